This is an optimization exercise on Yosys and OpenROAD, whose aim is small area, not a production implementation.
At most, simulation tests tie the RTL to the original design; equivalence was not proved.
Order is by start time. A run may have started before the one above it ended, and the first run may already hold edits.
Not every run is shown, and edits may drop behaviour that the tests do not exercise.
Only the layout flow was run in runs 3 to 10, 14, 15, 19, 21, 23 and 26; the RTL was not checked for function there.
No driver is modelled on the clock port, so clocking that relies on it looks cheaper here than on a real chip.
Power figures rest on the tool's default switching activity, not on a simulated workload.

**flow/config.mk**
```make
export PLATFORM = sky130hd
export DESIGN_NAME = crc32_engine
export DESIGN_NICKNAME = crc32_engine
export VERILOG_FILES = /design/flow/design.v
export SDC_FILE = /design/flow/constraint.sdc
export NUM_CORES = 4
export LEC_CHECK = 0
export CAP_MARGIN = 20
export CORE_MARGIN = 2
export CORE_UTILIZATION = 40
export SLEW_MARGIN = 20
export SYNTH_MEMORY_MAX_BITS = 65536
```
**flow/constraint.sdc**
```tcl
create_clock -name core_clock -period 8.0 [get_ports {clk}]
set_input_delay 1.6000 -clock core_clock [delete_from_list [all_inputs] [get_ports {clk}]]
set_output_delay 1.6000 -clock core_clock [all_outputs]
set_load 0.01 [all_outputs]
```
**flow/design.v**
```verilog
module crc32_rom (
    input  wire [7:0]  idx,
    output reg  [31:0] data
);
    always @(*) begin
        case (idx)
            8'h00: data = 32'h00000000;
            8'h01: data = 32'h77073096;
            8'h02: data = 32'hEE0E612C;
            8'h03: data = 32'h990951BA;
            8'h04: data = 32'h076DC419;
            8'h05: data = 32'h706AF48F;
            8'h06: data = 32'hE963A535;
            8'h07: data = 32'h9E6495A3;
            8'h08: data = 32'h0EDB8832;
            8'h09: data = 32'h79DCB8A4;
            8'h0A: data = 32'hE0D5E91E;
            8'h0B: data = 32'h97D2D988;
            8'h0C: data = 32'h09B64C2B;
            8'h0D: data = 32'h7EB17CBD;
            8'h0E: data = 32'hE7B82D07;
            8'h0F: data = 32'h90BF1D91;
            8'h10: data = 32'h1DB71064;
            8'h11: data = 32'h6AB020F2;
            8'h12: data = 32'hF3B97148;
            8'h13: data = 32'h84BE41DE;
            8'h14: data = 32'h1ADAD47D;
            8'h15: data = 32'h6DDDE4EB;
            8'h16: data = 32'hF4D4B551;
            8'h17: data = 32'h83D385C7;
            8'h18: data = 32'h136C9856;
            8'h19: data = 32'h646BA8C0;
            8'h1A: data = 32'hFD62F97A;
            8'h1B: data = 32'h8A65C9EC;
            8'h1C: data = 32'h14015C4F;
            8'h1D: data = 32'h63066CD9;
            8'h1E: data = 32'hFA0F3D63;
            8'h1F: data = 32'h8D080DF5;
            8'h20: data = 32'h3B6E20C8;
            8'h21: data = 32'h4C69105E;
            8'h22: data = 32'hD56041E4;
            8'h23: data = 32'hA2677172;
            8'h24: data = 32'h3C03E4D1;
            8'h25: data = 32'h4B04D447;
            8'h26: data = 32'hD20D85FD;
            8'h27: data = 32'hA50AB56B;
            8'h28: data = 32'h35B5A8FA;
            8'h29: data = 32'h42B2986C;
            8'h2A: data = 32'hDBBBC9D6;
            8'h2B: data = 32'hACBCF940;
            8'h2C: data = 32'h32D86CE3;
            8'h2D: data = 32'h45DF5C75;
            8'h2E: data = 32'hDCD60DCF;
            8'h2F: data = 32'hABD13D59;
            8'h30: data = 32'h26D930AC;
            8'h31: data = 32'h51DE003A;
            8'h32: data = 32'hC8D75180;
            8'h33: data = 32'hBFD06116;
            8'h34: data = 32'h21B4F4B5;
            8'h35: data = 32'h56B3C423;
            8'h36: data = 32'hCFBA9599;
            8'h37: data = 32'hB8BDA50F;
            8'h38: data = 32'h2802B89E;
            8'h39: data = 32'h5F058808;
            8'h3A: data = 32'hC60CD9B2;
            8'h3B: data = 32'hB10BE924;
            8'h3C: data = 32'h2F6F7C87;
            8'h3D: data = 32'h58684C11;
            8'h3E: data = 32'hC1611DAB;
            8'h3F: data = 32'hB6662D3D;
            8'h40: data = 32'h76DC4190;
            8'h41: data = 32'h01DB7106;
            8'h42: data = 32'h98D220BC;
            8'h43: data = 32'hEFD5102A;
            8'h44: data = 32'h71B18589;
            8'h45: data = 32'h06B6B51F;
            8'h46: data = 32'h9FBFE4A5;
            8'h47: data = 32'hE8B8D433;
            8'h48: data = 32'h7807C9A2;
            8'h49: data = 32'h0F00F934;
            8'h4A: data = 32'h9609A88E;
            8'h4B: data = 32'hE10E9818;
            8'h4C: data = 32'h7F6A0DBB;
            8'h4D: data = 32'h086D3D2D;
            8'h4E: data = 32'h91646C97;
            8'h4F: data = 32'hE6635C01;
            8'h50: data = 32'h6B6B51F4;
            8'h51: data = 32'h1C6C6162;
            8'h52: data = 32'h856530D8;
            8'h53: data = 32'hF262004E;
            8'h54: data = 32'h6C0695ED;
            8'h55: data = 32'h1B01A57B;
            8'h56: data = 32'h8208F4C1;
            8'h57: data = 32'hF50FC457;
            8'h58: data = 32'h65B0D9C6;
            8'h59: data = 32'h12B7E950;
            8'h5A: data = 32'h8BBEB8EA;
            8'h5B: data = 32'hFCB9887C;
            8'h5C: data = 32'h62DD1DDF;
            8'h5D: data = 32'h15DA2D49;
            8'h5E: data = 32'h8CD37CF3;
            8'h5F: data = 32'hFBD44C65;
            8'h60: data = 32'h4DB26158;
            8'h61: data = 32'h3AB551CE;
            8'h62: data = 32'hA3BC0074;
            8'h63: data = 32'hD4BB30E2;
            8'h64: data = 32'h4ADFA541;
            8'h65: data = 32'h3DD895D7;
            8'h66: data = 32'hA4D1C46D;
            8'h67: data = 32'hD3D6F4FB;
            8'h68: data = 32'h4369E96A;
            8'h69: data = 32'h346ED9FC;
            8'h6A: data = 32'hAD678846;
            8'h6B: data = 32'hDA60B8D0;
            8'h6C: data = 32'h44042D73;
            8'h6D: data = 32'h33031DE5;
            8'h6E: data = 32'hAA0A4C5F;
            8'h6F: data = 32'hDD0D7CC9;
            8'h70: data = 32'h5005713C;
            8'h71: data = 32'h270241AA;
            8'h72: data = 32'hBE0B1010;
            8'h73: data = 32'hC90C2086;
            8'h74: data = 32'h5768B525;
            8'h75: data = 32'h206F85B3;
            8'h76: data = 32'hB966D409;
            8'h77: data = 32'hCE61E49F;
            8'h78: data = 32'h5EDEF90E;
            8'h79: data = 32'h29D9C998;
            8'h7A: data = 32'hB0D09822;
            8'h7B: data = 32'hC7D7A8B4;
            8'h7C: data = 32'h59B33D17;
            8'h7D: data = 32'h2EB40D81;
            8'h7E: data = 32'hB7BD5C3B;
            8'h7F: data = 32'hC0BA6CAD;
            8'h80: data = 32'hEDB88320;
            8'h81: data = 32'h9ABFB3B6;
            8'h82: data = 32'h03B6E20C;
            8'h83: data = 32'h74B1D29A;
            8'h84: data = 32'hEAD54739;
            8'h85: data = 32'h9DD277AF;
            8'h86: data = 32'h04DB2615;
            8'h87: data = 32'h73DC1683;
            8'h88: data = 32'hE3630B12;
            8'h89: data = 32'h94643B84;
            8'h8A: data = 32'h0D6D6A3E;
            8'h8B: data = 32'h7A6A5AA8;
            8'h8C: data = 32'hE40ECF0B;
            8'h8D: data = 32'h9309FF9D;
            8'h8E: data = 32'h0A00AE27;
            8'h8F: data = 32'h7D079EB1;
            8'h90: data = 32'hF00F9344;
            8'h91: data = 32'h8708A3D2;
            8'h92: data = 32'h1E01F268;
            8'h93: data = 32'h6906C2FE;
            8'h94: data = 32'hF762575D;
            8'h95: data = 32'h806567CB;
            8'h96: data = 32'h196C3671;
            8'h97: data = 32'h6E6B06E7;
            8'h98: data = 32'hFED41B76;
            8'h99: data = 32'h89D32BE0;
            8'h9A: data = 32'h10DA7A5A;
            8'h9B: data = 32'h67DD4ACC;
            8'h9C: data = 32'hF9B9DF6F;
            8'h9D: data = 32'h8EBEEFF9;
            8'h9E: data = 32'h17B7BE43;
            8'h9F: data = 32'h60B08ED5;
            8'hA0: data = 32'hD6D6A3E8;
            8'hA1: data = 32'hA1D1937E;
            8'hA2: data = 32'h38D8C2C4;
            8'hA3: data = 32'h4FDFF252;
            8'hA4: data = 32'hD1BB67F1;
            8'hA5: data = 32'hA6BC5767;
            8'hA6: data = 32'h3FB506DD;
            8'hA7: data = 32'h48B2364B;
            8'hA8: data = 32'hD80D2BDA;
            8'hA9: data = 32'hAF0A1B4C;
            8'hAA: data = 32'h36034AF6;
            8'hAB: data = 32'h41047A60;
            8'hAC: data = 32'hDF60EFC3;
            8'hAD: data = 32'hA867DF55;
            8'hAE: data = 32'h316E8EEF;
            8'hAF: data = 32'h4669BE79;
            8'hB0: data = 32'hCB61B38C;
            8'hB1: data = 32'hBC66831A;
            8'hB2: data = 32'h256FD2A0;
            8'hB3: data = 32'h5268E236;
            8'hB4: data = 32'hCC0C7795;
            8'hB5: data = 32'hBB0B4703;
            8'hB6: data = 32'h220216B9;
            8'hB7: data = 32'h5505262F;
            8'hB8: data = 32'hC5BA3BBE;
            8'hB9: data = 32'hB2BD0B28;
            8'hBA: data = 32'h2BB45A92;
            8'hBB: data = 32'h5CB36A04;
            8'hBC: data = 32'hC2D7FFA7;
            8'hBD: data = 32'hB5D0CF31;
            8'hBE: data = 32'h2CD99E8B;
            8'hBF: data = 32'h5BDEAE1D;
            8'hC0: data = 32'h9B64C2B0;
            8'hC1: data = 32'hEC63F226;
            8'hC2: data = 32'h756AA39C;
            8'hC3: data = 32'h026D930A;
            8'hC4: data = 32'h9C0906A9;
            8'hC5: data = 32'hEB0E363F;
            8'hC6: data = 32'h72076785;
            8'hC7: data = 32'h05005713;
            8'hC8: data = 32'h95BF4A82;
            8'hC9: data = 32'hE2B87A14;
            8'hCA: data = 32'h7BB12BAE;
            8'hCB: data = 32'h0CB61B38;
            8'hCC: data = 32'h92D28E9B;
            8'hCD: data = 32'hE5D5BE0D;
            8'hCE: data = 32'h7CDCEFB7;
            8'hCF: data = 32'h0BDBDF21;
            8'hD0: data = 32'h86D3D2D4;
            8'hD1: data = 32'hF1D4E242;
            8'hD2: data = 32'h68DDB3F8;
            8'hD3: data = 32'h1FDA836E;
            8'hD4: data = 32'h81BE16CD;
            8'hD5: data = 32'hF6B9265B;
            8'hD6: data = 32'h6FB077E1;
            8'hD7: data = 32'h18B74777;
            8'hD8: data = 32'h88085AE6;
            8'hD9: data = 32'hFF0F6A70;
            8'hDA: data = 32'h66063BCA;
            8'hDB: data = 32'h11010B5C;
            8'hDC: data = 32'h8F659EFF;
            8'hDD: data = 32'hF862AE69;
            8'hDE: data = 32'h616BFFD3;
            8'hDF: data = 32'h166CCF45;
            8'hE0: data = 32'hA00AE278;
            8'hE1: data = 32'hD70DD2EE;
            8'hE2: data = 32'h4E048354;
            8'hE3: data = 32'h3903B3C2;
            8'hE4: data = 32'hA7672661;
            8'hE5: data = 32'hD06016F7;
            8'hE6: data = 32'h4969474D;
            8'hE7: data = 32'h3E6E77DB;
            8'hE8: data = 32'hAED16A4A;
            8'hE9: data = 32'hD9D65ADC;
            8'hEA: data = 32'h40DF0B66;
            8'hEB: data = 32'h37D83BF0;
            8'hEC: data = 32'hA9BCAE53;
            8'hED: data = 32'hDEBB9EC5;
            8'hEE: data = 32'h47B2CF7F;
            8'hEF: data = 32'h30B5FFE9;
            8'hF0: data = 32'hBDBDF21C;
            8'hF1: data = 32'hCABAC28A;
            8'hF2: data = 32'h53B39330;
            8'hF3: data = 32'h24B4A3A6;
            8'hF4: data = 32'hBAD03605;
            8'hF5: data = 32'hCDD70693;
            8'hF6: data = 32'h54DE5729;
            8'hF7: data = 32'h23D967BF;
            8'hF8: data = 32'hB3667A2E;
            8'hF9: data = 32'hC4614AB8;
            8'hFA: data = 32'h5D681B02;
            8'hFB: data = 32'h2A6F2B94;
            8'hFC: data = 32'hB40BBE37;
            8'hFD: data = 32'hC30C8EA1;
            8'hFE: data = 32'h5A05DF1B;
            8'hFF: data = 32'h2D02EF8D;
            default: data = 32'h00000000;
        endcase
    end
endmodule
module crc32_engine (
    input  wire        clk,
    input  wire        rst,
    input  wire        cmd_valid,
    output wire        cmd_ready,
    input  wire [7:0]  cmd,
    input  wire [31:0] din,
    output wire [31:0] dout,
    output wire        err
);
    localparam [31:0] CRC_INIT   = 32'hFFFFFFFF;
    localparam [31:0] CRC_XOROUT = 32'hFFFFFFFF;
    localparam [3:0] OP_NOP     = 4'h0;
    localparam [3:0] OP_INIT    = 4'h1;
    localparam [3:0] OP_LOAD    = 4'h2;
    localparam [3:0] OP_UPDATE  = 4'h3;
    localparam [3:0] OP_RDSTATE = 4'h4;
    localparam [3:0] OP_FINAL   = 4'h5;
    localparam [3:0] OP_RDTAB   = 4'h6;
    reg [31:0] s_q;       
    reg [31:0] dout_q;    
    reg        err_q;     
    reg        ready_q;   
    wire [3:0] op  = cmd[7:4];
    wire [1:0] rsv = cmd[3:2];
    wire [1:0] n   = cmd[1:0];
    wire legal = (op <= OP_RDTAB) && (rsv == 2'b00) &&
                 ((op == OP_UPDATE) || (n == 2'b00));
    wire accept = cmd_valid && ready_q;
    wire [31:0] t0, t1, t2, t3;
    wire [31:0] s1, s2, s3, s4;
    crc32_rom u_rom0 (.idx(s_q[7:0] ^ din[7:0]),   .data(t0));
    assign s1 = {8'h00, s_q[31:8]} ^ t0;
    crc32_rom u_rom1 (.idx(s1[7:0] ^ din[15:8]),   .data(t1));
    assign s2 = {8'h00, s1[31:8]} ^ t1;
    crc32_rom u_rom2 (.idx(s2[7:0] ^ din[23:16]),  .data(t2));
    assign s3 = {8'h00, s2[31:8]} ^ t2;
    crc32_rom u_rom3 (.idx(s3[7:0] ^ din[31:24]),  .data(t3));
    assign s4 = {8'h00, s3[31:8]} ^ t3;
    reg [31:0] s_upd;
    always @(*) begin
        case (n)
            2'd0:    s_upd = s1;
            2'd1:    s_upd = s2;
            2'd2:    s_upd = s3;
            default: s_upd = s4;
        endcase
    end
    wire [31:0] t_rd;
    crc32_rom u_rom_rd (.idx(din[7:0]), .data(t_rd));
    always @(posedge clk) begin
        if (rst) begin
            s_q     <= CRC_INIT;
            dout_q  <= 32'h00000000;
            err_q   <= 1'b0;
            ready_q <= 1'b0;
        end else begin
            ready_q <= 1'b1;
            if (accept) begin
                if (!legal) begin
                    err_q <= 1'b1;
                end else begin
                    case (op)
                        OP_INIT:    s_q    <= CRC_INIT;
                        OP_LOAD:    s_q    <= din;
                        OP_UPDATE:  s_q    <= s_upd;
                        OP_RDSTATE: dout_q <= s_q;
                        OP_FINAL:   dout_q <= s_q ^ CRC_XOROUT;
                        OP_RDTAB:   dout_q <= t_rd;
                        default:    ;   
                    endcase
                end
            end
        end
    end
    assign cmd_ready = ready_q;
    assign dout      = dout_q;
    assign err       = err_q;
endmodule
```
**flow/run.sh**
```bash
#!/bin/bash
# synth_recipe.tcl (not shown) runs the flow's synth.tcl, then flattens the netlist and writes it again
# the make line also repeats each setting of config.mk as NAME=value (left out here)
make -C /OpenROAD-flow-scripts/flow DESIGN_CONFIG=/design/flow/config.mk WORK_HOME=/design/flow/orfs CLKGATE_MAP_FILE= SYNTH_SCRIPT=/design/flow/synth_recipe.tcl finish
```
==> results of run 1 <==
## registers in the layout, summed over array words and instances, names as in the netlist
signal and cells:
dout_q 32, err_q 1, ready_q 1, s_q 32
## worst max-delay path: cells and delay by family
kind | cells | cell delay [ns]
buffers and inverters | 2 | 0.90
and+or+nand+nor | 2 | 0.34
AOI/OAI and AO/OA | 1 | 0.34
muxes | 1 | 0.15
adders and majority gates | 1 | 0.24
xor gates and xnor gates | 7 | 4.04
## cells in the mapped netlist, drive strengths merged (8+ instances only)
master,number
nor2,125
o22ai,22
a221oi,24
xor3,15
ha,8
dfxtp,66
buf,15
xnor2,198
mux2i,14
nand2,32
xnor3,53
xor2,73
inv,13
a211oi,37
clkbuf,51
o21ai,42
a21oi,85
nand3,8
## metal layers
| layer | GRT usage | up-vias | wire, microns |
|---|---|---|---|
| met5 | 0 | - | 0 |
| li1 | - | 3318 | - |
| met4 | 0.117 | 0 | 1450 |
| met2 | 0.446 | 395 | 13600 |
| met3 | 0.0739 | 82 | 3060 |
| met1 | 0.363 | 3399 | 12400 |
## area by class of cell
cell class / count / area, sq um / share of cell area
Sequential cell: 66 / 1320 / 0.137
Clock inverter: 6 / 95.1 / 0.00986
Inverter: 13 / 48.8 / 0.00506
Multi-Input combinational cell: 782 / 6700 / 0.694
Tap cell: 270 / 338 / 0.0350
Clock buffer: 10 / 239 / 0.0248
Timing Repair Buffer: 96 / 906 / 0.0939
## cell families (layout without fill, tap and decap cells)
| family | after synthesis | in the layout | synth area share |
|---|---|---|---|
| AO/OA/AOI/OAI | 233 | 233 | 0.174 |
| XOR/XNOR | 339 | 339 | 0.500 |
| adder cells (fa/ha/maj) | 8 | 8 | 0.0120 |
| buffers and inverters | 79 | 125 | 0.0399 |
| flip-flops | 66 | 66 | 0.158 |
| multiplexers | 17 | 17 | 0.0249 |
| AND/OR/NAND/NOR | 185 | 185 | 0.0901 |
## stage by stage
step | setup WS [ns] | cells | util
6_report | 0.592 | 1243 | 0.474
2_1_floorplan | 2.29 | 927 | -
3_3_place_gp | 0.275 | 1227 | 0.457
5_1_grt | 0.389 | 1243 | 0.474
3_5_place_dp | 0.383 | 1227 | 0.457
4_1_cts | 0.699 | 1243 | 0.474
## worst min path at each step
stage                              end  slack (ns)  depth (start not counted)
2_1_floorplan     s_q[30]$_SDFFE_PP1P_        0.47                          2
6_report            err_q$_SDFFE_PP0P_        0.47                          2
3_5_place_dp        err_q$_SDFFE_PP0P_        0.46                          2
4_1_cts             err_q$_SDFFE_PP0P_        0.48                          2
5_1_grt        dout_q[19]$_SDFFE_PP0P_        0.51                          2
3_3_place_gp        err_q$_SDFFE_PP0P_        0.47                          2
==> flow_summary_export.csv, run 1 <==
group,metric,value,unit
run_status,run_status,"timing/DRC/antenna clean",
finish,fin_nets,1019,
worst_setup_path,setup.worst_path.start_class,"input port",
synthesis,synthDominantCellAreaShare,0.190,
clock_tree,cts_htree_levels,3,
floorplan,floorplan.rows,52,
worst_setup_path,critical-path-top-cell-by-count,"sky130_fd_sc_hd__xnor2_1",
finish,share_of_layout_cells_above_drive_strength_1,0.0771,
detailed_routing,detail_route.iter0.violations,700,
worst_hold_path,min_from,"err_q$_SDFFE_PP0P_",
sta,hold_violations,0,
synthesis,yosysUniqueCellTypes,53,
worst_setup_path,worstSetupEndpointType,"flop",
synthesis,synth_async_sr_flop_share,0,
floorplan,design.core.area,0.0204,sq mm
finish,num_antenna_cells,0,
synthesis,postSynth.topFlopCell,"sky130_fd_sc_hd__dfxtp_1",
synthesis,synth_seq_cells,66,
clock_tree,clock_tree_sinks,66,
floorplan,floorplan.initialDensity,0.410,
synthesis,netlist_top_cells_area,"sky130_fd_sc_hd__xnor2_1 19%, sky130_fd_sc_hd__dfxtp_1 16%, sky130_fd_sc_hd__xnor3_1 12%",
clock_tree,clkLatencyLatePin,0.35,ns
finish,synthToLayoutAreaGrowth,15.6,%
worst_setup_path,r2r_cells,13,
sta,worst-slew-pin-transition,0.962,ns
global_route,global_route_wire_length_before_repair,45.5,mm
worst_setup_path,critical_path_required,8.23,ns
worst_setup_path,crit_path_top_delay_cell,"sky130_fd_sc_hd__xor2_1",
finish,layout.cells.most_common_list,"181 x sky130_fd_sc_hd__xnor2_1, 125 x sky130_fd_sc_hd__nor2_1, 85 x sky130_fd_sc_hd__a21oi_1",
detailed_routing,dr.pass1.iters,5,
global_route,initial_antenna_violation_count,0,
placement,place_congestion,0.996,
synthesis,ys_warn_count,2,
detailed_routing,vias_per_cell,5.79,
detailed_routing,vias,7194,
sta,worst_hold_slack,0.472,ns
worst_setup_path,crit_fanout,11,
finish,mostFrequentLayoutCell,"sky130_fd_sc_hd__xnor2_1",
clock_tree,tritoncts,"built",
worst_hold_path,holdCritPathClass,"flop to flop",
sta,rsz0062_at_grt,"false",
finish,final_design_area_no_fill,0.00965,sq mm
sta,finalMaxSlewViolations,0,
sta,finalSetupViolCount,0,
sta,post_route_fraction_of_the_period_consumed_by_the_critical_path,0.926,
placement,placed_cell_area,0.00931,sq mm
global_route,gr-total-overflow,0,
worst_setup_path,regToRegEndpoint,"s_q[8]$_SDFFE_PP1P_",
clock_tree,tritoncts.num_buffers,9,
clock_tree,post_cts.repair.setup_buffers,0,
floorplan,io_pins,77,
sta,final.setup.tns,0,ns
placement,port_buffers,76,
synthesis,netlist.top_cell.by_area,"sky130_fd_sc_hd__xnor2_1",
finish,fill_cells,2026,
worst_setup_path,timing.critical_path.arrival,7.64,ns
clock_tree,ctsResizeCount,0,
sta,timing.fmax,0.135,GHz
worst_setup_path,timing.reg2reg.setup_slack,2.26,ns
synthesis,synth_fp_nets,978,
synthesis,syn-mean-instance-area,9.00,sq um
detailed_routing,wl_per_cell,24.5,microns
clock_tree,cts_max_path_bufs,2,
detailed_routing,post-route-drc-count,0,
synthesis,number_of_enable_flip_flop_cells_after_synthesis,0,
clock_tree,clkSlewWorstSetupHoldPaths,0.06,ns
worst_setup_path,slowest_delay,0.81,ns
sta,slew_headroom,0.357,
synthesis,synthesis.area,0.00835,sq mm
clock_tree,ctsRootBufferMaster,"sky130_fd_sc_hd__clkbuf_16",
worst_setup_path,critical_path_class,"input port to flop",
global_route,grt_usage,0.281,
placement,post_dp_hpwl,23.6,mm
worst_setup_path,crit_chain,"clkdlybuf4s50_1, xnor2_1, xor2_1, xor3_1, xnor2_1, xor2_1, xnor3_1, inv_1, ha_1, nor2_1, mux2i_1, xnor2_1, nand2_1, a311o_1",
clock_tree,holdBufCountCts,0,
worst_setup_path,crit_path_start,"din[7]",
detailed_routing,totalWireLength,30.5,mm
global_route,largest_net_degree_at_the_start_of_global_routing,68,
detailed_routing,drtAntennaViolNets,0,
worst_setup_path,rr_startpoint,"s_q[7]$_SDFFE_PP1P_",
sta,final.min_clock_period,7.41,ns
floorplan,chipHeight,148,microns
synthesis,seq_area_frac_synth,0.158,
floorplan,chipWidth,148,microns
global_route,first_global_vias,6841,
floorplan,design.die.area,0.0220,sq mm
synthesis,syn-instance-count,927,
worst_setup_path,timing.critical_path.to,"s_q[8]$_SDFFE_PP1P_",
sta,fin_worst_skew,0.0106,ns
flow_run,drv_cap,0,
Power of run 1 is not shown: default switching activity piles up to over one toggle a cycle in this logic, so the estimate is an artifact.
==> run 2: changes to the inputs <==
==> flow/design.v (replaced) <==
module crc32_engine (
    input  wire        clk,
    input  wire        rst,
    input  wire        cmd_valid,
    output wire        cmd_ready,
    input  wire [7:0]  cmd,
    input  wire [31:0] din,
    output wire [31:0] dout,
    output wire        err
);
    localparam [31:0] POLY = 32'hEDB88320;
    reg [31:0] sn;        
    reg [31:0] d_q;       
    reg        err_q;     
    reg        ready_q;
    reg [2:0]  op_q;      
    reg [4:0]  cnt_q;     
    wire [3:0] op  = cmd[7:4];
    wire [1:0] n   = cmd[1:0];
    wire legal = (op <= 4'h6) && (cmd[3:2] == 2'b00) &&
                 ((op == 4'h3) || (n == 2'b00));
    wire accept = cmd_valid && ready_q && !rst;
    wire acc_ok = accept && legal;
    wire is_init = (op == 4'h1);
    wire is_load = (op == 4'h2);
    wire is_upd  = (op == 4'h3);
    wire is_tab  = (op == 4'h6);
    wire is_long = (op >= 4'h2);       
    wire sh_s  = (op_q == 3'd2) || (op_q == 3'd3) ||
                 (op_q == 3'd4) || (op_q == 3'd5);
    wire crc_s = (op_q == 3'd3);
    wire inv_s = (op_q == 3'd2);
    wire sh_d  = op_q[2];
    wire crc_d = (op_q == 3'd6);
    wire fin   = op_q[0];
    wire last  = (cnt_q == 5'd31);
    wire       clr_s = rst || (acc_ok && (is_init || is_load));
    wire [3:0] dm;
    assign dm[0] = acc_ok && (is_load || is_upd);
    assign dm[1] = acc_ok && (is_load || (is_upd && n != 2'd0));
    assign dm[2] = acc_ok && (is_load || (is_upd && n[1]));
    assign dm[3] = acc_ok && (is_load || (is_upd && n == 2'd3));
    wire        fb_s   = crc_s && !sn[0];
    wire [31:0] sn_shift = {sn[0] ^ inv_s, sn[31:1] ^ ({31{fb_s}} & POLY[30:0])};
    wire [31:0] sn_par   = (sn & {32{!clr_s}}) ^
                           (din & {{8{dm[3]}}, {8{dm[2]}}, {8{dm[1]}}, {8{dm[0]}}});
    always @(posedge clk)
        sn <= (sh_s && !rst) ? sn_shift : sn_par;
    wire        clr_d = rst || (acc_ok && is_tab);
    wire        ld_d  = acc_ok && is_tab;
    wire        fb_d  = crc_d && d_q[0];
    wire        d_in  = crc_d ? d_q[0] : (sn[0] ^ !fin);
    wire [31:0] d_sh  = sh_d ? {d_in, d_q[31:1] ^ ({31{fb_d}} & POLY[30:0])} : d_q;
    always @(posedge clk)
        d_q <= (d_sh & {32{!clr_d}}) | {24'h0, din[7:0] & {8{ld_d}}};
    always @(posedge clk) begin
        if (rst) begin
            err_q   <= 1'b0;
            ready_q <= 1'b0;
            op_q    <= 3'd0;
        end else if (accept) begin
            if (!legal) err_q <= 1'b1;
            if (legal && is_long) begin
                ready_q <= 1'b0;
                op_q    <= op[2:0];
            end
        end else if (op_q == 3'd0 || last) begin
            ready_q <= 1'b1;
            op_q    <= 3'd0;
        end
    end
    always @(posedge clk)
        cnt_q <= accept ? {~n & {2{is_upd || is_tab}}, 3'b000} : cnt_q + 5'd1;
    assign cmd_ready = ready_q;
    assign dout      = d_q;
    assign err       = err_q;
endmodule
==> run 2 against run 1 <==
Compared with the run above: register-to-register slack gained 3.4 ns; critical path type unchanged; via count fell by 54%; worst hold slack lost 0.012 ns; still clean on timing, DRC and antenna; worst setup slack gained 3.4 ns; first-iteration DRC count is 82% lower.
==> flow_summary_export.csv, run 2 <==
group,metric,value,unit
run_status,run_status,"timing/DRC/antenna clean",
finish,final_design_area_no_fill,0.00503,sq mm
sta,fin_worst_skew,0.00947,ns
sta,hold_violations,0,
global_route,first_global_vias,3191,
worst_hold_path,timing.hold.worst_path_depth,1,
placement,placed_cell_area,0.00477,sq mm
floorplan,io_pins,77,
worst_setup_path,critical_path_class,"input port to flop",
worst_setup_path,r2r_cells,5,
clock_tree,clkSlewWorstSetupHoldPaths,0.08,ns
synthesis,synth_async_sr_flop_share,0,
placement,place_congestion,0.759,
clock_tree,clock_tree_sinks,74,
synthesis,synthesis.area,0.00404,sq mm
finish,finalNonFillerCells,657,
synthesis,postSynth.topFlopCell,"sky130_fd_sc_hd__dfxtp_1",
detailed_routing,totalWireLength,9.05,mm
sta,worst_hold_slack,0.460,ns
detailed_routing,vias_per_cell,5.06,
sta,rsz0062_at_grt,"false",
finish,synthToLayoutAreaGrowth,24.4,%
power_and_ir_drop,cellPowerDensity,162,mW/mm^2
detailed_routing,post-route-drc-count,0,
floorplan,design.core.area,0.00977,sq mm
finish,mostFrequentLayoutCell,"sky130_fd_sc_hd__clkdlybuf4s50_1",
clock_tree,ctsResizeCount,0,
synthesis,syn-mean-instance-area,8.58,sq um
floorplan,floorplan.rows,36,
clock_tree,ctsRootBufferMaster,"sky130_fd_sc_hd__clkbuf_8",
placement,post_dp_hpwl,5.97,mm
synthesis,yosys.area_share.simple,0.214,
sta,finalSetupViolCount,0,
clock_tree,post_cts.repair.setup_buffers,0,
finish,share_of_layout_cells_above_drive_strength_1,0.0840,
flow_run,drv_cap,0,
floorplan,chipWidth,105,microns
worst_hold_path,hold_path_endpoint,"cnt_q[0]$_SDFF_PN0_",
finish,fin_nets,564,
floorplan,design.die.area,0.0109,sq mm
synthesis,synth_compound_area_frac,0.141,
synthesis,post_synth_most_frequent_cells,"74 x sky130_fd_sc_hd__dfxtp_1, 69 x sky130_fd_sc_hd__nor2_1, 35 x sky130_fd_sc_hd__a21oi_1",
clock_tree,cts_htree_levels,3,
clock_tree,clkLatencyLatePin,0.34,ns
worst_setup_path,regToRegEndpoint,"sn[30]$_DFF_P_",
sta,finalMaxSlewViolations,0,
detailed_routing,wl_per_cell,13.8,microns
worst_setup_path,crit_fanout,48,
synthesis,synth_seq_cells,74,
worst_hold_path,min_from,"cnt_q[0]$_SDFF_PN0_",
sta,worst-slew-pin-transition,0.911,ns
synthesis,yosysUniqueCellTypes,45,
detailed_routing,dr.pass1.iters,4,
finish,largest_registers_ranked_by_flip_flop_count,"d_q: 32 flops, sn: 32 flops, cnt_q: 5 flops",
worst_hold_path,holdCritPathClass,"flop to flop",
sta,timing.fmax,0.250,GHz
placement,dp_cells,641,
global_route,grt_usage,0.167,
clock_tree,holdBufCountCts,0,
sta,final.min_clock_period,4.00,ns
detailed_routing,vias,3327,
global_route,global_route_wire_length_before_repair,15.1,mm
worst_setup_path,timing.reg2reg.setup_slack,5.69,ns
clock_tree,tritoncts.num_buffers,9,
placement,port_buffers,76,
finish,fill_cells,939,
clock_tree,cts_max_path_bufs,2,
worst_setup_path,timing.critical_path.arrival,4.19,ns
synthesis,netlist.top_cell.by_area,"sky130_fd_sc_hd__dfxtp_1",
worst_setup_path,rr_startpoint,"ready_q$_SDFFE_PP0P_",
synthesis,synth_fp_nets,516,
synthesis,syn-instance-count,471,
global_route,largest_net_degree_at_the_start_of_global_routing,65,
power_and_ir_drop,ir_worst_vdd,0.0000945,V
synthesis,seq_area_frac_synth,0.366,
worst_setup_path,worstSetupEndpointType,"flop",
global_route,gr-total-overflow,0,
global_route,initial_antenna_violation_count,0,
sta,final.setup.tns,0,ns
synthesis,number_of_enable_flip_flop_cells_after_synthesis,0,
detailed_routing,detail_route.iter0.violations,129,
detailed_routing,drtAntennaViolNets,0,
floorplan,chipHeight,105,microns
worst_setup_path,setup.worst_path.start_class,"input port",
sta,post_route_fraction_of_the_period_consumed_by_the_critical_path,0.500,
synthesis,synth_comb_area_leader,"simple AND/OR/NAND/NOR gates",
floorplan,floorplan.initialDensity,0.414,
synthesis,synthDominantCellAreaShare,0.366,
finish,num_antenna_cells,0,
synthesis,synthMuxAreaShare,0.0693,
synthesis,synth_xor_area_frac,0.139,
clock_tree,tritoncts,"built",
worst_setup_path,critical_path_required,8.19,ns
power_and_ir_drop,total_leakage_power,0.00186,uW
synthesis,synth.most_common_cell,"sky130_fd_sc_hd__dfxtp_1",
synthesis,ys_warn_count,1,
synthesis,synth_adder_area_share,0.00619,
finish,layout.cells.most_common_list,"76 x sky130_fd_sc_hd__clkdlybuf4s50_1, 73 x sky130_fd_sc_hd__dfxtp_1, 69 x sky130_fd_sc_hd__nor2_1",
sta,slew_headroom,0.392,
synthesis,netlist_top_cells_area,"sky130_fd_sc_hd__dfxtp_1 37%, sky130_fd_sc_hd__xnor2_1 7.4%, sky130_fd_sc_hd__xor2_1 6.5%",
==> run 2: final cells by class <==
type	instances	area, sq um	share of cell area
timing repair buffer	79	783	0.156
multi-input combinational	351	2330	0.464
clock inverter	7	125	0.0249
inverter	4	15.0	0.00299
clock buffer	9	124	0.0246
sequential	74	1480	0.295
tap	133	166	0.0331
==> run 2: kinds of logic after synthesis <==
kind of cell / count (synthesis)
AO/OA/AOI/OAI: 92
XOR/XNOR: 64
adder cells (fa/ha/maj): 2
buffers and inverters: 46
flip-flops: 74
multiplexers: 27
AND/OR/NAND/NOR: 166
==> run 2: metal layers <==
layer / routed length (microns) / global-route usage / up-vias
met4: 215 / 0.0685 / 0
met2: 4050 / 0.274 / 78
met1: 4410 / 0.214 / 1535
li1: - / - / 1695
met5: 0 / 0 / -
met3: 373 / 0.0324 / 19
==> run 2: stage by stage <==
| step | util | power (uW) | setup slack [ns] |
|---|---|---|---|
| 5_1_grt | 0.515 | 845 | 3.79 |
| 4_1_cts | 0.514 | 823 | 3.89 |
| 3_3_place_gp | 0.488 | 462 | 3.33 |
| 6_report | 0.515 | 814 | 4.00 |
| 2_1_floorplan | - | 433 | 5.03 |
| 3_5_place_dp | 0.488 | 464 | 3.53 |
==> run 2: report_power, final <==
part / leakage, uW / internal [uW] / total, uW / switching, uW
Clock: 0.000124 / 210 / 359 / 149
Combinational: 0.00114 / 35.0 / 67.1 / 32.1
Sequential: 0.000599 / 380 / 387 / 7.08
==> run 2: worst max-delay path by stage <==
stage / slack (ns) / start / cells past startpoint / end
floorplan: 5.03 / cmd[6] / 8 / d_q[5]$_DFF_P_
global placement: 3.33 / rst / 7 / sn[11]$_DFF_P_
detailed placement: 3.53 / cmd[6] / 6 / d_q[5]$_DFF_P_
CTS: 3.89 / cmd[6] / 6 / d_q[5]$_DFF_P_
global route: 3.79 / rst / 7 / sn[29]$_DFF_P_
finish: 4.00 / rst / 7 / sn[30]$_DFF_P_
==> run 2: critical path, stage by stage <==
cell and delay, ns:
sky130_fd_sc_hd__clkdlybuf4s50_1 0.40, sky130_fd_sc_hd__buf_4 0.28, sky130_fd_sc_hd__and3b_1 0.51, sky130_fd_sc_hd__and3_1 0.83, sky130_fd_sc_hd__nand4_1 0.25, sky130_fd_sc_hd__xnor2_1 0.21, sky130_fd_sc_hd__a21oi_1 0.08
==> run 3: changes to the inputs <==
--- a/flow/design.v
+++ b/flow/design.v
@@ -1 +1,32 @@
+module crc32_sbit #(
+    parameter TAP = 1'b0
+) (
+    input  wire s,       
+    input  wire s_up,    
+    input  wire d,       
+    input  wire sh,      
+    input  wire clr,     
+    input  wire dm,      
+    input  wire fb,      
+    output wire y
+);
+    wire keep = (sh ? s_up : s) & ~clr;
+    assign y = keep ^ ((d & dm) | (fb & TAP));
+endmodule
+module crc32_dbit #(
+    parameter TAP = 1'b0,
+    parameter LD  = 1'b0
+) (
+    input  wire q,       
+    input  wire q_up,    
+    input  wire d,       
+    input  wire sh,      
+    input  wire clr,     
+    input  wire ld,      
+    input  wire fb,      
+    output wire y
+);
+    wire keep = (sh ? q_up : q) & ~clr;
+    assign y = (keep ^ (fb & TAP)) | (d & ld & LD);
+endmodule
 module crc32_engine (
@@ -42,15 +73,30 @@
     assign dm[3] = acc_ok && (is_load || (is_upd && n == 2'd3));
-    wire        fb_s   = crc_s && !sn[0];
-    wire [31:0] sn_shift = {sn[0] ^ inv_s, sn[31:1] ^ ({31{fb_s}} & POLY[30:0])};
-    wire [31:0] sn_par   = (sn & {32{!clr_s}}) ^
-                           (din & {{8{dm[3]}}, {8{dm[2]}}, {8{dm[1]}}, {8{dm[0]}}});
+    wire        fb_s    = crc_s && !sn[0] && !rst;
+    wire [31:0] sn_nxt  = {sn[0] ^ inv_s, sn[31:1]};
+    wire [31:0] sn_d;
+    genvar i;
+    generate
+        for (i = 0; i < 32; i = i + 1) begin : g_s
+            crc32_sbit #(.TAP(i < 31 ? POLY[i] : 1'b0)) u_s (
+                .s(sn[i]), .s_up(sn_nxt[i]), .d(din[i]), .sh(sh_s),
+                .clr(clr_s), .dm(dm[i / 8]), .fb(fb_s), .y(sn_d[i]));
+        end
+    endgenerate
     always @(posedge clk)
-        sn <= (sh_s && !rst) ? sn_shift : sn_par;
+        sn <= sn_d;
     wire        clr_d = rst || (acc_ok && is_tab);
     wire        ld_d  = acc_ok && is_tab;
-    wire        fb_d  = crc_d && d_q[0];
+    wire        fb_d  = crc_d && d_q[0] && !rst;
     wire        d_in  = crc_d ? d_q[0] : (sn[0] ^ !fin);
-    wire [31:0] d_sh  = sh_d ? {d_in, d_q[31:1] ^ ({31{fb_d}} & POLY[30:0])} : d_q;
+    wire [31:0] d_nxt = {d_in, d_q[31:1]};
+    wire [31:0] d_d;
+    generate
+        for (i = 0; i < 32; i = i + 1) begin : g_d
+            crc32_dbit #(.TAP(i < 31 ? POLY[i] : 1'b0), .LD(i < 8 ? 1'b1 : 1'b0)) u_d (
+                .q(d_q[i]), .q_up(d_nxt[i]), .d(din[i]), .sh(sh_d),
+                .clr(clr_d), .ld(ld_d), .fb(fb_d), .y(d_d[i]));
+        end
+    endgenerate
     always @(posedge clk)
-        d_q <= (d_sh & {32{!clr_d}}) | {24'h0, din[7:0] & {8{ld_d}}};
+        d_q <= d_d;
     always @(posedge clk) begin
==> flow/flow/run.sh (new file) <==
#!/bin/bash
# Layout: the standard flow (standard.sh), with two changes:
#  - the port buffers are the smallest buffer (buf_1) instead of the
#    buffer_ports default;
#  - clock tree synthesis inserts no dummy load cells.
# Every input and output port still gets its own buffer. The output of the
# whole run goes to flow_run.log in this folder; ORFS keeps each step's log
# under orfs/logs/.
set -euo pipefail
bash standard.sh \
  BUFFER_PORTS_ARGS="-buffer_cell sky130_fd_sc_hd__buf_1" \
  CTS_ARGS="-sink_clustering_enable -repair_clock_nets -dont_use_dummy_load" \
  finish > flow_run.log 2>&1
==> flow/standard.sh (new file) <==
#!/bin/bash
# synth_recipe.tcl (not shown) runs the flow's synth.tcl, then flattens the netlist and writes it again
# the make line also repeats each setting of config.mk as NAME=value (left out here)
make -C /OpenROAD-flow-scripts/flow DESIGN_CONFIG=/design/flow/config.mk WORK_HOME=/design/flow/orfs CLKGATE_MAP_FILE= SYNTH_SCRIPT=/design/flow/synth_recipe.tcl "${@:-finish}"
--- a/flow/config.mk
+++ b/flow/config.mk
@@ -11,2 +11,4 @@
 export SLEW_MARGIN = 20
+export SYNTH_HIERARCHICAL = 1
 export SYNTH_MEMORY_MAX_BITS = 65536
+export SYNTH_MINIMUM_KEEP_SIZE = 0
removed: flow/run.sh
==> run 3 against run 2 <==
Compared with the run above: sequential share of layout area is 7.5 points higher; sequential power hardly changed; clock power is 39% lower; critical path type unchanged; synthesized cell count is 24% lower; worst setup slack better by 0.52 ns; global-route usage is 0.11 points lower; largest cell class unchanged; cell count is 16% lower; first-iteration DRC count is 43% lower; sequential cell count stayed put; clock-buffer cell count stayed put.
==> flow_summary_export.csv, run 3 <==
group,metric,value,unit
clock_tree,post_cts.repair.setup_buffers,0,
clock_tree,cts_htree_levels,3,
sta,post_route_fraction_of_the_period_consumed_by_the_critical_path,0.435,
clock_tree,tritoncts.num_buffers,9,
sta,fin_ws,4.52,ns
floorplan,design.die.area,0.00927,sq mm
finish,layout.cells.most_common_list,"76 x sky130_fd_sc_hd__buf_1, 73 x sky130_fd_sc_hd__dfxtp_1, 64 x sky130_fd_sc_hd__mux2i_1",
placement,placement.setup.worst_slack,4.12,ns
global_route,first_global_vias,2495,
sta,worst_hold_slack,0.442,ns
sta,worst-slew-pin-transition,0.770,ns
sta,hold_violations,0,
synthesis,post_synth_most_frequent_cells,"74 x sky130_fd_sc_hd__dfxtp_1, 64 x sky130_fd_sc_hd__mux2i_1, 60 x sky130_fd_sc_hd__nor2_1",
detailed_routing,drtAntennaViolNets,0,
sta,timing.fmax,0.288,GHz
worst_setup_path,cp_top_family,"compound AO/OA/AOI/OAI gates",
finish,final_core_utilization,0.487,
power_and_ir_drop,ir_worst_vdd,0.0000878,V
global_route,largest_net_degree_at_the_start_of_global_routing,41,
synthesis,netlist.top_cell.by_area,"sky130_fd_sc_hd__dfxtp_1",
placement,post_dp_hpwl,4.98,mm
worst_setup_path,crit_fanout,10,
clock_tree,ctsRootBufferMaster,"sky130_fd_sc_hd__clkbuf_8",
clock_tree,cts_max_path_bufs,2,
global_route,initial_antenna_violation_count,0,
synthesis,synthDominantCellAreaShare,0.435,
worst_setup_path,critical_path_class,"input port to flop",
floorplan,design.core.area,0.00822,sq mm
clock_tree,clock_tree_sinks,74,
synthesis,synth_seq_cells,74,
worst_setup_path,crit_path_start,"cmd[4]",
finish,fill_cells,822,
synthesis,syn-mean-instance-area,9.51,sq um
worst_setup_path,worstSetupEndpointType,"flop",
floorplan,io_pins,77,
detailed_routing,vias_per_cell,4.87,
sta,slew_headroom,0.486,
power_and_ir_drop,cellPowerDensity,164,mW/mm^2
detailed_routing,detail_route.iter0.violations,74,
global_route,global_route_wire_length_before_repair,12.0,mm
synthesis,ys_warn_count,7,
synthesis,synth_async_sr_flop_share,0,
placement,place_congestion,0.755,
detailed_routing,totalWireLength,7.17,mm
worst_setup_path,critical_path_cell_count,7,
worst_setup_path,timing.reg2reg.setup_slack,5.58,ns
synthesis,number_of_enable_flip_flop_cells_after_synthesis,0,
finish,largest_registers_ranked_by_flip_flop_count,"d_q: 32 flops, sn: 32 flops, cnt_q: 5 flops",
global_route,gr-total-overflow,0,
global_route,busiest_layer,"met2",
finish,fin_nets,493,
finish,num_antenna_cells,0,
worst_setup_path,timing.critical_path.to,"sn[8]$_DFF_P_",
clock_tree,tritoncts,"built",
detailed_routing,vias,2684,
global_route,met1_usage,0.221,
worst_setup_path,slowest_delay,0.62,ns
run_status,run_status,"timing/DRC/antenna clean",
worst_setup_path,crit_path_top_delay_cell,"sky130_fd_sc_hd__a31oi_1",
worst_setup_path,crit_chain,"buf_1, o2bb2ai_1, and4b_1, nand3_1, a31oi_1, a21oi_1, xnor2_1",
worst_setup_path,regToRegEndpoint,"sn[20]$_DFF_P_",
detailed_routing,post-route-drc-count,0,
clock_tree,clkSlewWorstSetupHoldPaths,0.06,ns
worst_hold_path,holdCritPathClass,"flop to flop",
finish,share_of_layout_cells_above_drive_strength_1,0.0628,
synthesis,synthesis.area,0.00340,sq mm
synthesis,yosysUniqueCellTypes,34,
sta,final.setup.tns,0,ns
sta,finalSetupViolCount,0,
worst_setup_path,crit_buf_inv,1,
placement,port_buffers,76,
detailed_routing,wl_per_cell,13.0,microns
synthesis,synth_fp_nets,403,
sta,finalMaxSlewViolations,0,
floorplan,floorplan.rows,33,
finish,synthToLayoutAreaGrowth,17.6,%
global_route,globalRouteMet2Util,0.240,
worst_setup_path,r2r_cells,6,
synthesis,netlist_top_cells_area,"sky130_fd_sc_hd__dfxtp_1 44%, sky130_fd_sc_hd__mux2i_1 19%, sky130_fd_sc_hd__xnor2_1 9.3%",
sta,final.min_clock_period,3.48,ns
clock_tree,clkLatencyLatePin,0.35,ns
sta,fin_worst_skew,0.0257,ns
synthesis,syn-instance-count,358,
synthesis,synth.most_common_cell,"sky130_fd_sc_hd__dfxtp_1",
worst_setup_path,timing.critical_path.arrival,3.69,ns
synthesis,postSynth.topFlopCell,"sky130_fd_sc_hd__dfxtp_1",
floorplan,floorplan.initialDensity,0.414,
worst_setup_path,rr_startpoint,"op_q[2]$_SDFFE_PP0P_",
detailed_routing,dr.pass1.iters,4,
worst_setup_path,critical_path_required,8.22,ns
clock_tree,ctsResizeCount,0,
sta,rsz0062_at_grt,"false",
global_route,grt_usage,0.166,
floorplan,chipHeight,96.3,microns
clock_tree,holdBufCountCts,0,
global_route,grt_use_met3,0.0673,
floorplan,chipWidth,96.3,microns
flow_run,drv_cap,0,
finish,mostFrequentLayoutCell,"sky130_fd_sc_hd__buf_1",
synthesis,seq_area_frac_synth,0.435,
worst_setup_path,setup.worst_path.start_class,"input port",
power_and_ir_drop,total_leakage_power,0.00136,uW
## run 3: cell types whose count changed after synthesis, moves of 16 or more
cell | before | now
sky130_fd_sc_hd__nand2_1 | 7 | 37
sky130_fd_sc_hd__xor2_1 | 30 | 14
sky130_fd_sc_hd__nor2b_1 | 31 | 0
sky130_fd_sc_hd__mux2i_1 | 19 | 64
sky130_fd_sc_hd__a21oi_1 | 35 | 19
sky130_fd_sc_hd__nand4_1 | 16 | 0
sky130_fd_sc_hd__nand3_1 | 24 | 8
## run 3: worst min path at each step
stage,startpoint,to,slack (ns),cells past startpoint
final,cnt_q[0]$_SDFF_PN0_,cnt_q[0]$_SDFF_PN0_,0.44,1
after CTS,cnt_q[0]$_SDFF_PN0_,cnt_q[0]$_SDFF_PN0_,0.45,1
after global routing,cnt_q[0]$_SDFF_PN0_,cnt_q[0]$_SDFF_PN0_,0.47,1
after global placement,cnt_q[0]$_SDFF_PN0_,cnt_q[0]$_SDFF_PN0_,0.43,1
after floorplan,cnt_q[0]$_SDFF_PN0_,cnt_q[0]$_SDFF_PN0_,0.42,1
after detailed placement,cnt_q[0]$_SDFF_PN0_,cnt_q[0]$_SDFF_PN0_,0.44,1
## run 3: logic make-up (layout without fill, tap and decap cells)
| logic type | count (synthesis) | in the layout | share of synthesized area |
|---|---|---|---|
| AO/OA/AOI/OAI | 40 | 40 | 0.0706 |
| XOR/XNOR | 50 | 50 | 0.129 |
| adder cells (fa/ha/maj) | 2 | 2 | 0.00735 |
| buffers and inverters | 9 | 97 | 0.0143 |
| flip-flops | 74 | 74 | 0.435 |
| multiplexers | 65 | 65 | 0.193 |
| AND/OR/NAND/NOR | 118 | 118 | 0.151 |
## run 3: cell type report
class	instances	area [sq um]	share of cell area
Clock buffer	9	124	0.0309
Inverter	6	22.5	0.00562
Multi-Input combinational cell	275	1910	0.478
Sequential cell	74	1480	0.370
Tap cell	105	131	0.0328
Timing Repair Buffer	82	330	0.0825
## run 3: through the flow
stage | instance area [sq um] | std cells | total power (uW)
after floorplan | 3400 | 358 | 427
after global placement | 3880 | 542 | 444
after detailed placement | 3880 | 542 | 446
after CTS | 4000 | 551 | 667
after global routing | 4010 | 551 | 692
final | 4010 | 551 | 655
## run 3: metal layers
layer,vias up,routed length (microns),share of wire
li1,1398,-,-
met1,1202,3490,0.49
met2,74,2960,0.41
met3,10,622,0.087
met4,0,95,0.013
met5,-,0,0
## run 3: where the power goes
part	leakage, uW	switching [uW]	internal [uW]
Clock	0.0000647	117	100
Combinational	0.000696	26.9	22.7
Sequential	0.000598	7.37	380
==> run 4: changes to the inputs <==
--- a/flow/design.v
+++ b/flow/design.v
@@ -6,4 +6,4 @@
     input  wire d,       
-    input  wire sh,      
-    input  wire clr,     
+    input  wire p,       
+    input  wire q,       
     input  wire dm,      
@@ -12,3 +12,3 @@
 );
-    wire keep = (sh ? s_up : s) & ~clr;
+    wire keep = (p & s_up) | (q & s);
     assign y = keep ^ ((d & dm) | (fb & TAP));
@@ -19,7 +19,7 @@
 ) (
+    input  wire o,       
+    input  wire o_up,    
+    input  wire d,       
+    input  wire p,       
     input  wire q,       
-    input  wire q_up,    
-    input  wire d,       
-    input  wire sh,      
-    input  wire clr,     
     input  wire ld,      
@@ -28,3 +28,3 @@
 );
-    wire keep = (sh ? q_up : q) & ~clr;
+    wire keep = (p & o_up) | (q & o);
     assign y = (keep ^ (fb & TAP)) | (d & ld & LD);
@@ -74,2 +74,4 @@
     wire        fb_s    = crc_s && !sn[0] && !rst;
+    wire        p_s     = sh_s && !rst;             
+    wire        q_s     = !sh_s && !clr_s;          
     wire [31:0] sn_nxt  = {sn[0] ^ inv_s, sn[31:1]};
@@ -80,4 +82,4 @@
             crc32_sbit #(.TAP(i < 31 ? POLY[i] : 1'b0)) u_s (
-                .s(sn[i]), .s_up(sn_nxt[i]), .d(din[i]), .sh(sh_s),
-                .clr(clr_s), .dm(dm[i / 8]), .fb(fb_s), .y(sn_d[i]));
+                .s(sn[i]), .s_up(sn_nxt[i]), .d(din[i]), .p(p_s),
+                .q(q_s), .dm(dm[i / 8]), .fb(fb_s), .y(sn_d[i]));
         end
@@ -89,2 +91,4 @@
     wire        fb_d  = crc_d && d_q[0] && !rst;
+    wire        p_d   = sh_d && !rst;
+    wire        q_d   = !sh_d && !clr_d;
     wire        d_in  = crc_d ? d_q[0] : (sn[0] ^ !fin);
@@ -95,4 +99,4 @@
             crc32_dbit #(.TAP(i < 31 ? POLY[i] : 1'b0), .LD(i < 8 ? 1'b1 : 1'b0)) u_d (
-                .q(d_q[i]), .q_up(d_nxt[i]), .d(din[i]), .sh(sh_d),
-                .clr(clr_d), .ld(ld_d), .fb(fb_d), .y(d_d[i]));
+                .o(d_q[i]), .o_up(d_nxt[i]), .d(din[i]), .p(p_d),
+                .q(q_d), .ld(ld_d), .fb(fb_d), .y(d_d[i]));
         end
==> run 4 against run 3 <==
Compared with the run above: worst setup slack better by 0.037 ns; critical path depth unchanged; critical path type unchanged; clock power about the same; cell count fell by 12%; largest power group unchanged; die area is 4.1% lower; still clean; sequential power about the same; cell area shrank 3.7%.
==> flow_summary_export.csv, run 4 <==
group,metric,value,unit
run_status,run_status,"timing/DRC/antenna clean",
sta,rsz0062_at_grt,"false",
sta,timing.fmax,0.291,GHz
clock_tree,ctsResizeCount,0,
finish,num_antenna_cells,0,
power_and_ir_drop,total_leakage_power,0.00124,uW
floorplan,design.die.area,0.00889,sq mm
worst_setup_path,crit_path_start,"cmd[4]",
worst_setup_path,crit_fanout,9,
worst_hold_path,min_from,"cnt_q[0]$_SDFF_PN0_",
global_route,initial_antenna_violation_count,0,
placement,port_buffers,76,
power_and_ir_drop,ir_worst_vdd,0.000103,V
finish,synthToLayoutAreaGrowth,18.3,%
clock_tree,cts_htree_levels,3,
floorplan,floorplan.rows,32,
floorplan,floorplan.initialDensity,0.417,
clock_tree,holdBufCountCts,0,
synthesis,synthMuxAreaShare,0.00653,
synthesis,yosysUniqueCellTypes,39,
synthesis,yosys.area_share.simple,0.0902,
floorplan,io_pins,77,
placement,place_congestion,0.819,
worst_setup_path,critical_path_class,"input port to flop",
clock_tree,clkLatencyLatePin,0.34,ns
worst_setup_path,setup.worst_path.start_class,"input port",
detailed_routing,post-route-drc-count,0,
detailed_routing,vias_per_cell,5.23,
finish,mostFrequentLayoutCell,"sky130_fd_sc_hd__buf_1",
floorplan,chipHeight,94.3,microns
flow_run,drv_cap,0,
clock_tree,clock_tree_sinks,74,
sta,finalSetupViolCount,0,
detailed_routing,drtAntennaViolNets,0,
synthesis,synthesis.area,0.00326,sq mm
power_and_ir_drop,cellPowerDensity,170,mW/mm^2
clock_tree,tritoncts,"built",
worst_setup_path,critical_path_required,8.21,ns
synthesis,netlist.top_cell.by_area,"sky130_fd_sc_hd__dfxtp_1",
floorplan,chipWidth,94.3,microns
sta,worst-slew-pin-transition,0.720,ns
detailed_routing,dr.pass1.iters,4,
sta,hold_violations,0,
synthesis,seq_area_frac_synth,0.455,
clock_tree,cts_max_path_bufs,2,
clock_tree,post_cts.repair.setup_buffers,0,
detailed_routing,wl_per_cell,14.7,microns
detailed_routing,totalWireLength,7.13,mm
worst_hold_path,holdCritPathClass,"flop to flop",
sta,post_route_fraction_of_the_period_consumed_by_the_critical_path,0.430,
global_route,largest_net_degree_at_the_start_of_global_routing,34,
synthesis,syn-mean-instance-area,11.0,sq um
power_and_ir_drop,fin_total_pwr,654,uW
sta,finalMaxSlewViolations,0,
finish,layout.cells.most_common_list,"76 x sky130_fd_sc_hd__buf_1, 74 x sky130_fd_sc_hd__dfxtp_1, 45 x sky130_fd_sc_hd__a22oi_2",
synthesis,synth_comb_area_leader,"compound AO/OA/AOI/OAI gates",
sta,slew_headroom,0.520,
detailed_routing,vias,2544,
synthesis,synth.most_common_cell,"sky130_fd_sc_hd__dfxtp_1",
finish,share_of_layout_cells_above_drive_strength_1,0.182,
worst_setup_path,rr_startpoint,"ready_q$_SDFFE_PP0P_",
clock_tree,ctsRootBufferMaster,"sky130_fd_sc_hd__clkbuf_8",
finish,fin_nets,431,
synthesis,synth_seq_cells,74,
synthesis,synth_adder_area_share,0.00768,
placement,post_dp_hpwl,4.83,mm
synthesis,netlist_top_cells_area,"sky130_fd_sc_hd__dfxtp_1 45%, sky130_fd_sc_hd__a22oi_2 17%, sky130_fd_sc_hd__xor2_1 9.4%",
floorplan,design.core.area,0.00781,sq mm
global_route,grt_usage,0.165,
synthesis,synth_async_sr_flop_share,0,
sta,worst_hold_slack,0.447,ns
synthesis,postSynth.topFlopCell,"sky130_fd_sc_hd__dfxtp_1",
finish,largest_registers_ranked_by_flip_flop_count,"d_q: 32 flops, sn: 32 flops, cnt_q: 5 flops",
synthesis,ys_warn_count,7,
global_route,gr-total-overflow,0,
worst_setup_path,timing.critical_path.arrival,3.65,ns
clock_tree,tritoncts.num_buffers,9,
synthesis,post_synth_most_frequent_cells,"74 x sky130_fd_sc_hd__dfxtp_1, 45 x sky130_fd_sc_hd__a22oi_2, 35 x sky130_fd_sc_hd__xor2_1",
sta,fin_worst_skew,0.0311,ns
clock_tree,clkSlewWorstSetupHoldPaths,0.06,ns
worst_setup_path,worstSetupEndpointType,"flop",
synthesis,synth_compound_area_frac,0.285,
synthesis,syn-instance-count,296,
global_route,first_global_vias,2500,
sta,final.setup.tns,0,ns
detailed_routing,detail_route.iter0.violations,110,
global_route,global_route_wire_length_before_repair,11.6,mm
synthesis,synthDominantCellAreaShare,0.455,
sta,final.min_clock_period,3.44,ns
synthesis,synth_xor_area_frac,0.134,
synthesis,number_of_enable_flip_flop_cells_after_synthesis,0,
synthesis,synth_fp_nets,341,
run 4: changes by cell type after synthesis, moves of 3 or more:
| cell | delta |
|---|---|
| sky130_fd_sc_hd__o21ai_0 | -3 |
| sky130_fd_sc_hd__mux2i_1 | -63 |
| sky130_fd_sc_hd__nand2b_1 | +3 |
| sky130_fd_sc_hd__a222oi_1 | +7 |
| sky130_fd_sc_hd__inv_1 | +8 |
| sky130_fd_sc_hd__nor2_1 | -53 |
| sky130_fd_sc_hd__a22oi_2 | +45 |
| sky130_fd_sc_hd__nand3_1 | -5 |
| sky130_fd_sc_hd__xnor2_1 | -21 |
| sky130_fd_sc_hd__xor2_1 | +21 |
| sky130_fd_sc_hd__nand2_1 | -9 |
| sky130_fd_sc_hd__a22o_1 | +12 |
| sky130_fd_sc_hd__o21ai_1 | -7 |
run 4: final cells by class:
class	instances	area, sq um
fillers	760	3950
multi-input cells	206	1730
flip-flops and latches	74	1480
repair buffers	82	343
well taps	102	128
clock buffers	9	124
inverters	13	48.8
run 4: power by group:
part | switching [uW] | total [uW] | internal (uW)
clock | 117 | 217 | 100
combinational | 28.6 | 49.1 | 20.5
sequential | 6.85 | 388 | 381
total | 152 | 654 | 502
run 4: through the flow:
stage               area, sq um  worst slack [ns]  utilization  cells
global route               3850              4.39        0.494    486
global placement           3710              4.32        0.475    476
finish                     3850              4.56        0.494    486
detailed placement         3710              4.25        0.475    476
CTS                        3830              4.60        0.491    485
floorplan                  3260              3.12            -    296
run 4: worst max-delay path, stage by stage:
cell and delay [ns]:
sky130_fd_sc_hd__buf_1 0.36, sky130_fd_sc_hd__o2bb2ai_1 0.24, sky130_fd_sc_hd__nand4_4 0.19, sky130_fd_sc_hd__or3_4 0.39
sky130_fd_sc_hd__a21oi_1 0.51, sky130_fd_sc_hd__a21oi_1 0.17, sky130_fd_sc_hd__xor2_1 0.18
run 4: per-layer routing:
metal,up-vias,share of wire,global-route usage
met5,-,0,0
met4,0,0.014,0.0628
met3,10,0.074,0.0538
met2,67,0.45,0.263
met1,1203,0.46,0.207
li1,1264,-,-
run 4: path summary, 6_finish.rpt:
check | to | slack [ns] | cells after the start
setup / recovery | sn[21]$_DFF_P_ | 4.56 | 7
hold / removal | cnt_q[0]$_SDFF_PN0_ | 0.45 | 1
setup reg to reg | sn[21]$_DFF_P_ | 5.75 | 6
hold reg to reg | cnt_q[0]$_SDFF_PN0_ | 0.45 | 1
run 4: cell families (layout without fill, tap and decap cells):
| kind of cell | count (synthesis) | after routing |
|---|---|---|
| fa+ha+maj | 2 | 2 |
| mux | 2 | 2 |
| simple gates | 57 | 57 |
| flops | 74 | 74 |
| xor+xnor | 50 | 50 |
| compound gates | 95 | 95 |
| buf+inv | 16 | 104 |
==> run 5: changes to the inputs <==
--- a/flow/flow/run.sh
+++ b/flow/flow/run.sh
@@ -1,3 +1,6 @@
 #!/bin/bash
-# Layout: the standard flow (standard.sh), with two changes:
+# Layout: the standard flow (standard.sh), with these changes:
+#  - after floorplan, every combinational cell is sized down to the smallest
+#    cell of its function (flow/downsize.tcl); repair_design and
+#    repair_timing size up again where needed;
 #  - the port buffers are the smallest buffer (buf_1) instead of the
@@ -9,3 +12,5 @@
 set -euo pipefail
+here=$(pwd)
 bash standard.sh \
+  POST_FLOORPLAN_TCL="$here/flow/downsize.tcl" \
   BUFFER_PORTS_ARGS="-buffer_cell sky130_fd_sc_hd__buf_1" \
==> flow/flow/downsize.tcl (new file) <==
# Hook run after floorplan (POST_FLOORPLAN_TCL): size every combinational
# cell down to the smallest cell of the same function (same name, lower
# drive). Later steps (repair_design, repair_timing) size up again where the
# slew, capacitance or timing limits call for it.
set db [ord::get_db]
set block [ord::get_db_block]
proc is_dont_use { name } {
  foreach pat $::env(DONT_USE_CELLS) {
    if { [string match $pat $name] } { return 1 }
  }
  return 0
}
set count 0
foreach inst [$block getInsts] {
  set master [$inst getMaster]
  set name [$master getName]
  if { ![regexp {^(sky130_fd_sc_hd__[a-z0-9]+)_([0-9]+)$} $name -> base size] } { continue }
  if { [regexp {df|dl|clk|tap|conb|fill|decap|diode} $base] } { continue }
  set best $name
  set best_area [expr { [$master getWidth] * [$master getHeight] }]
  foreach s { 0 1 2 4 } {
    set cand ${base}_$s
    if { $cand eq $name || [is_dont_use $cand] } { continue }
    set cm [$db findMaster $cand]
    if { $cm == "NULL" } { continue }
    set area [expr { [$cm getWidth] * [$cm getHeight] }]
    if { $area < $best_area } {
      set best $cand
      set best_area $area
    }
  }
  if { $best ne $name } {
    replace_cell [$inst getName] $best
    incr count
  }
}
puts "downsize.tcl: sized down $count cells"
==> run 5 against run 4 <==
Compared with the run above: maximum frequency shrank 3.8%; core utilization shrank 3.6 points; cell area shrank 7.3%; critical path type unchanged; critical endpoint is now sn[15]$_DFF_P_.
==> flow_summary_export.csv, run 5 <==
group,metric,value,unit
run_status,run_status,"timing/DRC/antenna clean",
synthesis,synth_seq_cells,74,
finish,synthToLayoutAreaGrowth,9.64,%
worst_setup_path,timing.reg2reg.setup_slack,5.56,ns
finish,num_antenna_cells,0,
synthesis,post_synth_most_frequent_cells,"74 x sky130_fd_sc_hd__dfxtp_1, 45 x sky130_fd_sc_hd__a22oi_2, 35 x sky130_fd_sc_hd__xor2_1",
global_route,gr-total-overflow,0,
worst_setup_path,critical_path_required,8.21,ns
global_route,met1_usage,0.207,
detailed_routing,dr.pass1.iters,5,
clock_tree,clkSlewWorstSetupHoldPaths,0.06,ns
worst_setup_path,cp_top_family,"simple AND/OR/NAND/NOR gates",
clock_tree,clock_tree_sinks,74,
global_route,global_route_wire_length_before_repair,11.3,mm
worst_setup_path,slowest_delay,0.56,ns
detailed_routing,detail_route.iter0.violations,121,
sta,rsz0062_at_grt,"false",
detailed_routing,totalWireLength,6.90,mm
worst_setup_path,crit_fanout,8,
sta,final.min_clock_period,3.58,ns
worst_setup_path,timing.critical_path.arrival,3.79,ns
sta,worst-slew-pin-transition,0.982,ns
worst_hold_path,timing.hold.worst_path_depth,1,
global_route,grt_usage,0.160,
clock_tree,tritoncts.num_buffers,9,
global_route,globalRouteMet2Util,0.240,
worst_hold_path,holdCritPathClass,"flop to flop",
clock_tree,holdBufCountCts,0,
detailed_routing,vias,2519,
worst_setup_path,rr_startpoint,"ready_q$_SDFFE_PP0P_",
synthesis,synth_async_sr_flop_share,0,
worst_setup_path,regToRegEndpoint,"sn[15]$_DFF_P_",
clock_tree,clkLatencyLatePin,0.34,ns
floorplan,io_pins,77,
synthesis,synthesis.area,0.00326,sq mm
global_route,initial_antenna_violation_count,0,
power_and_ir_drop,total_leakage_power,0.00121,uW
clock_tree,cts_max_path_bufs,2,
clock_tree,ctsRootBufferMaster,"sky130_fd_sc_hd__clkbuf_8",
floorplan,floorplan.initialDensity,0.417,
sta,fin_worst_skew,0.00962,ns
sta,finalMaxSlewViolations,0,
worst_hold_path,min_from,"cnt_q[0]$_SDFF_PN0_",
placement,placement.setup.worst_slack,4.09,ns
power_and_ir_drop,cellPowerDensity,182,mW/mm^2
worst_setup_path,setup.worst_path.start_class,"input port",
sta,hold_violations,0,
worst_setup_path,crit_buf_inv,1,
sta,final.setup.tns,0,ns
sta,post_route_fraction_of_the_period_consumed_by_the_critical_path,0.447,
detailed_routing,post-route-drc-count,0,
synthesis,postSynth.topFlopCell,"sky130_fd_sc_hd__dfxtp_1",
detailed_routing,wl_per_cell,14.2,microns
finish,fin_nets,430,
finish,multiInputGateArea,0.00147,sq mm
floorplan,chipWidth,94.3,microns
placement,placed_cell_area,0.00345,sq mm
clock_tree,post_cts.repair.setup_buffers,0,
synthesis,ys_warn_count,7,
worst_setup_path,worstSetupEndpointType,"flop",
global_route,busiest_layer,"met2",
finish,fill_cells,792,
worst_hold_path,hold_path_endpoint,"cnt_q[0]$_SDFF_PN0_",
synthesis,syn-instance-count,296,
sta,finalSetupViolCount,0,
finish,seq_area,0.00148,sq mm
finish,largest_registers_ranked_by_flip_flop_count,"d_q: 32 flops, sn: 32 flops, cnt_q: 5 flops",
synthesis,synthDominantCellAreaShare,0.455,
placement,place_congestion,0.775,
floorplan,floorplan.rows,32,
synthesis,netlist.top_cell.by_area,"sky130_fd_sc_hd__dfxtp_1",
worst_setup_path,critical_path_class,"input port to flop",
worst_setup_path,r2r_cells,6,
global_route,largest_net_degree_at_the_start_of_global_routing,34,
flow_run,drv_cap,0,
sta,worst_hold_slack,0.465,ns
placement,port_buffers,76,
finish,final_design_area_no_fill,0.00357,sq mm
global_route,first_global_vias,2428,
detailed_routing,drtAntennaViolNets,0,
finish,final_core_utilization,0.458,
floorplan,chipHeight,94.3,microns
worst_setup_path,crit_chain,"buf_1, and3b_1, nand4_1, or3_1, a31oi_1, a21oi_1, xor2_1",
finish,mostFrequentLayoutCell,"sky130_fd_sc_hd__buf_1",
clock_tree,cts_htree_levels,3,
clock_tree,ctsResizeCount,0,
finish,share_of_layout_cells_above_drive_strength_1,0.0522,
power_and_ir_drop,ir_worst_vdd,0.000116,V
global_route,grt_use_met3,0.0698,
sta,timing.fmax,0.280,GHz
synthesis,synth_fp_nets,341,
sta,fin_ws,4.42,ns
synthesis,seq_area_frac_synth,0.455,
synthesis,synth.most_common_cell,"sky130_fd_sc_hd__dfxtp_1",
placement,post_dp_hpwl,4.74,mm
synthesis,number_of_enable_flip_flop_cells_after_synthesis,0,
floorplan,design.die.area,0.00889,sq mm
worst_setup_path,crit_path_top_delay_cell,"sky130_fd_sc_hd__a31oi_1",
floorplan,design.core.area,0.00781,sq mm
clock_tree,tritoncts,"built",
synthesis,yosysUniqueCellTypes,39,
synthesis,netlist_top_cells_area,"sky130_fd_sc_hd__dfxtp_1 45%, sky130_fd_sc_hd__a22oi_2 17%, sky130_fd_sc_hd__xor2_1 9.4%",
sta,slew_headroom,0.345,
synthesis,syn-mean-instance-area,11.0,sq um
finish,layout.cells.most_common_list,"76 x sky130_fd_sc_hd__buf_1, 74 x sky130_fd_sc_hd__dfxtp_1, 45 x sky130_fd_sc_hd__a22oi_1",
detailed_routing,vias_per_cell,5.19,
## run 5: cell counts after synthesis
No cell type changed its count.
## run 5: report_power, final
part	leakage (uW)	internal, uW	switching, uW	total [uW]
Clock	0.0000647	100	115	216
Combinational	0.000547	19.9	25.0	44.9
Sequential	0.000598	381	7.46	388
## run 5: stage by stage
step | instances | total power, uW
2_1_floorplan | 296 | 426
3_3_place_gp | 476 | 441
3_5_place_dp | 476 | 441
4_1_cts | 485 | 658
5_1_grt | 485 | 678
6_report | 485 | 649
## run 5: worst max path at each step
stage,cells after the start,end,slack [ns],start
2_1_floorplan,7,d_q[15]$_DFF_P_,3.12,cmd[4]
3_3_place_gp,7,sn[8]$_DFF_P_,4.14,cmd[4]
3_5_place_dp,7,sn[15]$_DFF_P_,4.09,cmd[4]
4_1_cts,7,sn[15]$_DFF_P_,4.44,rst
5_1_grt,7,sn[14]$_DFF_P_,4.14,rst
6_report,7,sn[15]$_DFF_P_,4.42,rst
## run 5: area by class of cell
cell class | count | area share
sequential | 74 | 0.415
multi-input combinational | 206 | 0.411
timing repair buffer | 81 | 0.0903
tap | 102 | 0.0357
clock buffer | 9 | 0.0347
inverter | 13 | 0.0137
## run 5: logic make-up after synthesis
logic type,count (synthesis),share of synthesized area
AO/OA/AOI/OAI,95,0.285
flip-flops,74,0.455
AND/OR/NAND/NOR,57,0.0902
XOR/XNOR,50,0.134
buffers and inverters,16,0.0219
multiplexers,2,0.00653
adder cells (fa/ha/maj),2,0.00768
## run 5: layer usage
layer  routed length, microns  vias to the layer above
met4                       75                        0
met3                      583                        8
met2                     2980                       76
met1                     3260                     1176
li1                         -                     1259
met5                        0                        -
==> run 6: changes to the inputs <==
--- a/flow/flow/run.sh
+++ b/flow/flow/run.sh
@@ -7,3 +7,4 @@
 #    buffer_ports default;
-#  - clock tree synthesis inserts no dummy load cells.
+#  - clock tree synthesis uses clkbuf_4 and clkbuf_8 and inserts no dummy
+#    load cells.
 # Every input and output port still gets its own buffer. The output of the
@@ -16,3 +17,3 @@
   BUFFER_PORTS_ARGS="-buffer_cell sky130_fd_sc_hd__buf_1" \
-  CTS_ARGS="-sink_clustering_enable -repair_clock_nets -dont_use_dummy_load" \
+  CTS_ARGS="-sink_clustering_enable -repair_clock_nets -dont_use_dummy_load -buf_list {sky130_fd_sc_hd__clkbuf_4 sky130_fd_sc_hd__clkbuf_8}" \
   finish > flow_run.log 2>&1
==> run 6 against run 5 <==
Compared with the run above: global-route usage unchanged; sequential cell count unchanged; critical path type unchanged; cell area unchanged; largest cell class unchanged; via count unchanged; register-to-register slack about the same; first-iteration DRC count unchanged; core utilization unchanged.
==> flow_summary_export.csv, run 6 <==
group,metric,value,unit
worst_hold_path,min_from,"cnt_q[0]$_SDFF_PN0_",
finish,num_antenna_cells,0,
detailed_routing,vias_per_cell,5.19,
power_and_ir_drop,fin_total_pwr,649,uW
floorplan,chipWidth,94.3,microns
sta,finalSetupViolCount,0,
synthesis,synthMuxAreaShare,0.00653,
floorplan,chipHeight,94.3,microns
sta,worst_hold_slack,0.465,ns
worst_hold_path,hold_path_endpoint,"cnt_q[0]$_SDFF_PN0_",
worst_setup_path,crit_buf_inv,1,
worst_setup_path,timing.reg2reg.setup_slack,5.56,ns
worst_setup_path,r2r_cells,6,
run_status,run_status,"timing/DRC/antenna clean",
clock_tree,cts_htree_levels,3,
sta,finalMaxSlewViolations,0,
worst_setup_path,crit_chain,"buf_1, and3b_1, nand4_1, or3_1, a31oi_1, a21oi_1, xor2_1",
finish,share_of_layout_cells_above_drive_strength_1,0.0522,
detailed_routing,post-route-drc-count,0,
detailed_routing,detail_route.iter0.violations,121,
synthesis,synth.most_common_cell,"sky130_fd_sc_hd__dfxtp_1",
synthesis,synth_async_sr_flop_share,0,
synthesis,number_of_enable_flip_flop_cells_after_synthesis,0,
clock_tree,clkSlewWorstSetupHoldPaths,0.06,ns
synthesis,synthDominantCellAreaShare,0.455,
detailed_routing,wl_per_cell,14.2,microns
synthesis,post_synth_most_frequent_cells,"74 x sky130_fd_sc_hd__dfxtp_1, 45 x sky130_fd_sc_hd__a22oi_2, 35 x sky130_fd_sc_hd__xor2_1",
clock_tree,holdBufCountCts,0,
worst_setup_path,critical_path_cell_count,7,
synthesis,netlist.top_cell.by_area,"sky130_fd_sc_hd__dfxtp_1",
sta,final.setup.tns,0,ns
floorplan,design.core.area,0.00781,sq mm
synthesis,synth_xor_area_frac,0.134,
synthesis,synth_seq_cells,74,
worst_setup_path,worstSetupEndpointType,"flop",
detailed_routing,totalWireLength,6.90,mm
sta,slew_headroom,0.345,
worst_setup_path,crit_fanout,8,
synthesis,postSynth.topFlopCell,"sky130_fd_sc_hd__dfxtp_1",
floorplan,floorplan.initialDensity,0.417,
sta,fin_worst_skew,0.00962,ns
flow_run,drv_cap,0,
floorplan,design.die.area,0.00889,sq mm
detailed_routing,drtAntennaViolNets,0,
clock_tree,cts_max_path_bufs,2,
synthesis,synth_adder_area_share,0.00768,
synthesis,syn-instance-count,296,
worst_hold_path,timing.hold.worst_path_depth,1,
finish,largest_registers_ranked_by_flip_flop_count,"d_q: 32 flops, sn: 32 flops, cnt_q: 5 flops",
global_route,grt_usage,0.160,
sta,rsz0062_at_grt,"false",
synthesis,syn-mean-instance-area,11.0,sq um
worst_setup_path,slowest_delay,0.56,ns
clock_tree,tritoncts.num_buffers,9,
worst_hold_path,holdCritPathClass,"flop to flop",
worst_setup_path,critical_path_required,8.21,ns
clock_tree,clock_tree_sinks,74,
synthesis,yosysUniqueCellTypes,39,
synthesis,synthesis.area,0.00326,sq mm
floorplan,io_pins,77,
global_route,initial_antenna_violation_count,0,
worst_setup_path,setup.worst_path.start_class,"input port",
clock_tree,post_cts.repair.setup_buffers,0,
synthesis,yosys.area_share.simple,0.0902,
power_and_ir_drop,total_leakage_power,0.00121,uW
power_and_ir_drop,ir_worst_vdd,0.000116,V
worst_setup_path,cp_top_family,"simple AND/OR/NAND/NOR gates",
finish,final_core_utilization,0.458,
placement,post_dp_hpwl,4.74,mm
clock_tree,tritoncts,"built",
global_route,gr-total-overflow,0,
finish,mostFrequentLayoutCell,"sky130_fd_sc_hd__buf_1",
finish,synthToLayoutAreaGrowth,9.64,%
finish,fin_nets,430,
sta,worst-slew-pin-transition,0.982,ns
floorplan,floorplan.rows,32,
synthesis,synth_fp_nets,341,
detailed_routing,dr.pass1.iters,5,
detailed_routing,vias,2519,
clock_tree,ctsResizeCount,0,
global_route,global_route_wire_length_before_repair,11.3,mm
finish,layout.cells.most_common_list,"76 x sky130_fd_sc_hd__buf_1, 74 x sky130_fd_sc_hd__dfxtp_1, 45 x sky130_fd_sc_hd__a22oi_1",
synthesis,synth_comb_area_leader,"compound AO/OA/AOI/OAI gates",
worst_setup_path,crit_path_top_delay_cell,"sky130_fd_sc_hd__a31oi_1",
clock_tree,ctsRootBufferMaster,"sky130_fd_sc_hd__clkbuf_8",
placement,place_congestion,0.775,
synthesis,ys_warn_count,7,
global_route,largest_net_degree_at_the_start_of_global_routing,34,
synthesis,seq_area_frac_synth,0.455,
synthesis,synth_compound_area_frac,0.285,
sta,post_route_fraction_of_the_period_consumed_by_the_critical_path,0.447,
power_and_ir_drop,cellPowerDensity,182,mW/mm^2
synthesis,netlist_top_cells_area,"sky130_fd_sc_hd__dfxtp_1 45%, sky130_fd_sc_hd__a22oi_2 17%, sky130_fd_sc_hd__xor2_1 9.4%",
sta,final.min_clock_period,3.58,ns
sta,timing.fmax,0.280,GHz
clock_tree,clkLatencyLatePin,0.34,ns
placement,port_buffers,76,
worst_setup_path,timing.critical_path.arrival,3.79,ns
global_route,first_global_vias,2428,
worst_setup_path,critical_path_class,"input port to flop",
worst_setup_path,regToRegEndpoint,"sn[15]$_DFF_P_",
sta,hold_violations,0,
worst_setup_path,rr_startpoint,"ready_q$_SDFFE_PP0P_",
## run 6: cell counts after synthesis
Identical to the previous run, type by type.
## run 6: worst reg2reg max path, cell delays in order, from the launching register on
cell	delay, ns
sky130_fd_sc_hd__dfxtp_1	0.38
sky130_fd_sc_hd__and3b_1	0.29
sky130_fd_sc_hd__nand4_1	0.28
sky130_fd_sc_hd__or3_1	0.46
sky130_fd_sc_hd__a31oi_1	0.56
sky130_fd_sc_hd__a21oi_1	0.17
sky130_fd_sc_hd__xor2_1	0.18
## run 6: power breakdown
group	total, uW	leakage, uW	internal [uW]	switching, uW
registers	388	0.000598	381	7.46
clock network	216	0.0000647	100	115
logic	44.9	0.000547	19.9	25.0
## run 6: cell type report
cell class	count	area, sq um
Clock buffer	9	124
Sequential cell	74	1480
Timing Repair Buffer	81	323
Tap cell	102	128
Fill cell	792	4230
Multi-Input combinational cell	206	1470
Inverter	13	48.8
## run 6: how the worst max path moves through the flow
| stage | startpoint | to | slack, ns |
|---|---|---|---|
| final | rst | sn[15]$_DFF_P_ | 4.42 |
| after CTS | rst | sn[15]$_DFF_P_ | 4.44 |
| after detailed placement | cmd[4] | sn[15]$_DFF_P_ | 4.09 |
| after global routing | rst | sn[14]$_DFF_P_ | 4.14 |
| after floorplan | cmd[4] | d_q[15]$_DFF_P_ | 3.12 |
| after global placement | cmd[4] | sn[8]$_DFF_P_ | 4.14 |
## run 6: cells by family (layout without fill, tap and decap cells)
family,count (synthesis),count (layout)
DFF,74,74
AOI/OAI and AO/OA,95,95
xor gates and xnor gates,50,50
muxes,2,2
and+or+nand+nor,57,57
adders and majority gates,2,2
buffers and inverters,16,103
## run 6: stage by stage
step	std cells	setup slack, ns	area (sq um)
detailed placement	476	4.09	3450
global placement	476	4.14	3450
finish	485	4.42	3570
floorplan	296	3.12	3260
CTS	485	4.44	3570
global route	485	4.14	3570
## run 6: per-layer routing
metal / share of wire / wire length, microns / global-route usage / vias to the layer above
li1: - / - / - / 1259
met1: 0.47 / 3260 / 0.207 / 1176
met2: 0.43 / 2980 / 0.240 / 76
met3: 0.085 / 583 / 0.0698 / 8
met4: 0.011 / 75 / 0.0495 / 0
met5: 0 / 0 / 0 / -
==> run 7: changes to the inputs <==
--- a/flow/flow/run.sh
+++ b/flow/flow/run.sh
@@ -7,4 +7,3 @@
 #    buffer_ports default;
-#  - clock tree synthesis uses clkbuf_4 and clkbuf_8 and inserts no dummy
-#    load cells.
+#  - clock tree synthesis inserts no dummy load cells.
 # Every input and output port still gets its own buffer. The output of the
@@ -17,3 +16,3 @@
   BUFFER_PORTS_ARGS="-buffer_cell sky130_fd_sc_hd__buf_1" \
-  CTS_ARGS="-sink_clustering_enable -repair_clock_nets -dont_use_dummy_load -buf_list {sky130_fd_sc_hd__clkbuf_4 sky130_fd_sc_hd__clkbuf_8}" \
+  CTS_ARGS="-sink_clustering_enable -repair_clock_nets -dont_use_dummy_load -buf_list sky130_fd_sc_hd__clkbuf_8 -sink_clustering_size 40 -sink_clustering_max_diameter 200" \
   finish > flow_run.log 2>&1
==> run 7 against run 6 <==
Compared with the run above: still clean; global-route usage is the same; clock power about the same; cell count is the same; sequential cell count did not move; worst hold slack unchanged; clock skew is the same; core utilization stayed put; critical endpoint unchanged; highest routed layer unchanged.
==> flow_summary_export.csv, run 7 <==
group,metric,value,unit
run_status,run_status,"timing/DRC/antenna clean",
worst_setup_path,slowest_delay,0.56,ns
worst_setup_path,crit_path_top_delay_cell,"sky130_fd_sc_hd__a31oi_1",
worst_setup_path,crit_chain,"buf_1, and3b_1, nand4_1, or3_1, a31oi_1, a21oi_1, xor2_1",
detailed_routing,totalWireLength,6.90,mm
worst_setup_path,crit_fanout,8,
floorplan,chipWidth,94.3,microns
worst_setup_path,crit_path_start,"rst",
finish,fill_cells,792,
floorplan,design.core.area,0.00781,sq mm
placement,post_dp_hpwl,4.74,mm
worst_setup_path,timing.critical_path.arrival,3.79,ns
finish,mostFrequentLayoutCell,"sky130_fd_sc_hd__buf_1",
worst_setup_path,timing.reg2reg.setup_slack,5.56,ns
finish,final_design_area_no_fill,0.00357,sq mm
synthesis,number_of_enable_flip_flop_cells_after_synthesis,0,
clock_tree,clock_tree_sinks,74,
synthesis,postSynth.topFlopCell,"sky130_fd_sc_hd__dfxtp_1",
synthesis,post_synth_most_frequent_cells,"74 x sky130_fd_sc_hd__dfxtp_1, 45 x sky130_fd_sc_hd__a22oi_2, 35 x sky130_fd_sc_hd__xor2_1",
power_and_ir_drop,total_leakage_power,0.00121,uW
sta,worst-slew-pin-transition,0.982,ns
clock_tree,cts_max_path_bufs,2,
floorplan,floorplan.initialDensity,0.417,
synthesis,syn-instance-count,296,
clock_tree,cts_htree_levels,3,
sta,hold_violations,0,
sta,final.min_clock_period,3.58,ns
global_route,first_global_vias,2428,
worst_setup_path,rr_startpoint,"ready_q$_SDFFE_PP0P_",
clock_tree,tritoncts,"built",
floorplan,floorplan.rows,32,
finish,share_of_layout_cells_above_drive_strength_1,0.0522,
finish,largest_registers_ranked_by_flip_flop_count,"d_q: 32 flops, sn: 32 flops, cnt_q: 5 flops",
detailed_routing,vias_per_cell,5.19,
synthesis,synth_fp_nets,341,
clock_tree,tritoncts.num_buffers,9,
sta,timing.fmax,0.280,GHz
clock_tree,clkSlewWorstSetupHoldPaths,0.06,ns
detailed_routing,wl_per_cell,14.2,microns
sta,finalSetupViolCount,0,
global_route,initial_antenna_violation_count,0,
worst_setup_path,setup.worst_path.start_class,"input port",
synthesis,yosysUniqueCellTypes,39,
synthesis,synthDominantCellAreaShare,0.455,
global_route,grt_usage,0.160,
worst_setup_path,worstSetupEndpointType,"flop",
synthesis,ys_warn_count,7,
worst_setup_path,crit_buf_inv,1,
detailed_routing,post-route-drc-count,0,
placement,place_congestion,0.775,
sta,post_route_fraction_of_the_period_consumed_by_the_critical_path,0.447,
worst_hold_path,holdCritPathClass,"flop to flop",
flow_run,drv_cap,0,
worst_hold_path,min_from,"cnt_q[0]$_SDFF_PN0_",
synthesis,synth_seq_cells,74,
sta,rsz0062_at_grt,"false",
clock_tree,post_cts.repair.setup_buffers,0,
synthesis,netlist.top_cell.by_area,"sky130_fd_sc_hd__dfxtp_1",
power_and_ir_drop,cellPowerDensity,182,mW/mm^2
synthesis,synth_async_sr_flop_share,0,
floorplan,io_pins,77,
finish,synthToLayoutAreaGrowth,9.64,%
floorplan,chipHeight,94.3,microns
detailed_routing,dr.pass1.iters,5,
synthesis,synthesis.area,0.00326,sq mm
synthesis,syn-mean-instance-area,11.0,sq um
finish,layout.cells.most_common_list,"76 x sky130_fd_sc_hd__buf_1, 74 x sky130_fd_sc_hd__dfxtp_1, 45 x sky130_fd_sc_hd__a22oi_1",
finish,num_antenna_cells,0,
global_route,global_route_wire_length_before_repair,11.3,mm
clock_tree,ctsResizeCount,0,
sta,final.setup.tns,0,ns
detailed_routing,vias,2519,
synthesis,netlist_top_cells_area,"sky130_fd_sc_hd__dfxtp_1 45%, sky130_fd_sc_hd__a22oi_2 17%, sky130_fd_sc_hd__xor2_1 9.4%",
synthesis,seq_area_frac_synth,0.455,
placement,placed_cell_area,0.00345,sq mm
placement,port_buffers,76,
sta,finalMaxSlewViolations,0,
floorplan,design.die.area,0.00889,sq mm
sta,slew_headroom,0.345,
power_and_ir_drop,ir_worst_vdd,0.000116,V
worst_setup_path,critical_path_class,"input port to flop",
sta,fin_worst_skew,0.00962,ns
detailed_routing,detail_route.iter0.violations,121,
detailed_routing,drtAntennaViolNets,0,
synthesis,synth.most_common_cell,"sky130_fd_sc_hd__dfxtp_1",
clock_tree,clkLatencyLatePin,0.34,ns
global_route,largest_net_degree_at_the_start_of_global_routing,34,
finish,fin_nets,430,
worst_setup_path,cp_top_family,"simple AND/OR/NAND/NOR gates",
clock_tree,ctsRootBufferMaster,"sky130_fd_sc_hd__clkbuf_8",
sta,worst_hold_slack,0.465,ns
global_route,gr-total-overflow,0,
clock_tree,holdBufCountCts,0,
worst_setup_path,critical_path_required,8.21,ns
run 7: cell counts after synthesis:
No cell type changed its count.
run 7: report_power, final:
group	switching (uW)	internal [uW]
clock network	115	100
registers	7.46	381
logic	25.0	19.9
total	148	501
run 7: final cells by class:
cell class | instances | area [sq um] | area share
tap | 102 | 128 | 0.0357
inverter | 13 | 48.8 | 0.0137
multi-input combinational | 206 | 1470 | 0.411
timing repair buffer | 81 | 323 | 0.0903
clock buffer | 9 | 124 | 0.0347
sequential | 74 | 1480 | 0.415
run 7: cells by family (layout without fill, tap and decap cells):
group	after synthesis	after routing	share of synthesized area
adder cells (fa/ha/maj)	2	2	0.00768
AND/OR/NAND/NOR	57	57	0.0902
buffers and inverters	16	103	0.0219
AO/OA/AOI/OAI	95	95	0.285
XOR/XNOR	50	50	0.134
flip-flops	74	74	0.455
multiplexers	2	2	0.00653
run 7: worst reg2reg max path, stage by stage, from the launching register on:
cell	delay, ns
sky130_fd_sc_hd__dfxtp_1	0.38
sky130_fd_sc_hd__and3b_1	0.29
sky130_fd_sc_hd__nand4_1	0.28
sky130_fd_sc_hd__or3_1	0.46
sky130_fd_sc_hd__a31oi_1	0.56
sky130_fd_sc_hd__a21oi_1	0.17
sky130_fd_sc_hd__xor2_1	0.18
run 7: routing by layer:
layer / up-vias / global-route usage / share of wire
met5: - / 0 / 0
met4: 0 / 0.0495 / 0.011
met3: 8 / 0.0698 / 0.085
met2: 76 / 0.240 / 0.43
met1: 1176 / 0.207 / 0.47
li1: 1259 / - / -
run 7: path summary, 6_finish.rpt:
kind                         endpoint  depth (start not counted)
setup reg to reg       sn[15]$_DFF_P_                          6
hold / removal    cnt_q[0]$_SDFF_PN0_                          1
hold reg to reg   cnt_q[0]$_SDFF_PN0_                          1
setup / recovery       sn[15]$_DFF_P_                          7
run 7: through the flow:
stage	cells	utilization	setup slack (ns)	power, uW
floorplan	296	-	3.12	426
global placement	476	0.442	4.14	441
detailed placement	476	0.442	4.09	441
CTS	485	0.458	4.44	658
global route	485	0.458	4.14	678
finish	485	0.458	4.42	649
==> run 8: changes to the inputs <==
--- a/flow/flow/run.sh
+++ b/flow/flow/run.sh
@@ -16,3 +16,3 @@
   BUFFER_PORTS_ARGS="-buffer_cell sky130_fd_sc_hd__buf_1" \
-  CTS_ARGS="-sink_clustering_enable -repair_clock_nets -dont_use_dummy_load -buf_list sky130_fd_sc_hd__clkbuf_8 -sink_clustering_size 40 -sink_clustering_max_diameter 200" \
+  CTS_ARGS="-sink_clustering_enable -repair_clock_nets -dont_use_dummy_load -buf_list sky130_fd_sc_hd__clkbuf_16 -sink_clustering_size 80 -sink_clustering_max_diameter 500" \
   finish > flow_run.log 2>&1
==> run 8 against run 7 <==
Compared with the run above: still clean on timing, DRC and antenna; first-iteration DRC count rose by 1.7%; clock power rose by 51%; critical path depth did not move; critical endpoint unchanged.
==> flow_summary_export.csv, run 8 <==
group,metric,value,unit
sta,worst_hold_slack,0.465,ns
worst_setup_path,cp_top_family,"compound AO/OA/AOI/OAI gates",
floorplan,design.die.area,0.00889,sq mm
sta,finalMaxSlewViolations,0,
sta,fin_worst_skew,0.00806,ns
clock_tree,clkSlewWorstSetupHoldPaths,0.05,ns
sta,final.setup.tns,0,ns
synthesis,syn-instance-count,296,
synthesis,netlist.top_cell.by_area,"sky130_fd_sc_hd__dfxtp_1",
finish,layout.cells.most_common_list,"76 x sky130_fd_sc_hd__buf_1, 74 x sky130_fd_sc_hd__dfxtp_1, 45 x sky130_fd_sc_hd__a22oi_1",
sta,worst-slew-pin-transition,0.999,ns
synthesis,synth_adder_area_share,0.00768,
finish,final_core_utilization,0.471,
finish,mostFrequentLayoutCell,"sky130_fd_sc_hd__buf_1",
power_and_ir_drop,cellPowerDensity,207,mW/mm^2
detailed_routing,routed-wl-met3,599,microns
synthesis,postSynth.topFlopCell,"sky130_fd_sc_hd__dfxtp_1",
finish,num_antenna_cells,0,
power_and_ir_drop,total_leakage_power,0.00126,uW
worst_hold_path,hold_path_endpoint,"cnt_q[0]$_SDFF_PN0_",
worst_hold_path,min_from,"cnt_q[0]$_SDFF_PN0_",
worst_setup_path,r2r_cells,6,
worst_setup_path,setup.worst_path.start_class,"input port",
clock_tree,post_cts.repair.setup_buffers,0,
sta,post_route_fraction_of_the_period_consumed_by_the_critical_path,0.450,
clock_tree,holdBufCountCts,0,
global_route,first_global_vias,2426,
synthesis,syn-mean-instance-area,11.0,sq um
detailed_routing,detail_route.iter0.violations,123,
run_status,run_status,"timing/DRC/antenna clean",
flow_run,drv_cap,0,
worst_hold_path,holdCritPathClass,"flop to flop",
worst_setup_path,critical_path_class,"input port to flop",
synthesis,synthMuxAreaShare,0.00653,
placement,placed_cell_area,0.00345,sq mm
floorplan,chipWidth,94.3,microns
synthesis,number_of_enable_flip_flop_cells_after_synthesis,0,
clock_tree,ctsResizeCount,0,
clock_tree,tritoncts.num_buffers,9,
worst_setup_path,critical_path_required,8.19,ns
global_route,largest_net_degree_at_the_start_of_global_routing,34,
worst_setup_path,timing.critical_path.arrival,3.79,ns
worst_setup_path,slowest_delay,0.56,ns
synthesis,synthesis.area,0.00326,sq mm
synthesis,synth_seq_cells,74,
finish,largest_registers_ranked_by_flip_flop_count,"d_q: 32 flops, sn: 32 flops, cnt_q: 5 flops",
clock_tree,clkLatencyLatePin,0.32,ns
synthesis,synth_fp_nets,341,
synthesis,synth_compound_area_frac,0.285,
detailed_routing,dr.pass1.iters,5,
clock_tree,ctsRootBufferMaster,"sky130_fd_sc_hd__clkbuf_16",
detailed_routing,detail_route.wirelength.met1,3.30,mm
synthesis,seq_area_frac_synth,0.455,
placement,place_congestion,0.775,
worst_setup_path,crit_buf_inv,1,
worst_setup_path,timing.reg2reg.setup_slack,5.56,ns
synthesis,synth.most_common_cell,"sky130_fd_sc_hd__dfxtp_1",
worst_setup_path,rr_startpoint,"ready_q$_SDFFE_PP0P_",
placement,port_buffers,76,
sta,timing.fmax,0.278,GHz
finish,fin_nets,430,
worst_setup_path,crit_path_start,"cmd[4]",
clock_tree,tritoncts,"built",
finish,final_design_area_no_fill,0.00367,sq mm
detailed_routing,vias,2502,
worst_setup_path,crit_fanout,9,
sta,slew_headroom,0.334,
floorplan,chipHeight,94.3,microns
detailed_routing,wl_per_cell,14.3,microns
synthesis,ys_warn_count,7,
worst_setup_path,worstSetupEndpointType,"flop",
global_route,initial_antenna_violation_count,0,
floorplan,design.core.area,0.00781,sq mm
worst_setup_path,regToRegEndpoint,"sn[15]$_DFF_P_",
synthesis,post_synth_most_frequent_cells,"74 x sky130_fd_sc_hd__dfxtp_1, 45 x sky130_fd_sc_hd__a22oi_2, 35 x sky130_fd_sc_hd__xor2_1",
detailed_routing,post-route-drc-count,0,
worst_setup_path,crit_chain,"buf_1, o2bb2ai_1, nand4_1, or3_1, a31oi_1, a21oi_1, xor2_1",
synthesis,yosys.area_share.simple,0.0902,
floorplan,floorplan.rows,32,
floorplan,floorplan.initialDensity,0.417,
detailed_routing,wl_met2,3.00,mm
power_and_ir_drop,ir_worst_vdd,0.000143,V
clock_tree,clock_tree_sinks,74,
finish,synthToLayoutAreaGrowth,12.7,%
synthesis,synth_comb_area_leader,"compound AO/OA/AOI/OAI gates",
detailed_routing,maxUsedRoutingLayer,"met4",
global_route,global_route_wire_length_before_repair,11.4,mm
sta,hold_violations,0,
global_route,gr-total-overflow,0,
finish,share_of_layout_cells_above_drive_strength_1,0.0522,
floorplan,io_pins,77,
sta,rsz0062_at_grt,"false",
placement,post_dp_hpwl,4.74,mm
synthesis,yosysUniqueCellTypes,39,
sta,finalSetupViolCount,0,
synthesis,synthDominantCellAreaShare,0.455,
power_and_ir_drop,fin_total_pwr,760,uW
synthesis,netlist_top_cells_area,"sky130_fd_sc_hd__dfxtp_1 45%, sky130_fd_sc_hd__a22oi_2 17%, sky130_fd_sc_hd__xor2_1 9.4%",
synthesis,synth_xor_area_frac,0.134,
clock_tree,cts_max_path_bufs,2,
sta,final.min_clock_period,3.60,ns
worst_hold_path,timing.hold.worst_path_depth,1,
worst_setup_path,crit_path_top_delay_cell,"sky130_fd_sc_hd__a31oi_1",
synthesis,synth_async_sr_flop_share,0,
clock_tree,cts_htree_levels,3,
detailed_routing,vias_per_cell,5.16,
detailed_routing,drtAntennaViolNets,0,
detailed_routing,totalWireLength,6.95,mm
global_route,grt_usage,0.163,
## run 8: cell counts after synthesis
Identical to the previous run, type by type.
## run 8: where the power goes
group | switching, uW | leakage (uW) | internal (uW) | total [uW]
registers | 7.45 | 0.000598 | 381 | 389
logic | 25.0 | 0.000547 | 19.9 | 44.9
clock network | 129 | 0.000111 | 197 | 326
total | 162 | 0.00126 | 598 | 760
## run 8: final cells by class
| type | instances | area, sq um |
|---|---|---|
| fillers | 783 | 4130 |
| flip-flops and latches | 74 | 1480 |
| multi-input cells | 206 | 1470 |
| repair buffers | 81 | 323 |
| clock buffers | 9 | 225 |
| well taps | 102 | 128 |
| inverters | 13 | 48.8 |
## run 8: cells by family (layout without fill, tap and decap cells)
group | after synthesis | count (layout)
buffers and inverters | 16 | 103
AO/OA/AOI/OAI | 95 | 95
AND/OR/NAND/NOR | 57 | 57
XOR/XNOR | 50 | 50
multiplexers | 2 | 2
flip-flops | 74 | 74
adder cells (fa/ha/maj) | 2 | 2
## run 8: metrics by stage
stage,instances,setup slack [ns]
2_1_floorplan,296,3.12
3_3_place_gp,476,4.14
3_5_place_dp,476,4.09
4_1_cts,485,4.42
5_1_grt,485,4.12
6_report,485,4.40
## run 8: worst max-delay path by stage
stage                            to  slack, ns  cells past startpoint
floorplan           d_q[15]$_DFF_P_       3.12                      7
global placement      sn[8]$_DFF_P_       4.14                      7
detailed placement   sn[15]$_DFF_P_       4.09                      7
CTS                  sn[15]$_DFF_P_       4.42                      7
global route         sn[14]$_DFF_P_       4.12                      7
finish               sn[15]$_DFF_P_       4.40                      7
## run 8: layer usage
metal | up-vias | GRT usage
li1 | 1263 | -
met2 | 74 | 0.240
met3 | 4 | 0.0746
met4 | 0 | 0.0495
met1 | 1161 | 0.214
met5 | - | 0
==> run 9: changes to the inputs <==
--- a/flow/flow/run.sh
+++ b/flow/flow/run.sh
@@ -16,3 +16,3 @@
   BUFFER_PORTS_ARGS="-buffer_cell sky130_fd_sc_hd__buf_1" \
-  CTS_ARGS="-sink_clustering_enable -repair_clock_nets -dont_use_dummy_load -buf_list sky130_fd_sc_hd__clkbuf_16 -sink_clustering_size 80 -sink_clustering_max_diameter 500" \
+  CTS_ARGS="-sink_clustering_enable -repair_clock_nets -dont_use_dummy_load -buf_list sky130_fd_sc_hd__clkbuf_4" \
   finish > flow_run.log 2>&1
==> run 9 against run 8 <==
Compared with the run above: sequential power hardly changed; register-to-register slack worse by 0.02 ns; worst setup slack better by 0.074 ns; sequential share of layout area is 1.8 points higher; area after synthesis stayed put; clock skew is 0.011 ns higher; clock-buffer cell count stayed put.
==> flow_summary_export.csv, run 9 <==
group,metric,value,unit
sta,fin_worst_skew,0.0188,ns
worst_hold_path,holdCritPathClass,"flop to flop",
finish,num_antenna_cells,0,
global_route,gr-total-overflow,0,
placement,placed_cell_area,0.00345,sq mm
finish,synthToLayoutAreaGrowth,7.91,%
worst_setup_path,worstSetupEndpointType,"flop",
global_route,initial_antenna_violation_count,0,
floorplan,chipWidth,94.3,microns
power_and_ir_drop,cellPowerDensity,169,mW/mm^2
sta,finalMaxSlewViolations,0,
floorplan,design.die.area,0.00889,sq mm
sta,fin_ws,4.47,ns
sta,post_route_fraction_of_the_period_consumed_by_the_critical_path,0.441,
floorplan,design.core.area,0.00781,sq mm
sta,worst_hold_slack,0.476,ns
power_and_ir_drop,fin_total_pwr,593,uW
finish,fin_nets,430,
placement,port_buffers,76,
finish,largest_registers_ranked_by_flip_flop_count,"d_q: 32 flops, sn: 32 flops, cnt_q: 5 flops",
synthesis,ys_warn_count,7,
synthesis,postSynth.topFlopCell,"sky130_fd_sc_hd__dfxtp_1",
synthesis,netlist.top_cell.by_area,"sky130_fd_sc_hd__dfxtp_1",
placement,place_congestion,0.775,
detailed_routing,wl_per_cell,14.1,microns
global_route,first_global_vias,2418,
clock_tree,ctsRootBufferMaster,"sky130_fd_sc_hd__clkbuf_4",
sta,worst-slew-pin-transition,0.978,ns
synthesis,netlist_top_cells_area,"sky130_fd_sc_hd__dfxtp_1 45%, sky130_fd_sc_hd__a22oi_2 17%, sky130_fd_sc_hd__xor2_1 9.4%",
finish,layout.cells.most_common_list,"76 x sky130_fd_sc_hd__buf_1, 74 x sky130_fd_sc_hd__dfxtp_1, 45 x sky130_fd_sc_hd__a22oi_1",
worst_setup_path,crit_chain,"buf_1, and3b_1, nand4_1, or3_1, a31oi_1, a21oi_1, xor2_1",
finish,final_design_area_no_fill,0.00352,sq mm
sta,final.min_clock_period,3.53,ns
worst_setup_path,crit_fanout,8,
synthesis,yosysUniqueCellTypes,39,
worst_setup_path,crit_buf_inv,1,
clock_tree,post_cts.repair.setup_buffers,0,
global_route,global_route_wire_length_before_repair,11.3,mm
clock_tree,clock_tree_sinks,74,
worst_setup_path,timing.reg2reg.setup_slack,5.54,ns
sta,rsz0062_at_grt,"false",
detailed_routing,dr.pass1.iters,4,
synthesis,synth_async_sr_flop_share,0,
clock_tree,clkLatencyLatePin,0.40,ns
clock_tree,tritoncts,"built",
worst_setup_path,critical_path_class,"input port to flop",
synthesis,synth_seq_cells,74,
detailed_routing,detail_route.iter0.violations,129,
synthesis,synthesis.area,0.00326,sq mm
power_and_ir_drop,ir_worst_vdd,0.000104,V
finish,mostFrequentLayoutCell,"sky130_fd_sc_hd__buf_1",
sta,final.setup.tns,0,ns
clock_tree,holdBufCountCts,0,
worst_setup_path,cp_top_family,"simple AND/OR/NAND/NOR gates",
global_route,grt_usage,0.161,
synthesis,synth.most_common_cell,"sky130_fd_sc_hd__dfxtp_1",
synthesis,syn-instance-count,296,
synthesis,post_synth_most_frequent_cells,"74 x sky130_fd_sc_hd__dfxtp_1, 45 x sky130_fd_sc_hd__a22oi_2, 35 x sky130_fd_sc_hd__xor2_1",
placement,placement.setup.worst_slack,4.09,ns
detailed_routing,vias_per_cell,5.20,
detailed_routing,drtAntennaViolNets,0,
clock_tree,ctsResizeCount,0,
detailed_routing,post-route-drc-count,0,
sta,finalSetupViolCount,0,
worst_setup_path,slowest_delay,0.57,ns
worst_setup_path,critical_path_required,8.27,ns
clock_tree,clkSlewWorstSetupHoldPaths,0.09,ns
worst_setup_path,setup.worst_path.start_class,"input port",
sta,timing.fmax,0.284,GHz
floorplan,chipHeight,94.3,microns
synthesis,seq_area_frac_synth,0.455,
power_and_ir_drop,total_leakage_power,0.00119,uW
detailed_routing,totalWireLength,6.86,mm
sta,slew_headroom,0.348,
finish,share_of_layout_cells_above_drive_strength_1,0.0522,
synthesis,number_of_enable_flip_flop_cells_after_synthesis,0,
synthesis,synthDominantCellAreaShare,0.455,
synthesis,synth_fp_nets,341,
placement,post_dp_hpwl,4.74,mm
synthesis,syn-mean-instance-area,11.0,sq um
global_route,largest_net_degree_at_the_start_of_global_routing,34,
clock_tree,tritoncts.num_buffers,9,
run_status,run_status,"timing/DRC/antenna clean",
floorplan,floorplan.initialDensity,0.417,
sta,hold_violations,0,
detailed_routing,vias,2520,
clock_tree,cts_htree_levels,3,
worst_setup_path,timing.critical_path.arrival,3.80,ns
flow_run,drv_cap,0,
floorplan,floorplan.rows,32,
floorplan,io_pins,77,
clock_tree,cts_max_path_bufs,2,
worst_setup_path,crit_path_top_delay_cell,"sky130_fd_sc_hd__a31oi_1",
## run 9: cell count changes in the layout (fill, tap and decap cells not counted)
cell	change
sky130_fd_sc_hd__clkbuf_16	-9
sky130_fd_sc_hd__clkbuf_4	+9
## run 9: kinds of logic after synthesis
logic type	share of synthesized area
buffers and inverters	0.0219
AOI/OAI and AO/OA	0.285
DFF	0.455
and+or+nand+nor	0.0902
adders and majority gates	0.00768
xor gates and xnor gates	0.134
muxes	0.00653
## run 9: per-stage QoR
step | instances | utilization
2_1_floorplan | 296 | -
3_3_place_gp | 476 | 0.442
3_5_place_dp | 476 | 0.442
4_1_cts | 485 | 0.450
5_1_grt | 485 | 0.450
6_report | 485 | 0.450
## run 9: worst paths after layout
kind | depth (start not counted) | to | from
worst max-delay path | 7 | sn[15]$_DFF_P_ | rst
worst min-delay path | 1 | cnt_q[0]$_SDFF_PN0_ | cnt_q[0]$_SDFF_PN0_
worst max register to register | 6 | sn[15]$_DFF_P_ | ready_q$_SDFFE_PP0P_
worst min register to register | 1 | cnt_q[0]$_SDFF_PN0_ | cnt_q[0]$_SDFF_PN0_
## run 9: final cells by class
type	count	area, sq um
clock buffers	9	67.6
fillers	803	4290
inverters	13	48.8
multi-input cells	206	1470
flip-flops and latches	74	1480
well taps	102	128
repair buffers	81	323
## run 9: where the power goes
| group | internal [uW] | switching, uW |
|---|---|---|
| combinational | 19.9 | 24.9 |
| clock | 52.4 | 108 |
| sequential | 380 | 7.45 |
| total | 453 | 140 |
## run 9: routing by layer
metal	GRT usage	vias to the layer above	part of all wire
met5	0	-	0
met4	0.0350	0	0.0089
met3	0.0770	6	0.087
met2	0.242	74	0.44
met1	0.209	1178	0.47
li1	-	1262	-
==> run 10: changes to the inputs <==
--- a/flow/flow/run.sh
+++ b/flow/flow/run.sh
@@ -16,3 +16,3 @@
   BUFFER_PORTS_ARGS="-buffer_cell sky130_fd_sc_hd__buf_1" \
-  CTS_ARGS="-sink_clustering_enable -repair_clock_nets -dont_use_dummy_load -buf_list sky130_fd_sc_hd__clkbuf_4" \
+  CTS_ARGS="-sink_clustering_enable -repair_clock_nets -dont_use_dummy_load -buf_list sky130_fd_sc_hd__clkbuf_8 -sink_clustering_size 30 -sink_clustering_max_diameter 200 -sink_clustering_levels 1" \
   finish > flow_run.log 2>&1
==> run 10 against run 9 <==
Compared with the run above: first-iteration DRC count fell by 6.2%; non-clock buffer count unchanged; via count is essentially flat; die area unchanged; sequential power is essentially flat; clock-buffer cell count unchanged; critical path depth unchanged; area after synthesis did not move; sequential share of layout area shrank 0.66 points; critical path type unchanged; largest cell class unchanged; largest power group unchanged; highest routed layer unchanged.
==> flow_summary_export.csv, run 10 <==
group,metric,value,unit
finish,synthToLayoutAreaGrowth,9.64,%
clock_tree,clock_tree_sinks,74,
sta,final.min_clock_period,3.58,ns
sta,fin_ws,4.42,ns
synthesis,synth.most_common_cell,"sky130_fd_sc_hd__dfxtp_1",
synthesis,synth_async_sr_flop_share,0,
synthesis,post_synth_most_frequent_cells,"74 x sky130_fd_sc_hd__dfxtp_1, 45 x sky130_fd_sc_hd__a22oi_2, 35 x sky130_fd_sc_hd__xor2_1",
worst_setup_path,worstSetupEndpointType,"flop",
power_and_ir_drop,total_leakage_power,0.00121,uW
floorplan,floorplan.rows,32,
placement,placed_cell_area,0.00345,sq mm
synthesis,synth_seq_cells,74,
detailed_routing,vias_per_cell,5.19,
synthesis,synthesis.area,0.00326,sq mm
clock_tree,tritoncts.num_buffers,9,
detailed_routing,totalWireLength,6.90,mm
floorplan,floorplan.initialDensity,0.417,
synthesis,netlist.top_cell.by_area,"sky130_fd_sc_hd__dfxtp_1",
floorplan,io_pins,77,
placement,port_buffers,76,
worst_setup_path,crit_fanout,8,
synthesis,syn-mean-instance-area,11.0,sq um
synthesis,synth_fp_nets,341,
detailed_routing,dr.pass1.iters,5,
floorplan,chipWidth,94.3,microns
sta,finalSetupViolCount,0,
sta,post_route_fraction_of_the_period_consumed_by_the_critical_path,0.447,
detailed_routing,detail_route.iter0.violations,121,
power_and_ir_drop,combPwrFrac,0.069,
floorplan,chipHeight,94.3,microns
global_route,grt_usage,0.160,
sta,fin_worst_skew,0.00962,ns
floorplan,design.die.area,0.00889,sq mm
worst_setup_path,timing.critical_path.arrival,3.79,ns
detailed_routing,post-route-drc-count,0,
synthesis,netlist_top_cells_area,"sky130_fd_sc_hd__dfxtp_1 45%, sky130_fd_sc_hd__a22oi_2 17%, sky130_fd_sc_hd__xor2_1 9.4%",
finish,num_antenna_cells,0,
clock_tree,holdBufCountCts,0,
clock_tree,tritoncts,"built",
sta,finalMaxSlewViolations,0,
clock_tree,post_cts.repair.setup_buffers,0,
finish,share_of_layout_cells_above_drive_strength_1,0.0522,
power_and_ir_drop,cellPowerDensity,182,mW/mm^2
power_and_ir_drop,power.switching_fraction,0.228,
power_and_ir_drop,clock_power_share,0.333,
sta,final.setup.tns,0,ns
global_route,gr-total-overflow,0,
detailed_routing,drtAntennaViolNets,0,
global_route,first_global_vias,2428,
placement,post_dp_hpwl,4.74,mm
clock_tree,cts_max_path_bufs,2,
run_status,run_status,"timing/DRC/antenna clean",
floorplan,design.core.area,0.00781,sq mm
global_route,global_route_wire_length_before_repair,11.3,mm
worst_setup_path,setup.worst_path.start_class,"input port",
sta,slew_headroom,0.345,
clock_tree,cts_htree_levels,3,
synthesis,yosysUniqueCellTypes,39,
finish,final_core_utilization,0.458,
clock_tree,ctsResizeCount,0,
sta,timing.fmax,0.280,GHz
sta,hold_violations,0,
synthesis,postSynth.topFlopCell,"sky130_fd_sc_hd__dfxtp_1",
power_and_ir_drop,net_switching_power_of_the_design,148,uW
clock_tree,clkSlewWorstSetupHoldPaths,0.06,ns
finish,largest_registers_ranked_by_flip_flop_count,"d_q: 32 flops, sn: 32 flops, cnt_q: 5 flops",
placement,place_congestion,0.775,
global_route,initial_antenna_violation_count,0,
worst_setup_path,critical_path_class,"input port to flop",
synthesis,seq_area_frac_synth,0.455,
detailed_routing,vias,2519,
power_and_ir_drop,ir_worst_vdd,0.000116,V
worst_hold_path,holdCritPathClass,"flop to flop",
synthesis,syn-instance-count,296,
worst_setup_path,critical_path_required,8.21,ns
detailed_routing,wl_per_cell,14.2,microns
finish,final_design_area_no_fill,0.00357,sq mm
clock_tree,clkLatencyLatePin,0.34,ns
global_route,largest_net_degree_at_the_start_of_global_routing,34,
synthesis,ys_warn_count,7,
synthesis,synthDominantCellAreaShare,0.455,
finish,fin_nets,430,
finish,layout.cells.most_common_list,"76 x sky130_fd_sc_hd__buf_1, 74 x sky130_fd_sc_hd__dfxtp_1, 45 x sky130_fd_sc_hd__a22oi_1",
finish,mostFrequentLayoutCell,"sky130_fd_sc_hd__buf_1",
power_and_ir_drop,p_seq_frac,0.598,
synthesis,number_of_enable_flip_flop_cells_after_synthesis,0,
power_and_ir_drop,cellInternalPower,501,uW
sta,worst-slew-pin-transition,0.982,ns
placement,placement.setup.worst_slack,4.09,ns
flow_run,drv_cap,0,
clock_tree,ctsRootBufferMaster,"sky130_fd_sc_hd__clkbuf_8",
sta,rsz0062_at_grt,"false",
## run 10: cell types whose count changed in the layout (fill, tap and decap cells not counted)
cell	before	now
sky130_fd_sc_hd__clkbuf_4	9	0
sky130_fd_sc_hd__clkbuf_8	0	9
## run 10: worst paths after layout
check | startpoint | slack [ns] | to | depth (start not counted)
setup / recovery | rst | 4.42 | sn[15]$_DFF_P_ | 7
setup reg to reg | ready_q$_SDFFE_PP0P_ | 5.56 | sn[15]$_DFF_P_ | 6
hold / removal | cnt_q[0]$_SDFF_PN0_ | 0.47 | cnt_q[0]$_SDFF_PN0_ | 1
hold reg to reg | cnt_q[0]$_SDFF_PN0_ | 0.47 | cnt_q[0]$_SDFF_PN0_ | 1
## run 10: worst max-delay path, stage by stage
cell and delay [ns]:
sky130_fd_sc_hd__buf_1 0.18, sky130_fd_sc_hd__and3b_1 0.37, sky130_fd_sc_hd__nand4_1 0.28, sky130_fd_sc_hd__or3_1 0.46, sky130_fd_sc_hd__a31oi_1 0.56, sky130_fd_sc_hd__a21oi_1 0.16
sky130_fd_sc_hd__xor2_1 0.18
## run 10: per-layer routing
layer,up-vias,wire (microns),global-route usage
li1,1259,-,-
met1,1176,3260,0.207
met2,76,2980,0.240
met3,8,583,0.0698
met4,0,75,0.0495
met5,-,0,0
## run 10: cells by family after synthesis
kind of cell / Yosys count / synth area share
adders and majority gates: 2 / 0.00768
buffers and inverters: 16 / 0.0219
muxes: 2 / 0.00653
DFF: 74 / 0.455
xor gates and xnor gates: 50 / 0.134
and+or+nand+nor: 57 / 0.0902
AOI/OAI and AO/OA: 95 / 0.285
## run 10: per-stage QoR
| step | hold slack (ns) | power, uW | cells |
|---|---|---|---|
| 2_1_floorplan | 0.417 | 426 | 296 |
| 6_report | 0.465 | 649 | 485 |
| 5_1_grt | 0.503 | 678 | 485 |
| 3_3_place_gp | 0.453 | 441 | 476 |
| 3_5_place_dp | 0.455 | 441 | 476 |
| 4_1_cts | 0.470 | 658 | 485 |
## run 10: area by class of cell
type	count	area (sq um)
repair buffers	81	323
multi-input cells	206	1470
well taps	102	128
clock buffers	9	124
inverters	13	48.8
fillers	792	4230
flip-flops and latches	74	1480
## run 10: power by group through the flow
stage | Sequential (uW) | Combinational [uW] | Clock, uW
2_1_floorplan | 395 | 31.0 | 0
3_3_place_gp | 396 | 45.2 | 0
3_5_place_dp | 396 | 44.8 | 0
4_1_cts | 388 | 45.3 | 225
5_1_grt | 390 | 51.5 | 237
6_report | 388 | 44.9 | 216
==> run 11: changes to the inputs <==
==> flow/design.v (replaced) <==
module crc32_sbit #(
    parameter TAP = 1'b0
) (
    input  wire s,       
    input  wire s_up,    
    input  wire d,       
    input  wire p,       
    input  wire q,       
    input  wire dm,      
    input  wire fb,      
    output wire y
);
    wire keep = (p & s_up) | (q & s);
    assign y = keep ^ ((d & dm) | (fb & TAP));
endmodule
module crc32_dbit #(
    parameter TAP = 1'b0,
    parameter LD  = 1'b0
) (
    input  wire o,       
    input  wire o_up,    
    input  wire d,       
    input  wire p,       
    input  wire q,       
    input  wire ld,      
    input  wire fb,      
    output wire y
);
    wire keep = (p & o_up) | (q & o);
    assign y = (keep ^ (fb & TAP)) | (d & ld & LD);
endmodule
module crc32_engine (
    input  wire        clk,
    input  wire        rst,
    input  wire        cmd_valid,
    output wire        cmd_ready,
    input  wire [7:0]  cmd,
    input  wire [31:0] din,
    output wire [31:0] dout,
    output wire        err
);
    localparam [31:0] POLY = 32'hEDB88320;
    reg [31:0] sn;        
    reg [31:0] d_q;       
    reg        err_q;     
    reg [2:0]  op_q;
    reg [4:0]  cnt_q;     
    wire ready = (op_q == 3'd0);
    wire [1:0] n    = cmd[1:0];
    wire z    = !cmd[7] && (cmd[3:2] == 2'b00);      
    wire zn   = z && (n == 2'b00);
    wire c_upd  = z  && (cmd[6:4] == 3'd3);
    wire c_init = zn && (cmd[6:4] == 3'd1);
    wire c_load = zn && (cmd[6:4] == 3'd2);
    wire c_tab  = zn && (cmd[6:4] == 3'd6);
    wire c_long = c_upd || (zn && (cmd[6:4] == 3'd2 || cmd[6:4] == 3'd4 ||
                                   cmd[6:4] == 3'd5 || cmd[6:4] == 3'd6));
    wire legal  = c_long || (zn && (cmd[6:4] == 3'd0 || cmd[6:4] == 3'd1));
    wire acc  = cmd_valid && ready && !rst;
    wire go   = acc && c_long;
    wire sh_s  = op_q[2] ^ op_q[1];                   
    wire crc_s = (op_q == 3'd3);
    wire inv_s = (op_q == 3'd2);
    wire sh_d  = op_q[2];                             
    wire crc_d = op_q[2] && op_q[1];                  
    wire fin   = op_q[0];
    wire last  = (cnt_q == 5'd31);
    wire done  = last || (op_q == 3'd1);
    wire       clr_s = rst || (acc && (c_init || c_load));
    wire [3:0] dm;
    assign dm[0] = acc && (c_load || c_upd);
    assign dm[1] = acc && (c_load || (c_upd && n != 2'd0));
    assign dm[2] = acc && (c_load || (c_upd && n[1]));
    assign dm[3] = acc && (c_load || (c_upd && n == 2'd3));
    wire        fb_s   = crc_s && !sn[0] && !rst;
    wire        p_s    = sh_s && !rst;              
    wire        q_s    = !sh_s && !clr_s;           
    wire [31:0] sn_nxt = {sn[0] ^ inv_s, sn[31:1]};
    wire [31:0] sn_d;
    genvar i;
    generate
        for (i = 0; i < 32; i = i + 1) begin : g_s
            crc32_sbit #(.TAP(i < 31 ? POLY[i] : 1'b0)) u_s (
                .s(sn[i]), .s_up(sn_nxt[i]), .d(din[i]), .p(p_s),
                .q(q_s), .dm(dm[i / 8]), .fb(fb_s), .y(sn_d[i]));
        end
    endgenerate
    always @(posedge clk)
        sn <= sn_d;
    wire        ld_d  = acc && c_tab;
    wire        fb_d  = crc_d && d_q[0] && !rst;
    wire        p_d   = sh_d && !rst;
    wire        q_d   = !sh_d && !rst && !ld_d;
    wire        d_in  = crc_d ? d_q[0] : (sn[0] ^ !fin);
    wire [31:0] d_nxt = {d_in, d_q[31:1]};
    wire [31:0] d_d;
    generate
        for (i = 0; i < 32; i = i + 1) begin : g_d
            crc32_dbit #(.TAP(i < 31 ? POLY[i] : 1'b0), .LD(i < 8 ? 1'b1 : 1'b0)) u_d (
                .o(d_q[i]), .o_up(d_nxt[i]), .d(din[i]), .p(p_d),
                .q(q_d), .ld(ld_d), .fb(fb_d), .y(d_d[i]));
        end
    endgenerate
    always @(posedge clk)
        d_q <= d_d;
    always @(posedge clk) begin
        err_q <= !rst && (err_q || (acc && !legal));
        if (rst)
            op_q <= 3'd1;
        else if (go)
            op_q <= cmd[6:4];
        else if (done)
            op_q <= 3'd0;
        cnt_q <= acc ? {~n & {2{cmd[5] && (cmd[4] ^ cmd[6])}}, 3'b000} : cnt_q + 5'd1;
    end
    assign cmd_ready = ready;
    assign dout      = d_q;
    assign err       = err_q;
endmodule
--- a/flow/flow/run.sh
+++ b/flow/flow/run.sh
@@ -7,3 +7,5 @@
 #    buffer_ports default;
-#  - clock tree synthesis inserts no dummy load cells.
+#  - clock tree synthesis uses clkbuf_4, in clusters of at most 10 sinks,
+#    and inserts no dummy load cells; after it, a clock buffer whose sinks
+#    see too slow a slew is sized up (flow/clkfix.tcl).
 # Every input and output port still gets its own buffer. The output of the
@@ -15,4 +17,5 @@
   POST_FLOORPLAN_TCL="$here/flow/downsize.tcl" \
+  POST_CTS_TCL="$here/flow/clkfix.tcl" \
   BUFFER_PORTS_ARGS="-buffer_cell sky130_fd_sc_hd__buf_1" \
-  CTS_ARGS="-sink_clustering_enable -repair_clock_nets -dont_use_dummy_load -buf_list sky130_fd_sc_hd__clkbuf_8 -sink_clustering_size 30 -sink_clustering_max_diameter 200 -sink_clustering_levels 1" \
+  CTS_ARGS="-sink_clustering_enable -repair_clock_nets -dont_use_dummy_load -buf_list sky130_fd_sc_hd__clkbuf_4 -sink_clustering_size 10" \
   finish > flow_run.log 2>&1
==> flow/flow/clkfix.tcl (new file) <==
estimate_parasitics -placement
set bigger [dict create \
  sky130_fd_sc_hd__clkbuf_1 sky130_fd_sc_hd__clkbuf_2 \
  sky130_fd_sc_hd__clkbuf_2 sky130_fd_sc_hd__clkbuf_4 \
  sky130_fd_sc_hd__clkbuf_4 sky130_fd_sc_hd__clkbuf_8 \
  sky130_fd_sc_hd__clkbuf_8 sky130_fd_sc_hd__clkbuf_16]
set count 0
foreach inst [get_cells *] {
  set ref [get_property $inst ref_name]
  if { ![dict exists $bigger $ref] } { continue }
  set out [get_pins -of_objects $inst -filter "direction == output"]
  set net [get_nets -of_objects $out]
  set worst 0
  foreach pin [get_pins -of_objects $net -filter "direction == input"] {
    set s [get_property $pin slew_max]
    if { $s > $worst } { set worst $s }
  }
  if { $worst > 0.100 } {
    replace_cell [get_property $inst name] [dict get $bigger $ref]
    incr count
  }
}
puts "clkfix.tcl: sized up $count clock buffers"
if { $count > 0 } {
  detailed_placement
  check_placement -verbose
  estimate_parasitics -placement
}
==> run 11 against run 10 <==
Compared with the run above: first-iteration DRC count down 4.1%; via count hardly changed; cell area down 1.2%; clock power down 18%; core utilization shrank 0.54 points; combinational power is 8.5% higher; maximum frequency decreased by 4.9%; cell count decreased by 1.0%; worst setup slack worse by 0.19 ns; global-route usage is 0.13 points lower; register-to-register slack worse by 0.44 ns; clock skew rose by 0.016 ns; largest cell class is now multi-input gates; largest power group unchanged; highest routed layer unchanged.
==> flow_summary_export.csv, run 11 <==
group,metric,value,unit
sta,final.min_clock_period,3.76,ns
detailed_routing,wl_met2,3.20,mm
synthesis,post_synth_most_frequent_cells,"73 x sky130_fd_sc_hd__dfxtp_1, 45 x sky130_fd_sc_hd__a22oi_2, 35 x sky130_fd_sc_hd__xor2_1",
power_and_ir_drop,cellPowerDensity,173,mW/mm^2
worst_setup_path,critical_path_required,8.22,ns
placement,port_buffers,76,
finish,mostFrequentLayoutCell,"sky130_fd_sc_hd__buf_1",
clock_tree,clkSlewWorstSetupHoldPaths,0.09,ns
global_route,gr-total-overflow,0,
synthesis,netlist.top_cell.by_area,"sky130_fd_sc_hd__dfxtp_1",
detailed_routing,drtAntennaViolNets,0,
power_and_ir_drop,fin_total_pwr,610,uW
finish,largest_registers_ranked_by_flip_flop_count,"d_q: 32 flops, sn: 32 flops, cnt_q: 5 flops",
synthesis,synth_async_sr_flop_share,0,
sta,timing.fmax,0.266,GHz
floorplan,floorplan.rows,32,
detailed_routing,post-route-drc-count,0,
finish,layout.cells.most_common_list,"76 x sky130_fd_sc_hd__buf_1, 73 x sky130_fd_sc_hd__dfxtp_1, 45 x sky130_fd_sc_hd__a22oi_1",
clock_tree,tritoncts,"built",
synthesis,yosysUniqueCellTypes,40,
floorplan,chipHeight,94.2,microns
synthesis,synth_seq_cells,73,
detailed_routing,detail_route.wirelength.met1,3.16,mm
detailed_routing,detail_route.iter0.violations,116,
sta,final.setup.tns,0,ns
finish,fill_cells,791,
detailed_routing,vias,2521,
detailed_routing,maxUsedRoutingLayer,"met4",
floorplan,floorplan.initialDensity,0.417,
worst_setup_path,critical_path_class,"input port to flop",
detailed_routing,routed-wl-met3,475,microns
worst_setup_path,worstSetupEndpointType,"flop",
floorplan,chipWidth,94.2,microns
finish,num_antenna_cells,0,
worst_setup_path,setup.worst_path.start_class,"input port",
sta,rsz0062_at_grt,"false",
placement,post_dp_hpwl,4.68,mm
detailed_routing,vias_per_cell,5.25,
global_route,initial_antenna_violation_count,0,
worst_setup_path,crit_fanout,8,
synthesis,number_of_enable_flip_flop_cells_after_synthesis,0,
floorplan,design.die.area,0.00888,sq mm
floorplan,io_pins,77,
synthesis,netlist_top_cells_area,"sky130_fd_sc_hd__dfxtp_1 45%, sky130_fd_sc_hd__a22oi_2 17%, sky130_fd_sc_hd__xor2_1 9.4%",
finish,synthToLayoutAreaGrowth,8.41,%
synthesis,syn-mean-instance-area,11.0,sq um
detailed_routing,wl_per_cell,14.5,microns
power_and_ir_drop,total_leakage_power,0.00118,uW
sta,slew_headroom,0.293,
detailed_routing,totalWireLength,6.97,mm
synthesis,syn-instance-count,295,
worst_hold_path,holdCritPathClass,"flop to flop",
synthesis,seq_area_frac_synth,0.449,
synthesis,postSynth.topFlopCell,"sky130_fd_sc_hd__dfxtp_1",
detailed_routing,dr.pass1.iters,6,
flow_run,drv_cap,0,
synthesis,ys_warn_count,7,
clock_tree,clock_tree_sinks,73,
synthesis,synth_fp_nets,341,
global_route,first_global_vias,2334,
sta,finalSetupViolCount,0,
placement,place_congestion,0.799,
global_route,largest_net_degree_at_the_start_of_global_routing,34,
synthesis,synthDominantCellAreaShare,0.449,
power_and_ir_drop,ir_worst_vdd,0.000109,V
sta,finalMaxSlewViolations,0,
finish,final_core_utilization,0.452,
sta,hold_violations,0,
clock_tree,clkLatencyLatePin,0.34,ns
run_status,run_status,"timing/DRC/antenna clean",
global_route,grt_usage,0.159,
finish,fin_nets,426,
synthesis,synth.most_common_cell,"sky130_fd_sc_hd__dfxtp_1",
sta,fin_worst_skew,0.0261,ns
sta,worst-slew-pin-transition,1.05,ns
global_route,global_route_wire_length_before_repair,11.1,mm
sta,post_route_fraction_of_the_period_consumed_by_the_critical_path,0.470,
finish,share_of_layout_cells_above_drive_strength_1,0.0450,
worst_setup_path,timing.critical_path.arrival,3.99,ns
floorplan,design.core.area,0.00781,sq mm
synthesis,synthesis.area,0.00326,sq mm
==> run 11: changes by cell type after synthesis, moves of 2 or more <==
| cell | delta |
|---|---|
| sky130_fd_sc_hd__o22ai_1 | -2 |
| sky130_fd_sc_hd__nor2b_1 | +2 |
| sky130_fd_sc_hd__clkbuf_1 | +3 |
| sky130_fd_sc_hd__nor2_1 | +2 |
| sky130_fd_sc_hd__nand2b_1 | -3 |
| sky130_fd_sc_hd__a211oi_2 | +2 |
| sky130_fd_sc_hd__or3_1 | +4 |
| sky130_fd_sc_hd__a21oi_1 | -2 |
| sky130_fd_sc_hd__nand2_1 | -6 |
==> run 11: layout make-up <==
cell class | instances | area [sq um] | area share
repair buffers | 80 | 315 | 0.0893
multi-input cells | 204 | 1500 | 0.423
well taps | 102 | 128 | 0.0361
clock buffers | 9 | 86.3 | 0.0245
inverters | 12 | 45.0 | 0.0128
flip-flops and latches | 73 | 1460 | 0.414
==> run 11: worst max-delay path: stages <==
cell and delay, ns:
sky130_fd_sc_hd__buf_1 0.21, sky130_fd_sc_hd__or4b_1 0.49, sky130_fd_sc_hd__or3_1 0.44, sky130_fd_sc_hd__a211oi_1 0.86
sky130_fd_sc_hd__nand2_1 0.17, sky130_fd_sc_hd__xor2_1 0.21
==> run 11: kinds of logic (layout without fill, tap and decap cells) <==
group	after synthesis	in the layout	synth area share
XOR/XNOR	50	50	0.134
adder cells (fa/ha/maj)	3	3	0.0115
multiplexers	1	1	0.00307
AND/OR/NAND/NOR	52	52	0.0822
AO/OA/AOI/OAI	98	98	0.297
flip-flops	73	73	0.449
buffers and inverters	18	101	0.0230
==> run 11: final timing paths <==
kind                        startpoint             endpoint  slack [ns]  cells after the start
setup / recovery                cmd[5]       sn[10]$_DFF_P_        4.24                      6
hold / removal     cnt_q[0]$_SDFF_PP0_  cnt_q[0]$_SDFF_PP0_        0.46                      1
setup reg to reg  op_q[2]$_SDFFE_PP0P_       sn[10]$_DFF_P_        5.12                      5
hold reg to reg    cnt_q[0]$_SDFF_PP0_  cnt_q[0]$_SDFF_PP0_        0.46                      1
==> run 11: metal layers <==
layer | track usage | vias to the layer above
li1 | - | 1263
met1 | 0.201 | 1174
met2 | 0.242 | 73
met3 | 0.0586 | 11
met4 | 0.0676 | 0
met5 | 0 | -
==> run 11: metrics by stage <==
step | cells | cell area, sq um | hold WS [ns] | setup WS (ns)
floorplan | 295 | 3260 | 0.417 | 2.03
global placement | 471 | 3440 | 0.440 | 3.92
detailed placement | 471 | 3440 | 0.451 | 3.90
global route | 480 | 3530 | 0.489 | 4.02
finish | 480 | 3530 | 0.461 | 4.24
==> run 11: report_power, final <==
group          total, uW  switching, uW  internal, uW
Sequential           383           7.43           376
Clock                178            109          68.9
Combinational       48.7           27.6          21.1
Total                610            144           466
==> run 12: changes to the inputs <==
--- a/flow/config.mk
+++ b/flow/config.mk
@@ -9,3 +9,3 @@
 export CORE_MARGIN = 2
-export CORE_UTILIZATION = 40
+export CORE_UTILIZATION = 60
 export SLEW_MARGIN = 20
==> run 12 against run 11 <==
Compared with the run above: sequential power is essentially flat; cell area shrank 0.71%; clock skew grew 0.0023 ns; routed wire length shrank 8.1%; highest routed layer unchanged; via count shrank 0.28%; still clean on timing, DRC and antenna.
==> flow_summary_export.csv, run 12 <==
group,metric,value,unit
sta,finalMaxSlewViolations,0,
clock_tree,clkLatencyLatePin,0.35,ns
sta,timing.fmax,0.267,GHz
worst_hold_path,timing.hold.worst_path_depth,1,
worst_setup_path,crit_path_start,"cmd[5]",
sta,hold_violations,0,
synthesis,synthDominantCellAreaShare,0.449,
global_route,largest_net_degree_at_the_start_of_global_routing,33,
synthesis,synth_seq_cells,73,
finish,num_antenna_cells,0,
power_and_ir_drop,p_seq_frac,0.612,
synthesis,ys_warn_count,7,
worst_setup_path,slowest_delay,0.86,ns
clock_tree,clkSlewWorstSetupHoldPaths,0.07,ns
power_and_ir_drop,net_switching_power_of_the_design,145,uW
detailed_routing,detail_route.iter0.violations,135,
placement,port_buffers,76,
worst_setup_path,timing.critical_path.arrival,3.96,ns
synthesis,postSynth.topFlopCell,"sky130_fd_sc_hd__dfxtp_1",
detailed_routing,totalWireLength,6.40,mm
power_and_ir_drop,clock_power_share,0.311,
sta,finalSetupViolCount,0,
power_and_ir_drop,power.switching_fraction,0.231,
clock_tree,tritoncts,"built",
finish,fill_cells,441,
global_route,first_global_vias,2360,
worst_setup_path,r2r_cells,5,
floorplan,chipHeight,77.7,microns
power_and_ir_drop,cellPowerDensity,179,mW/mm^2
synthesis,synth_xor_area_frac,0.134,
global_route,initial_antenna_violation_count,0,
worst_setup_path,timing.reg2reg.setup_slack,5.15,ns
synthesis,synth_fp_nets,341,
finish,multiInputGateArea,0.00150,sq mm
power_and_ir_drop,total_leakage_power,0.00118,uW
power_and_ir_drop,fin_total_pwr,626,uW
worst_setup_path,crit_fanout,8,
floorplan,design.die.area,0.00603,sq mm
floorplan,design.core.area,0.00517,sq mm
detailed_routing,wl_per_cell,14.3,microns
synthesis,syn-mean-instance-area,11.0,sq um
worst_setup_path,setup.worst_path.start_class,"input port",
synthesis,syn-instance-count,295,
synthesis,synth_comb_area_leader,"compound AO/OA/AOI/OAI gates",
synthesis,synthesis.area,0.00326,sq mm
synthesis,post_synth_most_frequent_cells,"73 x sky130_fd_sc_hd__dfxtp_1, 45 x sky130_fd_sc_hd__a22oi_2, 35 x sky130_fd_sc_hd__xor2_1",
detailed_routing,drtAntennaViolNets,0,
floorplan,floorplan.initialDensity,0.630,
synthesis,synth_async_sr_flop_share,0,
synthesis,synth_adder_area_share,0.0115,
global_route,gr-total-overflow,0,
finish,seq_area,0.00146,sq mm
finish,largest_registers_ranked_by_flip_flop_count,"d_q: 32 flops, sn: 32 flops, cnt_q: 5 flops",
placement,post_dp_hpwl,4.45,mm
detailed_routing,dr.pass1.iters,4,
placement,place_congestion,0.771,
synthesis,synth_compound_area_frac,0.297,
worst_hold_path,holdCritPathClass,"flop to flop",
synthesis,seq_area_frac_synth,0.449,
worst_setup_path,crit_path_top_delay_cell,"sky130_fd_sc_hd__a211oi_1",
finish,synthToLayoutAreaGrowth,7.64,%
power_and_ir_drop,combPwrFrac,0.077,
worst_setup_path,crit_chain,"buf_1, or4b_1, or3_1, a211oi_1, a21oi_1, xor2_1",
sta,final.setup.tns,0,ns
worst_hold_path,min_from,"cnt_q[0]$_SDFF_PP0_",
global_route,global_route_wire_length_before_repair,10.8,mm
flow_run,drv_cap,0,
power_and_ir_drop,ir_worst_vdd,0.000150,V
sta,fin_ws,4.25,ns
worst_setup_path,rr_startpoint,"op_q[2]$_SDFFE_PP0P_",
global_route,grt_usage,0.223,
floorplan,io_pins,77,
power_and_ir_drop,cellInternalPower,482,uW
sta,final.min_clock_period,3.75,ns
worst_hold_path,hold_path_endpoint,"cnt_q[0]$_SDFF_PP0_",
sta,fin_worst_skew,0.0284,ns
finish,layout.cells.most_common_list,"76 x sky130_fd_sc_hd__buf_1, 73 x sky130_fd_sc_hd__dfxtp_1, 45 x sky130_fd_sc_hd__a22oi_1",
detailed_routing,vias_per_cell,5.62,
synthesis,netlist_top_cells_area,"sky130_fd_sc_hd__dfxtp_1 45%, sky130_fd_sc_hd__a22oi_2 17%, sky130_fd_sc_hd__xor2_1 9.4%",
sta,worst-slew-pin-transition,1.04,ns
synthesis,yosysUniqueCellTypes,40,
synthesis,synthMuxAreaShare,0.00307,
finish,mostFrequentLayoutCell,"sky130_fd_sc_hd__buf_1",
worst_setup_path,critical_path_required,8.21,ns
finish,fin_nets,425,
floorplan,chipWidth,77.7,microns
synthesis,synth.most_common_cell,"sky130_fd_sc_hd__dfxtp_1",
sta,rsz0062_at_grt,"false",
worst_setup_path,critical_path_class,"input port to flop",
synthesis,netlist.top_cell.by_area,"sky130_fd_sc_hd__dfxtp_1",
detailed_routing,vias,2514,
worst_setup_path,regToRegEndpoint,"sn[8]$_DFF_P_",
synthesis,yosys.area_share.simple,0.0822,
clock_tree,clock_tree_sinks,73,
sta,post_route_fraction_of_the_period_consumed_by_the_critical_path,0.468,
sta,slew_headroom,0.299,
synthesis,number_of_enable_flip_flop_cells_after_synthesis,0,
run_status,run_status,"timing/DRC/antenna clean",
placement,placement.setup.worst_slack,3.90,ns
finish,share_of_layout_cells_above_drive_strength_1,0.0398,
worst_setup_path,worstSetupEndpointType,"flop",
floorplan,floorplan.rows,26,
detailed_routing,post-route-drc-count,0,
## run 12: cell types whose count changed in the layout (fill, tap and decap cells not counted)
cell | previous run | this run
sky130_fd_sc_hd__nor2b_4 | 0 | 1
sky130_fd_sc_hd__clkbuf_4 | 6 | 3
sky130_fd_sc_hd__clkbuf_8 | 3 | 6
sky130_fd_sc_hd__o21a_2 | 1 | 0
sky130_fd_sc_hd__o21a_1 | 0 | 1
sky130_fd_sc_hd__nor2b_2 | 2 | 1
sky130_fd_sc_hd__buf_4 | 4 | 3
## run 12: area by class of cell
class                           instances  area share
Tap cell                               70      0.0250
Timing Repair Buffer                   79      0.0878
Inverter                               12      0.0128
Multi-Input combinational cell        204       0.428
Clock buffer                            9      0.0300
Sequential cell                        73       0.417
## run 12: worst max-delay path by stage
stage | end | depth (start not counted) | slack (ns)
final | sn[8]$_DFF_P_ | 6 | 4.25
after global placement | sn[8]$_DFF_P_ | 6 | 3.94
after global routing | sn[10]$_DFF_P_ | 6 | 4.08
after floorplan | sn[15]$_DFF_P_ | 6 | 2.03
after detailed placement | sn[9]$_DFF_P_ | 6 | 3.90
## run 12: power groups by stage
stage               sequential [uW]  combinational [uW]  clock, uW
global route                    385                55.9        216
detailed placement              392                47.9          0
global placement                391                47.0          0
floorplan                       390                33.8          0
finish                          383                48.2        195
## run 12: stage by stage
step                      area, sq um  hold slack [ns]   util  cells
after floorplan                  3260            0.417      -    295
after global placement           3400            0.433  0.657    438
after detailed placement         3400            0.444  0.657    438
after global routing             3510            0.483  0.678    447
final                            3510            0.446  0.678    447
## run 12: per-layer routing
layer,global-route usage,vias up,share of wire
met2,0.362,64,0.47
met4,0.0714,0,0.014
li1,-,1265,-
met5,0,-,0
met3,0.0814,8,0.059
met1,0.274,1177,0.46
## run 12: logic make-up after synthesis
| kind of cell | Yosys count |
|---|---|
| AOI/OAI and AO/OA | 98 |
| xor gates and xnor gates | 50 |
| adders and majority gates | 3 |
| buffers and inverters | 18 |
| DFF | 73 |
| muxes | 1 |
| and+or+nand+nor | 52 |
## run 12: critical path: cells and delay by family
family                    cells  cell delay [ns]
AOI/OAI and AO/OA             2             1.03
buffers and inverters         1             0.23
and+or+nand+nor               2             0.92
xor gates and xnor gates      1             0.19
==> run 13: changes to the inputs <==
--- a/flow/config.mk
+++ b/flow/config.mk
@@ -9,3 +9,3 @@
 export CORE_MARGIN = 2
-export CORE_UTILIZATION = 60
+export CORE_UTILIZATION = 75
 export SLEW_MARGIN = 20
==> run 13 against run 12 <==
Compared with the run above: worst hold slack improved by 0.0056 ns; combinational power increased by 3%; cell area decreased by 1.2%; register-to-register slack about the same; worst setup slack got worse by 0.022 ns; global-route usage increased by 6.4 points; power decreased by 2.3%; first-iteration DRC count increased by 130%; clock skew decreased by 0.0011 ns; routed wire length increased by 7.7%; critical path type unchanged; critical endpoint is now sn[9]$_DFF_P_; largest cell class unchanged.
==> flow_summary_export.csv, run 13 <==
group,metric,value,unit
detailed_routing,routed-wl-met3,472,microns
clock_tree,clkLatencyLatePin,0.35,ns
sta,timing.fmax,0.265,GHz
worst_setup_path,slowest_delay,0.85,ns
synthesis,synthDominantCellAreaShare,0.449,
detailed_routing,maxUsedRoutingLayer,"met4",
worst_setup_path,crit_path_top_delay_cell,"sky130_fd_sc_hd__a211oi_1",
finish,final_core_utilization,0.847,
detailed_routing,detail_route.wirelength.met1,2.94,mm
worst_hold_path,holdCritPathClass,"flop to flop",
worst_setup_path,critical_path_class,"input port to flop",
synthesis,synth_seq_cells,73,
sta,post_route_fraction_of_the_period_consumed_by_the_critical_path,0.471,
finish,synthToLayoutAreaGrowth,6.30,%
power_and_ir_drop,cellPowerDensity,177,mW/mm^2
synthesis,syn-instance-count,295,
detailed_routing,vias,2654,
power_and_ir_drop,total_leakage_power,0.00117,uW
sta,rsz0062_at_grt,"false",
detailed_routing,dr.pass1.iters,5,
global_route,gr-total-overflow,0,
run_status,run_status,"timing/DRC/antenna clean",
finish,share_of_layout_cells_above_drive_strength_1,0.0398,
synthesis,synth_fp_nets,341,
floorplan,floorplan.rows,23,
floorplan,design.die.area,0.00489,sq mm
clock_tree,clkSlewWorstSetupHoldPaths,0.08,ns
floorplan,chipHeight,69.9,microns
global_route,grt_usage,0.287,
worst_setup_path,worstSetupEndpointType,"flop",
synthesis,seq_area_frac_synth,0.449,
synthesis,syn-mean-instance-area,11.0,sq um
detailed_routing,wl_met2,3.39,mm
power_and_ir_drop,fin_total_pwr,612,uW
finish,finalNonFillerCells,427,
placement,post_dp_hpwl,4.73,mm
sta,hold_violations,0,
worst_setup_path,crit_buf_inv,1,
synthesis,netlist.top_cell.by_area,"sky130_fd_sc_hd__dfxtp_1",
clock_tree,clock_tree_sinks,73,
floorplan,chipWidth,69.9,microns
synthesis,postSynth.topFlopCell,"sky130_fd_sc_hd__dfxtp_1",
finish,fin_nets,425,
floorplan,io_pins,77,
worst_setup_path,timing.critical_path.arrival,3.97,ns
global_route,largest_net_degree_at_the_start_of_global_routing,33,
placement,place_congestion,0.795,
sta,slew_headroom,0.263,
worst_setup_path,cp_top_family,"compound AO/OA/AOI/OAI gates",
synthesis,yosysUniqueCellTypes,40,
detailed_routing,drtAntennaViolNets,0,
placement,placed_cell_area,0.00338,sq mm
global_route,first_global_vias,2467,
detailed_routing,totalWireLength,6.90,mm
detailed_routing,vias_per_cell,6.22,
synthesis,ys_warn_count,7,
worst_setup_path,critical_path_required,8.21,ns
detailed_routing,wl_per_cell,16.1,microns
finish,mostFrequentLayoutCell,"sky130_fd_sc_hd__buf_1",
sta,finalSetupViolCount,0,
sta,finalMaxSlewViolations,0,
finish,fill_cells,247,
synthesis,synth.most_common_cell,"sky130_fd_sc_hd__dfxtp_1",
finish,layout.cells.most_common_list,"76 x sky130_fd_sc_hd__buf_1, 73 x sky130_fd_sc_hd__dfxtp_1, 45 x sky130_fd_sc_hd__a22oi_1",
sta,final.setup.tns,0,ns
flow_run,drv_cap,0,
global_route,global_route_wire_length_before_repair,11.2,mm
synthesis,netlist_top_cells_area,"sky130_fd_sc_hd__dfxtp_1 45%, sky130_fd_sc_hd__a22oi_2 17%, sky130_fd_sc_hd__xor2_1 9.4%",
floorplan,design.core.area,0.00409,sq mm
synthesis,number_of_enable_flip_flop_cells_after_synthesis,0,
finish,largest_registers_ranked_by_flip_flop_count,"d_q: 32 flops, sn: 32 flops, cnt_q: 5 flops",
finish,seq_area,0.00146,sq mm
power_and_ir_drop,ir_worst_vdd,0.000147,V
finish,multiInputGateArea,0.00150,sq mm
sta,worst-slew-pin-transition,1.11,ns
sta,fin_worst_skew,0.0273,ns
synthesis,post_synth_most_frequent_cells,"73 x sky130_fd_sc_hd__dfxtp_1, 45 x sky130_fd_sc_hd__a22oi_2, 35 x sky130_fd_sc_hd__xor2_1",
worst_setup_path,setup.worst_path.start_class,"input port",
detailed_routing,detail_route.iter0.violations,313,
worst_setup_path,crit_fanout,8,
clock_tree,tritoncts,"built",
floorplan,floorplan.initialDensity,0.797,
finish,num_antenna_cells,0,
synthesis,synthesis.area,0.00326,sq mm
placement,dp_cells,418,
finish,final_design_area_no_fill,0.00346,sq mm
detailed_routing,post-route-drc-count,0,
synthesis,synth_async_sr_flop_share,0,
worst_setup_path,crit_chain,"buf_1, or4b_1, or3_1, a211oi_1, a21oi_1, xor2_1",
global_route,initial_antenna_violation_count,0,
sta,final.min_clock_period,3.77,ns
placement,port_buffers,76,
## run 13: kinds of logic after synthesis
| kind of cell | Yosys count | share of synthesized area |
|---|---|---|
| xor+xnor | 50 | 0.134 |
| flops | 73 | 0.449 |
| buf+inv | 18 | 0.0230 |
| fa+ha+maj | 3 | 0.0115 |
| simple gates | 52 | 0.0822 |
| mux | 1 | 0.00307 |
| compound gates | 98 | 0.297 |
## run 13: worst register-to-register path: cells and delay by family (launching register included)
kind / cells / cell delay [ns]
AOI/OAI and AO/OA: 2 / 1.04
xor gates and xnor gates: 1 / 0.20
DFF: 1 / 0.37
and+or+nand+nor: 2 / 1.12
## run 13: final timing paths
path                                           start                   to  slack [ns]  cells past startpoint
worst min register to register   cnt_q[0]$_SDFF_PP0_  cnt_q[0]$_SDFF_PP0_        0.45                      1
worst max register to register  op_q[2]$_SDFFE_PP0P_        sn[9]$_DFF_P_        5.15                      5
worst min-delay path             cnt_q[0]$_SDFF_PP0_  cnt_q[0]$_SDFF_PP0_        0.45                      1
worst max-delay path                          cmd[5]        sn[9]$_DFF_P_        4.23                      6
## run 13: power breakdown
group          total [uW]  switching (uW)  internal (uW)
sequential            383            7.63            376
combinational        49.6            28.4           21.2
clock                 179             110           68.9
## run 13: layer usage
metal	GRT usage	vias up
li1	-	1260
met4	0.0983	0
met5	0	-
met3	0.0779	14
met1	0.359	1266
met2	0.478	114
## run 13: area by class of cell
| class | count | area share |
|---|---|---|
| Inverter | 12 | 0.0130 |
| Sequential cell | 73 | 0.422 |
| Timing Repair Buffer | 79 | 0.0889 |
| Clock buffer | 9 | 0.0249 |
| Multi-Input combinational cell | 204 | 0.433 |
| Tap cell | 50 | 0.0181 |
## run 13: per-stage QoR
stage	hold slack (ns)	setup slack [ns]
floorplan	0.417	2.03
global placement	0.433	4.01
detailed placement	0.445	3.89
global route	0.472	4.08
finish	0.451	4.23
==> run 14: changes to the inputs <==
==> flow/design.v (replaced) <==
module crc32_sbit #(
    parameter TAP = 1'b0
) (
    input  wire s,       
    input  wire s_up,    
    input  wire d,       
    input  wire p,       
    input  wire q,       
    input  wire dm,      
    input  wire fb,      
    output wire y
);
    wire keep = (p & s_up) | (q & s);
    assign y = keep ^ ((d & dm) | (fb & TAP));
endmodule
module crc32_dbit #(
    parameter TAP = 1'b0,
    parameter LD  = 1'b0
) (
    input  wire o,       
    input  wire o_up,    
    input  wire d,       
    input  wire p,       
    input  wire q,       
    input  wire ld,      
    input  wire fb,      
    output wire y
);
    wire keep = (p & o_up) | (q & o);
    assign y = (keep ^ (fb & TAP)) | (d & ld & LD);
endmodule
module crc32_engine (
    input  wire        clk,
    input  wire        rst,
    input  wire        cmd_valid,
    output wire        cmd_ready,
    input  wire [7:0]  cmd,
    input  wire [31:0] din,
    output wire [31:0] dout,
    output wire        err
);
    localparam [31:0] POLY = 32'hEDB88320;
    reg [31:0] sn;        
    reg [31:0] d_q;       
    reg        err_q;     
    reg [2:0]  op_q;
    reg [4:0]  cnt_q;     
    wire ready = !(op_q[2] | op_q[1] | op_q[0]);
    wire k0 = cmd[0], k1 = cmd[1], k4 = cmd[4], k5 = cmd[5], k6 = cmd[6];
    wire z   = !(cmd[7] | cmd[3] | cmd[2]);         
    wire n0  = !(k1 | k0);                          
    wire acc = cmd_valid & ready & !rst;
    wire az  = acc & z;
    wire azn = az & n0;
    wire azw = az & !k6 & k5;                       
    wire [3:0] dm;
    assign dm[0] = azw & (k4 | n0);                 
    assign dm[1] = dm[0] & !(k4 & n0);
    assign dm[2] = dm[1] & (k1 | n0);
    assign dm[3] = dm[2] & (k0 | n0);
    wire a_ci  = azn & !k6 & (k5 ^ k4);             
    wire a_tab = azn & k6 & k5 & !k4;               
    wire go    = dm[0] | (azn & k6 & !(k5 & k4));
    wire legal = z & ((!k6 & k5 & k4) | (n0 & !(k6 & k5 & k4)));
    wire sh_s = op_q[2] ^ op_q[1];                  
    wire last = &cnt_q;
    wire done = last | (!op_q[2] & !op_q[1] & op_q[0]);
    wire        fb_s   = !op_q[2] & op_q[1] & op_q[0] & !sn[0] & !rst;   
    wire        p_s    = sh_s & !rst;               
    wire        q_s    = !(sh_s | rst | a_ci);      
    wire [31:0] sn_nxt = {sn[0] ^ (op_q[1] & !op_q[0]), sn[31:1]};
    wire [31:0] sn_d;
    genvar i;
    generate
        for (i = 0; i < 32; i = i + 1) begin : g_s
            crc32_sbit #(.TAP(i < 31 ? POLY[i] : 1'b0)) u_s (
                .s(sn[i]), .s_up(sn_nxt[i]), .d(din[i]), .p(p_s),
                .q(q_s), .dm(dm[i / 8]), .fb(fb_s), .y(sn_d[i]));
        end
    endgenerate
    always @(posedge clk)
        sn <= sn_d;
    wire        fb_d  = op_q[2] & op_q[1] & d_q[0] & !rst;    
    wire        p_d   = op_q[2] & !rst;
    wire        q_d   = !(op_q[2] | rst | a_tab);
    wire        d_in  = op_q[1] ? d_q[0] : (sn[0] ^ !op_q[0]);
    wire [31:0] d_nxt = {d_in, d_q[31:1]};
    wire [31:0] d_d;
    generate
        for (i = 0; i < 32; i = i + 1) begin : g_d
            crc32_dbit #(.TAP(i < 31 ? POLY[i] : 1'b0), .LD(i < 8 ? 1'b1 : 1'b0)) u_d (
                .o(d_q[i]), .o_up(d_nxt[i]), .d(din[i]), .p(p_d),
                .q(q_d), .ld(a_tab), .fb(fb_d), .y(d_d[i]));
        end
    endgenerate
    always @(posedge clk)
        d_q <= d_d;
    wire nd = !done & !rst;
    always @(posedge clk) begin
        err_q <= !rst & (err_q | (acc & !legal));
        op_q  <= ({3{go}} & cmd[6:4]) | ({3{nd}} & op_q) | {2'b00, rst};
        cnt_q <= acc ? {~cmd[1:0] & {2{k5 & (k4 ^ k6)}}, 3'b000} : cnt_q + 5'd1;
    end
    assign cmd_ready = ready;
    assign dout      = d_q;
    assign err       = err_q;
endmodule
--- a/flow/config.mk
+++ b/flow/config.mk
@@ -9,3 +9,3 @@
 export CORE_MARGIN = 2
-export CORE_UTILIZATION = 75
+export CORE_UTILIZATION = 40
 export SLEW_MARGIN = 20
==> run 14 against run 13 <==
Compared with the run above: combinational power down 5.6%; critical path depth up 1; die area up 82%; still clean; worst hold slack better by 0.0041 ns; clock-buffer cell count unchanged; first-iteration DRC count down 49%; global-route usage down 14 points; sequential power about the same; area after synthesis about the same; cell area up 3.4%; worst setup slack better by 0.23 ns; core utilization down 39 points.
==> flow_summary_export.csv, run 14 <==
group,metric,value,unit
finish,num_antenna_cells,0,
sta,hold_violations,0,
finish,share_of_layout_cells_above_drive_strength_1,0.0550,
worst_setup_path,r2r_cells,8,
floorplan,io_pins,77,
finish,mostFrequentLayoutCell,"sky130_fd_sc_hd__buf_1",
floorplan,design.core.area,0.00781,sq mm
detailed_routing,wl_per_cell,13.7,microns
global_route,first_global_vias,2193,
sta,final.min_clock_period,3.54,ns
worst_setup_path,setup.worst_path.start_class,"input port",
finish,layout.cells.most_common_list,"76 x sky130_fd_sc_hd__buf_1, 73 x sky130_fd_sc_hd__dfxtp_1, 45 x sky130_fd_sc_hd__a22oi_1",
sta,final.setup.tns,0,ns
sta,worst-slew-pin-transition,0.762,ns
synthesis,yosysUniqueCellTypes,37,
worst_setup_path,crit_fanout,10,
detailed_routing,totalWireLength,6.65,mm
detailed_routing,dr.pass1.iters,4,
finish,largest_registers_ranked_by_flip_flop_count,"d_q: 32 flops, sn: 32 flops, cnt_q: 5 flops",
synthesis,synth_seq_cells,73,
synthesis,synth_fp_nets,343,
synthesis,synthDominantCellAreaShare,0.449,
sta,worst_hold_slack,0.455,ns
placement,port_buffers,76,
synthesis,synthesis.area,0.00325,sq mm
run_status,run_status,"timing/DRC/antenna clean",
synthesis,synth_async_sr_flop_share,0,
worst_setup_path,rr_startpoint,"op_q[2]$_DFF_P_",
worst_setup_path,critical_path_class,"input port to flop",
detailed_routing,detail_route.iter0.violations,161,
floorplan,floorplan.initialDensity,0.417,
power_and_ir_drop,total_leakage_power,0.00123,uW
detailed_routing,vias_per_cell,5.14,
finish,synthToLayoutAreaGrowth,9.96,%
detailed_routing,post-route-drc-count,0,
sta,finalSetupViolCount,0,
finish,fin_nets,433,
global_route,global_route_wire_length_before_repair,10.5,mm
worst_setup_path,timing.critical_path.to,"sn[14]$_DFF_P_",
worst_setup_path,critical_path_required,8.20,ns
floorplan,design.die.area,0.00887,sq mm
sta,rsz0062_at_grt,"false",
finish,final_core_utilization,0.458,
synthesis,netlist.top_cell.by_area,"sky130_fd_sc_hd__dfxtp_1",
sta,fin_worst_skew,0.0226,ns
flow_run,drv_cap,0,
worst_hold_path,min_from,"cnt_q[0]$_SDFF_PN0_",
worst_setup_path,timing.reg2reg.setup_slack,5.33,ns
floorplan,chipHeight,94.2,microns
power_and_ir_drop,cellPowerDensity,170,mW/mm^2
worst_setup_path,worstSetupEndpointType,"flop",
clock_tree,clock_tree_sinks,73,
clock_tree,clkSlewWorstSetupHoldPaths,0.08,ns
clock_tree,tritoncts,"built",
floorplan,chipWidth,94.2,microns
floorplan,floorplan.rows,32,
sta,post_route_fraction_of_the_period_consumed_by_the_critical_path,0.442,
worst_setup_path,crit_path_start,"rst",
detailed_routing,drtAntennaViolNets,0,
synthesis,synth.most_common_cell,"sky130_fd_sc_hd__dfxtp_1",
sta,slew_headroom,0.492,
global_route,grt_usage,0.150,
sta,finalMaxSlewViolations,0,
clock_tree,clkLatencyLatePin,0.33,ns
placement,post_dp_hpwl,4.71,mm
synthesis,syn-mean-instance-area,11.1,sq um
synthesis,postSynth.topFlopCell,"sky130_fd_sc_hd__dfxtp_1",
power_and_ir_drop,ir_worst_vdd,0.000122,V
detailed_routing,vias,2490,
synthesis,number_of_enable_flip_flop_cells_after_synthesis,0,
worst_setup_path,regToRegEndpoint,"sn[14]$_DFF_P_",
synthesis,syn-instance-count,294,
power_and_ir_drop,fin_total_pwr,610,uW
worst_hold_path,holdCritPathClass,"flop to flop",
sta,timing.fmax,0.283,GHz
worst_setup_path,timing.critical_path.arrival,3.74,ns
global_route,largest_net_degree_at_the_start_of_global_routing,33,
synthesis,seq_area_frac_synth,0.449,
placement,place_congestion,0.822,
global_route,gr-total-overflow,0,
global_route,initial_antenna_violation_count,0,
synthesis,post_synth_most_frequent_cells,"73 x sky130_fd_sc_hd__dfxtp_1, 45 x sky130_fd_sc_hd__a22oi_2, 35 x sky130_fd_sc_hd__xor2_1",
synthesis,netlist_top_cells_area,"sky130_fd_sc_hd__dfxtp_1 45%, sky130_fd_sc_hd__a22oi_2 17%, sky130_fd_sc_hd__xor2_1 9.4%",
synthesis,ys_warn_count,7,
-- run 14: cell types whose count changed after synthesis, moves of 3 or more --
cell,previous run,this run
sky130_fd_sc_hd__clkbuf_1,4,1
sky130_fd_sc_hd__ha_1,3,6
sky130_fd_sc_hd__nand2b_1,0,3
sky130_fd_sc_hd__or3_1,4,0
-- run 14: per-stage QoR --
| stage | std cells | worst slack, ns | cell area (sq um) |
|---|---|---|---|
| 2_1_floorplan | 294 | 2.05 | 3250 |
| 3_3_place_gp | 475 | 4.26 | 3490 |
| 3_5_place_dp | 475 | 4.14 | 3490 |
| 5_1_grt | 484 | 4.29 | 3580 |
| 6_report | 484 | 4.46 | 3580 |
-- run 14: report_power, final --
group	total, uW	internal (uW)	switching (uW)
combinational	46.8	21.3	25.5
clock	181	74.3	107
sequential	382	375	6.91
-- run 14: final cells by class --
class	count	area [sq um]
fillers	783	4230
multi-input cells	205	1520
flip-flops and latches	73	1460
repair buffers	82	330
well taps	102	128
clock buffers	9	92.6
inverters	13	48.8
-- run 14: cells by family after synthesis --
| group | Yosys count | share of synthesized area |
|---|---|---|
| flip-flops | 73 | 0.449 |
| AND/OR/NAND/NOR | 55 | 0.0873 |
| XOR/XNOR | 49 | 0.132 |
| multiplexers | 2 | 0.00615 |
| adder cells (fa/ha/maj) | 6 | 0.0231 |
| AO/OA/AOI/OAI | 93 | 0.281 |
| buffers and inverters | 16 | 0.0219 |
-- run 14: layer usage --
layer / wire length, microns / vias up / track usage
met1: 3030 / 1164 / 0.199
met4: 67 / 0 / 0.0688
li1: - / 1260 / -
met2: 3220 / 62 / 0.236
met5: 0 / - / 0
met3: 330 / 4 / 0.0257
-- run 14: worst max-delay path, stage by stage --
cell and delay, ns:
sky130_fd_sc_hd__buf_1 0.25, sky130_fd_sc_hd__nor4bb_1 0.46, sky130_fd_sc_hd__buf_4 0.24, sky130_fd_sc_hd__nand4_1 0.18, sky130_fd_sc_hd__a21oi_1 0.66, sky130_fd_sc_hd__nand2_1 0.15, sky130_fd_sc_hd__xor2_1 0.20
-- run 14: worst min-delay path by stage --
stage                                      to  cells past startpoint
after floorplan           cnt_q[0]$_SDFF_PN0_                      1
after global placement    cnt_q[0]$_SDFF_PN0_                      1
after detailed placement  cnt_q[0]$_SDFF_PN0_                      1
after global routing      cnt_q[0]$_SDFF_PN0_                      1
final                     cnt_q[0]$_SDFF_PN0_                      1
==> run 15: changes to the inputs <==
--- a/flow/design.v
+++ b/flow/design.v
@@ -31,2 +31,23 @@
 endmodule
+module crc32_nor2   (input wire a, b, output wire y);       assign y = !(a | b);                endmodule
+module crc32_nor3   (input wire a, b, c, output wire y);    assign y = !(a | b | c);            endmodule
+module crc32_nand2  (input wire a, b, output wire y);       assign y = !(a & b);                endmodule
+module crc32_nand3  (input wire a, b, c, output wire y);    assign y = !(a & b & c);            endmodule
+module crc32_nand4  (input wire a, b, c, d, output wire y); assign y = !(a & b & c & d);        endmodule
+module crc32_and2   (input wire a, b, output wire y);       assign y = a & b;                   endmodule
+module crc32_xor2   (input wire a, b, output wire y);       assign y = a ^ b;                   endmodule
+module crc32_xnor2  (input wire a, b, output wire y);       assign y = !(a ^ b);                endmodule
+module crc32_mux2   (input wire a0, a1, s, output wire y);  assign y = s ? a1 : a0;             endmodule
+module crc32_nor2b  (input wire a, bn, output wire y);      assign y = !a & bn;                 endmodule
+module crc32_and3b  (input wire an, b, c, output wire y);   assign y = !an & b & c;             endmodule
+module crc32_and4b  (input wire an, b, c, d, output wire y); assign y = !an & b & c & d;        endmodule
+module crc32_nor3b  (input wire a, b, cn, output wire y);   assign y = !a & !b & cn;            endmodule
+module crc32_nor4b  (input wire a, b, c, dn, output wire y); assign y = !a & !b & !c & dn;      endmodule
+module crc32_o21a   (input wire a1, a2, b1, output wire y); assign y = (a1 | a2) & b1;         endmodule
+module crc32_a21boi (input wire a1, a2, b1n, output wire y); assign y = !(a1 & a2) & b1n;       endmodule
+module crc32_a21oi  (input wire a1, a2, b1, output wire y); assign y = !((a1 & a2) | b1);       endmodule
+module crc32_a211oi (input wire a1, a2, b1, c1, output wire y); assign y = !((a1 & a2) | b1 | c1); endmodule
+module crc32_a31o   (input wire a1, a2, a3, b1, output wire y); assign y = (a1 & a2 & a3) | b1; endmodule
+module crc32_a22o   (input wire a1, a2, b1, b2, output wire y); assign y = (a1 & a2) | (b1 & b2); endmodule
+module crc32_a221o  (input wire a1, a2, b1, b2, c1, output wire y); assign y = (a1 & a2) | (b1 & b2) | c1; endmodule
 module crc32_engine (
@@ -47,26 +68,44 @@
     reg [4:0]  cnt_q;     
-    wire ready = !(op_q[2] | op_q[1] | op_q[0]);
-    wire k0 = cmd[0], k1 = cmd[1], k4 = cmd[4], k5 = cmd[5], k6 = cmd[6];
-    wire z   = !(cmd[7] | cmd[3] | cmd[2]);         
-    wire n0  = !(k1 | k0);                          
-    wire acc = cmd_valid & ready & !rst;
-    wire az  = acc & z;
-    wire azn = az & n0;
-    wire azw = az & !k6 & k5;                       
+    wire [2:0] op = op_q;
+    wire [4:0] c  = cnt_q;
+    wire [7:0] k  = cmd;
+    wire ready, acc;
+    crc32_nor3  u_rdy (.a(op[2]), .b(op[1]), .c(op[0]), .y(ready));
+    crc32_and3b u_acc (.an(rst), .b(cmd_valid), .c(ready), .y(acc));
+    wire z, n0, az, azn, w, azw;
+    crc32_nor3  u_z   (.a(k[7]), .b(k[3]), .c(k[2]), .y(z));       
+    crc32_nor2  u_n0  (.a(k[1]), .b(k[0]), .y(n0));                
+    crc32_and2  u_az  (.a(acc), .b(z), .y(az));
+    crc32_and2  u_azn (.a(az), .b(n0), .y(azn));
+    crc32_nor2b u_w   (.a(k[6]), .bn(k[5]), .y(w));                
+    crc32_and2  u_azw (.a(az), .b(w), .y(azw));
     wire [3:0] dm;
-    assign dm[0] = azw & (k4 | n0);                 
-    assign dm[1] = dm[0] & !(k4 & n0);
-    assign dm[2] = dm[1] & (k1 | n0);
-    assign dm[3] = dm[2] & (k0 | n0);
-    wire a_ci  = azn & !k6 & (k5 ^ k4);             
-    wire a_tab = azn & k6 & k5 & !k4;               
-    wire go    = dm[0] | (azn & k6 & !(k5 & k4));
-    wire legal = z & ((!k6 & k5 & k4) | (n0 & !(k6 & k5 & k4)));
-    wire sh_s = op_q[2] ^ op_q[1];                  
-    wire last = &cnt_q;
-    wire done = last | (!op_q[2] & !op_q[1] & op_q[0]);
-    wire        fb_s   = !op_q[2] & op_q[1] & op_q[0] & !sn[0] & !rst;   
-    wire        p_s    = sh_s & !rst;               
-    wire        q_s    = !(sh_s | rst | a_ci);      
-    wire [31:0] sn_nxt = {sn[0] ^ (op_q[1] & !op_q[0]), sn[31:1]};
+    crc32_o21a   u_dm0 (.a1(k[4]), .a2(n0), .b1(azw), .y(dm[0]));
+    crc32_a21boi u_dm1 (.a1(k[4]), .a2(n0), .b1n(dm[0]), .y(dm[1]));
+    crc32_o21a   u_dm2 (.a1(k[1]), .a2(n0), .b1(dm[1]), .y(dm[2]));
+    crc32_o21a   u_dm3 (.a1(k[0]), .a2(n0), .b1(dm[2]), .y(dm[3]));
+    wire x54, v;
+    crc32_xor2  u_x54 (.a(k[5]), .b(k[4]), .y(x54));
+    crc32_nor2b u_v   (.a(k[6]), .bn(x54), .y(v));
+    wire t6, a_tab;
+    crc32_and3b u_t6  (.an(k[4]), .b(k[6]), .c(k[5]), .y(t6));
+    crc32_and2  u_tab (.a(azn), .b(t6), .y(a_tab));
+    wire nk54, go;
+    crc32_nand2 u_nk54 (.a(k[5]), .b(k[4]), .y(nk54));
+    crc32_a31o  u_go   (.a1(azn), .a2(k[6]), .a3(nk54), .b1(dm[0]), .y(go));
+    wire nk654, lg, nlegal, e1, err_d;
+    crc32_nand3 u_nk654 (.a(k[6]), .b(k[5]), .c(k[4]), .y(nk654));
+    crc32_a22o  u_lg    (.a1(w), .a2(k[4]), .b1(n0), .b2(nk654), .y(lg));
+    crc32_nand2 u_nl    (.a(z), .b(lg), .y(nlegal));
+    crc32_a21oi u_e1    (.a1(acc), .a2(nlegal), .b1(err_q), .y(e1));
+    crc32_nor2  u_err   (.a(rst), .b(e1), .y(err_d));
+    wire sh_s, p_s, q_s, a10, fb_s, iv, sn_in;
+    crc32_xor2   u_shs (.a(op[2]), .b(op[1]), .y(sh_s));          
+    crc32_nor2b  u_ps  (.a(rst), .bn(sh_s), .y(p_s));             
+    crc32_a211oi u_qs  (.a1(azn), .a2(v), .b1(rst), .c1(sh_s), .y(q_s));   
+    crc32_and2   u_a10 (.a(op[1]), .b(op[0]), .y(a10));
+    crc32_nor4b  u_fbs (.a(op[2]), .b(sn[0]), .c(rst), .dn(a10), .y(fb_s));   
+    crc32_nor2b  u_iv  (.a(op[0]), .bn(op[1]), .y(iv));
+    crc32_xor2   u_snin (.a(sn[0]), .b(iv), .y(sn_in));
+    wire [31:0] sn_nxt = {sn_in, sn[31:1]};
     wire [31:0] sn_d;
@@ -82,6 +121,8 @@
         sn <= sn_d;
-    wire        fb_d  = op_q[2] & op_q[1] & d_q[0] & !rst;    
-    wire        p_d   = op_q[2] & !rst;
-    wire        q_d   = !(op_q[2] | rst | a_tab);
-    wire        d_in  = op_q[1] ? d_q[0] : (sn[0] ^ !op_q[0]);
+    wire p_d, q_d, fb_d, xn, d_in;
+    crc32_nor2b u_pd  (.a(rst), .bn(op[2]), .y(p_d));             
+    crc32_nor3  u_qd  (.a(op[2]), .b(rst), .c(a_tab), .y(q_d));
+    crc32_and4b u_fbd (.an(rst), .b(op[2]), .c(op[1]), .d(d_q[0]), .y(fb_d));   
+    crc32_xnor2 u_xn  (.a(sn[0]), .b(op[0]), .y(xn));
+    crc32_mux2  u_din (.a0(xn), .a1(d_q[0]), .s(op[1]), .y(d_in));
     wire [31:0] d_nxt = {d_in, d_q[31:1]};
@@ -97,7 +138,32 @@
         d_q <= d_d;
-    wire nd = !done & !rst;
+    wire e, last, p1, nd;
+    wire [2:0] op_d;
+    crc32_nand4 u_e    (.a(c[3]), .b(c[2]), .c(c[1]), .d(c[0]), .y(e));
+    crc32_nor2b u_last (.a(e), .bn(c[4]), .y(last));               
+    crc32_nor3b u_p1   (.a(op[2]), .b(op[1]), .cn(op[0]), .y(p1));  
+    crc32_nor3  u_nd   (.a(last), .b(p1), .c(rst), .y(nd));         
+    crc32_a22o  u_op2  (.a1(k[6]), .a2(go), .b1(op[2]), .b2(nd), .y(op_d[2]));
+    crc32_a22o  u_op1  (.a1(k[5]), .a2(go), .b1(op[1]), .b2(nd), .y(op_d[1]));
+    crc32_a221o u_op0  (.a1(k[4]), .a2(go), .b1(op[0]), .b2(nd), .c1(rst), .y(op_d[0]));
+    wire x1, n10, x2, n210, x3, x4, x46, nt, s3, s4;
+    wire [4:0] cnt_d;
+    crc32_nor2  u_c0   (.a(c[0]), .b(acc), .y(cnt_d[0]));
+    crc32_xnor2 u_x1   (.a(c[1]), .b(c[0]), .y(x1));
+    crc32_nor2  u_c1   (.a(x1), .b(acc), .y(cnt_d[1]));
+    crc32_nand2 u_n10  (.a(c[1]), .b(c[0]), .y(n10));
+    crc32_xor2  u_x2   (.a(c[2]), .b(n10), .y(x2));
+    crc32_nor2  u_c2   (.a(x2), .b(acc), .y(cnt_d[2]));
+    crc32_nand3 u_n210 (.a(c[2]), .b(c[1]), .c(c[0]), .y(n210));
+    crc32_xnor2 u_x3   (.a(c[3]), .b(n210), .y(x3));
+    crc32_xnor2 u_x4   (.a(c[4]), .b(e), .y(x4));
+    crc32_xor2  u_x46  (.a(k[4]), .b(k[6]), .y(x46));
+    crc32_nand2 u_nt   (.a(k[5]), .b(x46), .y(nt));                
+    crc32_nor2  u_s3   (.a(k[0]), .b(nt), .y(s3));
+    crc32_nor2  u_s4   (.a(k[1]), .b(nt), .y(s4));
+    crc32_mux2  u_c3   (.a0(x3), .a1(s3), .s(acc), .y(cnt_d[3]));
+    crc32_mux2  u_c4   (.a0(x4), .a1(s4), .s(acc), .y(cnt_d[4]));
     always @(posedge clk) begin
-        err_q <= !rst & (err_q | (acc & !legal));
-        op_q  <= ({3{go}} & cmd[6:4]) | ({3{nd}} & op_q) | {2'b00, rst};
-        cnt_q <= acc ? {~cmd[1:0] & {2{k5 & (k4 ^ k6)}}, 3'b000} : cnt_q + 5'd1;
+        err_q <= err_d;
+        op_q  <= op_d;
+        cnt_q <= cnt_d;
     end
==> run 15 against run 14 <==
Compared with the run above: critical endpoint is now sn[24]$_DFF_P_; cell count decreased by 2.3%; largest power group unchanged; combinational power about the same; register-to-register slack got worse by 0.39 ns; highest routed layer unchanged; sequential share of layout area increased by 0.52 points; sequential power increased by 1%; largest cell class unchanged; routed wire length increased by 2.7%; clock skew increased by 0.0028 ns; critical path type unchanged; maximum frequency decreased by 12%; critical path depth increased by 4; sequential cell count unchanged.
==> flow_summary_export.csv, run 15 <==
group,metric,value,unit
power_and_ir_drop,total_leakage_power,0.00120,uW
worst_setup_path,crit_path_start,"rst",
worst_setup_path,worstSetupEndpointType,"flop",
sta,final.setup.tns,0,ns
power_and_ir_drop,cellInternalPower,488,uW
power_and_ir_drop,p_seq_frac,0.604,
finish,final_design_area_no_fill,0.00353,sq mm
worst_setup_path,timing.critical_path.arrival,4.25,ns
power_and_ir_drop,power.switching_fraction,0.236,
clock_tree,clock_tree_sinks,73,
worst_setup_path,crit_fanout,10,
floorplan,design.die.area,0.00889,sq mm
worst_setup_path,crit_path_top_delay_cell,"sky130_fd_sc_hd__and3b_1",
sta,timing.fmax,0.248,GHz
sta,rsz0062_at_grt,"false",
detailed_routing,vias,2449,
floorplan,io_pins,77,
sta,finalMaxSlewViolations,0,
power_and_ir_drop,cellPowerDensity,181,mW/mm^2
sta,slew_headroom,0.478,
sta,worst-slew-pin-transition,0.783,ns
placement,placed_cell_area,0.00342,sq mm
detailed_routing,vias_per_cell,5.18,
global_route,first_global_vias,2421,
synthesis,netlist_top_cells_area,"sky130_fd_sc_hd__dfxtp_1 45%, sky130_fd_sc_hd__a22oi_2 17%, sky130_fd_sc_hd__xor2_1 9.9%",
global_route,global_route_wire_length_before_repair,11.6,mm
clock_tree,tritoncts,"built",
synthesis,synth_fp_nets,323,
synthesis,synthDominantCellAreaShare,0.448,
detailed_routing,totalWireLength,6.84,mm
global_route,gr-total-overflow,0,
detailed_routing,detail_route.iter0.violations,161,
flow_run,drv_cap,0,
synthesis,ys_warn_count,7,
power_and_ir_drop,clock_power_share,0.322,
worst_setup_path,rr_startpoint,"op_q[1]$_DFF_P_",
worst_hold_path,holdCritPathClass,"flop to flop",
clock_tree,clkLatencyLatePin,0.35,ns
floorplan,chipWidth,94.3,microns
synthesis,yosysUniqueCellTypes,28,
synthesis,seq_area_frac_synth,0.448,
finish,share_of_layout_cells_above_drive_strength_1,0.0539,
finish,fin_nets,416,
power_and_ir_drop,combPwrFrac,0.074,
sta,fin_worst_skew,0.0254,ns
synthesis,syn-mean-instance-area,11.6,sq um
floorplan,floorplan.initialDensity,0.418,
run_status,run_status,"timing/DRC/antenna clean",
clock_tree,clkSlewWorstSetupHoldPaths,0.07,ns
synthesis,number_of_enable_flip_flop_cells_after_synthesis,0,
sta,post_route_fraction_of_the_period_consumed_by_the_critical_path,0.504,
worst_setup_path,crit_buf_inv,2,
worst_hold_path,min_from,"cnt_q[0]$_DFF_P_",
floorplan,chipHeight,94.3,microns
detailed_routing,drtAntennaViolNets,0,
worst_setup_path,critical_path_class,"input port to flop",
global_route,grt_usage,0.166,
synthesis,synth_seq_cells,73,
synthesis,synthesis.area,0.00326,sq mm
power_and_ir_drop,net_switching_power_of_the_design,151,uW
floorplan,design.core.area,0.00781,sq mm
finish,fill_cells,799,
detailed_routing,wl_per_cell,14.5,microns
placement,place_congestion,0.734,
power_and_ir_drop,ir_worst_vdd,0.0000871,V
finish,synthToLayoutAreaGrowth,8.37,%
synthesis,syn-instance-count,280,
worst_setup_path,slowest_delay,0.44,ns
detailed_routing,dr.pass1.iters,7,
worst_setup_path,critical_path_required,8.22,ns
worst_setup_path,setup.worst_path.start_class,"input port",
placement,port_buffers,76,
worst_setup_path,critical-path-top-cell-by-count,"sky130_fd_sc_hd__o21a_1",
finish,largest_registers_ranked_by_flip_flop_count,"d_q: 32 flops, sn: 32 flops, cnt_q: 5 flops",
global_route,largest_net_degree_at_the_start_of_global_routing,33,
synthesis,post_synth_most_frequent_cells,"73 x sky130_fd_sc_hd__dfxtp_1, 45 x sky130_fd_sc_hd__a22oi_2, 37 x sky130_fd_sc_hd__xor2_1",
worst_setup_path,cp_top_family,"compound AO/OA/AOI/OAI gates",
finish,num_antenna_cells,0,
sta,finalSetupViolCount,0,
synthesis,netlist.top_cell.by_area,"sky130_fd_sc_hd__dfxtp_1",
floorplan,floorplan.rows,32,
finish,mostFrequentLayoutCell,"sky130_fd_sc_hd__buf_1",
synthesis,synth.most_common_cell,"sky130_fd_sc_hd__dfxtp_1",
global_route,initial_antenna_violation_count,0,
detailed_routing,post-route-drc-count,0,
synthesis,postSynth.topFlopCell,"sky130_fd_sc_hd__dfxtp_1",
worst_setup_path,crit_chain,"buf_1, and3b_1, and2_1, and2_1, o21a_1, a21boi_0, buf_4, o21a_1, o21a_1, a21oi_1, xor2_1",
placement,post_dp_hpwl,4.62,mm
sta,final.min_clock_period,4.03,ns
sta,hold_violations,0,
synthesis,synth_async_sr_flop_share,0,
finish,layout.cells.most_common_list,"76 x sky130_fd_sc_hd__buf_1, 73 x sky130_fd_sc_hd__dfxtp_1, 45 x sky130_fd_sc_hd__a22oi_1",
run 15: cell count changes after synthesis, moves of 4 or more:
cell	before	now
sky130_fd_sc_hd__ha_1	6	0
sky130_fd_sc_hd__nor2b_4	0	6
sky130_fd_sc_hd__nor3_2	0	4
sky130_fd_sc_hd__and2_1	1	5
sky130_fd_sc_hd__inv_1	13	7
run 15: routing by layer:
layer,GRT usage,share of wire,wire length [microns],vias to the layer above
met5,0,0,0,-
met4,0.0507,0.011,72,0
met3,0.0722,0.091,619,10
met2,0.244,0.43,2910,76
met1,0.218,0.47,3230,1146
li1,-,-,-,1217
run 15: kinds of logic (layout without fill, tap and decap cells):
group                     after synthesis  after routing  synth area share
DFF                                    73             73             0.448
buffers and inverters                   7             98           0.00806
AOI/OAI and AO/OA                      90             90             0.281
muxes                                   4              4            0.0169
and+or+nand+nor                        53             53             0.104
xor gates and xnor gates               53             53             0.142
run 15: modules after synthesis (local to each module, per instance), a selection:
| module | flip-flops and latches | cells | area, sq um |
|---|---|---|---|
| crc32_and4b | 0 | 1 | 10.0 |
| crc32_a221o | 0 | 1 | 10.0 |
| crc32_and3b | 0 | 1 | 8.76 |
| crc32_nor3b | 0 | 1 | 12.5 |
| crc32_nor2b | 0 | 1 | 13.8 |
| crc32_nor2 | 0 | 1 | 3.75 |
| crc32_o21a | 0 | 1 | 7.51 |
| crc32_nor4b | 0 | 1 | 15.0 |
| crc32_and2 | 0 | 1 | 6.26 |
| crc32_a31o | 0 | 1 | 8.76 |
| crc32_nor3 | 0 | 1 | 10.0 |
| crc32_a22o | 0 | 1 | 8.76 |
| crc32_nand2 | 0 | 1 | 3.75 |
| crc32_engine | 73 | 73 | 1460 |
run 15: per-stage QoR:
step | hold WS [ns] | utilization | power [uW] | cells | worst slack (ns)
6_report | 0.470 | 0.453 | 639 | 473 | 3.97
2_1_floorplan | 0.434 | - | 431 | 280 | 3.50
5_1_grt | 0.511 | 0.453 | 672 | 473 | 3.72
3_5_place_dp | 0.459 | 0.438 | 441 | 464 | 3.57
3_3_place_gp | 0.450 | 0.438 | 441 | 464 | 3.70
run 15: path summary, 6_finish.rpt:
kind	cells after the start	endpoint	slack, ns
max	11	sn[24]$_DFF_P_	3.97
min	1	cnt_q[0]$_DFF_P_	0.47
max reg2reg	11	sn[24]$_DFF_P_	4.94
min reg2reg	1	cnt_q[0]$_DFF_P_	0.47
run 15: layout make-up:
| type | instances | area, sq um | share of cell area |
|---|---|---|---|
| Clock buffer | 9 | 111 | 0.0315 |
| Inverter | 7 | 26.3 | 0.00744 |
| Multi-Input combinational cell | 200 | 1480 | 0.418 |
| Sequential cell | 73 | 1460 | 0.414 |
| Tap cell | 102 | 128 | 0.0361 |
| Timing Repair Buffer | 82 | 330 | 0.0935 |
run 15: power by group through the flow:
stage / Sequential [uW] / Combinational, uW / Clock [uW]
final: 386 / 47.1 / 206
after global routing: 388 / 53.6 / 231
after detailed placement: 394 / 46.9 / 0
after global placement: 394 / 47.3 / 0
after floorplan: 393 / 38.2 / 0
==> run 16: changes to the inputs <==
--- a/flow/design.v
+++ b/flow/design.v
@@ -101,8 +101,12 @@
     crc32_nor2  u_err   (.a(rst), .b(e1), .y(err_d));
-    wire sh_s, p_s, q_s, a10, fb_s, iv, sn_in;
-    crc32_xor2   u_shs (.a(op[2]), .b(op[1]), .y(sh_s));          
-    crc32_nor2b  u_ps  (.a(rst), .bn(sh_s), .y(p_s));             
-    crc32_a211oi u_qs  (.a1(azn), .a2(v), .b1(rst), .c1(sh_s), .y(q_s));   
-    crc32_and2   u_a10 (.a(op[1]), .b(op[0]), .y(a10));
-    crc32_nor4b  u_fbs (.a(op[2]), .b(sn[0]), .c(rst), .dn(a10), .y(fb_s));   
+    wire sh_s, a10, iv, sn_in;
+    wire [1:0] p_s, q_s, fb_s;
+    crc32_xor2   u_shs  (.a(op[2]), .b(op[1]), .y(sh_s));         
+    crc32_nor2b  u_ps0  (.a(rst), .bn(sh_s), .y(p_s[0]));         
+    crc32_nor2b  u_ps1  (.a(rst), .bn(sh_s), .y(p_s[1]));
+    crc32_a211oi u_qs0  (.a1(azn), .a2(v), .b1(rst), .c1(sh_s), .y(q_s[0]));   
+    crc32_a211oi u_qs1  (.a1(azn), .a2(v), .b1(rst), .c1(sh_s), .y(q_s[1]));
+    crc32_and2   u_a10  (.a(op[1]), .b(op[0]), .y(a10));
+    crc32_nor4b  u_fbs0 (.a(op[2]), .b(sn[0]), .c(rst), .dn(a10), .y(fb_s[0]));   
+    crc32_nor4b  u_fbs1 (.a(op[2]), .b(sn[0]), .c(rst), .dn(a10), .y(fb_s[1]));
     crc32_nor2b  u_iv  (.a(op[0]), .bn(op[1]), .y(iv));
@@ -115,4 +119,4 @@
             crc32_sbit #(.TAP(i < 31 ? POLY[i] : 1'b0)) u_s (
-                .s(sn[i]), .s_up(sn_nxt[i]), .d(din[i]), .p(p_s),
-                .q(q_s), .dm(dm[i / 8]), .fb(fb_s), .y(sn_d[i]));
+                .s(sn[i]), .s_up(sn_nxt[i]), .d(din[i]), .p(p_s[i / 16]),
+                .q(q_s[i / 16]), .dm(dm[i / 8]), .fb(fb_s[i / 16]), .y(sn_d[i]));
         end
@@ -121,5 +125,8 @@
         sn <= sn_d;
-    wire p_d, q_d, fb_d, xn, d_in;
-    crc32_nor2b u_pd  (.a(rst), .bn(op[2]), .y(p_d));             
-    crc32_nor3  u_qd  (.a(op[2]), .b(rst), .c(a_tab), .y(q_d));
+    wire fb_d, xn, d_in;
+    wire [1:0] p_d, q_d;
+    crc32_nor2b u_pd0 (.a(rst), .bn(op[2]), .y(p_d[0]));          
+    crc32_nor2b u_pd1 (.a(rst), .bn(op[2]), .y(p_d[1]));
+    crc32_nor3  u_qd0 (.a(op[2]), .b(rst), .c(a_tab), .y(q_d[0]));
+    crc32_nor3  u_qd1 (.a(op[2]), .b(rst), .c(a_tab), .y(q_d[1]));
     crc32_and4b u_fbd (.an(rst), .b(op[2]), .c(op[1]), .d(d_q[0]), .y(fb_d));   
@@ -132,4 +139,4 @@
             crc32_dbit #(.TAP(i < 31 ? POLY[i] : 1'b0), .LD(i < 8 ? 1'b1 : 1'b0)) u_d (
-                .o(d_q[i]), .o_up(d_nxt[i]), .d(din[i]), .p(p_d),
-                .q(q_d), .ld(a_tab), .fb(fb_d), .y(d_d[i]));
+                .o(d_q[i]), .o_up(d_nxt[i]), .d(din[i]), .p(p_d[i / 16]),
+                .q(q_d[i / 16]), .ld(a_tab), .fb(fb_d), .y(d_d[i]));
         end
--- a/flow/flow/clkfix.tcl
+++ b/flow/flow/clkfix.tcl
@@ -17,3 +17,3 @@
   }
-  if { $worst > 0.100 } {
+  if { $worst > 0.110 } {
     replace_cell [get_property $inst name] [dict get $bigger $ref]
==> run 16 against run 15 <==
Compared with the run above: still clean; clock-buffer cell count is the same; critical path depth decreased by 1; core utilization is 2.1 points lower; die area is 1.9% higher; area after synthesis increased by 2.0%; global-route usage shrank 1.3 points; clock skew decreased by 0.0043 ns; non-clock buffer count decreased by 3; sequential power hardly changed; worst setup slack got worse by 0.65 ns; power fell by 4.4%; critical path type unchanged.
==> flow_summary_export.csv, run 16 <==
group,metric,value,unit
placement,post_dp_hpwl,4.73,mm
finish,num_antenna_cells,0,
worst_setup_path,slowest_delay,0.89,ns
sta,post_route_fraction_of_the_period_consumed_by_the_critical_path,0.585,
worst_hold_path,min_from,"cnt_q[0]$_DFF_P_",
worst_setup_path,cp_top_family,"compound AO/OA/AOI/OAI gates",
finish,fill_cells,826,
sta,fin_worst_skew,0.0211,ns
worst_setup_path,crit_buf_inv,1,
finish,fin_nets,418,
worst_setup_path,critical_path_required,8.21,ns
worst_hold_path,holdCritPathClass,"flop to flop",
synthesis,ys_warn_count,7,
synthesis,syn-mean-instance-area,11.7,sq um
floorplan,design.die.area,0.00906,sq mm
global_route,grt_usage,0.153,
worst_setup_path,critical_path_class,"input port to flop",
power_and_ir_drop,ir_worst_vdd,0.000108,V
worst_setup_path,timing.reg2reg.setup_slack,4.29,ns
detailed_routing,detail_route.iter0.violations,137,
sta,final.min_clock_period,4.68,ns
worst_setup_path,critical-path-top-cell-by-count,"sky130_fd_sc_hd__o21a_1",
floorplan,design.core.area,0.00813,sq mm
worst_setup_path,timing.critical_path.arrival,4.89,ns
sta,slew_headroom,0.282,
global_route,first_global_vias,2286,
floorplan,floorplan.initialDensity,0.409,
global_route,largest_net_degree_at_the_start_of_global_routing,17,
sta,finalMaxSlewViolations,0,
worst_setup_path,crit_path_top_delay_cell,"sky130_fd_sc_hd__a21boi_0",
finish,multiInputGateArea,0.00149,sq mm
synthesis,seq_area_frac_synth,0.439,
flow_run,drv_cap,0,
detailed_routing,vias_per_cell,5.14,
sta,worst-slew-pin-transition,1.07,ns
worst_setup_path,setup.worst_path.start_class,"input port",
global_route,global_route_wire_length_before_repair,10.8,mm
worst_hold_path,hold_path_endpoint,"cnt_q[0]$_DFF_P_",
worst_setup_path,rr_startpoint,"op_q[2]$_DFF_P_",
synthesis,yosysUniqueCellTypes,28,
synthesis,synth.most_common_cell,"sky130_fd_sc_hd__dfxtp_1",
detailed_routing,totalWireLength,6.74,mm
global_route,gr-total-overflow,0,
detailed_routing,drtAntennaViolNets,0,
run_status,run_status,"timing/DRC/antenna clean",
synthesis,number_of_enable_flip_flop_cells_after_synthesis,0,
synthesis,syn-instance-count,285,
worst_hold_path,timing.hold.worst_path_depth,1,
detailed_routing,wl_per_cell,14.1,microns
floorplan,io_pins,77,
clock_tree,clkLatencyLatePin,0.33,ns
clock_tree,clkSlewWorstSetupHoldPaths,0.08,ns
synthesis,synth_seq_cells,73,
detailed_routing,dr.pass1.iters,5,
synthesis,postSynth.topFlopCell,"sky130_fd_sc_hd__dfxtp_1",
placement,port_buffers,76,
worst_setup_path,crit_fanout,15,
sta,hold_violations,0,
synthesis,netlist_top_cells_area,"sky130_fd_sc_hd__dfxtp_1 44%, sky130_fd_sc_hd__a22oi_2 17%, sky130_fd_sc_hd__xor2_1 9.7%",
global_route,initial_antenna_violation_count,0,
sta,finalSetupViolCount,0,
power_and_ir_drop,total_leakage_power,0.00118,uW
synthesis,post_synth_most_frequent_cells,"73 x sky130_fd_sc_hd__dfxtp_1, 45 x sky130_fd_sc_hd__a22oi_2, 37 x sky130_fd_sc_hd__xor2_1",
sta,final.setup.tns,0,ns
finish,mostFrequentLayoutCell,"sky130_fd_sc_hd__buf_1",
floorplan,chipHeight,95.2,microns
synthesis,synthDominantCellAreaShare,0.439,
clock_tree,tritoncts,"built",
floorplan,floorplan.rows,33,
power_and_ir_drop,cellPowerDensity,174,mW/mm^2
synthesis,synth_async_sr_flop_share,0,
worst_setup_path,crit_chain,"buf_1, and3b_1, and2_1, and2_1, o21a_1, a21boi_0, o21a_1, o21a_1, a21oi_1, xor2_1",
synthesis,synth_fp_nets,328,
power_and_ir_drop,fin_total_pwr,610,uW
worst_setup_path,worstSetupEndpointType,"flop",
sta,timing.fmax,0.214,GHz
sta,rsz0062_at_grt,"false",
detailed_routing,vias,2457,
finish,seq_area,0.00146,sq mm
detailed_routing,post-route-drc-count,0,
floorplan,chipWidth,95.2,microns
worst_setup_path,r2r_cells,10,
finish,layout.cells.most_common_list,"76 x sky130_fd_sc_hd__buf_1, 73 x sky130_fd_sc_hd__dfxtp_1, 45 x sky130_fd_sc_hd__a22oi_1",
finish,synthToLayoutAreaGrowth,5.46,%
synthesis,netlist.top_cell.by_area,"sky130_fd_sc_hd__dfxtp_1",
finish,share_of_layout_cells_above_drive_strength_1,0.0402,
synthesis,synthesis.area,0.00333,sq mm
clock_tree,clock_tree_sinks,73,
finish,largest_registers_ranked_by_flip_flop_count,"d_q: 32 flops, sn: 32 flops, cnt_q: 5 flops",
worst_setup_path,regToRegEndpoint,"sn[30]$_DFF_P_",
placement,place_congestion,0.747,
run 16: area by class of cell:
class	count	area share
clock buffers	9	0.0246
inverters	7	0.00749
multi-input cells	205	0.426
flip-flops and latches	73	0.417
well taps	105	0.0375
repair buffers	79	0.0878
run 16: power breakdown:
group | internal (uW) | switching [uW]
clock network | 69.0 | 109
logic | 22.5 | 24.3
registers | 375 | 10.4
run 16: how the worst max path moves through the flow:
stage / end / cells past startpoint / startpoint
2_1_floorplan: sn[24]$_DFF_P_ / 9 / rst
3_3_place_gp: sn[31]$_DFF_P_ / 10 / rst
6_report: sn[30]$_DFF_P_ / 10 / rst
5_1_grt: sn[28]$_DFF_P_ / 10 / rst
3_5_place_dp: sn[28]$_DFF_P_ / 10 / rst
run 16: per-module statistics from Yosys, one instance, submodules excluded, a selection:
module	flip-flops and latches	times used	area, sq um
crc32_nor4b	0	2	15.0
crc32_o21a	0	3	7.51
crc32_a31o	0	1	8.76
crc32_nand2	0	4	3.75
crc32_a22o	0	3	8.76
crc32_and4b	0	1	10.0
crc32_xnor2	0	4	8.76
crc32_xor2	0	5	8.76
crc32_a211oi	0	2	12.5
crc32_nand4	0	1	6.26
crc32_a21oi	0	1	8.76
crc32_nor3	0	5	10.0
crc32_a221o	0	1	10.0
run 16: metrics by stage:
step	util	setup slack, ns	cell area (sq um)	instances	hold slack, ns
6_report	0.431	3.32	3510	478	0.474
5_1_grt	0.431	3.03	3510	478	0.505
3_5_place_dp	0.420	3.01	3420	469	0.463
3_3_place_gp	0.420	3.14	3420	469	0.464
2_1_floorplan	-	4.27	3330	285	0.434
run 16: worst register-to-register path: cells and delay by family, from the launching register on:
family,cells,cell delay (ns)
flops,1,0.43
xor+xnor,1,0.15
compound gates,5,2.10
simple gates,4,0.91
run 16: cells by family after synthesis:
group / synth area share
AOI/OAI and AO/OA: 0.279
muxes: 0.0166
xor gates and xnor gates: 0.140
buffers and inverters: 0.00790
DFF: 0.439
and+or+nand+nor: 0.117
run 16: per-layer routing:
layer  track usage  vias up  wire length [microns]
li1              -     1235                      -
met1         0.199     1157                   3110
met2         0.235       61                   3110
met3        0.0648        4                    484
met4        0.0362        0                     34
met5             0        -                      0
==> run 17: changes to the inputs <==
--- a/flow/config.mk
+++ b/flow/config.mk
@@ -10,2 +10,3 @@
 export CORE_UTILIZATION = 40
+export GPL_TIMING_DRIVEN = 0
 export SLEW_MARGIN = 20
==> run 17 against run 16 <==
Compared with the run above: first-iteration DRC count increased by 5.8%; core utilization increased by 0.42 points; area after synthesis unchanged; sequential share of layout area decreased by 0.40 points; cell area increased by 0.96%; worst setup slack improved by 0.097 ns; maximum frequency increased by 2.1%; cell count increased by 0.42%; die area unchanged; non-clock buffer count increased by 2; critical endpoint is now sn[29]$_DFF_P_; largest cell class unchanged.
==> flow_summary_export.csv, run 17 <==
group,metric,value,unit
worst_hold_path,holdCritPathClass,"flop to flop",
finish,largest_registers_ranked_by_flip_flop_count,"d_q: 32 flops, sn: 32 flops, cnt_q: 5 flops",
power_and_ir_drop,cellPowerDensity,173,mW/mm^2
worst_setup_path,setup.worst_path.start_class,"input port",
sta,timing.fmax,0.218,GHz
global_route,grt_usage,0.154,
global_route,first_global_vias,2305,
clock_tree,clock_tree_sinks,73,
global_route,global_route_wire_length_before_repair,10.9,mm
global_route,largest_net_degree_at_the_start_of_global_routing,17,
worst_setup_path,worstSetupEndpointType,"flop",
synthesis,post_synth_most_frequent_cells,"73 x sky130_fd_sc_hd__dfxtp_1, 45 x sky130_fd_sc_hd__a22oi_2, 37 x sky130_fd_sc_hd__xor2_1",
finish,layout.cells.most_common_list,"76 x sky130_fd_sc_hd__buf_1, 73 x sky130_fd_sc_hd__dfxtp_1, 45 x sky130_fd_sc_hd__a22oi_1",
floorplan,io_pins,77,
placement,post_dp_hpwl,4.83,mm
global_route,initial_antenna_violation_count,0,
detailed_routing,wl_per_cell,14.1,microns
finish,mostFrequentLayoutCell,"sky130_fd_sc_hd__buf_1",
sta,finalSetupViolCount,0,
run_status,run_status,"timing/DRC/antenna clean",
synthesis,syn-instance-count,285,
power_and_ir_drop,total_leakage_power,0.00119,uW
sta,post_route_fraction_of_the_period_consumed_by_the_critical_path,0.573,
sta,final.min_clock_period,4.58,ns
sta,finalMaxSlewViolations,0,
floorplan,chipHeight,95.2,microns
detailed_routing,detail_route.iter0.violations,145,
synthesis,synth_fp_nets,328,
placement,place_congestion,0.714,
global_route,gr-total-overflow,0,
sta,worst-slew-pin-transition,1.03,ns
power_and_ir_drop,ir_worst_vdd,0.0000970,V
synthesis,synth.most_common_cell,"sky130_fd_sc_hd__dfxtp_1",
worst_setup_path,crit_fanout,15,
floorplan,chipWidth,95.2,microns
synthesis,synthesis.area,0.00333,sq mm
clock_tree,clkSlewWorstSetupHoldPaths,0.08,ns
synthesis,yosysUniqueCellTypes,28,
sta,rsz0062_at_grt,"false",
worst_setup_path,crit_chain,"buf_1, and3b_1, and2_1, and2_1, o21a_1, a21boi_1, o21a_1, o21a_1, a21oi_1, xor2_1",
sta,worst_hold_slack,0.476,ns
floorplan,design.die.area,0.00906,sq mm
synthesis,number_of_enable_flip_flop_cells_after_synthesis,0,
worst_setup_path,cp_top_family,"compound AO/OA/AOI/OAI gates",
placement,port_buffers,76,
detailed_routing,dr.pass1.iters,7,
sta,hold_violations,0,
sta,fin_worst_skew,0.0208,ns
synthesis,seq_area_frac_synth,0.439,
detailed_routing,totalWireLength,6.79,mm
detailed_routing,vias,2509,
worst_setup_path,slowest_delay,0.68,ns
synthesis,postSynth.topFlopCell,"sky130_fd_sc_hd__dfxtp_1",
synthesis,synthDominantCellAreaShare,0.439,
worst_setup_path,critical_path_required,8.21,ns
worst_setup_path,critical_path_class,"input port to flop",
sta,slew_headroom,0.309,
floorplan,design.core.area,0.00813,sq mm
clock_tree,tritoncts,"built",
worst_setup_path,crit_path_top_delay_cell,"sky130_fd_sc_hd__a21boi_1",
detailed_routing,vias_per_cell,5.23,
worst_setup_path,crit_buf_inv,1,
finish,num_antenna_cells,0,
finish,fin_nets,420,
synthesis,synth_async_sr_flop_share,0,
detailed_routing,post-route-drc-count,0,
flow_run,drv_cap,0,
worst_setup_path,critical-path-top-cell-by-count,"sky130_fd_sc_hd__o21a_1",
synthesis,synth_seq_cells,73,
synthesis,ys_warn_count,7,
synthesis,netlist_top_cells_area,"sky130_fd_sc_hd__dfxtp_1 44%, sky130_fd_sc_hd__a22oi_2 17%, sky130_fd_sc_hd__xor2_1 9.7%",
placement,placement.setup.worst_slack,3.06,ns
synthesis,netlist.top_cell.by_area,"sky130_fd_sc_hd__dfxtp_1",
detailed_routing,drtAntennaViolNets,0,
sta,fin_ws,3.42,ns
sta,final.setup.tns,0,ns
floorplan,floorplan.rows,33,
finish,share_of_layout_cells_above_drive_strength_1,0.0587,
clock_tree,clkLatencyLatePin,0.33,ns
floorplan,floorplan.initialDensity,0.409,
worst_setup_path,timing.critical_path.arrival,4.79,ns
finish,synthToLayoutAreaGrowth,6.47,%
synthesis,syn-mean-instance-area,11.7,sq um
## run 17: cell count changes in the layout (fill, tap and decap cells not counted), sizes merged
cell	delta
buf	+2
## run 17: cells by family after synthesis
group / count (synthesis) / share of synthesized area
AO/OA/AOI/OAI: 91 / 0.279
XOR/XNOR: 53 / 0.140
buffers and inverters: 7 / 0.00790
flip-flops: 73 / 0.439
multiplexers: 4 / 0.0166
AND/OR/NAND/NOR: 57 / 0.117
## run 17: path summary, 6_finish.rpt
| check | to | cells after the start | start | slack [ns] |
|---|---|---|---|---|
| max | sn[29]$_DFF_P_ | 10 | rst | 3.42 |
| max reg2reg | sn[29]$_DFF_P_ | 10 | op_q[2]$_DFF_P_ | 4.38 |
| min reg2reg | cnt_q[0]$_DFF_P_ | 1 | cnt_q[0]$_DFF_P_ | 0.48 |
| min | cnt_q[0]$_DFF_P_ | 1 | cnt_q[0]$_DFF_P_ | 0.48 |
## run 17: layout make-up
type,instances,area [sq um]
Clock buffer,9,86.3
Fill cell,821,4590
Timing Repair Buffer,81,320
Tap cell,105,131
Inverter,7,26.3
Multi-Input combinational cell,205,1520
Sequential cell,73,1460
## run 17: report_power, final
part	leakage (uW)	switching [uW]	internal, uW
combinational	0.000550	24.3	23.3
clock	0.0000492	109	68.9
sequential	0.000590	10.8	375
total	0.00119	144	468
## run 17: worst reg2reg max path, cell delays in order, from the launching register on
cell and delay (ns):
sky130_fd_sc_hd__dfxtp_1 0.44, sky130_fd_sc_hd__nor3_1 0.33, sky130_fd_sc_hd__and3b_1 0.35, sky130_fd_sc_hd__and2_1 0.18, sky130_fd_sc_hd__and2_1 0.12, sky130_fd_sc_hd__o21a_1 0.33, sky130_fd_sc_hd__a21boi_1 0.68, sky130_fd_sc_hd__o21a_1 0.40
sky130_fd_sc_hd__o21a_1 0.37, sky130_fd_sc_hd__a21oi_1 0.14, sky130_fd_sc_hd__xor2_1 0.16
## run 17: through the flow
step	instances	instance area [sq um]	util	power, uW
2_1_floorplan	285	3330	-	432
6_report	480	3540	0.435	612
3_3_place_gp	466	3390	0.416	438
3_5_place_dp	471	3450	0.424	442
5_1_grt	480	3540	0.435	644
## run 17: per-layer routing
layer  GRT usage  vias up  wire length (microns)
met3      0.0696        2                    450
met2       0.243       59                   3230
met5           0        -                      0
met1       0.195     1208                   3090
met4      0.0326        0                     19
li1            -     1240                      -
## run 17: Yosys stat by module, one instance, submodules excluded, excerpt
module | area [sq um] | times used | cells
crc32_nor4b | 15.0 | 2 | 1
crc32_nor2b | 13.8 | 8 | 1
crc32_a211oi | 12.5 | 2 | 1
crc32_nor3 | 10.0 | 5 | 1
crc32_a21oi | 8.76 | 1 | 1
crc32_o21a | 7.51 | 3 | 1
crc32_nor2 | 3.75 | 7 | 1
==> run 18: changes to the inputs <==
--- a/flow/config.mk
+++ b/flow/config.mk
@@ -7,7 +7,6 @@
 export LEC_CHECK = 0
-export CAP_MARGIN = 20
+export CAP_MARGIN = 0
 export CORE_MARGIN = 2
 export CORE_UTILIZATION = 40
-export GPL_TIMING_DRIVEN = 0
-export SLEW_MARGIN = 20
+export SLEW_MARGIN = 0
 export SYNTH_HIERARCHICAL = 1
==> run 18 against run 17 <==
Compared with the run above: register-to-register slack worse by 0.08 ns; still clean on timing, DRC and antenna; critical path type unchanged; die area unchanged; largest cell class unchanged; area after synthesis unchanged.
==> flow_summary_export.csv, run 18 <==
group,metric,value,unit
run_status,run_status,"timing/DRC/antenna clean",
worst_setup_path,timing.reg2reg.setup_slack,4.30,ns
clock_tree,clock_tree_sinks,73,
worst_setup_path,critical-path-top-cell-by-count,"sky130_fd_sc_hd__o21a_1",
worst_setup_path,crit_chain,"buf_1, and3b_1, and2_1, and2_1, o21a_1, a21boi_0, o21a_1, o21a_1, a21oi_1, xor2_1",
sta,worst_hold_slack,0.474,ns
synthesis,syn-mean-instance-area,11.7,sq um
worst_setup_path,critical_path_required,8.21,ns
synthesis,synth_fp_nets,328,
global_route,initial_antenna_violation_count,0,
placement,place_congestion,0.747,
power_and_ir_drop,cellPowerDensity,174,mW/mm^2
clock_tree,clkSlewWorstSetupHoldPaths,0.08,ns
finish,fin_nets,418,
synthesis,number_of_enable_flip_flop_cells_after_synthesis,0,
placement,post_dp_hpwl,4.73,mm
worst_setup_path,rr_startpoint,"op_q[2]$_DFF_P_",
detailed_routing,dr.pass1.iters,5,
synthesis,synth.most_common_cell,"sky130_fd_sc_hd__dfxtp_1",
worst_setup_path,slowest_delay,0.87,ns
finish,synthToLayoutAreaGrowth,5.38,%
floorplan,chipHeight,95.2,microns
global_route,gr-total-overflow,0,
synthesis,synth_async_sr_flop_share,0,
floorplan,floorplan.initialDensity,0.409,
synthesis,yosysUniqueCellTypes,28,
worst_hold_path,timing.hold.worst_path_depth,1,
synthesis,syn-instance-count,285,
floorplan,chipWidth,95.2,microns
placement,placed_cell_area,0.00342,sq mm
power_and_ir_drop,combPwrFrac,0.077,
power_and_ir_drop,ir_worst_vdd,0.000108,V
flow_run,drv_cap,0,
synthesis,netlist_top_cells_area,"sky130_fd_sc_hd__dfxtp_1 44%, sky130_fd_sc_hd__a22oi_2 17%, sky130_fd_sc_hd__xor2_1 9.7%",
detailed_routing,post-route-drc-count,0,
synthesis,seq_area_frac_synth,0.439,
synthesis,netlist.top_cell.by_area,"sky130_fd_sc_hd__dfxtp_1",
worst_hold_path,hold_path_endpoint,"cnt_q[0]$_DFF_P_",
detailed_routing,vias_per_cell,5.10,
power_and_ir_drop,total_leakage_power,0.00118,uW
worst_setup_path,setup.worst_path.start_class,"input port",
detailed_routing,drtAntennaViolNets,0,
global_route,first_global_vias,2286,
power_and_ir_drop,cellInternalPower,467,uW
sta,final.setup.tns,0,ns
finish,final_core_utilization,0.431,
worst_setup_path,critical_path_class,"input port to flop",
global_route,grt_usage,0.153,
detailed_routing,totalWireLength,6.74,mm
synthesis,postSynth.topFlopCell,"sky130_fd_sc_hd__dfxtp_1",
finish,mostFrequentLayoutCell,"sky130_fd_sc_hd__buf_1",
sta,worst-slew-pin-transition,1.07,ns
floorplan,io_pins,77,
synthesis,synth_seq_cells,73,
sta,post_route_fraction_of_the_period_consumed_by_the_critical_path,0.581,
clock_tree,tritoncts,"built",
sta,fin_worst_skew,0.0214,ns
floorplan,design.die.area,0.00906,sq mm
worst_setup_path,crit_path_top_delay_cell,"sky130_fd_sc_hd__a21boi_0",
power_and_ir_drop,clock_power_share,0.292,
global_route,global_route_wire_length_before_repair,10.8,mm
synthesis,synthDominantCellAreaShare,0.439,
finish,final_design_area_no_fill,0.00350,sq mm
sta,slew_headroom,0.282,
power_and_ir_drop,p_seq_frac,0.632,
clock_tree,clkLatencyLatePin,0.33,ns
sta,finalMaxSlewViolations,0,
worst_setup_path,crit_fanout,15,
placement,port_buffers,76,
global_route,largest_net_degree_at_the_start_of_global_routing,17,
power_and_ir_drop,net_switching_power_of_the_design,144,uW
worst_setup_path,r2r_cells,10,
synthesis,post_synth_most_frequent_cells,"73 x sky130_fd_sc_hd__dfxtp_1, 45 x sky130_fd_sc_hd__a22oi_2, 37 x sky130_fd_sc_hd__xor2_1",
worst_setup_path,regToRegEndpoint,"sn[30]$_DFF_P_",
worst_hold_path,holdCritPathClass,"flop to flop",
sta,hold_violations,0,
sta,timing.fmax,0.215,GHz
finish,layout.cells.most_common_list,"76 x sky130_fd_sc_hd__buf_1, 73 x sky130_fd_sc_hd__dfxtp_1, 45 x sky130_fd_sc_hd__a22oi_1",
worst_hold_path,min_from,"cnt_q[0]$_DFF_P_",
finish,largest_registers_ranked_by_flip_flop_count,"d_q: 32 flops, sn: 32 flops, cnt_q: 5 flops",
detailed_routing,vias,2437,
finish,num_antenna_cells,0,
sta,final.min_clock_period,4.65,ns
detailed_routing,detail_route.iter0.violations,149,
worst_setup_path,timing.critical_path.arrival,4.86,ns
sta,finalSetupViolCount,0,
floorplan,floorplan.rows,33,
worst_setup_path,worstSetupEndpointType,"flop",
finish,share_of_layout_cells_above_drive_strength_1,0.0375,
sta,rsz0062_at_grt,"false",
floorplan,design.core.area,0.00813,sq mm
detailed_routing,wl_per_cell,14.1,microns
synthesis,ys_warn_count,7,
power_and_ir_drop,power.switching_fraction,0.236,
synthesis,synthesis.area,0.00333,sq mm
## run 18: cell families after synthesis
| logic type | after synthesis | synth area share |
|---|---|---|
| xor+xnor | 53 | 0.140 |
| simple gates | 57 | 0.117 |
| mux | 4 | 0.0166 |
| flops | 73 | 0.439 |
| compound gates | 91 | 0.279 |
| buf+inv | 7 | 0.00790 |
## run 18: per-layer routing
layer  global-route usage  part of all wire  vias to the layer above
met4               0.0362            0.0037                        0
met2                0.235              0.46                       65
met5                    0                 0                        -
met1                0.199              0.47                     1139
li1                     -                 -                     1231
met3               0.0648             0.069                        2
## run 18: critical path, delay by kind of cell
kind            cells  cell delay [ns]
xor+xnor            1             0.16
buf+inv             1             0.27
compound gates      5             2.10
simple gates        3             0.74
## run 18: final cells by class
class / instances / area, sq um
multi-input combinational: 205 / 1490
fill: 825 / 4630
inverter: 7 / 26.3
timing repair buffer: 79 / 308
sequential: 73 / 1460
tap: 105 / 131
clock buffer: 9 / 86.3
## run 18: power by group through the flow
stage	Combinational (uW)	Clock, uW	Sequential (uW)
6_report	46.7	178	386
5_1_grt	52.5	202	387
3_5_place_dp	47.1	0	395
3_3_place_gp	47.2	0	394
2_1_floorplan	38.9	0	393
## run 18: worst max path at each step
stage / endpoint / slack [ns] / from
floorplan: sn[24]$_DFF_P_ / 4.27 / rst
global placement: sn[31]$_DFF_P_ / 3.14 / rst
detailed placement: sn[28]$_DFF_P_ / 3.01 / rst
finish: sn[30]$_DFF_P_ / 3.35 / rst
global route: sn[28]$_DFF_P_ / 3.05 / rst
## run 18: metrics by stage
| step | instances | power [uW] | setup slack [ns] |
|---|---|---|---|
| 2_1_floorplan | 285 | 432 | 4.27 |
| 3_3_place_gp | 469 | 441 | 3.14 |
| 3_5_place_dp | 469 | 442 | 3.01 |
| 5_1_grt | 478 | 642 | 3.05 |
| 6_report | 478 | 611 | 3.35 |
## run 18: Yosys stat by module (local to each module, per instance), excerpt
module	area, sq um	flip-flops and latches
crc32_nor4b	15.0	0
crc32_nor3b	12.5	0
crc32_a21boi	11.3	0
crc32_and3b	8.76	0
crc32_a31o	8.76	0
crc32_xor2	8.76	0
crc32_nand4	6.26	0
==> run 19: changes to the inputs <==
--- a/flow/design.v
+++ b/flow/design.v
@@ -28,4 +28,13 @@
 );
-    wire keep = (p & o_up) | (q & o);
-    assign y = (keep ^ (fb & TAP)) | (d & ld & LD);
+    generate
+        if (TAP && LD) begin : g_tl
+            wire keep_n, k;
+            crc32_a22oi u_k (.a1(p), .a2(o_up), .b1(q), .b2(o), .y(keep_n));
+            crc32_xnor2 u_f (.a(keep_n), .b(fb), .y(k));
+            crc32_a21o  u_y (.a1(d), .a2(ld), .b1(k), .y(y));
+        end else begin : g_b
+            wire keep = (p & o_up) | (q & o);
+            assign y = (keep ^ (fb & TAP)) | (d & ld & LD);
+        end
+    endgenerate
 endmodule
@@ -50,2 +59,4 @@
 module crc32_a31o   (input wire a1, a2, a3, b1, output wire y); assign y = (a1 & a2 & a3) | b1; endmodule
+module crc32_a21o   (input wire a1, a2, b1, output wire y); assign y = (a1 & a2) | b1;         endmodule
+module crc32_a22oi  (input wire a1, a2, b1, b2, output wire y); assign y = !((a1 & a2) | (b1 & b2)); endmodule
 module crc32_a22o   (input wire a1, a2, b1, b2, output wire y); assign y = (a1 & a2) | (b1 & b2); endmodule
==> flow/flow/clkfix.tcl (replaced) <==
# Hook run at the end of CTS (POST_CTS_TCL): while some flip-flop clock pin
# sees a slew over 110 ps (placement parasitics), the clock buffer that
# drives it is replaced by the next larger clock buffer, one buffer at a
# time, worst first; then the placement is legalised again.
set bigger [dict create \
  sky130_fd_sc_hd__clkbuf_1 sky130_fd_sc_hd__clkbuf_2 \
  sky130_fd_sc_hd__clkbuf_2 sky130_fd_sc_hd__clkbuf_4 \
  sky130_fd_sc_hd__clkbuf_4 sky130_fd_sc_hd__clkbuf_8 \
  sky130_fd_sc_hd__clkbuf_8 sky130_fd_sc_hd__clkbuf_16]
set count 0
for { set iter 0 } { $iter < 20 } { incr iter } {
  estimate_parasitics -placement
  set worst_inst ""
  set worst 0.110
  foreach inst [get_cells *] {
    set ref [get_property $inst ref_name]
    if { ![dict exists $bigger $ref] } { continue }
    set out [get_pins -of_objects $inst -filter "direction == output"]
    set net [get_nets -of_objects $out]
    foreach pin [get_pins -of_objects $net -filter "direction == input"] {
      if { [get_property $pin name] ne "CLK" } { continue }
      set s [get_property $pin slew_max]
      if { $s > $worst } {
        set worst $s
        set worst_inst $inst
      }
    }
  }
  if { $worst_inst eq "" } { break }
  set ref [get_property $worst_inst ref_name]
  puts "clkfix.tcl: [get_property $worst_inst name] $ref -> [dict get $bigger $ref] (slew $worst)"
  replace_cell [get_property $worst_inst name] [dict get $bigger $ref]
  incr count
}
puts "clkfix.tcl: sized up $count clock buffers"
if { $count > 0 } {
  detailed_placement
  check_placement -verbose
  estimate_parasitics -placement
}
--- a/flow/config.mk
+++ b/flow/config.mk
@@ -7,6 +7,6 @@
 export LEC_CHECK = 0
-export CAP_MARGIN = 0
+export CAP_MARGIN = 20
 export CORE_MARGIN = 2
 export CORE_UTILIZATION = 40
-export SLEW_MARGIN = 0
+export SLEW_MARGIN = 20
 export SYNTH_HIERARCHICAL = 1
==> run 19 against run 18 <==
Compared with the run above: die area shrank 0.18%; sequential cell count did not move; clock power about the same; first-iteration DRC count decreased by 13%; highest routed layer unchanged; via count up 1.1%; worst hold slack better by 0.0022 ns; core utilization is 0.12 points higher; maximum frequency up 1.1%; still clean; clock skew down 0.0028 ns.
==> flow_summary_export.csv, run 19 <==
group,metric,value,unit
run_status,run_status,"timing/DRC/antenna clean",
synthesis,post_synth_most_frequent_cells,"73 x sky130_fd_sc_hd__dfxtp_1, 45 x sky130_fd_sc_hd__a22oi_2, 37 x sky130_fd_sc_hd__xor2_1",
finish,final_core_utilization,0.432,
detailed_routing,totalWireLength,6.88,mm
finish,mostFrequentLayoutCell,"sky130_fd_sc_hd__buf_1",
synthesis,seq_area_frac_synth,0.440,
clock_tree,clkLatencyLatePin,0.41,ns
global_route,gr-total-overflow,0,
sta,finalSetupViolCount,0,
floorplan,floorplan.rows,33,
placement,place_congestion,0.751,
sta,rsz0062_at_grt,"false",
synthesis,synthesis.area,0.00332,sq mm
synthesis,yosysUniqueCellTypes,27,
placement,port_buffers,76,
finish,fin_nets,419,
worst_hold_path,holdCritPathClass,"flop to flop",
worst_setup_path,timing.critical_path.arrival,4.87,ns
worst_setup_path,critical_path_class,"input port to flop",
clock_tree,tritoncts,"built",
synthesis,synth_async_sr_flop_share,0,
sta,timing.fmax,0.218,GHz
synthesis,postSynth.topFlopCell,"sky130_fd_sc_hd__dfxtp_1",
detailed_routing,drtAntennaViolNets,0,
worst_setup_path,crit_chain,"buf_1, and3b_1, and2_1, and2_1, o21a_1, a21boi_0, o21a_1, o21a_1, nand2_1, xor2_1",
sta,hold_violations,0,
synthesis,syn-mean-instance-area,11.7,sq um
synthesis,synthDominantCellAreaShare,0.440,
synthesis,netlist_top_cells_area,"sky130_fd_sc_hd__dfxtp_1 44%, sky130_fd_sc_hd__a22oi_2 17%, sky130_fd_sc_hd__xor2_1 9.8%",
worst_setup_path,crit_fanout,15,
floorplan,design.die.area,0.00904,sq mm
global_route,first_global_vias,2230,
floorplan,chipWidth,95.1,microns
finish,multiInputGateArea,0.00149,sq mm
detailed_routing,post-route-drc-count,0,
power_and_ir_drop,combPwrFrac,0.079,
clock_tree,clkSlewWorstSetupHoldPaths,0.09,ns
worst_setup_path,crit_path_start,"rst",
global_route,grt_usage,0.156,
power_and_ir_drop,cellInternalPower,461,uW
power_and_ir_drop,clock_power_share,0.288,
sta,worst-slew-pin-transition,1.03,ns
detailed_routing,dr.pass1.iters,5,
power_and_ir_drop,fin_total_pwr,609,uW
worst_setup_path,slowest_delay,0.86,ns
finish,fill_cells,821,
worst_setup_path,r2r_cells,10,
finish,synthToLayoutAreaGrowth,5.88,%
detailed_routing,wl_per_cell,14.4,microns
global_route,largest_net_degree_at_the_start_of_global_routing,17,
synthesis,synth.most_common_cell,"sky130_fd_sc_hd__dfxtp_1",
sta,slew_headroom,0.307,
synthesis,netlist.top_cell.by_area,"sky130_fd_sc_hd__dfxtp_1",
worst_setup_path,worstSetupEndpointType,"flop",
sta,final.min_clock_period,4.60,ns
finish,finalNonFillerCells,479,
power_and_ir_drop,ir_worst_vdd,0.000102,V
power_and_ir_drop,p_seq_frac,0.634,
sta,finalMaxSlewViolations,0,
synthesis,syn-instance-count,284,
synthesis,number_of_enable_flip_flop_cells_after_synthesis,0,
worst_hold_path,hold_path_endpoint,"cnt_q[0]$_DFF_P_",
power_and_ir_drop,power.switching_fraction,0.242,
worst_setup_path,critical-path-top-cell-by-count,"sky130_fd_sc_hd__o21a_1",
flow_run,drv_cap,0,
floorplan,chipHeight,95.1,microns
worst_setup_path,crit_buf_inv,1,
detailed_routing,detail_route.iter0.violations,130,
sta,post_route_fraction_of_the_period_consumed_by_the_critical_path,0.574,
power_and_ir_drop,net_switching_power_of_the_design,147,uW
detailed_routing,vias_per_cell,5.14,
worst_hold_path,timing.hold.worst_path_depth,1,
worst_setup_path,cp_top_family,"compound AO/OA/AOI/OAI gates",
finish,share_of_layout_cells_above_drive_strength_1,0.0508,
power_and_ir_drop,total_leakage_power,0.00118,uW
synthesis,synth_seq_cells,73,
power_and_ir_drop,cellPowerDensity,173,mW/mm^2
worst_setup_path,crit_path_top_delay_cell,"sky130_fd_sc_hd__a21boi_0",
floorplan,design.core.area,0.00813,sq mm
finish,seq_area,0.00146,sq mm
worst_setup_path,rr_startpoint,"op_q[2]$_DFF_P_",
worst_setup_path,setup.worst_path.start_class,"input port",
global_route,initial_antenna_violation_count,0,
worst_hold_path,min_from,"cnt_q[0]$_DFF_P_",
placement,dp_cells,470,
detailed_routing,vias,2463,
global_route,global_route_wire_length_before_repair,10.9,mm
floorplan,floorplan.initialDensity,0.408,
worst_setup_path,timing.reg2reg.setup_slack,4.26,ns
finish,largest_registers_ranked_by_flip_flop_count,"d_q: 32 flops, sn: 32 flops, cnt_q: 5 flops",
sta,fin_worst_skew,0.0186,ns
worst_setup_path,critical_path_required,8.28,ns
placement,post_dp_hpwl,4.84,mm
worst_setup_path,regToRegEndpoint,"sn[28]$_DFF_P_",
sta,final.setup.tns,0,ns
finish,num_antenna_cells,0,
synthesis,ys_warn_count,7,
clock_tree,clock_tree_sinks,73,
synthesis,synth_fp_nets,327,
finish,layout.cells.most_common_list,"76 x sky130_fd_sc_hd__buf_1, 73 x sky130_fd_sc_hd__dfxtp_1, 45 x sky130_fd_sc_hd__a22oi_1",
floorplan,io_pins,77,
run 19: how the worst max path moves through the flow:
stage	depth (start not counted)	slack [ns]	to
5_1_grt	10	3.10	sn[31]$_DFF_P_
3_3_place_gp	10	3.15	sn[31]$_DFF_P_
6_report	10	3.40	sn[28]$_DFF_P_
2_1_floorplan	9	4.27	sn[24]$_DFF_P_
3_5_place_dp	10	2.97	sn[24]$_DFF_P_
run 19: modules after synthesis, one instance, submodules excluded, excerpt:
module | cells inside | times used | flops+latches
crc32_nor3b | 1 | 1 | 0
crc32_and3b | 1 | 2 | 0
crc32_a221o | 1 | 1 | 0
crc32_a21o | 1 | 1 | 0
crc32_a31o | 1 | 1 | 0
crc32_o21a | 1 | 3 | 0
crc32_engine | 73 | 1 | 73
crc32_nor2 | 1 | 7 | 0
crc32_nand4 | 1 | 1 | 0
crc32_xor2 | 1 | 5 | 0
crc32_nor2b | 1 | 8 | 0
crc32_a22oi | 1 | 1 | 0
crc32_and2 | 1 | 5 | 0
crc32_a22o | 1 | 3 | 0
run 19: final cells by class:
| cell class | instances | share of cell area |
|---|---|---|
| well taps | 105 | 0.0374 |
| clock buffers | 9 | 0.0228 |
| multi-input cells | 204 | 0.425 |
| flip-flops and latches | 73 | 0.416 |
| repair buffers | 81 | 0.0918 |
| inverters | 7 | 0.00748 |
run 19: layer usage:
layer / routed length [microns] / up-vias / global-route usage
met1: 3250 / 1159 / 0.196
met4: 65 / 0 / 0.0435
li1: - / 1230 / -
met2: 3110 / 66 / 0.244
met5: 0 / - / 0
met3: 450 / 8 / 0.0672
run 19: power groups by stage:
| stage | sequential (uW) | clock (uW) | combinational [uW] |
|---|---|---|---|
| 2_1_floorplan | 393 | 0 | 38.9 |
| 3_3_place_gp | 394 | 0 | 47.5 |
| 3_5_place_dp | 394 | 0 | 48.0 |
| 5_1_grt | 387 | 199 | 54.0 |
| 6_report | 386 | 175 | 48.0 |
run 19: logic make-up after synthesis:
| family | synth area share |
|---|---|
| compound gates | 0.278 |
| flops | 0.440 |
| simple gates | 0.118 |
| xor+xnor | 0.142 |
| buf+inv | 0.00792 |
| mux | 0.0136 |
run 19: metrics by stage:
step                hold WS [ns]  area, sq um  setup slack [ns]
detailed placement         0.463         3430              2.97
floorplan                  0.434         3320              4.27
global route               0.511         3510              3.10
finish                     0.477         3510              3.40
global placement           0.463         3430              3.15
==> run 20: changes to the inputs <==
--- a/flow/design.v
+++ b/flow/design.v
@@ -28,13 +28,4 @@
 );
-    generate
-        if (TAP && LD) begin : g_tl
-            wire keep_n, k;
-            crc32_a22oi u_k (.a1(p), .a2(o_up), .b1(q), .b2(o), .y(keep_n));
-            crc32_xnor2 u_f (.a(keep_n), .b(fb), .y(k));
-            crc32_a21o  u_y (.a1(d), .a2(ld), .b1(k), .y(y));
-        end else begin : g_b
-            wire keep = (p & o_up) | (q & o);
-            assign y = (keep ^ (fb & TAP)) | (d & ld & LD);
-        end
-    endgenerate
+    wire keep = (p & o_up) | (q & o);
+    assign y = (keep ^ (fb & TAP)) | (d & ld & LD);
 endmodule
@@ -59,4 +50,2 @@
 module crc32_a31o   (input wire a1, a2, a3, b1, output wire y); assign y = (a1 & a2 & a3) | b1; endmodule
-module crc32_a21o   (input wire a1, a2, b1, output wire y); assign y = (a1 & a2) | b1;         endmodule
-module crc32_a22oi  (input wire a1, a2, b1, b2, output wire y); assign y = !((a1 & a2) | (b1 & b2)); endmodule
 module crc32_a22o   (input wire a1, a2, b1, b2, output wire y); assign y = (a1 & a2) | (b1 & b2); endmodule
==> run 20 against run 19 <==
Compared with the run above: power down 0.73%; maximum frequency shrank 0.63%; sequential share of layout area rose by 0.16 points; routed wire length down 2.8%; sequential cell count unchanged; area after synthesis rose by 0.19%; highest routed layer unchanged; worst hold slack lost 0.0031 ns; non-clock buffer count fell by 2; cell area decreased by 0.39%; clock power is essentially flat; sequential power about the same.
==> flow_summary_export.csv, run 20 <==
group,metric,value,unit
floorplan,design.die.area,0.00906,sq mm
run_status,run_status,"timing/DRC/antenna clean",
sta,finalMaxSlewViolations,0,
worst_setup_path,regToRegEndpoint,"sn[30]$_DFF_P_",
synthesis,syn-instance-count,285,
worst_setup_path,crit_fanout,15,
synthesis,synth.most_common_cell,"sky130_fd_sc_hd__dfxtp_1",
finish,layout.cells.most_common_list,"76 x sky130_fd_sc_hd__buf_1, 73 x sky130_fd_sc_hd__dfxtp_1, 45 x sky130_fd_sc_hd__a22oi_1",
synthesis,synthDominantCellAreaShare,0.439,
synthesis,post_synth_most_frequent_cells,"73 x sky130_fd_sc_hd__dfxtp_1, 45 x sky130_fd_sc_hd__a22oi_2, 37 x sky130_fd_sc_hd__xor2_1",
finish,fin_nets,418,
sta,fin_ws,3.38,ns
finish,final_core_utilization,0.430,
power_and_ir_drop,ir_worst_vdd,0.000107,V
finish,largest_registers_ranked_by_flip_flop_count,"d_q: 32 flops, sn: 32 flops, cnt_q: 5 flops",
worst_setup_path,timing.reg2reg.setup_slack,4.30,ns
clock_tree,tritoncts,"built",
floorplan,floorplan.rows,33,
detailed_routing,dr.pass1.iters,5,
floorplan,io_pins,77,
detailed_routing,detail_route.iter0.violations,166,
synthesis,syn-mean-instance-area,11.7,sq um
placement,placement.setup.worst_slack,3.01,ns
detailed_routing,totalWireLength,6.69,mm
worst_setup_path,timing.critical_path.arrival,4.89,ns
clock_tree,clkLatencyLatePin,0.39,ns
worst_setup_path,setup.worst_path.start_class,"input port",
synthesis,number_of_enable_flip_flop_cells_after_synthesis,0,
global_route,largest_net_degree_at_the_start_of_global_routing,17,
synthesis,yosysUniqueCellTypes,28,
power_and_ir_drop,fin_total_pwr,604,uW
floorplan,floorplan.initialDensity,0.409,
worst_hold_path,min_from,"cnt_q[0]$_DFF_P_",
sta,worst_hold_slack,0.474,ns
global_route,first_global_vias,2286,
finish,share_of_layout_cells_above_drive_strength_1,0.0402,
placement,place_congestion,0.747,
clock_tree,clock_tree_sinks,73,
synthesis,netlist.top_cell.by_area,"sky130_fd_sc_hd__dfxtp_1",
floorplan,chipWidth,95.2,microns
synthesis,synth_fp_nets,328,
sta,worst-slew-pin-transition,1.06,ns
detailed_routing,drtAntennaViolNets,0,
clock_tree,clkSlewWorstSetupHoldPaths,0.08,ns
detailed_routing,vias,2451,
power_and_ir_drop,total_leakage_power,0.00117,uW
floorplan,design.core.area,0.00813,sq mm
finish,synthToLayoutAreaGrowth,5.27,%
synthesis,synth_adder_area_share,0,
sta,final.min_clock_period,4.62,ns
global_route,initial_antenna_violation_count,0,
synthesis,synth_comb_area_leader,"compound AO/OA/AOI/OAI gates",
synthesis,seq_area_frac_synth,0.439,
floorplan,chipHeight,95.2,microns
global_route,global_route_wire_length_before_repair,10.8,mm
sta,fin_worst_skew,0.0232,ns
synthesis,synthMuxAreaShare,0.0166,
synthesis,synthesis.area,0.00333,sq mm
global_route,grt_usage,0.153,
worst_hold_path,holdCritPathClass,"flop to flop",
finish,multiInputGateArea,0.00149,sq mm
global_route,gr-total-overflow,0,
sta,final.setup.tns,0,ns
synthesis,synth_seq_cells,73,
synthesis,synth_async_sr_flop_share,0,
detailed_routing,vias_per_cell,5.13,
synthesis,synth_xor_area_frac,0.140,
power_and_ir_drop,cellPowerDensity,173,mW/mm^2
worst_setup_path,critical_path_required,8.27,ns
worst_setup_path,rr_startpoint,"op_q[2]$_DFF_P_",
detailed_routing,post-route-drc-count,0,
placement,post_dp_hpwl,4.73,mm
sta,rsz0062_at_grt,"false",
finish,fill_cells,825,
finish,num_antenna_cells,0,
sta,finalSetupViolCount,0,
sta,post_route_fraction_of_the_period_consumed_by_the_critical_path,0.578,
flow_run,drv_cap,0,
synthesis,postSynth.topFlopCell,"sky130_fd_sc_hd__dfxtp_1",
worst_setup_path,timing.critical_path.to,"sn[30]$_DFF_P_",
sta,timing.fmax,0.216,GHz
sta,hold_violations,0,
synthesis,yosys.area_share.simple,0.117,
sta,slew_headroom,0.286,
synthesis,synth_compound_area_frac,0.279,
worst_setup_path,crit_path_start,"rst",
finish,seq_area,0.00146,sq mm
placement,port_buffers,76,
worst_setup_path,r2r_cells,10,
worst_setup_path,critical_path_class,"input port to flop",
synthesis,netlist_top_cells_area,"sky130_fd_sc_hd__dfxtp_1 44%, sky130_fd_sc_hd__a22oi_2 17%, sky130_fd_sc_hd__xor2_1 9.7%",
detailed_routing,wl_per_cell,14.0,microns
worst_setup_path,worstSetupEndpointType,"flop",
finish,mostFrequentLayoutCell,"sky130_fd_sc_hd__buf_1",
synthesis,ys_warn_count,7,
## run 20: changes by cell type after synthesis
cell	before	now
sky130_fd_sc_hd__mux2i_1	0	1
sky130_fd_sc_hd__xnor2_1	17	16
sky130_fd_sc_hd__a21o_1	1	0
sky130_fd_sc_hd__a21boi_0	0	1
sky130_fd_sc_hd__a21oi_1	13	14
## run 20: cell families (layout without fill, tap and decap cells)
logic type	count (synthesis)	count (layout)
xor+xnor	53	53
buf+inv	7	95
simple gates	57	57
flops	73	73
compound gates	91	91
mux	4	4
## run 20: worst max-delay path, cell delays in order
cell and delay (ns):
sky130_fd_sc_hd__buf_1 0.28, sky130_fd_sc_hd__and3b_1 0.45, sky130_fd_sc_hd__and2_1 0.18, sky130_fd_sc_hd__and2_1 0.12, sky130_fd_sc_hd__o21a_1 0.32, sky130_fd_sc_hd__a21boi_0 0.89, sky130_fd_sc_hd__o21a_1 0.43, sky130_fd_sc_hd__o21a_1 0.34
sky130_fd_sc_hd__a21oi_1 0.12, sky130_fd_sc_hd__xor2_1 0.15
## run 20: report_power, final
group,switching [uW],total (uW),leakage [uW],internal [uW]
registers,10.4,386,0.000590,375
clock network,109,172,0.0000466,63.0
logic,24.3,46.8,0.000537,22.5
total,143,604,0.00117,461
## run 20: Yosys stat by module (local to each module, per instance), excerpt
module / cells inside / copies in the design / flip-flops and latches
crc32_a21boi: 1 / 1 / 0
crc32_xor2: 1 / 5 / 0
crc32_a21oi: 1 / 1 / 0
crc32_and2: 1 / 5 / 0
crc32_nand3: 1 / 2 / 0
crc32_nand2: 1 / 4 / 0
## run 20: final cells by class
type / count / area share
timing repair buffer: 79 / 0.0879
tap: 105 / 0.0375
inverter: 7 / 0.00751
clock buffer: 9 / 0.0229
sequential: 73 / 0.417
multi-input combinational: 205 / 0.427
## run 20: how the worst min path moves through the flow
stage	slack, ns	cells after the start	to
2_1_floorplan	0.43	1	cnt_q[0]$_DFF_P_
3_3_place_gp	0.46	1	cnt_q[0]$_DFF_P_
3_5_place_dp	0.46	1	cnt_q[0]$_DFF_P_
5_1_grt	0.51	1	cnt_q[0]$_DFF_P_
6_report	0.47	1	cnt_q[0]$_DFF_P_
## run 20: layer usage
| metal | wire (microns) | GRT usage |
|---|---|---|
| met5 | 0 | 0 |
| met4 | 29 | 0.0362 |
| met3 | 447 | 0.0648 |
| met2 | 3120 | 0.235 |
| met1 | 3090 | 0.199 |
## run 20: through the flow
stage | cells | area [sq um]
2_1_floorplan | 285 | 3330
3_3_place_gp | 469 | 3420
3_5_place_dp | 469 | 3420
5_1_grt | 478 | 3500
6_report | 478 | 3500
==> run 21: changes to the inputs <==
--- a/flow/design.v
+++ b/flow/design.v
@@ -28,4 +28,13 @@
 );
-    wire keep = (p & o_up) | (q & o);
-    assign y = (keep ^ (fb & TAP)) | (d & ld & LD);
+    generate
+        if (TAP && LD) begin : g_tl
+            wire keep_n, k;
+            crc32_a22oi u_k (.a1(p), .a2(o_up), .b1(q), .b2(o), .y(keep_n));
+            crc32_xnor2 u_f (.a(keep_n), .b(fb), .y(k));
+            crc32_a21o  u_y (.a1(d), .a2(ld), .b1(k), .y(y));
+        end else begin : g_b
+            wire keep = (p & o_up) | (q & o);
+            assign y = (keep ^ (fb & TAP)) | (d & ld & LD);
+        end
+    endgenerate
 endmodule
@@ -33,2 +42,5 @@
 module crc32_nor3   (input wire a, b, c, output wire y);    assign y = !(a | b | c);            endmodule
+module crc32_nor4   (input wire a, b, c, d, output wire y); assign y = !(a | b | c | d);        endmodule
+module crc32_or3    (input wire a, b, c, output wire y);    assign y = a | b | c;               endmodule
+module crc32_and3   (input wire a, b, c, output wire y);    assign y = a & b & c;               endmodule
 module crc32_nand2  (input wire a, b, output wire y);       assign y = !(a & b);                endmodule
@@ -50,2 +62,4 @@
 module crc32_a31o   (input wire a1, a2, a3, b1, output wire y); assign y = (a1 & a2 & a3) | b1; endmodule
+module crc32_a21o   (input wire a1, a2, b1, output wire y); assign y = (a1 & a2) | b1;         endmodule
+module crc32_a22oi  (input wire a1, a2, b1, b2, output wire y); assign y = !((a1 & a2) | (b1 & b2)); endmodule
 module crc32_a22o   (input wire a1, a2, b1, b2, output wire y); assign y = (a1 & a2) | (b1 & b2); endmodule
@@ -86,5 +100,4 @@
     crc32_o21a   u_dm3 (.a1(k[0]), .a2(n0), .b1(dm[2]), .y(dm[3]));
-    wire x54, v;
-    crc32_xor2  u_x54 (.a(k[5]), .b(k[4]), .y(x54));
-    crc32_nor2b u_v   (.a(k[6]), .bn(x54), .y(v));
+    wire a_load;
+    crc32_nor2b u_ald (.a(k[4]), .bn(dm[0]), .y(a_load));
     wire t6, a_tab;
@@ -92,5 +105,2 @@
     crc32_and2  u_tab (.a(azn), .b(t6), .y(a_tab));
-    wire nk54, go;
-    crc32_nand2 u_nk54 (.a(k[5]), .b(k[4]), .y(nk54));
-    crc32_a31o  u_go   (.a1(azn), .a2(k[6]), .a3(nk54), .b1(dm[0]), .y(go));
     wire nk654, lg, nlegal, e1, err_d;
@@ -99,4 +109,9 @@
     crc32_nand2 u_nl    (.a(z), .b(lg), .y(nlegal));
+    wire k654, go;
+    crc32_or3   u_k654 (.a(k[6]), .b(k[5]), .c(k[4]), .y(k654));
+    crc32_and3  u_go   (.a(az), .b(lg), .c(k654), .y(go));
     crc32_a21oi u_e1    (.a1(acc), .a2(nlegal), .b1(err_q), .y(e1));
     crc32_nor2  u_err   (.a(rst), .b(e1), .y(err_d));
+    wire p1;
+    crc32_nor3b u_p1   (.a(op[2]), .b(op[1]), .cn(op[0]), .y(p1));  
     wire sh_s, a10, iv, sn_in;
@@ -106,4 +121,4 @@
     crc32_nor2b  u_ps1  (.a(rst), .bn(sh_s), .y(p_s[1]));
-    crc32_a211oi u_qs0  (.a1(azn), .a2(v), .b1(rst), .c1(sh_s), .y(q_s[0]));   
-    crc32_a211oi u_qs1  (.a1(azn), .a2(v), .b1(rst), .c1(sh_s), .y(q_s[1]));
+    crc32_nor4   u_qs0  (.a(sh_s), .b(rst), .c(a_load), .d(p1), .y(q_s[0]));   
+    crc32_nor4   u_qs1  (.a(sh_s), .b(rst), .c(a_load), .d(p1), .y(q_s[1]));
     crc32_and2   u_a10  (.a(op[1]), .b(op[0]), .y(a10));
@@ -145,3 +160,3 @@
         d_q <= d_d;
-    wire e, last, p1, nd;
+    wire e, last, nd;
     wire [2:0] op_d;
@@ -149,3 +164,2 @@
     crc32_nor2b u_last (.a(e), .bn(c[4]), .y(last));               
-    crc32_nor3b u_p1   (.a(op[2]), .b(op[1]), .cn(op[0]), .y(p1));  
     crc32_nor3  u_nd   (.a(last), .b(p1), .c(rst), .y(nd));         
==> run 21 against run 20 <==
Compared with the run above: combinational power grew 2%; routed wire length is 0.18% higher; register-to-register slack got worse by 0.08 ns; first-iteration DRC count is 13% lower; die area decreased by 0.43%; critical path type unchanged; critical endpoint is now sn[25]$_DFF_P_.
==> flow_summary_export.csv, run 21 <==
group,metric,value,unit
power_and_ir_drop,p_seq_frac,0.629,
synthesis,netlist_top_cells_area,"sky130_fd_sc_hd__dfxtp_1 44%, sky130_fd_sc_hd__a22oi_2 17%, sky130_fd_sc_hd__xor2_1 9.5%",
worst_setup_path,crit_path_top_delay_cell,"sky130_fd_sc_hd__a21boi_0",
floorplan,chipHeight,95.0,microns
global_route,gr-total-overflow,0,
power_and_ir_drop,clock_power_share,0.293,
clock_tree,clkLatencyLatePin,0.41,ns
sta,worst-slew-pin-transition,1.16,ns
global_route,largest_net_degree_at_the_start_of_global_routing,17,
sta,finalSetupViolCount,0,
finish,final_core_utilization,0.431,
power_and_ir_drop,ir_worst_vdd,0.0000848,V
worst_hold_path,timing.hold.worst_path_depth,1,
placement,placed_cell_area,0.00342,sq mm
worst_setup_path,slowest_delay,0.82,ns
synthesis,synthDominantCellAreaShare,0.441,
synthesis,synth_fp_nets,326,
synthesis,synthesis.area,0.00331,sq mm
power_and_ir_drop,combPwrFrac,0.078,
finish,finalNonFillerCells,477,
worst_hold_path,hold_path_endpoint,"cnt_q[0]$_DFF_P_",
synthesis,synth_seq_cells,73,
floorplan,design.core.area,0.00813,sq mm
power_and_ir_drop,power.switching_fraction,0.239,
worst_setup_path,crit_buf_inv,1,
finish,seq_area,0.00146,sq mm
detailed_routing,wl_per_cell,14.0,microns
sta,fin_worst_skew,0.0324,ns
detailed_routing,post-route-drc-count,0,
detailed_routing,vias,2426,
finish,largest_registers_ranked_by_flip_flop_count,"d_q: 32 flops, sn: 32 flops, cnt_q: 5 flops",
placement,post_dp_hpwl,4.66,mm
worst_setup_path,timing.reg2reg.setup_slack,4.22,ns
sta,hold_violations,0,
finish,final_design_area_no_fill,0.00351,sq mm
detailed_routing,vias_per_cell,5.09,
worst_setup_path,crit_chain,"buf_1, and3b_1, and2_1, and2_1, o21a_1, a21boi_0, o21a_1, o21a_1, nand2_1, xor2_1",
detailed_routing,dr.pass1.iters,6,
global_route,global_route_wire_length_before_repair,10.9,mm
power_and_ir_drop,net_switching_power_of_the_design,146,uW
clock_tree,clkSlewWorstSetupHoldPaths,0.10,ns
worst_setup_path,crit_fanout,15,
detailed_routing,drtAntennaViolNets,0,
synthesis,netlist.top_cell.by_area,"sky130_fd_sc_hd__dfxtp_1",
global_route,grt_usage,0.156,
synthesis,ys_warn_count,7,
finish,mostFrequentLayoutCell,"sky130_fd_sc_hd__buf_1",
worst_setup_path,worstSetupEndpointType,"flop",
synthesis,syn-instance-count,283,
sta,final.min_clock_period,4.63,ns
finish,fill_cells,821,
worst_setup_path,regToRegEndpoint,"sn[25]$_DFF_P_",
finish,share_of_layout_cells_above_drive_strength_1,0.0511,
power_and_ir_drop,total_leakage_power,0.00118,uW
floorplan,design.die.area,0.00902,sq mm
power_and_ir_drop,cellInternalPower,466,uW
worst_setup_path,cp_top_family,"compound AO/OA/AOI/OAI gates",
placement,dp_cells,468,
worst_hold_path,holdCritPathClass,"flop to flop",
finish,synthToLayoutAreaGrowth,6.01,%
global_route,initial_antenna_violation_count,0,
worst_setup_path,critical_path_required,8.27,ns
clock_tree,clock_tree_sinks,73,
flow_run,drv_cap,0,
sta,final.setup.tns,0,ns
finish,layout.cells.most_common_list,"76 x sky130_fd_sc_hd__buf_1, 73 x sky130_fd_sc_hd__dfxtp_1, 45 x sky130_fd_sc_hd__a22oi_1",
floorplan,io_pins,77,
finish,multiInputGateArea,0.00149,sq mm
power_and_ir_drop,cellPowerDensity,175,mW/mm^2
finish,fin_nets,417,
worst_setup_path,crit_path_start,"rst",
synthesis,synth.most_common_cell,"sky130_fd_sc_hd__dfxtp_1",
worst_setup_path,rr_startpoint,"op_q[2]$_DFF_P_",
clock_tree,tritoncts,"built",
synthesis,postSynth.topFlopCell,"sky130_fd_sc_hd__dfxtp_1",
sta,post_route_fraction_of_the_period_consumed_by_the_critical_path,0.578,
sta,slew_headroom,0.217,
finish,num_antenna_cells,0,
worst_setup_path,critical_path_class,"input port to flop",
placement,place_congestion,0.729,
detailed_routing,detail_route.iter0.violations,145,
global_route,first_global_vias,2297,
worst_hold_path,min_from,"cnt_q[0]$_DFF_P_",
sta,timing.fmax,0.216,GHz
worst_setup_path,critical-path-top-cell-by-count,"sky130_fd_sc_hd__o21a_1",
worst_setup_path,timing.critical_path.arrival,4.89,ns
synthesis,seq_area_frac_synth,0.441,
synthesis,synth_async_sr_flop_share,0,
sta,rsz0062_at_grt,"false",
worst_setup_path,setup.worst_path.start_class,"input port",
sta,finalMaxSlewViolations,0,
placement,port_buffers,76,
worst_setup_path,r2r_cells,10,
floorplan,floorplan.initialDensity,0.407,
floorplan,floorplan.rows,33,
detailed_routing,totalWireLength,6.70,mm
floorplan,chipWidth,95.0,microns
run_status,run_status,"timing/DRC/antenna clean",
synthesis,post_synth_most_frequent_cells,"73 x sky130_fd_sc_hd__dfxtp_1, 45 x sky130_fd_sc_hd__a22oi_2, 36 x sky130_fd_sc_hd__xor2_1",
synthesis,yosysUniqueCellTypes,28,
synthesis,syn-mean-instance-area,11.7,sq um
synthesis,number_of_enable_flip_flop_cells_after_synthesis,0,
run 21: cell type report:
cell class,instances,share of cell area
Multi-Input combinational cell,203,0.424
Sequential cell,73,0.416
Timing Repair Buffer,80,0.0898
Tap cell,105,0.0374
Clock buffer,9,0.0246
Inverter,7,0.00749
run 21: worst register-to-register path, cell delays in order (launching register included):
cell,delay [ns]
sky130_fd_sc_hd__dfxtp_1,0.43
sky130_fd_sc_hd__nor3_1,0.32
sky130_fd_sc_hd__and3b_1,0.36
sky130_fd_sc_hd__and2_1,0.20
sky130_fd_sc_hd__and2_1,0.14
sky130_fd_sc_hd__o21a_1,0.32
sky130_fd_sc_hd__a21boi_0,0.82
sky130_fd_sc_hd__o21a_1,0.41
sky130_fd_sc_hd__o21a_1,0.34
sky130_fd_sc_hd__nand2_1,0.12
sky130_fd_sc_hd__xor2_1,0.17
run 21: worst max path at each step:
| stage | depth (start not counted) | end |
|---|---|---|
| after floorplan | 8 | sn[19]$_DFF_P_ |
| after global placement | 10 | sn[28]$_DFF_P_ |
| after detailed placement | 10 | sn[25]$_DFF_P_ |
| after global routing | 10 | sn[24]$_DFF_P_ |
| final | 10 | sn[25]$_DFF_P_ |
run 21: power by group through the flow:
stage	sequential, uW	clock (uW)	combinational (uW)
floorplan	393	0	38.4
global placement	394	0	47.2
detailed placement	394	0	48.0
global route	388	204	53.8
finish	385	179	47.9
run 21: metal layers:
layer	part of all wire	vias to the layer above	track usage	wire (microns)
met3	0.067	6	0.0607	450
met1	0.47	1135	0.203	3150
met4	0.010	0	0.0435	69
li1	-	1224	-	-
met2	0.45	61	0.242	3030
met5	0	-	0	0
run 21: through the flow:
stage | total power (uW) | hold WS, ns | worst slack [ns]
final | 612 | 0.487 | 3.37
after global routing | 646 | 0.519 | 3.02
after global placement | 441 | 0.461 | 3.12
after floorplan | 431 | 0.434 | 3.84
after detailed placement | 442 | 0.474 | 2.96
run 21: Yosys stat by module (local to each module, per instance), a selection:
module        area, sq um  cells inside  times used  flip-flops and latches
crc32_nor2           3.75             1           7                       0
crc32_nor3b          12.5             1           1                       0
crc32_nor4b          15.0             1           2                       0
crc32_a22o           8.76             1           3                       0
crc32_engine         1460            73           1                      73
crc32_nor4           12.5             1           2                       0
crc32_a21oi          8.76             1           1                       0
crc32_nor3           10.0             1           5                       0
crc32_xnor2          8.76             1           5                       0
run 21: logic make-up (layout without fill, tap and decap cells):
kind of cell | count (synthesis) | after routing | share of synthesized area
simple gates | 60 | 60 | 0.128
mux | 3 | 3 | 0.0136
buf+inv | 7 | 96 | 0.00794
flops | 73 | 73 | 0.441
xor+xnor | 53 | 53 | 0.140
compound gates | 87 | 87 | 0.269
==> run 22: changes to the inputs <==
--- a/flow/design.v
+++ b/flow/design.v
@@ -40,2 +40,4 @@
 endmodule
+module crc32_inv    (input wire a, output wire y);          assign y = !a;                      endmodule
+module crc32_or2    (input wire a, b, output wire y);       assign y = a | b;                   endmodule
 module crc32_nor2   (input wire a, b, output wire y);       assign y = !(a | b);                endmodule
@@ -55,2 +57,3 @@
 module crc32_and4b  (input wire an, b, c, d, output wire y); assign y = !an & b & c & d;        endmodule
+module crc32_nand3b (input wire an, b, c, output wire y);   assign y = !(!an & b & c);          endmodule
 module crc32_nor3b  (input wire a, b, cn, output wire y);   assign y = !a & !b & cn;            endmodule
@@ -116,12 +119,14 @@
     crc32_nor3b u_p1   (.a(op[2]), .b(op[1]), .cn(op[0]), .y(p1));  
-    wire sh_s, a10, iv, sn_in;
+    wire sh_s, nsh_s, clr_s, nupd, iv, sn_in;
     wire [1:0] p_s, q_s, fb_s;
     crc32_xor2   u_shs  (.a(op[2]), .b(op[1]), .y(sh_s));         
-    crc32_nor2b  u_ps0  (.a(rst), .bn(sh_s), .y(p_s[0]));         
-    crc32_nor2b  u_ps1  (.a(rst), .bn(sh_s), .y(p_s[1]));
-    crc32_nor4   u_qs0  (.a(sh_s), .b(rst), .c(a_load), .d(p1), .y(q_s[0]));   
-    crc32_nor4   u_qs1  (.a(sh_s), .b(rst), .c(a_load), .d(p1), .y(q_s[1]));
-    crc32_and2   u_a10  (.a(op[1]), .b(op[0]), .y(a10));
-    crc32_nor4b  u_fbs0 (.a(op[2]), .b(sn[0]), .c(rst), .dn(a10), .y(fb_s[0]));   
-    crc32_nor4b  u_fbs1 (.a(op[2]), .b(sn[0]), .c(rst), .dn(a10), .y(fb_s[1]));
+    crc32_inv    u_nshs (.a(sh_s), .y(nsh_s));
+    crc32_or3    u_clrs (.a(rst), .b(a_load), .c(p1), .y(clr_s));
+    crc32_nor2   u_ps0  (.a(rst), .b(nsh_s), .y(p_s[0]));         
+    crc32_nor2   u_ps1  (.a(rst), .b(nsh_s), .y(p_s[1]));
+    crc32_nor2   u_qs0  (.a(sh_s), .b(clr_s), .y(q_s[0]));        
+    crc32_nor2   u_qs1  (.a(sh_s), .b(clr_s), .y(q_s[1]));
+    crc32_nand3b u_nupd (.an(op[2]), .b(op[1]), .c(op[0]), .y(nupd));   
+    crc32_nor3   u_fbs0 (.a(nupd), .b(sn[0]), .c(rst), .y(fb_s[0]));
+    crc32_nor3   u_fbs1 (.a(nupd), .b(sn[0]), .c(rst), .y(fb_s[1]));
     crc32_nor2b  u_iv  (.a(op[0]), .bn(op[1]), .y(iv));
@@ -142,6 +147,9 @@
     wire [1:0] p_d, q_d;
-    crc32_nor2b u_pd0 (.a(rst), .bn(op[2]), .y(p_d[0]));          
-    crc32_nor2b u_pd1 (.a(rst), .bn(op[2]), .y(p_d[1]));
-    crc32_nor3  u_qd0 (.a(op[2]), .b(rst), .c(a_tab), .y(q_d[0]));
-    crc32_nor3  u_qd1 (.a(op[2]), .b(rst), .c(a_tab), .y(q_d[1]));
+    wire nop2, clr_d;
+    crc32_inv   u_nop2 (.a(op[2]), .y(nop2));
+    crc32_or2   u_clrd (.a(rst), .b(a_tab), .y(clr_d));
+    crc32_nor2  u_pd0  (.a(rst), .b(nop2), .y(p_d[0]));           
+    crc32_nor2  u_pd1  (.a(rst), .b(nop2), .y(p_d[1]));
+    crc32_nor2  u_qd0  (.a(op[2]), .b(clr_d), .y(q_d[0]));
+    crc32_nor2  u_qd1  (.a(op[2]), .b(clr_d), .y(q_d[1]));
     crc32_and4b u_fbd (.an(rst), .b(op[2]), .c(op[1]), .d(d_q[0]), .y(fb_d));   
==> run 22 against run 21 <==
Compared with the run above: critical path depth is the same; still clean; clock skew decreased by 0.0082 ns; cell count is 0.42% lower; synthesized cell count up 1.4%; worst setup slack improved by 0.070 ns; largest power group unchanged; non-clock buffer count decreased by 3; maximum frequency grew 1.5%; sequential share of layout area rose by 0.71 points.
==> flow_summary_export.csv, run 22 <==
group,metric,value,unit
run_status,run_status,"timing/DRC/antenna clean",
synthesis,synth_async_sr_flop_share,0,
placement,place_congestion,0.788,
finish,share_of_layout_cells_above_drive_strength_1,0.0295,
synthesis,syn-mean-instance-area,11.3,sq um
detailed_routing,dr.pass1.iters,4,
global_route,global_route_wire_length_before_repair,10.9,mm
worst_setup_path,critical_path_class,"input port to flop",
synthesis,synth.most_common_cell,"sky130_fd_sc_hd__dfxtp_1",
global_route,globalRouteMet2Util,0.242,
finish,synthToLayoutAreaGrowth,6.12,%
synthesis,seq_area_frac_synth,0.449,
synthesis,synthDominantCellAreaShare,0.449,
synthesis,syn-instance-count,287,
finish,fill_cells,791,
synthesis,yosysUniqueCellTypes,28,
sta,final.min_clock_period,4.56,ns
global_route,initial_antenna_violation_count,0,
worst_hold_path,hold_path_endpoint,"cnt_q[0]$_DFF_P_",
floorplan,floorplan.rows,32,
synthesis,postSynth.topFlopCell,"sky130_fd_sc_hd__dfxtp_1",
clock_tree,clkSlewWorstSetupHoldPaths,0.09,ns
synthesis,number_of_enable_flip_flop_cells_after_synthesis,0,
worst_setup_path,regToRegEndpoint,"sn[30]$_DFF_P_",
detailed_routing,detail_route.iter0.violations,141,
sta,rsz0062_at_grt,"false",
clock_tree,clock_tree_sinks,73,
sta,post_route_fraction_of_the_period_consumed_by_the_critical_path,0.570,
worst_setup_path,timing.critical_path.arrival,4.82,ns
worst_setup_path,rr_startpoint,"op_q[1]$_DFF_P_",
synthesis,synthesis.area,0.00325,sq mm
sta,finalSetupViolCount,0,
sta,final.setup.tns,0,ns
detailed_routing,wl_per_cell,14.0,microns
sta,worst-slew-pin-transition,1.06,ns
synthesis,synth_seq_cells,73,
detailed_routing,totalWireLength,6.66,mm
detailed_routing,vias,2437,
floorplan,chipWidth,94.2,microns
global_route,met1_usage,0.194,
synthesis,synth_fp_nets,330,
clock_tree,tritoncts,"built",
placement,port_buffers,76,
floorplan,chipHeight,94.2,microns
finish,largest_registers_ranked_by_flip_flop_count,"d_q: 32 flops, sn: 32 flops, cnt_q: 5 flops",
worst_setup_path,setup.worst_path.start_class,"input port",
synthesis,ys_warn_count,7,
global_route,grt_use_met3,0.0674,
placement,post_dp_hpwl,4.67,mm
worst_setup_path,critical_path_required,8.26,ns
global_route,largest_net_degree_at_the_start_of_global_routing,17,
floorplan,design.core.area,0.00781,sq mm
power_and_ir_drop,ir_worst_vdd,0.0000867,V
clock_tree,clkLatencyLatePin,0.40,ns
worst_hold_path,timing.hold.worst_path_depth,1,
worst_hold_path,min_from,"cnt_q[0]$_DFF_P_",
finish,layout.cells.most_common_list,"76 x sky130_fd_sc_hd__buf_1, 73 x sky130_fd_sc_hd__dfxtp_1, 45 x sky130_fd_sc_hd__a22oi_1",
sta,timing.fmax,0.219,GHz
flow_run,drv_cap,0,
global_route,grt_usage,0.155,
global_route,busiest_layer,"met2",
floorplan,io_pins,77,
worst_hold_path,holdCritPathClass,"flop to flop",
floorplan,design.die.area,0.00887,sq mm
worst_setup_path,r2r_cells,10,
detailed_routing,vias_per_cell,5.13,
global_route,gr-total-overflow,0,
detailed_routing,drtAntennaViolNets,0,
worst_setup_path,timing.reg2reg.setup_slack,4.32,ns
global_route,first_global_vias,2357,
placement,placed_cell_area,0.00337,sq mm
synthesis,netlist.top_cell.by_area,"sky130_fd_sc_hd__dfxtp_1",
finish,mostFrequentLayoutCell,"sky130_fd_sc_hd__buf_1",
worst_setup_path,worstSetupEndpointType,"flop",
synthesis,netlist_top_cells_area,"sky130_fd_sc_hd__dfxtp_1 45%, sky130_fd_sc_hd__a22oi_2 17%, sky130_fd_sc_hd__xor2_1 9.7%",
power_and_ir_drop,total_leakage_power,0.00116,uW
detailed_routing,post-route-drc-count,0,
synthesis,post_synth_most_frequent_cells,"73 x sky130_fd_sc_hd__dfxtp_1, 45 x sky130_fd_sc_hd__a22oi_2, 36 x sky130_fd_sc_hd__xor2_1",
sta,finalMaxSlewViolations,0,
finish,fin_nets,418,
worst_setup_path,crit_fanout,13,
finish,num_antenna_cells,0,
sta,slew_headroom,0.294,
floorplan,floorplan.initialDensity,0.417,
finish,final_design_area_no_fill,0.00345,sq mm
power_and_ir_drop,cellPowerDensity,174,mW/mm^2
sta,fin_worst_skew,0.0242,ns
sta,hold_violations,0,
-- run 22: cell count changes in the layout (fill, tap and decap cells not counted), sizes merged, moves of 2 or more --
cell	before	now
nor2	7	15
nor2b	8	4
buf	80	77
inv	7	9
nor4	2	0
nor4b	2	0
-- run 22: final cells by class --
cell class                 instances  area (sq um)  area share
clock buffer                       9          80.1      0.0232
inverter                           9          33.8     0.00979
multi-input combinational        205          1460       0.422
sequential                        73          1460       0.423
tap                              102           128      0.0370
timing repair buffer              77           293      0.0848
-- run 22: logic make-up after synthesis --
kind of cell           count (synthesis)  synth area share
XOR/XNOR                              53             0.143
buffers and inverters                  9            0.0104
AO/OA/AOI/OAI                         87             0.274
multiplexers                           3            0.0139
AND/OR/NAND/NOR                       62             0.110
flip-flops                            73             0.449
-- run 22: where the power goes --
group          internal [uW]  switching, uW  total [uW]
Clock                   62.9            106         168
Sequential               375           10.1         385
Combinational           21.6           24.8        46.4
Total                    460            140         600
-- run 22: per-stage QoR --
| step | total power (uW) | std cells | setup slack, ns | utilization | hold slack (ns) |
|---|---|---|---|---|---|
| floorplan | 431 | 287 | 3.75 | - | 0.434 |
| global placement | 439 | 466 | 3.17 | 0.431 | 0.459 |
| detailed placement | 441 | 466 | 3.06 | 0.431 | 0.466 |
| global route | 637 | 475 | 3.16 | 0.442 | 0.520 |
| finish | 600 | 475 | 3.44 | 0.442 | 0.479 |
-- run 22: how the worst max path moves through the flow --
stage,from,to
2_1_floorplan,rst,sn[15]$_DFF_P_
3_3_place_gp,rst,sn[24]$_DFF_P_
3_5_place_dp,rst,sn[30]$_DFF_P_
5_1_grt,rst,sn[30]$_DFF_P_
6_report,rst,sn[30]$_DFF_P_
-- run 22: modules after synthesis (local to each module, per instance), a selection --
| module | copies in the design | flip-flops and latches | cells | cell area, sq um |
|---|---|---|---|---|
| crc32_a221o | 1 | 0 | 1 | 10.0 |
| crc32_and2 | 4 | 0 | 1 | 6.26 |
| crc32_inv | 2 | 0 | 1 | 3.75 |
| crc32_nand2 | 3 | 0 | 1 | 3.75 |
| crc32_nand3b | 1 | 0 | 1 | 7.51 |
| crc32_nor3 | 5 | 0 | 1 | 10.0 |
| crc32_nor3b | 1 | 0 | 1 | 12.5 |
| crc32_o21a | 3 | 0 | 1 | 7.51 |
| crc32_or2 | 1 | 0 | 1 | 6.26 |
| crc32_xnor2 | 5 | 0 | 1 | 8.76 |
-- run 22: per-layer routing --
metal | vias to the layer above | share of wire
li1 | 1227 | -
met1 | 1139 | 0.47
met2 | 69 | 0.44
met3 | 2 | 0.078
met4 | 0 | 0.0044
met5 | - | 0
-- run 22: worst max-delay path, cell delays in order --
cell and delay (ns):
sky130_fd_sc_hd__buf_1 0.25, sky130_fd_sc_hd__and3b_1 0.43, sky130_fd_sc_hd__and2_1 0.19, sky130_fd_sc_hd__and2_1 0.13, sky130_fd_sc_hd__o21a_1 0.30, sky130_fd_sc_hd__a21boi_0 0.81, sky130_fd_sc_hd__o21a_1 0.43, sky130_fd_sc_hd__o21a_1 0.35
sky130_fd_sc_hd__a21oi_1 0.13, sky130_fd_sc_hd__xor2_1 0.19
==> run 23: changes to the inputs <==
--- a/flow/design.v
+++ b/flow/design.v
@@ -61,2 +61,3 @@
 module crc32_o21a   (input wire a1, a2, b1, output wire y); assign y = (a1 | a2) & b1;         endmodule
+module crc32_o21ai  (input wire a1, a2, b1, output wire y); assign y = !((a1 | a2) & b1);      endmodule
 module crc32_a21boi (input wire a1, a2, b1n, output wire y); assign y = !(a1 & a2) & b1n;       endmodule
@@ -176,3 +177,3 @@
     crc32_a221o u_op0  (.a1(k[4]), .a2(go), .b1(op[0]), .b2(nd), .c1(rst), .y(op_d[0]));
-    wire x1, n10, x2, n210, x3, x4, x46, nt, s3, s4;
+    wire x1, n10, x2, n210, x3, x4, nt, s3, s4;
     wire [4:0] cnt_d;
@@ -187,4 +188,3 @@
     crc32_xnor2 u_x4   (.a(c[4]), .b(e), .y(x4));
-    crc32_xor2  u_x46  (.a(k[4]), .b(k[6]), .y(x46));
-    crc32_nand2 u_nt   (.a(k[5]), .b(x46), .y(nt));                
+    crc32_o21ai u_nt   (.a1(k[4]), .a2(k[6]), .b1(k[5]), .y(nt));  
     crc32_nor2  u_s3   (.a(k[0]), .b(nt), .y(s3));
==> run 23 against run 22 <==
Compared with the run above: register-to-register slack worse by 0.03 ns; sequential cell count unchanged; global-route usage up 0.35 points; cell area down 0.33%; clock-buffer cell count unchanged.
==> flow_summary_export.csv, run 23 <==
group,metric,value,unit
sta,final.min_clock_period,4.54,ns
detailed_routing,vias,2458,
sta,finalMaxSlewViolations,0,
sta,hold_violations,0,
synthesis,synth_seq_cells,73,
synthesis,number_of_enable_flip_flop_cells_after_synthesis,0,
finish,mostFrequentLayoutCell,"sky130_fd_sc_hd__buf_1",
power_and_ir_drop,total_leakage_power,0.00115,uW
detailed_routing,dr.pass1.iters,4,
synthesis,seq_area_frac_synth,0.450,
finish,seq_area,0.00146,sq mm
synthesis,syn-mean-instance-area,11.3,sq um
finish,largest_registers_ranked_by_flip_flop_count,"d_q: 32 flops, sn: 32 flops, cnt_q: 5 flops",
global_route,first_global_vias,2353,
synthesis,yosysUniqueCellTypes,29,
synthesis,syn-instance-count,286,
worst_setup_path,crit_fanout,13,
placement,post_dp_hpwl,4.74,mm
floorplan,floorplan.rows,32,
clock_tree,tritoncts,"built",
power_and_ir_drop,power.switching_fraction,0.240,
detailed_routing,vias_per_cell,5.19,
finish,layout.cells.most_common_list,"76 x sky130_fd_sc_hd__buf_1, 73 x sky130_fd_sc_hd__dfxtp_1, 45 x sky130_fd_sc_hd__a22oi_1",
worst_hold_path,timing.hold.worst_path_depth,1,
floorplan,chipWidth,94.1,microns
finish,multiInputGateArea,0.00145,sq mm
worst_hold_path,holdCritPathClass,"flop to flop",
sta,post_route_fraction_of_the_period_consumed_by_the_critical_path,0.567,
placement,dp_cells,465,
worst_setup_path,crit_chain,"buf_1, and3b_1, and2_1, and2_1, o21a_1, a21boi_0, o21a_1, o21a_1, a21oi_1, xor2_1",
worst_setup_path,setup.worst_path.start_class,"input port",
clock_tree,clkSlewWorstSetupHoldPaths,0.10,ns
floorplan,design.die.area,0.00885,sq mm
finish,synthToLayoutAreaGrowth,6.02,%
synthesis,postSynth.topFlopCell,"sky130_fd_sc_hd__dfxtp_1",
finish,fin_nets,417,
power_and_ir_drop,cellInternalPower,455,uW
detailed_routing,detail_route.iter0.violations,134,
detailed_routing,wl_per_cell,14.2,microns
run_status,run_status,"timing/DRC/antenna clean",
worst_setup_path,rr_startpoint,"op_q[2]$_DFF_P_",
worst_setup_path,critical_path_cell_count,10,
worst_setup_path,critical-path-top-cell-by-count,"sky130_fd_sc_hd__o21a_1",
worst_hold_path,min_from,"cnt_q[0]$_DFF_P_",
finish,num_antenna_cells,0,
worst_setup_path,crit_buf_inv,1,
sta,fin_worst_skew,0.0279,ns
synthesis,synth_fp_nets,329,
floorplan,io_pins,77,
synthesis,synthDominantCellAreaShare,0.450,
floorplan,design.core.area,0.00781,sq mm
detailed_routing,drtAntennaViolNets,0,
placement,port_buffers,76,
global_route,grt_usage,0.159,
worst_setup_path,cp_top_family,"compound AO/OA/AOI/OAI gates",
worst_setup_path,slowest_delay,0.86,ns
worst_setup_path,crit_path_top_delay_cell,"sky130_fd_sc_hd__a21boi_0",
finish,share_of_layout_cells_above_drive_strength_1,0.0296,
global_route,gr-total-overflow,0,
sta,slew_headroom,0.306,
synthesis,post_synth_most_frequent_cells,"73 x sky130_fd_sc_hd__dfxtp_1, 45 x sky130_fd_sc_hd__a22oi_2, 35 x sky130_fd_sc_hd__xor2_1",
worst_setup_path,crit_path_start,"rst",
worst_setup_path,timing.reg2reg.setup_slack,4.29,ns
placement,place_congestion,0.772,
sta,finalSetupViolCount,0,
worst_setup_path,timing.critical_path.arrival,4.80,ns
sta,final.setup.tns,0,ns
synthesis,ys_warn_count,7,
finish,finalNonFillerCells,474,
detailed_routing,totalWireLength,6.73,mm
clock_tree,clock_tree_sinks,73,
power_and_ir_drop,clock_power_share,0.279,
worst_setup_path,worstSetupEndpointType,"flop",
power_and_ir_drop,combPwrFrac,0.077,
power_and_ir_drop,ir_worst_vdd,0.0000948,V
synthesis,netlist.top_cell.by_area,"sky130_fd_sc_hd__dfxtp_1",
floorplan,chipHeight,94.1,microns
global_route,largest_net_degree_at_the_start_of_global_routing,17,
floorplan,floorplan.initialDensity,0.416,
power_and_ir_drop,cellPowerDensity,174,mW/mm^2
worst_setup_path,critical_path_class,"input port to flop",
sta,rsz0062_at_grt,"false",
finish,fill_cells,810,
synthesis,synthesis.area,0.00324,sq mm
global_route,global_route_wire_length_before_repair,11.0,mm
worst_setup_path,regToRegEndpoint,"sn[27]$_DFF_P_",
detailed_routing,post-route-drc-count,0,
flow_run,drv_cap,0,
synthesis,netlist_top_cells_area,"sky130_fd_sc_hd__dfxtp_1 45%, sky130_fd_sc_hd__a22oi_2 17%, sky130_fd_sc_hd__xor2_1 9.4%",
power_and_ir_drop,net_switching_power_of_the_design,144,uW
worst_setup_path,timing.critical_path.to,"sn[27]$_DFF_P_",
sta,worst-slew-pin-transition,1.03,ns
power_and_ir_drop,p_seq_frac,0.644,
synthesis,synth_async_sr_flop_share,0,
worst_setup_path,r2r_cells,10,
clock_tree,clkLatencyLatePin,0.40,ns
sta,timing.fmax,0.220,GHz
worst_setup_path,critical_path_required,8.26,ns
global_route,initial_antenna_violation_count,0,
synthesis,synth.most_common_cell,"sky130_fd_sc_hd__dfxtp_1",
run 23: cell types whose count changed after synthesis, sizes merged:
cell,change
nand2,-1
xor2,-1
o21ai,+1
run 23: layout make-up:
type,instances,share of cell area
Sequential cell,73,0.425
Tap cell,102,0.0371
Clock buffer,9,0.0215
Timing Repair Buffer,77,0.0851
Inverter,9,0.00982
Multi-Input combinational cell,204,0.422
run 23: stage by stage:
| step | area [sq um] | power, uW | setup WS (ns) | utilization | hold slack [ns] |
|---|---|---|---|---|---|
| after floorplan | 3240 | 432 | 3.75 | - | 0.434 |
| after global routing | 3440 | 635 | 3.15 | 0.441 | 0.536 |
| final | 3440 | 599 | 3.46 | 0.441 | 0.481 |
| after global placement | 3360 | 440 | 3.18 | 0.430 | 0.458 |
| after detailed placement | 3360 | 441 | 3.06 | 0.430 | 0.460 |
run 23: logic make-up (layout without fill, tap and decap cells):
family | count (synthesis) | after routing | share of synthesized area
AOI/OAI and AO/OA | 88 | 88 | 0.276
xor gates and xnor gates | 52 | 52 | 0.140
buffers and inverters | 9 | 95 | 0.0104
DFF | 73 | 73 | 0.450
muxes | 3 | 3 | 0.0139
and+or+nand+nor | 61 | 61 | 0.109
run 23: power by group through the flow:
stage | combinational [uW] | clock, uW | sequential, uW
after floorplan | 38.7 | 0 | 393
after global placement | 45.8 | 0 | 394
after detailed placement | 46.5 | 0 | 395
after global routing | 51.9 | 196 | 387
final | 46.1 | 167 | 386
run 23: worst register-to-register path, cell delays in order, from the launching register on:
cell and delay (ns):
sky130_fd_sc_hd__dfxtp_1 0.42, sky130_fd_sc_hd__nor3_1 0.28, sky130_fd_sc_hd__and3b_1 0.35, sky130_fd_sc_hd__and2_1 0.19, sky130_fd_sc_hd__and2_1 0.12, sky130_fd_sc_hd__o21a_1 0.30, sky130_fd_sc_hd__a21boi_0 0.86, sky130_fd_sc_hd__o21a_1 0.42
sky130_fd_sc_hd__o21a_1 0.34, sky130_fd_sc_hd__a21oi_1 0.13, sky130_fd_sc_hd__xor2_1 0.17
run 23: worst min-delay path by stage:
| stage | endpoint |
|---|---|
| finish | cnt_q[0]$_DFF_P_ |
| global placement | cnt_q[0]$_DFF_P_ |
| floorplan | cnt_q[0]$_DFF_P_ |
| detailed placement | cnt_q[0]$_DFF_P_ |
| global route | d_q[11]$_DFF_P_ |
run 23: per-layer routing:
layer,up-vias,wire length [microns],global-route usage,part of all wire
met3,4,535,0.0738,0.080
met2,65,3140,0.257,0.47
met5,-,0,0,0
li1,1226,-,-,-
met4,0,48,0.0435,0.0071
met1,1163,3000,0.190,0.45
run 23: Yosys stat by module (local to each module, per instance), a selection:
module        area (sq um)  cells  copies in the design
crc32_o21ai           5.00      1                     1
crc32_nor2b           13.8      1                     4
crc32_inv             3.75      1                     2
crc32_nand3b          7.51      1                     1
crc32_xnor2           8.76      1                     5
crc32_or3             6.26      1                     2
crc32_xor2            8.76      1                     3
crc32_nor2            3.75      1                    15
crc32_or2             6.26      1                     1
crc32_a21boi          11.3      1                     1
crc32_and3            6.26      1                     1
crc32_a21o            7.51      1                     1
crc32_nor3            10.0      1                     5
crc32_and4b           10.0      1                     1
crc32_nand3           5.00      1                     2
==> run 24: changes to the inputs <==
--- a/flow/design.v
+++ b/flow/design.v
@@ -92,3 +92,3 @@
     crc32_and3b u_acc (.an(rst), .b(cmd_valid), .c(ready), .y(acc));
-    wire z, n0, az, azn, w, azw;
+    wire z, n0, az, w, azw;
     crc32_nor3  u_z   (.a(k[7]), .b(k[3]), .c(k[2]), .y(z));       
@@ -96,3 +96,2 @@
     crc32_and2  u_az  (.a(acc), .b(z), .y(az));
-    crc32_and2  u_azn (.a(az), .b(n0), .y(azn));
     crc32_nor2b u_w   (.a(k[6]), .bn(k[5]), .y(w));                
@@ -107,4 +106,4 @@
     wire t6, a_tab;
-    crc32_and3b u_t6  (.an(k[4]), .b(k[6]), .c(k[5]), .y(t6));
-    crc32_and2  u_tab (.a(azn), .b(t6), .y(a_tab));
+    crc32_and4b u_t6  (.an(k[4]), .b(k[6]), .c(k[5]), .d(n0), .y(t6));
+    crc32_and2  u_tab (.a(az), .b(t6), .y(a_tab));
     wire nk654, lg, nlegal, e1, err_d;
==> run 24 against run 23 <==
Compared with the run above: non-clock buffer count rose by 1; routed wire length shrank 2.1%; clock power fell by 2%; cell count is the same; register-to-register slack better by 0.05 ns; critical endpoint is now sn[29]$_DFF_P_; largest power group unchanged.
==> flow_summary_export.csv, run 24 <==
group,metric,value,unit
run_status,run_status,"timing/DRC/antenna clean",
synthesis,syn-mean-instance-area,11.4,sq um
synthesis,seq_area_frac_synth,0.451,
placement,post_dp_hpwl,4.64,mm
worst_hold_path,holdCritPathClass,"flop to flop",
worst_hold_path,hold_path_endpoint,"cnt_q[0]$_DFF_P_",
power_and_ir_drop,p_seq_frac,0.649,
sta,finalSetupViolCount,0,
finish,fin_nets,417,
synthesis,synthDominantCellAreaShare,0.451,
finish,final_design_area_no_fill,0.00344,sq mm
sta,fin_worst_skew,0.0227,ns
placement,placed_cell_area,0.00336,sq mm
detailed_routing,vias_per_cell,5.07,
sta,timing.fmax,0.221,GHz
sta,post_route_fraction_of_the_period_consumed_by_the_critical_path,0.565,
synthesis,netlist.top_cell.by_area,"sky130_fd_sc_hd__dfxtp_1",
synthesis,netlist_top_cells_area,"sky130_fd_sc_hd__dfxtp_1 45%, sky130_fd_sc_hd__a22oi_2 17%, sky130_fd_sc_hd__xor2_1 9.5%",
synthesis,yosysUniqueCellTypes,29,
power_and_ir_drop,net_switching_power_of_the_design,140,uW
power_and_ir_drop,combPwrFrac,0.077,
finish,share_of_layout_cells_above_drive_strength_1,0.0323,
power_and_ir_drop,cellPowerDensity,173,mW/mm^2
power_and_ir_drop,total_leakage_power,0.00115,uW
power_and_ir_drop,fin_total_pwr,596,uW
sta,slew_headroom,0.312,
floorplan,chipWidth,94.0,microns
detailed_routing,totalWireLength,6.59,mm
placement,place_congestion,0.776,
clock_tree,tritoncts,"built",
placement,port_buffers,76,
global_route,gr-total-overflow,0,
finish,fill_cells,814,
sta,final.min_clock_period,4.52,ns
detailed_routing,vias,2405,
finish,largest_registers_ranked_by_flip_flop_count,"d_q: 32 flops, sn: 32 flops, cnt_q: 5 flops",
detailed_routing,drtAntennaViolNets,0,
global_route,initial_antenna_violation_count,0,
worst_setup_path,r2r_cells,10,
power_and_ir_drop,clock_power_share,0.274,
power_and_ir_drop,ir_worst_vdd,0.000110,V
synthesis,syn-instance-count,285,
finish,num_antenna_cells,0,
worst_setup_path,timing.reg2reg.setup_slack,4.34,ns
detailed_routing,post-route-drc-count,0,
worst_hold_path,min_from,"cnt_q[0]$_DFF_P_",
synthesis,synth_seq_cells,73,
worst_setup_path,worstSetupEndpointType,"flop",
floorplan,floorplan.rows,32,
floorplan,chipHeight,94.0,microns
floorplan,floorplan.initialDensity,0.417,
sta,worst-slew-pin-transition,1.02,ns
finish,synthToLayoutAreaGrowth,6.18,%
sta,rsz0062_at_grt,"false",
sta,final.setup.tns,0,ns
worst_setup_path,critical_path_class,"input port to flop",
detailed_routing,wl_per_cell,13.9,microns
finish,layout.cells.most_common_list,"76 x sky130_fd_sc_hd__buf_1, 73 x sky130_fd_sc_hd__dfxtp_1, 45 x sky130_fd_sc_hd__a22oi_1",
worst_setup_path,crit_fanout,13,
floorplan,io_pins,77,
global_route,first_global_vias,2358,
floorplan,design.core.area,0.00777,sq mm
synthesis,synth.most_common_cell,"sky130_fd_sc_hd__dfxtp_1",
placement,placement.setup.worst_slack,3.06,ns
global_route,grt_usage,0.161,
power_and_ir_drop,power.switching_fraction,0.236,
clock_tree,clkSlewWorstSetupHoldPaths,0.10,ns
finish,mostFrequentLayoutCell,"sky130_fd_sc_hd__buf_1",
global_route,global_route_wire_length_before_repair,11.2,mm
detailed_routing,detail_route.iter0.violations,108,
worst_hold_path,timing.hold.worst_path_depth,1,
clock_tree,clkLatencyLatePin,0.38,ns
worst_setup_path,timing.critical_path.arrival,4.79,ns
worst_setup_path,rr_startpoint,"op_q[1]$_DFF_P_",
worst_setup_path,setup.worst_path.start_class,"input port",
sta,worst_hold_slack,0.494,ns
global_route,largest_net_degree_at_the_start_of_global_routing,17,
synthesis,number_of_enable_flip_flop_cells_after_synthesis,0,
power_and_ir_drop,cellInternalPower,455,uW
clock_tree,clock_tree_sinks,73,
detailed_routing,dr.pass1.iters,7,
synthesis,ys_warn_count,7,
sta,finalMaxSlewViolations,0,
worst_setup_path,critical_path_required,8.27,ns
synthesis,synth_fp_nets,328,
synthesis,synthesis.area,0.00324,sq mm
flow_run,drv_cap,0,
synthesis,synth_async_sr_flop_share,0,
sta,fin_ws,3.48,ns
floorplan,design.die.area,0.00883,sq mm
worst_setup_path,regToRegEndpoint,"sn[29]$_DFF_P_",
synthesis,post_synth_most_frequent_cells,"73 x sky130_fd_sc_hd__dfxtp_1, 45 x sky130_fd_sc_hd__a22oi_2, 35 x sky130_fd_sc_hd__xor2_1",
sta,hold_violations,0,
synthesis,postSynth.topFlopCell,"sky130_fd_sc_hd__dfxtp_1",
[run 24: area by class of cell]
cell class	count	area, sq um	share of cell area
Clock buffer	9	73.8	0.0215
Inverter	9	33.8	0.00982
Multi-Input combinational cell	203	1440	0.419
Sequential cell	73	1460	0.425
Tap cell	102	128	0.0371
Timing Repair Buffer	78	300	0.0873
[run 24: power by group through the flow]
stage	registers [uW]	clock network (uW)	logic, uW
2_1_floorplan	393	0	38.6
3_3_place_gp	394	0	46.4
3_5_place_dp	395	0	46.0
6_report	387	163	45.8
5_1_grt	389	193	52.2
[run 24: per-module statistics from Yosys (local to each module, per instance), a selection]
module,flops+latches,times used,cells
crc32_mux2,0,3,1
crc32_a22oi,0,1,1
crc32_nor3b,0,1,1
crc32_a21boi,0,1,1
crc32_a221o,0,1,1
crc32_xor2,0,3,1
crc32_a21oi,0,1,1
crc32_o21a,0,3,1
crc32_or3,0,2,1
crc32_and3,0,1,1
crc32_and2,0,3,1
crc32_or2,0,1,1
crc32_o21ai,0,1,1
crc32_nand3,0,2,1
crc32_nand2,0,2,1
[run 24: routing by layer]
layer  GRT usage  part of all wire  up-vias
met5           0                 0        -
li1            -                 -     1224
met1       0.208              0.47     1117
met4      0.0471            0.0033        0
met3      0.0867             0.087        2
met2       0.233              0.44       62
[run 24: critical path: stages]
cell and delay, ns:
sky130_fd_sc_hd__buf_1 0.22, sky130_fd_sc_hd__and3b_1 0.43, sky130_fd_sc_hd__and2_1 0.20, sky130_fd_sc_hd__and2_1 0.13, sky130_fd_sc_hd__o21a_1 0.31, sky130_fd_sc_hd__a21boi_0 0.82
sky130_fd_sc_hd__o21a_1 0.44, sky130_fd_sc_hd__o21a_1 0.34, sky130_fd_sc_hd__a21oi_1 0.12, sky130_fd_sc_hd__xor2_1 0.19
[run 24: cells by family after synthesis]
group / synth area share
AOI/OAI and AO/OA: 0.276
xor gates and xnor gates: 0.141
buffers and inverters: 0.0104
DFF: 0.451
muxes: 0.0139
and+or+nand+nor: 0.108
[run 24: how the worst max path moves through the flow]
stage | startpoint | endpoint | cells past startpoint
2_1_floorplan | rst | sn[15]$_DFF_P_ | 9
3_3_place_gp | rst | sn[29]$_DFF_P_ | 10
3_5_place_dp | rst | sn[30]$_DFF_P_ | 10
5_1_grt | rst | sn[29]$_DFF_P_ | 10
6_report | rst | sn[29]$_DFF_P_ | 10
[run 24: metrics by stage]
step | cells | utilization
final | 474 | 0.443
after global placement | 465 | 0.433
after detailed placement | 465 | 0.433
after floorplan | 285 | -
after global routing | 474 | 0.443
==> run 25: changes to the inputs <==
--- a/flow/design.v
+++ b/flow/design.v
@@ -146,3 +146,3 @@
     wire fb_d, xn, d_in;
-    wire [1:0] p_d, q_d;
+    wire [2:0] p_d, q_d;
     wire nop2, clr_d;
@@ -152,4 +152,6 @@
     crc32_nor2  u_pd1  (.a(rst), .b(nop2), .y(p_d[1]));
+    crc32_nor2  u_pd2  (.a(rst), .b(nop2), .y(p_d[2]));
     crc32_nor2  u_qd0  (.a(op[2]), .b(clr_d), .y(q_d[0]));
     crc32_nor2  u_qd1  (.a(op[2]), .b(clr_d), .y(q_d[1]));
+    crc32_nor2  u_qd2  (.a(op[2]), .b(clr_d), .y(q_d[2]));
     crc32_and4b u_fbd (.an(rst), .b(op[2]), .c(op[1]), .d(d_q[0]), .y(fb_d));   
@@ -162,4 +164,4 @@
             crc32_dbit #(.TAP(i < 31 ? POLY[i] : 1'b0), .LD(i < 8 ? 1'b1 : 1'b0)) u_d (
-                .o(d_q[i]), .o_up(d_nxt[i]), .d(din[i]), .p(p_d[i / 16]),
-                .q(q_d[i / 16]), .ld(a_tab), .fb(fb_d), .y(d_d[i]));
+                .o(d_q[i]), .o_up(d_nxt[i]), .d(din[i]), .p(p_d[i < 8 ? 0 : i < 16 ? 1 : 2]),
+                .q(q_d[i < 8 ? 0 : i < 16 ? 1 : 2]), .ld(a_tab), .fb(fb_d), .y(d_d[i]));
         end
==> run 25 against run 24 <==
Compared with the run above: first-iteration DRC count grew 26%; cell area shrank 0.15%; sequential power about the same; clock-buffer cell count did not move; core utilization fell by 0.29 points; area after synthesis rose by 0.23%; highest routed layer unchanged.
==> flow_summary_export.csv, run 25 <==
group,metric,value,unit
run_status,run_status,"timing/DRC/antenna clean",
synthesis,netlist.top_cell.by_area,"sky130_fd_sc_hd__dfxtp_1",
worst_hold_path,timing.hold.worst_path_depth,1,
finish,fill_cells,797,
synthesis,netlist_top_cells_area,"sky130_fd_sc_hd__dfxtp_1 45%, sky130_fd_sc_hd__a22oi_2 17%, sky130_fd_sc_hd__xor2_1 9.4%",
power_and_ir_drop,combPwrFrac,0.078,
worst_setup_path,rr_startpoint,"op_q[2]$_DFF_P_",
worst_hold_path,min_from,"cnt_q[0]$_DFF_P_",
detailed_routing,totalWireLength,6.75,mm
worst_setup_path,critical-path-top-cell-by-count,"sky130_fd_sc_hd__and2_1",
worst_setup_path,timing.critical_path.arrival,4.70,ns
synthesis,ys_warn_count,7,
floorplan,io_pins,77,
synthesis,synth_async_sr_flop_share,0,
placement,placement.setup.worst_slack,3.05,ns
synthesis,postSynth.topFlopCell,"sky130_fd_sc_hd__dfxtp_1",
synthesis,synth_fp_nets,330,
synthesis,synthDominantCellAreaShare,0.450,
detailed_routing,drtAntennaViolNets,0,
worst_setup_path,crit_fanout,16,
finish,final_core_utilization,0.440,
finish,mostFrequentLayoutCell,"sky130_fd_sc_hd__buf_1",
power_and_ir_drop,cellPowerDensity,174,mW/mm^2
sta,fin_ws,3.60,ns
detailed_routing,wl_per_cell,14.2,microns
detailed_routing,detail_route.iter0.violations,136,
global_route,global_route_wire_length_before_repair,10.8,mm
sta,timing.fmax,0.227,GHz
sta,worst-slew-pin-transition,1.04,ns
finish,multiInputGateArea,0.00145,sq mm
floorplan,floorplan.rows,32,
sta,final.min_clock_period,4.40,ns
clock_tree,clkSlewWorstSetupHoldPaths,0.10,ns
worst_setup_path,critical_path_required,8.29,ns
flow_run,drv_cap,0,
detailed_routing,vias_per_cell,5.15,
finish,share_of_layout_cells_above_drive_strength_1,0.0269,
clock_tree,clock_tree_sinks,73,
finish,fin_nets,417,
clock_tree,clkLatencyLatePin,0.41,ns
power_and_ir_drop,net_switching_power_of_the_design,144,uW
sta,hold_violations,0,
placement,place_congestion,0.820,
worst_setup_path,worstSetupEndpointType,"flop",
power_and_ir_drop,fin_total_pwr,599,uW
finish,largest_registers_ranked_by_flip_flop_count,"d_q: 32 flops, sn: 32 flops, cnt_q: 5 flops",
placement,port_buffers,76,
synthesis,yosysUniqueCellTypes,29,
synthesis,seq_area_frac_synth,0.450,
detailed_routing,dr.pass1.iters,5,
floorplan,design.core.area,0.00781,sq mm
power_and_ir_drop,power.switching_fraction,0.241,
worst_setup_path,critical_path_class,"input port to flop",
worst_setup_path,regToRegEndpoint,"sn[26]$_DFF_P_",
detailed_routing,vias,2441,
sta,finalMaxSlewViolations,0,
global_route,gr-total-overflow,0,
synthesis,synth_seq_cells,73,
worst_hold_path,hold_path_endpoint,"cnt_q[0]$_DFF_P_",
floorplan,chipWidth,94.1,microns
global_route,initial_antenna_violation_count,0,
global_route,grt_usage,0.157,
power_and_ir_drop,ir_worst_vdd,0.0000893,V
power_and_ir_drop,cellInternalPower,455,uW
worst_setup_path,timing.reg2reg.setup_slack,4.54,ns
worst_setup_path,setup.worst_path.start_class,"input port",
synthesis,post_synth_most_frequent_cells,"73 x sky130_fd_sc_hd__dfxtp_1, 45 x sky130_fd_sc_hd__a22oi_2, 35 x sky130_fd_sc_hd__xor2_1",
sta,final.setup.tns,0,ns
finish,layout.cells.most_common_list,"76 x sky130_fd_sc_hd__buf_1, 73 x sky130_fd_sc_hd__dfxtp_1, 45 x sky130_fd_sc_hd__a22oi_1",
finish,synthToLayoutAreaGrowth,5.78,%
detailed_routing,post-route-drc-count,0,
floorplan,floorplan.initialDensity,0.416,
worst_setup_path,crit_chain,"buf_1, and3b_1, and2_1, and2_1, o21a_1, nor2b_1, or3_1, nor2_1, a22oi_1, xor2_1",
power_and_ir_drop,total_leakage_power,0.00115,uW
floorplan,chipHeight,94.1,microns
sta,finalSetupViolCount,0,
clock_tree,tritoncts,"built",
sta,post_route_fraction_of_the_period_consumed_by_the_critical_path,0.550,
global_route,largest_net_degree_at_the_start_of_global_routing,17,
worst_setup_path,r2r_cells,10,
synthesis,synth.most_common_cell,"sky130_fd_sc_hd__dfxtp_1",
sta,rsz0062_at_grt,"false",
power_and_ir_drop,p_seq_frac,0.645,
synthesis,synthesis.area,0.00325,sq mm
sta,fin_worst_skew,0.0201,ns
synthesis,number_of_enable_flip_flop_cells_after_synthesis,0,
worst_setup_path,slowest_delay,0.77,ns
global_route,first_global_vias,2265,
synthesis,syn-mean-instance-area,11.3,sq um
finish,seq_area,0.00146,sq mm
power_and_ir_drop,clock_power_share,0.277,
synthesis,syn-instance-count,287,
worst_hold_path,holdCritPathClass,"flop to flop",
finish,num_antenna_cells,0,
sta,slew_headroom,0.306,
worst_setup_path,crit_path_top_delay_cell,"sky130_fd_sc_hd__nor2_1",
floorplan,design.die.area,0.00885,sq mm
placement,post_dp_hpwl,4.77,mm
run 25: cell types whose count changed after synthesis, sizes merged:
cell	previous run	this run
nor2	15	17
run 25: kinds of logic after synthesis:
family	after synthesis	share of synthesized area
mux	3	0.0139
simple gates	62	0.110
xor+xnor	52	0.140
flops	73	0.450
compound gates	88	0.276
buf+inv	9	0.0104
run 25: final cells by class:
| type | instances | area share |
|---|---|---|
| tap | 102 | 0.0372 |
| multi-input combinational | 205 | 0.423 |
| inverter | 9 | 0.00984 |
| timing repair buffer | 76 | 0.0831 |
| clock buffer | 9 | 0.0215 |
| sequential | 73 | 0.426 |
run 25: worst max-delay path: cells and delay by family:
kind	cells	cell delay [ns]
AO/OA/AOI/OAI	2	0.42
buffers and inverters	1	0.45
AND/OR/NAND/NOR	6	2.02
XOR/XNOR	1	0.21
run 25: per-stage QoR:
stage	hold slack, ns	cell area (sq um)	instances
finish	0.487	3430	474
global route	0.533	3430	474
detailed placement	0.473	3360	465
global placement	0.468	3360	465
floorplan	0.434	3250	287
run 25: worst max path at each step:
stage | start | end | slack [ns] | depth (start not counted)
finish | rst | sn[16]$_DFF_P_ | 3.60 | 10
global route | rst | sn[19]$_DFF_P_ | 3.37 | 10
detailed placement | rst | sn[29]$_DFF_P_ | 3.05 | 10
global placement | rst | sn[24]$_DFF_P_ | 3.11 | 10
floorplan | rst | sn[15]$_DFF_P_ | 3.75 | 9
run 25: power groups by stage:
stage / Sequential (uW) / Combinational [uW] / Clock, uW
final: 387 / 46.6 / 166
after global placement: 394 / 45.9 / 0
after floorplan: 393 / 38.7 / 0
after global routing: 388 / 51.5 / 190
after detailed placement: 395 / 46.7 / 0
run 25: per-layer routing:
| layer | share of wire | global-route usage | routed length [microns] | vias to the layer above |
|---|---|---|---|---|
| met4 | 0.017 | 0.0568 | 112 | 0 |
| li1 | - | - | - | 1222 |
| met1 | 0.47 | 0.196 | 3170 | 1140 |
| met2 | 0.44 | 0.241 | 2990 | 69 |
| met5 | 0 | 0 | 0 | - |
| met3 | 0.070 | 0.0658 | 473 | 10 |
run 25: per-module statistics from Yosys, one instance, submodules excluded, a selection:
module | flops+latches | cell area, sq um
crc32_xor2 | 0 | 8.76
crc32_xnor2 | 0 | 8.76
crc32_engine | 73 | 1460
crc32_o21a | 0 | 7.51
crc32_nand3 | 0 | 5.00
crc32_and4b | 0 | 10.0
crc32_inv | 0 | 3.75
==> run 26: changes to the inputs <==
==> flow/design.v (replaced) <==
module crc32_sbit (
    input  wire s,       
    input  wire s_up,    
    input  wire o,       
    input  wire p,
    input  wire q,
    input  wire l,
    input  wire d,       
    input  wire dm,
    input  wire f,
    output wire y
);
    assign y = ((p & s_up) | (q & s) | (l & o)) ^ ((d & dm) | f);
endmodule
module crc32_dbit (
    input  wire o,       
    input  wire s,       
    input  wire pl,
    input  wire q,
    output wire y
);
    assign y = (pl & s) | (q & o);
endmodule
module crc32_engine (
    input  wire        clk,
    input  wire        rst,
    input  wire        cmd_valid,
    output wire        cmd_ready,
    input  wire [7:0]  cmd,
    input  wire [31:0] din,
    output wire [31:0] dout,
    output wire        err
);
    localparam [31:0] POLY = 32'hEDB88320;
    reg [31:0] s_q;       
    reg [31:0] d_q;       
    reg        err_q;     
    reg [2:0]  op_q;
    reg [4:0]  cnt_q;     
    wire ready = (op_q == 3'd0);
    wire [2:0] opc = cmd[6:4];
    wire [1:0] n   = cmd[1:0];
    wire z   = !cmd[7] && (cmd[3:2] == 2'b00);
    wire zn  = z && (n == 2'b00);
    wire acc = cmd_valid && ready && !rst;
    wire a_init = acc && zn && (opc == 3'd1);
    wire a_load = acc && zn && (opc == 3'd2);
    wire a_upd  = acc && z  && (opc == 3'd3);
    wire a_rd   = acc && zn && (opc == 3'd4);
    wire a_fin  = acc && zn && (opc == 3'd5);
    wire a_tab  = acc && zn && (opc == 3'd6);
    wire legal  = z && ((opc == 3'd3) || (n == 2'b00 && opc != 3'd7));
    wire go     = a_upd || a_fin || a_tab;
    wire last  = (cnt_q == 5'd31);
    wire upd_b = (op_q == 3'd3);
    wire fin_b = (op_q == 3'd5);
    wire tab_b = (op_q == 3'd6);
    wire crc   = upd_b || (tab_b && !last);      
    wire sw    = tab_b && last;                  
    wire done  = last || (op_q == 3'd1) || fin_b;
    wire [3:0] dm;
    assign dm[0] = a_load || a_upd || a_tab;
    assign dm[1] = a_load || (a_upd && n != 2'd0);
    assign dm[2] = a_load || (a_upd && n[1]);
    assign dm[3] = a_load || (a_upd && n == 2'd3);
    wire p_s  = crc && !rst;
    wire l_s  = sw && !rst;
    wire q_s  = !(rst || crc || sw || a_init || a_load || a_tab);
    wire f    = rst || a_init || a_fin || fin_b;       
    wire fb   = crc && s_q[0] && !rst;                 
    wire [31:0] s_up = {s_q[0], s_q[31:1]};
    wire [31:0] s_d;
    genvar i;
    generate
        for (i = 0; i < 32; i = i + 1) begin : g_s
            crc32_sbit u_s (
                .s(s_q[i]), .s_up(s_up[i]), .o(d_q[i]), .p(p_s), .q(q_s), .l(l_s),
                .d(din[i]), .dm(dm[i / 8]),
                .f((i < 31 && POLY[i]) ? (f || fb) : f), .y(s_d[i]));
        end
    endgenerate
    always @(posedge clk)
        s_q <= s_d;
    wire pl_d = !rst && (a_rd || a_tab || fin_b || sw);
    wire q_d  = !rst && !(a_rd || a_tab || fin_b || sw);
    wire [31:0] d_d;
    generate
        for (i = 0; i < 32; i = i + 1) begin : g_d
            crc32_dbit u_d (.o(d_q[i]), .s(s_q[i]), .pl(pl_d), .q(q_d), .y(d_d[i]));
        end
    endgenerate
    always @(posedge clk)
        d_q <= d_d;
    always @(posedge clk) begin
        err_q <= !rst && (err_q || (acc && !legal));
        if (rst)
            op_q <= 3'd1;
        else if (go)
            op_q <= opc;
        else if (done)
            op_q <= 3'd0;
        cnt_q <= acc ? {~cmd[1], ~(cmd[0] | cmd[6]), {3{cmd[6]}}} : cnt_q + 5'd1;
    end
    assign cmd_ready = ready;
    assign dout      = d_q;
    assign err       = err_q;
endmodule
==> run 26 against run 25 <==
Compared with the run above: critical path depth is 4 lower; area after synthesis shrank 5.8%; largest cell class is now multi-input gates; sequential cell count stayed put; still clean; routed wire length increased by 18%; clock-buffer cell count unchanged; critical path type unchanged; die area fell by 5.5%; largest power group unchanged.
==> flow_summary_export.csv, run 26 <==
group,metric,value,unit
run_status,run_status,"timing/DRC/antenna clean",
finish,num_antenna_cells,0,
floorplan,floorplan.initialDensity,0.417,
floorplan,design.die.area,0.00836,sq mm
floorplan,chipHeight,91.5,microns
sta,hold_violations,0,
placement,place_congestion,0.742,
sta,slew_headroom,0.342,
detailed_routing,drtAntennaViolNets,0,
floorplan,chipWidth,91.5,microns
synthesis,synth_seq_cells,73,
synthesis,seq_area_frac_synth,0.478,
global_route,grt_usage,0.196,
detailed_routing,vias,2646,
finish,final_core_utilization,0.484,
flow_run,drv_cap,0,
detailed_routing,post-route-drc-count,0,
global_route,global_route_wire_length_before_repair,12.8,mm
worst_setup_path,critical_path_required,8.27,ns
worst_setup_path,timing.critical_path.arrival,3.75,ns
floorplan,floorplan.rows,31,
sta,finalMaxSlewViolations,0,
synthesis,synthesis.area,0.00306,sq mm
synthesis,netlist.top_cell.by_area,"sky130_fd_sc_hd__dfxtp_1",
detailed_routing,detail_route.iter0.violations,234,
worst_setup_path,worstSetupEndpointType,"flop",
synthesis,syn-instance-count,279,
global_route,initial_antenna_violation_count,0,
clock_tree,clkSlewWorstSetupHoldPaths,0.09,ns
synthesis,post_synth_most_frequent_cells,"73 x sky130_fd_sc_hd__dfxtp_1, 40 x sky130_fd_sc_hd__a21oi_1, 33 x sky130_fd_sc_hd__xor2_1",
synthesis,postSynth.topFlopCell,"sky130_fd_sc_hd__dfxtp_1",
worst_setup_path,setup.worst_path.start_class,"input port",
finish,synthToLayoutAreaGrowth,15.9,%
synthesis,ys_warn_count,7,
sta,timing.fmax,0.288,GHz
finish,fin_nets,413,
worst_hold_path,min_from,"cnt_q[0]$_DFF_P_",
sta,final.min_clock_period,3.47,ns
synthesis,yosysUniqueCellTypes,40,
worst_setup_path,rr_startpoint,"op_q[2]$_SDFFE_PP0P_",
global_route,largest_net_degree_at_the_start_of_global_routing,33,
detailed_routing,wl_per_cell,17.2,microns
synthesis,number_of_enable_flip_flop_cells_after_synthesis,0,
sta,post_route_fraction_of_the_period_consumed_by_the_critical_path,0.434,
placement,post_dp_hpwl,5.25,mm
worst_hold_path,holdCritPathClass,"flop to flop",
floorplan,io_pins,77,
worst_setup_path,crit_fanout,12,
synthesis,synth_adder_area_share,0.00818,
synthesis,netlist_top_cells_area,"sky130_fd_sc_hd__dfxtp_1 48%, sky130_fd_sc_hd__a222oi_1 10%, sky130_fd_sc_hd__xor2_1 9.4%",
clock_tree,tritoncts,"built",
sta,final.setup.tns,0,ns
synthesis,synth_xor_area_frac,0.100,
finish,share_of_layout_cells_above_drive_strength_1,0.0601,
synthesis,synth_comb_area_leader,"compound AO/OA/AOI/OAI gates",
clock_tree,clkLatencyLatePin,0.41,ns
synthesis,synth_fp_nets,324,
sta,worst-slew-pin-transition,0.981,ns
synthesis,synth_compound_area_frac,0.309,
finish,largest_registers_ranked_by_flip_flop_count,"d_q: 32 flops, s_q: 32 flops, cnt_q: 5 flops",
floorplan,design.core.area,0.00733,sq mm
global_route,first_global_vias,2494,
synthesis,synth.most_common_cell,"sky130_fd_sc_hd__dfxtp_1",
synthesis,synthMuxAreaShare,0.00736,
sta,fin_worst_skew,0.0311,ns
detailed_routing,totalWireLength,8.00,mm
synthesis,syn-mean-instance-area,11.0,sq um
synthesis,synth_async_sr_flop_share,0,
detailed_routing,vias_per_cell,5.69,
sta,rsz0062_at_grt,"false",
sta,finalSetupViolCount,0,
finish,layout.cells.most_common_list,"76 x sky130_fd_sc_hd__buf_1, 73 x sky130_fd_sc_hd__dfxtp_1, 39 x sky130_fd_sc_hd__a21oi_1",
global_route,gr-total-overflow,0,
placement,port_buffers,76,
synthesis,yosys.area_share.simple,0.0851,
synthesis,synthDominantCellAreaShare,0.478,
detailed_routing,dr.pass1.iters,7,
power_and_ir_drop,cellPowerDensity,197,mW/mm^2
power_and_ir_drop,total_leakage_power,0.00127,uW
worst_setup_path,crit_path_start,"rst",
finish,mostFrequentLayoutCell,"sky130_fd_sc_hd__buf_1",
worst_setup_path,critical_path_class,"input port to flop",
clock_tree,clock_tree_sinks,73,
power_and_ir_drop,ir_worst_vdd,0.0000796,V
-- run 26: changes by cell type in the layout (fill, tap and decap cells not counted), sizes merged, moves of 5 or more --
cell	change
a211oi	+5
a21oi	+26
a222oi	+25
a22o	+17
a22oi	-45
buf	+6
inv	-8
nand2	-17
nor2	-15
o21ai	+8
xnor2	-15
-- run 26: final timing paths --
check	endpoint	slack, ns	cells past startpoint
max reg2reg	s_q[18]$_DFF_P_	5.41	6
min	cnt_q[0]$_DFF_P_	0.47	1
max	s_q[18]$_DFF_P_	4.53	6
min reg2reg	cnt_q[0]$_DFF_P_	0.47	1
-- run 26: layout make-up --
type	count	area (sq um)
Timing Repair Buffer	82	330
Sequential cell	73	1460
Tap cell	99	124
Multi-Input combinational cell	200	1530
Inverter	2	20.0
Fill cell	717	3790
Clock buffer	9	80.1
-- run 26: critical path, stage by stage --
cell                       delay (ns)
sky130_fd_sc_hd__buf_1           0.21
sky130_fd_sc_hd__nor2b_1         0.40
sky130_fd_sc_hd__nand4_1         0.29
sky130_fd_sc_hd__a211oi_1        0.88
sky130_fd_sc_hd__a21oi_1         0.17
sky130_fd_sc_hd__xor2_1          0.19
-- run 26: power breakdown --
group | internal [uW] | total (uW) | switching [uW] | leakage, uW
sequential | 402 | 430 | 27.9 | 0.000603
clock | 62.9 | 174 | 111 | 0.0000466
combinational | 45.4 | 93.8 | 48.4 | 0.000623
total | 510 | 698 | 188 | 0.00127
-- run 26: through the flow --
step	setup slack (ns)	hold slack [ns]	power [uW]	std cells	area [sq um]
finish	4.53	0.475	698	465	3540
global route	4.33	0.519	735	465	3540
detailed placement	4.04	0.465	531	456	3450
global placement	4.12	0.451	527	456	3450
floorplan	4.16	0.437	501	279	3060
-- run 26: logic make-up after synthesis --
family                     Yosys count
AOI/OAI and AO/OA                  125
xor gates and xnor gates            35
adders and majority gates            2
buffers and inverters                6
DFF                                 73
muxes                                2
and+or+nand+nor                     36
-- run 26: modules after synthesis (local to each module, per instance) --
module / area, sq um / times used / cells
crc32_engine: 2020 / 1 / 151
crc32_dbit: 8.76 / 32 / 1
crc32_sbit: 23.8 / 32 / 3
-- run 26: routing by layer --
metal  GRT usage  vias to the layer above  wire [microns]
met5           0                        -               0
met4      0.0833                        0              81
met3      0.0456                        6             404
met2       0.307                       75            3800
met1       0.259                     1251            3710
li1            -                     1314               -
==> run 27: changes to the inputs <==
==> flow/design.v (replaced) <==
module crc32_sbit #(
    parameter TAP = 1'b0
) (
    input  wire s,       
    input  wire s_up,    
    input  wire d,       
    input  wire p,       
    input  wire q,       
    input  wire dm,      
    input  wire fb,      
    output wire y
);
    wire keep = (p & s_up) | (q & s);
    assign y = keep ^ ((d & dm) | (fb & TAP));
endmodule
module crc32_dbit #(
    parameter TAP = 1'b0,
    parameter LD  = 1'b0
) (
    input  wire o,       
    input  wire o_up,    
    input  wire d,       
    input  wire p,       
    input  wire q,       
    input  wire ld,      
    input  wire fb,      
    output wire y
);
    generate
        if (TAP && LD) begin : g_tl
            wire keep_n, k;
            crc32_a22oi u_k (.a1(p), .a2(o_up), .b1(q), .b2(o), .y(keep_n));
            crc32_xnor2 u_f (.a(keep_n), .b(fb), .y(k));
            crc32_a21o  u_y (.a1(d), .a2(ld), .b1(k), .y(y));
        end else begin : g_b
            wire keep = (p & o_up) | (q & o);
            assign y = (keep ^ (fb & TAP)) | (d & ld & LD);
        end
    endgenerate
endmodule
module crc32_inv    (input wire a, output wire y);          assign y = !a;                      endmodule
module crc32_or2    (input wire a, b, output wire y);       assign y = a | b;                   endmodule
module crc32_nor2   (input wire a, b, output wire y);       assign y = !(a | b);                endmodule
module crc32_nor3   (input wire a, b, c, output wire y);    assign y = !(a | b | c);            endmodule
module crc32_nor4   (input wire a, b, c, d, output wire y); assign y = !(a | b | c | d);        endmodule
module crc32_or3    (input wire a, b, c, output wire y);    assign y = a | b | c;               endmodule
module crc32_and3   (input wire a, b, c, output wire y);    assign y = a & b & c;               endmodule
module crc32_nand2  (input wire a, b, output wire y);       assign y = !(a & b);                endmodule
module crc32_nand3  (input wire a, b, c, output wire y);    assign y = !(a & b & c);            endmodule
module crc32_nand4  (input wire a, b, c, d, output wire y); assign y = !(a & b & c & d);        endmodule
module crc32_and2   (input wire a, b, output wire y);       assign y = a & b;                   endmodule
module crc32_xor2   (input wire a, b, output wire y);       assign y = a ^ b;                   endmodule
module crc32_xnor2  (input wire a, b, output wire y);       assign y = !(a ^ b);                endmodule
module crc32_mux2   (input wire a0, a1, s, output wire y);  assign y = s ? a1 : a0;             endmodule
module crc32_nor2b  (input wire a, bn, output wire y);      assign y = !a & bn;                 endmodule
module crc32_and3b  (input wire an, b, c, output wire y);   assign y = !an & b & c;             endmodule
module crc32_and4b  (input wire an, b, c, d, output wire y); assign y = !an & b & c & d;        endmodule
module crc32_nand3b (input wire an, b, c, output wire y);   assign y = !(!an & b & c);          endmodule
module crc32_nor3b  (input wire a, b, cn, output wire y);   assign y = !a & !b & cn;            endmodule
module crc32_nor4b  (input wire a, b, c, dn, output wire y); assign y = !a & !b & !c & dn;      endmodule
module crc32_o21a   (input wire a1, a2, b1, output wire y); assign y = (a1 | a2) & b1;         endmodule
module crc32_o21ai  (input wire a1, a2, b1, output wire y); assign y = !((a1 | a2) & b1);      endmodule
module crc32_a21boi (input wire a1, a2, b1n, output wire y); assign y = !(a1 & a2) & b1n;       endmodule
module crc32_a21oi  (input wire a1, a2, b1, output wire y); assign y = !((a1 & a2) | b1);       endmodule
module crc32_a211oi (input wire a1, a2, b1, c1, output wire y); assign y = !((a1 & a2) | b1 | c1); endmodule
module crc32_a31o   (input wire a1, a2, a3, b1, output wire y); assign y = (a1 & a2 & a3) | b1; endmodule
module crc32_a21o   (input wire a1, a2, b1, output wire y); assign y = (a1 & a2) | b1;         endmodule
module crc32_a22oi  (input wire a1, a2, b1, b2, output wire y); assign y = !((a1 & a2) | (b1 & b2)); endmodule
module crc32_a22o   (input wire a1, a2, b1, b2, output wire y); assign y = (a1 & a2) | (b1 & b2); endmodule
module crc32_a221o  (input wire a1, a2, b1, b2, c1, output wire y); assign y = (a1 & a2) | (b1 & b2) | c1; endmodule
module crc32_engine (
    input  wire        clk,
    input  wire        rst,
    input  wire        cmd_valid,
    output wire        cmd_ready,
    input  wire [7:0]  cmd,
    input  wire [31:0] din,
    output wire [31:0] dout,
    output wire        err
);
    localparam [31:0] POLY = 32'hEDB88320;
    reg [31:0] sn;        
    reg [31:0] d_q;       
    reg        err_q;     
    reg [2:0]  op_q;
    reg [4:0]  cnt_q;     
    wire [2:0] op = op_q;
    wire [4:0] c  = cnt_q;
    wire [7:0] k  = cmd;
    wire ready, acc;
    crc32_nor3  u_rdy (.a(op[2]), .b(op[1]), .c(op[0]), .y(ready));
    crc32_and3b u_acc (.an(rst), .b(cmd_valid), .c(ready), .y(acc));
    wire z, n0, az, w, azw;
    crc32_nor3  u_z   (.a(k[7]), .b(k[3]), .c(k[2]), .y(z));       
    crc32_nor2  u_n0  (.a(k[1]), .b(k[0]), .y(n0));                
    crc32_and2  u_az  (.a(acc), .b(z), .y(az));
    crc32_nor2b u_w   (.a(k[6]), .bn(k[5]), .y(w));                
    crc32_and2  u_azw (.a(az), .b(w), .y(azw));
    wire [3:0] dm;
    crc32_o21a   u_dm0 (.a1(k[4]), .a2(n0), .b1(azw), .y(dm[0]));
    crc32_a21boi u_dm1 (.a1(k[4]), .a2(n0), .b1n(dm[0]), .y(dm[1]));
    crc32_o21a   u_dm2 (.a1(k[1]), .a2(n0), .b1(dm[1]), .y(dm[2]));
    crc32_o21a   u_dm3 (.a1(k[0]), .a2(n0), .b1(dm[2]), .y(dm[3]));
    wire a_load;
    crc32_nor2b u_ald (.a(k[4]), .bn(dm[0]), .y(a_load));
    wire t6, a_tab;
    crc32_and4b u_t6  (.an(k[4]), .b(k[6]), .c(k[5]), .d(n0), .y(t6));
    crc32_and2  u_tab (.a(az), .b(t6), .y(a_tab));
    wire nk654, lg, nlegal, e1, err_d;
    crc32_nand3 u_nk654 (.a(k[6]), .b(k[5]), .c(k[4]), .y(nk654));
    crc32_a22o  u_lg    (.a1(w), .a2(k[4]), .b1(n0), .b2(nk654), .y(lg));
    crc32_nand2 u_nl    (.a(z), .b(lg), .y(nlegal));
    wire k654, go;
    crc32_or3   u_k654 (.a(k[6]), .b(k[5]), .c(k[4]), .y(k654));
    crc32_and3  u_go   (.a(az), .b(lg), .c(k654), .y(go));
    crc32_a21oi u_e1    (.a1(acc), .a2(nlegal), .b1(err_q), .y(e1));
    crc32_nor2  u_err   (.a(rst), .b(e1), .y(err_d));
    wire p1;
    crc32_nor3b u_p1   (.a(op[2]), .b(op[1]), .cn(op[0]), .y(p1));  
    wire sh_s, nsh_s, clr_s, nupd, iv, sn_in;
    wire [1:0] p_s, q_s, fb_s;
    crc32_xor2   u_shs  (.a(op[2]), .b(op[1]), .y(sh_s));         
    crc32_inv    u_nshs (.a(sh_s), .y(nsh_s));
    crc32_or3    u_clrs (.a(rst), .b(a_load), .c(p1), .y(clr_s));
    crc32_nor2   u_ps0  (.a(rst), .b(nsh_s), .y(p_s[0]));         
    crc32_nor2   u_ps1  (.a(rst), .b(nsh_s), .y(p_s[1]));
    crc32_nor2   u_qs0  (.a(sh_s), .b(clr_s), .y(q_s[0]));        
    crc32_nor2   u_qs1  (.a(sh_s), .b(clr_s), .y(q_s[1]));
    crc32_nand3b u_nupd (.an(op[2]), .b(op[1]), .c(op[0]), .y(nupd));   
    crc32_nor3   u_fbs0 (.a(nupd), .b(sn[0]), .c(rst), .y(fb_s[0]));
    crc32_nor3   u_fbs1 (.a(nupd), .b(sn[0]), .c(rst), .y(fb_s[1]));
    crc32_nor2b  u_iv  (.a(op[0]), .bn(op[1]), .y(iv));
    crc32_xor2   u_snin (.a(sn[0]), .b(iv), .y(sn_in));
    wire [31:0] sn_nxt = {sn_in, sn[31:1]};
    wire [31:0] sn_d;
    genvar i;
    generate
        for (i = 0; i < 32; i = i + 1) begin : g_s
            crc32_sbit #(.TAP(i < 31 ? POLY[i] : 1'b0)) u_s (
                .s(sn[i]), .s_up(sn_nxt[i]), .d(din[i]), .p(p_s[i / 16]),
                .q(q_s[i / 16]), .dm(dm[i / 8]), .fb(fb_s[i < 21 ? 0 : 1]), .y(sn_d[i]));
        end
    endgenerate
    always @(posedge clk)
        sn <= sn_d;
    wire fb_d, xn, d_in;
    wire [2:0] p_d, q_d;
    wire nop2, clr_d;
    crc32_inv   u_nop2 (.a(op[2]), .y(nop2));
    crc32_or2   u_clrd (.a(rst), .b(a_tab), .y(clr_d));
    crc32_nor2  u_pd0  (.a(rst), .b(nop2), .y(p_d[0]));           
    crc32_nor2  u_pd1  (.a(rst), .b(nop2), .y(p_d[1]));
    crc32_nor2  u_pd2  (.a(rst), .b(nop2), .y(p_d[2]));
    crc32_nor2  u_qd0  (.a(op[2]), .b(clr_d), .y(q_d[0]));
    crc32_nor2  u_qd1  (.a(op[2]), .b(clr_d), .y(q_d[1]));
    crc32_nor2  u_qd2  (.a(op[2]), .b(clr_d), .y(q_d[2]));
    crc32_and4b u_fbd (.an(rst), .b(op[2]), .c(op[1]), .d(d_q[0]), .y(fb_d));   
    crc32_xnor2 u_xn  (.a(sn[0]), .b(op[0]), .y(xn));
    crc32_mux2  u_din (.a0(xn), .a1(d_q[0]), .s(op[1]), .y(d_in));
    wire [31:0] d_nxt = {d_in, d_q[31:1]};
    wire [31:0] d_d;
    generate
        for (i = 0; i < 32; i = i + 1) begin : g_d
            crc32_dbit #(.TAP(i < 31 ? POLY[i] : 1'b0), .LD(i < 8 ? 1'b1 : 1'b0)) u_d (
                .o(d_q[i]), .o_up(d_nxt[i]), .d(din[i]), .p(p_d[i < 8 ? 0 : i < 16 ? 1 : 2]),
                .q(q_d[i < 8 ? 0 : i < 16 ? 1 : 2]), .ld(a_tab), .fb(fb_d), .y(d_d[i]));
        end
    endgenerate
    always @(posedge clk)
        d_q <= d_d;
    wire e, last, nd;
    wire [2:0] op_d;
    crc32_nand4 u_e    (.a(c[3]), .b(c[2]), .c(c[1]), .d(c[0]), .y(e));
    crc32_nor2b u_last (.a(e), .bn(c[4]), .y(last));               
    crc32_nor3  u_nd   (.a(last), .b(p1), .c(rst), .y(nd));         
    crc32_a22o  u_op2  (.a1(k[6]), .a2(go), .b1(op[2]), .b2(nd), .y(op_d[2]));
    crc32_a22o  u_op1  (.a1(k[5]), .a2(go), .b1(op[1]), .b2(nd), .y(op_d[1]));
    crc32_a221o u_op0  (.a1(k[4]), .a2(go), .b1(op[0]), .b2(nd), .c1(rst), .y(op_d[0]));
    wire x1, n10, x2, n210, x3, x4, nt, s3, s4;
    wire [4:0] cnt_d;
    crc32_nor2  u_c0   (.a(c[0]), .b(acc), .y(cnt_d[0]));
    crc32_xnor2 u_x1   (.a(c[1]), .b(c[0]), .y(x1));
    crc32_nor2  u_c1   (.a(x1), .b(acc), .y(cnt_d[1]));
    crc32_nand2 u_n10  (.a(c[1]), .b(c[0]), .y(n10));
    crc32_xor2  u_x2   (.a(c[2]), .b(n10), .y(x2));
    crc32_nor2  u_c2   (.a(x2), .b(acc), .y(cnt_d[2]));
    crc32_nand3 u_n210 (.a(c[2]), .b(c[1]), .c(c[0]), .y(n210));
    crc32_xnor2 u_x3   (.a(c[3]), .b(n210), .y(x3));
    crc32_xnor2 u_x4   (.a(c[4]), .b(e), .y(x4));
    crc32_o21ai u_nt   (.a1(k[4]), .a2(k[6]), .b1(k[5]), .y(nt));  
    crc32_nor2  u_s3   (.a(k[0]), .b(nt), .y(s3));
    crc32_nor2  u_s4   (.a(k[1]), .b(nt), .y(s4));
    crc32_mux2  u_c3   (.a0(x3), .a1(s3), .s(acc), .y(cnt_d[3]));
    crc32_mux2  u_c4   (.a0(x4), .a1(s4), .s(acc), .y(cnt_d[4]));
    always @(posedge clk) begin
        err_q <= err_d;
        op_q  <= op_d;
        cnt_q <= cnt_d;
    end
    assign cmd_ready = ready;
    assign dout      = d_q;
    assign err       = err_q;
endmodule
==> run 27 against run 26 <==
Compared with the run above: clock power fell by 5%; still clean on timing, DRC and antenna; clock skew down 0.0034 ns; sequential cell count unchanged; worst setup slack worse by 1.1 ns; sequential power shrank about 10%; combinational power fell by 51%; register-to-register slack got worse by 1.1 ns; non-clock buffer count shrank 6; core utilization shrank 4.4 points; clock-buffer cell count unchanged; largest power group unchanged.
==> flow_summary_export.csv, run 27 <==
group,metric,value,unit
flow_run,drv_cap,0,
global_route,global_route_wire_length_before_repair,11.5,mm
placement,port_buffers,76,
sta,finalSetupViolCount,0,
placement,place_congestion,0.835,
synthesis,netlist.top_cell.by_area,"sky130_fd_sc_hd__dfxtp_1",
sta,timing.fmax,0.219,GHz
synthesis,syn-mean-instance-area,11.3,sq um
sta,fin_worst_skew,0.0278,ns
power_and_ir_drop,cellPowerDensity,174,mW/mm^2
global_route,gr-total-overflow,0,
worst_setup_path,crit_path_top_delay_cell,"sky130_fd_sc_hd__a21boi_0",
worst_setup_path,critical-path-top-cell-by-count,"sky130_fd_sc_hd__o21a_1",
clock_tree,clkSlewWorstSetupHoldPaths,0.09,ns
sta,finalMaxSlewViolations,0,
detailed_routing,wl_per_cell,14.4,microns
synthesis,seq_area_frac_synth,0.450,
finish,num_antenna_cells,0,
worst_setup_path,regToRegEndpoint,"sn[29]$_DFF_P_",
worst_setup_path,worstSetupEndpointType,"flop",
clock_tree,clock_tree_sinks,73,
synthesis,synth_fp_nets,330,
global_route,grt_usage,0.163,
synthesis,synth_async_sr_flop_share,0,
clock_tree,clkLatencyLatePin,0.40,ns
floorplan,design.die.area,0.00885,sq mm
global_route,largest_net_degree_at_the_start_of_global_routing,17,
worst_setup_path,timing.reg2reg.setup_slack,4.31,ns
finish,share_of_layout_cells_above_drive_strength_1,0.0269,
synthesis,synth_seq_cells,73,
synthesis,synthesis.area,0.00325,sq mm
floorplan,floorplan.initialDensity,0.416,
synthesis,synth.most_common_cell,"sky130_fd_sc_hd__dfxtp_1",
detailed_routing,post-route-drc-count,0,
run_status,run_status,"timing/DRC/antenna clean",
sta,slew_headroom,0.284,
worst_setup_path,critical_path_class,"input port to flop",
worst_setup_path,timing.critical_path.arrival,4.85,ns
sta,final.min_clock_period,4.57,ns
sta,fin_ws,3.43,ns
synthesis,netlist_top_cells_area,"sky130_fd_sc_hd__dfxtp_1 45%, sky130_fd_sc_hd__a22oi_2 17%, sky130_fd_sc_hd__xor2_1 9.4%",
floorplan,chipWidth,94.1,microns
power_and_ir_drop,ir_worst_vdd,0.0000776,V
floorplan,chipHeight,94.1,microns
worst_hold_path,timing.hold.worst_path_depth,1,
placement,post_dp_hpwl,4.84,mm
synthesis,number_of_enable_flip_flop_cells_after_synthesis,0,
finish,layout.cells.most_common_list,"76 x sky130_fd_sc_hd__buf_1, 73 x sky130_fd_sc_hd__dfxtp_1, 45 x sky130_fd_sc_hd__a22oi_1",
detailed_routing,dr.pass1.iters,5,
finish,final_core_utilization,0.440,
synthesis,syn-instance-count,287,
sta,final.setup.tns,0,ns
finish,mostFrequentLayoutCell,"sky130_fd_sc_hd__buf_1",
sta,hold_violations,0,
finish,fin_nets,417,
placement,placement.setup.worst_slack,3.05,ns
detailed_routing,detail_route.iter0.violations,139,
floorplan,floorplan.rows,32,
worst_hold_path,holdCritPathClass,"flop to flop",
sta,rsz0062_at_grt,"false",
finish,synthToLayoutAreaGrowth,5.70,%
synthesis,post_synth_most_frequent_cells,"73 x sky130_fd_sc_hd__dfxtp_1, 45 x sky130_fd_sc_hd__a22oi_2, 35 x sky130_fd_sc_hd__xor2_1",
synthesis,synthDominantCellAreaShare,0.450,
global_route,first_global_vias,2423,
detailed_routing,totalWireLength,6.84,mm
power_and_ir_drop,total_leakage_power,0.00114,uW
worst_setup_path,rr_startpoint,"op_q[2]$_DFF_P_",
finish,largest_registers_ranked_by_flip_flop_count,"d_q: 32 flops, sn: 32 flops, cnt_q: 5 flops",
clock_tree,tritoncts,"built",
worst_setup_path,critical_path_required,8.27,ns
finish,fill_cells,786,
global_route,initial_antenna_violation_count,0,
floorplan,io_pins,77,
worst_setup_path,crit_chain,"buf_1, and3b_1, and2_1, and2_1, o21a_1, a21boi_0, o21a_1, o21a_1, a21oi_1, xor2_1",
worst_setup_path,crit_path_start,"rst",
detailed_routing,drtAntennaViolNets,0,
floorplan,design.core.area,0.00781,sq mm
synthesis,postSynth.topFlopCell,"sky130_fd_sc_hd__dfxtp_1",
worst_setup_path,crit_fanout,14,
detailed_routing,vias,2461,
synthesis,ys_warn_count,7,
worst_setup_path,slowest_delay,0.87,ns
worst_setup_path,setup.worst_path.start_class,"input port",
sta,post_route_fraction_of_the_period_consumed_by_the_critical_path,0.572,
worst_setup_path,r2r_cells,10,
sta,worst_hold_slack,0.478,ns
synthesis,yosysUniqueCellTypes,29,
detailed_routing,vias_per_cell,5.19,
sta,worst-slew-pin-transition,1.07,ns
worst_setup_path,timing.critical_path.to,"sn[29]$_DFF_P_",
==> run 27: changes by cell type in the layout (fill, tap and decap cells not counted), moves of 14 or more <==
cell | previous run | this run
sky130_fd_sc_hd__a22o_1 | 32 | 15
sky130_fd_sc_hd__a22oi_1 | 0 | 45
sky130_fd_sc_hd__nand2_1 | 4 | 21
sky130_fd_sc_hd__a21oi_1 | 39 | 14
sky130_fd_sc_hd__xnor2_1 | 2 | 17
sky130_fd_sc_hd__a222oi_1 | 32 | 7
sky130_fd_sc_hd__nor2_1 | 2 | 16
==> run 27: routing by layer <==
metal  up-vias  global-route usage  wire, microns
li1       1226                   -              -
met1      1161               0.197           3080
met2        70               0.267           3200
met3         4              0.0610            501
met4         0              0.0543             55
met5         -                   0              0
==> run 27: per-module statistics from Yosys, one instance, submodules excluded, excerpt <==
| module | area (sq um) | copies in the design |
|---|---|---|
| crc32_a21o | 7.51 | 1 |
| crc32_xnor2 | 8.76 | 5 |
| crc32_engine | 1460 | 1 |
| crc32_mux2 | 15.0 | 3 |
| crc32_a22o | 8.76 | 3 |
| crc32_and2 | 6.26 | 3 |
| crc32_nand4 | 6.26 | 1 |
| crc32_o21ai | 5.00 | 1 |
| crc32_nor3 | 10.0 | 5 |
| crc32_nor2b | 13.8 | 4 |
| crc32_and3b | 8.76 | 1 |
==> run 27: cells by family after synthesis <==
logic type                synth area share
buffers and inverters               0.0104
DFF                                  0.450
AOI/OAI and AO/OA                    0.276
muxes                               0.0139
and+or+nand+nor                      0.110
xor gates and xnor gates             0.140
==> run 27: cell type report <==
cell class / count / area [sq um] / area share
flip-flops and latches: 73 / 1460 / 0.426
multi-input cells: 205 / 1450 / 0.423
repair buffers: 76 / 285 / 0.0831
well taps: 102 / 128 / 0.0372
clock buffers: 9 / 73.8 / 0.0215
inverters: 9 / 33.8 / 0.00984
==> run 27: report_power, final <==
part / total (uW) / internal, uW / switching (uW)
sequential: 386 / 376 / 10.3
combinational: 46.2 / 21.7 / 24.5
clock: 165 / 57.6 / 107
==> run 27: stage by stage <==
stage	area [sq um]	cells	total power, uW
finish	3430	474	597
floorplan	3250	287	432
global placement	3360	465	440
global route	3430	474	626
detailed placement	3360	465	441
==> run 27: worst max-delay path: cells and delay by family <==
| kind | cells | cell delay [ns] |
|---|---|---|
| AO/OA/AOI/OAI | 5 | 2.06 |
| XOR/XNOR | 1 | 0.17 |
| buffers and inverters | 1 | 0.24 |
| AND/OR/NAND/NOR | 3 | 0.77 |
==> run 27: how the worst min path moves through the flow <==
stage	startpoint	to	slack, ns
after floorplan	cnt_q[0]$_DFF_P_	cnt_q[0]$_DFF_P_	0.43
after global placement	cnt_q[0]$_DFF_P_	cnt_q[0]$_DFF_P_	0.47
after detailed placement	cnt_q[0]$_DFF_P_	cnt_q[0]$_DFF_P_	0.46
after global routing	cnt_q[0]$_DFF_P_	cnt_q[0]$_DFF_P_	0.51
final	cnt_q[0]$_DFF_P_	cnt_q[0]$_DFF_P_	0.48
==> run 28: changes to the inputs <==
--- a/flow/design.v
+++ b/flow/design.v
@@ -6,4 +6,4 @@
     input  wire d,       
-    input  wire p,       
-    input  wire q,       
+    input  wire pn,      
+    input  wire qn,      
     input  wire dm,      
@@ -12,4 +12,12 @@
 );
-    wire keep = (p & s_up) | (q & s);
-    assign y = keep ^ ((d & dm) | (fb & TAP));
+    wire keep_n, x_n;
+    crc32_o22ai u_k (.a1(pn), .a2(s_up), .b1(qn), .b2(s), .y(keep_n));
+    generate
+        if (TAP) begin : g_t
+            crc32_a21oi u_x (.a1(d), .a2(dm), .b1(fb), .y(x_n));
+        end else begin : g_n
+            crc32_nand2 u_x (.a(d), .b(dm), .y(x_n));
+        end
+    endgenerate
+    crc32_xor2 u_y (.a(keep_n), .b(x_n), .y(y));
 endmodule
@@ -61,2 +69,3 @@
 module crc32_o21a   (input wire a1, a2, b1, output wire y); assign y = (a1 | a2) & b1;         endmodule
+module crc32_o22ai  (input wire a1, a2, b1, b2, output wire y); assign y = !((a1 | a2) & (b1 | b2)); endmodule
 module crc32_o21ai  (input wire a1, a2, b1, output wire y); assign y = !((a1 | a2) & b1);      endmodule
@@ -81,3 +90,3 @@
     localparam [31:0] POLY = 32'hEDB88320;
-    reg [31:0] sn;        
+    reg [31:0] s_q;       
     reg [31:0] d_q;       
@@ -119,18 +128,19 @@
     crc32_nor3b u_p1   (.a(op[2]), .b(op[1]), .cn(op[0]), .y(p1));  
-    wire sh_s, nsh_s, clr_s, nupd, iv, sn_in;
-    wire [1:0] p_s, q_s, fb_s;
+    wire sh_s, nsh_s, nrst, nclr_s, nupd, iv, s_in;
+    wire [1:0] pn_s, qn_s, fb_s;
     crc32_xor2   u_shs  (.a(op[2]), .b(op[1]), .y(sh_s));         
     crc32_inv    u_nshs (.a(sh_s), .y(nsh_s));
-    crc32_or3    u_clrs (.a(rst), .b(a_load), .c(p1), .y(clr_s));
-    crc32_nor2   u_ps0  (.a(rst), .b(nsh_s), .y(p_s[0]));         
-    crc32_nor2   u_ps1  (.a(rst), .b(nsh_s), .y(p_s[1]));
-    crc32_nor2   u_qs0  (.a(sh_s), .b(clr_s), .y(q_s[0]));        
-    crc32_nor2   u_qs1  (.a(sh_s), .b(clr_s), .y(q_s[1]));
+    crc32_inv    u_nrst (.a(rst), .y(nrst));
+    crc32_nor3   u_nclr (.a(rst), .b(a_load), .c(p1), .y(nclr_s));  
+    crc32_nand2  u_ps0  (.a(sh_s), .b(nrst), .y(pn_s[0]));        
+    crc32_nand2  u_ps1  (.a(sh_s), .b(nrst), .y(pn_s[1]));
+    crc32_nand2  u_qs0  (.a(nsh_s), .b(nclr_s), .y(qn_s[0]));     
+    crc32_nand2  u_qs1  (.a(nsh_s), .b(nclr_s), .y(qn_s[1]));
     crc32_nand3b u_nupd (.an(op[2]), .b(op[1]), .c(op[0]), .y(nupd));   
-    crc32_nor3   u_fbs0 (.a(nupd), .b(sn[0]), .c(rst), .y(fb_s[0]));
-    crc32_nor3   u_fbs1 (.a(nupd), .b(sn[0]), .c(rst), .y(fb_s[1]));
-    crc32_nor2b  u_iv  (.a(op[0]), .bn(op[1]), .y(iv));
-    crc32_xor2   u_snin (.a(sn[0]), .b(iv), .y(sn_in));
-    wire [31:0] sn_nxt = {sn_in, sn[31:1]};
-    wire [31:0] sn_d;
+    crc32_nor3b  u_fbs0 (.a(nupd), .b(rst), .cn(s_q[0]), .y(fb_s[0]));
+    crc32_nor3b  u_fbs1 (.a(nupd), .b(rst), .cn(s_q[0]), .y(fb_s[1]));
+    crc32_nor2b  u_iv   (.a(op[0]), .bn(op[1]), .y(iv));
+    crc32_xor2   u_sin  (.a(s_q[0]), .b(iv), .y(s_in));
+    wire [31:0] s_nxt = {s_in, s_q[31:1]};
+    wire [31:0] s_d;
     genvar i;
@@ -139,4 +149,4 @@
             crc32_sbit #(.TAP(i < 31 ? POLY[i] : 1'b0)) u_s (
-                .s(sn[i]), .s_up(sn_nxt[i]), .d(din[i]), .p(p_s[i / 16]),
-                .q(q_s[i / 16]), .dm(dm[i / 8]), .fb(fb_s[i < 21 ? 0 : 1]), .y(sn_d[i]));
+                .s(s_q[i]), .s_up(s_nxt[i]), .d(din[i]), .pn(pn_s[i / 16]),
+                .qn(qn_s[i / 16]), .dm(dm[i / 8]), .fb(fb_s[i < 21 ? 0 : 1]), .y(s_d[i]));
         end
@@ -144,3 +154,3 @@
     always @(posedge clk)
-        sn <= sn_d;
+        s_q <= s_d;
     wire fb_d, xn, d_in;
@@ -157,3 +167,3 @@
     crc32_and4b u_fbd (.an(rst), .b(op[2]), .c(op[1]), .d(d_q[0]), .y(fb_d));   
-    crc32_xnor2 u_xn  (.a(sn[0]), .b(op[0]), .y(xn));
+    crc32_xor2  u_xn  (.a(s_q[0]), .b(op[0]), .y(xn));
     crc32_mux2  u_din (.a0(xn), .a1(d_q[0]), .s(op[1]), .y(d_in));
==> run 28 against run 27 <==
Compared with the run above: still clean; combinational power grew 1%; cell count grew 0.21%; register-to-register slack gained 0.18 ns; die area shrank 4.1%; sequential power is essentially flat; sequential cell count is the same; via count shrank 0.93%; first-iteration DRC count shrank 18%; largest cell class unchanged; largest power group unchanged.
==> flow_summary_export.csv, run 28 <==
group,metric,value,unit
run_status,run_status,"timing/DRC/antenna clean",
global_route,grt_usage,0.164,
worst_setup_path,critical_path_class,"input port to flop",
finish,largest_registers_ranked_by_flip_flop_count,"d_q: 32 flops, s_q: 32 flops, cnt_q: 5 flops",
clock_tree,clkSlewWorstSetupHoldPaths,0.08,ns
floorplan,chipWidth,92.1,microns
worst_setup_path,timing.reg2reg.setup_slack,4.49,ns
sta,worst-slew-pin-transition,1.08,ns
synthesis,synthDominantCellAreaShare,0.470,
placement,post_dp_hpwl,4.69,mm
synthesis,post_synth_most_frequent_cells,"73 x sky130_fd_sc_hd__dfxtp_1, 36 x sky130_fd_sc_hd__xor2_1, 32 x sky130_fd_sc_hd__o22ai_1",
sta,fin_worst_skew,0.0236,ns
floorplan,floorplan.initialDensity,0.409,
floorplan,design.die.area,0.00849,sq mm
synthesis,number_of_enable_flip_flop_cells_after_synthesis,0,
finish,multiInputGateArea,0.00141,sq mm
finish,mostFrequentLayoutCell,"sky130_fd_sc_hd__buf_1",
placement,port_buffers,76,
worst_hold_path,min_from,"cnt_q[0]$_DFF_P_",
floorplan,floorplan.rows,32,
detailed_routing,vias,2438,
worst_setup_path,rr_startpoint,"op_q[1]$_DFF_P_",
detailed_routing,dr.pass1.iters,7,
worst_setup_path,critical-path-top-cell-by-count,"sky130_fd_sc_hd__o21a_1",
synthesis,synth_fp_nets,331,
floorplan,design.core.area,0.00761,sq mm
global_route,global_route_wire_length_before_repair,11.2,mm
worst_hold_path,timing.hold.worst_path_depth,1,
global_route,largest_net_degree_at_the_start_of_global_routing,17,
worst_hold_path,hold_path_endpoint,"cnt_q[0]$_DFF_P_",
detailed_routing,post-route-drc-count,0,
synthesis,synth.most_common_cell,"sky130_fd_sc_hd__dfxtp_1",
worst_setup_path,setup.worst_path.start_class,"input port",
placement,place_congestion,0.837,
worst_setup_path,cp_top_family,"compound AO/OA/AOI/OAI gates",
sta,finalSetupViolCount,0,
sta,final.setup.tns,0,ns
synthesis,postSynth.topFlopCell,"sky130_fd_sc_hd__dfxtp_1",
clock_tree,clock_tree_sinks,73,
global_route,first_global_vias,2373,
sta,worst_hold_slack,0.477,ns
sta,finalMaxSlewViolations,0,
clock_tree,tritoncts,"built",
worst_setup_path,crit_fanout,13,
clock_tree,clkLatencyLatePin,0.41,ns
detailed_routing,drtAntennaViolNets,0,
power_and_ir_drop,total_leakage_power,0.00113,uW
flow_run,drv_cap,0,
finish,seq_area,0.00146,sq mm
worst_setup_path,timing.critical_path.arrival,4.56,ns
synthesis,ys_warn_count,7,
detailed_routing,totalWireLength,6.62,mm
finish,final_core_utilization,0.447,
worst_setup_path,crit_buf_inv,1,
synthesis,netlist_top_cells_area,"sky130_fd_sc_hd__dfxtp_1 47%, sky130_fd_sc_hd__xor2_1 10%, sky130_fd_sc_hd__o22ai_1 6.4%",
sta,slew_headroom,0.277,
worst_setup_path,slowest_delay,0.61,ns
sta,hold_violations,0,
finish,fill_cells,785,
floorplan,chipHeight,92.1,microns
sta,post_route_fraction_of_the_period_consumed_by_the_critical_path,0.535,
power_and_ir_drop,fin_total_pwr,605,uW
synthesis,netlist.top_cell.by_area,"sky130_fd_sc_hd__dfxtp_1",
synthesis,synthesis.area,0.00311,sq mm
detailed_routing,detail_route.iter0.violations,114,
sta,timing.fmax,0.233,GHz
finish,num_antenna_cells,0,
synthesis,synth_async_sr_flop_share,0,
detailed_routing,vias_per_cell,5.13,
worst_setup_path,worstSetupEndpointType,"flop",
placement,dp_cells,466,
worst_setup_path,r2r_cells,10,
power_and_ir_drop,ir_worst_vdd,0.0000804,V
finish,synthToLayoutAreaGrowth,9.50,%
synthesis,seq_area_frac_synth,0.470,
worst_hold_path,holdCritPathClass,"flop to flop",
global_route,initial_antenna_violation_count,0,
finish,finalNonFillerCells,475,
finish,share_of_layout_cells_above_drive_strength_1,0.0241,
finish,fin_nets,418,
worst_setup_path,critical_path_required,8.28,ns
finish,layout.cells.most_common_list,"76 x sky130_fd_sc_hd__buf_1, 73 x sky130_fd_sc_hd__dfxtp_1, 36 x sky130_fd_sc_hd__xor2_1",
synthesis,syn-instance-count,288,
worst_setup_path,regToRegEndpoint,"s_q[30]$_DFF_P_",
detailed_routing,wl_per_cell,13.9,microns
power_and_ir_drop,cellPowerDensity,178,mW/mm^2
synthesis,syn-mean-instance-area,10.8,sq um
global_route,gr-total-overflow,0,
synthesis,yosysUniqueCellTypes,29,
worst_setup_path,crit_path_top_delay_cell,"sky130_fd_sc_hd__a21boi_1",
sta,rsz0062_at_grt,"false",
floorplan,io_pins,77,
worst_setup_path,crit_chain,"buf_1, and3b_1, and2_1, and2_1, o21a_1, a21boi_1, o21a_1, o21a_1, a21oi_1, xor2_1",
sta,final.min_clock_period,4.28,ns
synthesis,synth_seq_cells,73,
run 28: metal layers:
| layer | GRT usage | vias to the layer above | wire length (microns) |
|---|---|---|---|
| li1 | - | 1229 | - |
| met1 | 0.203 | 1130 | 2980 |
| met2 | 0.263 | 74 | 3040 |
| met3 | 0.0690 | 5 | 527 |
| met4 | 0.0448 | 0 | 70 |
| met5 | 0 | - | 0 |
run 28: how the worst max path moves through the flow:
stage	cells after the start	slack, ns	start	end
finish	10	3.72	rst	s_q[30]$_DFF_P_
global route	10	3.37	rst	s_q[30]$_DFF_P_
detailed placement	10	3.06	rst	s_q[24]$_DFF_P_
global placement	10	3.18	rst	s_q[29]$_DFF_P_
floorplan	9	4.03	rst	s_q[25]$_DFF_P_
run 28: where the power goes:
part           internal, uW  switching, uW  leakage [uW]
clock                  62.8            109     0.0000466
combinational          22.4           24.3      0.000496
sequential              376           10.1      0.000591
run 28: Yosys stat by module (local to each module, per instance), a selection:
module | cell area [sq um] | flip-flops and latches | copies in the design | cells inside
crc32_a21o | 7.51 | 0 | 1 | 1
crc32_a21oi | 8.76 | 0 | 14 | 1
crc32_and3b | 8.76 | 0 | 1 | 1
crc32_engine | 1460 | 73 | 1 | 73
crc32_mux2 | 15.0 | 0 | 3 | 1
crc32_nand2 | 3.75 | 0 | 25 | 1
crc32_nand3b | 7.51 | 0 | 1 | 1
crc32_nor2 | 3.75 | 0 | 13 | 1
crc32_nor2b | 13.8 | 0 | 4 | 1
crc32_nor3b | 12.5 | 0 | 3 | 1
crc32_o21a | 7.51 | 0 | 3 | 1
run 28: cells by family after synthesis:
kind of cell           share of synthesized area
multiplexers                              0.0145
buffers and inverters                     0.0121
XOR/XNOR                                   0.147
AO/OA/AOI/OAI                              0.239
flip-flops                                 0.470
AND/OR/NAND/NOR                            0.118
run 28: cell type report:
cell class | count | share of cell area
Sequential cell | 73 | 0.429
Multi-Input combinational cell | 205 | 0.415
Timing Repair Buffer | 76 | 0.0838
Tap cell | 102 | 0.0375
Clock buffer | 9 | 0.0235
Inverter | 10 | 0.0110
run 28: metrics by stage:
stage | setup WS (ns) | instance area (sq um)
floorplan | 4.03 | 3110
global placement | 3.18 | 3320
detailed placement | 3.06 | 3320
global route | 3.37 | 3400
finish | 3.72 | 3400
==> run 29: changes to the inputs <==
--- a/flow/design.v
+++ b/flow/design.v
@@ -24,3 +24,2 @@
 module crc32_dbit #(
-    parameter TAP = 1'b0,
     parameter LD  = 1'b0
@@ -33,14 +32,27 @@
     input  wire ld,      
-    input  wire fb,      
     output wire y
 );
-    generate
-        if (TAP && LD) begin : g_tl
-            wire keep_n, k;
-            crc32_a22oi u_k (.a1(p), .a2(o_up), .b1(q), .b2(o), .y(keep_n));
+    assign y = (p & o_up) | (q & o) | (d & ld & LD);
+endmodule
+module crc32_dtap #(
+    parameter LD  = 1'b0
+) (
+    input  wire o,       
+    input  wire o_up,    
+    input  wire d,       
+    input  wire pn,      
+    input  wire qn,      
+    input  wire ld,      
+    input  wire fb,
+    output wire y
+);
+    wire keep_n;
+    crc32_o22ai u_k (.a1(pn), .a2(o_up), .b1(qn), .b2(o), .y(keep_n));
+    generate
+        if (LD) begin : g_l
+            wire k;
             crc32_xnor2 u_f (.a(keep_n), .b(fb), .y(k));
             crc32_a21o  u_y (.a1(d), .a2(ld), .b1(k), .y(y));
-        end else begin : g_b
-            wire keep = (p & o_up) | (q & o);
-            assign y = (keep ^ (fb & TAP)) | (d & ld & LD);
+        end else begin : g_n
+            crc32_xnor2 u_f (.a(keep_n), .b(fb), .y(y));
         end
@@ -156,13 +168,13 @@
     wire fb_d, xn, d_in;
-    wire [2:0] p_d, q_d;
-    wire nop2, clr_d;
+    wire [1:0] p_d, q_d;
+    wire nop2, clr_d, pn_d, qn_d;
     crc32_inv   u_nop2 (.a(op[2]), .y(nop2));
-    crc32_or2   u_clrd (.a(rst), .b(a_tab), .y(clr_d));
-    crc32_nor2  u_pd0  (.a(rst), .b(nop2), .y(p_d[0]));           
+    crc32_or2   u_clrd (.a(rst), .b(a_tab), .y(clr_d));              
+    crc32_nor2  u_pd0  (.a(rst), .b(nop2), .y(p_d[0]));              
     crc32_nor2  u_pd1  (.a(rst), .b(nop2), .y(p_d[1]));
-    crc32_nor2  u_pd2  (.a(rst), .b(nop2), .y(p_d[2]));
     crc32_nor2  u_qd0  (.a(op[2]), .b(clr_d), .y(q_d[0]));
     crc32_nor2  u_qd1  (.a(op[2]), .b(clr_d), .y(q_d[1]));
-    crc32_nor2  u_qd2  (.a(op[2]), .b(clr_d), .y(q_d[2]));
-    crc32_and4b u_fbd (.an(rst), .b(op[2]), .c(op[1]), .d(d_q[0]), .y(fb_d));   
+    crc32_nand2 u_pnd  (.a(op[2]), .b(nrst), .y(pn_d));
+    crc32_or2   u_qnd  (.a(op[2]), .b(clr_d), .y(qn_d));
+    crc32_a31o  u_fbd  (.a1(op[2]), .a2(op[1]), .a3(d_q[0]), .b1(clr_d), .y(fb_d));
     crc32_xor2  u_xn  (.a(s_q[0]), .b(op[0]), .y(xn));
@@ -173,5 +185,11 @@
         for (i = 0; i < 32; i = i + 1) begin : g_d
-            crc32_dbit #(.TAP(i < 31 ? POLY[i] : 1'b0), .LD(i < 8 ? 1'b1 : 1'b0)) u_d (
-                .o(d_q[i]), .o_up(d_nxt[i]), .d(din[i]), .p(p_d[i < 8 ? 0 : i < 16 ? 1 : 2]),
-                .q(q_d[i < 8 ? 0 : i < 16 ? 1 : 2]), .ld(a_tab), .fb(fb_d), .y(d_d[i]));
+            if (i < 31 && POLY[i]) begin : g_t
+                crc32_dtap #(.LD(i < 8 ? 1'b1 : 1'b0)) u_d (
+                    .o(d_q[i]), .o_up(d_nxt[i]), .d(din[i]), .pn(pn_d), .qn(qn_d),
+                    .ld(a_tab), .fb(fb_d), .y(d_d[i]));
+            end else begin : g_p
+                crc32_dbit #(.LD(i < 8 ? 1'b1 : 1'b0)) u_d (
+                    .o(d_q[i]), .o_up(d_nxt[i]), .d(din[i]), .p(p_d[i / 16]),
+                    .q(q_d[i / 16]), .ld(a_tab), .y(d_d[i]));
+            end
         end
==> run 29 against run 28 <==
Compared with the run above: combinational power increased by 63%; cell area decreased by 0.37%; maximum frequency about the same; clock power increased by 3%; worst setup slack got worse by 0.0020 ns; sequential cell count unchanged; sequential share of layout area increased by 0.16 points; core utilization increased by 1.8 points; critical path depth unchanged; area after synthesis decreased by 2.6%; critical endpoint unchanged.
==> flow_summary_export.csv, run 29 <==
group,metric,value,unit
run_status,run_status,"timing/DRC/antenna clean",
synthesis,synthMuxAreaShare,0.0149,
clock_tree,clkSlewWorstSetupHoldPaths,0.10,ns
power_and_ir_drop,combPwrFrac,0.116,
detailed_routing,vias,2449,
synthesis,synthDominantCellAreaShare,0.483,
detailed_routing,vias_per_cell,5.19,
synthesis,synth_async_sr_flop_share,0,
synthesis,synth_xor_area_frac,0.150,
synthesis,syn-instance-count,288,
synthesis,ys_warn_count,7,
synthesis,yosysUniqueCellTypes,29,
sta,final.min_clock_period,4.29,ns
power_and_ir_drop,power.switching_fraction,0.256,
flow_run,drv_cap,0,
global_route,first_global_vias,2347,
power_and_ir_drop,cellPowerDensity,195,mW/mm^2
finish,share_of_layout_cells_above_drive_strength_1,0.0241,
detailed_routing,post-route-drc-count,0,
global_route,gr-total-overflow,0,
synthesis,synth_compound_area_frac,0.221,
synthesis,synth_comb_area_leader,"compound AO/OA/AOI/OAI gates",
synthesis,synthesis.area,0.00303,sq mm
synthesis,postSynth.topFlopCell,"sky130_fd_sc_hd__dfxtp_1",
worst_setup_path,cp_top_family,"compound AO/OA/AOI/OAI gates",
synthesis,synth.most_common_cell,"sky130_fd_sc_hd__dfxtp_1",
worst_setup_path,worstSetupEndpointType,"flop",
worst_setup_path,critical_path_class,"input port to flop",
placement,placed_cell_area,0.00330,sq mm
worst_setup_path,critical_path_required,8.27,ns
global_route,grt_usage,0.165,
synthesis,netlist.top_cell.by_area,"sky130_fd_sc_hd__dfxtp_1",
worst_setup_path,slowest_delay,0.64,ns
worst_setup_path,crit_fanout,11,
sta,finalMaxSlewViolations,0,
synthesis,netlist_top_cells_area,"sky130_fd_sc_hd__dfxtp_1 48%, sky130_fd_sc_hd__xor2_1 10%, sky130_fd_sc_hd__o22ai_1 9.3%",
sta,fin_worst_skew,0.0304,ns
floorplan,floorplan.initialDensity,0.415,
detailed_routing,wl_per_cell,14.3,microns
sta,post_route_fraction_of_the_period_consumed_by_the_critical_path,0.536,
sta,rsz0062_at_grt,"false",
detailed_routing,totalWireLength,6.75,mm
finish,final_design_area_no_fill,0.00339,sq mm
placement,place_congestion,0.804,
floorplan,chipHeight,91.0,microns
global_route,global_route_wire_length_before_repair,11.1,mm
global_route,largest_net_degree_at_the_start_of_global_routing,17,
synthesis,synth_fp_nets,331,
finish,fin_nets,418,
finish,largest_registers_ranked_by_flip_flop_count,"d_q: 32 flops, s_q: 32 flops, cnt_q: 5 flops",
worst_hold_path,holdCritPathClass,"flop to flop",
detailed_routing,detail_route.iter0.violations,136,
floorplan,floorplan.rows,31,
worst_setup_path,timing.critical_path.arrival,4.55,ns
synthesis,seq_area_frac_synth,0.483,
power_and_ir_drop,clock_power_share,0.269,
finish,final_core_utilization,0.465,
worst_setup_path,setup.worst_path.start_class,"input port",
synthesis,synth_seq_cells,73,
detailed_routing,drtAntennaViolNets,0,
finish,mostFrequentLayoutCell,"sky130_fd_sc_hd__buf_1",
finish,num_antenna_cells,0,
sta,worst-slew-pin-transition,1.02,ns
placement,post_dp_hpwl,4.74,mm
finish,synthToLayoutAreaGrowth,12.0,%
floorplan,design.core.area,0.00729,sq mm
global_route,initial_antenna_violation_count,0,
power_and_ir_drop,cellInternalPower,491,uW
clock_tree,clock_tree_sinks,73,
detailed_routing,dr.pass1.iters,5,
synthesis,synth_adder_area_share,0,
floorplan,chipWidth,91.0,microns
synthesis,post_synth_most_frequent_cells,"73 x sky130_fd_sc_hd__dfxtp_1, 45 x sky130_fd_sc_hd__o22ai_1, 36 x sky130_fd_sc_hd__xor2_1",
worst_setup_path,crit_path_top_delay_cell,"sky130_fd_sc_hd__a21boi_1",
sta,timing.fmax,0.233,GHz
synthesis,syn-mean-instance-area,10.5,sq um
worst_setup_path,critical-path-top-cell-by-count,"sky130_fd_sc_hd__o21a_1",
placement,port_buffers,76,
power_and_ir_drop,net_switching_power_of_the_design,169,uW
worst_setup_path,crit_buf_inv,1,
worst_setup_path,crit_chain,"buf_1, and3b_1, and2_1, and2_1, o21a_1, a21boi_1, o21a_1, o21a_1, a21oi_1, xor2_1",
power_and_ir_drop,p_seq_frac,0.615,
finish,layout.cells.most_common_list,"76 x sky130_fd_sc_hd__buf_1, 73 x sky130_fd_sc_hd__dfxtp_1, 45 x sky130_fd_sc_hd__o22ai_1",
sta,hold_violations,0,
synthesis,number_of_enable_flip_flop_cells_after_synthesis,0,
synthesis,yosys.area_share.simple,0.118,
power_and_ir_drop,ir_worst_vdd,0.0000948,V
sta,slew_headroom,0.317,
sta,finalSetupViolCount,0,
clock_tree,clkLatencyLatePin,0.41,ns
floorplan,design.die.area,0.00828,sq mm
floorplan,io_pins,77,
clock_tree,tritoncts,"built",
power_and_ir_drop,total_leakage_power,0.00114,uW
sta,final.setup.tns,0,ns
[run 29: changes by cell type after synthesis, sizes merged]
cell,change
o22ai,+13
or2,+1
and4b,-1
a22oi,-13
nand2,+1
nor2,-2
a31o,+1
[run 29: worst reg2reg max path, cell delays in order, from the launching register on]
cell,delay (ns)
sky130_fd_sc_hd__dfxtp_1,0.42
sky130_fd_sc_hd__nor3_1,0.33
sky130_fd_sc_hd__and3b_1,0.36
sky130_fd_sc_hd__and2_1,0.20
sky130_fd_sc_hd__and2_1,0.13
sky130_fd_sc_hd__o21a_1,0.29
sky130_fd_sc_hd__a21boi_1,0.64
sky130_fd_sc_hd__o21a_1,0.41
sky130_fd_sc_hd__o21a_1,0.36
sky130_fd_sc_hd__a21oi_1,0.13
sky130_fd_sc_hd__xor2_1,0.21
[run 29: layer usage]
metal | global-route usage | wire (microns)
met5 | 0 | 0
met4 | 0.0694 | 69
met3 | 0.0481 | 386
met2 | 0.256 | 3030
met1 | 0.213 | 3270
[run 29: path summary, 6_finish.rpt]
kind         cells after the start            start  slack, ns         endpoint
max                             10              rst       3.71  s_q[30]$_DFF_P_
min reg2reg                      1  d_q[12]$_DFF_P_       0.48  d_q[11]$_DFF_P_
max reg2reg                     10  op_q[2]$_DFF_P_       4.39  s_q[30]$_DFF_P_
min                              1  d_q[12]$_DFF_P_       0.48  d_q[11]$_DFF_P_
[run 29: stage by stage]
step | hold WS (ns) | power (uW) | cells | setup WS [ns]
after floorplan | 0.434 | 469 | 288 | 4.03
final | 0.478 | 660 | 472 | 3.71
after global placement | 0.472 | 489 | 463 | 3.22
after global routing | 0.510 | 696 | 472 | 3.47
after detailed placement | 0.472 | 490 | 463 | 3.05
[run 29: final cells by class]
cell class              instances  area [sq um]
fillers                       756          3900
flip-flops and latches         73          1460
multi-input cells             205          1400
repair buffers                 76           285
well taps                      99           124
clock buffers                   9          86.3
inverters                      10          37.5
[run 29: Yosys stat by module, one instance, submodules excluded, a selection]
module | cells | times used | flops+latches
crc32_nor3 | 1 | 4 | 0
crc32_nor2 | 1 | 11 | 0
crc32_o21a | 1 | 3 | 0
crc32_xnor2 | 1 | 16 | 0
crc32_and2 | 1 | 3 | 0
crc32_a21oi | 1 | 14 | 0
crc32_o21ai | 1 | 1 | 0
crc32_a31o | 1 | 1 | 0
crc32_nor3b | 1 | 3 | 0
crc32_engine | 73 | 1 | 73
crc32_nand3b | 1 | 1 | 0
[run 29: cell families after synthesis]
logic type | after synthesis
AOI/OAI and AO/OA | 89
xor gates and xnor gates | 52
buffers and inverters | 10
DFF | 73
muxes | 3
and+or+nand+nor | 61
[run 29: power by group through the flow]
stage	clock network [uW]	registers [uW]	logic, uW
finish	178	406	76.2
global placement	0	413	75.8
detailed placement	0	414	76.2
floorplan	0	416	52.5
global route	201	409	85.9

port drivers added, routing unchanged:
The results above use ideal ports. As a check the final layouts listed here were re-extracted and re-timed, cells and wires unchanged. Step 1, drivers: a clkbuf_16 drives clk and a buf_2 each remaining input, both assumed. Step 2 adds t to the input delays and takes it off the output delays; t is the mean of the earliest and latest rising clock arrival at the registers after step 1. Input paths then give back, and output paths get back, about the clock's delay inside the block. Three values: ideal, step 1, step 2; two values: the first two.
| run | shift t [ns] | setup slack, ns | hold slack, ns |
|---|---|---|---|
| run 1 | 0.393 | 0.592 / 0.609 / 0.216 | 0.472 / 0.472 / 0.472 |
| run 2 | 0.370 | 4.001 / 4.006 / 3.636 | 0.460 / 0.460 / 0.460 |
| run 3 | 0.365 | 4.522 / 4.529 / 4.164 | 0.442 / 0.442 / 0.442 |
| run 4 | 0.359 | 4.559 / 4.566 / 4.207 | 0.447 / 0.447 / 0.447 |
| run 5 | 0.362 | 4.423 / 4.431 / 4.069 | 0.465 / 0.465 / 0.465 |
| run 6 | 0.362 | 4.423 / 4.431 / 4.069 | 0.465 / 0.465 / 0.465 |
| run 7 | 0.362 | 4.423 / 4.431 / 4.069 | 0.465 / 0.465 / 0.465 |
| run 8 | 0.352 | 4.400 / 4.412 / 4.060 | 0.465 / 0.465 / 0.465 |
| run 9 | 0.419 | 4.474 / 4.481 / 4.061 | 0.476 / 0.476 / 0.476 |
| run 10 | 0.362 | 4.423 / 4.431 / 4.069 | 0.465 / 0.465 / 0.465 |
| run 11 | 0.355 | 4.238 / 4.250 / 3.895 | 0.461 / 0.461 / 0.461 |
| run 12 | 0.365 | 4.254 / 4.262 / 3.897 | 0.446 / 0.446 / 0.446 |
| run 13 | 0.362 | 4.232 / 4.241 / 3.878 | 0.451 / 0.451 / 0.451 |
| run 14 | 0.347 | 4.464 / 4.472 / 4.125 | 0.455 / 0.455 / 0.455 |
| run 15 | 0.371 | 3.968 / 3.979 / 3.608 | 0.470 / 0.470 / 0.470 |
| run 16 | 0.354 | 3.322 / 3.318 / 2.965 | 0.474 / 0.474 / 0.474 |
| run 17 | 0.352 | 3.419 / 3.419 / 3.067 | 0.476 / 0.476 / 0.476 |
| run 18 | 0.354 | 3.352 / 3.349 / 2.994 | 0.474 / 0.474 / 0.474 |
| run 19 | 0.428 | 3.405 / 3.400 / 2.972 | 0.477 / 0.477 / 0.477 |
| run 20 | 0.409 | 3.376 / 3.367 / 2.958 | 0.474 / 0.474 / 0.474 |
| run 21 | 0.423 | 3.374 / 3.368 / 2.944 | 0.487 / 0.487 / 0.487 |
| run 22 | 0.414 | 3.444 / 3.444 / 3.030 | 0.479 / 0.479 / 0.479 |
| run 23 | 0.411 | 3.463 / 3.456 / 3.045 | 0.481 / 0.481 / 0.481 |
| run 24 | 0.400 | 3.480 / 3.471 / 3.071 | 0.494 / 0.494 / 0.494 |
| run 25 | 0.423 | 3.598 / 3.602 / 3.179 | 0.487 / 0.487 / 0.487 |
| run 26 | 0.420 | 4.529 / 4.539 / 4.119 | 0.475 / 0.475 / 0.475 |
| run 27 | 0.414 | 3.425 / 3.416 / 3.002 | 0.478 / 0.478 / 0.478 |
| run 28 | 0.427 | 3.717 / 3.708 / 3.280 | 0.477 / 0.477 / 0.477 |
| run 29 | 0.425 | 3.715 / 3.710 / 3.285 | 0.478 / 0.478 / 0.478 |
After both steps every run listed still meets setup and hold. For run 28, which loses most, drivers alone change the setup slack by -0.009 ns; drivers and shift together by -0.437 ns.
